This design comes from an exercise in tuning for small area, a short achievable clock period and few clock cycles per item on the open sky130 flow, not from production work. RTL that was checked went through simulation tests only; none was proved equivalent to the original. Runs are listed by start time; runs that overlapped did not see each other's results, and the first one shown may already differ from the original design. Some runs may be left out. An edit can pass the tests and still lose a function that they never use. No functional check of the RTL was part of runs 3 to 6, 12 to 14, 21, 23, 24, 33 to 36, 38 and 40.

File: flow/design.v
module gf32_mul (
    input  wire [4:0] a,
    input  wire [4:0] b,
    output reg  [4:0] y
);
    reg [8:0] p;
    integer i;
    always @* begin
        p = 9'd0;
        for (i = 0; i < 5; i = i + 1)
            if (b[i]) p = p ^ ({4'd0, a} << i);
        for (i = 8; i >= 5; i = i - 1)
            if (p[i]) p = p ^ (9'b000100101 << (i - 5));
        y = p[4:0];
    end
endmodule
module gf32_inv (
    input  wire [4:0] a,
    output reg  [4:0] inv
);
    always @* begin
        case (a)
            5'd1: inv = 5'd1;
            5'd2: inv = 5'd18;
            5'd3: inv = 5'd28;
            5'd4: inv = 5'd9;
            5'd5: inv = 5'd23;
            5'd6: inv = 5'd14;
            5'd7: inv = 5'd12;
            5'd8: inv = 5'd22;
            5'd9: inv = 5'd4;
            5'd10: inv = 5'd25;
            5'd11: inv = 5'd16;
            5'd12: inv = 5'd7;
            5'd13: inv = 5'd15;
            5'd14: inv = 5'd6;
            5'd15: inv = 5'd13;
            5'd16: inv = 5'd11;
            5'd17: inv = 5'd24;
            5'd18: inv = 5'd2;
            5'd19: inv = 5'd29;
            5'd20: inv = 5'd30;
            5'd21: inv = 5'd26;
            5'd22: inv = 5'd8;
            5'd23: inv = 5'd5;
            5'd24: inv = 5'd17;
            5'd25: inv = 5'd10;
            5'd26: inv = 5'd21;
            5'd27: inv = 5'd31;
            5'd28: inv = 5'd3;
            5'd29: inv = 5'd19;
            5'd30: inv = 5'd20;
            5'd31: inv = 5'd27;
            default: inv = 5'd0;
        endcase
    end
endmodule
module gf32_log (
    input  wire [4:0] a,
    output reg  [4:0] lg
);
    always @* begin
        case (a)
            5'd1: lg = 5'd0;
            5'd2: lg = 5'd1;
            5'd3: lg = 5'd18;
            5'd4: lg = 5'd2;
            5'd5: lg = 5'd5;
            5'd6: lg = 5'd19;
            5'd7: lg = 5'd11;
            5'd8: lg = 5'd3;
            5'd9: lg = 5'd29;
            5'd10: lg = 5'd6;
            5'd11: lg = 5'd27;
            5'd12: lg = 5'd20;
            5'd13: lg = 5'd8;
            5'd14: lg = 5'd12;
            5'd15: lg = 5'd23;
            5'd16: lg = 5'd4;
            5'd17: lg = 5'd10;
            5'd18: lg = 5'd30;
            5'd19: lg = 5'd17;
            5'd20: lg = 5'd7;
            5'd21: lg = 5'd22;
            5'd22: lg = 5'd28;
            5'd23: lg = 5'd26;
            5'd24: lg = 5'd21;
            5'd25: lg = 5'd25;
            5'd26: lg = 5'd9;
            5'd27: lg = 5'd16;
            5'd28: lg = 5'd13;
            5'd29: lg = 5'd14;
            5'd30: lg = 5'd24;
            5'd31: lg = 5'd15;
            default: lg = 5'd0;
        endcase
    end
endmodule
module flex_bch (
    input  wire        clk,
    input  wire        rst,
    input  wire        in_valid,
    output wire        in_ready,
    input  wire        in_op,
    input  wire [31:0] in_word,
    output wire        out_valid,
    input  wire        out_ready,
    output reg  [31:0] out_word,
    output reg         out_ok,
    output reg  [1:0]  out_nfix
);
    localparam [1:0] S_IDLE  = 2'd0,
                     S_SYND  = 2'd1,
                     S_CHIEN = 2'd2,
                     S_DONE  = 2'd3;
    reg [1:0]  state;
    reg [31:0] word;
    reg        op;
    assign in_ready  = (state == S_IDLE);
    assign out_valid = (state == S_DONE);
    function [4:0] mul_a;
        input [4:0] v;
        mul_a = {v[3:0], 1'b0} ^ (v[4] ? 5'b00101 : 5'b00000);
    endfunction
    reg [9:0]  bb;
    reg        fb;
    reg [31:0] enc_word;
    integer    k;
    always @* begin
        bb = 10'd0;
        for (k = 20; k >= 0; k = k - 1) begin
            fb = word[20 - k] ^ bb[9];
            bb = {bb[8:0], 1'b0};
            if (fb) bb = bb ^ 10'h369;
        end
        enc_word = {1'b0, 10'd0, word[20:0]};
        for (k = 0; k < 10; k = k + 1)
            enc_word[30 - k] = bb[k];
    end
    reg [4:0] s1, s3;
    reg [4:0] p1, p3;
    integer   j;
    always @* begin
        s1 = 5'd0;
        s3 = 5'd0;
        p1 = 5'd1;
        p3 = 5'd1;
        for (j = 0; j < 31; j = j + 1) begin
            if (word[30 - j]) begin
                s1 = s1 ^ p1;
                s3 = s3 ^ p3;
            end
            p1 = mul_a(p1);
            p3 = mul_a(mul_a(mul_a(p3)));
        end
    end
    wire [4:0] s2, s1cube, aux, aux_inv, elp1, elp2, s1_log;
    gf32_mul u_sq   (.a(s1),   .b(s1),      .y(s2));
    gf32_mul u_cube (.a(s2),   .b(s1),      .y(s1cube));
    assign aux = s1cube ^ s3;
    gf32_inv u_inv  (.a(aux),  .inv(aux_inv));
    gf32_mul u_elp1 (.a(s2),   .b(aux_inv), .y(elp1));
    gf32_mul u_elp2 (.a(s1),   .b(aux_inv), .y(elp2));
    gf32_log u_log  (.a(s1),   .lg(s1_log));
    wire [30:0] single_mask = 31'h40000000 >> s1_log;
    reg [4:0]  t1, t2;
    reg [4:0]  ci;           
    reg [30:0] emask;        
    reg [1:0]  nroots;       
    wire        root     = ((5'd1 ^ t1 ^ t2) == 5'd0);
    wire [4:0]  root_pos = (ci == 5'd31) ? 5'd0 : ci;
    wire [30:0] root_bit = 31'h40000000 >> root_pos;
    always @(posedge clk) begin
        if (rst) begin
            state <= S_IDLE;
        end else begin
            case (state)
                S_IDLE: begin
                    if (in_valid) begin
                        word  <= in_word;
                        op    <= in_op;
                        state <= S_SYND;
                    end
                end
                S_SYND: begin
                    if (op) begin
                        out_word <= enc_word;
                        out_ok   <= 1'b1;
                        out_nfix <= 2'd0;
                        state    <= S_DONE;
                    end else if (s1 == 5'd0 && s3 == 5'd0) begin
                        out_word <= {1'b0, word[30:0]};
                        out_ok   <= 1'b1;
                        out_nfix <= 2'd0;
                        state    <= S_DONE;
                    end else if (s1 == 5'd0) begin
                        out_word <= word;
                        out_ok   <= 1'b0;
                        out_nfix <= 2'd0;
                        state    <= S_DONE;
                    end else if (s3 == s1cube) begin
                        out_word <= {1'b0, word[30:0] ^ single_mask};
                        out_ok   <= 1'b1;
                        out_nfix <= 2'd1;
                        state    <= S_DONE;
                    end else begin
                        t1     <= mul_a(elp1);
                        t2     <= mul_a(mul_a(elp2));
                        ci     <= 5'd1;
                        emask  <= 31'd0;
                        nroots <= 2'd0;
                        state  <= S_CHIEN;
                    end
                end
                S_CHIEN: begin
                    if (ci == 5'd31) begin
                        if (nroots + {1'b0, root} == 2'd2) begin
                            out_word <= {1'b0, word[30:0] ^ emask ^ (root ? root_bit : 31'd0)};
                            out_ok   <= 1'b1;
                            out_nfix <= 2'd2;
                        end else begin
                            out_word <= word;
                            out_ok   <= 1'b0;
                            out_nfix <= 2'd0;
                        end
                        state <= S_DONE;
                    end else begin
                        if (root) begin
                            emask <= emask | root_bit;
                            if (nroots != 2'd3) nroots <= nroots + 2'd1;
                        end
                        t1 <= mul_a(t1);
                        t2 <= mul_a(mul_a(t2));
                        ci <= ci + 5'd1;
                    end
                end
                S_DONE: begin
                    if (out_ready) state <= S_IDLE;
                end
                default: state <= S_IDLE;
            endcase
        end
    end
endmodule
File: flow/run.sh
#!/bin/bash
# synth_recipe.tcl (not shown) runs the flow's synth.tcl, then flattens the netlist and writes it again
# the make line also repeats each setting of config.mk as NAME=value (left out here)
make -C /OpenROAD-flow-scripts/flow DESIGN_CONFIG=/design/flow/config.mk WORK_HOME=/design/flow/orfs CLKGATE_MAP_FILE= SYNTH_SCRIPT=/design/flow/synth_recipe.tcl finish
File: flow/config.mk
export PLATFORM = sky130hd
export DESIGN_NAME = flex_bch
export DESIGN_NICKNAME = flex_bch
export VERILOG_FILES = /design/flow/design.v
export SDC_FILE = /design/flow/constraint.sdc
export NUM_CORES = 4
export LEC_CHECK = 0
export CAP_MARGIN = 20
export CORE_MARGIN = 2
export CORE_UTILIZATION = 40
export PLACE_DENSITY = 0.6
export SLEW_MARGIN = 20
File: flow/constraint.sdc
create_clock -name core_clock -period 8.0 [get_ports {clk}]
set_input_delay 1.6000 -clock core_clock [delete_from_list [all_inputs] [get_ports {clk}]]
set_output_delay 1.6000 -clock core_clock [all_outputs]
set_load 0.01 [all_outputs]
==> results.py, run 1 <==
metrics = {
    "run_status": {
        "status": "finished clean",
    },
    "critical_path": {
        "slowest_stage": "xor3_2",
        "critPathBufInv": 2,
        "max_stage_delay_ns": 0.78,
        "critPathKind": "reg2reg",
        "crit_fanout": 18,
        "cp_top_family": "XOR/XNOR gates",
        "worst_setup_path_end_kind": "flop",
        "worst-endpoint-arrival_ns": 6.99,
        "worstPathCellList": "xor3_2, xor3_2, inv_2, ha_1, inv_1, nand2_1, xor2_1, xor2_1, xnor2_2, mux4_2, mux2_2, nand2b_1, xnor3_1, xnor3_1, xnor2_1, o21ai_1",
        "required_ns": 8.16,
        "startpoint_type": "flop",
    },
    "synthesis": {
        "syn_nets": 1038,
        "synthMuxAreaShare": 0.0322,
        "yosys.area_share.xor_xnor": 0.285,
        "synth_adder_area_share": 0.0309,
        "synth-main-ff-cell": "edfxtp_1",
        "seq_area_frac_synth": 0.363,
        "synth_largest_area_cell": "edfxtp_1",
        "synth_edf_count": 116,
        "syn_inst": 977,
        "synth_seq_cells": 118,
        "netlist_area_um2": 9710,
        "synth_compound_area_frac": 0.117,
        "synth_top_area_frac": 0.359,
        "synth_cell_types": 64,
        "synth_simple_gate_area_frac": 0.133,
        "ys_top_cells_by_area": "edfxtp_1 (36%), xnor2_1 (16%), xor2_1 (5.8%)",
        "synth_comb_area_leader": "XOR/XNOR gates",
        "synth_area_per_cell_um2": 9.94,
        "async_flop_share": 0,
        "ys_warn_count": 4,
    },
    "floorplanning": {
        "fp.dieW_um": 160,
        "io_pins": 74,
        "die-area_um2": 25500,
        "rows": 57,
        "die_h_um": 160,
        "coreArea_um2": 24100,
        "start_util": 0.403,
    },
    "cts": {
        "clkSinkCount": 118,
        "root_buffer": "clkbuf_16",
        "path_clk_slew_ns": 0.06,
        "cts_tree": "built",
        "ctsHoldBuffers": 0,
        "cts-buffers-inserted": 17,
        "ctsResizeCount": 0,
        "htree_num_levels": 4,
        "clock_path_buffers": 2,
        "clkLatencyLatePin_ns": 0.43,
        "postCtsSetupRepairBufs": 0,
    },
    "route": {
        "avgViaCountPerCell": 5.28,
        "vias": 7134,
        "drt_iter0_drc": 590,
        "ant_nets": 0,
        "wire_per_inst_um": 19.1,
        "drtPass1Iterations": 5,
        "drc": 0,
        "wl_um": 25800,
    },
    "job": {
        "cap_violations": 0,
    },
    "timing": {
        "finalClockSkew_ns": 0.00859,
        "tns_ns": 0,
        "worst_slack_ns": 1.17,
        "rsz0062_at_grt": "false",
        "hold-worst-slack_ns": 0.566,
        "slew-limit-headroom": 0.251,
        "slew_violations": 0,
        "finalCritPeriodShare": 0.854,
        "hold_viol": 0,
        "tightest_slew_ns": 1.12,
        "timing.fmax_mhz": 146,
        "layout_min_cycle_time_ns": 6.83,
        "setup_viol": 0,
    },
    "global_routing": {
        "overflow": 0,
        "grt_max_degree": 83,
        "grt_pass1_vias": 6915,
        "grt_first_pass_wirelength_um": 40600,
        "antenna_found_initial": 0,
        "grtUsageTotal": 0.207,
    },
    "finish": {
        "final_cell_mix": "xnor2_1 (172), edfxtp_1 (116), nor2_1 (86)",
        "final_common_cell": "xnor2_1",
        "nets": 1075,
        "finalNonFillerCells": 1351,
        "n_antenna_cell": 0,
        "drive_above_1_share": 0.0789,
        "area.growth.synth_to_final_pct": 16.0,
    },
    "placed_design": {
        "gp_congestion": 0.883,
        "pre_cts_slack_ns": 1.28,
        "portBuffers": 73,
        "dp_cells": 1319,
        "dp_hpwl_um": 19000,
    },
    "hold_path": {
        "hold_path.class": "reg2reg",
    },
}
state kept, by name, summed over array words and instances (netlist names), 2 cells and up:
| signal | count |
|---|---|
| t2 | 5 |
| nroots | 2 |
| word | 32 |
| emask | 31 |
| out_nfix | 2 |
| out_word | 32 |
| state | 2 |
| t1 | 5 |
| ci | 5 |
per-stage QoR:
stage                     instance area, um^2   util
after global placement                  10700  0.443
after detailed placement                10700  0.443
final                                   11300  0.467
after global routing                    11300  0.467
after floorplan                          9720      -
after CTS                               11300  0.467
final timing paths:
| path | slack, ns | depth (start not counted) | from | end |
|---|---|---|---|---|
| setup / recovery | 1.17 | 16 | word[8] | t2[2] |
| hold / removal | 0.57 | 2 | state[1] | state[1] |
| setup reg to reg | 1.17 | 16 | word[8] | t2[2] |
| hold reg to reg | 0.57 | 2 | state[1] | state[1] |
final cells by class:
class	count	area, um^2
well taps	324	405
flip-flops and latches	118	3520
clock inverters	14	150
multi-input cells	766	5840
fillers	2301	12800
clock buffers	18	429
repair buffers	84	813
inverters	27	104
per-layer routing:
metal | part of all wire | track usage | vias up
met2 | 0.47 | 0.330 | 240
met5 | 0 | 0 | -
met1 | 0.45 | 0.281 | 3385
met4 | 0.028 | 0.0815 | 0
met3 | 0.051 | 0.0361 | 37
li1 | - | - | 3472
worst reg2reg max path: cells and delay by family, from the launching register on:
family / cells / cell delay, ns
DFF: 1 / 0.65
muxes: 2 / 0.97
adders and majority gates: 1 / 0.57
xor gates and xnor gates: 8 / 3.49
AOI/OAI and AO/OA: 1 / 0.07
and+or+nand+nor: 2 / 0.34
buffers and inverters: 2 / 0.48
synthesized netlist by cell type (all sizes together), types with 3 or more instances:
master / count
nor2: 89
nand2b: 14
nor2b: 32
inv: 26
or2: 3
a31oi: 12
a221oi: 9
mux2: 8
o21a: 18
xnor3: 18
o21ai: 30
a21oi: 50
nor4: 6
xnor2: 181
mux2i: 12
a22oi: 21
and3: 7
o211ai: 5
clkbuf: 39
xor3: 4
or3: 6
nor3: 25
and2: 8
ha: 24
nand2: 67
edfxtp: 116
mux4: 4
xor2: 65
nand3: 10
o22ai: 10
buf: 27
a21o: 5
kinds of logic after synthesis:
group | Yosys count
compound gates | 177
xor+xnor | 268
fa+ha+maj | 24
buf+inv | 93
flops | 118
mux | 24
simple gates | 273
Testbench counts, summed over its fixed seeds: cycles 65,705, items 4,800.
Power of run 1 is not shown: default switching activity piles up to over one toggle a cycle in this logic, so the estimate is an artifact.
==> inputs of run 2 (changes only) <==
==> flow/design.v (replaced) <==
module gf32_mul (
    input  wire [4:0] a,
    input  wire [4:0] b,
    output reg  [4:0] y
);
    reg [8:0] p;
    integer i;
    always @* begin
        p = 9'd0;
        for (i = 0; i < 5; i = i + 1)
            if (b[i]) p = p ^ ({4'd0, a} << i);
        for (i = 8; i >= 5; i = i - 1)
            if (p[i]) p = p ^ (9'b000100101 << (i - 5));
        y = p[4:0];
    end
endmodule
module gf32_inv3 (
    input  wire [4:0] a,
    output reg  [4:0] y
);
    always @* begin
        case (a)
            5'd1: y = 5'd1;
            5'd2: y = 5'd22;
            5'd3: y = 5'd13;
            5'd4: y = 5'd25;
            5'd5: y = 5'd27;
            5'd6: y = 5'd5;
            5'd7: y = 5'd9;
            5'd8: y = 5'd21;
            5'd9: y = 5'd10;
            5'd10: y = 5'd28;
            5'd11: y = 5'd14;
            5'd12: y = 5'd4;
            5'd13: y = 5'd20;
            5'd14: y = 5'd23;
            5'd15: y = 5'd30;
            5'd16: y = 5'd6;
            5'd17: y = 5'd2;
            5'd18: y = 5'd8;
            5'd19: y = 5'd7;
            5'd20: y = 5'd17;
            5'd21: y = 5'd11;
            5'd22: y = 5'd26;
            5'd23: y = 5'd31;
            5'd24: y = 5'd18;
            5'd25: y = 5'd3;
            5'd26: y = 5'd16;
            5'd27: y = 5'd29;
            5'd28: y = 5'd15;
            5'd29: y = 5'd12;
            5'd30: y = 5'd24;
            5'd31: y = 5'd19;
            default: y = 5'd0;
        endcase
    end
endmodule
module gf32_pos (
    input  wire [4:0]  a,
    output wire [30:0] m
);
    assign m[30] = (a == 5'd1);
    assign m[29] = (a == 5'd2);
    assign m[28] = (a == 5'd4);
    assign m[27] = (a == 5'd8);
    assign m[26] = (a == 5'd16);
    assign m[25] = (a == 5'd5);
    assign m[24] = (a == 5'd10);
    assign m[23] = (a == 5'd20);
    assign m[22] = (a == 5'd13);
    assign m[21] = (a == 5'd26);
    assign m[20] = (a == 5'd17);
    assign m[19] = (a == 5'd7);
    assign m[18] = (a == 5'd14);
    assign m[17] = (a == 5'd28);
    assign m[16] = (a == 5'd29);
    assign m[15] = (a == 5'd31);
    assign m[14] = (a == 5'd27);
    assign m[13] = (a == 5'd19);
    assign m[12] = (a == 5'd3);
    assign m[11] = (a == 5'd6);
    assign m[10] = (a == 5'd12);
    assign m[9] = (a == 5'd24);
    assign m[8] = (a == 5'd21);
    assign m[7] = (a == 5'd15);
    assign m[6] = (a == 5'd30);
    assign m[5] = (a == 5'd25);
    assign m[4] = (a == 5'd23);
    assign m[3] = (a == 5'd11);
    assign m[2] = (a == 5'd22);
    assign m[1] = (a == 5'd9);
    assign m[0] = (a == 5'd18);
endmodule
module flex_bch (
    input  wire        clk,
    input  wire        rst,
    input  wire        in_valid,
    output wire        in_ready,
    input  wire        in_op,
    input  wire [31:0] in_word,
    output wire        out_valid,
    input  wire        out_ready,
    output wire [31:0] out_word,
    output wire        out_ok,
    output wire [1:0]  out_nfix
);
    reg        full;
    reg        op;
    reg [31:0] w;
    assign in_ready  = !full || out_ready;
    assign out_valid = full;
    always @(posedge clk) begin
        if (rst)
            full <= 1'b0;
        else if (in_ready)
            full <= in_valid;
    end
    always @(posedge clk) begin
        if (in_ready && in_valid) begin
            op <= in_op;
            w  <= in_word;
        end
    end
    wire [9:0] E;
    wire [9:0] rem;
    assign E[0] = ^(w[20:0] & 21'h1ABC94);
    assign E[1] = ^(w[20:0] & 21'hD5E4A);
    assign E[2] = ^(w[20:0] & 21'h6AF25);
    assign E[3] = ^(w[20:0] & 21'h19EB06);
    assign E[4] = ^(w[20:0] & 21'hCF583);
    assign E[5] = ^(w[20:0] & 21'h1CC655);
    assign E[6] = ^(w[20:0] & 21'h14DFBE);
    assign E[7] = ^(w[20:0] & 21'hA6FDF);
    assign E[8] = ^(w[20:0] & 21'h1F8B7B);
    assign E[9] = ^(w[20:0] & 21'h157929);
    genvar gj;
    generate
        for (gj = 0; gj < 10; gj = gj + 1) begin : g_rem
            assign rem[gj] = w[30 - gj] ^ E[gj];
        end
    endgenerate
    wire [4:0] s1, s3;
    assign s1[0] = ^(rem & 10'h121);
    assign s1[1] = ^(rem & 10'h242);
    assign s1[2] = ^(rem & 10'h1A4);
    assign s1[3] = ^(rem & 10'h348);
    assign s1[4] = ^(rem & 10'h290);
    assign s3[0] = ^(rem & 10'h261);
    assign s3[1] = ^(rem & 10'h37C);
    assign s3[2] = ^(rem & 10'h130);
    assign s3[3] = ^(rem & 10'h3BE);
    assign s3[4] = ^(rem & 10'h1A8);
    wire [4:0] t, q, c, y0, x1, x2;
    gf32_inv3 u_inv3 (.a(s1), .y(t));
    gf32_mul  u_q    (.a(s3), .b(t), .y(q));
    assign c = q ^ 5'd1;
    assign y0[0] = ^(c & 5'h1F);
    assign y0[1] = ^(c & 5'h14);
    assign y0[2] = ^(c & 5'h18);
    assign y0[3] = ^(c & 5'h16);
    assign y0[4] = ^(c & 5'h8);
    wire trc = ^(c & 5'h9);
    gf32_mul  u_x1   (.a(s1), .b(y0), .y(x1));
    assign x2 = x1 ^ s1;
    wire [30:0] m1, m2;
    gf32_pos u_m1 (.a(x1), .m(m1));
    gf32_pos u_m2 (.a(x2), .m(m2));
    wire fix   = !op && !trc;               
    wire [30:0] mask = (m1 | m2) & {31{fix}};
    wire remz  = (rem == 10'd0);
    wire cz    = (c == 5'd0);
    assign out_ok      = op || remz || !trc;
    assign out_nfix    = {fix && !cz, fix && cz};
    assign out_word[31]    = w[31] && !out_ok;
    assign out_word[30:21] = op ? {E[0], E[1], E[2], E[3], E[4], E[5], E[6], E[7], E[8], E[9]} : (w[30:21] ^ mask[30:21]);
    assign out_word[20:0]  = w[20:0] ^ mask[20:0];
endmodule
==> results.py, run 2 <==
metrics = {
    "floorplanning": {
        "fp.dieW_um": 122,
        "die_h_um": 122,
        "rows": 42,
        "start_util": 0.413,
        "io_pins": 74,
        "coreArea_um2": 13400,
        "die-area_um2": 14800,
    },
    "synthesis": {
        "synth_common_cells": "xnor2_1 (68), xor2_1 (47), nor2_1 (40), nand3_1 (39), nand2_1 (38)",
        "seq_area_frac_synth": 0.183,
        "synth_cell_types": 81,
        "ys_top_cells_by_area": "edfxtp_1 (18%), xnor2_1 (11%), xor2_1 (7.4%)",
        "synth_area_per_cell_um2": 9.85,
        "synth-main-ff-cell": "edfxtp_1",
        "synth_largest_area_cell": "edfxtp_1",
        "async_flop_share": 0,
        "syn_inst": 562,
        "synth_edf_count": 33,
        "ys_warn_count": 3,
        "synth_most_common_cell": "xnor2_1",
        "synth_top_area_frac": 0.179,
        "syn_nets": 605,
        "synth_seq_cells": 34,
        "netlist_area_um2": 5540,
    },
    "finish": {
        "n_antenna_cell": 0,
        "final_cell_mix": "buf_4 (258), xnor2_1 (44), clkdlybuf4s50_1 (42)",
        "largest_reg_flops": 32,
        "finalNonFillerCells": 1071,
        "largest-register": "w",
        "final_common_cell": "buf_4",
        "nets": 937,
        "drive_above_1_share": 0.563,
        "area.growth.synth_to_final_pct": 73.9,
    },
    "hold_path": {
        "hold_path.class": "reg2reg",
    },
    "placed_design": {
        "dp_hpwl_um": 14800,
        "dp_cells": 989,
        "portBuffers": 73,
        "pre_cts_slack_ns": -0.877,
        "gp_congestion": 0.928,
    },
    "cts": {
        "clkLatencyLatePin_ns": 0.28,
        "ctsHoldBuffers": 0,
        "cts-buffers-inserted": 5,
        "path_clk_slew_ns": 0.05,
        "htree_num_levels": 2,
        "cts_tree": "built",
        "clock_path_buffers": 2,
        "clkSinkCount": 34,
        "root_buffer": "clkbuf_16",
    },
    "timing": {
        "finalClockSkew_ns": 0.00290,
        "slew-limit-headroom": 0.716,
        "setup_viol": 31,
        "rsz0062_at_grt": "true",
        "layout_min_cycle_time_ns": 8.93,
        "slew_violations": 0,
        "finalCritPeriodShare": 1.12,
        "tightest_slew_ns": 0.426,
        "hold_viol": 0,
        "tns_ns": -22.02,
        "hold-worst-slack_ns": 0.526,
        "worst_slack_ns": -0.935,
        "timing.fmax_mhz": 112,
    },
    "global_routing": {
        "grt_max_degree": 35,
        "overflow": 0,
        "grtUsageTotal": 0.264,
        "grt_first_pass_wirelength_um": 30200,
        "antenna_found_initial": 0,
        "grt_pass1_vias": 5602,
    },
    "critical_path": {
        "timing.rr.start": "full",
        "crit_top_cell": "buf_4",
        "rr_endpoint": "w[23]",
        "slowest_stage": "or4_4",
        "cp-startpoint": "w[4]",
        "max_stage_delay_ns": 0.49,
        "required_ns": 6.40,
        "rr_worst_depth": 3,
        "crit_fanout": 7,
        "reg2reg_setup_slack_ns": 6.71,
        "worst_setup_path_end_kind": "primary output",
        "critPathKind": "reg2out",
        "setup.worst_path.end": "out_word[29]",
        "startpoint_type": "flop",
        "worst-endpoint-arrival_ns": 7.33,
    },
    "route": {
        "drt_iter0_drc": 613,
        "wl_um": 20800,
        "drc": 0,
        "wire_per_inst_um": 19.4,
        "vias": 5893,
        "drtPass1Iterations": 6,
        "ant_nets": 0,
        "avgViaCountPerCell": 5.50,
    },
    "job": {
        "cap_violations": 0,
    },
    "run_status": {
        "status": "complete, but fails checks",
        "failed_checks": "setup timing",
    },
}
-- run 2: cell types whose count changed in the layout (fill, tap and decap cells not counted), sizes merged, moves of 19 or more --
cell and change:
buf +303, xnor2 -97, edfxtp -83, nor2 -49, a21oi -32, clkdlybuf4s50 -31, nand2 -29, nand3 +29
nor2b -23, a22oi -19
-- run 2: critical path, delay by kind of cell (launching register included) --
| family | cells | cell delay (ns) |
|---|---|---|
| and+or+nand+nor | 7 | 1.68 |
| buffers and inverters | 8 | 1.16 |
| AOI/OAI and AO/OA | 3 | 0.58 |
| DFF | 1 | 0.46 |
| xor gates and xnor gates | 10 | 3.17 |
-- run 2: cell type report --
type	count	area, um^2
timing repair buffer	358	2920
clock buffer	6	129
tap	176	220
fill	945	3770
clock inverter	2	10.0
multi-input combinational	482	5280
sequential	34	1010
inverter	13	56.3
-- run 2: worst min-delay path by stage --
| stage | start | end | slack [ns] | cells past startpoint |
|---|---|---|---|---|
| 2_1_floorplan | full | full | 0.59 | 2 |
| 3_3_place_gp | full | full | 0.49 | 2 |
| 3_5_place_dp | full | full | 0.53 | 2 |
| 4_1_cts | full | full | 0.54 | 2 |
| 5_1_grt | full | full | 0.56 | 2 |
| 6_report | full | full | 0.53 | 2 |
-- run 2: kinds of logic after synthesis --
group / after synthesis / synth area share
AOI/OAI and AO/OA: 115 / 0.161
muxes: 5 / 0.00926
DFF: 34 / 0.183
buffers and inverters: 48 / 0.0612
adders and majority gates: 6 / 0.0136
xor gates and xnor gates: 172 / 0.408
and+or+nand+nor: 182 / 0.164
-- run 2: metrics by stage --
stage,util,cell area [um^2]
after floorplan,-,5830
after global placement,0.604,8100
after detailed placement,0.604,8100
after CTS,0.666,8930
after global routing,0.718,9630
final,0.718,9630
-- run 2: per-layer routing --
metal,vias up,wire length (um),track usage
li1,2729,-,-
met1,2887,9150,0.379
met2,242,9860,0.422
met3,35,1370,0.0412
met4,0,387,0.0560
met5,-,0,0
-- run 2: timing repair --
| item | 4_1_cts | 5_1_grt |
|---|---|---|
| endpoints found under the hold margin | 0 | 0 |
| setup endpoints to repair | 31 | 31 |
| pin swaps | 38 | 47 |
| cloned | 1 | 2 |
| setup buffers | 38 | 33 |
| gates resized for setup | 177 | 107 |
Testbench counts for the RTL of run 2, summed over its fixed seeds: cycles 4,808, items 4,800.
Power of run 2 is left out for the same reason.
==> inputs of run 3 (changes only) <==
==> flow/design.v (replaced) <==
module gf32_mul (
    input  wire [24:0] a,
    input  wire [4:0]  b,
    output wire [4:0]  y
);
    assign y = (a[4:0]   & {5{b[0]}}) ^ (a[9:5]   & {5{b[1]}}) ^ (a[14:10] & {5{b[2]}}) ^
               (a[19:15] & {5{b[3]}}) ^ (a[24:20] & {5{b[4]}});
endmodule
module gf32_inv (
    input  wire [4:0]  a,
    output reg  [24:0] g,
    output reg  [4:0]  tau
);
    always @* begin
        case (a)
            5'd0: begin g = 25'h0000000; tau = 5'h00; end
            5'd1: begin g = 25'h0FAAD21; tau = 5'h09; end
            5'd2: begin g = 25'h12131BA; tau = 5'h08; end
            5'd3: begin g = 25'h1C2CA04; tau = 5'h1E; end
            5'd4: begin g = 25'h1A8EEA3; tau = 5'h02; end
            5'd5: begin g = 25'h0953770; tau = 5'h16; end
            5'd6: begin g = 25'h0546059; tau = 5'h13; end
            5'd7: begin g = 25'h14D1E43; tau = 5'h04; end
            5'd8: begin g = 25'h0F3782D; tau = 5'h15; end
            5'd9: begin g = 25'h11FF027; tau = 5'h19; end
            5'd10: begin g = 25'h132863B; tau = 5'h11; end
            5'd11: begin g = 25'h17C0555; tau = 5'h03; end
            5'd12: begin g = 25'h04BB8FB; tau = 5'h1A; end
            5'd13: begin g = 25'h17665F1; tau = 5'h1C; end
            5'd14: begin g = 25'h01332E2; tau = 5'h01; end
            5'd15: begin g = 25'h01539BC; tau = 5'h05; end
            5'd16: begin g = 25'h02D72C5; tau = 5'h0E; end
            5'd17: begin g = 25'h1B2094D; tau = 5'h14; end
            5'd18: begin g = 25'h02716B8; tau = 5'h0D; end
            5'd19: begin g = 25'h07C2DD0; tau = 5'h07; end
            5'd20: begin g = 25'h0799326; tau = 5'h0F; end
            5'd21: begin g = 25'h158A645; tau = 5'h10; end
            5'd22: begin g = 25'h147FF5D; tau = 5'h1F; end
            5'd23: begin g = 25'h0B4AB2C; tau = 5'h0C; end
            5'd24: begin g = 25'h0E99B1A; tau = 5'h12; end
            5'd25: begin g = 25'h1240EF6; tau = 5'h1D; end
            5'd26: begin g = 25'h1E3D7E2; tau = 5'h06; end
            5'd27: begin g = 25'h065FE2C; tau = 5'h18; end
            5'd28: begin g = 25'h0B22511; tau = 5'h0A; end
            5'd29: begin g = 25'h10399F4; tau = 5'h17; end
            5'd30: begin g = 25'h1AEE124; tau = 5'h0B; end
            5'd31: begin g = 25'h1E6EC77; tau = 5'h1B; end
            default: begin g = 25'h0; tau = 5'h0; end
        endcase
    end
endmodule
module gf32_log (
    input  wire [4:0]  a,
    output wire [30:0] m
);
    assign m[30] = (a == 5'd1);
    assign m[29] = (a == 5'd2);
    assign m[28] = (a == 5'd4);
    assign m[27] = (a == 5'd8);
    assign m[26] = (a == 5'd16);
    assign m[25] = (a == 5'd5);
    assign m[24] = (a == 5'd10);
    assign m[23] = (a == 5'd20);
    assign m[22] = (a == 5'd13);
    assign m[21] = (a == 5'd26);
    assign m[20] = (a == 5'd17);
    assign m[19] = (a == 5'd7);
    assign m[18] = (a == 5'd14);
    assign m[17] = (a == 5'd28);
    assign m[16] = (a == 5'd29);
    assign m[15] = (a == 5'd31);
    assign m[14] = (a == 5'd27);
    assign m[13] = (a == 5'd19);
    assign m[12] = (a == 5'd3);
    assign m[11] = (a == 5'd6);
    assign m[10] = (a == 5'd12);
    assign m[9] = (a == 5'd24);
    assign m[8] = (a == 5'd21);
    assign m[7] = (a == 5'd15);
    assign m[6] = (a == 5'd30);
    assign m[5] = (a == 5'd25);
    assign m[4] = (a == 5'd23);
    assign m[3] = (a == 5'd11);
    assign m[2] = (a == 5'd22);
    assign m[1] = (a == 5'd9);
    assign m[0] = (a == 5'd18);
endmodule
module flex_bch (
    input  wire        clk,
    input  wire        rst,
    input  wire        in_valid,
    output wire        in_ready,
    input  wire        in_op,
    input  wire [31:0] in_word,
    output wire        out_valid,
    input  wire        out_ready,
    output wire [31:0] out_word,
    output wire        out_ok,
    output wire [1:0]  out_nfix
);
    wire [4:0] s1, s3;
    wire [9:0] e;            
    assign s1[0] = ^(in_word[30:0] & 31'h4259F1BA);
    assign s1[1] = ^(in_word[30:0] & 31'h212CF8DD);
    assign s1[2] = ^(in_word[30:0] & 31'h12CF8DD4);
    assign s1[3] = ^(in_word[30:0] & 31'h967C6EA);
    assign s1[4] = ^(in_word[30:0] & 31'h4B3E375);
    assign s3[0] = ^(in_word[30:0] & 31'h4327DC56);
    assign s3[1] = ^(in_word[30:0] & 31'h1F715A19);
    assign s3[2] = ^(in_word[30:0] & 31'h64FB8AD);
    assign s3[3] = ^(in_word[30:0] & 31'h3EE2B432);
    assign s3[4] = ^(in_word[30:0] & 31'hAD0C9F7);
    assign e[0] = ^(in_word[20:0] & 21'h1ABC94);
    assign e[1] = ^(in_word[20:0] & 21'hD5E4A);
    assign e[2] = ^(in_word[20:0] & 21'h6AF25);
    assign e[3] = ^(in_word[20:0] & 21'h19EB06);
    assign e[4] = ^(in_word[20:0] & 21'hCF583);
    assign e[5] = ^(in_word[20:0] & 21'h1CC655);
    assign e[6] = ^(in_word[20:0] & 21'h14DFBE);
    assign e[7] = ^(in_word[20:0] & 21'hA6FDF);
    assign e[8] = ^(in_word[20:0] & 21'h1F8B7B);
    assign e[9] = ^(in_word[20:0] & 21'h157929);
    wire [24:0] g;
    wire [4:0]  tau, x1, x2, tr;
    gf32_inv u_tab (.a(s1), .g(g), .tau(tau));
    gf32_mul u_x2  (.a(g), .b(s3), .y(x2));
    assign x1 = x2 ^ s1;
    wire trc    = ~^(tau & s3);
    wire d_fix  = !in_op && !trc;
    wire d_ok   = in_op || (s1 == 5'd0 && s3 == 5'd0) || d_fix;
    wire [9:0] d_hi = in_op ? {e[0], e[1], e[2], e[3], e[4], e[5], e[6], e[7], e[8], e[9]}
                            : in_word[30:21];
    reg        full;
    reg        b31, ok, fix;
    reg [30:0] word;
    reg [4:0]  r1, r2;
    assign in_ready  = !full || out_ready;
    assign out_valid = full;
    always @(posedge clk) begin
        if (rst)
            full <= 1'b0;
        else if (in_ready)
            full <= in_valid;
    end
    always @(posedge clk) begin
        if (in_ready) begin
            b31  <= in_word[31] && !d_ok;
            ok   <= d_ok;
            fix  <= d_fix;
            word <= {d_hi, in_word[20:0]};
            r1   <= x1;
            r2   <= x2;
        end
    end
    wire [30:0] m1, m2;
    gf32_log u_m1 (.a(r1), .m(m1));
    gf32_log u_m2 (.a(r2), .m(m2));
    assign out_word = {b31, word ^ ((m1 | m2) & {31{fix}})};
    assign out_ok   = ok;
    assign out_nfix = {fix && r1 != 5'd0, fix && r1 == 5'd0};
endmodule
==> results.py, run 3 <==
metrics = {
    "cts": {
        "htree_num_levels": 2,
        "clock_path_buffers": 2,
        "postCtsSetupRepairBufs": 0,
        "root_buffer": "clkbuf_16",
        "path_clk_slew_ns": 0.06,
        "clkLatencyLatePin_ns": 0.28,
        "ctsHoldBuffers": 0,
        "ctsResizeCount": 0,
        "cts-buffers-inserted": 5,
        "cts_tree": "built",
        "clkSinkCount": 45,
    },
    "finish": {
        "final_cell_mix": "xnor2_1 (121), nand2_1 (74), clkdlybuf4s50_1 (73)",
        "nets": 712,
        "n_antenna_cell": 0,
        "final_common_cell": "xnor2_1",
        "largest-register": "word",
        "area.growth.synth_to_final_pct": 14.6,
        "largest_reg_flops": 31,
        "drive_above_1_share": 0.100,
    },
    "timing": {
        "layout_min_cycle_time_ns": 6.40,
        "finalCritPeriodShare": 0.800,
        "rsz0062_at_grt": "false",
        "slew-limit-headroom": 0.267,
        "tightest_slew_ns": 1.09,
        "setup_viol": 0,
        "hold_viol": 0,
        "tns_ns": 0,
        "timing.fmax_mhz": 156,
        "slew_violations": 0,
        "finalClockSkew_ns": 0.00884,
    },
    "critical_path": {
        "rr_worst_depth": 2,
        "reg2reg_setup_slack_ns": 6.74,
        "worstPathCellList": "clkdlybuf4s50_1, xnor2_2, xnor3_1, xnor3_2, ha_1, clkinv_1, nor2_1, o311ai_1, and4_1, o21ai_1, o2111ai_1, xnor2_1, xnor2_1",
        "max_stage_delay_ns": 0.70,
        "critPathBufInv": 2,
        "timing.rr.start": "full",
        "worst-endpoint-arrival_ns": 6.41,
        "slowest_stage": "ha_1",
        "required_ns": 8.02,
        "rr_endpoint": "r2[3]",
        "startpoint_type": "input port",
        "worst_setup_path_end_kind": "flop",
        "cp_top_family": "XOR/XNOR gates",
        "critPathKind": "in2reg",
        "crit_top_cell": "xnor2_1",
        "crit_fanout": 22,
    },
    "route": {
        "avgViaCountPerCell": 5.98,
        "drt_iter0_drc": 744,
        "vias": 5091,
        "drc": 0,
        "drtPass1Iterations": 6,
        "ant_nets": 0,
        "wire_per_inst_um": 21.6,
        "wl_um": 18400,
    },
    "hold_path": {
        "hold_path.class": "reg2reg",
        "min_from": "full",
        "hold_depth": 2,
        "whs_endpoint": "word[20]",
    },
    "global_routing": {
        "antenna_found_initial": 0,
        "overflow": 0,
        "grt_first_pass_wirelength_um": 28900,
        "grtUsageTotal": 0.232,
        "grt_max_degree": 48,
        "grt_pass1_vias": 4965,
    },
    "floorplanning": {
        "fp.dieW_um": 126,
        "die_h_um": 126,
        "coreArea_um2": 14500,
        "rows": 44,
        "die-area_um2": 15800,
        "start_util": 0.409,
        "io_pins": 74,
    },
    "placed_design": {
        "dp_hpwl_um": 13800,
        "gp_congestion": 0.927,
        "portBuffers": 73,
    },
    "synthesis": {
        "synth_simple_gate_area_frac": 0.125,
        "seq_area_frac_synth": 0.227,
        "synth_common_cells": "xnor2_1 (121), nand2_1 (74), edfxtp_1 (44), o22ai_1 (37), nor2_1 (25)",
        "ys_warn_count": 2,
        "ys_top_cells_by_area": "edfxtp_1 (22%), xnor2_1 (18%), xnor3_1 (7.6%)",
        "synth_seq_cells": 45,
        "synth-main-ff-cell": "edfxtp_1",
        "syn_inst": 631,
        "netlist_area_um2": 5920,
        "synth_cell_types": 68,
        "syn_nets": 676,
        "synth_compound_area_frac": 0.175,
        "synth_largest_area_cell": "edfxtp_1",
        "synth_comb_area_leader": "XOR/XNOR gates",
        "synth_most_common_cell": "xnor2_1",
        "synth_edf_count": 44,
        "synth_adder_area_share": 0.0169,
        "yosys.area_share.xor_xnor": 0.355,
        "synth_area_per_cell_um2": 9.38,
        "synth_top_area_frac": 0.223,
        "synthMuxAreaShare": 0.0433,
        "async_flop_share": 0,
    },
    "job": {
        "cap_violations": 0,
    },
    "run_status": {
        "status": "finished clean",
    },
}
==> run 3: worst max path at each step <==
stage | cells after the start | slack [ns] | from | to
after CTS | 13 | 1.75 | in_word[4] | r1[0]
final | 13 | 1.60 | in_word[4] | r1[0]
after global routing | 13 | 1.33 | in_word[4] | r1[3]
after floorplan | 14 | 2.73 | in_word[0] | r1[3]
after global placement | 13 | 1.59 | in_word[19] | r1[3]
after detailed placement | 13 | 1.47 | in_word[4] | r1[0]
==> run 3: area by class of cell <==
type,instances,area [um^2]
fillers,1369,7690
multi-input cells,525,4250
flip-flops and latches,45,1340
repair buffers,82,798
well taps,184,230
clock buffers,6,129
inverters,8,30.0
clock inverters,2,10.0
==> run 3: metal layers <==
metal / share of wire / GRT usage
met1: 0.43 / 0.321
met2: 0.47 / 0.370
met3: 0.079 / 0.0472
met4: 0.022 / 0.0641
met5: 0 / 0
==> run 3: logic make-up after synthesis <==
logic type | count (synthesis)
AO/OA/AOI/OAI | 150
XOR/XNOR | 183
adder cells (fa/ha/maj) | 8
buffers and inverters | 61
flip-flops | 45
multiplexers | 24
AND/OR/NAND/NOR | 160
==> run 3: stage by stage <==
stage          instance area (um^2)  std cells  worst slack (ns)  hold slack, ns  utilization
2_1_floorplan                  5920        631              2.73            1.59            -
3_3_place_gp                   6650        844              1.59           0.924        0.459
3_5_place_dp                   6650        844              1.47           0.946        0.459
4_1_cts                        6790        852              1.75           0.961        0.469
5_1_grt                        6790        852              1.33            1.01        0.469
6_report                       6790        852              1.60           0.938        0.469
==> run 3: tightest hold or removal path, cell delays in order (launching register included) <==
cell      delay [ns]
dfxtp_1         0.35
nand2b_2        0.06
buf_4           0.30
Power of run 3 is not shown: the default activity estimate is doubtful for this run.
==> inputs of run 4 (changes only) <==
--- a/flow/config.mk
+++ b/flow/config.mk
@@ -5,8 +5,10 @@
 export SDC_FILE = /design/flow/constraint.sdc
 export NUM_CORES = 4
 export LEC_CHECK = 0
+export ABC_CLOCK_PERIOD_IN_PS = 4000
 export CAP_MARGIN = 20
 export CORE_MARGIN = 2
 export CORE_UTILIZATION = 40
 export PLACE_DENSITY = 0.6
+export SETUP_SLACK_MARGIN = 3.5
 export SLEW_MARGIN = 20
==> results.py, run 4 <==
metrics = {
    "synthesis": {
        "synth_seq_cells": 45,
        "synth_area_per_cell_um2": 9.38,
        "synth-main-ff-cell": "edfxtp_1",
        "ys_top_cells_by_area": "edfxtp_1 (22%), xnor2_1 (18%), xnor3_1 (7.6%)",
        "seq_area_frac_synth": 0.227,
        "synth_cell_types": 68,
        "synth_largest_area_cell": "edfxtp_1",
        "syn_nets": 676,
        "synth_common_cells": "xnor2_1 (121), nand2_1 (74), edfxtp_1 (44), o22ai_1 (37), nor2_1 (25)",
        "synth_most_common_cell": "xnor2_1",
        "syn_inst": 631,
        "netlist_area_um2": 5920,
        "async_flop_share": 0,
        "ys_warn_count": 2,
        "synth_edf_count": 44,
        "synth_top_area_frac": 0.223,
    },
    "finish": {
        "final_cell_mix": "xnor2_1 (100), buf_4 (88), nand2_1 (69)",
        "largest_reg_flops": 31,
        "area.growth.synth_to_final_pct": 45.1,
        "final_common_cell": "xnor2_1",
        "nFillCells": 1135,
        "n_antenna_cell": 0,
        "nets": 815,
        "drive_above_1_share": 0.379,
        "fin_util": 0.593,
        "largest-register": "word",
        "multi_input_area_um2": 5090,
        "seqCellArea_um2": 1340,
    },
    "placed_design": {
        "dp_hpwl_um": 14300,
        "portBuffers": 73,
        "gp_congestion": 0.989,
    },
    "global_routing": {
        "grt_first_pass_wirelength_um": 33200,
        "grt_max_degree": 34,
        "grt_pass1_vias": 5638,
        "grtUsageTotal": 0.268,
        "antenna_found_initial": 0,
        "overflow": 0,
    },
    "timing": {
        "finalCritPeriodShare": 0.615,
        "timing.fmax_mhz": 203,
        "tightest_slew_ns": 0.998,
        "hold_viol": 0,
        "setup_viol": 0,
        "slew_violations": 0,
        "finalClockSkew_ns": 0.00497,
        "rsz0062_at_grt": "true",
        "tns_ns": 0,
        "layout_min_cycle_time_ns": 4.92,
        "slew-limit-headroom": 0.334,
    },
    "floorplanning": {
        "io_pins": 74,
        "start_util": 0.409,
        "rows": 44,
        "coreArea_um2": 14500,
        "die-area_um2": 15800,
        "fp.dieW_um": 126,
        "die_h_um": 126,
    },
    "route": {
        "met1_length_um": 9020,
        "wl_met3_um": 1850,
        "wire_per_inst_um": 23.6,
        "drt_iter0_drc": 1065,
        "drc": 0,
        "ant_nets": 0,
        "dr_wl_met2_um": 10300,
        "top_layer_used": "met4",
        "drtPass1Iterations": 8,
        "avgViaCountPerCell": 6.17,
        "vias": 5894,
        "wl_um": 22600,
    },
    "critical_path": {
        "slowest_stage": "xnor3_2",
        "worst-endpoint-arrival_ns": 4.94,
        "crit_fanout": 5,
        "worst_setup_path_end_kind": "flop",
        "startpoint_type": "input port",
        "required_ns": 8.02,
        "critPathKind": "in2reg",
        "worstPathCellList": "buf_12, xor3_2, xnor3_2, xnor3_4, buf_12, ha_4, clkinv_8, buf_8, mux2i_1, a2bb2oi_2, o221ai_2, xor2_2, xnor2_2, xnor2_2, xnor2_1",
        "max_stage_delay_ns": 0.44,
    },
    "run_status": {
        "status": "finished clean",
    },
    "cts": {
        "ctsHoldBuffers": 0,
        "clkSinkCount": 45,
        "htree_num_levels": 2,
        "cts-buffers-inserted": 5,
        "clkLatencyLatePin_ns": 0.28,
        "cts_tree": "built",
        "root_buffer": "clkbuf_16",
        "clock_path_buffers": 2,
        "path_clk_slew_ns": 0.06,
    },
    "job": {
        "cap_violations": 0,
    },
    "hold_path": {
        "hold_path.class": "reg2reg",
    },
}
## run 4: cell counts after synthesis
No cell type changed its count.
## run 4: cell type report
cell class,count,area share
clock buffer,5,0.0146
inverter,8,0.00990
tap,184,0.0268
sequential,45,0.156
multi-input combinational,529,0.592
timing repair buffer,181,0.198
clock inverter,3,0.00204
## run 4: worst max-delay path, delay by kind of cell
family	cells	cell delay, ns
AOI/OAI and AO/OA	2	0.37
xor gates and xnor gates	7	2.03
adders and majority gates	1	0.32
buffers and inverters	4	0.47
muxes	1	0.16
## run 4: per-layer routing
metal | global-route usage | up-vias
li1 | - | 2554
met1 | 0.355 | 2796
met2 | 0.438 | 420
met3 | 0.0310 | 124
met4 | 0.132 | 0
met5 | 0 | -
## run 4: path summary, 6_finish.rpt
path | start | to | slack, ns | depth (start not counted)
worst max-delay path | in_word[11] | r1[0] | 3.08 | 15
worst min-delay path | full | word[24] | 0.77 | 2
worst max register to register | full | word[26] | 6.94 | 2
worst min register to register | full | word[24] | 0.77 | 2
## run 4: cells by family (layout without fill, tap and decap cells)
group,Yosys count,in the layout,share of synthesized area
and+or+nand+nor,160,160,0.125
xor gates and xnor gates,183,187,0.355
buffers and inverters,61,197,0.0577
DFF,45,45,0.227
AOI/OAI and AO/OA,150,150,0.175
muxes,24,24,0.0433
adders and majority gates,8,8,0.0169
## run 4: through the flow
step / std cells / cell area [um^2] / hold slack, ns / setup slack, ns
global route: 955 / 8590 / 0.815 / 3.06
CTS: 921 / 8030 / 0.780 / 3.10
global placement: 843 / 6710 / 0.910 / 1.55
finish: 955 / 8590 / 0.770 / 3.08
detailed placement: 843 / 6710 / 0.936 / 1.64
floorplan: 631 / 6070 / 1.59 / 3.29
## run 4: repair_timing
item / 4_1_cts / 5_1_grt
setup buffers: 65 / 34
gates cloned: 5 / 0
resized for setup: 177 / 107
setup endpoints to repair: 14 / 13
pin swaps: 59 / 53
Power of run 4 is left out: the tool's default activity adds up to more than one toggle a clock period on the data nets, which glitch-free logic cannot reach.
==> inputs of run 5 (changes only) <==
--- a/flow/design.v
+++ b/flow/design.v
@@ -100,40 +100,72 @@
 );
     wire [4:0] s1, s3;
     wire [9:0] e;            
-    assign s1[0] = ^(in_word[30:0] & 31'h4259F1BA);
-    assign s1[1] = ^(in_word[30:0] & 31'h212CF8DD);
-    assign s1[2] = ^(in_word[30:0] & 31'h12CF8DD4);
-    assign s1[3] = ^(in_word[30:0] & 31'h967C6EA);
-    assign s1[4] = ^(in_word[30:0] & 31'h4B3E375);
-    assign s3[0] = ^(in_word[30:0] & 31'h4327DC56);
-    assign s3[1] = ^(in_word[30:0] & 31'h1F715A19);
-    assign s3[2] = ^(in_word[30:0] & 31'h64FB8AD);
-    assign s3[3] = ^(in_word[30:0] & 31'h3EE2B432);
-    assign s3[4] = ^(in_word[30:0] & 31'hAD0C9F7);
-    assign e[0] = ^(in_word[20:0] & 21'h1ABC94);
-    assign e[1] = ^(in_word[20:0] & 21'hD5E4A);
-    assign e[2] = ^(in_word[20:0] & 21'h6AF25);
-    assign e[3] = ^(in_word[20:0] & 21'h19EB06);
-    assign e[4] = ^(in_word[20:0] & 21'hCF583);
-    assign e[5] = ^(in_word[20:0] & 21'h1CC655);
-    assign e[6] = ^(in_word[20:0] & 21'h14DFBE);
-    assign e[7] = ^(in_word[20:0] & 21'hA6FDF);
-    assign e[8] = ^(in_word[20:0] & 21'h1F8B7B);
-    assign e[9] = ^(in_word[20:0] & 21'h157929);
-    wire [24:0] g;
-    wire [4:0]  tau, x1, x2, tr;
-    gf32_inv u_tab (.a(s1), .g(g), .tau(tau));
-    gf32_mul u_x2  (.a(g), .b(s3), .y(x2));
-    assign x1 = x2 ^ s1;
-    wire trc    = ~^(tau & s3);
-    wire d_fix  = !in_op && !trc;
-    wire d_ok   = in_op || (s1 == 5'd0 && s3 == 5'd0) || d_fix;
+    wire xn31 = in_word[4] ^ in_word[15];
+    wire xn32 = in_word[2] ^ in_word[11];
+    wire xn33 = in_word[1] ^ in_word[14];
+    wire xn34 = in_word[10] ^ in_word[18];
+    wire xn35 = in_word[0] ^ in_word[8];
+    wire xn36 = in_word[3] ^ in_word[12];
+    wire xn37 = in_word[7] ^ in_word[19];
+    wire xn38 = in_word[16] ^ in_word[17];
+    wire xn39 = in_word[22] ^ in_word[25];
+    wire xn40 = in_word[5] ^ in_word[20];
+    wire xn41 = in_word[6] ^ in_word[9];
+    wire xn42 = xn31 ^ xn32;
+    wire xn43 = xn33 ^ xn34;
+    wire xn44 = in_word[13] ^ in_word[15];
+    wire xn45 = in_word[21] ^ in_word[24];
+    wire xn46 = xn35 ^ xn40;
+    wire xn47 = in_word[13] ^ in_word[17];
+    wire xn48 = in_word[0] ^ in_word[14];
+    wire xn49 = in_word[11] ^ in_word[16];
+    wire xn50 = xn36 ^ xn37;
+    wire xn51 = xn38 ^ xn41;
+    wire xn52 = xn36 ^ xn49;
+    wire xn53 = xn32 ^ xn44;
+    wire xn54 = in_word[23] ^ in_word[26];
+    wire xn55 = in_word[8] ^ in_word[16];
+    wire xn56 = in_word[13] ^ in_word[14];
+    wire xn57 = in_word[9] ^ in_word[20];
+    wire xn58 = in_word[10] ^ in_word[12];
+    wire xn59 = in_word[27] ^ in_word[28];
+    wire xn60 = in_word[7] ^ in_word[27];
+    wire xn61 = in_word[6] ^ in_word[23];
+    wire xn62 = xn35 ^ xn37;
+    wire xn63 = in_word[19] ^ xn41;
+    wire xn64 = xn39 ^ xn59;
+    wire xn65 = xn33 ^ xn55;
+    wire xn66 = xn39 ^ xn61;
+    wire xn67 = xn45 ^ xn48;
+    wire xn68 = xn31 ^ xn54;
+    wire xn69 = xn47 ^ xn58;
+    wire xn70 = xn46 ^ xn51;
+    wire xn71 = xn42 ^ xn66;
+    wire xn72 = xn42 ^ xn43;
+    assign s1[0] = ((((in_word[13] ^ in_word[30]) ^ xn31) ^ (xn39 ^ xn40)) ^ (xn50 ^ xn65));
+    assign s1[1] = ((((in_word[13] ^ in_word[18]) ^ (in_word[29] ^ in_word[6])) ^ xn42) ^ (xn50 ^ xn67));
+    assign s1[2] = ((((in_word[28] ^ in_word[8]) ^ xn34) ^ (xn37 ^ xn38)) ^ xn71);
+    assign s1[3] = ((((in_word[15] ^ in_word[22]) ^ (in_word[3] ^ in_word[5])) ^ (xn45 ^ xn60)) ^ (xn43 ^ xn51));
+    assign s1[4] = ((((in_word[21] ^ in_word[2]) ^ xn56) ^ xn68) ^ xn70);
+    assign s3[0] = ((((in_word[12] ^ in_word[25]) ^ (in_word[30] ^ in_word[6])) ^ (xn38 ^ xn45)) ^ xn72);
+    assign s3[1] = ((((in_word[26] ^ in_word[4]) ^ xn57) ^ xn52) ^ (xn64 ^ xn67));
+    assign s3[2] = ((((in_word[0] ^ in_word[18]) ^ (in_word[26] ^ in_word[5])) ^ (xn38 ^ xn39)) ^ (xn50 ^ xn53));
+    assign s3[3] = ((((in_word[1] ^ in_word[21]) ^ (in_word[29] ^ in_word[5])) ^ xn64) ^ (xn68 ^ xn69));
+    assign s3[4] = (((xn33 ^ xn60) ^ xn46) ^ xn71);
+    assign e[0] = (xn69 ^ ((in_word[20] ^ xn37) ^ xn42));
+    assign e[1] = (xn63 ^ (xn43 ^ xn52));
+    assign e[2] = (xn53 ^ ((in_word[9] ^ (in_word[17] ^ in_word[5])) ^ (xn34 ^ xn35)));
+    assign e[3] = (xn65 ^ ((in_word[19] ^ xn57) ^ xn53));
+    assign e[4] = (xn62 ^ ((in_word[12] ^ xn44) ^ xn43));
+    assign e[5] = (xn63 ^ (((in_word[20] ^ in_word[2]) ^ xn31) ^ (xn34 ^ xn48)));
+    assign e[6] = (((in_word[9] ^ (in_word[7] ^ in_word[8])) ^ (xn36 ^ xn40)) ^ xn72);
+    assign e[7] = (((in_word[4] ^ (in_word[10] ^ in_word[3])) ^ (xn32 ^ xn33)) ^ ((xn41 ^ xn47) ^ xn62));
+    assign e[8] = ((((in_word[19] ^ in_word[1]) ^ xn31) ^ (in_word[3] ^ (in_word[11] ^ in_word[18]))) ^ xn70);
+    assign e[9] = (xn52 ^ ((in_word[18] ^ xn56) ^ xn46));
     wire [9:0] d_hi = in_op ? {e[0], e[1], e[2], e[3], e[4], e[5], e[6], e[7], e[8], e[9]}
                             : in_word[30:21];
     reg        full;
-    reg        b31, ok, fix;
     reg [30:0] word;
-    reg [4:0]  r1, r2;
     assign in_ready  = !full || out_ready;
     assign out_valid = full;
     always @(posedge clk) begin
@@ -142,20 +174,31 @@
         else if (in_ready)
             full <= in_valid;
     end
+    reg       b31, op;
+    reg [4:0] rs1, rs3;
     always @(posedge clk) begin
         if (in_ready) begin
-            b31  <= in_word[31] && !d_ok;
-            ok   <= d_ok;
-            fix  <= d_fix;
+            b31  <= in_word[31];
+            op   <= in_op;
             word <= {d_hi, in_word[20:0]};
-            r1   <= x1;
-            r2   <= x2;
+            rs1  <= s1;
+            rs3  <= s3;
         end
     end
+    wire [24:0] g;
+    wire [4:0]  tau, x1, x2;
+    gf32_inv u_tab (.a(rs1), .g(g), .tau(tau));
+    gf32_mul u_x2  (.a(g), .b(rs3), .y(x2));
+    assign x1 = x2 ^ rs1;
+    wire trc = ~^(tau & rs3);
+    wire fix = !op && !trc;
+    wire ok  = op || (rs1 == 5'd0 && rs3 == 5'd0) || fix;
+    wire [4:0] r1 = x1, r2 = x2;
+    wire b31_out = b31 && !ok;
     wire [30:0] m1, m2;
     gf32_log u_m1 (.a(r1), .m(m1));
     gf32_log u_m2 (.a(r2), .m(m2));
-    assign out_word = {b31, word ^ ((m1 | m2) & {31{fix}})};
+    assign out_word = {b31_out, word ^ ((m1 | m2) & {31{fix}})};
     assign out_ok   = ok;
     assign out_nfix = {fix && r1 != 5'd0, fix && r1 == 5'd0};
 endmodule
==> results.py, run 5 <==
metrics = {
    "synthesis": {
        "synth_cell_types": 67,
        "synth_top_area_frac": 0.199,
        "async_flop_share": 0,
        "ys_warn_count": 2,
        "synth_edf_count": 43,
        "seq_area_frac_synth": 0.291,
        "synth_common_cells": "xnor2_1 (119), nand2_1 (103), edfxtp_1 (43), o22ai_1 (37), nor2_1 (31)",
        "synth-main-ff-cell": "edfxtp_1",
        "netlist_area_um2": 6500,
        "syn_inst": 673,
        "synth_largest_area_cell": "edfxtp_1",
        "synth_seq_cells": 73,
        "synth_most_common_cell": "xnor2_1",
        "syn_nets": 718,
        "synth_area_per_cell_um2": 9.66,
        "ys_top_cells_by_area": "edfxtp_1 (20%), xnor2_1 (16%), dfxtp_1 (9.2%)",
    },
    "route": {
        "avgViaCountPerCell": 5.95,
        "vias": 6029,
        "wire_per_inst_um": 22.6,
        "ant_nets": 0,
        "drc": 0,
        "wl_um": 22900,
        "drtPass1Iterations": 5,
        "drt_iter0_drc": 834,
    },
    "timing": {
        "hold-worst-slack_ns": 0.793,
        "timing.fmax_mhz": 220,
        "slew_violations": 0,
        "tightest_slew_ns": 0.703,
        "finalCritPeriodShare": 0.569,
        "setup_viol": 0,
        "tns_ns": 0,
        "slew-limit-headroom": 0.530,
        "layout_min_cycle_time_ns": 4.55,
        "finalClockSkew_ns": 0.00922,
        "hold_viol": 0,
        "rsz0062_at_grt": "true",
    },
    "finish": {
        "largest-register": "word",
        "final_cell_mix": "xnor2_1 (95), nand2_1 (91), buf_4 (68)",
        "largest_reg_flops": 31,
        "final_common_cell": "xnor2_1",
        "drive_above_1_share": 0.311,
        "fin_util": 0.550,
        "n_antenna_cell": 0,
        "area.growth.synth_to_final_pct": 34.3,
        "fin_area_um2": 8730,
        "nets": 837,
        "nFillCells": 1449,
    },
    "cts": {
        "clkLatencyLatePin_ns": 0.34,
        "cts_tree": "built",
        "htree_num_levels": 3,
        "root_buffer": "clkbuf_16",
        "clkSinkCount": 73,
        "clock_path_buffers": 2,
        "path_clk_slew_ns": 0.06,
        "cts-buffers-inserted": 9,
    },
    "floorplanning": {
        "rows": 46,
        "die_h_um": 131,
        "die-area_um2": 17300,
        "start_util": 0.409,
        "coreArea_um2": 15900,
        "fp.dieW_um": 131,
        "io_pins": 74,
    },
    "critical_path": {
        "cp_top_family": "XOR/XNOR gates",
        "crit_fanout": 4,
        "cp-startpoint": "rs3[4]",
        "timing.rr.start": "full",
        "worstPathCellList": "buf_4, and2_1, xor3_1, xnor3_1, buf_4, or3_4, o22ai_2, nand2_1, xnor2_2, buf_2",
        "rr_worst_depth": 9,
        "max_stage_delay_ns": 0.51,
        "critPathKind": "reg2out",
        "critPathBufInv": 3,
        "worst-endpoint-arrival_ns": 2.95,
        "crit_cells": 10,
        "required_ns": 6.40,
        "crit_top_cell": "buf_4",
        "worst_setup_path_end_kind": "primary output",
        "slowest_stage": "edfxtp_1",
        "startpoint_type": "flop",
    },
    "global_routing": {
        "grtUsageTotal": 0.256,
        "antenna_found_initial": 0,
        "grt_max_degree": 42,
        "grt_first_pass_wirelength_um": 34000,
        "grt_pass1_vias": 5510,
        "overflow": 0,
    },
    "run_status": {
        "status": "finished clean",
    },
    "hold_path": {
        "min_from": "full",
        "hold_path.class": "reg2reg",
        "hold_depth": 2,
    },
    "placed_design": {
        "gp_congestion": 0.934,
        "portBuffers": 73,
        "dp_hpwl_um": 15300,
        "dpl-instance-area_um2": 7330,
    },
    "job": {
        "cap_violations": 0,
    },
}
-- run 5: cell count changes after synthesis, moves of 6 or more --
cell / before / now
o221ai_1: 8 / 2
nor2_1: 25 / 31
or2_2: 7 / 1
o21ai_0: 15 / 21
nand2_1: 74 / 103
a211oi_1: 8 / 2
xnor3_1: 20 / 26
o31ai_1: 6 / 0
o21ai_1: 6 / 0
dfxtp_1: 1 / 30
o211ai_1: 10 / 4
-- run 5: cells by family (layout without fill, tap and decap cells) --
family,after synthesis,count (layout),synth area share
flip-flops,73,73,0.291
adder cells (fa/ha/maj),8,8,0.0154
multiplexers,30,32,0.0566
AO/OA/AOI/OAI,135,135,0.145
buffers and inverters,57,178,0.0429
XOR/XNOR,184,184,0.325
AND/OR/NAND/NOR,186,187,0.124
-- run 5: worst register-to-register path: cells and delay by family (launching register included) --
kind,cells,cell delay [ns]
fa+ha+maj,1,0.27
buf+inv,3,0.73
simple gates,1,0.11
mux,2,0.77
compound gates,2,0.37
flops,1,0.34
-- run 5: area by class of cell --
cell class / count / area (um^2) / share of cell area
Tap cell: 216 / 270 / 0.0310
Clock buffer: 9 / 225 / 0.0258
Inverter: 10 / 46.3 / 0.00530
Multi-Input combinational cell: 546 / 4960 / 0.568
Sequential cell: 73 / 1890 / 0.217
Clock inverter: 7 / 73.8 / 0.00846
Timing Repair Buffer: 152 / 1260 / 0.144
-- run 5: layer usage --
layer,wire [um],track usage
met5,0,0
met4,576,0.0652
met3,1940,0.0328
met2,10500,0.407
met1,9860,0.369
-- run 5: final timing paths --
kind | endpoint | slack, ns
min | word[30] | 0.79
max | out_word[18] | 3.45
min reg2reg | word[30] | 0.79
max reg2reg | u_x2.a[6] | 5.34
-- run 5: metrics by stage --
stage,setup WS (ns),instances
floorplan,3.50,673
global placement,2.60,922
detailed placement,2.58,922
CTS,3.36,983
global route,3.35,1013
finish,3.45,1013
-- run 5: timing repair --
item / CTS / global route
gates cloned: 2 / 1
hold buffers: 0 / 0
hold endpoints to repair: 0 / 0
gates resized for setup: 154 / 95
setup endpoints to repair: 63 / 59
pin swaps: 18 / 25
setup buffers: 43 / 29
Power of run 5 is left out for the same reason.
==> inputs of run 6 (changes only) <==
--- a/flow/design.v
+++ b/flow/design.v
@@ -174,27 +174,27 @@
         else if (in_ready)
             full <= in_valid;
     end
-    reg       b31, op;
-    reg [4:0] rs1, rs3;
+    wire [24:0] g;
+    wire [4:0]  tau, x1, x2;
+    gf32_inv u_tab (.a(s1), .g(g), .tau(tau));
+    gf32_mul u_x2  (.a(g), .b(s3), .y(x2));
+    assign x1 = x2 ^ s1;
+    wire trc = ~^(tau & s3);
+    wire d_fix = !in_op && !trc;
+    wire d_ok  = in_op || (s1 == 5'd0 && s3 == 5'd0) || d_fix;
+    reg       b31, ok, fix;
+    reg [4:0] r1, r2;
     always @(posedge clk) begin
         if (in_ready) begin
-            b31  <= in_word[31];
-            op   <= in_op;
+            b31  <= in_word[31] && !d_ok;
+            ok   <= d_ok;
+            fix  <= d_fix;
             word <= {d_hi, in_word[20:0]};
-            rs1  <= s1;
-            rs3  <= s3;
+            r1   <= x1;
+            r2   <= x2;
         end
     end
-    wire [24:0] g;
-    wire [4:0]  tau, x1, x2;
-    gf32_inv u_tab (.a(rs1), .g(g), .tau(tau));
-    gf32_mul u_x2  (.a(g), .b(rs3), .y(x2));
-    assign x1 = x2 ^ rs1;
-    wire trc = ~^(tau & rs3);
-    wire fix = !op && !trc;
-    wire ok  = op || (rs1 == 5'd0 && rs3 == 5'd0) || fix;
-    wire [4:0] r1 = x1, r2 = x2;
-    wire b31_out = b31 && !ok;
+    wire b31_out = b31;
     wire [30:0] m1, m2;
     gf32_log u_m1 (.a(r1), .m(m1));
     gf32_log u_m2 (.a(r2), .m(m2));
--- a/flow/config.mk
+++ b/flow/config.mk
@@ -5,7 +5,6 @@
 export SDC_FILE = /design/flow/constraint.sdc
 export NUM_CORES = 4
 export LEC_CHECK = 0
-export ABC_CLOCK_PERIOD_IN_PS = 4000
 export CAP_MARGIN = 20
 export CORE_MARGIN = 2
 export CORE_UTILIZATION = 40
==> results.py, run 6 <==
metrics = {
    "finish": {
        "drive_above_1_share": 0.289,
        "largest-register": "word",
        "final_cell_mix": "xnor2_1 (94), buf_4 (62), nand2_1 (52)",
        "nets": 784,
        "largest_reg_flops": 31,
        "area.growth.synth_to_final_pct": 36.6,
        "final_common_cell": "xnor2_1",
        "n_antenna_cell": 0,
    },
    "critical_path": {
        "crit_fanout": 26,
        "worst-endpoint-arrival_ns": 5.14,
        "critPathKind": "in2reg",
        "worst_setup_path_end_kind": "flop",
        "startpoint_type": "input port",
        "required_ns": 8.04,
        "reg2reg_setup_slack_ns": 6.95,
    },
    "hold_path": {
        "hold_path.class": "reg2reg",
    },
    "synthesis": {
        "syn_nets": 671,
        "seq_area_frac_synth": 0.224,
        "syn_inst": 626,
        "synth_top_area_frac": 0.221,
        "synth-main-ff-cell": "edfxtp_1",
        "synth_edf_count": 44,
        "async_flop_share": 0,
        "netlist_area_um2": 5990,
        "ys_warn_count": 2,
        "synth_area_per_cell_um2": 9.56,
        "ys_top_cells_by_area": "edfxtp_1 (22%), xnor2_1 (16%), xnor3_1 (6.4%)",
        "synth_largest_area_cell": "edfxtp_1",
        "synth_most_common_cell": "xnor2_1",
        "synth_cell_types": 70,
        "synth_seq_cells": 45,
        "synth_common_cells": "xnor2_1 (110), nand2_1 (56), edfxtp_1 (44), mux2i_1 (34), o22ai_1 (33)",
    },
    "cts": {
        "cts-buffers-inserted": 5,
        "ctsHoldBuffers": 0,
        "root_buffer": "clkbuf_16",
        "cts_tree": "built",
        "clock_path_buffers": 2,
        "path_clk_slew_ns": 0.06,
        "clkSinkCount": 45,
        "clkLatencyLatePin_ns": 0.29,
        "htree_num_levels": 2,
    },
    "route": {
        "ant_nets": 0,
        "drtPass1Iterations": 6,
        "avgViaCountPerCell": 6.23,
        "drc": 0,
        "drt_iter0_drc": 728,
        "wire_per_inst_um": 23.6,
        "vias": 5752,
        "wl_um": 21800,
    },
    "run_status": {
        "status": "finished clean",
    },
    "timing": {
        "timing.fmax_mhz": 196,
        "setup_viol": 0,
        "rsz0062_at_grt": "true",
        "slew-limit-headroom": 0.371,
        "tightest_slew_ns": 0.944,
        "hold_viol": 0,
        "finalCritPeriodShare": 0.637,
        "slew_violations": 0,
        "finalClockSkew_ns": 0.00591,
        "layout_min_cycle_time_ns": 5.09,
        "tns_ns": 0,
    },
    "floorplanning": {
        "die-area_um2": 16000,
        "start_util": 0.410,
        "coreArea_um2": 14600,
        "fp.dieW_um": 126,
        "rows": 44,
        "io_pins": 74,
        "die_h_um": 126,
    },
    "global_routing": {
        "grt_pass1_vias": 5497,
        "antenna_found_initial": 0,
        "grtUsageTotal": 0.260,
        "grt_first_pass_wirelength_um": 32300,
        "overflow": 0,
        "grt_max_degree": 43,
    },
    "placed_design": {
        "gp_congestion": 0.932,
        "portBuffers": 73,
        "dp_hpwl_um": 14100,
    },
    "job": {
        "cap_violations": 0,
    },
}
## run 6: critical path, cell delays in order
cell and delay [ns]:
buf_12 0.10, xor3_1 0.43, buf_4 0.13, xnor3_2 0.46
xnor3_4 0.53, buf_12 0.20, nor2_2 0.17, a31oi_1 0.11
a211o_1 0.32, a221o_1 0.34, or3_4 0.35, and4b_1 0.21
o21a_1 0.16
## run 6: path summary, 6_finish.rpt
path	from	end	depth (start not counted)
worst min register to register	full	word[20]	2
worst max-delay path	in_word[6]	b31	13
worst max register to register	full	word[5]	2
worst min-delay path	full	word[20]	2
## run 6: layout make-up
class                           instances  area [um^2]
Fill cell                            1218         6410
Multi-Input combinational cell        525         4980
Timing Repair Buffer                  150         1390
Sequential cell                        45         1340
Tap cell                              184          230
Clock buffer                            7          143
Inverter                               12         63.8
Clock inverter                          1         30.0
## run 6: layer usage
layer	up-vias	routed length, um	global-route usage
li1	2534	-	-
met1	2765	8920	0.347
met2	361	10200	0.430
met3	92	1770	0.0325
met4	0	1000	0.107
met5	-	0	0
## run 6: timing repair
action,CTS,global route
gates cloned,6,0
setup endpoints to repair,14,13
pin swaps,41,36
resized for setup,141,57
setup buffers,48,21
## run 6: logic make-up after synthesis
kind of cell,count (synthesis),share of synthesized area
mux,45,0.0794
xor+xnor,173,0.337
simple gates,140,0.111
compound gates,154,0.184
fa+ha+maj,8,0.0167
flops,45,0.224
buf+inv,61,0.0479
## run 6: through the flow
step / util / hold slack [ns] / cell area [um^2] / cells / setup slack, ns
floorplan: - / 1.59 / 6180 / 626 / 2.92
global route: 0.561 / 0.794 / 8180 / 924 / 2.89
global placement: 0.471 / 0.913 / 6880 / 841 / 1.80
detailed placement: 0.471 / 0.934 / 6880 / 841 / 1.72
finish: 0.561 / 0.760 / 8180 / 924 / 2.91
CTS: 0.542 / 0.779 / 7910 / 903 / 2.93
Power of run 6 is left out for the same reason.
==> inputs of run 7 (changes only) <==
--- a/flow/design.v
+++ b/flow/design.v
@@ -175,26 +175,32 @@
             full <= in_valid;
     end
     wire [24:0] g;
-    wire [4:0]  tau, x1, x2;
+    wire [4:0]  tau;
     gf32_inv u_tab (.a(s1), .g(g), .tau(tau));
-    gf32_mul u_x2  (.a(g), .b(s3), .y(x2));
-    assign x1 = x2 ^ s1;
-    wire trc = ~^(tau & s3);
-    wire d_fix = !in_op && !trc;
-    wire d_ok  = in_op || (s1 == 5'd0 && s3 == 5'd0) || d_fix;
-    reg       b31, ok, fix;
-    reg [4:0] r1, r2;
+    wire [4:0] pa, pb;
+    gf32_mul u_pa (.a({10'd0, g[14:0]}), .b({2'b00, s3[2:0]}), .y(pa));
+    gf32_mul u_pb (.a({g[24:15], 15'd0}), .b({s3[4:3], 3'b000}), .y(pb));
+    wire d_ta = ~^(tau[2:0] & s3[2:0]);
+    wire d_tb = ^(tau[4:3] & s3[4:3]);
+    reg       b31, op, remz, ta, tb;
+    reg [4:0] ra, rb, rc;
     always @(posedge clk) begin
         if (in_ready) begin
-            b31  <= in_word[31] && !d_ok;
-            ok   <= d_ok;
-            fix  <= d_fix;
+            b31  <= in_word[31];
+            op   <= in_op;
+            remz <= (s1 == 5'd0 && s3 == 5'd0);
+            ta   <= d_ta;
+            tb   <= d_tb;
             word <= {d_hi, in_word[20:0]};
-            r1   <= x1;
-            r2   <= x2;
+            ra   <= pa;
+            rb   <= pb;
+            rc   <= pb ^ s1;
         end
     end
-    wire b31_out = b31;
+    wire fix = !op && !(ta ^ tb);
+    wire ok  = op || remz || fix;
+    wire [4:0] r1 = ra ^ rc, r2 = ra ^ rb;
+    wire b31_out = b31 && !ok;
     wire [30:0] m1, m2;
     gf32_log u_m1 (.a(r1), .m(m1));
     gf32_log u_m2 (.a(r2), .m(m2));
--- a/flow/config.mk
+++ b/flow/config.mk
@@ -9,5 +9,5 @@
 export CORE_MARGIN = 2
 export CORE_UTILIZATION = 40
 export PLACE_DENSITY = 0.6
-export SETUP_SLACK_MARGIN = 3.5
+export SETUP_SLACK_MARGIN = 0
 export SLEW_MARGIN = 20
==> results.py, run 7 <==
metrics = {
    "run_status": {
        "status": "finished clean",
    },
    "finish": {
        "seqCellArea_um2": 1550,
        "drive_above_1_share": 0.0606,
        "final_cell_mix": "xnor2_1 (142), nand2_1 (97), clkdlybuf4s50_1 (73)",
        "nFillCells": 1387,
        "nets": 753,
        "fin_area_um2": 6920,
        "largest-register": "word",
        "final_common_cell": "xnor2_1",
        "multi_input_area_um2": 4170,
        "n_antenna_cell": 0,
        "largest_reg_flops": 31,
        "area.growth.synth_to_final_pct": 16.8,
    },
    "global_routing": {
        "grt_max_degree": 53,
        "overflow": 0,
        "grtUsageTotal": 0.234,
        "grt_use_met2": 0.387,
        "antenna_found_initial": 0,
        "use_met3": 0.0251,
        "use_met1": 0.321,
        "grt_first_pass_wirelength_um": 29100,
        "busiest_layer": "met2",
        "grt_pass1_vias": 5159,
    },
    "critical_path": {
        "startpoint_type": "input port",
        "cp_top_family": "XOR/XNOR gates",
        "required_ns": 8.03,
        "crit_fanout": 17,
        "slowest_stage": "xnor2_1",
        "worst-endpoint-arrival_ns": 6.00,
        "max_stage_delay_ns": 0.67,
        "worstPathCellList": "clkdlybuf4s50_1, xnor2_1, xnor3_1, xor2_1, xor2_2, buf_4, inv_2, ha_1, nor2_1, a21oi_1, a2111oi_0, nor4_1, xor2_1, xnor2_1",
        "worst_setup_path_end_kind": "flop",
        "critPathKind": "in2reg",
        "critPathBufInv": 3,
    },
    "timing": {
        "finalClockSkew_ns": 0.00611,
        "slew-limit-headroom": 0.366,
        "slew_violations": 0,
        "rsz0062_at_grt": "false",
        "hold-worst-slack_ns": 1.05,
        "layout_min_cycle_time_ns": 5.97,
        "setup_viol": 0,
        "worst_slack_ns": 2.03,
        "tns_ns": 0,
        "timing.fmax_mhz": 168,
        "tightest_slew_ns": 0.949,
        "hold_viol": 0,
        "finalCritPeriodShare": 0.746,
    },
    "cts": {
        "clkLatencyLatePin_ns": 0.29,
        "ctsHoldBuffers": 0,
        "ctsResizeCount": 0,
        "cts-buffers-inserted": 5,
        "cts_tree": "built",
        "clock_path_buffers": 2,
        "postCtsSetupRepairBufs": 0,
        "path_clk_slew_ns": 0.07,
        "root_buffer": "clkbuf_16",
        "htree_num_levels": 2,
        "clkSinkCount": 52,
    },
    "floorplanning": {
        "die_h_um": 126,
        "die-area_um2": 15800,
        "start_util": 0.409,
        "io_pins": 74,
        "coreArea_um2": 14500,
        "fp.dieW_um": 126,
        "rows": 44,
    },
    "placed_design": {
        "dp_hpwl_um": 14200,
        "portBuffers": 73,
        "gp_congestion": 0.996,
        "pre_cts_slack_ns": 1.88,
        "dpl-instance-area_um2": 6770,
    },
    "synthesis": {
        "synth_area_per_cell_um2": 8.94,
        "async_flop_share": 0,
        "synth_simple_gate_area_frac": 0.133,
        "netlist_area_um2": 5930,
        "synth_edf_count": 51,
        "synth_cell_types": 60,
        "ys_warn_count": 2,
        "yosys.area_share.xor_xnor": 0.359,
        "synth_most_common_cell": "xnor2_1",
        "synth_common_cells": "xnor2_1 (143), nand2_1 (97), edfxtp_1 (51), nor2_1 (42), xor2_1 (36)",
        "synth_top_area_frac": 0.258,
        "syn_nets": 708,
        "synth_seq_cells": 52,
        "synth_adder_area_share": 0.0169,
        "ys_top_cells_by_area": "edfxtp_1 (26%), xnor2_1 (21%), nand2_1 (6.1%)",
        "synth_comb_area_leader": "XOR/XNOR gates",
        "synthMuxAreaShare": 0.0279,
        "seq_area_frac_synth": 0.262,
        "synth_compound_area_frac": 0.163,
        "synth-main-ff-cell": "edfxtp_1",
        "synth_largest_area_cell": "edfxtp_1",
        "syn_inst": 663,
    },
    "job": {
        "cap_violations": 0,
    },
    "route": {
        "wl_um": 18800,
        "ant_nets": 0,
        "avgViaCountPerCell": 5.97,
        "drtPass1Iterations": 6,
        "wire_per_inst_um": 21.0,
        "vias": 5331,
        "drt_iter0_drc": 652,
        "drc": 0,
    },
    "hold_path": {
        "hold_path.class": "reg2reg",
    },
}
## run 7: cell types whose count changed after synthesis, sizes merged, moves of 9 or more
cell   delta
nand3    +13
xor2     +17
mux2i    -31
a21oi    +10
nand2    +41
nor2     +13
xnor3    -11
buf       -9
xnor2    +28
## run 7: final timing paths
kind,start,to,depth (start not counted),slack [ns]
max,in_word[12],rc[3],14,2.03
min,full,op,2,1.05
max reg2reg,full,word[3],2,6.61
min reg2reg,full,op,2,1.05
## run 7: layout make-up
| cell class | instances | area share |
|---|---|---|
| clock buffer | 5 | 0.0181 |
| clock inverter | 3 | 0.00307 |
| multi-input combinational | 559 | 0.602 |
| timing repair buffer | 81 | 0.114 |
| inverter | 9 | 0.00488 |
| tap | 184 | 0.0333 |
| sequential | 52 | 0.224 |
## run 7: through the flow
step,std cells,utilization
finish,893,0.478
global route,893,0.478
CTS,893,0.478
detailed placement,885,0.468
global placement,885,0.468
floorplan,663,-
## run 7: tightest hold or removal path, stage by stage (launching register included)
cell      delay [ns]
dfxtp_1         0.34
nand2b_2        0.11
buf_4           0.34
## run 7: routing by layer
metal  vias up  wire length (um)
li1       2441                 -
met1      2557              8150
met2       300              9000
met3        33              1180
met4         0               425
met5         -                 0
## run 7: cell families after synthesis
kind of cell             after synthesis
XOR/XNOR                             205
adder cells (fa/ha/maj)                8
buffers and inverters                 52
flip-flops                            52
AND/OR/NAND/NOR                      188
multiplexers                          14
AO/OA/AOI/OAI                        144
Testbench counts for the RTL of run 7, summed over its fixed seeds: cycles 4,808, items 4,800.
Power of run 7 is not shown: the default activity estimate is doubtful for this run.
==> inputs of run 8 (changes only) <==
--- a/flow/config.mk
+++ b/flow/config.mk
@@ -9,5 +9,5 @@
 export CORE_MARGIN = 2
 export CORE_UTILIZATION = 40
 export PLACE_DENSITY = 0.6
-export SETUP_SLACK_MARGIN = 0
+export SETUP_SLACK_MARGIN = 2
 export SLEW_MARGIN = 20
==> results.py, run 8 <==
metrics = {
    "cts": {
        "ctsHoldBuffers": 0,
        "clock_path_buffers": 2,
        "path_clk_slew_ns": 0.07,
        "root_buffer": "clkbuf_16",
        "clkLatencyLatePin_ns": 0.29,
        "htree_num_levels": 2,
        "cts_tree": "built",
        "clkSinkCount": 52,
        "cts-buffers-inserted": 5,
    },
    "global_routing": {
        "grtUsageTotal": 0.234,
        "overflow": 0,
        "antenna_found_initial": 0,
        "grt_first_pass_wirelength_um": 29100,
        "grt_pass1_vias": 5159,
        "grt_max_degree": 53,
    },
    "finish": {
        "area.growth.synth_to_final_pct": 17.0,
        "largest-register": "word",
        "largest_reg_flops": 31,
        "nets": 753,
        "fin_area_um2": 6940,
        "final_cell_mix": "xnor2_1 (140), nand2_1 (97), clkdlybuf4s50_1 (73)",
        "final_common_cell": "xnor2_1",
        "drive_above_1_share": 0.0635,
        "n_antenna_cell": 0,
    },
    "critical_path": {
        "worst-endpoint-arrival_ns": 5.75,
        "critPathKind": "in2reg",
        "worst_setup_path_end_kind": "flop",
        "rr_endpoint": "word[3]",
        "reg2reg_setup_slack_ns": 6.61,
        "required_ns": 8.03,
        "timing.rr.start": "full",
        "startpoint_type": "input port",
        "rr_worst_depth": 2,
        "crit_fanout": 17,
    },
    "synthesis": {
        "synth_edf_count": 51,
        "synth-main-ff-cell": "edfxtp_1",
        "synth_seq_cells": 52,
        "ys_warn_count": 2,
        "synth_comb_area_leader": "XOR/XNOR gates",
        "synth_common_cells": "xnor2_1 (143), nand2_1 (97), edfxtp_1 (51), nor2_1 (42), xor2_1 (36)",
        "async_flop_share": 0,
        "netlist_area_um2": 5930,
        "synth_most_common_cell": "xnor2_1",
        "synth_largest_area_cell": "edfxtp_1",
        "synth_simple_gate_area_frac": 0.133,
        "yosys.area_share.xor_xnor": 0.359,
        "syn_nets": 708,
        "synth_top_area_frac": 0.258,
        "seq_area_frac_synth": 0.262,
        "syn_inst": 663,
        "synth_cell_types": 60,
        "synth_area_per_cell_um2": 8.94,
        "synth_adder_area_share": 0.0169,
        "ys_top_cells_by_area": "edfxtp_1 (26%), xnor2_1 (21%), nand2_1 (6.1%)",
        "synth_compound_area_frac": 0.163,
        "synthMuxAreaShare": 0.0279,
    },
    "floorplanning": {
        "die_h_um": 126,
        "coreArea_um2": 14500,
        "fp.dieW_um": 126,
        "die-area_um2": 15800,
        "rows": 44,
        "start_util": 0.409,
        "io_pins": 74,
    },
    "placed_design": {
        "dp_hpwl_um": 14200,
        "gp_congestion": 0.996,
        "portBuffers": 73,
        "dpl-instance-area_um2": 6770,
    },
    "timing": {
        "layout_min_cycle_time_ns": 5.72,
        "slew_violations": 0,
        "rsz0062_at_grt": "false",
        "finalCritPeriodShare": 0.715,
        "hold_viol": 0,
        "finalClockSkew_ns": 0.00571,
        "timing.fmax_mhz": 175,
        "slew-limit-headroom": 0.363,
        "tightest_slew_ns": 0.954,
        "tns_ns": 0,
        "setup_viol": 0,
    },
    "hold_path": {
        "whs_endpoint": "rc[2]",
        "min_from": "full",
        "hold_depth": 2,
        "hold_path.class": "reg2reg",
    },
    "run_status": {
        "status": "finished clean",
    },
    "route": {
        "wl_um": 18800,
        "drc": 0,
        "vias": 5339,
        "drt_iter0_drc": 650,
        "avgViaCountPerCell": 5.98,
        "wire_per_inst_um": 21.0,
        "ant_nets": 0,
        "drtPass1Iterations": 5,
    },
    "job": {
        "cap_violations": 0,
    },
}
-- run 8: changes by cell type in the layout (fill, tap and decap cells not counted) --
cell / before / now
xnor2_2: 5 / 7
xnor2_1: 142 / 140
-- run 8: routing by layer --
layer  vias to the layer above  GRT usage  share of wire
met5                         -          0              0
met4                         0     0.0752          0.030
met3                        51     0.0251          0.073
met2                       328      0.387           0.47
met1                      2520      0.321           0.42
li1                       2440          -              -
-- run 8: through the flow --
| stage | utilization | cells | hold WS (ns) | setup WS [ns] |
|---|---|---|---|---|
| 2_1_floorplan | - | 663 | 1.67 | 2.98 |
| 3_3_place_gp | 0.468 | 885 | 1.07 | 2.00 |
| 3_5_place_dp | 0.468 | 885 | 1.07 | 1.88 |
| 4_1_cts | 0.478 | 893 | 1.09 | 2.17 |
| 5_1_grt | 0.479 | 893 | 1.12 | 2.08 |
| 6_report | 0.479 | 893 | 1.05 | 2.28 |
-- run 8: critical path, stage by stage --
cell	delay [ns]
clkdlybuf4s50_1	0.58
xnor2_2	0.45
xnor3_1	0.41
xor2_1	0.47
xor2_2	0.17
buf_4	0.25
inv_2	0.14
ha_1	0.33
nor2_1	0.38
a21oi_1	0.13
a2111oi_0	0.37
nor4_1	0.12
xor2_1	0.20
xnor2_1	0.14
-- run 8: worst max path at each step --
stage | slack, ns | cells after the start | start | end
3_5_place_dp | 1.88 | 14 | in_word[12] | rc[3]
5_1_grt | 2.08 | 14 | in_word[12] | rc[3]
3_3_place_gp | 2.00 | 13 | in_word[12] | ra[3]
2_1_floorplan | 2.98 | 14 | in_word[3] | ra[0]
4_1_cts | 2.17 | 14 | in_word[12] | rc[3]
6_report | 2.28 | 14 | in_word[12] | rc[3]
-- run 8: area by class of cell --
cell class                 count  area (um^2)
clock buffer                   5          125
clock inverter                 3         21.3
fill                        1384         7540
inverter                       9         33.8
multi-input combinational    559         4180
sequential                    52         1550
tap                          184          230
timing repair buffer          81          791
-- run 8: kinds of logic after synthesis --
group                      count (synthesis)
and+or+nand+nor                          188
DFF                                       52
buffers and inverters                     52
muxes                                     14
AOI/OAI and AO/OA                        144
adders and majority gates                  8
xor gates and xnor gates                 205
-- run 8: repair_timing --
action,4_1_cts,5_1_grt
setup buffers,0,0
resized for setup,0,2
setup endpoints to repair,0,8
Power of run 8 is not shown: the default activity estimate is doubtful for this run.
==> inputs of run 9 (changes only) <==
--- a/flow/config.mk
+++ b/flow/config.mk
@@ -9,5 +9,5 @@
 export CORE_MARGIN = 2
 export CORE_UTILIZATION = 40
 export PLACE_DENSITY = 0.6
-export SETUP_SLACK_MARGIN = 2
+export SETUP_SLACK_MARGIN = 4.5
 export SLEW_MARGIN = 20
==> results.py, run 9 <==
metrics = {
    "finish": {
        "final_common_cell": "buf_4",
        "nFillCells": 961,
        "drive_above_1_share": 0.561,
        "seqCellArea_um2": 1550,
        "finalNonFillerCells": 1045,
        "fin_util": 0.708,
        "n_antenna_cell": 0,
        "area.growth.synth_to_final_pct": 72.9,
        "final_cell_mix": "buf_4 (105), xnor2_1 (90), nand2_1 (55)",
        "multi_input_area_um2": 6130,
        "largest-register": "word",
        "nets": 906,
        "largest_reg_flops": 31,
    },
    "critical_path": {
        "worst-endpoint-arrival_ns": 4.48,
        "required_ns": 8.02,
        "max_stage_delay_ns": 0.48,
        "crit_fanout": 11,
        "slowest_stage": "xor3_2",
        "critPathKind": "in2reg",
        "worstPathCellList": "clkbuf_4, xor3_2, xor2_4, buf_12, xor2_4, buf_4, inv_4, ha_4, buf_4, o21ai_0, nor2_1, nor3_1, o21bai_1, xnor2_1, xnor2_2",
        "worst_setup_path_end_kind": "flop",
        "startpoint_type": "input port",
    },
    "synthesis": {
        "synth_largest_area_cell": "edfxtp_1",
        "synth_seq_cells": 52,
        "synth-main-ff-cell": "edfxtp_1",
        "netlist_area_um2": 5930,
        "synth_top_area_frac": 0.258,
        "ys_warn_count": 2,
        "synth_area_per_cell_um2": 8.94,
        "seq_area_frac_synth": 0.262,
        "synth_edf_count": 51,
        "synth_common_cells": "xnor2_1 (143), nand2_1 (97), edfxtp_1 (51), nor2_1 (42), xor2_1 (36)",
        "synth_most_common_cell": "xnor2_1",
        "syn_inst": 663,
        "syn_nets": 708,
        "synth_cell_types": 60,
        "async_flop_share": 0,
        "ys_top_cells_by_area": "edfxtp_1 (26%), xnor2_1 (21%), nand2_1 (6.1%)",
    },
    "floorplanning": {
        "coreArea_um2": 14500,
        "start_util": 0.409,
        "die_h_um": 126,
        "rows": 44,
        "die-area_um2": 15800,
        "fp.dieW_um": 126,
        "io_pins": 74,
    },
    "placed_design": {
        "dp_hpwl_um": 14500,
        "portBuffers": 73,
        "dp_cells": 883,
        "gp_congestion": 0.946,
    },
    "global_routing": {
        "grtUsageTotal": 0.310,
        "overflow": 0,
        "grt_first_pass_wirelength_um": 37400,
        "antenna_found_initial": 0,
        "grt_pass1_vias": 6205,
        "grt_max_degree": 27,
    },
    "cts": {
        "ctsHoldBuffers": 0,
        "path_clk_slew_ns": 0.07,
        "cts-buffers-inserted": 5,
        "clkSinkCount": 52,
        "root_buffer": "clkbuf_16",
        "cts_tree": "built",
        "clock_path_buffers": 2,
        "htree_num_levels": 2,
        "clkLatencyLatePin_ns": 0.29,
    },
    "timing": {
        "finalCritPeriodShare": 0.557,
        "slew_violations": 0,
        "finalClockSkew_ns": 0.00430,
        "setup_viol": 0,
        "hold_viol": 0,
        "slew-limit-headroom": 0.521,
        "tns_ns": 0,
        "timing.fmax_mhz": 224,
        "tightest_slew_ns": 0.715,
        "layout_min_cycle_time_ns": 4.46,
        "rsz0062_at_grt": "true",
    },
    "run_status": {
        "status": "finished clean",
    },
    "job": {
        "cap_violations": 0,
    },
    "route": {
        "vias": 6546,
        "drc": 0,
        "ant_nets": 0,
        "avgViaCountPerCell": 6.26,
        "drt_iter0_drc": 990,
        "wire_per_inst_um": 25.6,
        "drtPass1Iterations": 6,
        "wl_um": 26700,
    },
    "hold_path": {
        "hold_path.class": "reg2reg",
    },
}
## run 9: cell counts after synthesis
No cell type changed its count.
## run 9: metrics by stage
stage	setup slack, ns	cell area (um^2)	hold WS [ns]
after floorplan	3.43	6140	0.949
after global placement	1.97	6890	1.04
after detailed placement	1.97	6890	1.04
after CTS	3.51	9250	0.933
after global routing	3.49	10200	0.987
final	3.54	10200	0.921
## run 9: logic make-up (layout without fill, tap and decap cells)
| group | after synthesis | count (layout) | share of synthesized area |
|---|---|---|---|
| xor gates and xnor gates | 205 | 207 | 0.359 |
| DFF | 52 | 52 | 0.262 |
| and+or+nand+nor | 188 | 191 | 0.133 |
| adders and majority gates | 8 | 8 | 0.0169 |
| AOI/OAI and AO/OA | 144 | 144 | 0.163 |
| buffers and inverters | 52 | 245 | 0.0380 |
| muxes | 14 | 14 | 0.0279 |
## run 9: layer usage
metal  up-vias  wire length [um]  GRT usage
met5         -                 0          0
met1      3092              9710      0.392
met2       520             12400      0.505
met4         0              2030      0.161
li1       2757                 -          -
met3       177              2590     0.0578
## run 9: what timing repair did
| item | in CTS | in global routing |
|---|---|---|
| endpoints found under the hold margin | 0 | 0 |
| cloned | 10 | 0 |
| pin swaps | 119 | 134 |
| setup endpoints to repair | 61 | 55 |
| gates resized for setup | 478 | 160 |
| setup buffers | 104 | 41 |
## run 9: worst max-delay path: cells and delay by family
family | cells | cell delay (ns)
AO/OA/AOI/OAI | 2 | 0.38
XOR/XNOR | 5 | 1.27
adder cells (fa/ha/maj) | 1 | 0.21
buffers and inverters | 5 | 0.74
AND/OR/NAND/NOR | 2 | 0.27
## run 9: cell type report
cell class                 instances  area share
clock buffer                       5      0.0122
clock inverter                     2     0.00122
inverter                           9     0.00415
multi-input combinational        564       0.598
sequential                        52       0.151
tap                              184      0.0225
timing repair buffer             229       0.210
## run 9: worst paths after layout
kind | to | slack (ns) | from | cells after the start
setup reg to reg | b31 | 6.60 | full | 1
setup / recovery | ta | 3.54 | in_word[4] | 15
hold / removal | word[7] | 0.92 | full | 1
hold reg to reg | word[7] | 0.92 | full | 1
Power of run 9 is left out: the tool's default activity adds up to more than one toggle a clock period on the data nets, which glitch-free logic cannot reach.
==> inputs of run 10 (changes only) <==
--- a/flow/config.mk
+++ b/flow/config.mk
@@ -9,5 +9,5 @@
 export CORE_MARGIN = 2
 export CORE_UTILIZATION = 40
 export PLACE_DENSITY = 0.6
-export SETUP_SLACK_MARGIN = 4.5
+export SETUP_SLACK_MARGIN = 4
 export SLEW_MARGIN = 20
==> results.py, run 10 <==
metrics = {
    "global_routing": {
        "antenna_found_initial": 0,
        "overflow": 0,
        "grt_first_pass_wirelength_um": 34700,
        "grtUsageTotal": 0.285,
        "grt_pass1_vias": 5834,
        "grt_max_degree": 38,
    },
    "floorplanning": {
        "rows": 44,
        "die-area_um2": 15800,
        "coreArea_um2": 14500,
        "fp.dieW_um": 126,
        "start_util": 0.409,
        "die_h_um": 126,
        "io_pins": 74,
    },
    "timing": {
        "slew-limit-headroom": 0.309,
        "rsz0062_at_grt": "true",
        "hold_viol": 0,
        "finalCritPeriodShare": 0.559,
        "hold-worst-slack_ns": 0.877,
        "finalClockSkew_ns": 0.00354,
        "tightest_slew_ns": 1.03,
        "slew_violations": 0,
        "timing.fmax_mhz": 223,
        "layout_min_cycle_time_ns": 4.47,
        "setup_viol": 0,
        "tns_ns": 0,
    },
    "synthesis": {
        "synth_top_area_frac": 0.258,
        "syn_nets": 708,
        "synth_seq_cells": 52,
        "synth_compound_area_frac": 0.163,
        "seq_area_frac_synth": 0.262,
        "syn_inst": 663,
        "synth_adder_area_share": 0.0169,
        "synth_simple_gate_area_frac": 0.133,
        "synth_largest_area_cell": "edfxtp_1",
        "synth_most_common_cell": "xnor2_1",
        "netlist_area_um2": 5930,
        "ys_warn_count": 2,
        "yosys.area_share.xor_xnor": 0.359,
        "synth_common_cells": "xnor2_1 (143), nand2_1 (97), edfxtp_1 (51), nor2_1 (42), xor2_1 (36)",
        "synth-main-ff-cell": "edfxtp_1",
        "synth_edf_count": 51,
        "synth_cell_types": 60,
        "synthMuxAreaShare": 0.0279,
        "async_flop_share": 0,
        "synth_comb_area_leader": "XOR/XNOR gates",
        "synth_area_per_cell_um2": 8.94,
        "ys_top_cells_by_area": "edfxtp_1 (26%), xnor2_1 (21%), nand2_1 (6.1%)",
    },
    "critical_path": {
        "worst_setup_path_end_kind": "flop",
        "worst-endpoint-arrival_ns": 4.50,
        "cp_top_family": "XOR/XNOR gates",
        "worstPathCellList": "buf_12, xnor2_4, xnor3_1, xnor2_2, xnor2_1, buf_6, clkinvlp_4, ha_4, nor2_4, buf_4, nand2_1, nand3_1, o31ai_1, a21oi_1, nor2_2, xnor2_2",
        "startpoint_type": "input port",
        "max_stage_delay_ns": 0.48,
        "required_ns": 8.03,
        "critPathKind": "in2reg",
        "crit_top_cell": "xnor2_2",
        "reg2reg_setup_slack_ns": 6.82,
        "crit_fanout": 7,
        "slowest_stage": "xnor3_1",
        "critPathBufInv": 4,
    },
    "placed_design": {
        "gp_congestion": 0.966,
        "dp_hpwl_um": 14400,
        "portBuffers": 73,
    },
    "cts": {
        "root_buffer": "clkbuf_16",
        "clkLatencyLatePin_ns": 0.29,
        "clkSinkCount": 52,
        "cts-buffers-inserted": 5,
        "clock_path_buffers": 2,
        "cts_tree": "built",
        "htree_num_levels": 2,
        "path_clk_slew_ns": 0.06,
        "ctsHoldBuffers": 0,
    },
    "route": {
        "drtPass1Iterations": 7,
        "wire_per_inst_um": 23.1,
        "drc": 0,
        "vias": 6263,
        "avgViaCountPerCell": 6.13,
        "ant_nets": 0,
        "drt_iter0_drc": 954,
        "wl_um": 23600,
    },
    "finish": {
        "largest_reg_flops": 31,
        "nFillCells": 1095,
        "area.growth.synth_to_final_pct": 59.2,
        "final_cell_mix": "xnor2_1 (109), buf_4 (93), nand2_1 (86)",
        "final_common_cell": "xnor2_1",
        "drive_above_1_share": 0.394,
        "n_antenna_cell": 0,
        "largest-register": "word",
        "nets": 882,
        "fin_util": 0.652,
    },
    "job": {
        "cap_violations": 0,
    },
    "hold_path": {
        "hold_path.class": "reg2reg",
    },
    "run_status": {
        "status": "finished clean",
    },
}
-- run 10: cell count changes in the layout (fill, tap and decap cells not counted), moves of 10 or more --
cell,change
xnor2_1,+19
nand2_2,-19
o22ai_1,+30
o22ai_2,-22
nand2_4,-12
xnor2_2,-13
nand2_1,+31
buf_2,-28
buf_6,-10
buf_4,-12
dlymetal6s2s_1,+15
dlygate4sd2_1,+13
-- run 10: metrics by stage --
stage          area, um^2  instances  setup slack [ns]
3_3_place_gp         6890        884              2.09
6_report             9430       1021              3.53
4_1_cts              9020       1006              3.71
2_1_floorplan        6130        663              3.43
3_5_place_dp         6890        884              2.07
5_1_grt              9430       1021              3.43
-- run 10: final timing paths --
| kind | start | endpoint | cells after the start |
|---|---|---|---|
| max | in_word[13] | ra[3] | 16 |
| min | full | word[9] | 3 |
| max reg2reg | full | ta | 3 |
| min reg2reg | full | word[9] | 3 |
-- run 10: layer usage --
layer / GRT usage / vias to the layer above / share of wire
met2: 0.465 / 473 / 0.47
met3: 0.0340 / 109 / 0.099
met1: 0.388 / 2973 / 0.39
li1: - / 2708 / -
met5: 0 / - / 0
met4: 0.109 / 0 / 0.045
-- run 10: cell type report --
| cell class | count | area [um^2] | share of cell area |
|---|---|---|---|
| multi-input cells | 563 | 5260 | 0.558 |
| inverters | 9 | 42.5 | 0.00451 |
| flip-flops and latches | 52 | 1550 | 0.164 |
| well taps | 184 | 230 | 0.0244 |
| repair buffers | 206 | 2160 | 0.229 |
| clock inverters | 2 | 60.1 | 0.00637 |
| clock buffers | 5 | 125 | 0.0133 |
-- run 10: worst reg2reg max path, stage by stage, from the launching register on --
cell,delay [ns]
dfxtp_1,0.33
nand2b_4,0.08
buf_4,0.14
bufbuf_16,0.32
-- run 10: what timing repair did --
item | 4_1_cts | 5_1_grt
setup buffers | 106 | 15
resized for setup | 338 | 71
gates cloned | 9 | 0
setup endpoints to repair | 52 | 35
pin swaps | 86 | 40
-- run 10: cells by family (layout without fill, tap and decap cells) --
logic type,Yosys count,count (layout)
buf+inv,52,222
fa+ha+maj,8,8
compound gates,144,144
xor+xnor,205,208
mux,14,14
flops,52,52
simple gates,188,189
Power of run 10 is not shown: the default activity estimate is doubtful for this run.
==> inputs of run 11 (changes only) <==
--- a/flow/config.mk
+++ b/flow/config.mk
@@ -9,5 +9,5 @@
 export CORE_MARGIN = 2
 export CORE_UTILIZATION = 40
 export PLACE_DENSITY = 0.6
-export SETUP_SLACK_MARGIN = 4
+export SETUP_SLACK_MARGIN = 3.0
 export SLEW_MARGIN = 20
==> results.py, run 11 <==
metrics = {
    "cts": {
        "ctsHoldBuffers": 0,
        "cts-buffers-inserted": 5,
        "root_buffer": "clkbuf_16",
        "htree_num_levels": 2,
        "clkSinkCount": 52,
        "cts_tree": "built",
        "clkLatencyLatePin_ns": 0.29,
        "clock_path_buffers": 2,
        "path_clk_slew_ns": 0.06,
    },
    "timing": {
        "slew_violations": 0,
        "slew-limit-headroom": 0.314,
        "rsz0062_at_grt": "true",
        "finalCritPeriodShare": 0.622,
        "tightest_slew_ns": 1.02,
        "layout_min_cycle_time_ns": 4.98,
        "worst_slack_ns": 3.02,
        "setup_viol": 0,
        "hold_viol": 0,
        "timing.fmax_mhz": 201,
        "finalClockSkew_ns": 0.00447,
        "tns_ns": 0,
    },
    "floorplanning": {
        "rows": 44,
        "die-area_um2": 15800,
        "io_pins": 74,
        "die_h_um": 126,
        "start_util": 0.409,
        "fp.dieW_um": 126,
        "coreArea_um2": 14500,
    },
    "global_routing": {
        "grt_max_degree": 54,
        "overflow": 0,
        "antenna_found_initial": 0,
        "grt_first_pass_wirelength_um": 30000,
        "grt_pass1_vias": 5093,
        "grtUsageTotal": 0.245,
    },
    "synthesis": {
        "synth_adder_area_share": 0.0169,
        "synth_common_cells": "xnor2_1 (143), nand2_1 (97), edfxtp_1 (51), nor2_1 (42), xor2_1 (36)",
        "synth_largest_area_cell": "edfxtp_1",
        "synth_edf_count": 51,
        "netlist_area_um2": 5930,
        "syn_inst": 663,
        "synth_seq_cells": 52,
        "synth_top_area_frac": 0.258,
        "synth-main-ff-cell": "edfxtp_1",
        "async_flop_share": 0,
        "yosys.area_share.xor_xnor": 0.359,
        "synth_area_per_cell_um2": 8.94,
        "synthMuxAreaShare": 0.0279,
        "synth_comb_area_leader": "XOR/XNOR gates",
        "synth_compound_area_frac": 0.163,
        "synth_most_common_cell": "xnor2_1",
        "synth_simple_gate_area_frac": 0.133,
        "synth_cell_types": 60,
        "ys_warn_count": 2,
        "syn_nets": 708,
        "ys_top_cells_by_area": "edfxtp_1 (26%), xnor2_1 (21%), nand2_1 (6.1%)",
        "seq_area_frac_synth": 0.262,
    },
    "placed_design": {
        "dp_hpwl_um": 14200,
        "portBuffers": 73,
        "gp_congestion": 0.956,
        "pre_cts_slack_ns": 1.49,
    },
    "critical_path": {
        "critPathBufInv": 3,
        "crit_fanout": 9,
        "crit_cells": 13,
        "rr_worst_depth": 2,
        "slowest_stage": "clkdlybuf4s50_1",
        "required_ns": 8.03,
        "startpoint_type": "input port",
        "cp_top_family": "XOR/XNOR gates",
        "worst_setup_path_end_kind": "flop",
        "worst-endpoint-arrival_ns": 5.01,
        "max_stage_delay_ns": 0.60,
        "worstPathCellList": "clkdlybuf4s50_1, xnor3_2, xor2_4, xor2_4, buf_4, inv_1, ha_1, and2_1, nor3_1, a311o_1, nand3_1, xnor2_1, xnor2_1",
        "critPathKind": "in2reg",
    },
    "hold_path": {
        "hold_path.class": "reg2reg",
        "hold_depth": 2,
    },
    "route": {
        "drtPass1Iterations": 5,
        "drt_iter0_drc": 801,
        "wl_um": 19700,
        "avgViaCountPerCell": 5.85,
        "drc": 0,
        "vias": 5398,
        "ant_nets": 0,
        "wire_per_inst_um": 21.4,
    },
    "finish": {
        "largest-register": "word",
        "largest_reg_flops": 31,
        "nFillCells": 1355,
        "area.growth.synth_to_final_pct": 26.1,
        "drive_above_1_share": 0.142,
        "final_common_cell": "xnor2_1",
        "nets": 783,
        "final_cell_mix": "xnor2_1 (126), nand2_1 (96), clkdlybuf4s50_1 (52)",
        "n_antenna_cell": 0,
    },
    "run_status": {
        "status": "finished clean",
    },
    "job": {
        "cap_violations": 0,
    },
}
-- run 11: cell families (layout without fill, tap and decap cells) --
logic type | after synthesis | in the layout
simple gates | 188 | 188
compound gates | 144 | 144
xor+xnor | 205 | 206
flops | 52 | 52
fa+ha+maj | 8 | 8
mux | 14 | 14
buf+inv | 52 | 127
-- run 11: layout make-up --
class                      instances  area [um^2]  share of cell area
clock buffer                       6          129              0.0172
clock inverter                     2         11.3             0.00151
inverter                           9         37.5             0.00502
multi-input combinational        560         4500               0.602
sequential                        52         1550               0.208
tap                              184          230              0.0308
timing repair buffer             110         1020               0.136
-- run 11: per-layer routing --
metal | vias to the layer above | GRT usage | share of wire
met5 | - | 0 | 0
met4 | 0 | 0.0693 | 0.021
met3 | 39 | 0.0340 | 0.080
met2 | 290 | 0.407 | 0.48
met1 | 2565 | 0.336 | 0.42
li1 | 2504 | - | -
-- run 11: stage by stage --
step | cells | hold WS [ns] | utilization | cell area, um^2
after floorplan | 663 | 1.67 | - | 5930
after global placement | 885 | 0.969 | 0.468 | 6780
after detailed placement | 885 | 0.986 | 0.468 | 6780
after CTS | 916 | 1.00 | 0.504 | 7300
after global routing | 923 | 0.947 | 0.516 | 7480
final | 923 | 0.877 | 0.516 | 7480
-- run 11: worst paths after layout --
check / startpoint / to / slack [ns]
worst max-delay path: in_word[29] / ra[1] / 3.02
worst min-delay path: full / b31 / 0.88
worst max register to register: full / word[14] / 6.83
worst min register to register: full / b31 / 0.88
-- run 11: worst reg2reg max path, cell delays in order, from the launching register on --
cell and delay, ns:
dfxtp_1 0.32, nand2b_2 0.07, buf_6 0.37
-- run 11: what timing repair did --
item,4_1_cts,5_1_grt
gates cloned,1,0
setup endpoints to repair,18,16
endpoints found under the hold margin,0,0
pin swaps,8,5
setup buffers,22,7
resized for setup,45,34
Power of run 11 is not shown: the default activity estimate is doubtful for this run.
==> inputs of run 12 (changes only) <==
--- a/flow/design.v
+++ b/flow/design.v
@@ -101,69 +101,43 @@
     wire [4:0] s1, s3;
     wire [9:0] e;            
     wire xn31 = in_word[4] ^ in_word[15];
-    wire xn32 = in_word[2] ^ in_word[11];
-    wire xn33 = in_word[1] ^ in_word[14];
-    wire xn34 = in_word[10] ^ in_word[18];
-    wire xn35 = in_word[0] ^ in_word[8];
-    wire xn36 = in_word[3] ^ in_word[12];
-    wire xn37 = in_word[7] ^ in_word[19];
-    wire xn38 = in_word[16] ^ in_word[17];
-    wire xn39 = in_word[22] ^ in_word[25];
-    wire xn40 = in_word[5] ^ in_word[20];
-    wire xn41 = in_word[6] ^ in_word[9];
-    wire xn42 = xn31 ^ xn32;
-    wire xn43 = xn33 ^ xn34;
-    wire xn44 = in_word[13] ^ in_word[15];
-    wire xn45 = in_word[21] ^ in_word[24];
-    wire xn46 = xn35 ^ xn40;
-    wire xn47 = in_word[13] ^ in_word[17];
-    wire xn48 = in_word[0] ^ in_word[14];
-    wire xn49 = in_word[11] ^ in_word[16];
-    wire xn50 = xn36 ^ xn37;
-    wire xn51 = xn38 ^ xn41;
-    wire xn52 = xn36 ^ xn49;
-    wire xn53 = xn32 ^ xn44;
-    wire xn54 = in_word[23] ^ in_word[26];
-    wire xn55 = in_word[8] ^ in_word[16];
-    wire xn56 = in_word[13] ^ in_word[14];
-    wire xn57 = in_word[9] ^ in_word[20];
-    wire xn58 = in_word[10] ^ in_word[12];
-    wire xn59 = in_word[27] ^ in_word[28];
-    wire xn60 = in_word[7] ^ in_word[27];
-    wire xn61 = in_word[6] ^ in_word[23];
-    wire xn62 = xn35 ^ xn37;
-    wire xn63 = in_word[19] ^ xn41;
-    wire xn64 = xn39 ^ xn59;
-    wire xn65 = xn33 ^ xn55;
-    wire xn66 = xn39 ^ xn61;
-    wire xn67 = xn45 ^ xn48;
-    wire xn68 = xn31 ^ xn54;
-    wire xn69 = xn47 ^ xn58;
-    wire xn70 = xn46 ^ xn51;
-    wire xn71 = xn42 ^ xn66;
-    wire xn72 = xn42 ^ xn43;
-    assign s1[0] = ((((in_word[13] ^ in_word[30]) ^ xn31) ^ (xn39 ^ xn40)) ^ (xn50 ^ xn65));
-    assign s1[1] = ((((in_word[13] ^ in_word[18]) ^ (in_word[29] ^ in_word[6])) ^ xn42) ^ (xn50 ^ xn67));
-    assign s1[2] = ((((in_word[28] ^ in_word[8]) ^ xn34) ^ (xn37 ^ xn38)) ^ xn71);
-    assign s1[3] = ((((in_word[15] ^ in_word[22]) ^ (in_word[3] ^ in_word[5])) ^ (xn45 ^ xn60)) ^ (xn43 ^ xn51));
-    assign s1[4] = ((((in_word[21] ^ in_word[2]) ^ xn56) ^ xn68) ^ xn70);
-    assign s3[0] = ((((in_word[12] ^ in_word[25]) ^ (in_word[30] ^ in_word[6])) ^ (xn38 ^ xn45)) ^ xn72);
-    assign s3[1] = ((((in_word[26] ^ in_word[4]) ^ xn57) ^ xn52) ^ (xn64 ^ xn67));
-    assign s3[2] = ((((in_word[0] ^ in_word[18]) ^ (in_word[26] ^ in_word[5])) ^ (xn38 ^ xn39)) ^ (xn50 ^ xn53));
-    assign s3[3] = ((((in_word[1] ^ in_word[21]) ^ (in_word[29] ^ in_word[5])) ^ xn64) ^ (xn68 ^ xn69));
-    assign s3[4] = (((xn33 ^ xn60) ^ xn46) ^ xn71);
-    assign e[0] = (xn69 ^ ((in_word[20] ^ xn37) ^ xn42));
-    assign e[1] = (xn63 ^ (xn43 ^ xn52));
-    assign e[2] = (xn53 ^ ((in_word[9] ^ (in_word[17] ^ in_word[5])) ^ (xn34 ^ xn35)));
-    assign e[3] = (xn65 ^ ((in_word[19] ^ xn57) ^ xn53));
-    assign e[4] = (xn62 ^ ((in_word[12] ^ xn44) ^ xn43));
-    assign e[5] = (xn63 ^ (((in_word[20] ^ in_word[2]) ^ xn31) ^ (xn34 ^ xn48)));
-    assign e[6] = (((in_word[9] ^ (in_word[7] ^ in_word[8])) ^ (xn36 ^ xn40)) ^ xn72);
-    assign e[7] = (((in_word[4] ^ (in_word[10] ^ in_word[3])) ^ (xn32 ^ xn33)) ^ ((xn41 ^ xn47) ^ xn62));
-    assign e[8] = ((((in_word[19] ^ in_word[1]) ^ xn31) ^ (in_word[3] ^ (in_word[11] ^ in_word[18]))) ^ xn70);
-    assign e[9] = (xn52 ^ ((in_word[18] ^ xn56) ^ xn46));
-    wire [9:0] d_hi = in_op ? {e[0], e[1], e[2], e[3], e[4], e[5], e[6], e[7], e[8], e[9]}
-                            : in_word[30:21];
+    wire xn32 = in_word[22] ^ in_word[25];
+    wire xn33 = in_word[6] ^ in_word[14];
+    wire xn34 = in_word[2] ^ in_word[11];
+    wire xn35 = in_word[16] ^ in_word[17];
+    wire xn36 = in_word[5] ^ in_word[7];
+    wire xn37 = in_word[21] ^ in_word[24];
+    wire xn38 = in_word[3] ^ in_word[12];
+    wire xn39 = xn31 ^ xn34;
+    wire xn40 = in_word[8] ^ in_word[23];
+    wire xn41 = in_word[1] ^ in_word[27];
+    wire xn42 = in_word[0] ^ in_word[26];
+    wire xn43 = in_word[13] ^ in_word[19];
+    wire xn44 = in_word[10] ^ in_word[18];
+    wire xn45 = xn38 ^ xn43;
+    wire xn46 = xn32 ^ xn36;
+    wire xn47 = xn35 ^ xn44;
+    wire xn48 = xn33 ^ xn37;
+    wire xn49 = in_word[14] ^ in_word[16];
+    wire xn50 = in_word[9] ^ in_word[20];
+    wire xn51 = in_word[5] ^ in_word[21];
+    wire xn52 = in_word[1] ^ in_word[30];
+    wire xn53 = xn31 ^ xn51;
+    wire xn54 = xn35 ^ xn42;
+    wire xn55 = xn33 ^ xn40;
+    wire xn56 = xn39 ^ xn47;
+    wire xn57 = xn45 ^ xn46;
+    assign s1[0] = ((((in_word[20] ^ in_word[8]) ^ xn31) ^ (xn49 ^ xn52)) ^ xn57);
+    assign s1[1] = ((((in_word[0] ^ in_word[18]) ^ (in_word[29] ^ in_word[7])) ^ xn39) ^ (xn45 ^ xn48));
+    assign s1[2] = ((((in_word[19] ^ in_word[28]) ^ (in_word[6] ^ in_word[7])) ^ (xn32 ^ xn40)) ^ xn56);
+    assign s1[3] = ((((in_word[15] ^ in_word[22]) ^ (in_word[3] ^ in_word[9])) ^ (xn36 ^ xn41)) ^ (xn47 ^ xn48));
+    assign s1[4] = ((((in_word[13] ^ in_word[2]) ^ xn50) ^ xn53) ^ (xn54 ^ xn55));
+    assign s3[0] = ((((in_word[12] ^ in_word[25]) ^ xn52) ^ xn48) ^ xn56);
+    assign s3[1] = ((((in_word[11] ^ in_word[27]) ^ (in_word[28] ^ in_word[4])) ^ (xn32 ^ xn37)) ^ ((xn38 ^ xn42) ^ (xn49 ^ xn50)));
+    assign s3[2] = ((((in_word[15] ^ in_word[18]) ^ xn34) ^ xn54) ^ xn57);
+    assign s3[3] = ((((in_word[10] ^ in_word[12]) ^ (in_word[13] ^ in_word[17])) ^ ((in_word[23] ^ in_word[26]) ^ (in_word[28] ^ in_word[29]))) ^ ((xn32 ^ xn41) ^ xn53));
+    assign s3[4] = ((((in_word[0] ^ in_word[20]) ^ xn41) ^ xn39) ^ (xn46 ^ xn55));
+    wire [9:0] d_hi = in_word[30:21];
     reg        full;
     reg [30:0] word;
     assign in_ready  = !full || out_ready;
@@ -204,7 +178,19 @@
     wire [30:0] m1, m2;
     gf32_log u_m1 (.a(r1), .m(m1));
     gf32_log u_m2 (.a(r2), .m(m2));
-    assign out_word = {b31_out, word ^ ((m1 | m2) & {31{fix}})};
+    wire [30:0] fixed = word ^ ((m1 | m2) & {31{fix}});
+    assign e[0] = ^(word[20:0] & 21'h1ABC94);
+    assign e[1] = ^(word[20:0] & 21'hD5E4A);
+    assign e[2] = ^(word[20:0] & 21'h6AF25);
+    assign e[3] = ^(word[20:0] & 21'h19EB06);
+    assign e[4] = ^(word[20:0] & 21'hCF583);
+    assign e[5] = ^(word[20:0] & 21'h1CC655);
+    assign e[6] = ^(word[20:0] & 21'h14DFBE);
+    assign e[7] = ^(word[20:0] & 21'hA6FDF);
+    assign e[8] = ^(word[20:0] & 21'h1F8B7B);
+    assign e[9] = ^(word[20:0] & 21'h157929);
+    assign out_word = {b31_out, op ? {e[0], e[1], e[2], e[3], e[4], e[5], e[6], e[7], e[8], e[9]}
+                                   : fixed[30:21], fixed[20:0]};
     assign out_ok   = ok;
     assign out_nfix = {fix && r1 != 5'd0, fix && r1 == 5'd0};
 endmodule
--- a/flow/config.mk
+++ b/flow/config.mk
@@ -9,5 +9,5 @@
 export CORE_MARGIN = 2
 export CORE_UTILIZATION = 40
 export PLACE_DENSITY = 0.6
-export SETUP_SLACK_MARGIN = 3.0
+export SETUP_SLACK_MARGIN = 3.5
 export SLEW_MARGIN = 20
==> results.py, run 12 <==
metrics = {
    "cts": {
        "path_clk_slew_ns": 0.08,
        "cts-buffers-inserted": 5,
        "clock_path_buffers": 2,
        "htree_num_levels": 2,
        "cts_tree": "built",
        "clkLatencyLatePin_ns": 0.30,
        "root_buffer": "clkbuf_16",
        "clkSinkCount": 52,
    },
    "synthesis": {
        "ys_warn_count": 2,
        "synth_largest_area_cell": "edfxtp_1",
        "synth_cell_types": 63,
        "synth_common_cells": "xnor2_1 (131), nand2_1 (95), edfxtp_1 (51), xor2_1 (50), a21oi_1 (38)",
        "synth-main-ff-cell": "edfxtp_1",
        "netlist_area_um2": 6080,
        "synth_seq_cells": 52,
        "synth_edf_count": 51,
        "synth_most_common_cell": "xnor2_1",
        "syn_nets": 713,
        "synth_area_per_cell_um2": 9.10,
        "seq_area_frac_synth": 0.255,
        "syn_inst": 668,
        "synth_top_area_frac": 0.252,
        "async_flop_share": 0,
        "ys_top_cells_by_area": "edfxtp_1 (25%), xnor2_1 (19%), xor2_1 (7.2%)",
    },
    "timing": {
        "tns_ns": 0,
        "timing.fmax_mhz": 221,
        "slew_violations": 0,
        "slew-limit-headroom": 0.404,
        "tightest_slew_ns": 0.888,
        "hold_viol": 0,
        "layout_min_cycle_time_ns": 4.52,
        "setup_viol": 0,
        "finalClockSkew_ns": 0.0120,
        "finalCritPeriodShare": 0.565,
        "rsz0062_at_grt": "true",
    },
    "critical_path": {
        "crit_fanout": 7,
        "slowest_stage": "xnor3_2",
        "max_stage_delay_ns": 0.51,
        "critPathBufInv": 3,
        "worst_setup_path_end_kind": "flop",
        "worst-endpoint-arrival_ns": 4.57,
        "required_ns": 8.05,
        "cp_top_family": "XOR/XNOR gates",
        "worstPathCellList": "buf_8, xnor3_2, xor3_1, xnor3_2, inv_8, buf_12, ha_4, nor2_1, nand3b_1, a31oi_1, o21ai_0, xor2_1, xnor2_1",
        "startpoint_type": "input port",
        "cp-startpoint": "in_word[15]",
        "timing.rr.start": "full",
        "critPathKind": "in2reg",
        "crit_top_cell": "xnor3_2",
    },
    "route": {
        "drc": 0,
        "drt_iter0_drc": 720,
        "wire_per_inst_um": 23.0,
        "vias": 5952,
        "ant_nets": 0,
        "drtPass1Iterations": 6,
        "avgViaCountPerCell": 6.09,
        "wl_um": 22500,
    },
    "finish": {
        "largest-register": "word",
        "area.growth.synth_to_final_pct": 35.6,
        "nFillCells": 1323,
        "largest_reg_flops": 31,
        "fin_util": 0.548,
        "final_common_cell": "xnor2_1",
        "final_cell_mix": "xnor2_1 (116), nand2_1 (88), buf_4 (66)",
        "nets": 834,
        "n_antenna_cell": 0,
        "drive_above_1_share": 0.261,
    },
    "floorplanning": {
        "die-area_um2": 16200,
        "rows": 45,
        "coreArea_um2": 15000,
        "start_util": 0.404,
        "io_pins": 74,
        "fp.dieW_um": 127,
        "die_h_um": 127,
    },
    "placed_design": {
        "dp_hpwl_um": 15300,
        "gp_congestion": 0.996,
        "portBuffers": 73,
    },
    "global_routing": {
        "use_met3": 0.0255,
        "grt_pass1_vias": 5456,
        "grt_first_pass_wirelength_um": 32600,
        "grt_use_met2": 0.449,
        "grtUsageTotal": 0.263,
        "overflow": 0,
        "busiest_layer": "met2",
        "use_met1": 0.334,
        "antenna_found_initial": 0,
        "grt_max_degree": 53,
    },
    "hold_path": {
        "min_from": "full",
        "hold_path.class": "reg2reg",
    },
    "job": {
        "cap_violations": 0,
    },
    "run_status": {
        "status": "finished clean",
    },
}
-- run 12: changes by cell type in the layout (fill, tap and decap cells not counted), sizes merged, moves of 8 or more --
| cell | delta |
|---|---|
| buf | +42 |
| clkbuf | +8 |
| mux2 | -9 |
| nor2 | -10 |
| a21oi | +9 |
| xor2 | +9 |
| xnor2 | -12 |
-- run 12: worst register-to-register path, stage by stage, from the launching register on --
cell and delay, ns:
dfxtp_1 0.33, nand2b_2 0.07, buf_4 0.55
-- run 12: through the flow --
| stage | worst slack, ns | instances | hold WS (ns) | instance area [um^2] |
|---|---|---|---|---|
| finish | 3.48 | 978 | 1.00 | 8240 |
| detailed placement | 2.10 | 895 | 1.01 | 6870 |
| global placement | 2.10 | 895 | 0.978 | 6870 |
| floorplan | 3.51 | 668 | 1.21 | 6080 |
| CTS | 3.44 | 952 | 1.02 | 7800 |
| global route | 3.41 | 978 | 1.08 | 8240 |
-- run 12: layer usage --
| layer | vias to the layer above | routed length, um | part of all wire |
|---|---|---|---|
| met5 | - | 0 | 0 |
| met4 | 0 | 1210 | 0.054 |
| met3 | 105 | 1560 | 0.069 |
| met2 | 393 | 11000 | 0.49 |
| met1 | 2826 | 8810 | 0.39 |
| li1 | 2628 | - | - |
-- run 12: final cells by class --
class | instances | area [um^2] | share of cell area
Clock buffer | 5 | 125 | 0.0152
Clock inverter | 3 | 27.5 | 0.00334
Inverter | 8 | 53.8 | 0.00653
Multi-Input combinational cell | 570 | 4850 | 0.589
Sequential cell | 52 | 1550 | 0.188
Tap cell | 188 | 235 | 0.0286
Timing Repair Buffer | 152 | 1400 | 0.170
-- run 12: worst paths after layout --
| check | endpoint | slack (ns) | cells past startpoint |
|---|---|---|---|
| min reg2reg | full | 1.0 | 3 |
| max reg2reg | op | 6.63 | 2 |
| min | full | 1.0 | 3 |
| max | ra[1] | 3.48 | 13 |
-- run 12: what timing repair did --
item,CTS,global route
resized for setup,116,84
setup endpoints to repair,45,26
cloned,2,3
pin swaps,33,45
hold buffers,0,0
setup buffers,47,23
-- run 12: cell families (layout without fill, tap and decap cells) --
group,Yosys count,count (layout),share of synthesized area
XOR/XNOR,211,213,0.369
AND/OR/NAND/NOR,180,181,0.130
AO/OA/AOI/OAI,161,161,0.174
flip-flops,52,52,0.255
buffers and inverters,49,168,0.0428
adder cells (fa/ha/maj),8,8,0.0165
multiplexers,7,7,0.0117
Power of run 12 is not shown: the default activity estimate is doubtful for this run.
==> inputs of run 13 (changes only) <==
--- a/flow/design.v
+++ b/flow/design.v
@@ -101,43 +101,69 @@
     wire [4:0] s1, s3;
     wire [9:0] e;            
     wire xn31 = in_word[4] ^ in_word[15];
-    wire xn32 = in_word[22] ^ in_word[25];
-    wire xn33 = in_word[6] ^ in_word[14];
-    wire xn34 = in_word[2] ^ in_word[11];
-    wire xn35 = in_word[16] ^ in_word[17];
-    wire xn36 = in_word[5] ^ in_word[7];
-    wire xn37 = in_word[21] ^ in_word[24];
-    wire xn38 = in_word[3] ^ in_word[12];
-    wire xn39 = xn31 ^ xn34;
-    wire xn40 = in_word[8] ^ in_word[23];
-    wire xn41 = in_word[1] ^ in_word[27];
-    wire xn42 = in_word[0] ^ in_word[26];
-    wire xn43 = in_word[13] ^ in_word[19];
-    wire xn44 = in_word[10] ^ in_word[18];
-    wire xn45 = xn38 ^ xn43;
-    wire xn46 = xn32 ^ xn36;
-    wire xn47 = xn35 ^ xn44;
-    wire xn48 = xn33 ^ xn37;
-    wire xn49 = in_word[14] ^ in_word[16];
-    wire xn50 = in_word[9] ^ in_word[20];
-    wire xn51 = in_word[5] ^ in_word[21];
-    wire xn52 = in_word[1] ^ in_word[30];
-    wire xn53 = xn31 ^ xn51;
-    wire xn54 = xn35 ^ xn42;
-    wire xn55 = xn33 ^ xn40;
-    wire xn56 = xn39 ^ xn47;
-    wire xn57 = xn45 ^ xn46;
-    assign s1[0] = ((((in_word[20] ^ in_word[8]) ^ xn31) ^ (xn49 ^ xn52)) ^ xn57);
-    assign s1[1] = ((((in_word[0] ^ in_word[18]) ^ (in_word[29] ^ in_word[7])) ^ xn39) ^ (xn45 ^ xn48));
-    assign s1[2] = ((((in_word[19] ^ in_word[28]) ^ (in_word[6] ^ in_word[7])) ^ (xn32 ^ xn40)) ^ xn56);
-    assign s1[3] = ((((in_word[15] ^ in_word[22]) ^ (in_word[3] ^ in_word[9])) ^ (xn36 ^ xn41)) ^ (xn47 ^ xn48));
-    assign s1[4] = ((((in_word[13] ^ in_word[2]) ^ xn50) ^ xn53) ^ (xn54 ^ xn55));
-    assign s3[0] = ((((in_word[12] ^ in_word[25]) ^ xn52) ^ xn48) ^ xn56);
-    assign s3[1] = ((((in_word[11] ^ in_word[27]) ^ (in_word[28] ^ in_word[4])) ^ (xn32 ^ xn37)) ^ ((xn38 ^ xn42) ^ (xn49 ^ xn50)));
-    assign s3[2] = ((((in_word[15] ^ in_word[18]) ^ xn34) ^ xn54) ^ xn57);
-    assign s3[3] = ((((in_word[10] ^ in_word[12]) ^ (in_word[13] ^ in_word[17])) ^ ((in_word[23] ^ in_word[26]) ^ (in_word[28] ^ in_word[29]))) ^ ((xn32 ^ xn41) ^ xn53));
-    assign s3[4] = ((((in_word[0] ^ in_word[20]) ^ xn41) ^ xn39) ^ (xn46 ^ xn55));
-    wire [9:0] d_hi = in_word[30:21];
+    wire xn32 = in_word[2] ^ in_word[11];
+    wire xn33 = in_word[1] ^ in_word[14];
+    wire xn34 = in_word[10] ^ in_word[18];
+    wire xn35 = in_word[0] ^ in_word[8];
+    wire xn36 = in_word[3] ^ in_word[12];
+    wire xn37 = in_word[7] ^ in_word[19];
+    wire xn38 = in_word[16] ^ in_word[17];
+    wire xn39 = in_word[22] ^ in_word[25];
+    wire xn40 = in_word[5] ^ in_word[20];
+    wire xn41 = in_word[6] ^ in_word[9];
+    wire xn42 = xn31 ^ xn32;
+    wire xn43 = xn33 ^ xn34;
+    wire xn44 = in_word[13] ^ in_word[15];
+    wire xn45 = in_word[21] ^ in_word[24];
+    wire xn46 = xn35 ^ xn40;
+    wire xn47 = in_word[13] ^ in_word[17];
+    wire xn48 = in_word[0] ^ in_word[14];
+    wire xn49 = in_word[11] ^ in_word[16];
+    wire xn50 = xn36 ^ xn37;
+    wire xn51 = xn38 ^ xn41;
+    wire xn52 = xn36 ^ xn49;
+    wire xn53 = xn32 ^ xn44;
+    wire xn54 = in_word[23] ^ in_word[26];
+    wire xn55 = in_word[8] ^ in_word[16];
+    wire xn56 = in_word[13] ^ in_word[14];
+    wire xn57 = in_word[9] ^ in_word[20];
+    wire xn58 = in_word[10] ^ in_word[12];
+    wire xn59 = in_word[27] ^ in_word[28];
+    wire xn60 = in_word[7] ^ in_word[27];
+    wire xn61 = in_word[6] ^ in_word[23];
+    wire xn62 = xn35 ^ xn37;
+    wire xn63 = in_word[19] ^ xn41;
+    wire xn64 = xn39 ^ xn59;
+    wire xn65 = xn33 ^ xn55;
+    wire xn66 = xn39 ^ xn61;
+    wire xn67 = xn45 ^ xn48;
+    wire xn68 = xn31 ^ xn54;
+    wire xn69 = xn47 ^ xn58;
+    wire xn70 = xn46 ^ xn51;
+    wire xn71 = xn42 ^ xn66;
+    wire xn72 = xn42 ^ xn43;
+    assign s1[0] = ((((in_word[13] ^ in_word[30]) ^ xn31) ^ (xn39 ^ xn40)) ^ (xn50 ^ xn65));
+    assign s1[1] = ((((in_word[13] ^ in_word[18]) ^ (in_word[29] ^ in_word[6])) ^ xn42) ^ (xn50 ^ xn67));
+    assign s1[2] = ((((in_word[28] ^ in_word[8]) ^ xn34) ^ (xn37 ^ xn38)) ^ xn71);
+    assign s1[3] = ((((in_word[15] ^ in_word[22]) ^ (in_word[3] ^ in_word[5])) ^ (xn45 ^ xn60)) ^ (xn43 ^ xn51));
+    assign s1[4] = ((((in_word[21] ^ in_word[2]) ^ xn56) ^ xn68) ^ xn70);
+    assign s3[0] = ((((in_word[12] ^ in_word[25]) ^ (in_word[30] ^ in_word[6])) ^ (xn38 ^ xn45)) ^ xn72);
+    assign s3[1] = ((((in_word[26] ^ in_word[4]) ^ xn57) ^ xn52) ^ (xn64 ^ xn67));
+    assign s3[2] = ((((in_word[0] ^ in_word[18]) ^ (in_word[26] ^ in_word[5])) ^ (xn38 ^ xn39)) ^ (xn50 ^ xn53));
+    assign s3[3] = ((((in_word[1] ^ in_word[21]) ^ (in_word[29] ^ in_word[5])) ^ xn64) ^ (xn68 ^ xn69));
+    assign s3[4] = (((xn33 ^ xn60) ^ xn46) ^ xn71);
+    assign e[0] = (xn69 ^ ((in_word[20] ^ xn37) ^ xn42));
+    assign e[1] = (xn63 ^ (xn43 ^ xn52));
+    assign e[2] = (xn53 ^ ((in_word[9] ^ (in_word[17] ^ in_word[5])) ^ (xn34 ^ xn35)));
+    assign e[3] = (xn65 ^ ((in_word[19] ^ xn57) ^ xn53));
+    assign e[4] = (xn62 ^ ((in_word[12] ^ xn44) ^ xn43));
+    assign e[5] = (xn63 ^ (((in_word[20] ^ in_word[2]) ^ xn31) ^ (xn34 ^ xn48)));
+    assign e[6] = (((in_word[9] ^ (in_word[7] ^ in_word[8])) ^ (xn36 ^ xn40)) ^ xn72);
+    assign e[7] = (((in_word[4] ^ (in_word[10] ^ in_word[3])) ^ (xn32 ^ xn33)) ^ ((xn41 ^ xn47) ^ xn62));
+    assign e[8] = ((((in_word[19] ^ in_word[1]) ^ xn31) ^ (in_word[3] ^ (in_word[11] ^ in_word[18]))) ^ xn70);
+    assign e[9] = (xn52 ^ ((in_word[18] ^ xn56) ^ xn46));
+    wire [9:0] d_hi = in_op ? {e[0], e[1], e[2], e[3], e[4], e[5], e[6], e[7], e[8], e[9]}
+                            : in_word[30:21];
     reg        full;
     reg [30:0] word;
     assign in_ready  = !full || out_ready;
@@ -151,46 +177,32 @@
     wire [24:0] g;
     wire [4:0]  tau;
     gf32_inv u_tab (.a(s1), .g(g), .tau(tau));
-    wire [4:0] pa, pb;
-    gf32_mul u_pa (.a({10'd0, g[14:0]}), .b({2'b00, s3[2:0]}), .y(pa));
-    gf32_mul u_pb (.a({g[24:15], 15'd0}), .b({s3[4:3], 3'b000}), .y(pb));
-    wire d_ta = ~^(tau[2:0] & s3[2:0]);
-    wire d_tb = ^(tau[4:3] & s3[4:3]);
-    reg       b31, op, remz, ta, tb;
-    reg [4:0] ra, rb, rc;
+    reg        b31, op, remz;
+    reg [24:0] rg;
+    reg [4:0]  rtau, rs1, rs3;
     always @(posedge clk) begin
         if (in_ready) begin
             b31  <= in_word[31];
             op   <= in_op;
             remz <= (s1 == 5'd0 && s3 == 5'd0);
-            ta   <= d_ta;
-            tb   <= d_tb;
             word <= {d_hi, in_word[20:0]};
-            ra   <= pa;
-            rb   <= pb;
-            rc   <= pb ^ s1;
+            rg   <= g;
+            rtau <= tau;
+            rs1  <= s1;
+            rs3  <= s3;
         end
     end
-    wire fix = !op && !(ta ^ tb);
+    wire [4:0] x2;
+    gf32_mul u_x2 (.a(rg), .b(rs3), .y(x2));
+    wire [4:0] r1 = x2 ^ rs1, r2 = x2;
+    wire fix = !op && ^(rtau & rs3);
     wire ok  = op || remz || fix;
-    wire [4:0] r1 = ra ^ rc, r2 = ra ^ rb;
     wire b31_out = b31 && !ok;
     wire [30:0] m1, m2;
     gf32_log u_m1 (.a(r1), .m(m1));
     gf32_log u_m2 (.a(r2), .m(m2));
     wire [30:0] fixed = word ^ ((m1 | m2) & {31{fix}});
-    assign e[0] = ^(word[20:0] & 21'h1ABC94);
-    assign e[1] = ^(word[20:0] & 21'hD5E4A);
-    assign e[2] = ^(word[20:0] & 21'h6AF25);
-    assign e[3] = ^(word[20:0] & 21'h19EB06);
-    assign e[4] = ^(word[20:0] & 21'hCF583);
-    assign e[5] = ^(word[20:0] & 21'h1CC655);
-    assign e[6] = ^(word[20:0] & 21'h14DFBE);
-    assign e[7] = ^(word[20:0] & 21'hA6FDF);
-    assign e[8] = ^(word[20:0] & 21'h1F8B7B);
-    assign e[9] = ^(word[20:0] & 21'h157929);
-    assign out_word = {b31_out, op ? {e[0], e[1], e[2], e[3], e[4], e[5], e[6], e[7], e[8], e[9]}
-                                   : fixed[30:21], fixed[20:0]};
+    assign out_word = {b31_out, fixed};
     assign out_ok   = ok;
     assign out_nfix = {fix && r1 != 5'd0, fix && r1 == 5'd0};
 endmodule
==> results.py, run 13 <==
metrics = {
    "run_status": {
        "status": "finished clean",
    },
    "critical_path": {
        "startpoint_type": "flop",
        "crit_fanout": 8,
        "worst-endpoint-arrival_ns": 2.96,
        "critPathKind": "reg2out",
        "required_ns": 6.40,
        "reg2reg_setup_slack_ns": 6.31,
        "rr_worst_depth": 3,
        "worst_setup_path_end_kind": "primary output",
    },
    "synthesis": {
        "synth_most_common_cell": "xnor2_1",
        "synth_area_per_cell_um2": 10.0,
        "synth_common_cells": "xnor2_1 (129), nand2_1 (91), edfxtp_1 (73), o22ai_1 (34), xor2_1 (33)",
        "syn_nets": 708,
        "synth_largest_area_cell": "edfxtp_1",
        "synth_top_area_frac": 0.330,
        "synth_cell_types": 64,
        "async_flop_share": 0,
        "ys_warn_count": 2,
        "seq_area_frac_synth": 0.333,
        "synth_edf_count": 73,
        "synth-main-ff-cell": "edfxtp_1",
        "synth_seq_cells": 74,
        "syn_inst": 663,
        "netlist_area_um2": 6650,
        "ys_top_cells_by_area": "edfxtp_1 (33%), xnor2_1 (17%), xnor3_1 (6.4%)",
    },
    "route": {
        "drtPass1Iterations": 6,
        "avgViaCountPerCell": 5.73,
        "drc": 0,
        "vias": 5645,
        "ant_nets": 0,
        "wl_um": 21600,
        "drt_iter0_drc": 778,
        "wire_per_inst_um": 21.9,
    },
    "floorplanning": {
        "rows": 47,
        "io_pins": 74,
        "die-area_um2": 17700,
        "start_util": 0.405,
        "die_h_um": 133,
        "coreArea_um2": 16400,
        "fp.dieW_um": 133,
    },
    "timing": {
        "slew-limit-headroom": 0.590,
        "hold_viol": 0,
        "tns_ns": 0,
        "finalCritPeriodShare": 0.570,
        "setup_viol": 0,
        "finalClockSkew_ns": 0.00879,
        "layout_min_cycle_time_ns": 4.56,
        "rsz0062_at_grt": "true",
        "tightest_slew_ns": 0.614,
        "slew_violations": 0,
        "timing.fmax_mhz": 219,
    },
    "cts": {
        "cts_tree": "built",
        "ctsHoldBuffers": 0,
        "clock_path_buffers": 2,
        "cts-buffers-inserted": 9,
        "path_clk_slew_ns": 0.07,
        "root_buffer": "clkbuf_16",
        "clkSinkCount": 74,
        "htree_num_levels": 3,
        "clkLatencyLatePin_ns": 0.35,
    },
    "finish": {
        "final_cell_mix": "xnor2_1 (100), nand2_1 (83), edfxtp_1 (73)",
        "multi_input_area_um2": 4890,
        "largest_reg_flops": 31,
        "largest-register": "word",
        "nets": 806,
        "drive_above_1_share": 0.312,
        "area.growth.synth_to_final_pct": 33.0,
        "nFillCells": 1395,
        "seqCellArea_um2": 2210,
        "n_antenna_cell": 0,
        "final_common_cell": "xnor2_1",
    },
    "placed_design": {
        "portBuffers": 73,
        "gp_congestion": 0.950,
        "dp_hpwl_um": 14700,
    },
    "global_routing": {
        "antenna_found_initial": 0,
        "grtUsageTotal": 0.243,
        "grt_pass1_vias": 5363,
        "grt_max_degree": 45,
        "grt_first_pass_wirelength_um": 32600,
        "overflow": 0,
    },
    "hold_path": {
        "hold_path.class": "reg2reg",
        "hold_depth": 2,
    },
    "job": {
        "cap_violations": 0,
    },
}
## run 13: cell count changes after synthesis, moves of 7 or more
cell / delta
a21oi_1: -8
edfxtp_1: +22
mux2_2: +9
mux2i_1: +9
nor2_1: -14
o211ai_1: -7
o21ai_0: -14
xor2_1: -17
## run 13: path summary, 6_finish.rpt
check	end	startpoint
worst max register to register	rg[6]	full
worst max-delay path	out_word[11]	rs3[0]
worst min register to register	full	full
worst min-delay path	full	full
## run 13: worst max-delay path: stages, from the launching register on
cell and delay (ns):
edfxtp_1 0.48, buf_6 0.17, nand2_2 0.05, xnor3_2 0.46, xnor3_2 0.33, or3_4 0.45
o22ai_2 0.18, nand2_1 0.12, xnor2_2 0.22, buf_2 0.17
## run 13: through the flow
| step | cells | utilization | hold slack (ns) | setup WS (ns) | cell area (um^2) |
|---|---|---|---|---|---|
| 3_3_place_gp | 916 | 0.457 | 0.918 | 2.36 | 7500 |
| 2_1_floorplan | 663 | - | 1.48 | 3.57 | 6650 |
| 6_report | 986 | 0.539 | 0.909 | 3.44 | 8840 |
| 3_5_place_dp | 916 | 0.457 | 0.927 | 2.21 | 7500 |
| 5_1_grt | 986 | 0.539 | 0.986 | 3.37 | 8840 |
| 4_1_cts | 968 | 0.517 | 0.931 | 3.40 | 8480 |
## run 13: timing repair
item | in CTS | in global routing
endpoints found under the hold margin | 0 | 0
gates cloned | 2 | 0
endpoints found under the setup margin | 64 | 60
pin swaps | 31 | 18
gates resized for setup | 178 | 73
setup buffers | 34 | 18
## run 13: area by class of cell
cell class                      instances  share of cell area
Clock inverter                          7             0.00948
Inverter                               13             0.00750
Tap cell                              220              0.0311
Sequential cell                        74               0.250
Multi-Input combinational cell        533               0.553
Clock buffer                            9              0.0255
Timing Repair Buffer                  130               0.123
## run 13: metal layers
metal  share of wire  track usage
met1            0.43        0.346
met2            0.47        0.375
met3           0.081       0.0563
met4           0.021       0.0603
met5               0            0
## run 13: cells by family after synthesis
group                    count (synthesis)  synth area share
AND/OR/NAND/NOR                        160             0.106
AO/OA/AOI/OAI                          141             0.142
flip-flops                              74             0.333
adder cells (fa/ha/maj)                  8            0.0151
XOR/XNOR                               197             0.323
multiplexers                            25            0.0395
buffers and inverters                   58            0.0427
Power of run 13 is not shown: default switching activity piles up to over one toggle a cycle in this logic, so the estimate is an artifact.
==> inputs of run 14 (changes only) <==
--- a/flow/config.mk
+++ b/flow/config.mk
@@ -9,5 +9,5 @@
 export CORE_MARGIN = 2
 export CORE_UTILIZATION = 40
 export PLACE_DENSITY = 0.6
-export SETUP_SLACK_MARGIN = 3.5
+export SETUP_SLACK_MARGIN = 3.9
 export SLEW_MARGIN = 20
==> results.py, run 14 <==
metrics = {
    "run_status": {
        "status": "finished clean",
    },
    "global_routing": {
        "antenna_found_initial": 0,
        "grtUsageTotal": 0.254,
        "grt_first_pass_wirelength_um": 34200,
        "grt_pass1_vias": 5808,
        "overflow": 0,
        "grt_max_degree": 66,
    },
    "synthesis": {
        "ys_top_cells_by_area": "edfxtp_1 (33%), xnor2_1 (17%), xnor3_1 (6.4%)",
        "synth_largest_area_cell": "edfxtp_1",
        "synth_common_cells": "xnor2_1 (129), nand2_1 (91), edfxtp_1 (73), o22ai_1 (34), xor2_1 (33)",
        "syn_inst": 663,
        "synth_edf_count": 73,
        "syn_nets": 708,
        "synth_top_area_frac": 0.330,
        "async_flop_share": 0,
        "seq_area_frac_synth": 0.333,
        "synth_most_common_cell": "xnor2_1",
        "ys_warn_count": 2,
        "synth_area_per_cell_um2": 10.0,
        "synth_seq_cells": 74,
        "synth_cell_types": 64,
        "netlist_area_um2": 6650,
        "synth-main-ff-cell": "edfxtp_1",
    },
    "timing": {
        "hold_viol": 0,
        "slew_violations": 0,
        "rsz0062_at_grt": "true",
        "tns_ns": 0,
        "worst_slack_ns": 3.51,
        "timing.fmax_mhz": 223,
        "tightest_slew_ns": 0.866,
        "finalClockSkew_ns": 0.00869,
        "layout_min_cycle_time_ns": 4.49,
        "finalCritPeriodShare": 0.561,
        "slew-limit-headroom": 0.422,
        "setup_viol": 0,
    },
    "route": {
        "ant_nets": 0,
        "wire_per_inst_um": 22.3,
        "wl_um": 22900,
        "drtPass1Iterations": 6,
        "drt_iter0_drc": 761,
        "vias": 6042,
        "avgViaCountPerCell": 5.88,
        "drc": 0,
    },
    "job": {
        "cap_violations": 0,
    },
    "critical_path": {
        "startpoint_type": "flop",
        "worst-endpoint-arrival_ns": 2.89,
        "slowest_stage": "xnor3_2",
        "crit_fanout": 5,
        "worst_setup_path_end_kind": "primary output",
        "required_ns": 6.40,
        "max_stage_delay_ns": 0.43,
        "critPathKind": "reg2out",
        "worstPathCellList": "buf_6, nand2_2, xnor3_2, xnor3_2, buf_6, or3_4, o22ai_2, nand2_2, xnor2_2, buf_2",
    },
    "finish": {
        "multi_input_area_um2": 5340,
        "n_antenna_cell": 0,
        "final_cell_mix": "xnor2_1 (86), buf_4 (75), edfxtp_1 (73)",
        "area.growth.synth_to_final_pct": 45.0,
        "final_common_cell": "xnor2_1",
        "nFillCells": 1307,
        "seqCellArea_um2": 2210,
        "largest-register": "word",
        "largest_reg_flops": 31,
        "nets": 847,
        "drive_above_1_share": 0.434,
        "finalNonFillerCells": 1027,
    },
    "cts": {
        "cts-buffers-inserted": 9,
        "htree_num_levels": 3,
        "root_buffer": "clkbuf_16",
        "path_clk_slew_ns": 0.06,
        "cts_tree": "built",
        "clkSinkCount": 74,
        "clock_path_buffers": 2,
        "clkLatencyLatePin_ns": 0.35,
    },
    "hold_path": {
        "hold_path.class": "reg2reg",
    },
    "floorplanning": {
        "io_pins": 74,
        "coreArea_um2": 16400,
        "die_h_um": 133,
        "start_util": 0.405,
        "fp.dieW_um": 133,
        "die-area_um2": 17700,
        "rows": 47,
    },
    "placed_design": {
        "dp_cells": 917,
        "gp_congestion": 0.995,
        "portBuffers": 73,
        "pre_cts_slack_ns": 2.33,
        "dp_hpwl_um": 14600,
    },
}
==> run 14: worst paths after layout <==
kind              cells past startpoint  slack (ns)    from      endpoint
setup / recovery                     10        3.51  rs3[0]  out_word[22]
hold / removal                        3        0.80    full          full
setup reg to reg                      3        6.20    full       rtau[4]
hold reg to reg                       3        0.80    full          full
==> run 14: through the flow <==
stage	utilization	hold slack, ns	area (um^2)
2_1_floorplan	-	1.11	6760
3_3_place_gp	0.462	0.638	7580
3_5_place_dp	0.462	0.657	7580
4_1_cts	0.550	0.814	9020
5_1_grt	0.588	0.849	9640
6_report	0.588	0.801	9640
==> run 14: area by class of cell <==
cell class | instances | share of cell area
multi-input combinational | 533 | 0.553
timing repair buffer | 171 | 0.147
tap | 220 | 0.0285
inverter | 13 | 0.0101
clock inverter | 7 | 0.00792
sequential | 74 | 0.229
clock buffer | 9 | 0.0234
==> run 14: cell families (layout without fill, tap and decap cells) <==
group           after synthesis  in the layout  share of synthesized area
compound gates              141            141                      0.142
mux                          25             25                     0.0395
xor+xnor                    197            198                      0.323
buf+inv                      58            200                     0.0427
fa+ha+maj                     8              8                     0.0151
simple gates                160            161                      0.106
flops                        74             74                      0.333
==> run 14: worst max-delay path: cells and delay by family (launching register included) <==
family | cells | cell delay (ns)
AND/OR/NAND/NOR | 3 | 0.57
AO/OA/AOI/OAI | 1 | 0.18
buffers and inverters | 3 | 0.46
XOR/XNOR | 3 | 0.92
flip-flops | 1 | 0.41
==> run 14: timing repair <==
action	in CTS	in global routing
setup buffers	59	33
hold buffers	0	0
gates cloned	2	0
gates resized for setup	326	103
endpoints found under the hold margin	0	0
pin swaps	71	57
setup endpoints to repair	68	64
==> run 14: layer usage <==
metal / routed length, um / vias up / GRT usage
met5: 0 / - / 0
met4: 781 / 0 / 0.0735
met3: 1760 / 87 / 0.0456
met2: 11000 / 385 / 0.412
met1: 9360 / 2917 / 0.348
li1: - / 2653 / -
Power of run 14 is left out for the same reason.
==> inputs of run 15 (changes only) <==
--- a/flow/design.v
+++ b/flow/design.v
@@ -177,32 +177,34 @@
     wire [24:0] g;
     wire [4:0]  tau;
     gf32_inv u_tab (.a(s1), .g(g), .tau(tau));
-    reg        b31, op, remz;
-    reg [24:0] rg;
-    reg [4:0]  rtau, rs1, rs3;
+    wire [4:0] pa, pb;
+    gf32_mul u_pa (.a({10'd0, g[14:0]}), .b({2'b00, s3[2:0]}), .y(pa));
+    gf32_mul u_pb (.a({g[24:15], 15'd0}), .b({s3[4:3], 3'b000}), .y(pb));
+    wire d_ta = ~^(tau[2:0] & s3[2:0]);
+    wire d_tb = ^(tau[4:3] & s3[4:3]);
+    reg       b31, op, remz, ta, tb;
+    reg [4:0] ra, rb, rc;
     always @(posedge clk) begin
         if (in_ready) begin
             b31  <= in_word[31];
             op   <= in_op;
             remz <= (s1 == 5'd0 && s3 == 5'd0);
+            ta   <= d_ta;
+            tb   <= d_tb;
             word <= {d_hi, in_word[20:0]};
-            rg   <= g;
-            rtau <= tau;
-            rs1  <= s1;
-            rs3  <= s3;
+            ra   <= pa;
+            rb   <= pb;
+            rc   <= pb ^ s1;
         end
     end
-    wire [4:0] x2;
-    gf32_mul u_x2 (.a(rg), .b(rs3), .y(x2));
-    wire [4:0] r1 = x2 ^ rs1, r2 = x2;
-    wire fix = !op && ^(rtau & rs3);
+    wire fix = !op && !(ta ^ tb);
     wire ok  = op || remz || fix;
+    wire [4:0] r1 = ra ^ rc, r2 = ra ^ rb;
     wire b31_out = b31 && !ok;
     wire [30:0] m1, m2;
     gf32_log u_m1 (.a(r1), .m(m1));
     gf32_log u_m2 (.a(r2), .m(m2));
-    wire [30:0] fixed = word ^ ((m1 | m2) & {31{fix}});
-    assign out_word = {b31_out, fixed};
+    assign out_word = {b31_out, word ^ ((m1 | m2) & {31{fix}})};
     assign out_ok   = ok;
     assign out_nfix = {fix && r1 != 5'd0, fix && r1 == 5'd0};
 endmodule
--- a/flow/config.mk
+++ b/flow/config.mk
@@ -9,5 +9,5 @@
 export CORE_MARGIN = 2
 export CORE_UTILIZATION = 40
 export PLACE_DENSITY = 0.6
-export SETUP_SLACK_MARGIN = 3.9
+export SETUP_SLACK_MARGIN = 3.5
 export SLEW_MARGIN = 20
==> results.py, run 15 <==
metrics = {
    "synthesis": {
        "synth_cell_types": 60,
        "synth_largest_area_cell": "edfxtp_1",
        "ys_warn_count": 2,
        "syn_nets": 708,
        "netlist_area_um2": 5930,
        "syn_inst": 663,
        "synth_edf_count": 51,
        "synth_most_common_cell": "xnor2_1",
        "ys_top_cells_by_area": "edfxtp_1 (26%), xnor2_1 (21%), nand2_1 (6.1%)",
        "synth_top_area_frac": 0.258,
        "seq_area_frac_synth": 0.262,
        "synth_area_per_cell_um2": 8.94,
        "async_flop_share": 0,
        "synth_seq_cells": 52,
        "synth_common_cells": "xnor2_1 (143), nand2_1 (97), edfxtp_1 (51), nor2_1 (42), xor2_1 (36)",
        "synth-main-ff-cell": "edfxtp_1",
    },
    "critical_path": {
        "worst-endpoint-arrival_ns": 4.57,
        "max_stage_delay_ns": 0.47,
        "critPathKind": "in2reg",
        "crit_top_cell": "xnor2_1",
        "worstPathCellList": "clkdlybuf4s50_1, xnor2_2, xnor3_2, xor2_4, buf_8, xor2_4, buf_12, xnor2_1, o2111a_1, a21oi_1, nand2_1, xnor2_1, xnor2_1",
        "crit_fanout": 18,
        "required_ns": 8.08,
        "startpoint_type": "input port",
        "critPathBufInv": 3,
        "slowest_stage": "clkdlybuf4s50_1",
        "cp_top_family": "XOR/XNOR gates",
        "worst_setup_path_end_kind": "flop",
    },
    "floorplanning": {
        "rows": 44,
        "io_pins": 74,
        "coreArea_um2": 14500,
        "fp.dieW_um": 126,
        "die_h_um": 126,
        "die-area_um2": 15800,
        "start_util": 0.409,
    },
    "job": {
        "cap_violations": 0,
    },
    "finish": {
        "multi_input_area_um2": 4790,
        "seqCellArea_um2": 1550,
        "final_common_cell": "xnor2_1",
        "largest_reg_flops": 31,
        "nets": 821,
        "final_cell_mix": "xnor2_1 (119), nand2_1 (96), buf_4 (60)",
        "n_antenna_cell": 0,
        "drive_above_1_share": 0.255,
        "largest-register": "word",
        "nFillCells": 1255,
        "area.growth.synth_to_final_pct": 37.9,
    },
    "global_routing": {
        "antenna_found_initial": 0,
        "grt_pass1_vias": 5291,
        "grtUsageTotal": 0.251,
        "overflow": 0,
        "grt_first_pass_wirelength_um": 31200,
        "grt_max_degree": 42,
    },
    "cts": {
        "clock_path_buffers": 2,
        "clkSinkCount": 52,
        "cts-buffers-inserted": 5,
        "ctsHoldBuffers": 0,
        "root_buffer": "clkbuf_16",
        "htree_num_levels": 2,
        "path_clk_slew_ns": 0.07,
        "clkLatencyLatePin_ns": 0.29,
        "cts_tree": "built",
    },
    "timing": {
        "finalClockSkew_ns": 0.00537,
        "hold_viol": 0,
        "layout_min_cycle_time_ns": 4.49,
        "tightest_slew_ns": 0.923,
        "slew-limit-headroom": 0.380,
        "rsz0062_at_grt": "true",
        "tns_ns": 0,
        "timing.fmax_mhz": 223,
        "setup_viol": 0,
        "finalCritPeriodShare": 0.561,
        "slew_violations": 0,
    },
    "route": {
        "ant_nets": 0,
        "wire_per_inst_um": 22.0,
        "avgViaCountPerCell": 5.97,
        "drtPass1Iterations": 6,
        "wl_um": 21200,
        "vias": 5735,
        "drt_iter0_drc": 890,
        "drc": 0,
    },
    "placed_design": {
        "portBuffers": 73,
        "dp_hpwl_um": 14000,
        "gp_congestion": 0.988,
    },
    "run_status": {
        "status": "finished clean",
    },
    "hold_path": {
        "hold_path.class": "reg2reg",
    },
}
run 15: cell count changes after synthesis, sizes merged, moves of 8 or more:
cell,delta
mux2i,-12
edfxtp,-22
nor2,+23
xnor3,-9
buf,-10
clkbuf,+8
run 15: kinds of logic after synthesis:
group | share of synthesized area
AOI/OAI and AO/OA | 0.163
DFF | 0.262
muxes | 0.0279
and+or+nand+nor | 0.133
xor gates and xnor gates | 0.359
buffers and inverters | 0.0380
adders and majority gates | 0.0169
run 15: final timing paths:
check | slack [ns] | start | cells past startpoint | to
worst min register to register | 0.79 | full | 2 | word[27]
worst max-delay path | 3.51 | in_word[28] | 13 | ra[2]
worst min-delay path | 0.79 | full | 2 | word[27]
worst max register to register | 6.92 | full | 2 | op
run 15: per-stage QoR:
step | cells | util | instance area (um^2) | worst slack [ns] | hold slack (ns)
floorplan | 663 | - | 6080 | 3.43 | 1.21
global placement | 884 | 0.474 | 6860 | 1.85 | 0.981
detailed placement | 884 | 0.474 | 6860 | 1.94 | 0.976
CTS | 932 | 0.538 | 7790 | 3.47 | 0.813
global route | 961 | 0.564 | 8170 | 3.42 | 0.844
finish | 961 | 0.564 | 8170 | 3.51 | 0.791
run 15: layer usage:
| layer | part of all wire | global-route usage | vias up | routed length (um) |
|---|---|---|---|---|
| li1 | - | - | 2590 | - |
| met1 | 0.40 | 0.346 | 2657 | 8450 |
| met2 | 0.47 | 0.415 | 413 | 10000 |
| met3 | 0.095 | 0.0370 | 75 | 2020 |
| met4 | 0.031 | 0.0680 | 0 | 653 |
| met5 | 0 | 0 | - | 0 |
run 15: layout make-up:
cell class,instances,area share
clock buffers,5,0.0153
clock inverters,3,0.00306
inverters,9,0.00490
multi-input cells,560,0.587
flip-flops and latches,52,0.190
well taps,184,0.0282
repair buffers,148,0.172
run 15: repair_timing:
action,CTS,global route
setup endpoints to repair,29,16
gates resized for setup,149,62
cloned,2,3
pin swaps,25,30
setup buffers,38,26
run 15: tightest hold or removal path, delay by kind of cell (launching register included):
family        cells  cell delay (ns)
simple gates      1             0.12
flops             1             0.32
buf+inv           1             0.19
Testbench counts for the RTL of run 15, summed over its fixed seeds: cycles 4,808, items 4,800.
Power of run 15 is not shown: the default activity estimate is doubtful for this run.
==> inputs of run 16 (changes only) <==
--- a/flow/config.mk
+++ b/flow/config.mk
@@ -7,7 +7,7 @@
 export LEC_CHECK = 0
 export CAP_MARGIN = 20
 export CORE_MARGIN = 2
-export CORE_UTILIZATION = 40
-export PLACE_DENSITY = 0.6
+export CORE_UTILIZATION = 65
+export PLACE_DENSITY = 0.8
 export SETUP_SLACK_MARGIN = 3.5
 export SLEW_MARGIN = 20
==> results.py, run 16 <==
metrics = {
    "synthesis": {
        "async_flop_share": 0,
        "synth_most_common_cell": "xnor2_1",
        "synth_compound_area_frac": 0.163,
        "synth_top_area_frac": 0.258,
        "synth_edf_count": 51,
        "synth_largest_area_cell": "edfxtp_1",
        "synth_comb_area_leader": "XOR/XNOR gates",
        "ys_top_cells_by_area": "edfxtp_1 (26%), xnor2_1 (21%), nand2_1 (6.1%)",
        "netlist_area_um2": 5930,
        "synth_adder_area_share": 0.0169,
        "syn_inst": 663,
        "synth_area_per_cell_um2": 8.94,
        "synth_common_cells": "xnor2_1 (143), nand2_1 (97), edfxtp_1 (51), nor2_1 (42), xor2_1 (36)",
        "synth_simple_gate_area_frac": 0.133,
        "ys_warn_count": 2,
        "synthMuxAreaShare": 0.0279,
        "synth_seq_cells": 52,
        "synth_cell_types": 60,
        "synth-main-ff-cell": "edfxtp_1",
        "syn_nets": 708,
        "yosys.area_share.xor_xnor": 0.359,
        "seq_area_frac_synth": 0.262,
    },
    "cts": {
        "cts-buffers-inserted": 5,
        "clkSinkCount": 52,
        "ctsHoldBuffers": 0,
        "root_buffer": "clkbuf_8",
        "htree_num_levels": 2,
        "clock_path_buffers": 2,
    },
    "floorplanning": {
        "fp.dieW_um": 99.5,
        "start_util": 0.676,
        "io_pins": 74,
        "die_h_um": 99.5,
        "rows": 34,
    },
    "timing": {
        "worst_endpoint": "rc[2]$_DFFE_PP_/D",
        "worstEndpointType": "sequential cell input",
    },
    "placed_design": {
        "portBuffers": 73,
        "dp_cells": 808,
        "gp_congestion": 1.09,
        "dp_hpwl_um": 14200,
    },
    "global_routing": {
        "grt_max_degree": 40,
        "grtUsageTotal": 0.744,
        "overflow": 58,
    },
    "run_status": {
        "stop_error": "[ERROR GRT-0232] Routing congestion too high. Check the congestion heatmap in the GUI.",
        "haltStage": "global routing",
        "status": "aborted with a tool error",
    },
}
==> run 16: cell counts after synthesis <==
Identical to the previous run, type by type.
==> run 16: timing repair <==
| item | 4_1_cts |
|---|---|
| gates cloned | 4 |
| gates resized for setup | 142 |
| endpoints found under the setup margin | 21 |
| pin swaps | 27 |
| setup buffers | 43 |
==> run 16: how the worst max path moves through the flow <==
stage / startpoint / end / slack, ns / cells past startpoint
2_1_floorplan: in_word[15] / ra[3] / 3.43 / 13
3_3_place_gp: in_word[12] / rc[3] / 1.96 / 13
3_5_place_dp: in_word[12] / rc[3] / 1.96 / 13
4_1_cts: in_word[6] / rc[2] / 3.48 / 13
==> run 16: metal layers <==
layer / overflow / global-route usage
met5: 0 / 0.113
met4: 36 / 0.728
met3: 0 / 0.569
met2: 22 / 0.910
met1: 0 / 0.777
==> run 16: cell families after synthesis <==
kind of cell,after synthesis
AOI/OAI and AO/OA,144
xor gates and xnor gates,205
adders and majority gates,8
buffers and inverters,52
DFF,52
muxes,14
and+or+nand+nor,188
==> run 16: per-stage QoR <==
| stage | hold WS, ns | instance area (um^2) | setup WS [ns] | utilization |
|---|---|---|---|---|
| global placement | 0.935 | 6760 | 1.96 | 0.772 |
| CTS | 0.754 | 7670 | 3.48 | 0.876 |
| floorplan | 1.21 | 6080 | 3.43 | - |
| detailed placement | 0.971 | 6760 | 1.96 | 0.772 |
==> inputs of run 17 (changes only) <==
==> flow/flow/run.sh (new file) <==
#!/bin/bash
# Layout: the standard flow (standard synthesis, floorplan, power grid, place,
# CTS, route), with small buf_2 cells as the port buffers instead of the delay
# cells buffer_ports picks by default. ORFS's own logs stay in orfs/logs/.
set -euo pipefail
export BUFFER_PORTS_ARGS="-buffer_cell sky130_fd_sc_hd__buf_2"
bash standard.sh > standard.log 2>&1
==> flow/standard.sh (new file) <==
#!/bin/bash
# synth_recipe.tcl (not shown) runs the flow's synth.tcl, then flattens the netlist and writes it again
# the make line also repeats each setting of config.mk as NAME=value (left out here)
make -C /OpenROAD-flow-scripts/flow DESIGN_CONFIG=/design/flow/config.mk WORK_HOME=/design/flow/orfs CLKGATE_MAP_FILE= SYNTH_SCRIPT=/design/flow/synth_recipe.tcl "${@:-finish}"
--- a/flow/config.mk
+++ b/flow/config.mk
@@ -7,7 +7,7 @@
 export LEC_CHECK = 0
 export CAP_MARGIN = 20
 export CORE_MARGIN = 2
-export CORE_UTILIZATION = 65
-export PLACE_DENSITY = 0.8
+export CORE_UTILIZATION = 40
+export PLACE_DENSITY = 0.6
 export SETUP_SLACK_MARGIN = 3.5
 export SLEW_MARGIN = 20
removed: flow/run.sh
==> results.py, run 17 <==
metrics = {
    "critical_path": {
        "critPathKind": "in2reg",
        "worst_setup_path_end_kind": "flop",
        "worst-endpoint-arrival_ns": 4.55,
        "crit_fanout": 51,
        "required_ns": 8.03,
        "startpoint_type": "input port",
    },
    "route": {
        "drt_iter0_drc": 687,
        "drc": 0,
        "avgViaCountPerCell": 5.98,
        "ant_nets": 0,
        "drtPass1Iterations": 6,
        "wl_um": 19900,
        "vias": 5527,
        "wire_per_inst_um": 21.6,
    },
    "timing": {
        "timing.fmax_mhz": 221,
        "finalCritPeriodShare": 0.566,
        "tightest_slew_ns": 1.16,
        "slew-limit-headroom": 0.220,
        "rsz0062_at_grt": "true",
        "finalClockSkew_ns": 0.00886,
        "layout_min_cycle_time_ns": 4.53,
        "hold_viol": 0,
        "tns_ns": 0,
        "setup_viol": 0,
        "hold-worst-slack_ns": 0.962,
        "slew_violations": 0,
    },
    "synthesis": {
        "ys_warn_count": 2,
        "synth_top_area_frac": 0.258,
        "synth_largest_area_cell": "edfxtp_1",
        "synth_most_common_cell": "xnor2_1",
        "syn_inst": 663,
        "synth_area_per_cell_um2": 8.94,
        "ys_top_cells_by_area": "edfxtp_1 (26%), xnor2_1 (21%), nand2_1 (6.1%)",
        "synth_common_cells": "xnor2_1 (143), nand2_1 (97), edfxtp_1 (51), nor2_1 (42), xor2_1 (36)",
        "async_flop_share": 0,
        "netlist_area_um2": 5930,
        "seq_area_frac_synth": 0.262,
        "synth-main-ff-cell": "edfxtp_1",
        "synth_seq_cells": 52,
        "synth_cell_types": 60,
        "syn_nets": 708,
        "synth_edf_count": 51,
    },
    "job": {
        "cap_violations": 0,
    },
    "cts": {
        "clkSinkCount": 52,
        "root_buffer": "clkbuf_16",
        "cts-buffers-inserted": 5,
        "cts_tree": "built",
        "clkLatencyLatePin_ns": 0.30,
        "clock_path_buffers": 2,
        "ctsHoldBuffers": 0,
        "path_clk_slew_ns": 0.08,
        "htree_num_levels": 2,
    },
    "global_routing": {
        "grt_first_pass_wirelength_um": 30600,
        "grtUsageTotal": 0.247,
        "overflow": 0,
        "grt_max_degree": 54,
        "grt_pass1_vias": 5210,
        "antenna_found_initial": 0,
    },
    "placed_design": {
        "dp_hpwl_um": 14100,
        "portBuffers": 73,
        "dp_cells": 884,
        "gp_congestion": 0.979,
    },
    "finish": {
        "final_common_cell": "xnor2_1",
        "drive_above_1_share": 0.253,
        "largest-register": "word",
        "nets": 784,
        "final_cell_mix": "xnor2_1 (129), nand2_1 (95), buf_2 (65)",
        "largest_reg_flops": 31,
        "n_antenna_cell": 0,
        "finalNonFillerCells": 924,
        "area.growth.synth_to_final_pct": 23.4,
    },
    "floorplanning": {
        "coreArea_um2": 14500,
        "rows": 44,
        "die-area_um2": 15800,
        "fp.dieW_um": 126,
        "die_h_um": 126,
        "start_util": 0.409,
        "io_pins": 74,
    },
    "run_status": {
        "status": "finished clean",
    },
    "hold_path": {
        "hold_path.class": "reg2reg",
    },
}
==> run 17: final timing paths <==
kind | from | end | slack [ns] | cells past startpoint
setup / recovery | in_word[1] | ra[3] | 3.47 | 12
hold / removal | full | tb | 0.96 | 2
setup reg to reg | full | word[13] | 6.68 | 2
hold reg to reg | full | tb | 0.96 | 2
==> run 17: metal layers <==
layer | global-route usage | routed length (um) | vias to the layer above
li1 | - | - | 2506
met1 | 0.350 | 8490 | 2625
met2 | 0.391 | 9190 | 337
met3 | 0.0455 | 1730 | 59
met4 | 0.0641 | 515 | 0
met5 | 0 | 0 | -
==> run 17: per-stage QoR <==
stage                     worst slack (ns)   util  cell area, um^2
after floorplan                       3.43      -             6080
after global placement                2.26  0.448             6490
after detailed placement              2.27  0.448             6490
after CTS                             3.49  0.491             7110
after global routing                  3.40  0.505             7310
final                                 3.47  0.505             7310
==> run 17: area by class of cell <==
type / instances / area (um^2)
clock buffers: 5 / 125
clock inverters: 3 / 27.5
fillers: 1352 / 7170
inverters: 9 / 40.0
multi-input cells: 560 / 4580
flip-flops and latches: 52 / 1550
well taps: 184 / 230
repair buffers: 111 / 763
==> run 17: kinds of logic (layout without fill, tap and decap cells) <==
family,Yosys count,count (layout),synth area share
AO/OA/AOI/OAI,144,144,0.163
XOR/XNOR,205,206,0.359
adder cells (fa/ha/maj),8,8,0.0169
buffers and inverters,52,128,0.0380
flip-flops,52,52,0.262
multiplexers,14,14,0.0279
AND/OR/NAND/NOR,188,188,0.133
==> run 17: critical path, cell delays in order <==
cell and delay [ns]:
buf_2 0.17, xnor2_4 0.17, buf_4 0.15, xnor3_1 0.40
xor3_1 0.46, buf_6 0.23, nor2_1 0.43, nand2_1 0.15
a21oi_1 0.17, o21ai_0 0.16, xnor2_2 0.25, xnor2_2 0.17
==> run 17: what timing repair did <==
action | 4_1_cts | 5_1_grt
endpoints found under the setup margin | 18 | 16
gates cloned | 1 | 0
setup buffers | 25 | 6
resized for setup | 41 | 24
pin swaps | 16 | 8
Power of run 17 is not shown: the default activity estimate is doubtful for this run.
==> inputs of run 18 (changes only) <==
--- a/flow/config.mk
+++ b/flow/config.mk
@@ -8,6 +8,7 @@
 export CAP_MARGIN = 20
 export CORE_MARGIN = 2
 export CORE_UTILIZATION = 40
+export CTS_BUF_LIST = sky130_fd_sc_hd__clkbuf_4 sky130_fd_sc_hd__clkbuf_8
 export PLACE_DENSITY = 0.6
 export SETUP_SLACK_MARGIN = 3.5
 export SLEW_MARGIN = 20
==> results.py, run 18 <==
metrics = {
    "global_routing": {
        "grt_first_pass_wirelength_um": 30500,
        "grt_max_degree": 54,
        "grtUsageTotal": 0.246,
        "antenna_found_initial": 0,
        "overflow": 0,
        "grt_pass1_vias": 5208,
    },
    "finish": {
        "drive_above_1_share": 0.251,
        "largest-register": "word",
        "nets": 780,
        "area.growth.synth_to_final_pct": 21.3,
        "final_common_cell": "xnor2_1",
        "largest_reg_flops": 31,
        "n_antenna_cell": 0,
        "nFillCells": 1362,
        "final_cell_mix": "xnor2_1 (128), nand2_1 (95), buf_2 (67)",
    },
    "critical_path": {
        "cp_top_family": "XOR/XNOR gates",
        "critPathKind": "in2reg",
        "crit_fanout": 10,
        "required_ns": 8.07,
        "max_stage_delay_ns": 0.45,
        "crit_top_cell": "xnor2_1",
        "startpoint_type": "input port",
        "worst_setup_path_end_kind": "flop",
        "slowest_stage": "xnor3_1",
        "critPathBufInv": 3,
        "worstPathCellList": "clkbuf_4, xnor2_2, xnor3_1, xnor2_1, xnor2_1, buf_6, clkinvlp_4, ha_2, nand2_1, a21oi_1, a211oi_1, nor4_2, xor2_1, xnor2_1",
        "worst-endpoint-arrival_ns": 4.53,
    },
    "job": {
        "cap_violations": 0,
    },
    "floorplanning": {
        "rows": 44,
        "coreArea_um2": 14500,
        "die_h_um": 126,
        "start_util": 0.409,
        "io_pins": 74,
        "die-area_um2": 15800,
        "fp.dieW_um": 126,
    },
    "run_status": {
        "status": "finished clean",
    },
    "placed_design": {
        "dp_hpwl_um": 14100,
        "gp_congestion": 0.979,
        "portBuffers": 73,
    },
    "timing": {
        "layout_min_cycle_time_ns": 4.46,
        "hold_viol": 0,
        "tightest_slew_ns": 1.15,
        "finalCritPeriodShare": 0.558,
        "timing.fmax_mhz": 224,
        "rsz0062_at_grt": "true",
        "slew-limit-headroom": 0.228,
        "slew_violations": 0,
        "finalClockSkew_ns": 0.0111,
        "tns_ns": 0,
        "setup_viol": 0,
    },
    "synthesis": {
        "ys_warn_count": 2,
        "synth_seq_cells": 52,
        "synth_area_per_cell_um2": 8.94,
        "syn_nets": 708,
        "synth_edf_count": 51,
        "synth_most_common_cell": "xnor2_1",
        "synth_top_area_frac": 0.258,
        "synth-main-ff-cell": "edfxtp_1",
        "synth_cell_types": 60,
        "synth_largest_area_cell": "edfxtp_1",
        "netlist_area_um2": 5930,
        "seq_area_frac_synth": 0.262,
        "syn_inst": 663,
        "async_flop_share": 0,
        "ys_top_cells_by_area": "edfxtp_1 (26%), xnor2_1 (21%), nand2_1 (6.1%)",
        "synth_common_cells": "xnor2_1 (143), nand2_1 (97), edfxtp_1 (51), nor2_1 (42), xor2_1 (36)",
    },
    "cts": {
        "htree_num_levels": 2,
        "clkSinkCount": 52,
        "clock_path_buffers": 2,
        "cts_tree": "built",
        "path_clk_slew_ns": 0.11,
        "ctsHoldBuffers": 0,
        "root_buffer": "clkbuf_8",
        "cts-buffers-inserted": 5,
        "clkLatencyLatePin_ns": 0.32,
    },
    "route": {
        "drt_iter0_drc": 604,
        "drc": 0,
        "vias": 5476,
        "ant_nets": 0,
        "drtPass1Iterations": 6,
        "wire_per_inst_um": 21.7,
        "wl_um": 19900,
        "avgViaCountPerCell": 5.95,
    },
    "hold_path": {
        "hold_path.class": "reg2reg",
    },
}
## run 18: stage by stage
step | utilization | instance area (um^2) | setup slack [ns] | hold slack [ns] | cells
final | 0.497 | 7190 | 3.54 | 0.975 | 920
after global routing | 0.497 | 7190 | 3.45 | 1.04 | 920
after detailed placement | 0.448 | 6490 | 2.27 | 0.978 | 884
after global placement | 0.448 | 6490 | 2.26 | 0.975 | 884
after CTS | 0.483 | 6990 | 3.50 | 0.998 | 918
after floorplan | - | 6080 | 3.43 | 1.21 | 663
## run 18: area by class of cell
class,instances,area (um^2),share of cell area
Clock inverter,3,27.5,0.00383
Inverter,9,40.0,0.00557
Tap cell,184,230,0.0320
Multi-Input combinational cell,560,4560,0.635
Sequential cell,52,1550,0.216
Timing Repair Buffer,107,709,0.0986
Clock buffer,5,68.8,0.00957
## run 18: logic make-up (layout without fill, tap and decap cells)
logic type / count (synthesis) / after routing / synth area share
AOI/OAI and AO/OA: 144 / 144 / 0.163
buffers and inverters: 52 / 124 / 0.0380
xor gates and xnor gates: 205 / 206 / 0.359
DFF: 52 / 52 / 0.262
and+or+nand+nor: 188 / 188 / 0.133
adders and majority gates: 8 / 8 / 0.0169
muxes: 14 / 14 / 0.0279
## run 18: per-layer routing
| metal | wire length (um) | vias to the layer above | part of all wire | GRT usage |
|---|---|---|---|---|
| met5 | 0 | - | 0 | 0 |
| met4 | 342 | 0 | 0.017 | 0.0706 |
| met3 | 1900 | 34 | 0.096 | 0.0455 |
| met2 | 9330 | 336 | 0.47 | 0.386 |
| met1 | 8360 | 2613 | 0.42 | 0.348 |
| li1 | - | 2493 | - | - |
## run 18: worst register-to-register path: cells and delay by family (launching register included)
family / cells / cell delay, ns
buffers and inverters: 1 / 0.54
and+or+nand+nor: 1 / 0.06
DFF: 1 / 0.33
## run 18: repair_timing
item | CTS | global route
pin swaps | 13 | 9
endpoints found under the setup margin | 17 | 15
cloned | 1 | 0
setup buffers | 25 | 2
resized for setup | 29 | 33
## run 18: path summary, 6_finish.rpt
path                                  from  slack [ns]  cells past startpoint  endpoint
worst max register to register        full        6.68                      2  word[13]
worst min-delay path                  full        0.98                      2        tb
worst min register to register        full        0.98                      2        tb
worst max-delay path            in_word[8]        3.54                     14     rc[3]
Power of run 18 is not shown: the default activity estimate is doubtful for this run.
==> inputs of run 19 (changes only) <==
==> flow/flow/run.sh (replaced) <==
#!/bin/bash
# Layout: the standard flow (standard synthesis, floorplan, power grid, place,
# CTS, route), with small buf_1 cells as the port buffers instead of the delay
# cells buffer_ports picks by default. ORFS's own logs stay in orfs/logs/.
set -euo pipefail
export BUFFER_PORTS_ARGS="-buffer_cell sky130_fd_sc_hd__buf_1"
bash standard.sh > standard.log 2>&1
--- a/flow/config.mk
+++ b/flow/config.mk
@@ -8,7 +8,6 @@
 export CAP_MARGIN = 20
 export CORE_MARGIN = 2
 export CORE_UTILIZATION = 40
-export CTS_BUF_LIST = sky130_fd_sc_hd__clkbuf_4 sky130_fd_sc_hd__clkbuf_8
 export PLACE_DENSITY = 0.6
 export SETUP_SLACK_MARGIN = 3.5
 export SLEW_MARGIN = 20
==> results.py, run 19 <==
metrics = {
    "finish": {
        "drive_above_1_share": 0.227,
        "nets": 807,
        "area.growth.synth_to_final_pct": 28.8,
        "largest-register": "word",
        "n_antenna_cell": 0,
        "final_cell_mix": "xnor2_1 (130), nand2_1 (95), buf_1 (52)",
        "final_common_cell": "xnor2_1",
        "largest_reg_flops": 31,
        "nFillCells": 1268,
    },
    "placed_design": {
        "portBuffers": 73,
        "gp_congestion": 1.02,
        "dp_hpwl_um": 14000,
    },
    "synthesis": {
        "syn_inst": 663,
        "yosys.area_share.xor_xnor": 0.359,
        "synth_adder_area_share": 0.0169,
        "netlist_area_um2": 5930,
        "seq_area_frac_synth": 0.262,
        "synth_area_per_cell_um2": 8.94,
        "synth_common_cells": "xnor2_1 (143), nand2_1 (97), edfxtp_1 (51), nor2_1 (42), xor2_1 (36)",
        "synth_most_common_cell": "xnor2_1",
        "synth_top_area_frac": 0.258,
        "synth_simple_gate_area_frac": 0.133,
        "synth_comb_area_leader": "XOR/XNOR gates",
        "ys_top_cells_by_area": "edfxtp_1 (26%), xnor2_1 (21%), nand2_1 (6.1%)",
        "synth_compound_area_frac": 0.163,
        "synth_cell_types": 60,
        "synth_seq_cells": 52,
        "async_flop_share": 0,
        "synth_edf_count": 51,
        "ys_warn_count": 2,
        "synth_largest_area_cell": "edfxtp_1",
        "synth-main-ff-cell": "edfxtp_1",
        "synthMuxAreaShare": 0.0279,
        "syn_nets": 708,
    },
    "floorplanning": {
        "coreArea_um2": 14500,
        "io_pins": 74,
        "start_util": 0.409,
        "fp.dieW_um": 126,
        "die_h_um": 126,
        "rows": 44,
        "die-area_um2": 15800,
    },
    "timing": {
        "hold_viol": 0,
        "finalCritPeriodShare": 0.563,
        "tightest_slew_ns": 1.07,
        "layout_min_cycle_time_ns": 4.50,
        "slew-limit-headroom": 0.283,
        "setup_viol": 0,
        "rsz0062_at_grt": "false",
        "slew_violations": 0,
        "tns_ns": 0,
        "timing.fmax_mhz": 222,
        "hold-worst-slack_ns": 0.975,
        "finalClockSkew_ns": 0.00727,
    },
    "cts": {
        "path_clk_slew_ns": 0.07,
        "clock_path_buffers": 2,
        "root_buffer": "clkbuf_16",
        "clkSinkCount": 52,
        "clkLatencyLatePin_ns": 0.29,
        "cts-buffers-inserted": 5,
        "ctsHoldBuffers": 0,
        "cts_tree": "built",
        "htree_num_levels": 2,
    },
    "route": {
        "avgViaCountPerCell": 6.14,
        "ant_nets": 0,
        "wl_um": 20700,
        "vias": 5816,
        "drtPass1Iterations": 6,
        "drt_iter0_drc": 1087,
        "drc": 0,
        "wire_per_inst_um": 21.9,
    },
    "global_routing": {
        "overflow": 0,
        "grt_first_pass_wirelength_um": 30200,
        "grt_pass1_vias": 5257,
        "antenna_found_initial": 0,
        "grt_max_degree": 54,
        "grtUsageTotal": 0.243,
    },
    "critical_path": {
        "worst-endpoint-arrival_ns": 4.54,
        "required_ns": 8.04,
        "rr_worst_depth": 2,
        "critPathKind": "in2reg",
        "worst_setup_path_end_kind": "flop",
        "crit_fanout": 8,
        "startpoint_type": "input port",
    },
    "hold_path": {
        "hold_depth": 2,
        "hold_path.class": "reg2reg",
    },
    "run_status": {
        "status": "finished clean",
    },
    "job": {
        "cap_violations": 0,
    },
}
-- run 19: metal layers --
| layer | global-route usage | part of all wire | vias up |
|---|---|---|---|
| met5 | 0 | 0 | - |
| met4 | 0.103 | 0.045 | 0 |
| met3 | 0.0208 | 0.099 | 91 |
| met2 | 0.380 | 0.46 | 425 |
| met1 | 0.346 | 0.40 | 2747 |
| li1 | - | - | 2553 |
-- run 19: cells by family after synthesis --
logic type               Yosys count
XOR/XNOR                         205
AND/OR/NAND/NOR                  188
AO/OA/AOI/OAI                    144
buffers and inverters             52
flip-flops                        52
multiplexers                      14
adder cells (fa/ha/maj)            8
-- run 19: area by class of cell --
type	count	area (um^2)	share of cell area
tap	184	230	0.0302
clock buffer	5	125	0.0164
inverter	9	42.5	0.00557
sequential	52	1550	0.203
clock inverter	3	17.5	0.00229
multi-input combinational	562	4760	0.623
timing repair buffer	132	908	0.119
-- run 19: final timing paths --
| kind | startpoint | to | slack [ns] |
|---|---|---|---|
| worst max register to register | full | word[14] | 6.69 |
| worst max-delay path | in_word[15] | ra[3] | 3.50 |
| worst min-delay path | full | ra[4] | 0.97 |
| worst min register to register | full | ra[4] | 0.97 |
-- run 19: timing repair --
| item | in CTS | in global routing |
|---|---|---|
| pin swaps | 11 | 19 |
| gates resized for setup | 49 | 61 |
| setup endpoints to repair | 18 | 15 |
| setup buffers | 27 | 24 |
| cloned | 1 | 3 |
-- run 19: worst max-delay path, stage by stage --
cell and delay, ns:
buf_2 0.26, xnor2_1 0.20, xnor3_1 0.40, xnor2_2 0.16, xnor2_1 0.22, buf_6 0.16
clkinvlp_4 0.10, buf_4 0.16, ha_2 0.23, mux4_2 0.46, o21ai_1 0.13, nand2_1 0.09
xnor2_1 0.26, xnor2_1 0.10
-- run 19: metrics by stage --
step,util,cell area [um^2],std cells,setup WS [ns]
final,0.527,7630,947,3.50
after global routing,0.527,7630,947,3.40
after CTS,0.487,7050,920,3.50
after detailed placement,0.443,6410,884,2.38
after global placement,0.442,6400,884,2.43
after floorplan,-,6080,663,3.43
Power of run 19 is not shown: the default activity estimate is doubtful for this run.
==> inputs of run 20 (changes only) <==
==> flow/flow/run.sh (replaced) <==
#!/bin/bash
# Layout: the standard flow (standard synthesis, floorplan, power grid, place,
# CTS, route), with small buf_2 cells as the port buffers instead of the delay
# cells buffer_ports picks by default. ORFS's own logs stay in orfs/logs/.
set -euo pipefail
export BUFFER_PORTS_ARGS="-buffer_cell sky130_fd_sc_hd__buf_2"
bash standard.sh > standard.log 2>&1
--- a/flow/config.mk
+++ b/flow/config.mk
@@ -8,6 +8,8 @@
 export CAP_MARGIN = 20
 export CORE_MARGIN = 2
 export CORE_UTILIZATION = 40
+export CTS_BUF_LIST = sky130_fd_sc_hd__clkbuf_4 sky130_fd_sc_hd__clkbuf_8
+export GPL_TIMING_DRIVEN = 1
 export PLACE_DENSITY = 0.6
 export SETUP_SLACK_MARGIN = 3.5
 export SLEW_MARGIN = 20
==> results.py, run 20 <==
metrics = {
    "cts": {
        "htree_num_levels": 2,
        "clkSinkCount": 52,
        "clkLatencyLatePin_ns": 0.32,
        "ctsHoldBuffers": 0,
        "root_buffer": "clkbuf_8",
        "cts-buffers-inserted": 5,
        "cts_tree": "built",
        "clock_path_buffers": 2,
        "path_clk_slew_ns": 0.11,
    },
    "synthesis": {
        "netlist_area_um2": 5930,
        "synth_most_common_cell": "xnor2_1",
        "seq_area_frac_synth": 0.262,
        "synth_common_cells": "xnor2_1 (143), nand2_1 (97), edfxtp_1 (51), nor2_1 (42), xor2_1 (36)",
        "syn_inst": 663,
        "synth_cell_types": 60,
        "ys_warn_count": 2,
        "syn_nets": 708,
        "synth_edf_count": 51,
        "synth_largest_area_cell": "edfxtp_1",
        "synth_area_per_cell_um2": 8.94,
        "synth_top_area_frac": 0.258,
        "ys_top_cells_by_area": "edfxtp_1 (26%), xnor2_1 (21%), nand2_1 (6.1%)",
        "synth-main-ff-cell": "edfxtp_1",
        "async_flop_share": 0,
        "synth_seq_cells": 52,
    },
    "route": {
        "vias": 5476,
        "avgViaCountPerCell": 5.95,
        "wire_per_inst_um": 21.7,
        "ant_nets": 0,
        "drc": 0,
        "drtPass1Iterations": 6,
        "wl_um": 19900,
        "drt_iter0_drc": 604,
    },
    "floorplanning": {
        "io_pins": 74,
        "die-area_um2": 15800,
        "die_h_um": 126,
        "coreArea_um2": 14500,
        "rows": 44,
        "fp.dieW_um": 126,
        "start_util": 0.409,
    },
    "global_routing": {
        "grtUsageTotal": 0.246,
        "antenna_found_initial": 0,
        "grt_max_degree": 54,
        "grt_first_pass_wirelength_um": 30500,
        "grt_pass1_vias": 5208,
        "overflow": 0,
    },
    "critical_path": {
        "worst-endpoint-arrival_ns": 4.53,
        "startpoint_type": "input port",
        "critPathKind": "in2reg",
        "reg2reg_setup_slack_ns": 6.68,
        "worst_setup_path_end_kind": "flop",
        "crit_fanout": 10,
        "required_ns": 8.07,
    },
    "placed_design": {
        "portBuffers": 73,
        "gp_congestion": 0.979,
        "dpl-instance-area_um2": 6490,
        "dp_hpwl_um": 14100,
    },
    "run_status": {
        "status": "finished clean",
    },
    "finish": {
        "largest_reg_flops": 31,
        "final_cell_mix": "xnor2_1 (128), nand2_1 (95), buf_2 (67)",
        "nets": 780,
        "area.growth.synth_to_final_pct": 21.3,
        "n_antenna_cell": 0,
        "final_common_cell": "xnor2_1",
        "fin_area_um2": 7190,
        "drive_above_1_share": 0.251,
        "largest-register": "word",
    },
    "timing": {
        "rsz0062_at_grt": "true",
        "tightest_slew_ns": 1.15,
        "timing.fmax_mhz": 224,
        "finalClockSkew_ns": 0.0111,
        "setup_viol": 0,
        "slew-limit-headroom": 0.228,
        "tns_ns": 0,
        "layout_min_cycle_time_ns": 4.46,
        "finalCritPeriodShare": 0.558,
        "slew_violations": 0,
        "hold_viol": 0,
    },
    "hold_path": {
        "hold_path.class": "reg2reg",
    },
    "job": {
        "cap_violations": 0,
    },
}
run 20: cell counts after synthesis:
No cell type changed its count.
run 20: cell families after synthesis:
logic type,Yosys count,share of synthesized area
AND/OR/NAND/NOR,188,0.133
XOR/XNOR,205,0.359
multiplexers,14,0.0279
AO/OA/AOI/OAI,144,0.163
buffers and inverters,52,0.0380
flip-flops,52,0.262
adder cells (fa/ha/maj),8,0.0169
run 20: routing by layer:
metal / track usage / wire, um / vias to the layer above
met1: 0.348 / 8360 / 2613
met5: 0 / 0 / -
met2: 0.386 / 9330 / 336
met3: 0.0455 / 1900 / 34
met4: 0.0706 / 342 / 0
li1: - / - / 2493
run 20: path summary, 6_finish.rpt:
check / start / to / cells after the start
setup / recovery: in_word[8] / rc[3] / 14
hold / removal: full / tb / 2
setup reg to reg: full / word[13] / 2
hold reg to reg: full / tb / 2
run 20: critical path, stage by stage:
cell and delay, ns:
clkbuf_4 0.17, xnor2_2 0.18, xnor3_1 0.45, xnor2_1 0.15
xnor2_1 0.14, buf_6 0.14, clkinvlp_4 0.11, ha_2 0.36
nand2_1 0.19, a21oi_1 0.27, a211oi_1 0.12, nor4_2 0.22
xor2_1 0.31, xnor2_1 0.11
run 20: cell type report:
type / instances / area (um^2)
Tap cell: 184 / 230
Clock buffer: 5 / 68.8
Clock inverter: 3 / 27.5
Sequential cell: 52 / 1550
Fill cell: 1362 / 7290
Inverter: 9 / 40.0
Multi-Input combinational cell: 560 / 4560
Timing Repair Buffer: 107 / 709
run 20: metrics by stage:
step | utilization | worst slack (ns) | hold slack [ns] | std cells
2_1_floorplan | - | 3.43 | 1.21 | 663
3_3_place_gp | 0.448 | 2.26 | 0.975 | 884
3_5_place_dp | 0.448 | 2.27 | 0.978 | 884
4_1_cts | 0.483 | 3.50 | 0.998 | 918
5_1_grt | 0.497 | 3.45 | 1.04 | 920
6_report | 0.497 | 3.54 | 0.975 | 920
run 20: repair_timing:
action	in CTS	in global routing
pin swaps	13	9
setup buffers	25	2
endpoints found under the hold margin	0	0
setup endpoints to repair	17	15
gates cloned	1	0
resized for setup	29	33
Power of run 20 is not shown: the default activity estimate is doubtful for this run.
==> inputs of run 21 (changes only) <==
--- a/flow/design.v
+++ b/flow/design.v
@@ -177,13 +177,15 @@
     wire [24:0] g;
     wire [4:0]  tau;
     gf32_inv u_tab (.a(s1), .g(g), .tau(tau));
-    wire [4:0] pa, pb;
-    gf32_mul u_pa (.a({10'd0, g[14:0]}), .b({2'b00, s3[2:0]}), .y(pa));
-    gf32_mul u_pb (.a({g[24:15], 15'd0}), .b({s3[4:3], 3'b000}), .y(pb));
-    wire d_ta = ~^(tau[2:0] & s3[2:0]);
-    wire d_tb = ^(tau[4:3] & s3[4:3]);
-    reg       b31, op, remz, ta, tb;
-    reg [4:0] ra, rb, rc;
+    wire [4:0] pa, pb, pc;
+    gf32_mul u_pa (.a({15'd0, g[9:0]}), .b({3'b000, s3[1:0]}), .y(pa));
+    gf32_mul u_pb (.a({5'd0, g[19:10], 10'd0}), .b({1'b0, s3[3:2], 2'b00}), .y(pb));
+    assign pc = g[24:20] & {5{s3[4]}};
+    wire d_ta = ~^(tau[1:0] & s3[1:0]);
+    wire d_tb = ^(tau[3:2] & s3[3:2]);
+    wire d_tc = tau[4] & s3[4];
+    reg       b31, op, remz, ta, tb, tc;
+    reg [4:0] ra, rb, rc, rd;
     always @(posedge clk) begin
         if (in_ready) begin
             b31  <= in_word[31];
@@ -191,20 +193,24 @@
             remz <= (s1 == 5'd0 && s3 == 5'd0);
             ta   <= d_ta;
             tb   <= d_tb;
+            tc   <= d_tc;
             word <= {d_hi, in_word[20:0]};
             ra   <= pa;
             rb   <= pb;
-            rc   <= pb ^ s1;
+            rc   <= pc;
+            rd   <= pc ^ s1;
         end
     end
-    wire fix = !op && !(ta ^ tb);
+    wire fix = !op && !(ta ^ tb ^ tc);
     wire ok  = op || remz || fix;
-    wire [4:0] r1 = ra ^ rc, r2 = ra ^ rb;
+    wire [4:0] rab = ra ^ rb;
+    wire [4:0] r1 = rab ^ rd, r2 = rab ^ rc;
     wire b31_out = b31 && !ok;
     wire [30:0] m1, m2;
     gf32_log u_m1 (.a(r1), .m(m1));
     gf32_log u_m2 (.a(r2), .m(m2));
-    assign out_word = {b31_out, word ^ ((m1 | m2) & {31{fix}})};
+    wire [30:0] fixed = word ^ ((m1 | m2) & {31{fix}});
+    assign out_word = {b31_out, fixed};
     assign out_ok   = ok;
     assign out_nfix = {fix && r1 != 5'd0, fix && r1 == 5'd0};
 endmodule
--- a/flow/config.mk
+++ b/flow/config.mk
@@ -9,7 +9,6 @@
 export CORE_MARGIN = 2
 export CORE_UTILIZATION = 40
 export CTS_BUF_LIST = sky130_fd_sc_hd__clkbuf_4 sky130_fd_sc_hd__clkbuf_8
-export GPL_TIMING_DRIVEN = 1
 export PLACE_DENSITY = 0.6
 export SETUP_SLACK_MARGIN = 3.5
 export SLEW_MARGIN = 20
==> results.py, run 21 <==
metrics = {
    "route": {
        "vias": 5324,
        "drc": 0,
        "ant_nets": 0,
        "avgViaCountPerCell": 5.92,
        "drt_iter0_drc": 597,
        "drtPass1Iterations": 5,
        "wl_um": 18900,
        "wire_per_inst_um": 21.0,
    },
    "timing": {
        "slew_violations": 0,
        "rsz0062_at_grt": "false",
        "tns_ns": 0,
        "tightest_slew_ns": 1.12,
        "timing.fmax_mhz": 227,
        "layout_min_cycle_time_ns": 4.41,
        "slew-limit-headroom": 0.247,
        "hold_viol": 0,
        "setup_viol": 0,
        "finalClockSkew_ns": 0.00911,
        "finalCritPeriodShare": 0.552,
    },
    "critical_path": {
        "startpoint_type": "input port",
        "worstPathCellList": "buf_2, xnor2_4, xor2_1, xnor2_1, xnor3_4, ha_4, clkinvlp_4, mux4_1, nor2_1, a211oi_2, xnor2_1",
        "slowest_stage": "xnor3_4",
        "crit_fanout": 12,
        "max_stage_delay_ns": 0.63,
        "critPathKind": "in2reg",
        "crit_top_cell": "xnor2_1",
        "worst-endpoint-arrival_ns": 4.51,
        "required_ns": 8.09,
        "worst_setup_path_end_kind": "flop",
    },
    "placed_design": {
        "gp_congestion": 0.952,
        "dpl-instance-area_um2": 6670,
        "portBuffers": 73,
        "dp_hpwl_um": 13500,
    },
    "cts": {
        "clock_path_buffers": 2,
        "cts-buffers-inserted": 9,
        "htree_num_levels": 3,
        "ctsHoldBuffers": 0,
        "clkSinkCount": 58,
        "root_buffer": "clkbuf_8",
        "clkLatencyLatePin_ns": 0.34,
        "path_clk_slew_ns": 0.08,
        "cts_tree": "built",
    },
    "synthesis": {
        "ys_warn_count": 2,
        "synth_common_cells": "xnor2_1 (154), nand2_1 (71), edfxtp_1 (57), xor2_1 (38), o22ai_1 (37)",
        "synth-main-ff-cell": "edfxtp_1",
        "synth_largest_area_cell": "edfxtp_1",
        "synth_top_area_frac": 0.282,
        "seq_area_frac_synth": 0.285,
        "syn_inst": 640,
        "synth_seq_cells": 58,
        "synth_area_per_cell_um2": 9.48,
        "async_flop_share": 0,
        "syn_nets": 685,
        "synth_cell_types": 58,
        "synth_edf_count": 57,
        "synth_most_common_cell": "xnor2_1",
        "ys_top_cells_by_area": "edfxtp_1 (28%), xnor2_1 (22%), xor2_1 (5.5%)",
        "netlist_area_um2": 6070,
    },
    "floorplanning": {
        "start_util": 0.404,
        "fp.dieW_um": 127,
        "coreArea_um2": 15000,
        "die-area_um2": 16200,
        "die_h_um": 127,
        "io_pins": 74,
        "rows": 45,
    },
    "finish": {
        "area.growth.synth_to_final_pct": 20.7,
        "fin_area_um2": 7320,
        "largest_reg_flops": 31,
        "final_common_cell": "xnor2_1",
        "nets": 752,
        "drive_above_1_share": 0.253,
        "n_antenna_cell": 0,
        "final_cell_mix": "xnor2_1 (140), buf_2 (72), nand2_1 (71)",
        "largest-register": "word",
    },
    "hold_path": {
        "hold_path.class": "reg2reg",
    },
    "global_routing": {
        "grt_pass1_vias": 4987,
        "antenna_found_initial": 0,
        "grt_first_pass_wirelength_um": 28700,
        "overflow": 0,
        "grtUsageTotal": 0.230,
        "grt_max_degree": 60,
    },
    "run_status": {
        "status": "finished clean",
    },
    "job": {
        "cap_violations": 0,
    },
}
run 21: repair_timing:
action | 4_1_cts | 5_1_grt
gates resized for setup | 21 | 24
pin swaps | 2 | 5
setup buffers | 9 | 6
endpoints found under the setup margin | 24 | 18
endpoints found under the hold margin | 0 | 0
run 21: path summary, 6_finish.rpt:
path,from,to,slack [ns],cells after the start
max,in_word[13],rb[4],3.59,11
min,full,full,0.99,3
max reg2reg,full,word[27],6.65,2
min reg2reg,full,full,0.99,3
run 21: metrics by stage:
stage / setup slack (ns) / std cells / utilization / hold WS [ns]
after floorplan: 3.49 / 640 / - / 1.29
after global placement: 2.38 / 869 / 0.443 / 0.976
after detailed placement: 2.37 / 869 / 0.444 / 1.00
after CTS: 3.50 / 894 / 0.474 / 1.03
after global routing: 3.50 / 900 / 0.487 / 1.06
final: 3.59 / 900 / 0.487 / 0.993
run 21: layout make-up:
class                      count  area [um^2]
clock buffer                   9          124
clock inverter                 7          125
inverter                      13         67.6
fill                        1382         7710
timing repair buffer          95          566
sequential                    58         1730
tap                          188          235
multi-input combinational    530         4470
run 21: critical path: cells and delay by family:
| family | cells | cell delay (ns) |
|---|---|---|
| buf+inv | 2 | 0.41 |
| compound gates | 1 | 0.06 |
| mux | 1 | 0.53 |
| xor+xnor | 5 | 1.39 |
| fa+ha+maj | 1 | 0.37 |
| simple gates | 1 | 0.12 |
run 21: kinds of logic after synthesis:
family / Yosys count / synth area share
xor+xnor: 210 / 0.333
simple gates: 147 / 0.106
compound gates: 133 / 0.152
flops: 58 / 0.285
buf+inv: 52 / 0.0386
mux: 32 / 0.0687
fa+ha+maj: 8 / 0.0165
run 21: layer usage:
layer  up-vias  global-route usage  wire (um)
met3        37              0.0394       1340
met5         -                   0          0
met4         0              0.0737        447
met1      2567               0.317       8180
li1       2439                   -          -
met2       281               0.369       8950
Power of run 21 is left out: the tool's default activity adds up to more than one toggle a clock period on the data nets, which glitch-free logic cannot reach.
==> inputs of run 22 (changes only) <==
--- a/flow/design.v
+++ b/flow/design.v
@@ -177,15 +177,13 @@
     wire [24:0] g;
     wire [4:0]  tau;
     gf32_inv u_tab (.a(s1), .g(g), .tau(tau));
-    wire [4:0] pa, pb, pc;
-    gf32_mul u_pa (.a({15'd0, g[9:0]}), .b({3'b000, s3[1:0]}), .y(pa));
-    gf32_mul u_pb (.a({5'd0, g[19:10], 10'd0}), .b({1'b0, s3[3:2], 2'b00}), .y(pb));
-    assign pc = g[24:20] & {5{s3[4]}};
-    wire d_ta = ~^(tau[1:0] & s3[1:0]);
-    wire d_tb = ^(tau[3:2] & s3[3:2]);
-    wire d_tc = tau[4] & s3[4];
-    reg       b31, op, remz, ta, tb, tc;
-    reg [4:0] ra, rb, rc, rd;
+    wire [4:0] pa, pb;
+    gf32_mul u_pa (.a({10'd0, g[14:0]}), .b({2'b00, s3[2:0]}), .y(pa));
+    gf32_mul u_pb (.a({g[24:15], 15'd0}), .b({s3[4:3], 3'b000}), .y(pb));
+    wire d_ta = ~^(tau[2:0] & s3[2:0]);
+    wire d_tb = ^(tau[4:3] & s3[4:3]);
+    reg       b31, op, remz, ta, tb;
+    reg [4:0] ra, rb, rc;
     always @(posedge clk) begin
         if (in_ready) begin
             b31  <= in_word[31];
@@ -193,24 +191,20 @@
             remz <= (s1 == 5'd0 && s3 == 5'd0);
             ta   <= d_ta;
             tb   <= d_tb;
-            tc   <= d_tc;
             word <= {d_hi, in_word[20:0]};
             ra   <= pa;
             rb   <= pb;
-            rc   <= pc;
-            rd   <= pc ^ s1;
+            rc   <= pb ^ s1;
         end
     end
-    wire fix = !op && !(ta ^ tb ^ tc);
+    wire fix = !op && !(ta ^ tb);
     wire ok  = op || remz || fix;
-    wire [4:0] rab = ra ^ rb;
-    wire [4:0] r1 = rab ^ rd, r2 = rab ^ rc;
+    wire [4:0] r1 = ra ^ rc, r2 = ra ^ rb;
     wire b31_out = b31 && !ok;
     wire [30:0] m1, m2;
     gf32_log u_m1 (.a(r1), .m(m1));
     gf32_log u_m2 (.a(r2), .m(m2));
-    wire [30:0] fixed = word ^ ((m1 | m2) & {31{fix}});
-    assign out_word = {b31_out, fixed};
+    assign out_word = {b31_out, word ^ ((m1 | m2) & {31{fix}})};
     assign out_ok   = ok;
     assign out_nfix = {fix && r1 != 5'd0, fix && r1 == 5'd0};
 endmodule
==> flow/flow/run.sh (replaced) <==
#!/bin/bash
# Layout: the standard flow (standard synthesis, floorplan, power grid, place,
# CTS, route), with small buf_2 cells as the port buffers instead of the delay
# cells buffer_ports picks by default, and an area-recovery pass after global
# routing (flow/post_grt.tcl). ORFS's own logs stay in orfs/logs/.
set -euo pipefail
export BUFFER_PORTS_ARGS="-buffer_cell sky130_fd_sc_hd__buf_2"
export POST_GLOBAL_ROUTE_TCL="$PWD/flow/post_grt.tcl"
bash standard.sh > standard.log 2>&1
==> flow/flow/post_grt.tcl (new file) <==
# After global routing and its timing repair: give back area on paths that keep
# the setup margin (downsize cells off the critical paths), then reroute the nets
# that changed.
log_cmd global_route -start_incremental
log_cmd repair_timing -recover_power 100 -setup_margin $::env(SETUP_SLACK_MARGIN) -verbose
log_cmd global_route -end_incremental -congestion_report_file $::env(REPORTS_DIR)/congestion_post_area_recovery.rpt
report_wns
report_tns
==> results.py, run 22 <==
metrics = {
    "run_status": {
        "status": "complete, but fails checks",
        "failed_checks": "capacitance limit, slew limit",
    },
    "synthesis": {
        "syn_inst": 663,
        "ys_warn_count": 2,
        "ys_top_cells_by_area": "edfxtp_1 (26%), xnor2_1 (21%), nand2_1 (6.1%)",
        "synth_area_per_cell_um2": 8.94,
        "synth_common_cells": "xnor2_1 (143), nand2_1 (97), edfxtp_1 (51), nor2_1 (42), xor2_1 (36)",
        "synth_comb_area_leader": "XOR/XNOR gates",
        "synthMuxAreaShare": 0.0279,
        "synth_adder_area_share": 0.0169,
        "synth_simple_gate_area_frac": 0.133,
        "synth_cell_types": 60,
        "synth_seq_cells": 52,
        "synth_edf_count": 51,
        "synth-main-ff-cell": "edfxtp_1",
        "synth_largest_area_cell": "edfxtp_1",
        "seq_area_frac_synth": 0.262,
        "async_flop_share": 0,
        "yosys.area_share.xor_xnor": 0.359,
        "syn_nets": 708,
        "synth_most_common_cell": "xnor2_1",
        "netlist_area_um2": 5930,
        "synth_top_area_frac": 0.258,
        "synth_compound_area_frac": 0.163,
    },
    "cts": {
        "cts-buffers-inserted": 5,
        "postCtsSetupRepairBufs": 25,
        "path_clk_slew_ns": 0.10,
        "clkLatencyLatePin_ns": 0.32,
        "ctsResizeCount": 29,
        "ctsHoldBuffers": 0,
        "clkSinkCount": 52,
        "clock_path_buffers": 2,
        "cts_tree": "built",
        "root_buffer": "clkbuf_8",
        "htree_num_levels": 2,
    },
    "placed_design": {
        "dp_hpwl_um": 14100,
        "dp_cells": 884,
        "pre_cts_slack_ns": 2.27,
        "portBuffers": 73,
        "gp_congestion": 0.979,
    },
    "finish": {
        "nFillCells": 1416,
        "area.growth.synth_to_final_pct": 18.3,
        "drive_above_1_share": 0.151,
        "largest-register": "word",
        "largest_reg_flops": 31,
        "n_antenna_cell": 0,
        "finalNonFillerCells": 920,
        "final_common_cell": "xnor2_1",
        "final_cell_mix": "xnor2_1 (133), nand2_1 (95), clkbuf_1 (62)",
        "nets": 780,
    },
    "critical_path": {
        "crit_fanout": 37,
        "cp-startpoint": "in_word[19]",
        "timing.rr.start": "full",
        "required_ns": 8.01,
        "critPathKind": "in2reg",
        "worst_setup_path_end_kind": "flop",
        "startpoint_type": "input port",
        "worst-endpoint-arrival_ns": 6.00,
    },
    "global_routing": {
        "grtUsageTotal": 0.246,
        "antenna_found_initial": 0,
        "grt_pass1_vias": 5208,
        "overflow": 0,
        "grt_max_degree": 54,
        "grt_first_pass_wirelength_um": 30500,
    },
    "floorplanning": {
        "start_util": 0.409,
        "io_pins": 74,
        "fp.dieW_um": 126,
        "die_h_um": 126,
        "rows": 44,
        "coreArea_um2": 14500,
        "die-area_um2": 15800,
    },
    "route": {
        "wl_um": 20000,
        "vias": 5503,
        "ant_nets": 0,
        "drc": 0,
        "avgViaCountPerCell": 5.98,
        "wire_per_inst_um": 21.7,
        "drt_iter0_drc": 685,
        "drtPass1Iterations": 6,
    },
    "timing": {
        "setup_viol": 0,
        "slew-limit-headroom": -0.927,
        "tns_ns": 0,
        "finalCritPeriodShare": 0.748,
        "slew_violations": 125,
        "finalClockSkew_ns": 0.0107,
        "layout_min_cycle_time_ns": 5.98,
        "hold_viol": 0,
        "timing.fmax_mhz": 167,
        "tightest_slew_ns": 2.89,
        "worst_slack_ns": 2.02,
        "hold-worst-slack_ns": 1.43,
    },
    "job": {
        "cap_violations": 3,
    },
    "hold_path": {
        "min_from": "rst",
        "hold_path.class": "in2reg",
    },
}
==> run 22: changes by cell type in the layout (fill, tap and decap cells not counted), moves of 5 or more <==
cell	previous run	this run
o22ai_1	37	32
xnor2_2	12	7
a21oi_1	23	29
clkbuf_1	0	62
xnor3_1	3	9
o21ai_0	12	21
nand2_1	71	95
nor2_1	29	40
a31oi_1	10	4
buf_2	72	15
edfxtp_1	57	51
mux2i_1	15	3
xnor2_1	140	133
==> run 22: worst paths after layout <==
check,to,slack (ns),cells after the start
worst max-delay path,rc[2],2.02,13
worst min-delay path,full,1.43,2
worst max register to register,word[8],5.11,2
worst min register to register,tb,1.93,2
==> run 22: kinds of logic (layout without fill, tap and decap cells) <==
family / after synthesis / in the layout
multiplexers: 14 / 14
buffers and inverters: 52 / 124
adder cells (fa/ha/maj): 8 / 8
flip-flops: 52 / 52
XOR/XNOR: 205 / 206
AO/OA/AOI/OAI: 144 / 144
AND/OR/NAND/NOR: 188 / 188
==> run 22: through the flow <==
step,util,cell area (um^2)
6_report,0.484,7010
4_1_cts,0.483,6990
3_5_place_dp,0.448,6490
3_3_place_gp,0.448,6490
2_1_floorplan,-,6080
==> run 22: per-layer routing <==
layer	wire length (um)	global-route usage	share of wire	vias to the layer above
li1	-	-	-	2505
met1	8510	0.348	0.43	2604
met2	9080	0.386	0.45	350
met3	1870	0.0455	0.093	44
met4	524	0.0706	0.026	0
met5	0	0	0	-
==> run 22: area by class of cell <==
type	instances	area [um^2]	share of cell area
flip-flops and latches	52	1550	0.221
well taps	184	230	0.0328
inverters	9	40.0	0.00571
multi-input cells	560	4490	0.640
repair buffers	107	603	0.0860
clock inverters	3	27.5	0.00393
clock buffers	5	68.8	0.00981
==> run 22: worst max-delay path, cell delays in order <==
cell	delay [ns]
clkbuf_1	0.49
xnor2_4	0.19
xor2_1	0.44
xor2_4	0.21
buf_12	0.14
xnor2_1	0.12
clkbuf_1	1.32
xnor2_1	0.50
a22oi_1	0.47
nand4_1	0.14
o21a_1	0.17
o311ai_2	0.09
xnor2_1	0.10
Testbench counts for the RTL of run 22, summed over its fixed seeds: cycles 4,808, items 4,800.
Power of run 22 is not shown: the default activity estimate is doubtful for this run.
==> inputs of run 23 (changes only) <==
--- a/flow/design.v
+++ b/flow/design.v
@@ -177,13 +177,15 @@
     wire [24:0] g;
     wire [4:0]  tau;
     gf32_inv u_tab (.a(s1), .g(g), .tau(tau));
-    wire [4:0] pa, pb;
-    gf32_mul u_pa (.a({10'd0, g[14:0]}), .b({2'b00, s3[2:0]}), .y(pa));
-    gf32_mul u_pb (.a({g[24:15], 15'd0}), .b({s3[4:3], 3'b000}), .y(pb));
-    wire d_ta = ~^(tau[2:0] & s3[2:0]);
-    wire d_tb = ^(tau[4:3] & s3[4:3]);
-    reg       b31, op, remz, ta, tb;
-    reg [4:0] ra, rb, rc;
+    wire [4:0] pa, pb, pc;
+    gf32_mul u_pa (.a({15'd0, g[9:0]}), .b({3'b000, s3[1:0]}), .y(pa));
+    gf32_mul u_pb (.a({5'd0, g[19:10], 10'd0}), .b({1'b0, s3[3:2], 2'b00}), .y(pb));
+    assign pc = g[24:20] & {5{s3[4]}};
+    wire d_ta = ~^(tau[1:0] & s3[1:0]);
+    wire d_tb = ^(tau[3:2] & s3[3:2]);
+    wire d_tc = tau[4] & s3[4];
+    reg       b31, op, remz, ta, tb, tc;
+    reg [4:0] ra, rb, rc, rd;
     always @(posedge clk) begin
         if (in_ready) begin
             b31  <= in_word[31];
@@ -191,20 +193,24 @@
             remz <= (s1 == 5'd0 && s3 == 5'd0);
             ta   <= d_ta;
             tb   <= d_tb;
+            tc   <= d_tc;
             word <= {d_hi, in_word[20:0]};
             ra   <= pa;
             rb   <= pb;
-            rc   <= pb ^ s1;
+            rc   <= pc;
+            rd   <= pc ^ s1;
         end
     end
-    wire fix = !op && !(ta ^ tb);
+    wire fix = !op && !(ta ^ tb ^ tc);
     wire ok  = op || remz || fix;
-    wire [4:0] r1 = ra ^ rc, r2 = ra ^ rb;
+    wire [4:0] rab = ra ^ rb;
+    wire [4:0] r1 = rab ^ rd, r2 = rab ^ rc;
     wire b31_out = b31 && !ok;
     wire [30:0] m1, m2;
     gf32_log u_m1 (.a(r1), .m(m1));
     gf32_log u_m2 (.a(r2), .m(m2));
-    assign out_word = {b31_out, word ^ ((m1 | m2) & {31{fix}})};
+    wire [30:0] fixed = word ^ ((m1 | m2) & {31{fix}});
+    assign out_word = {b31_out, fixed};
     assign out_ok   = ok;
     assign out_nfix = {fix && r1 != 5'd0, fix && r1 == 5'd0};
 endmodule
==> flow/flow/run.sh (replaced) <==
#!/bin/bash
# Layout: the standard flow (ORFS synthesis, floorplan, power grid, place, CTS,
# route) with two changes:
#  - the half/full adder cells and the 3-input XOR/XNOR cells are added to the
#    platform's don't-use list, so Yosys's adder extraction leaves the XOR logic to
#    ABC, which maps it into faster 2-input gates;
#  - the port buffers are buf_2 cells instead of the delay cells buffer_ports picks.
# Registers are untouched: same names and cell types as the standard synthesis.
# ORFS writes each step's log to orfs/logs/; make's output goes to standard.log.
set -euo pipefail
export BUFFER_PORTS_ARGS="-buffer_cell sky130_fd_sc_hd__buf_2"
PLATFORM_DONT_USE=$(make -s -C "$FLOW_HOME" DESIGN_CONFIG="$PWD/config.mk" WORK_HOME="$PWD/orfs_q" print-DONT_USE_CELLS 2>/dev/null | sed -n 's/^DONT_USE_CELLS *: *//p')
rm -rf orfs_q
EXTRA=""
for c in ha_1 ha_2 ha_4 fa_1 fa_2 fa_4 xor3_1 xor3_2 xor3_4 xnor3_1 xnor3_2 xnor3_4; do
  EXTRA="$EXTRA sky130_fd_sc_hd__$c"
done
echo "DONT_USE_CELLS=$PLATFORM_DONT_USE$EXTRA" > dont_use.log
bash standard.sh "DONT_USE_CELLS=$PLATFORM_DONT_USE$EXTRA" finish > standard.log 2>&1
removed: flow/flow/post_grt.tcl
==> results.py, run 23 <==
metrics = {
    "finish": {
        "seqCellArea_um2": 1730,
        "largest-register": "word",
        "largest_reg_flops": 31,
        "multi_input_area_um2": 4160,
        "nFillCells": 1318,
        "area.growth.synth_to_final_pct": 17.7,
        "final_common_cell": "xnor2_1",
        "n_antenna_cell": 0,
        "final_cell_mix": "xnor2_1 (150), nand2_1 (92), buf_2 (73)",
        "nets": 766,
        "drive_above_1_share": 0.207,
    },
    "synthesis": {
        "synth_area_per_cell_um2": 8.59,
        "ys_top_cells_by_area": "edfxtp_1 (30%), xnor2_1 (26%), nand2_1 (6.1%)",
        "synth_edf_count": 57,
        "synth_largest_area_cell": "edfxtp_1",
        "synth_top_area_frac": 0.298,
        "synth_most_common_cell": "xnor2_1",
        "async_flop_share": 0,
        "synth-main-ff-cell": "edfxtp_1",
        "syn_inst": 669,
        "synth_common_cells": "xnor2_1 (171), nand2_1 (93), edfxtp_1 (57), o21ai_0 (48), nor2_1 (45)",
        "synth_cell_types": 50,
        "syn_nets": 706,
        "netlist_area_um2": 5750,
        "ys_warn_count": 2,
        "seq_area_frac_synth": 0.301,
        "synth_seq_cells": 58,
    },
    "run_status": {
        "status": "finished clean",
    },
    "route": {
        "vias": 5477,
        "ant_nets": 0,
        "wire_per_inst_um": 21.0,
        "drt_iter0_drc": 909,
        "avgViaCountPerCell": 5.99,
        "drtPass1Iterations": 8,
        "drc": 0,
        "wl_um": 19200,
    },
    "cts": {
        "path_clk_slew_ns": 0.07,
        "cts_tree": "built",
        "root_buffer": "clkbuf_8",
        "ctsHoldBuffers": 0,
        "cts-buffers-inserted": 9,
        "clock_path_buffers": 2,
        "clkLatencyLatePin_ns": 0.34,
        "htree_num_levels": 3,
        "clkSinkCount": 58,
    },
    "floorplanning": {
        "io_pins": 74,
        "start_util": 0.412,
        "die_h_um": 124,
        "coreArea_um2": 13900,
        "die-area_um2": 15300,
        "rows": 43,
        "fp.dieW_um": 124,
    },
    "timing": {
        "setup_viol": 0,
        "slew_violations": 0,
        "slew-limit-headroom": 0.259,
        "layout_min_cycle_time_ns": 4.41,
        "finalClockSkew_ns": 0.00691,
        "timing.fmax_mhz": 227,
        "tns_ns": 0,
        "rsz0062_at_grt": "true",
        "worst_slack_ns": 3.59,
        "hold_viol": 0,
        "finalCritPeriodShare": 0.551,
        "tightest_slew_ns": 1.10,
    },
    "critical_path": {
        "worst-endpoint-arrival_ns": 4.50,
        "startpoint_type": "input port",
        "crit_top_cell": "xnor2_4",
        "worst_setup_path_end_kind": "flop",
        "max_stage_delay_ns": 0.42,
        "required_ns": 8.09,
        "slowest_stage": "a22oi_1",
        "critPathKind": "in2reg",
        "worstPathCellList": "buf_2, xor2_4, xor2_4, xnor2_4, xnor2_4, xnor2_4, buf_4, nor2_1, o311ai_1, a22oi_1, nand2_1, xor2_1",
        "crit_fanout": 21,
    },
    "job": {
        "cap_violations": 0,
    },
    "placed_design": {
        "gp_congestion": 1.03,
        "pre_cts_slack_ns": 2.78,
        "portBuffers": 73,
        "dp_hpwl_um": 14000,
    },
    "global_routing": {
        "antenna_found_initial": 0,
        "grt_pass1_vias": 4975,
        "grt_first_pass_wirelength_um": 28800,
        "grtUsageTotal": 0.249,
        "overflow": 0,
        "grt_max_degree": 60,
    },
    "hold_path": {
        "hold_path.class": "reg2reg",
    },
}
run 23: changes by cell type after synthesis, moves of 7 or more:
cell      change
o21ai_1       +8
xnor2_1      +28
nand3_1       -8
o211ai_1      -8
a31oi_1       +9
xor2_1        -7
o22ai_1       +7
xnor3_1      -10
xor3_1        -7
ha_1          -8
o21ai_0      +26
run 23: what timing repair did:
item | 4_1_cts | 5_1_grt
resized for setup | 11 | 22
pin swaps | 0 | 4
setup endpoints to repair | 21 | 19
cloned | 0 | 1
setup buffers | 0 | 1
run 23: cell families (layout without fill, tap and decap cells):
kind of cell	after synthesis	in the layout	synth area share
flops	58	58	0.301
simple gates	175	175	0.126
buf+inv	41	105	0.0316
compound gates	176	176	0.187
mux	10	10	0.0194
xor+xnor	209	210	0.334
run 23: metal layers:
layer  wire (um)  GRT usage  vias to the layer above
met5           0          0                        -
met4         384     0.0682                        0
met3        1870     0.0449                       44
met2        8920      0.379                      367
met1        8040      0.360                     2569
li1            -          -                     2497
run 23: path summary, 6_finish.rpt:
| kind | from | endpoint | slack [ns] | cells past startpoint |
|---|---|---|---|---|
| worst min register to register | full | word[26] | 1.00 | 2 |
| worst max register to register | full | word[8] | 6.64 | 2 |
| worst min-delay path | full | word[26] | 1.00 | 2 |
| worst max-delay path | in_word[15] | rb[1] | 3.59 | 12 |
run 23: final cells by class:
cell class / count / area share
clock buffers: 9 / 0.0183
clock inverters: 7 / 0.00666
inverters: 4 / 0.00222
multi-input cells: 571 / 0.615
flip-flops and latches: 58 / 0.256
well taps: 180 / 0.0333
repair buffers: 85 / 0.0684
run 23: critical path: cells and delay by family:
kind                   cells  cell delay, ns
AO/OA/AOI/OAI              2            0.56
XOR/XNOR                   6            1.47
buffers and inverters      2            0.45
AND/OR/NAND/NOR            2            0.41
run 23: through the flow:
step / instances / util / area, um^2 / hold slack (ns)
after global placement: 896 / 0.453 / 6320 / 0.992
after floorplan: 669 / - / 5750 / 1.29
after CTS: 912 / 0.471 / 6570 / 1.03
after global routing: 914 / 0.486 / 6770 / 1.07
after detailed placement: 896 / 0.453 / 6320 / 1.02
final: 914 / 0.486 / 6770 / 1.00
Power of run 23 is not shown: the default activity estimate is doubtful for this run.
==> inputs of run 24 (changes only) <==
--- a/flow/design.v
+++ b/flow/design.v
@@ -175,42 +175,30 @@
             full <= in_valid;
     end
     wire [24:0] g;
-    wire [4:0]  tau;
+    wire [4:0]  tau, x1, x2;
     gf32_inv u_tab (.a(s1), .g(g), .tau(tau));
-    wire [4:0] pa, pb, pc;
-    gf32_mul u_pa (.a({15'd0, g[9:0]}), .b({3'b000, s3[1:0]}), .y(pa));
-    gf32_mul u_pb (.a({5'd0, g[19:10], 10'd0}), .b({1'b0, s3[3:2], 2'b00}), .y(pb));
-    assign pc = g[24:20] & {5{s3[4]}};
-    wire d_ta = ~^(tau[1:0] & s3[1:0]);
-    wire d_tb = ^(tau[3:2] & s3[3:2]);
-    wire d_tc = tau[4] & s3[4];
-    reg       b31, op, remz, ta, tb, tc;
-    reg [4:0] ra, rb, rc, rd;
+    gf32_mul u_x2  (.a(g), .b(s3), .y(x2));
+    assign x1 = x2 ^ s1;
+    wire trc = ~^(tau & s3);
+    wire d_fix = !in_op && !trc;
+    wire d_ok  = in_op || (s1 == 5'd0 && s3 == 5'd0) || d_fix;
+    reg       b31, ok, fix;
+    reg [4:0] r1, r2;
     always @(posedge clk) begin
         if (in_ready) begin
-            b31  <= in_word[31];
-            op   <= in_op;
-            remz <= (s1 == 5'd0 && s3 == 5'd0);
-            ta   <= d_ta;
-            tb   <= d_tb;
-            tc   <= d_tc;
+            b31  <= in_word[31] && !d_ok;
+            ok   <= d_ok;
+            fix  <= d_fix;
             word <= {d_hi, in_word[20:0]};
-            ra   <= pa;
-            rb   <= pb;
-            rc   <= pc;
-            rd   <= pc ^ s1;
+            r1   <= x1;
+            r2   <= x2;
         end
     end
-    wire fix = !op && !(ta ^ tb ^ tc);
-    wire ok  = op || remz || fix;
-    wire [4:0] rab = ra ^ rb;
-    wire [4:0] r1 = rab ^ rd, r2 = rab ^ rc;
-    wire b31_out = b31 && !ok;
+    wire b31_out = b31;
     wire [30:0] m1, m2;
     gf32_log u_m1 (.a(r1), .m(m1));
     gf32_log u_m2 (.a(r2), .m(m2));
-    wire [30:0] fixed = word ^ ((m1 | m2) & {31{fix}});
-    assign out_word = {b31_out, fixed};
+    assign out_word = {b31_out, word ^ ((m1 | m2) & {31{fix}})};
     assign out_ok   = ok;
     assign out_nfix = {fix && r1 != 5'd0, fix && r1 == 5'd0};
 endmodule
==> results.py, run 24 <==
metrics = {
    "critical_path": {
        "worst_setup_path_end_kind": "flop",
        "worstPathCellList": "buf_2, xnor2_4, xor2_2, xnor2_2, xnor2_2, xor2_2, clkbuf_4, nor2_1, a221oi_1, a21oi_1, o21ai_0, xnor2_2, xnor2_2, buf_4",
        "cp_top_family": "XOR/XNOR gates",
        "max_stage_delay_ns": 0.36,
        "timing.rr.start": "full",
        "cp-startpoint": "in_word[9]",
        "crit_fanout": 5,
        "startpoint_type": "input port",
        "crit_top_cell": "xnor2_2",
        "required_ns": 8.08,
        "worst-endpoint-arrival_ns": 4.64,
        "critPathBufInv": 3,
        "critPathKind": "in2reg",
        "slowest_stage": "o21ai_0",
    },
    "placed_design": {
        "portBuffers": 73,
        "dp_hpwl_um": 12400,
        "gp_congestion": 1.02,
    },
    "synthesis": {
        "ys_warn_count": 2,
        "synth_area_per_cell_um2": 8.56,
        "ys_top_cells_by_area": "edfxtp_1 (25%), xnor2_1 (24%), o22ai_1 (5.2%)",
        "synth_cell_types": 49,
        "synth_common_cells": "xnor2_1 (145), nand2_1 (72), a21oi_1 (48), nor2_1 (45)",
        "synth_most_common_cell": "xnor2_1",
        "syn_inst": 615,
        "synth_top_area_frac": 0.251,
        "synth_edf_count": 44,
        "netlist_area_um2": 5260,
        "synth_seq_cells": 45,
        "seq_area_frac_synth": 0.255,
        "synth-main-ff-cell": "edfxtp_1",
        "async_flop_share": 0,
        "synth_largest_area_cell": "edfxtp_1",
        "syn_nets": 652,
    },
    "floorplanning": {
        "start_util": 0.414,
        "io_pins": 74,
        "die-area_um2": 14100,
        "rows": 41,
        "coreArea_um2": 12700,
        "die_h_um": 119,
        "fp.dieW_um": 119,
    },
    "timing": {
        "slew_violations": 0,
        "finalClockSkew_ns": 0.00480,
        "finalCritPeriodShare": 0.570,
        "tightest_slew_ns": 0.933,
        "slew-limit-headroom": 0.373,
        "layout_min_cycle_time_ns": 4.56,
        "tns_ns": 0,
        "timing.fmax_mhz": 219,
        "rsz0062_at_grt": "true",
        "setup_viol": 0,
        "hold_viol": 0,
    },
    "hold_path": {
        "min_from": "full",
        "hold_path.class": "reg2reg",
    },
    "global_routing": {
        "grt_max_degree": 47,
        "grt_first_pass_wirelength_um": 26900,
        "grtUsageTotal": 0.243,
        "antenna_found_initial": 0,
        "grt_pass1_vias": 4689,
        "overflow": 0,
    },
    "route": {
        "drtPass1Iterations": 7,
        "avgViaCountPerCell": 5.97,
        "drc": 0,
        "wl_um": 19100,
        "ant_nets": 0,
        "drt_iter0_drc": 1079,
        "wire_per_inst_um": 21.4,
        "vias": 5321,
    },
    "finish": {
        "largest-register": "word",
        "area.growth.synth_to_final_pct": 35.3,
        "final_common_cell": "xnor2_1",
        "largest_reg_flops": 31,
        "final_cell_mix": "xnor2_1 (115), buf_2 (67), nand2_1 (63)",
        "drive_above_1_share": 0.344,
        "nets": 755,
        "n_antenna_cell": 0,
    },
    "cts": {
        "path_clk_slew_ns": 0.09,
        "clock_path_buffers": 2,
        "cts-buffers-inserted": 5,
        "clkSinkCount": 45,
        "root_buffer": "clkbuf_8",
        "cts_tree": "built",
        "clkLatencyLatePin_ns": 0.31,
        "htree_num_levels": 2,
        "ctsHoldBuffers": 0,
    },
    "job": {
        "cap_violations": 0,
    },
    "run_status": {
        "status": "finished clean",
    },
}
## run 24: area by class of cell
class,instances,area [um^2]
inverter,2,7.51
multi-input combinational,534,4410
timing repair buffer,130,1030
sequential,45,1340
fill,1121,5600
tap,172,215
clock buffer,5,68.8
clock inverter,3,46.3
## run 24: path summary, 6_finish.rpt
path	slack (ns)	end	cells past startpoint
worst max-delay path	3.44	r2[2]	14
worst min-delay path	1.0	full	2
worst max register to register	6.78	fix	1
worst min register to register	1.0	full	2
## run 24: through the flow
step | hold WS, ns | utilization | instance area, um^2 | worst slack (ns) | instances
2_1_floorplan | 1.59 | - | 5260 | 3.52 | 615
3_3_place_gp | 1.31 | 0.453 | 5760 | 2.53 | 834
3_5_place_dp | 1.35 | 0.453 | 5760 | 2.51 | 834
4_1_cts | 1.36 | 0.494 | 6290 | 3.50 | 858
5_1_grt | 1.08 | 0.560 | 7120 | 3.38 | 891
6_report | 0.996 | 0.560 | 7120 | 3.44 | 891
## run 24: cells by family (layout without fill, tap and decap cells)
group	after synthesis	in the layout	share of synthesized area
xor+xnor	197	198	0.366
flops	45	45	0.255
compound gates	167	167	0.192
buf+inv	37	140	0.0328
mux	10	10	0.0214
simple gates	159	159	0.133
## run 24: repair_timing
action	4_1_cts	5_1_grt
setup endpoints to repair	13	13
pin swaps	9	50
setup buffers	15	27
gates cloned	1	6
gates resized for setup	46	100
## run 24: worst min-delay path: stages, from the launching register on
cell and delay (ns):
dfxtp_1 0.34, nand2b_4 0.47, a21oi_1 0.15
## run 24: metal layers
metal | track usage | vias up | part of all wire
li1 | - | 2389 | -
met5 | 0 | - | 0
met3 | 0.0367 | 88 | 0.096
met1 | 0.343 | 2437 | 0.40
met2 | 0.383 | 407 | 0.46
met4 | 0.0737 | 0 | 0.040
Power of run 24 is not shown: the default activity estimate is doubtful for this run.
==> inputs of run 25 (changes only) <==
--- a/flow/design.v
+++ b/flow/design.v
@@ -175,26 +175,32 @@
             full <= in_valid;
     end
     wire [24:0] g;
-    wire [4:0]  tau, x1, x2;
+    wire [4:0]  tau;
     gf32_inv u_tab (.a(s1), .g(g), .tau(tau));
-    gf32_mul u_x2  (.a(g), .b(s3), .y(x2));
-    assign x1 = x2 ^ s1;
-    wire trc = ~^(tau & s3);
-    wire d_fix = !in_op && !trc;
-    wire d_ok  = in_op || (s1 == 5'd0 && s3 == 5'd0) || d_fix;
-    reg       b31, ok, fix;
-    reg [4:0] r1, r2;
+    wire [4:0] pa, pb;
+    gf32_mul u_pa (.a({10'd0, g[14:0]}), .b({2'b00, s3[2:0]}), .y(pa));
+    gf32_mul u_pb (.a({g[24:15], 15'd0}), .b({s3[4:3], 3'b000}), .y(pb));
+    wire d_ta = ~^(tau[2:0] & s3[2:0]);
+    wire d_tb = ^(tau[4:3] & s3[4:3]);
+    reg       b31, op, remz, ta, tb;
+    reg [4:0] ra, rb, rc;
     always @(posedge clk) begin
         if (in_ready) begin
-            b31  <= in_word[31] && !d_ok;
-            ok   <= d_ok;
-            fix  <= d_fix;
+            b31  <= in_word[31];
+            op   <= in_op;
+            remz <= (s1 == 5'd0 && s3 == 5'd0);
+            ta   <= d_ta;
+            tb   <= d_tb;
             word <= {d_hi, in_word[20:0]};
-            r1   <= x1;
-            r2   <= x2;
+            ra   <= pa;
+            rb   <= pb;
+            rc   <= pb ^ s1;
         end
     end
-    wire b31_out = b31;
+    wire fix = !op && !(ta ^ tb);
+    wire ok  = op || remz || fix;
+    wire [4:0] r1 = ra ^ rc, r2 = ra ^ rb;
+    wire b31_out = b31 && !ok;
     wire [30:0] m1, m2;
     gf32_log u_m1 (.a(r1), .m(m1));
     gf32_log u_m2 (.a(r2), .m(m2));
--- a/flow/config.mk
+++ b/flow/config.mk
@@ -10,5 +10,5 @@
 export CORE_UTILIZATION = 40
 export CTS_BUF_LIST = sky130_fd_sc_hd__clkbuf_4 sky130_fd_sc_hd__clkbuf_8
 export PLACE_DENSITY = 0.6
-export SETUP_SLACK_MARGIN = 3.5
+export SETUP_SLACK_MARGIN = 3.8
 export SLEW_MARGIN = 20
==> results.py, run 25 <==
metrics = {
    "run_status": {
        "status": "finished clean",
    },
    "synthesis": {
        "synth-main-ff-cell": "edfxtp_1",
        "synth_seq_cells": 52,
        "synth_edf_count": 51,
        "seq_area_frac_synth": 0.279,
        "async_flop_share": 0,
        "syn_nets": 669,
        "synth_most_common_cell": "xnor2_1",
        "synth_largest_area_cell": "edfxtp_1",
        "synth_area_per_cell_um2": 8.79,
        "ys_warn_count": 2,
        "syn_inst": 632,
        "ys_top_cells_by_area": "edfxtp_1 (28%), xnor2_1 (26%), nand2_1 (6.2%)",
        "netlist_area_um2": 5550,
        "synth_cell_types": 55,
        "synth_common_cells": "xnor2_1 (167), nand2_1 (92), edfxtp_1 (51), o22ai_1 (40)",
        "synth_top_area_frac": 0.276,
    },
    "timing": {
        "slew_violations": 0,
        "hold_viol": 0,
        "finalClockSkew_ns": 0.0102,
        "tns_ns": 0,
        "slew-limit-headroom": 0.368,
        "layout_min_cycle_time_ns": 4.22,
        "rsz0062_at_grt": "true",
        "hold-worst-slack_ns": 0.953,
        "setup_viol": 0,
        "timing.fmax_mhz": 237,
        "tightest_slew_ns": 0.941,
        "finalCritPeriodShare": 0.528,
    },
    "global_routing": {
        "grt_first_pass_wirelength_um": 26000,
        "grtUsageTotal": 0.227,
        "antenna_found_initial": 0,
        "grt_max_degree": 54,
        "grt_pass1_vias": 4644,
        "overflow": 0,
    },
    "route": {
        "drtPass1Iterations": 6,
        "vias": 5423,
        "avgViaCountPerCell": 5.90,
        "drt_iter0_drc": 1022,
        "wl_um": 18600,
        "ant_nets": 0,
        "drc": 0,
        "wire_per_inst_um": 20.2,
    },
    "finish": {
        "largest_reg_flops": 31,
        "fin_area_um2": 7240,
        "nets": 776,
        "finalNonFillerCells": 919,
        "final_cell_mix": "xnor2_1 (139), nand2_1 (89), buf_2 (67)",
        "final_common_cell": "xnor2_1",
        "drive_above_1_share": 0.300,
        "area.growth.synth_to_final_pct": 30.3,
        "largest-register": "word",
        "n_antenna_cell": 0,
    },
    "floorplanning": {
        "die-area_um2": 14800,
        "start_util": 0.405,
        "fp.dieW_um": 122,
        "io_pins": 74,
        "rows": 43,
        "coreArea_um2": 13700,
        "die_h_um": 122,
    },
    "cts": {
        "clkSinkCount": 52,
        "cts-buffers-inserted": 5,
        "clkLatencyLatePin_ns": 0.30,
        "root_buffer": "clkbuf_8",
        "clock_path_buffers": 2,
        "path_clk_slew_ns": 0.08,
        "cts_tree": "built",
        "htree_num_levels": 2,
    },
    "critical_path": {
        "startpoint_type": "input port",
        "worst-endpoint-arrival_ns": 4.32,
        "crit_top_cell": "xnor2_1",
        "cp_top_family": "XOR/XNOR gates",
        "max_stage_delay_ns": 0.34,
        "required_ns": 8.10,
        "slowest_stage": "a211o_1",
        "worst_setup_path_end_kind": "flop",
        "crit_fanout": 5,
        "critPathKind": "in2reg",
        "critPathBufInv": 3,
        "worstPathCellList": "buf_2, xor2_1, xnor2_1, xnor2_2, xnor2_2, xor2_2, buf_4, clkbuf_16, nor2_1, a211o_1, o211ai_1, a21oi_1, xnor2_1, xnor2_1",
    },
    "placed_design": {
        "dpl-instance-area_um2": 6050,
        "dp_hpwl_um": 12400,
        "dp_cells": 858,
        "portBuffers": 73,
        "gp_congestion": 0.975,
    },
    "job": {
        "cap_violations": 0,
    },
    "hold_path": {
        "hold_path.class": "reg2reg",
    },
}
==> run 25: cell count changes in the layout (fill, tap and decap cells not counted), sizes merged, moves of 6 or more <==
cell / before / now
edfxtp: 44 / 51
xnor2: 162 / 184
a21oi: 48 / 38
or2: 6 / 0
nand2b: 7 / 1
nand2: 73 / 92
o21ai: 41 / 31
==> run 25: final timing paths <==
path | from | end | slack [ns] | cells after the start
worst max register to register | full | rc[2] | 6.70 | 2
worst min-delay path | full | full | 0.95 | 3
worst max-delay path | in_word[13] | ra[1] | 3.78 | 14
worst min register to register | full | full | 0.95 | 3
==> run 25: through the flow <==
stage	setup WS (ns)	utilization
floorplan	3.83	-
global placement	2.98	0.441
detailed placement	2.94	0.441
CTS	3.83	0.476
global route	3.72	0.527
finish	3.78	0.527
==> run 25: area by class of cell <==
cell class                 instances  area, um^2
clock buffer                       5        68.8
tap                              180         225
inverter                           6        22.5
multi-input combinational        538        4270
timing repair buffer             136        1090
fill                            1204        6480
clock inverter                     2        7.51
sequential                        52        1550
==> run 25: repair_timing <==
item,in CTS,in global routing
setup endpoints to repair,17,13
hold buffers,0,0
resized for setup,40,54
cloned,2,7
pin swaps,10,31
setup buffers,13,32
==> run 25: metal layers <==
layer / global-route usage / vias up / share of wire / wire length (um)
li1: - / 2429 / - / -
met1: 0.321 / 2480 / 0.40 / 7390
met2: 0.364 / 405 / 0.46 / 8570
met3: 0.0225 / 109 / 0.097 / 1800
met4: 0.0740 / 0 / 0.045 / 836
met5: 0 / - / 0 / 0
==> run 25: worst min-delay path: cells and delay by family, from the launching register on <==
| kind | cells | cell delay (ns) |
|---|---|---|
| DFF | 1 | 0.35 |
| buffers and inverters | 1 | 0.31 |
| AOI/OAI and AO/OA | 1 | 0.21 |
| and+or+nand+nor | 1 | 0.05 |
==> run 25: cells by family (layout without fill, tap and decap cells) <==
logic type | Yosys count | after routing | share of synthesized area
simple gates | 159 | 159 | 0.118
compound gates | 153 | 153 | 0.175
xor+xnor | 215 | 216 | 0.370
flops | 52 | 52 | 0.279
buf+inv | 43 | 149 | 0.0385
mux | 10 | 10 | 0.0198
Testbench counts for the RTL of run 25, summed over its fixed seeds: cycles 4,808, items 4,800.
Power of run 25 is not shown: the default activity estimate is doubtful for this run.
==> inputs of run 26 (changes only) <==
--- a/flow/config.mk
+++ b/flow/config.mk
@@ -10,5 +10,5 @@
 export CORE_UTILIZATION = 40
 export CTS_BUF_LIST = sky130_fd_sc_hd__clkbuf_4 sky130_fd_sc_hd__clkbuf_8
 export PLACE_DENSITY = 0.6
-export SETUP_SLACK_MARGIN = 3.8
+export SETUP_SLACK_MARGIN = 3.5
 export SLEW_MARGIN = 20
==> results.py, run 26 <==
metrics = {
    "route": {
        "vias": 5075,
        "wire_per_inst_um": 19.2,
        "drtPass1Iterations": 6,
        "wl_um": 16800,
        "drt_iter0_drc": 745,
        "avgViaCountPerCell": 5.83,
        "drc": 0,
        "ant_nets": 0,
    },
    "cts": {
        "ctsHoldBuffers": 0,
        "cts-buffers-inserted": 5,
        "path_clk_slew_ns": 0.08,
        "clkSinkCount": 52,
        "htree_num_levels": 2,
        "cts_tree": "built",
        "clkLatencyLatePin_ns": 0.30,
        "root_buffer": "clkbuf_8",
        "clock_path_buffers": 2,
    },
    "placed_design": {
        "dpl-instance-area_um2": 6050,
        "dp_hpwl_um": 12400,
        "gp_congestion": 0.975,
        "portBuffers": 73,
    },
    "timing": {
        "rsz0062_at_grt": "true",
        "setup_viol": 0,
        "hold_viol": 0,
        "slew_violations": 0,
        "layout_min_cycle_time_ns": 4.42,
        "hold-worst-slack_ns": 0.962,
        "tns_ns": 0,
        "slew-limit-headroom": 0.388,
        "timing.fmax_mhz": 226,
        "finalClockSkew_ns": 0.00961,
        "finalCritPeriodShare": 0.552,
        "tightest_slew_ns": 0.912,
    },
    "critical_path": {
        "required_ns": 8.04,
        "critPathKind": "in2reg",
        "startpoint_type": "input port",
        "worst_setup_path_end_kind": "flop",
        "worst-endpoint-arrival_ns": 4.46,
        "crit_fanout": 12,
        "rr_worst_depth": 2,
    },
    "synthesis": {
        "synth_area_per_cell_um2": 8.79,
        "synth-main-ff-cell": "edfxtp_1",
        "synthMuxAreaShare": 0.0198,
        "synth_common_cells": "xnor2_1 (167), nand2_1 (92), edfxtp_1 (51), o22ai_1 (40)",
        "ys_top_cells_by_area": "edfxtp_1 (28%), xnor2_1 (26%), nand2_1 (6.2%)",
        "synth_largest_area_cell": "edfxtp_1",
        "synth_edf_count": 51,
        "yosys.area_share.xor_xnor": 0.370,
        "synth_cell_types": 55,
        "syn_nets": 669,
        "netlist_area_um2": 5550,
        "synth_adder_area_share": 0,
        "async_flop_share": 0,
        "synth_simple_gate_area_frac": 0.118,
        "synth_compound_area_frac": 0.175,
        "seq_area_frac_synth": 0.279,
        "synth_top_area_frac": 0.276,
        "synth_comb_area_leader": "XOR/XNOR gates",
        "ys_warn_count": 2,
        "synth_seq_cells": 52,
        "syn_inst": 632,
        "synth_most_common_cell": "xnor2_1",
    },
    "finish": {
        "final_cell_mix": "xnor2_1 (152), nand2_1 (92), buf_2 (73)",
        "nets": 728,
        "n_antenna_cell": 0,
        "fin_area_um2": 6410,
        "final_common_cell": "xnor2_1",
        "largest-register": "word",
        "fin_util": 0.467,
        "drive_above_1_share": 0.216,
        "area.growth.synth_to_final_pct": 15.4,
        "largest_reg_flops": 31,
    },
    "floorplanning": {
        "die_h_um": 122,
        "die-area_um2": 14800,
        "fp.dieW_um": 122,
        "io_pins": 74,
        "coreArea_um2": 13700,
        "start_util": 0.405,
        "rows": 43,
    },
    "job": {
        "cap_violations": 0,
    },
    "hold_path": {
        "hold_path.class": "reg2reg",
        "hold_depth": 3,
    },
    "global_routing": {
        "grt_pass1_vias": 4489,
        "busiest_layer": "met2",
        "overflow": 0,
        "antenna_found_initial": 0,
        "grt_max_degree": 54,
        "grt_first_pass_wirelength_um": 25100,
        "use_met3": 0.0178,
        "use_met1": 0.315,
        "grt_use_met2": 0.347,
        "grtUsageTotal": 0.218,
    },
    "run_status": {
        "status": "finished clean",
    },
}
run 26: cell counts after synthesis:
Identical to the previous run, type by type.
run 26: repair_timing:
| item | 4_1_cts | 5_1_grt |
|---|---|---|
| setup buffers | 0 | 5 |
| endpoints found under the setup margin | 13 | 14 |
| gates cloned | 0 | 1 |
| pin swaps | 0 | 6 |
| gates resized for setup | 9 | 23 |
run 26: cells by family after synthesis:
logic type,Yosys count
buffers and inverters,43
XOR/XNOR,215
multiplexers,10
flip-flops,52
AND/OR/NAND/NOR,159
AO/OA/AOI/OAI,153
run 26: layout make-up:
type	instances	area (um^2)
Inverter	6	22.5
Fill cell	1303	7310
Clock inverter	2	7.51
Clock buffer	5	68.8
Multi-Input combinational cell	538	4020
Sequential cell	52	1550
Timing Repair Buffer	88	514
Tap cell	180	225
run 26: worst max-delay path, cell delays in order:
cell and delay, ns:
buf_2 0.17, xor2_1 0.19, xnor2_1 0.28, xnor2_2 0.14, xnor2_2 0.20, buf_4 0.19, xnor2_4 0.36, buf_4 0.27
xnor2_1 0.19, nand2_1 0.12, a32oi_1 0.30, nor2_1 0.10, xnor2_1 0.18, xnor2_1 0.16
run 26: path summary, 6_finish.rpt:
check | to | startpoint | slack (ns)
max | ra[2] | in_word[13] | 3.58
min | full | full | 0.96
max reg2reg | rc[2] | full | 6.69
min reg2reg | full | full | 0.96
run 26: routing by layer:
layer,share of wire,up-vias
met5,0,-
met4,0.031,0
met3,0.075,46
met2,0.46,308
met1,0.43,2396
li1,-,2325
run 26: stage by stage:
step / worst slack (ns) / std cells
2_1_floorplan: 3.83 / 632
3_3_place_gp: 2.98 / 858
3_5_place_dp: 2.94 / 858
4_1_cts: 3.52 / 865
5_1_grt: 3.44 / 871
6_report: 3.58 / 871
Power of run 26 is not shown: the default activity estimate is doubtful for this run.
==> inputs of run 27 (changes only) <==
--- a/flow/design.v
+++ b/flow/design.v
@@ -101,69 +101,65 @@
     wire [4:0] s1, s3;
     wire [9:0] e;            
     wire xn31 = in_word[4] ^ in_word[15];
-    wire xn32 = in_word[2] ^ in_word[11];
-    wire xn33 = in_word[1] ^ in_word[14];
-    wire xn34 = in_word[10] ^ in_word[18];
-    wire xn35 = in_word[0] ^ in_word[8];
-    wire xn36 = in_word[3] ^ in_word[12];
-    wire xn37 = in_word[7] ^ in_word[19];
-    wire xn38 = in_word[16] ^ in_word[17];
-    wire xn39 = in_word[22] ^ in_word[25];
-    wire xn40 = in_word[5] ^ in_word[20];
-    wire xn41 = in_word[6] ^ in_word[9];
-    wire xn42 = xn31 ^ xn32;
-    wire xn43 = xn33 ^ xn34;
-    wire xn44 = in_word[13] ^ in_word[15];
-    wire xn45 = in_word[21] ^ in_word[24];
-    wire xn46 = xn35 ^ xn40;
-    wire xn47 = in_word[13] ^ in_word[17];
-    wire xn48 = in_word[0] ^ in_word[14];
-    wire xn49 = in_word[11] ^ in_word[16];
-    wire xn50 = xn36 ^ xn37;
-    wire xn51 = xn38 ^ xn41;
-    wire xn52 = xn36 ^ xn49;
-    wire xn53 = xn32 ^ xn44;
-    wire xn54 = in_word[23] ^ in_word[26];
-    wire xn55 = in_word[8] ^ in_word[16];
-    wire xn56 = in_word[13] ^ in_word[14];
-    wire xn57 = in_word[9] ^ in_word[20];
-    wire xn58 = in_word[10] ^ in_word[12];
-    wire xn59 = in_word[27] ^ in_word[28];
-    wire xn60 = in_word[7] ^ in_word[27];
-    wire xn61 = in_word[6] ^ in_word[23];
-    wire xn62 = xn35 ^ xn37;
-    wire xn63 = in_word[19] ^ xn41;
-    wire xn64 = xn39 ^ xn59;
-    wire xn65 = xn33 ^ xn55;
-    wire xn66 = xn39 ^ xn61;
-    wire xn67 = xn45 ^ xn48;
-    wire xn68 = xn31 ^ xn54;
-    wire xn69 = xn47 ^ xn58;
-    wire xn70 = xn46 ^ xn51;
-    wire xn71 = xn42 ^ xn66;
-    wire xn72 = xn42 ^ xn43;
-    assign s1[0] = ((((in_word[13] ^ in_word[30]) ^ xn31) ^ (xn39 ^ xn40)) ^ (xn50 ^ xn65));
-    assign s1[1] = ((((in_word[13] ^ in_word[18]) ^ (in_word[29] ^ in_word[6])) ^ xn42) ^ (xn50 ^ xn67));
-    assign s1[2] = ((((in_word[28] ^ in_word[8]) ^ xn34) ^ (xn37 ^ xn38)) ^ xn71);
-    assign s1[3] = ((((in_word[15] ^ in_word[22]) ^ (in_word[3] ^ in_word[5])) ^ (xn45 ^ xn60)) ^ (xn43 ^ xn51));
-    assign s1[4] = ((((in_word[21] ^ in_word[2]) ^ xn56) ^ xn68) ^ xn70);
-    assign s3[0] = ((((in_word[12] ^ in_word[25]) ^ (in_word[30] ^ in_word[6])) ^ (xn38 ^ xn45)) ^ xn72);
-    assign s3[1] = ((((in_word[26] ^ in_word[4]) ^ xn57) ^ xn52) ^ (xn64 ^ xn67));
-    assign s3[2] = ((((in_word[0] ^ in_word[18]) ^ (in_word[26] ^ in_word[5])) ^ (xn38 ^ xn39)) ^ (xn50 ^ xn53));
-    assign s3[3] = ((((in_word[1] ^ in_word[21]) ^ (in_word[29] ^ in_word[5])) ^ xn64) ^ (xn68 ^ xn69));
-    assign s3[4] = (((xn33 ^ xn60) ^ xn46) ^ xn71);
-    assign e[0] = (xn69 ^ ((in_word[20] ^ xn37) ^ xn42));
-    assign e[1] = (xn63 ^ (xn43 ^ xn52));
-    assign e[2] = (xn53 ^ ((in_word[9] ^ (in_word[17] ^ in_word[5])) ^ (xn34 ^ xn35)));
-    assign e[3] = (xn65 ^ ((in_word[19] ^ xn57) ^ xn53));
-    assign e[4] = (xn62 ^ ((in_word[12] ^ xn44) ^ xn43));
-    assign e[5] = (xn63 ^ (((in_word[20] ^ in_word[2]) ^ xn31) ^ (xn34 ^ xn48)));
-    assign e[6] = (((in_word[9] ^ (in_word[7] ^ in_word[8])) ^ (xn36 ^ xn40)) ^ xn72);
-    assign e[7] = (((in_word[4] ^ (in_word[10] ^ in_word[3])) ^ (xn32 ^ xn33)) ^ ((xn41 ^ xn47) ^ xn62));
-    assign e[8] = ((((in_word[19] ^ in_word[1]) ^ xn31) ^ (in_word[3] ^ (in_word[11] ^ in_word[18]))) ^ xn70);
-    assign e[9] = (xn52 ^ ((in_word[18] ^ xn56) ^ xn46));
-    wire [9:0] d_hi = in_op ? {e[0], e[1], e[2], e[3], e[4], e[5], e[6], e[7], e[8], e[9]}
-                            : in_word[30:21];
+    wire xn32 = in_word[22] ^ in_word[25];
+    wire xn33 = in_word[6] ^ in_word[14];
+    wire xn34 = in_word[2] ^ in_word[11];
+    wire xn35 = in_word[16] ^ in_word[17];
+    wire xn36 = in_word[5] ^ in_word[7];
+    wire xn37 = in_word[21] ^ in_word[24];
+    wire xn38 = in_word[3] ^ in_word[12];
+    wire xn39 = xn31 ^ xn34;
+    wire xn40 = in_word[8] ^ in_word[23];
+    wire xn41 = in_word[1] ^ in_word[27];
+    wire xn42 = in_word[0] ^ in_word[26];
+    wire xn43 = in_word[13] ^ in_word[19];
+    wire xn44 = in_word[10] ^ in_word[18];
+    wire xn45 = xn38 ^ xn43;
+    wire xn46 = xn32 ^ xn36;
+    wire xn47 = xn35 ^ xn44;
+    wire xn48 = xn33 ^ xn37;
+    wire xn49 = in_word[14] ^ in_word[16];
+    wire xn50 = in_word[9] ^ in_word[20];
+    wire xn51 = in_word[5] ^ in_word[21];
+    wire xn52 = in_word[1] ^ in_word[30];
+    wire xn53 = xn31 ^ xn51;
+    wire xn54 = xn35 ^ xn42;
+    wire xn55 = xn33 ^ xn40;
+    wire xn56 = xn39 ^ xn47;
+    wire xn57 = xn45 ^ xn46;
+    assign s1[0] = ((((in_word[20] ^ in_word[8]) ^ xn31) ^ (xn49 ^ xn52)) ^ xn57);
+    assign s1[1] = ((((in_word[0] ^ in_word[18]) ^ (in_word[29] ^ in_word[7])) ^ xn39) ^ (xn45 ^ xn48));
+    assign s1[2] = ((((in_word[19] ^ in_word[28]) ^ (in_word[6] ^ in_word[7])) ^ (xn32 ^ xn40)) ^ xn56);
+    assign s1[3] = ((((in_word[15] ^ in_word[22]) ^ (in_word[3] ^ in_word[9])) ^ (xn36 ^ xn41)) ^ (xn47 ^ xn48));
+    assign s1[4] = ((((in_word[13] ^ in_word[2]) ^ xn50) ^ xn53) ^ (xn54 ^ xn55));
+    assign s3[0] = ((((in_word[12] ^ in_word[25]) ^ xn52) ^ xn48) ^ xn56);
+    assign s3[1] = ((((in_word[11] ^ in_word[27]) ^ (in_word[28] ^ in_word[4])) ^ (xn32 ^ xn37)) ^ ((xn38 ^ xn42) ^ (xn49 ^ xn50)));
+    assign s3[2] = ((((in_word[15] ^ in_word[18]) ^ xn34) ^ xn54) ^ xn57);
+    assign s3[3] = ((((in_word[10] ^ in_word[12]) ^ (in_word[13] ^ in_word[17])) ^ ((in_word[23] ^ in_word[26]) ^ (in_word[28] ^ in_word[29]))) ^ ((xn32 ^ xn41) ^ xn53));
+    assign s3[4] = ((((in_word[0] ^ in_word[20]) ^ xn41) ^ xn39) ^ (xn46 ^ xn55));
+    wire [9:0] rem;          
+    wire [9:0] s = {s3, s1};
+    wire xm10 = s[0] ^ s[5];
+    wire xm11 = s[3] ^ xm10;
+    wire xm12 = s[1] ^ s[4];
+    wire xm13 = s[7] ^ s[9];
+    wire xm14 = s[8] ^ xm12;
+    wire xm15 = s[2] ^ s[6];
+    wire xm16 = s[6] ^ xm14;
+    wire xm17 = s[2] ^ s[9];
+    wire xm18 = xm13 ^ xm15;
+    wire xm19 = s[4] ^ xm11;
+    assign rem[0] = ((s[0] ^ s[7]) ^ xm16);
+    assign rem[1] = (s[1] ^ xm18);
+    assign rem[2] = (xm17 ^ xm11);
+    assign rem[3] = xm11;
+    assign rem[4] = xm16;
+    assign rem[5] = ((xm10 ^ xm17) ^ xm14);
+    assign rem[6] = (xm15 ^ xm19);
+    assign rem[7] = ((xm13 ^ xm11) ^ xm16);
+    assign rem[8] = (xm10 ^ xm18);
+    assign rem[9] = (xm13 ^ xm19);
+    wire [9:0] d_hi = in_word[30:21] ^ ({rem[0], rem[1], rem[2], rem[3], rem[4], rem[5], rem[6], rem[7], rem[8], rem[9]} & {10{in_op}});
     reg        full;
     reg [30:0] word;
     assign in_ready  = !full || out_ready;
@@ -204,7 +200,8 @@
     wire [30:0] m1, m2;
     gf32_log u_m1 (.a(r1), .m(m1));
     gf32_log u_m2 (.a(r2), .m(m2));
-    assign out_word = {b31_out, word ^ ((m1 | m2) & {31{fix}})};
+    wire [30:0] fixed = word ^ ((m1 | m2) & {31{fix}});
+    assign out_word = {b31_out, fixed};
     assign out_ok   = ok;
     assign out_nfix = {fix && r1 != 5'd0, fix && r1 == 5'd0};
 endmodule
--- a/flow/config.mk
+++ b/flow/config.mk
@@ -10,5 +10,5 @@
 export CORE_UTILIZATION = 40
 export CTS_BUF_LIST = sky130_fd_sc_hd__clkbuf_4 sky130_fd_sc_hd__clkbuf_8
 export PLACE_DENSITY = 0.6
-export SETUP_SLACK_MARGIN = 3.5
+export SETUP_SLACK_MARGIN = 3.7
 export SLEW_MARGIN = 20
==> results.py, run 27 <==
metrics = {
    "cts": {
        "cts_tree": "built",
        "clock_path_buffers": 2,
        "clkLatencyLatePin_ns": 0.30,
        "root_buffer": "clkbuf_8",
        "clkSinkCount": 52,
        "cts-buffers-inserted": 5,
        "path_clk_slew_ns": 0.09,
        "ctsHoldBuffers": 0,
        "htree_num_levels": 2,
    },
    "synthesis": {
        "synth-main-ff-cell": "edfxtp_1",
        "synth_cell_types": 42,
        "netlist_area_um2": 5280,
        "synth_area_per_cell_um2": 8.57,
        "syn_nets": 653,
        "synth_edf_count": 51,
        "synth_common_cells": "xnor2_1 (144), nand2_1 (102), edfxtp_1 (51), o21ai_0 (47), nor2_1 (39)",
        "ys_warn_count": 2,
        "ys_top_cells_by_area": "edfxtp_1 (29%), xnor2_1 (24%), nand2_1 (7.3%)",
        "async_flop_share": 0,
        "synth_most_common_cell": "xnor2_1",
        "syn_inst": 616,
        "synth_top_area_frac": 0.290,
        "synth_largest_area_cell": "edfxtp_1",
        "seq_area_frac_synth": 0.294,
        "synth_seq_cells": 52,
    },
    "finish": {
        "nets": 735,
        "fin_util": 0.515,
        "largest_reg_flops": 31,
        "finalNonFillerCells": 871,
        "final_cell_mix": "xnor2_1 (120), nand2_1 (97), buf_2 (71)",
        "final_common_cell": "xnor2_1",
        "drive_above_1_share": 0.258,
        "n_antenna_cell": 0,
        "area.growth.synth_to_final_pct": 24.6,
        "largest-register": "word",
    },
    "critical_path": {
        "cp_top_family": "XOR/XNOR gates",
        "slowest_stage": "xnor2_2",
        "crit_fanout": 12,
        "critPathKind": "in2reg",
        "critPathBufInv": 3,
        "worstPathCellList": "buf_2, xnor2_1, xnor2_2, xnor2_2, xnor2_4, xor2_4, buf_12, buf_4, nor2_4, a221oi_1, o211ai_1, xnor2_1, xnor2_1",
        "rr_worst_depth": 2,
        "rr_endpoint": "word[28]",
        "timing.rr.start": "full",
        "reg2reg_setup_slack_ns": 6.70,
        "worst-endpoint-arrival_ns": 4.40,
        "worst_setup_path_end_kind": "flop",
        "max_stage_delay_ns": 0.35,
        "required_ns": 8.11,
        "crit_top_cell": "xnor2_1",
        "startpoint_type": "input port",
    },
    "run_status": {
        "status": "finished clean",
    },
    "route": {
        "ant_nets": 0,
        "wire_per_inst_um": 20.4,
        "vias": 5066,
        "avgViaCountPerCell": 5.82,
        "wl_um": 17800,
        "drc": 0,
        "drtPass1Iterations": 5,
        "drt_iter0_drc": 615,
    },
    "timing": {
        "tightest_slew_ns": 0.652,
        "slew_violations": 0,
        "slew-limit-headroom": 0.562,
        "finalClockSkew_ns": 0.0137,
        "finalCritPeriodShare": 0.537,
        "setup_viol": 0,
        "tns_ns": 0,
        "timing.fmax_mhz": 233,
        "layout_min_cycle_time_ns": 4.29,
        "hold_viol": 0,
        "rsz0062_at_grt": "true",
    },
    "hold_path": {
        "min_from": "full",
        "hold_depth": 3,
        "hold_path.class": "reg2reg",
        "whs_endpoint": "full",
    },
    "placed_design": {
        "dp_cells": 841,
        "portBuffers": 73,
        "gp_congestion": 1.03,
        "dp_hpwl_um": 12700,
    },
    "global_routing": {
        "grt_first_pass_wirelength_um": 26500,
        "overflow": 0,
        "grt_max_degree": 54,
        "antenna_found_initial": 0,
        "grt_pass1_vias": 4680,
        "grtUsageTotal": 0.239,
    },
    "floorplanning": {
        "fp.dieW_um": 119,
        "die-area_um2": 14100,
        "io_pins": 74,
        "die_h_um": 119,
        "start_util": 0.413,
        "rows": 41,
        "coreArea_um2": 12800,
    },
    "job": {
        "cap_violations": 0,
    },
}
-- run 27: cell count changes after synthesis, moves of 3 or more --
cell,previous run,this run
xnor2_1,167,144
o21ai_0,27,47
nand2_1,92,102
mux2_2,8,0
a21oi_1,38,31
xor2_2,2,6
a221oi_1,1,4
a31oi_1,8,11
inv_1,6,3
nor3_1,4,7
-- run 27: final cells by class --
type / instances / area [um^2]
repair buffers: 106 / 712
flip-flops and latches: 52 / 1550
clock buffers: 7 / 96.3
clock inverters: 1 / 30.0
inverters: 3 / 11.3
fillers: 1205 / 6200
well taps: 172 / 215
multi-input cells: 530 / 3960
-- run 27: layer usage --
| layer | up-vias | track usage | share of wire |
|---|---|---|---|
| li1 | 2342 | - | - |
| met1 | 2330 | 0.324 | 0.40 |
| met2 | 338 | 0.397 | 0.48 |
| met3 | 56 | 0.0268 | 0.086 |
| met4 | 0 | 0.0811 | 0.030 |
| met5 | - | 0 | 0 |
-- run 27: cell families after synthesis --
kind of cell,synth area share
XOR/XNOR,0.353
AND/OR/NAND/NOR,0.135
AO/OA/AOI/OAI,0.187
flip-flops,0.294
buffers and inverters,0.0313
-- run 27: how the worst max path moves through the flow --
stage	start	end	slack (ns)	cells after the start
floorplan	in_word[17]	ra[3]	3.93	12
global placement	in_word[17]	ra[3]	2.85	12
detailed placement	in_word[17]	ra[3]	2.81	12
CTS	in_word[7]	ra[3]	3.68	13
global route	in_word[4]	ta	3.61	13
finish	in_word[13]	ra[3]	3.71	13
-- run 27: timing repair --
| action | CTS | global route |
|---|---|---|
| endpoints found under the hold margin | 0 | 0 |
| setup buffers | 7 | 13 |
| resized for setup | 29 | 46 |
| cloned | 1 | 1 |
| pin swaps | 7 | 15 |
| setup endpoints to repair | 26 | 21 |
-- run 27: worst reg2reg max path: stages (launching register included) --
cell and delay, ns:
dfxtp_1 0.33, nand2b_2 0.06, buf_4 0.50
-- run 27: stage by stage --
stage	setup slack, ns	hold slack [ns]	instance area (um^2)
2_1_floorplan	3.93	1.21	5280
3_3_place_gp	2.85	0.961	5820
3_5_place_dp	2.81	0.972	5820
4_1_cts	3.68	0.997	6170
5_1_grt	3.61	1.04	6580
6_report	3.71	0.953	6580
Testbench counts for the RTL of run 27, summed over its fixed seeds: cycles 4,808, items 4,800.
Power of run 27 is left out: the tool's default activity adds up to more than one toggle a clock period on the data nets, which glitch-free logic cannot reach.
==> inputs of run 28 (changes only) <==
--- a/flow/config.mk
+++ b/flow/config.mk
@@ -10,5 +10,5 @@
 export CORE_UTILIZATION = 40
 export CTS_BUF_LIST = sky130_fd_sc_hd__clkbuf_4 sky130_fd_sc_hd__clkbuf_8
 export PLACE_DENSITY = 0.6
-export SETUP_SLACK_MARGIN = 3.7
+export SETUP_SLACK_MARGIN = 3.2
 export SLEW_MARGIN = 20
==> results.py, run 28 <==
metrics = {
    "critical_path": {
        "required_ns": 8.05,
        "crit_fanout": 44,
        "timing.rr.start": "full",
        "worst_setup_path_end_kind": "flop",
        "worst-endpoint-arrival_ns": 4.69,
        "critPathKind": "in2reg",
        "cp-startpoint": "in_word[7]",
        "startpoint_type": "input port",
    },
    "timing": {
        "slew_violations": 0,
        "hold_viol": 0,
        "rsz0062_at_grt": "false",
        "timing.fmax_mhz": 216,
        "slew-limit-headroom": 0.499,
        "finalClockSkew_ns": 0.0131,
        "layout_min_cycle_time_ns": 4.63,
        "setup_viol": 0,
        "tns_ns": 0,
        "finalCritPeriodShare": 0.579,
        "tightest_slew_ns": 0.748,
    },
    "floorplanning": {
        "start_util": 0.413,
        "coreArea_um2": 12800,
        "rows": 41,
        "die_h_um": 119,
        "fp.dieW_um": 119,
        "die-area_um2": 14100,
        "io_pins": 74,
    },
    "job": {
        "cap_violations": 0,
    },
    "finish": {
        "finalNonFillerCells": 851,
        "drive_above_1_share": 0.191,
        "seqCellArea_um2": 1550,
        "final_cell_mix": "xnor2_1 (137), nand2_1 (101), buf_2 (73)",
        "multi_input_area_um2": 3670,
        "fin_util": 0.469,
        "n_antenna_cell": 0,
        "fin_area_um2": 5990,
        "area.growth.synth_to_final_pct": 13.5,
        "largest_reg_flops": 31,
        "nets": 715,
        "nFillCells": 1246,
        "final_common_cell": "xnor2_1",
        "largest-register": "word",
    },
    "cts": {
        "clock_path_buffers": 2,
        "path_clk_slew_ns": 0.09,
        "cts_tree": "built",
        "clkSinkCount": 52,
        "cts-buffers-inserted": 5,
        "htree_num_levels": 2,
        "clkLatencyLatePin_ns": 0.30,
        "root_buffer": "clkbuf_8",
    },
    "synthesis": {
        "synth_area_per_cell_um2": 8.57,
        "async_flop_share": 0,
        "syn_inst": 616,
        "synth_largest_area_cell": "edfxtp_1",
        "synth-main-ff-cell": "edfxtp_1",
        "synth_top_area_frac": 0.290,
        "synth_seq_cells": 52,
        "synth_edf_count": 51,
        "ys_warn_count": 2,
        "synth_most_common_cell": "xnor2_1",
        "ys_top_cells_by_area": "edfxtp_1 (29%), xnor2_1 (24%), nand2_1 (7.3%)",
        "seq_area_frac_synth": 0.294,
        "synth_cell_types": 42,
        "synth_common_cells": "xnor2_1 (144), nand2_1 (102), edfxtp_1 (51), o21ai_0 (47), nor2_1 (39)",
        "netlist_area_um2": 5280,
        "syn_nets": 653,
    },
    "route": {
        "vias": 5007,
        "drt_iter0_drc": 657,
        "ant_nets": 0,
        "wl_um": 16800,
        "wire_per_inst_um": 19.7,
        "avgViaCountPerCell": 5.88,
        "drc": 0,
        "drtPass1Iterations": 6,
    },
    "global_routing": {
        "grt_first_pass_wirelength_um": 25700,
        "grtUsageTotal": 0.231,
        "antenna_found_initial": 0,
        "overflow": 0,
        "grt_pass1_vias": 4497,
        "grt_max_degree": 54,
    },
    "hold_path": {
        "min_from": "full",
        "hold_path.class": "reg2reg",
    },
    "placed_design": {
        "gp_congestion": 0.996,
        "dpl-instance-area_um2": 5820,
        "dp_cells": 841,
        "portBuffers": 73,
        "dp_hpwl_um": 12300,
    },
    "run_status": {
        "status": "finished clean",
    },
}
## run 28: changes by cell type in the layout (fill, tap and decap cells not counted), moves of 3 or more
cell / previous run / this run
xnor2_1: 120 / 137
nand2_2: 4 / 1
nor2_4: 3 / 0
nand2_1: 97 / 101
xnor2_2: 30 / 20
buf_4: 23 / 13
nor2_1: 34 / 38
buf_12: 4 / 0
xnor2_4: 9 / 2
buf_6: 3 / 0
## run 28: area by class of cell
cell class                 count  share of cell area
inverter                       3             0.00188
timing repair buffer          86              0.0772
tap                          172              0.0359
sequential                    52               0.259
clock inverter                 1            0.000626
clock buffer                   7              0.0140
multi-input combinational    530               0.612
## run 28: cell families (layout without fill, tap and decap cells)
kind of cell,Yosys count,after routing,synth area share
buf+inv,35,97,0.0313
flops,52,52,0.294
simple gates,173,173,0.135
compound gates,163,163,0.187
xor+xnor,193,194,0.353
## run 28: routing by layer
layer	vias up	global-route usage	routed length, um
li1	2290	-	-
met1	2339	0.319	7010
met2	315	0.368	7680
met3	63	0.0321	1420
met4	0	0.0878	646
met5	-	0	0
## run 28: metrics by stage
step | hold WS (ns) | setup slack, ns
floorplan | 1.67 | 3.45
global placement | 0.967 | 2.69
detailed placement | 0.987 | 2.73
CTS | 1.01 | 3.19
global route | 1.05 | 3.21
finish | 0.971 | 3.37
## run 28: critical path, stage by stage
cell      delay (ns)
buf_2           0.15
xnor2_1         0.18
xnor2_1         0.44
xnor2_1         0.19
xnor2_2         0.27
xnor2_2         0.14
buf_4           0.42
nor2_1          0.27
a22oi_1         0.20
nand3_1         0.11
a221oi_2        0.33
xor2_1          0.25
xnor2_1         0.11
## run 28: repair_timing
action | 4_1_cts | 5_1_grt
pin swaps | 1 | 1
setup endpoints to repair | 11 | 14
hold buffers | 0 | 0
cloned | 1 | 0
setup buffers | 0 | 1
gates resized for setup | 2 | 6
## run 28: path summary, 6_finish.rpt
check,endpoint,slack (ns),cells past startpoint
max,rc[1],3.37,13
min reg2reg,full,0.97,3
min,full,0.97,3
max reg2reg,word[18],6.67,2
Power of run 28 is left out for the same reason.
==> inputs of run 29 (changes only) <==
--- a/flow/config.mk
+++ b/flow/config.mk
@@ -10,5 +10,6 @@
 export CORE_UTILIZATION = 40
 export CTS_BUF_LIST = sky130_fd_sc_hd__clkbuf_4 sky130_fd_sc_hd__clkbuf_8
 export PLACE_DENSITY = 0.6
-export SETUP_SLACK_MARGIN = 3.2
+export SETUP_SLACK_MARGIN = 3.5
 export SLEW_MARGIN = 20
+export TNS_END_PERCENT = 0
==> results.py, run 29 <==
metrics = {
    "run_status": {
        "status": "finished clean",
    },
    "global_routing": {
        "antenna_found_initial": 0,
        "grtUsageTotal": 0.236,
        "overflow": 0,
        "grt_max_degree": 54,
        "grt_pass1_vias": 4624,
        "use_met1": 0.323,
        "use_met3": 0.0287,
        "grt_first_pass_wirelength_um": 26200,
        "grt_use_met2": 0.384,
        "busiest_layer": "met2",
    },
    "finish": {
        "n_antenna_cell": 0,
        "final_cell_mix": "xnor2_1 (135), nand2_1 (101), buf_2 (73)",
        "area.growth.synth_to_final_pct": 15.5,
        "largest-register": "word",
        "drive_above_1_share": 0.204,
        "final_common_cell": "xnor2_1",
        "nets": 719,
        "largest_reg_flops": 31,
    },
    "critical_path": {
        "worst-endpoint-arrival_ns": 4.63,
        "startpoint_type": "input port",
        "rr_worst_depth": 2,
        "critPathKind": "in2reg",
        "crit_fanout": 24,
        "required_ns": 8.10,
        "worst_setup_path_end_kind": "flop",
    },
    "timing": {
        "slew_violations": 0,
        "finalCritPeriodShare": 0.566,
        "hold-worst-slack_ns": 0.951,
        "hold_viol": 0,
        "tightest_slew_ns": 1.02,
        "finalClockSkew_ns": 0.0149,
        "rsz0062_at_grt": "true",
        "tns_ns": 0,
        "layout_min_cycle_time_ns": 4.53,
        "setup_viol": 0,
        "slew-limit-headroom": 0.317,
        "timing.fmax_mhz": 221,
    },
    "cts": {
        "clock_path_buffers": 2,
        "cts-buffers-inserted": 5,
        "clkSinkCount": 52,
        "path_clk_slew_ns": 0.09,
        "clkLatencyLatePin_ns": 0.30,
        "ctsHoldBuffers": 0,
        "cts_tree": "built",
        "root_buffer": "clkbuf_8",
        "htree_num_levels": 2,
    },
    "synthesis": {
        "ys_top_cells_by_area": "edfxtp_1 (29%), xnor2_1 (24%), nand2_1 (7.3%)",
        "synth-main-ff-cell": "edfxtp_1",
        "ys_warn_count": 2,
        "netlist_area_um2": 5280,
        "synth_cell_types": 42,
        "syn_inst": 616,
        "synth_common_cells": "xnor2_1 (144), nand2_1 (102), edfxtp_1 (51), o21ai_0 (47), nor2_1 (39)",
        "synth_seq_cells": 52,
        "synth_largest_area_cell": "edfxtp_1",
        "syn_nets": 653,
        "synth_edf_count": 51,
        "synth_top_area_frac": 0.290,
        "async_flop_share": 0,
        "synth_area_per_cell_um2": 8.57,
        "synth_most_common_cell": "xnor2_1",
        "seq_area_frac_synth": 0.294,
    },
    "floorplanning": {
        "io_pins": 74,
        "rows": 41,
        "die-area_um2": 14100,
        "start_util": 0.413,
        "coreArea_um2": 12800,
        "fp.dieW_um": 119,
        "die_h_um": 119,
    },
    "route": {
        "vias": 4899,
        "drt_iter0_drc": 623,
        "drc": 0,
        "wl_um": 17100,
        "ant_nets": 0,
        "wire_per_inst_um": 20.0,
        "drtPass1Iterations": 7,
        "avgViaCountPerCell": 5.73,
    },
    "placed_design": {
        "gp_congestion": 1.03,
        "dp_hpwl_um": 12700,
        "portBuffers": 73,
    },
    "hold_path": {
        "hold_depth": 3,
        "hold_path.class": "reg2reg",
    },
    "job": {
        "cap_violations": 0,
    },
}
[run 29: repair_timing]
item	CTS	global route
endpoints found under the setup margin	22	23
pin swaps	2	5
resized for setup	4	12
setup buffers	1	4
gates cloned	1	0
[run 29: path summary, 6_finish.rpt]
check,slack (ns),endpoint,startpoint
max,3.47,ra[3],in_word[17]
max reg2reg,6.71,word[28],full
min reg2reg,0.95,full,full
min,0.95,full,full
[run 29: layout make-up]
| class | instances | area (um^2) |
|---|---|---|
| clock inverter | 1 | 30.0 |
| fill | 1246 | 6680 |
| sequential | 52 | 1550 |
| timing repair buffer | 90 | 497 |
| clock buffer | 7 | 96.3 |
| tap | 172 | 215 |
| inverter | 3 | 11.3 |
| multi-input combinational | 530 | 3700 |
[run 29: logic make-up (layout without fill, tap and decap cells)]
| family | Yosys count | in the layout | share of synthesized area |
|---|---|---|---|
| XOR/XNOR | 193 | 194 | 0.353 |
| buffers and inverters | 35 | 101 | 0.0313 |
| AND/OR/NAND/NOR | 173 | 173 | 0.135 |
| flip-flops | 52 | 52 | 0.294 |
| AO/OA/AOI/OAI | 163 | 163 | 0.187 |
[run 29: per-layer routing]
| layer | part of all wire | routed length (um) | vias up |
|---|---|---|---|
| li1 | - | - | 2297 |
| met5 | 0 | 0 | - |
| met1 | 0.43 | 7320 | 2283 |
| met2 | 0.47 | 7970 | 277 |
| met4 | 0.027 | 469 | 0 |
| met3 | 0.078 | 1330 | 42 |
[run 29: worst max-delay path, stage by stage]
cell,delay (ns)
buf_2,0.13
xnor2_1,0.30
xnor2_1,0.19
xnor2_2,0.38
xnor2_2,0.23
xor2_2,0.16
buf_4,0.32
nand2_1,0.27
o21ai_0,0.22
a221oi_1,0.10
o211ai_1,0.28
xnor2_1,0.12
xnor2_1,0.31
[run 29: per-stage QoR]
stage                     instance area, um^2  utilization  setup slack, ns  std cells
after CTS                                6000        0.469             3.29        851
after global routing                     6100        0.477             3.32        855
final                                    6100        0.477             3.47        855
after global placement                   5820        0.455             2.85        841
after detailed placement                 5820        0.455             2.81        841
after floorplan                          5280            -             3.93        616
Power of run 29 is left out for the same reason.
==> inputs of run 30 (changes only) <==
--- a/flow/config.mk
+++ b/flow/config.mk
@@ -12,4 +12,4 @@
 export PLACE_DENSITY = 0.6
 export SETUP_SLACK_MARGIN = 3.5
 export SLEW_MARGIN = 20
-export TNS_END_PERCENT = 0
+export TNS_END_PERCENT = 30
==> results.py, run 30 <==
metrics = {
    "timing": {
        "tightest_slew_ns": 1.03,
        "setup_viol": 0,
        "finalClockSkew_ns": 0.0147,
        "slew-limit-headroom": 0.310,
        "rsz0062_at_grt": "true",
        "slew_violations": 0,
        "timing.fmax_mhz": 223,
        "finalCritPeriodShare": 0.562,
        "hold_viol": 0,
        "tns_ns": 0,
        "layout_min_cycle_time_ns": 4.49,
    },
    "critical_path": {
        "crit_top_cell": "xnor2_1",
        "cp_top_family": "XOR/XNOR gates",
        "worst_setup_path_end_kind": "flop",
        "critPathKind": "in2reg",
        "worstPathCellList": "buf_2, xnor2_1, xnor2_2, xor2_1, xnor2_2, xor2_2, buf_4, nand2_1, o21ai_0, a221oi_1, o211ai_1, xnor2_1, xnor2_1",
        "slowest_stage": "xnor2_2",
        "critPathBufInv": 2,
        "startpoint_type": "input port",
        "reg2reg_setup_slack_ns": 6.70,
        "required_ns": 8.11,
        "max_stage_delay_ns": 0.33,
        "crit_fanout": 24,
        "worst-endpoint-arrival_ns": 4.60,
    },
    "floorplanning": {
        "rows": 41,
        "io_pins": 74,
        "die-area_um2": 14100,
        "coreArea_um2": 12800,
        "fp.dieW_um": 119,
        "die_h_um": 119,
        "start_util": 0.413,
    },
    "global_routing": {
        "grt_max_degree": 54,
        "grt_pass1_vias": 4649,
        "overflow": 0,
        "antenna_found_initial": 0,
        "grt_first_pass_wirelength_um": 26300,
        "grtUsageTotal": 0.237,
    },
    "finish": {
        "nFillCells": 1238,
        "seqCellArea_um2": 1550,
        "multi_input_area_um2": 3740,
        "drive_above_1_share": 0.217,
        "largest_reg_flops": 31,
        "final_cell_mix": "xnor2_1 (129), nand2_1 (101), buf_2 (73)",
        "area.growth.synth_to_final_pct": 17.2,
        "fin_util": 0.484,
        "final_common_cell": "xnor2_1",
        "n_antenna_cell": 0,
        "nets": 722,
        "largest-register": "word",
        "fin_area_um2": 6190,
    },
    "synthesis": {
        "synth_area_per_cell_um2": 8.57,
        "syn_nets": 653,
        "netlist_area_um2": 5280,
        "synth_cell_types": 42,
        "synth_largest_area_cell": "edfxtp_1",
        "ys_warn_count": 2,
        "synth_seq_cells": 52,
        "seq_area_frac_synth": 0.294,
        "synth-main-ff-cell": "edfxtp_1",
        "synth_common_cells": "xnor2_1 (144), nand2_1 (102), edfxtp_1 (51), o21ai_0 (47), nor2_1 (39)",
        "syn_inst": 616,
        "ys_top_cells_by_area": "edfxtp_1 (29%), xnor2_1 (24%), nand2_1 (7.3%)",
        "synth_top_area_frac": 0.290,
        "async_flop_share": 0,
        "synth_edf_count": 51,
        "synth_most_common_cell": "xnor2_1",
    },
    "cts": {
        "cts_tree": "built",
        "htree_num_levels": 2,
        "root_buffer": "clkbuf_8",
        "clkSinkCount": 52,
        "path_clk_slew_ns": 0.09,
        "ctsHoldBuffers": 0,
        "clock_path_buffers": 2,
        "clkLatencyLatePin_ns": 0.30,
        "cts-buffers-inserted": 5,
    },
    "hold_path": {
        "hold_path.class": "reg2reg",
    },
    "route": {
        "drt_iter0_drc": 566,
        "drtPass1Iterations": 5,
        "met1_length_um": 7160,
        "wl_met3_um": 1370,
        "ant_nets": 0,
        "top_layer_used": "met4",
        "vias": 4935,
        "avgViaCountPerCell": 5.75,
        "wl_um": 17100,
        "wire_per_inst_um": 20.0,
        "drc": 0,
        "dr_wl_met2_um": 8070,
    },
    "placed_design": {
        "dp_hpwl_um": 12700,
        "dpl-instance-area_um2": 5820,
        "portBuffers": 73,
        "gp_congestion": 1.03,
    },
    "job": {
        "cap_violations": 0,
    },
    "run_status": {
        "status": "finished clean",
    },
}
==> run 30: timing repair <==
item,4_1_cts,5_1_grt
setup buffers,6,2
pin swaps,3,2
resized for setup,7,18
gates cloned,1,0
setup endpoints to repair,22,21
==> run 30: layout make-up <==
type | count | area share
multi-input cells | 530 | 0.604
flip-flops and latches | 52 | 0.251
repair buffers | 93 | 0.0878
well taps | 172 | 0.0348
clock buffers | 7 | 0.0156
clock inverters | 1 | 0.00485
inverters | 3 | 0.00182
==> run 30: cell families (layout without fill, tap and decap cells) <==
family / count (synthesis) / after routing / synth area share
AO/OA/AOI/OAI: 163 / 163 / 0.187
XOR/XNOR: 193 / 194 / 0.353
buffers and inverters: 35 / 104 / 0.0313
flip-flops: 52 / 52 / 0.294
AND/OR/NAND/NOR: 173 / 173 / 0.135
==> run 30: routing by layer <==
layer / vias to the layer above / global-route usage
met3: 55 / 0.0283
li1: 2301 / -
met1: 2266 / 0.325
met4: 0 / 0.0796
met5: - / 0
met2: 313 / 0.386
==> run 30: path summary, 6_finish.rpt <==
kind / from / to / depth (start not counted)
setup / recovery: in_word[8] / ra[3] / 13
hold / removal: full / full / 3
setup reg to reg: full / word[28] / 2
hold reg to reg: full / full / 3
==> run 30: through the flow <==
stage                     std cells  hold slack [ns]  worst slack, ns
after floorplan                 616             1.21             3.93
after global placement          841            0.961             2.85
after detailed placement        841            0.972             2.81
after CTS                       856            0.997             3.48
after global routing            858             1.04             3.38
final                           858            0.959             3.51
==> run 30: worst reg2reg max path: cells and delay by family, from the launching register on <==
family / cells / cell delay, ns
buf+inv: 1 / 0.51
flops: 1 / 0.33
simple gates: 1 / 0.06
Power of run 30 is left out for the same reason.
==> inputs of run 31 (changes only) <==
--- a/flow/config.mk
+++ b/flow/config.mk
@@ -12,4 +12,3 @@
 export PLACE_DENSITY = 0.6
 export SETUP_SLACK_MARGIN = 3.5
 export SLEW_MARGIN = 20
-export TNS_END_PERCENT = 30
==> results.py, run 31 <==
metrics = {
    "synthesis": {
        "synth_compound_area_frac": 0.187,
        "yosys.area_share.xor_xnor": 0.353,
        "synth_simple_gate_area_frac": 0.135,
        "synth_most_common_cell": "xnor2_1",
        "async_flop_share": 0,
        "netlist_area_um2": 5280,
        "synth_adder_area_share": 0,
        "synth-main-ff-cell": "edfxtp_1",
        "synth_top_area_frac": 0.290,
        "syn_nets": 653,
        "synth_largest_area_cell": "edfxtp_1",
        "synth_common_cells": "xnor2_1 (144), nand2_1 (102), edfxtp_1 (51), o21ai_0 (47), nor2_1 (39)",
        "synth_area_per_cell_um2": 8.57,
        "synth_seq_cells": 52,
        "seq_area_frac_synth": 0.294,
        "synth_comb_area_leader": "XOR/XNOR gates",
        "synth_edf_count": 51,
        "ys_warn_count": 2,
        "synth_cell_types": 42,
        "ys_top_cells_by_area": "edfxtp_1 (29%), xnor2_1 (24%), nand2_1 (7.3%)",
        "synthMuxAreaShare": 0,
        "syn_inst": 616,
    },
    "timing": {
        "tns_ns": 0,
        "finalClockSkew_ns": 0.0146,
        "rsz0062_at_grt": "true",
        "finalCritPeriodShare": 0.555,
        "tightest_slew_ns": 0.678,
        "hold_viol": 0,
        "slew-limit-headroom": 0.546,
        "setup_viol": 0,
        "slew_violations": 0,
        "timing.fmax_mhz": 225,
        "layout_min_cycle_time_ns": 4.44,
    },
    "cts": {
        "root_buffer": "clkbuf_8",
        "htree_num_levels": 2,
        "path_clk_slew_ns": 0.09,
        "clkSinkCount": 52,
        "cts-buffers-inserted": 5,
        "cts_tree": "built",
        "clkLatencyLatePin_ns": 0.30,
        "clock_path_buffers": 2,
        "ctsHoldBuffers": 0,
    },
    "floorplanning": {
        "fp.dieW_um": 119,
        "io_pins": 74,
        "coreArea_um2": 12800,
        "start_util": 0.413,
        "die-area_um2": 14100,
        "rows": 41,
        "die_h_um": 119,
    },
    "global_routing": {
        "grtUsageTotal": 0.237,
        "overflow": 0,
        "grt_max_degree": 54,
        "grt_pass1_vias": 4644,
        "antenna_found_initial": 0,
        "grt_first_pass_wirelength_um": 26200,
    },
    "placed_design": {
        "gp_congestion": 1.03,
        "portBuffers": 73,
        "dp_hpwl_um": 12700,
        "dpl-instance-area_um2": 5820,
    },
    "route": {
        "vias": 4893,
        "wl_um": 17000,
        "wire_per_inst_um": 19.8,
        "drtPass1Iterations": 6,
        "drt_iter0_drc": 552,
        "avgViaCountPerCell": 5.70,
        "drc": 0,
        "ant_nets": 0,
    },
    "critical_path": {
        "rr_endpoint": "word[28]",
        "reg2reg_setup_slack_ns": 6.70,
        "critPathKind": "in2reg",
        "rr_worst_depth": 2,
        "required_ns": 8.11,
        "timing.rr.start": "full",
        "worstPathCellList": "buf_2, xnor2_2, xnor2_1, xnor2_2, xnor2_2, xor2_2, buf_4, nand2_1, o21ai_0, a221oi_1, o211ai_1, xnor2_1, xnor2_1",
        "critPathBufInv": 2,
        "slowest_stage": "xnor2_2",
        "startpoint_type": "input port",
        "cp_top_family": "XOR/XNOR gates",
        "max_stage_delay_ns": 0.39,
        "crit_fanout": 24,
        "worst_setup_path_end_kind": "flop",
        "worst-endpoint-arrival_ns": 4.55,
    },
    "finish": {
        "fin_area_um2": 6210,
        "n_antenna_cell": 0,
        "final_common_cell": "xnor2_1",
        "drive_above_1_share": 0.220,
        "largest_reg_flops": 31,
        "fin_util": 0.486,
        "nets": 722,
        "final_cell_mix": "xnor2_1 (128), nand2_1 (100), buf_2 (73)",
        "largest-register": "word",
        "area.growth.synth_to_final_pct": 17.6,
    },
    "run_status": {
        "status": "finished clean",
    },
    "hold_path": {
        "whs_endpoint": "full",
        "hold_depth": 3,
        "min_from": "full",
        "hold_path.class": "reg2reg",
    },
    "job": {
        "cap_violations": 0,
    },
}
[run 31: per-layer routing]
metal | vias to the layer above | track usage | wire length (um)
met5 | - | 0 | 0
met4 | 0 | 0.0766 | 448
met3 | 46 | 0.0278 | 1440
met2 | 281 | 0.390 | 8010
met1 | 2262 | 0.323 | 7080
li1 | 2304 | - | -
[run 31: per-stage QoR]
step | hold WS (ns) | setup slack, ns | instances
2_1_floorplan | 1.21 | 3.93 | 616
3_3_place_gp | 0.961 | 2.85 | 841
3_5_place_dp | 0.972 | 2.81 | 841
4_1_cts | 0.997 | 3.48 | 856
5_1_grt | 1.04 | 3.44 | 858
6_report | 0.956 | 3.56 | 858
[run 31: worst max-delay path by stage]
stage / startpoint / endpoint / slack (ns) / cells after the start
floorplan: in_word[17] / ra[3] / 3.93 / 12
global placement: in_word[17] / ra[3] / 2.85 / 12
detailed placement: in_word[17] / ra[3] / 2.81 / 12
CTS: in_word[17] / ra[3] / 3.48 / 13
global route: in_word[19] / rc[1] / 3.44 / 13
finish: in_word[7] / ra[3] / 3.56 / 13
[run 31: cell type report]
type	instances	area, um^2
Sequential cell	52	1550
Tap cell	172	215
Multi-Input combinational cell	530	3760
Clock inverter	1	30.0
Clock buffer	7	96.3
Timing Repair Buffer	93	543
Inverter	3	11.3
Fill cell	1238	6570
[run 31: worst reg2reg max path, stage by stage, from the launching register on]
cell,delay (ns)
dfxtp_1,0.33
nand2b_2,0.06
buf_4,0.51
[run 31: repair_timing]
action,CTS,global route
setup endpoints to repair,22,21
pin swaps,3,2
resized for setup,8,20
setup buffers,6,2
gates cloned,1,0
[run 31: cell families after synthesis]
logic type,after synthesis
AOI/OAI and AO/OA,163
buffers and inverters,35
and+or+nand+nor,173
DFF,52
xor gates and xnor gates,193
Power of run 31 is left out for the same reason.
==> inputs of run 32 (changes only) <==
--- a/flow/config.mk
+++ b/flow/config.mk
@@ -5,10 +5,11 @@
 export SDC_FILE = /design/flow/constraint.sdc
 export NUM_CORES = 4
 export LEC_CHECK = 0
+export ABC_AREA = 1
 export CAP_MARGIN = 20
 export CORE_MARGIN = 2
 export CORE_UTILIZATION = 40
 export CTS_BUF_LIST = sky130_fd_sc_hd__clkbuf_4 sky130_fd_sc_hd__clkbuf_8
 export PLACE_DENSITY = 0.6
-export SETUP_SLACK_MARGIN = 3.5
+export SETUP_SLACK_MARGIN = 4.0
 export SLEW_MARGIN = 20
==> results.py, run 32 <==
metrics = {
    "job": {
        "cap_violations": 0,
    },
    "synthesis": {
        "synth_area_per_cell_um2": 5.88,
        "synth_top_area_frac": 0.323,
        "ys_top_cells_by_area": "nand2_1 (32%), edfxtp_1 (23%), xnor2_1 (8.8%)",
        "synth_edf_count": 51,
        "synth-main-ff-cell": "edfxtp_1",
        "async_flop_share": 0,
        "synth_most_common_cell": "nand2_1",
        "synth_largest_area_cell": "nand2_1",
        "ys_warn_count": 2,
        "syn_inst": 1112,
        "synth_common_cells": "nand2_1 (563), nand3_1 (101), inv_1 (82), xnor2_1 (66), nor2_1 (56)",
        "synth_cell_types": 32,
        "syn_nets": 1149,
        "seq_area_frac_synth": 0.237,
        "netlist_area_um2": 6540,
        "synth_seq_cells": 52,
    },
    "route": {
        "avgViaCountPerCell": 5.22,
        "vias": 7282,
        "met1_length_um": 9700,
        "wire_per_inst_um": 15.8,
        "wl_met3_um": 1730,
        "drt_iter0_drc": 996,
        "wl_um": 22100,
        "dr_wl_met2_um": 9910,
        "drc": 0,
        "top_layer_used": "met4",
        "drtPass1Iterations": 8,
        "ant_nets": 0,
    },
    "hold_path": {
        "hold_path.class": "reg2reg",
        "whs_endpoint": "full",
        "min_from": "full",
        "hold_depth": 3,
    },
    "cts": {
        "htree_num_levels": 2,
        "cts-buffers-inserted": 5,
        "clkSinkCount": 52,
        "path_clk_slew_ns": 0.09,
        "clock_path_buffers": 2,
        "root_buffer": "clkbuf_8",
        "ctsHoldBuffers": 0,
        "cts_tree": "built",
        "clkLatencyLatePin_ns": 0.32,
    },
    "finish": {
        "drive_above_1_share": 0.154,
        "largest_reg_flops": 31,
        "final_common_cell": "nand2_1",
        "n_antenna_cell": 0,
        "final_cell_mix": "nand2_1 (550), nand3_1 (101), inv_1 (82)",
        "nets": 1214,
        "multi_input_area_um2": 4640,
        "seqCellArea_um2": 1550,
        "fin_area_um2": 7480,
        "area.growth.synth_to_final_pct": 14.4,
        "nFillCells": 1768,
        "largest-register": "word",
    },
    "floorplanning": {
        "die-area_um2": 17400,
        "io_pins": 74,
        "die_h_um": 132,
        "start_util": 0.410,
        "rows": 46,
        "fp.dieW_um": 132,
        "coreArea_um2": 15900,
    },
    "critical_path": {
        "crit_top_cell": "nand2_1",
        "timing.rr.start": "full",
        "rr_worst_depth": 2,
        "slowest_stage": "nand2_1",
        "rr_endpoint": "word[12]",
        "required_ns": 8.07,
        "crit_fanout": 17,
        "worst_setup_path_end_kind": "flop",
        "worstPathCellList": "buf_2, inv_1, nand2_1, nand2_1, nand2_1, nand2_1, nand2_1, inv_1, nor2_1, nand2_2, nand2_8, inv_4, nand2_1, nand3_1, nand3_1, a21oi_2, nand2_1, nand3_1, nand2_1",
        "critPathKind": "in2reg",
        "worst-endpoint-arrival_ns": 3.97,
        "max_stage_delay_ns": 0.24,
        "reg2reg_setup_slack_ns": 6.98,
        "startpoint_type": "input port",
    },
    "timing": {
        "setup_viol": 0,
        "layout_min_cycle_time_ns": 3.91,
        "tns_ns": 0,
        "tightest_slew_ns": 0.564,
        "timing.fmax_mhz": 256,
        "slew-limit-headroom": 0.624,
        "hold_viol": 0,
        "slew_violations": 0,
        "finalCritPeriodShare": 0.488,
        "rsz0062_at_grt": "true",
        "worst_slack_ns": 4.10,
        "finalClockSkew_ns": 0.00765,
    },
    "global_routing": {
        "overflow": 0,
        "grt_pass1_vias": 6245,
        "grtUsageTotal": 0.238,
        "antenna_found_initial": 0,
        "grt_first_pass_wirelength_um": 32700,
        "grt_max_degree": 54,
    },
    "placed_design": {
        "portBuffers": 73,
        "gp_congestion": 1.01,
        "dpl-instance-area_um2": 6980,
        "dp_hpwl_um": 16700,
        "pre_cts_slack_ns": 3.51,
    },
    "run_status": {
        "status": "finished clean",
    },
}
[run 32: worst max-delay path by stage]
stage	from	to	slack, ns	cells after the start
final	in_word[14]	rc[4]	4.10	19
after global routing	in_word[14]	ra[0]	3.92	21
after CTS	out_ready	in_ready	3.96	5
after detailed placement	in_word[21]	word[23]	3.51	16
after global placement	in_word[21]	word[23]	3.48	16
after floorplan	out_ready	in_ready	4.10	2
[run 32: cell type report]
cell class / count / share of cell area
multi-input cells: 931 / 0.620
flip-flops and latches: 52 / 0.207
repair buffers: 91 / 0.0686
inverters: 96 / 0.0495
well taps: 216 / 0.0361
clock buffers: 6 / 0.0102
clock inverters: 2 / 0.00803
[run 32: cell families (layout without fill, tap and decap cells)]
| family | count (synthesis) | after routing | share of synthesized area |
|---|---|---|---|
| DFF | 52 | 52 | 0.237 |
| AOI/OAI and AO/OA | 67 | 67 | 0.0587 |
| xor gates and xnor gates | 98 | 98 | 0.137 |
| buffers and inverters | 131 | 195 | 0.0905 |
| and+or+nand+nor | 764 | 766 | 0.477 |
[run 32: layer usage]
| metal | global-route usage | vias to the layer above |
|---|---|---|
| li1 | - | 3627 |
| met1 | 0.329 | 3240 |
| met2 | 0.396 | 350 |
| met3 | 0.0250 | 65 |
| met4 | 0.0610 | 0 |
| met5 | 0 | - |
[run 32: critical path, delay by kind of cell]
family	cells	cell delay, ns
and+or+nand+nor	14	1.71
AOI/OAI and AO/OA	1	0.19
buffers and inverters	4	0.49
[run 32: what timing repair did]
action / in CTS / in global routing
setup buffers: 0 / 14
setup endpoints to repair: 11 / 35
gates resized for setup: 7 / 42
gates cloned: 0 / 2
pin swaps: 0 / 4
[run 32: per-stage QoR]
step	hold slack (ns)	util	cells
final	0.782	0.469	1394
after global routing	0.845	0.469	1394
after CTS	0.869	0.448	1378
after detailed placement	0.952	0.438	1370
after global placement	0.966	0.438	1370
after floorplan	1.18	-	1112
Power of run 32 is not shown: the default activity estimate is doubtful for this run.
==> inputs of run 33 (changes only) <==
--- a/flow/design.v
+++ b/flow/design.v
@@ -173,28 +173,29 @@
     wire [24:0] g;
     wire [4:0]  tau;
     gf32_inv u_tab (.a(s1), .g(g), .tau(tau));
+    wire [4:0] s1g = s1 & {5{!in_op}};
+    wire [4:0] s3g = s3 & {5{!in_op}};
+    wire remz = (s1 == 5'd0 && s3 == 5'd0);
     wire [4:0] pa, pb;
-    gf32_mul u_pa (.a({10'd0, g[14:0]}), .b({2'b00, s3[2:0]}), .y(pa));
-    gf32_mul u_pb (.a({g[24:15], 15'd0}), .b({s3[4:3], 3'b000}), .y(pb));
-    wire d_ta = ~^(tau[2:0] & s3[2:0]);
-    wire d_tb = ^(tau[4:3] & s3[4:3]);
-    reg       b31, op, remz, ta, tb;
+    gf32_mul u_pa (.a({10'd0, g[14:0]}), .b({2'b00, s3g[2:0]}), .y(pa));
+    gf32_mul u_pb (.a({g[24:15], 15'd0}), .b({s3g[4:3], 3'b000}), .y(pb));
+    wire d_ta = ~^(tau[2:0] & s3g[2:0]);
+    wire d_tb = (^(tau[4:3] & s3g[4:3])) || in_op || remz;
+    reg       b31, ta, tb;
     reg [4:0] ra, rb, rc;
     always @(posedge clk) begin
         if (in_ready) begin
             b31  <= in_word[31];
-            op   <= in_op;
-            remz <= (s1 == 5'd0 && s3 == 5'd0);
             ta   <= d_ta;
             tb   <= d_tb;
             word <= {d_hi, in_word[20:0]};
             ra   <= pa;
             rb   <= pb;
-            rc   <= pb ^ s1;
+            rc   <= pb ^ s1g;
         end
     end
-    wire fix = !op && !(ta ^ tb);
-    wire ok  = op || remz || fix;
+    wire fix = !(ta ^ tb);
+    wire ok  = fix;
     wire [4:0] r1 = ra ^ rc, r2 = ra ^ rb;
     wire b31_out = b31 && !ok;
     wire [30:0] m1, m2;
@@ -203,5 +204,5 @@
     wire [30:0] fixed = word ^ ((m1 | m2) & {31{fix}});
     assign out_word = {b31_out, fixed};
     assign out_ok   = ok;
-    assign out_nfix = {fix && r1 != 5'd0, fix && r1 == 5'd0};
-endmodule
+    assign out_nfix = {fix && r1 != 5'd0, fix && r1 == 5'd0 && r2 != 5'd0};
+endmodule
--- a/flow/config.mk
+++ b/flow/config.mk
@@ -5,11 +5,10 @@
 export SDC_FILE = /design/flow/constraint.sdc
 export NUM_CORES = 4
 export LEC_CHECK = 0
-export ABC_AREA = 1
 export CAP_MARGIN = 20
 export CORE_MARGIN = 2
 export CORE_UTILIZATION = 40
 export CTS_BUF_LIST = sky130_fd_sc_hd__clkbuf_4 sky130_fd_sc_hd__clkbuf_8
 export PLACE_DENSITY = 0.6
-export SETUP_SLACK_MARGIN = 4.0
+export SETUP_SLACK_MARGIN = 3.5
 export SLEW_MARGIN = 20
==> results.py, run 33 <==
metrics = {
    "synthesis": {
        "synth_area_per_cell_um2": 8.55,
        "ys_top_cells_by_area": "edfxtp_1 (27%), xnor2_1 (20%), xor2_1 (7.2%)",
        "synth_seq_cells": 50,
        "synth_edf_count": 49,
        "syn_inst": 642,
        "netlist_area_um2": 5490,
        "synth_top_area_frac": 0.268,
        "seq_area_frac_synth": 0.272,
        "synth_most_common_cell": "xnor2_1",
        "ys_warn_count": 2,
        "synth_common_cells": "xnor2_1 (124), nand2_1 (81), nor2_1 (58), edfxtp_1 (49), xor2_1 (45)",
        "synth_cell_types": 56,
        "syn_nets": 679,
        "synth-main-ff-cell": "edfxtp_1",
        "synth_largest_area_cell": "edfxtp_1",
        "async_flop_share": 0,
    },
    "critical_path": {
        "crit_top_cell": "xnor2_1",
        "required_ns": 8.13,
        "max_stage_delay_ns": 0.57,
        "slowest_stage": "nor2b_1",
        "timing.rr.start": "full",
        "reg2reg_setup_slack_ns": 6.72,
        "cp_top_family": "XOR/XNOR gates",
        "worst_setup_path_end_kind": "flop",
        "rr_endpoint": "word[29]",
        "crit_fanout": 6,
        "critPathBufInv": 1,
        "worst-endpoint-arrival_ns": 4.56,
        "rr_worst_depth": 2,
        "critPathKind": "in2reg",
        "worstPathCellList": "buf_2, xnor2_1, xnor2_1, xnor2_2, xnor2_1, nor2b_1, o211ai_1, or3_1, xnor2_1, xor2_1",
        "startpoint_type": "input port",
    },
    "cts": {
        "cts_tree": "built",
        "ctsHoldBuffers": 0,
        "path_clk_slew_ns": 0.09,
        "clock_path_buffers": 2,
        "cts-buffers-inserted": 5,
        "htree_num_levels": 2,
        "clkLatencyLatePin_ns": 0.30,
        "clkSinkCount": 50,
        "root_buffer": "clkbuf_8",
    },
    "route": {
        "ant_nets": 0,
        "drc": 0,
        "drt_iter0_drc": 610,
        "vias": 5147,
        "drtPass1Iterations": 5,
        "wl_um": 17800,
        "avgViaCountPerCell": 5.88,
        "wire_per_inst_um": 20.4,
    },
    "finish": {
        "final_cell_mix": "xnor2_1 (115), nand2_1 (80), buf_2 (73)",
        "n_antenna_cell": 0,
        "area.growth.synth_to_final_pct": 13.6,
        "largest-register": "word",
        "drive_above_1_share": 0.200,
        "largest_reg_flops": 31,
        "nets": 735,
        "final_common_cell": "xnor2_1",
    },
    "timing": {
        "timing.fmax_mhz": 226,
        "finalCritPeriodShare": 0.553,
        "tns_ns": 0,
        "hold_viol": 0,
        "worst_slack_ns": 3.58,
        "rsz0062_at_grt": "true",
        "slew-limit-headroom": 0.532,
        "setup_viol": 0,
        "layout_min_cycle_time_ns": 4.42,
        "slew_violations": 0,
        "tightest_slew_ns": 0.693,
        "hold-worst-slack_ns": 0.942,
        "finalClockSkew_ns": 0.00482,
    },
    "global_routing": {
        "overflow": 0,
        "grt_pass1_vias": 4735,
        "grtUsageTotal": 0.240,
        "antenna_found_initial": 0,
        "grt_first_pass_wirelength_um": 27400,
        "grt_max_degree": 52,
    },
    "floorplanning": {
        "io_pins": 74,
        "coreArea_um2": 13300,
        "fp.dieW_um": 121,
        "start_util": 0.411,
        "die-area_um2": 14700,
        "rows": 42,
        "die_h_um": 121,
    },
    "placed_design": {
        "dp_hpwl_um": 13400,
        "portBuffers": 73,
        "gp_congestion": 0.933,
        "pre_cts_slack_ns": 3.11,
    },
    "hold_path": {
        "hold_path.class": "reg2reg",
        "whs_endpoint": "b31",
        "hold_depth": 2,
        "min_from": "full",
    },
    "run_status": {
        "status": "finished clean",
    },
    "job": {
        "cap_violations": 0,
    },
}
run 33: cell count changes after synthesis, sizes merged, moves of 7 or more:
cell,change
nand2,-507
inv,-94
nand3,-89
xnor2,+73
o21ai,+27
xor2,+20
nor3,+14
a31oi,+13
o211ai,+9
nand4,-7
run 33: worst min-delay path, cell delays in order, from the launching register on:
cell      delay [ns]
dfxtp_1         0.35
nand2b_2        0.05
buf_4           0.30
run 33: worst max-delay path by stage:
stage / start / end / slack [ns] / cells past startpoint
6_report: in_word[14] / ra[0] / 3.58 / 10
5_1_grt: in_word[15] / ra[0] / 3.48 / 13
4_1_cts: in_word[14] / word[23] / 3.51 / 12
3_5_place_dp: in_word[14] / ra[0] / 3.11 / 12
3_3_place_gp: in_word[4] / ra[0] / 3.13 / 12
2_1_floorplan: in_word[14] / tb / 3.90 / 10
run 33: kinds of logic (layout without fill, tap and decap cells):
family | after synthesis | after routing | synth area share
and+or+nand+nor | 195 | 195 | 0.155
xor gates and xnor gates | 191 | 191 | 0.335
AOI/OAI and AO/OA | 163 | 163 | 0.194
DFF | 50 | 50 | 0.272
buffers and inverters | 39 | 96 | 0.0378
muxes | 3 | 3 | 0.00547
adders and majority gates | 1 | 1 | 0.00182
run 33: cell type report:
cell class | instances | area (um^2)
Clock buffer | 6 | 76.3
Clock inverter | 2 | 37.5
Fill cell | 1301 | 7110
Inverter | 2 | 7.51
Multi-Input combinational cell | 553 | 3920
Sequential cell | 50 | 1490
Tap cell | 176 | 220
Timing Repair Buffer | 86 | 482
run 33: stage by stage:
step                       util  cell area [um^2]  cells
after floorplan               -              5490    642
after global placement    0.449              5990    866
after detailed placement  0.449              5990    866
after CTS                 0.461              6150    874
after global routing      0.467              6230    875
final                     0.467              6230    875
run 33: layer usage:
layer | track usage | up-vias | share of wire
met1 | 0.344 | 2450 | 0.43
met2 | 0.384 | 264 | 0.47
met5 | 0 | - | 0
met4 | 0.0682 | 0 | 0.024
li1 | - | 2403 | -
met3 | 0.0244 | 30 | 0.080
run 33: timing repair:
action,4_1_cts,5_1_grt
setup buffers,0,1
pin swaps,0,2
setup endpoints to repair,4,15
resized for setup,8,15
Power of run 33 is left out: the tool's default activity adds up to more than one toggle a clock period on the data nets, which glitch-free logic cannot reach.
==> inputs of run 34 (changes only) <==
--- a/flow/flow/run.sh
+++ b/flow/flow/run.sh
@@ -8,7 +8,8 @@
 # Registers are untouched: same names and cell types as the standard synthesis.
 # ORFS writes each step's log to orfs/logs/; make's output goes to standard.log.
 set -euo pipefail
-export BUFFER_PORTS_ARGS="-buffer_cell sky130_fd_sc_hd__buf_2"
+export BUFFER_PORTS_ARGS="-inputs -buffer_cell sky130_fd_sc_hd__buf_2"
+export POST_GLOBAL_PLACE_TCL="$PWD/flow/post_gpl.tcl"
 PLATFORM_DONT_USE=$(make -s -C "$FLOW_HOME" DESIGN_CONFIG="$PWD/config.mk" WORK_HOME="$PWD/orfs_q" print-DONT_USE_CELLS 2>/dev/null | sed -n 's/^DONT_USE_CELLS *: *//p')
 rm -rf orfs_q
 EXTRA=""
==> flow/flow/post_gpl.tcl (new file) <==
# Buffer the output ports with buf_1 cells (the inputs got buf_2 cells from
# global_place.tcl's buffer_ports -inputs call).
log_cmd buffer_ports -outputs -buffer_cell sky130_fd_sc_hd__buf_1
==> results.py, run 34 <==
metrics = {
    "run_status": {
        "status": "finished clean",
    },
    "finish": {
        "drive_above_1_share": 0.145,
        "seqCellArea_um2": 1490,
        "largest-register": "word",
        "multi_input_area_um2": 3940,
        "largest_reg_flops": 31,
        "n_antenna_cell": 0,
        "nFillCells": 1313,
        "final_common_cell": "xnor2_1",
        "area.growth.synth_to_final_pct": 12.2,
        "final_cell_mix": "xnor2_1 (109), nand2_1 (81), nor2_1 (57)",
        "fin_area_um2": 6160,
        "nets": 734,
        "finalNonFillerCells": 872,
    },
    "timing": {
        "hold_viol": 0,
        "finalCritPeriodShare": 0.555,
        "rsz0062_at_grt": "true",
        "worst_slack_ns": 3.56,
        "setup_viol": 0,
        "finalClockSkew_ns": 0.00628,
        "slew_violations": 0,
        "slew-limit-headroom": 0.504,
        "layout_min_cycle_time_ns": 4.44,
        "timing.fmax_mhz": 225,
        "tns_ns": 0,
        "tightest_slew_ns": 0.741,
    },
    "synthesis": {
        "netlist_area_um2": 5490,
        "synth_most_common_cell": "xnor2_1",
        "synth_comb_area_leader": "XOR/XNOR gates",
        "ys_top_cells_by_area": "edfxtp_1 (27%), xnor2_1 (20%), xor2_1 (7.2%)",
        "synth_top_area_frac": 0.268,
        "synth-main-ff-cell": "edfxtp_1",
        "synth_adder_area_share": 0.00182,
        "synth_common_cells": "xnor2_1 (124), nand2_1 (81), nor2_1 (58), edfxtp_1 (49), xor2_1 (45)",
        "synth_compound_area_frac": 0.194,
        "synth_edf_count": 49,
        "seq_area_frac_synth": 0.272,
        "syn_nets": 679,
        "synth_largest_area_cell": "edfxtp_1",
        "ys_warn_count": 2,
        "synthMuxAreaShare": 0.00547,
        "syn_inst": 642,
        "async_flop_share": 0,
        "synth_seq_cells": 50,
        "yosys.area_share.xor_xnor": 0.335,
        "synth_area_per_cell_um2": 8.55,
        "synth_cell_types": 56,
        "synth_simple_gate_area_frac": 0.155,
    },
    "critical_path": {
        "startpoint_type": "input port",
        "worst_setup_path_end_kind": "flop",
        "required_ns": 8.06,
        "critPathKind": "in2reg",
        "cp_top_family": "XOR/XNOR gates",
        "critPathBufInv": 2,
        "slowest_stage": "a2111oi_0",
        "crit_fanout": 33,
        "crit_top_cell": "xnor2_2",
        "max_stage_delay_ns": 0.44,
        "worstPathCellList": "buf_2, xnor2_2, xnor2_1, xnor2_2, xor2_2, xnor2_2, buf_6, nor2_1, a2111oi_0, nand3_1, xnor2_2, xor2_1",
        "worst-endpoint-arrival_ns": 4.50,
    },
    "floorplanning": {
        "die-area_um2": 14700,
        "die_h_um": 121,
        "fp.dieW_um": 121,
        "rows": 42,
        "io_pins": 74,
        "start_util": 0.411,
        "coreArea_um2": 13300,
    },
    "hold_path": {
        "hold_path.class": "reg2reg",
    },
    "route": {
        "ant_nets": 0,
        "drtPass1Iterations": 5,
        "wl_um": 17400,
        "drc": 0,
        "vias": 5148,
        "drt_iter0_drc": 588,
        "wire_per_inst_um": 20.0,
        "avgViaCountPerCell": 5.90,
    },
    "global_routing": {
        "grt_pass1_vias": 4840,
        "grt_first_pass_wirelength_um": 27200,
        "grt_max_degree": 51,
        "antenna_found_initial": 0,
        "grtUsageTotal": 0.237,
        "overflow": 0,
    },
    "placed_design": {
        "dp_hpwl_um": 12900,
        "dpl-instance-area_um2": 5940,
        "dp_cells": 866,
        "portBuffers": 73,
        "pre_cts_slack_ns": 3.10,
    },
    "cts": {
        "cts-buffers-inserted": 5,
        "clkSinkCount": 50,
        "clkLatencyLatePin_ns": 0.30,
        "root_buffer": "clkbuf_8",
        "cts_tree": "built",
        "clock_path_buffers": 2,
        "path_clk_slew_ns": 0.09,
        "htree_num_levels": 2,
        "ctsHoldBuffers": 0,
        "ctsResizeCount": 8,
        "postCtsSetupRepairBufs": 0,
    },
    "job": {
        "cap_violations": 0,
    },
}
-- run 34: cell counts after synthesis --
Identical to the previous run, type by type.
-- run 34: path summary, 6_finish.rpt --
path,startpoint,to,slack (ns),cells after the start
min,full,full,0.96,3
min reg2reg,full,full,0.96,3
max,in_word[17],rc[1],3.56,12
max reg2reg,full,word[20],6.70,2
-- run 34: per-stage QoR --
stage	util	hold WS, ns
after global routing	0.461	1.03
after global placement	0.435	1.08
after detailed placement	0.445	0.975
after floorplan	-	1.19
final	0.461	0.956
after CTS	0.455	0.994
-- run 34: worst register-to-register path, cell delays in order (launching register included) --
cell and delay, ns:
dfxtp_1 0.33, nand2b_2 0.07, buf_4 0.49
-- run 34: cell type report --
type | instances | share of cell area
multi-input combinational | 553 | 0.640
sequential | 50 | 0.242
timing repair buffer | 85 | 0.0695
tap | 176 | 0.0358
clock buffer | 5 | 0.0112
inverter | 2 | 0.00122
clock inverter | 1 | 0.000610
-- run 34: cells by family (layout without fill, tap and decap cells) --
logic type	Yosys count	after routing
compound gates	163	163
xor+xnor	191	191
fa+ha+maj	1	1
buf+inv	39	93
flops	50	50
mux	3	3
simple gates	195	195
-- run 34: layer usage --
layer  part of all wire  wire length, um  track usage  vias up
met3              0.084             1460       0.0296       44
met1               0.42             7310        0.332     2417
li1                   -                -            -     2383
met2               0.46             8050        0.376      304
met4              0.034              590       0.0876        0
met5                  0                0            0        -
Power of run 34 is left out for the same reason.
==> inputs of run 35 (changes only) <==
--- a/flow/flow/run.sh
+++ b/flow/flow/run.sh
@@ -8,8 +8,7 @@
 # Registers are untouched: same names and cell types as the standard synthesis.
 # ORFS writes each step's log to orfs/logs/; make's output goes to standard.log.
 set -euo pipefail
-export BUFFER_PORTS_ARGS="-inputs -buffer_cell sky130_fd_sc_hd__buf_2"
-export POST_GLOBAL_PLACE_TCL="$PWD/flow/post_gpl.tcl"
+export BUFFER_PORTS_ARGS="-buffer_cell sky130_fd_sc_hd__buf_2"
 PLATFORM_DONT_USE=$(make -s -C "$FLOW_HOME" DESIGN_CONFIG="$PWD/config.mk" WORK_HOME="$PWD/orfs_q" print-DONT_USE_CELLS 2>/dev/null | sed -n 's/^DONT_USE_CELLS *: *//p')
 rm -rf orfs_q
 EXTRA=""
--- a/flow/config.mk
+++ b/flow/config.mk
@@ -7,8 +7,8 @@
 export LEC_CHECK = 0
 export CAP_MARGIN = 20
 export CORE_MARGIN = 2
-export CORE_UTILIZATION = 40
+export CORE_UTILIZATION = 50
 export CTS_BUF_LIST = sky130_fd_sc_hd__clkbuf_4 sky130_fd_sc_hd__clkbuf_8
-export PLACE_DENSITY = 0.6
+export PLACE_DENSITY = 0.7
 export SETUP_SLACK_MARGIN = 3.5
 export SLEW_MARGIN = 20
removed: flow/flow/post_gpl.tcl
==> results.py, run 35 <==
metrics = {
    "cts": {
        "clock_path_buffers": 2,
        "cts_tree": "built",
        "path_clk_slew_ns": 0.10,
        "clkLatencyLatePin_ns": 0.31,
        "ctsHoldBuffers": 0,
        "cts-buffers-inserted": 5,
        "root_buffer": "clkbuf_8",
        "htree_num_levels": 2,
        "clkSinkCount": 50,
    },
    "timing": {
        "layout_min_cycle_time_ns": 4.37,
        "hold_viol": 0,
        "finalCritPeriodShare": 0.546,
        "setup_viol": 0,
        "rsz0062_at_grt": "true",
        "slew_violations": 0,
        "tns_ns": 0,
        "timing.fmax_mhz": 229,
        "slew-limit-headroom": 0.519,
        "tightest_slew_ns": 0.713,
        "finalClockSkew_ns": 0.00470,
    },
    "critical_path": {
        "cp_top_family": "XOR/XNOR gates",
        "required_ns": 8.06,
        "timing.rr.start": "full",
        "worstPathCellList": "buf_2, xnor2_2, xnor2_2, xor2_4, xor2_4, buf_6, nor2_2, a22oi_1, o2bb2ai_1, o31ai_2, xnor2_1, or3_1",
        "rr_endpoint": "word[4]",
        "max_stage_delay_ns": 0.44,
        "startpoint_type": "input port",
        "critPathBufInv": 2,
        "worst-endpoint-arrival_ns": 4.43,
        "reg2reg_setup_slack_ns": 6.69,
        "critPathKind": "in2reg",
        "rr_worst_depth": 2,
        "slowest_stage": "xnor2_2",
        "crit_fanout": 29,
        "worst_setup_path_end_kind": "flop",
    },
    "synthesis": {
        "synth_edf_count": 49,
        "syn_inst": 642,
        "seq_area_frac_synth": 0.272,
        "synth_compound_area_frac": 0.194,
        "synth-main-ff-cell": "edfxtp_1",
        "synth_cell_types": 56,
        "synth_top_area_frac": 0.268,
        "synth_simple_gate_area_frac": 0.155,
        "async_flop_share": 0,
        "synth_seq_cells": 50,
        "synth_common_cells": "xnor2_1 (124), nand2_1 (81), nor2_1 (58), edfxtp_1 (49), xor2_1 (45)",
        "synthMuxAreaShare": 0.00547,
        "synth_most_common_cell": "xnor2_1",
        "ys_top_cells_by_area": "edfxtp_1 (27%), xnor2_1 (20%), xor2_1 (7.2%)",
        "yosys.area_share.xor_xnor": 0.335,
        "synth_adder_area_share": 0.00182,
        "ys_warn_count": 2,
        "synth_comb_area_leader": "XOR/XNOR gates",
        "syn_nets": 679,
        "synth_largest_area_cell": "edfxtp_1",
        "netlist_area_um2": 5490,
        "synth_area_per_cell_um2": 8.55,
    },
    "route": {
        "vias": 5231,
        "wire_per_inst_um": 21.5,
        "wl_um": 18100,
        "drtPass1Iterations": 5,
        "drt_iter0_drc": 603,
        "avgViaCountPerCell": 6.22,
        "drc": 0,
        "ant_nets": 0,
    },
    "floorplanning": {
        "start_util": 0.509,
        "fp.dieW_um": 109,
        "io_pins": 74,
        "die_h_um": 109,
        "coreArea_um2": 10800,
        "die-area_um2": 11800,
        "rows": 38,
    },
    "job": {
        "cap_violations": 0,
    },
    "run_status": {
        "status": "finished clean",
    },
    "finish": {
        "nFillCells": 987,
        "largest_reg_flops": 31,
        "drive_above_1_share": 0.208,
        "finalNonFillerCells": 841,
        "final_common_cell": "xnor2_1",
        "fin_area_um2": 6290,
        "area.growth.synth_to_final_pct": 14.5,
        "nets": 737,
        "final_cell_mix": "xnor2_1 (111), nand2_1 (80), buf_2 (73)",
        "n_antenna_cell": 0,
        "fin_util": 0.582,
        "largest-register": "word",
    },
    "placed_design": {
        "portBuffers": 73,
        "dpl-instance-area_um2": 5950,
        "gp_congestion": 0.993,
        "dp_cells": 830,
        "dp_hpwl_um": 13400,
    },
    "hold_path": {
        "whs_endpoint": "b31",
        "min_from": "full",
        "hold_depth": 2,
        "hold_path.class": "reg2reg",
    },
    "global_routing": {
        "overflow": 0,
        "grt_max_degree": 52,
        "grt_pass1_vias": 4974,
        "grtUsageTotal": 0.307,
        "antenna_found_initial": 0,
        "grt_first_pass_wirelength_um": 27800,
    },
}
## run 35: cell counts after synthesis
Identical to the previous run, type by type.
## run 35: through the flow
step           setup WS [ns]  hold slack (ns)
2_1_floorplan           3.90             1.19
3_3_place_gp            2.89            0.935
3_5_place_dp            2.91            0.971
4_1_cts                 3.43            0.994
5_1_grt                 3.46             1.01
6_report                3.63            0.957
## run 35: worst max-delay path by stage
stage | end | slack [ns] | depth (start not counted) | from
final | tb | 3.63 | 12 | in_word[17]
after global routing | rc[0] | 3.46 | 12 | in_word[17]
after CTS | ra[0] | 3.43 | 12 | in_word[17]
after detailed placement | ra[0] | 2.91 | 12 | in_word[14]
after global placement | ra[0] | 2.89 | 12 | in_word[14]
after floorplan | tb | 3.90 | 10 | in_word[14]
## run 35: cell type report
type / instances / area (um^2) / share of cell area
clock buffers: 6 / 76.3 / 0.0121
clock inverters: 2 / 37.5 / 0.00597
inverters: 2 / 7.51 / 0.00119
multi-input cells: 553 / 4000 / 0.637
flip-flops and latches: 50 / 1490 / 0.237
well taps: 140 / 175 / 0.0279
repair buffers: 88 / 497 / 0.0790
## run 35: repair_timing
item,CTS,global route
resized for setup,6,25
setup endpoints to repair,12,23
endpoints found under the hold margin,0,0
pin swaps,0,0
setup buffers,0,3
## run 35: kinds of logic after synthesis
family / Yosys count
AND/OR/NAND/NOR: 195
XOR/XNOR: 191
AO/OA/AOI/OAI: 163
flip-flops: 50
buffers and inverters: 39
multiplexers: 3
adder cells (fa/ha/maj): 1
## run 35: routing by layer
layer	vias up	routed length (um)	global-route usage
met1	2413	7220	0.403
met5	-	0	0
met2	357	8540	0.503
met4	0	813	0.141
li1	2399	-	-
met3	62	1510	0.0412
## run 35: worst reg2reg max path, delay by kind of cell (launching register included)
kind	cells	cell delay [ns]
flops	1	0.33
buf+inv	1	0.52
simple gates	1	0.06
Power of run 35 is left out for the same reason.
==> inputs of run 36 (changes only) <==
--- a/flow/design.v
+++ b/flow/design.v
@@ -177,26 +177,31 @@
     wire [4:0] s3g = s3 & {5{!in_op}};
     wire remz = (s1 == 5'd0 && s3 == 5'd0);
     wire [4:0] pa, pb;
-    gf32_mul u_pa (.a({10'd0, g[14:0]}), .b({2'b00, s3g[2:0]}), .y(pa));
-    gf32_mul u_pb (.a({g[24:15], 15'd0}), .b({s3g[4:3], 3'b000}), .y(pb));
-    wire d_ta = ~^(tau[2:0] & s3g[2:0]);
-    wire d_tb = (^(tau[4:3] & s3g[4:3])) || in_op || remz;
-    reg       b31, ta, tb;
-    reg [4:0] ra, rb, rc;
+    gf32_mul u_pa (.a({15'd0, g[9:0]}), .b({3'b000, s3g[1:0]}), .y(pa));
+    gf32_mul u_pb (.a({5'd0, g[19:10], 10'd0}), .b({1'b0, s3g[3:2], 2'b00}), .y(pb));
+    wire d_ta = ~^(tau[1:0] & s3g[1:0]);
+    wire d_tb = (^(tau[3:2] & s3g[3:2])) || in_op || remz;
+    wire d_tc = tau[4] && s3g[4];
+    reg       b31, ta, tb, tc, rs34;
+    reg [4:0] ra, rb, rg4, rs1;
     always @(posedge clk) begin
         if (in_ready) begin
             b31  <= in_word[31];
             ta   <= d_ta;
             tb   <= d_tb;
+            tc   <= d_tc;
             word <= {d_hi, in_word[20:0]};
             ra   <= pa;
             rb   <= pb;
-            rc   <= pb ^ s1g;
+            rg4  <= g[24:20];
+            rs34 <= s3g[4];
+            rs1  <= s1g;
         end
     end
-    wire fix = !(ta ^ tb);
+    wire fix = !(ta ^ tb ^ tc);
     wire ok  = fix;
-    wire [4:0] r1 = ra ^ rc, r2 = ra ^ rb;
+    wire [4:0] r2 = ra ^ rb ^ (rg4 & {5{rs34}});
+    wire [4:0] r1 = r2 ^ rs1;
     wire b31_out = b31 && !ok;
     wire [30:0] m1, m2;
     gf32_log u_m1 (.a(r1), .m(m1));
--- a/flow/flow/run.sh
+++ b/flow/flow/run.sh
@@ -8,7 +8,8 @@
 # Registers are untouched: same names and cell types as the standard synthesis.
 # ORFS writes each step's log to orfs/logs/; make's output goes to standard.log.
 set -euo pipefail
-export BUFFER_PORTS_ARGS="-buffer_cell sky130_fd_sc_hd__buf_2"
+export BUFFER_PORTS_ARGS="-inputs -buffer_cell sky130_fd_sc_hd__buf_2"
+export POST_GLOBAL_PLACE_TCL="$PWD/flow/post_gpl.tcl"
 PLATFORM_DONT_USE=$(make -s -C "$FLOW_HOME" DESIGN_CONFIG="$PWD/config.mk" WORK_HOME="$PWD/orfs_q" print-DONT_USE_CELLS 2>/dev/null | sed -n 's/^DONT_USE_CELLS *: *//p')
 rm -rf orfs_q
 EXTRA=""
==> flow/flow/post_gpl.tcl (new file) <==
# Buffer the output ports with buf_1 cells (the inputs got buf_2 cells from
# global_place.tcl's buffer_ports -inputs call).
log_cmd buffer_ports -outputs -buffer_cell sky130_fd_sc_hd__buf_1
--- a/flow/config.mk
+++ b/flow/config.mk
@@ -7,8 +7,8 @@
 export LEC_CHECK = 0
 export CAP_MARGIN = 20
 export CORE_MARGIN = 2
-export CORE_UTILIZATION = 50
+export CORE_UTILIZATION = 40
 export CTS_BUF_LIST = sky130_fd_sc_hd__clkbuf_4 sky130_fd_sc_hd__clkbuf_8
-export PLACE_DENSITY = 0.7
+export PLACE_DENSITY = 0.6
 export SETUP_SLACK_MARGIN = 3.5
 export SLEW_MARGIN = 20
==> results.py, run 36 <==
metrics = {
    "critical_path": {
        "rr_endpoint": "word[18]",
        "worstPathCellList": "buf_2, xnor2_1, xnor2_1, xor2_1, xnor2_2, buf_4, xnor2_2, nor2_1, a21oi_1, o221ai_1, a21oi_1, xnor2_1",
        "slowest_stage": "xnor2_2",
        "critPathBufInv": 2,
        "worst-endpoint-arrival_ns": 4.46,
        "timing.rr.start": "full",
        "cp_top_family": "XOR/XNOR gates",
        "rr_worst_depth": 2,
        "reg2reg_setup_slack_ns": 6.66,
        "worst_setup_path_end_kind": "flop",
        "max_stage_delay_ns": 0.70,
        "crit_fanout": 14,
        "critPathKind": "in2reg",
        "required_ns": 8.07,
        "crit_top_cell": "xnor2_1",
        "startpoint_type": "input port",
    },
    "synthesis": {
        "syn_inst": 623,
        "async_flop_share": 0,
        "synth_common_cells": "xnor2_1 (115), nand2_1 (81), nor2_1 (65), edfxtp_1 (56), xor2_1 (43)",
        "synth_most_common_cell": "xnor2_1",
        "synth_top_area_frac": 0.296,
        "synth-main-ff-cell": "edfxtp_1",
        "synth_seq_cells": 57,
        "ys_top_cells_by_area": "edfxtp_1 (30%), xnor2_1 (18%), xor2_1 (6.6%)",
        "synth_cell_types": 52,
        "syn_nets": 660,
        "seq_area_frac_synth": 0.299,
        "synth_largest_area_cell": "edfxtp_1",
        "synth_edf_count": 56,
        "netlist_area_um2": 5680,
        "synth_area_per_cell_um2": 9.12,
        "ys_warn_count": 2,
    },
    "placed_design": {
        "portBuffers": 73,
        "dpl-instance-area_um2": 6200,
        "dp_hpwl_um": 12600,
        "dp_cells": 855,
    },
    "finish": {
        "area.growth.synth_to_final_pct": 18.3,
        "largest_reg_flops": 31,
        "multi_input_area_um2": 4000,
        "finalNonFillerCells": 895,
        "seqCellArea_um2": 1700,
        "final_cell_mix": "xnor2_1 (105), nand2_1 (81), nor2_1 (65)",
        "fin_area_um2": 6720,
        "final_common_cell": "xnor2_1",
        "nFillCells": 1339,
        "drive_above_1_share": 0.192,
        "nets": 749,
        "n_antenna_cell": 0,
        "largest-register": "word",
    },
    "timing": {
        "slew_violations": 0,
        "setup_viol": 0,
        "tns_ns": 0,
        "slew-limit-headroom": 0.376,
        "hold_viol": 0,
        "finalCritPeriodShare": 0.549,
        "timing.fmax_mhz": 228,
        "tightest_slew_ns": 0.935,
        "rsz0062_at_grt": "true",
        "finalClockSkew_ns": 0.0107,
        "layout_min_cycle_time_ns": 4.39,
    },
    "route": {
        "drt_iter0_drc": 690,
        "avgViaCountPerCell": 5.72,
        "drc": 0,
        "wire_per_inst_um": 19.5,
        "drtPass1Iterations": 6,
        "wl_um": 17500,
        "vias": 5117,
        "ant_nets": 0,
    },
    "cts": {
        "cts_tree": "built",
        "path_clk_slew_ns": 0.06,
        "clkLatencyLatePin_ns": 0.34,
        "cts-buffers-inserted": 9,
        "htree_num_levels": 3,
        "clock_path_buffers": 2,
        "root_buffer": "clkbuf_8",
        "clkSinkCount": 57,
        "ctsHoldBuffers": 0,
    },
    "floorplanning": {
        "die_h_um": 123,
        "start_util": 0.409,
        "die-area_um2": 15200,
        "coreArea_um2": 13900,
        "rows": 43,
        "fp.dieW_um": 123,
        "io_pins": 74,
    },
    "job": {
        "cap_violations": 0,
    },
    "global_routing": {
        "grt_first_pass_wirelength_um": 26600,
        "antenna_found_initial": 0,
        "grt_pass1_vias": 4583,
        "grtUsageTotal": 0.232,
        "grt_max_degree": 59,
        "overflow": 0,
    },
    "hold_path": {
        "min_from": "full",
        "hold_path.class": "reg2reg",
        "hold_depth": 2,
        "whs_endpoint": "b31",
    },
    "run_status": {
        "status": "finished clean",
    },
}
[run 36: what timing repair did]
item | 4_1_cts | 5_1_grt
setup endpoints to repair | 28 | 41
pin swaps | 1 | 9
hold endpoints to repair | 0 | 0
gates cloned | 2 | 0
resized for setup | 5 | 9
setup buffers | 0 | 24
[run 36: area by class of cell]
cell class | instances | area share
Timing Repair Buffer | 107 | 0.0860
Clock buffer | 10 | 0.0195
Multi-Input combinational cell | 534 | 0.596
Sequential cell | 57 | 0.253
Inverter | 3 | 0.00168
Tap cell | 180 | 0.0335
Clock inverter | 4 | 0.0104
[run 36: worst max path at each step]
stage	cells past startpoint	to	startpoint
5_1_grt	12	ra[1]	in_word[0]
2_1_floorplan	1	in_ready	out_ready
3_5_place_dp	12	ra[1]	in_word[4]
3_3_place_gp	11	rb[4]	in_word[26]
6_report	12	ra[4]	in_word[17]
4_1_cts	12	ra[1]	in_word[4]
[run 36: logic make-up after synthesis]
family	after synthesis	synth area share
and+or+nand+nor	191	0.141
xor gates and xnor gates	189	0.352
AOI/OAI and AO/OA	150	0.175
DFF	57	0.299
buffers and inverters	34	0.0284
muxes	1	0.00176
adders and majority gates	1	0.00176
[run 36: through the flow]
| step | hold slack, ns | worst slack (ns) | util |
|---|---|---|---|
| 4_1_cts | 1.02 | 3.53 | 0.466 |
| 3_3_place_gp | 1.09 | 3.02 | 0.436 |
| 5_1_grt | 1.09 | 3.47 | 0.484 |
| 3_5_place_dp | 1.01 | 3.10 | 0.446 |
| 2_1_floorplan | 1.27 | 3.99 | - |
| 6_report | 0.984 | 3.61 | 0.484 |
[run 36: worst reg2reg max path, stage by stage, from the launching register on]
cell and delay, ns:
dfxtp_1 0.32, nand2b_2 0.06, buf_4 0.56
[run 36: layer usage]
| layer | vias up | global-route usage | part of all wire |
|---|---|---|---|
| met3 | 41 | 0.0387 | 0.080 |
| met4 | 0 | 0.0696 | 0.026 |
| met1 | 2422 | 0.339 | 0.44 |
| li1 | 2380 | - | - |
| met2 | 274 | 0.350 | 0.45 |
| met5 | - | 0 | 0 |
Power of run 36 is left out for the same reason.
==> inputs of run 37 (changes only) <==
--- a/flow/design.v
+++ b/flow/design.v
@@ -173,35 +173,29 @@
     wire [24:0] g;
     wire [4:0]  tau;
     gf32_inv u_tab (.a(s1), .g(g), .tau(tau));
-    wire [4:0] s1g = s1 & {5{!in_op}};
-    wire [4:0] s3g = s3 & {5{!in_op}};
-    wire remz = (s1 == 5'd0 && s3 == 5'd0);
     wire [4:0] pa, pb;
-    gf32_mul u_pa (.a({15'd0, g[9:0]}), .b({3'b000, s3g[1:0]}), .y(pa));
-    gf32_mul u_pb (.a({5'd0, g[19:10], 10'd0}), .b({1'b0, s3g[3:2], 2'b00}), .y(pb));
-    wire d_ta = ~^(tau[1:0] & s3g[1:0]);
-    wire d_tb = (^(tau[3:2] & s3g[3:2])) || in_op || remz;
-    wire d_tc = tau[4] && s3g[4];
-    reg       b31, ta, tb, tc, rs34;
-    reg [4:0] ra, rb, rg4, rs1;
+    gf32_mul u_pa (.a({10'd0, g[14:0]}), .b({2'b00, s3[2:0]}), .y(pa));
+    gf32_mul u_pb (.a({g[24:15], 15'd0}), .b({s3[4:3], 3'b000}), .y(pb));
+    wire d_ta = ~^(tau[2:0] & s3[2:0]);
+    wire d_tb = ^(tau[4:3] & s3[4:3]);
+    reg       b31, op, remz, ta, tb;
+    reg [4:0] ra, rb, rc;
     always @(posedge clk) begin
         if (in_ready) begin
             b31  <= in_word[31];
+            op   <= in_op;
+            remz <= (s1 == 5'd0 && s3 == 5'd0);
             ta   <= d_ta;
             tb   <= d_tb;
-            tc   <= d_tc;
             word <= {d_hi, in_word[20:0]};
             ra   <= pa;
             rb   <= pb;
-            rg4  <= g[24:20];
-            rs34 <= s3g[4];
-            rs1  <= s1g;
+            rc   <= pb ^ s1;
         end
     end
-    wire fix = !(ta ^ tb ^ tc);
-    wire ok  = fix;
-    wire [4:0] r2 = ra ^ rb ^ (rg4 & {5{rs34}});
-    wire [4:0] r1 = r2 ^ rs1;
+    wire fix = !op && !(ta ^ tb);
+    wire ok  = op || remz || fix;
+    wire [4:0] r1 = ra ^ rc, r2 = ra ^ rb;
     wire b31_out = b31 && !ok;
     wire [30:0] m1, m2;
     gf32_log u_m1 (.a(r1), .m(m1));
@@ -209,5 +203,5 @@
     wire [30:0] fixed = word ^ ((m1 | m2) & {31{fix}});
     assign out_word = {b31_out, fixed};
     assign out_ok   = ok;
-    assign out_nfix = {fix && r1 != 5'd0, fix && r1 == 5'd0 && r2 != 5'd0};
-endmodule
+    assign out_nfix = {fix && r1 != 5'd0, fix && r1 == 5'd0};
+endmodule
--- a/flow/config.mk
+++ b/flow/config.mk
@@ -7,8 +7,8 @@
 export LEC_CHECK = 0
 export CAP_MARGIN = 20
 export CORE_MARGIN = 2
-export CORE_UTILIZATION = 40
+export CORE_UTILIZATION = 50
 export CTS_BUF_LIST = sky130_fd_sc_hd__clkbuf_4 sky130_fd_sc_hd__clkbuf_8
-export PLACE_DENSITY = 0.6
+export PLACE_DENSITY = 0.7
 export SETUP_SLACK_MARGIN = 3.5
 export SLEW_MARGIN = 20
==> results.py, run 37 <==
metrics = {
    "route": {
        "drc": 0,
        "vias": 5034,
        "avgViaCountPerCell": 6.09,
        "wire_per_inst_um": 20.3,
        "ant_nets": 0,
        "drtPass1Iterations": 6,
        "wl_um": 16800,
        "drt_iter0_drc": 579,
    },
    "synthesis": {
        "synth_seq_cells": 52,
        "synth_area_per_cell_um2": 8.57,
        "async_flop_share": 0,
        "synth_edf_count": 51,
        "netlist_area_um2": 5280,
        "ys_top_cells_by_area": "edfxtp_1 (29%), xnor2_1 (24%), nand2_1 (7.3%)",
        "synth_top_area_frac": 0.290,
        "seq_area_frac_synth": 0.294,
        "synth-main-ff-cell": "edfxtp_1",
        "synth_largest_area_cell": "edfxtp_1",
        "syn_inst": 616,
        "ys_warn_count": 2,
        "synth_common_cells": "xnor2_1 (144), nand2_1 (102), edfxtp_1 (51), o21ai_0 (47), nor2_1 (39)",
        "synth_cell_types": 42,
        "syn_nets": 653,
        "synth_most_common_cell": "xnor2_1",
    },
    "timing": {
        "timing.fmax_mhz": 225,
        "layout_min_cycle_time_ns": 4.44,
        "finalCritPeriodShare": 0.555,
        "tightest_slew_ns": 0.841,
        "slew-limit-headroom": 0.435,
        "tns_ns": 0,
        "slew_violations": 0,
        "rsz0062_at_grt": "true",
        "setup_viol": 0,
        "finalClockSkew_ns": 0.00977,
        "hold_viol": 0,
    },
    "cts": {
        "clkLatencyLatePin_ns": 0.30,
        "ctsHoldBuffers": 0,
        "path_clk_slew_ns": 0.09,
        "clock_path_buffers": 2,
        "htree_num_levels": 2,
        "clkSinkCount": 52,
        "cts_tree": "built",
        "cts-buffers-inserted": 5,
        "root_buffer": "clkbuf_8",
    },
    "finish": {
        "largest_reg_flops": 31,
        "final_cell_mix": "xnor2_1 (131), nand2_1 (100), edfxtp_1 (51)",
        "final_common_cell": "xnor2_1",
        "area.growth.synth_to_final_pct": 16.0,
        "n_antenna_cell": 0,
        "drive_above_1_share": 0.171,
        "nFillCells": 918,
        "largest-register": "word",
        "fin_area_um2": 6130,
        "nets": 727,
    },
    "critical_path": {
        "setup.worst_path.end": "rc[1]",
        "cp-startpoint": "in_word[13]",
        "required_ns": 8.05,
        "crit_fanout": 25,
        "rr_worst_depth": 2,
        "reg2reg_setup_slack_ns": 6.71,
        "worst_setup_path_end_kind": "flop",
        "rr_endpoint": "ra[3]",
        "critPathKind": "in2reg",
        "timing.rr.start": "full",
        "worst-endpoint-arrival_ns": 4.48,
        "startpoint_type": "input port",
    },
    "floorplanning": {
        "die-area_um2": 11400,
        "die_h_um": 107,
        "start_util": 0.514,
        "rows": 37,
        "io_pins": 74,
        "fp.dieW_um": 107,
        "coreArea_um2": 10300,
    },
    "hold_path": {
        "hold_path.class": "reg2reg",
    },
    "placed_design": {
        "dp_hpwl_um": 12100,
        "portBuffers": 73,
        "dpl-instance-area_um2": 5730,
    },
    "global_routing": {
        "grt_max_degree": 54,
        "grtUsageTotal": 0.285,
        "antenna_found_initial": 0,
        "overflow": 0,
        "grt_first_pass_wirelength_um": 25200,
        "grt_pass1_vias": 4585,
    },
    "job": {
        "cap_violations": 0,
    },
    "run_status": {
        "status": "finished clean",
    },
}
run 37: cells by family (layout without fill, tap and decap cells):
logic type | Yosys count | count (layout) | synth area share
xor gates and xnor gates | 193 | 195 | 0.353
AOI/OAI and AO/OA | 163 | 163 | 0.187
DFF | 52 | 52 | 0.294
buffers and inverters | 35 | 108 | 0.0313
and+or+nand+nor | 173 | 173 | 0.135
run 37: per-layer routing:
layer  up-vias  global-route usage  share of wire
li1       2318                   -              -
met1      2341               0.390           0.40
met2       315               0.465           0.47
met3        60              0.0280          0.085
met4         0               0.111          0.041
met5         -                   0              0
run 37: stage by stage:
step | std cells | worst slack (ns) | util | hold WS [ns]
detailed placement | 805 | 2.76 | 0.558 | 0.966
global route | 827 | 3.34 | 0.596 | 1.03
global placement | 767 | 2.78 | 0.543 | 1.01
finish | 827 | 3.56 | 0.596 | 0.964
floorplan | 616 | 3.93 | - | 1.21
CTS | 818 | 3.50 | 0.580 | 0.990
run 37: repair_timing:
action / CTS / global route
endpoints found under the hold margin: 0 / 0
pin swaps: 5 / 6
gates cloned: 2 / 0
setup buffers: 3 / 9
gates resized for setup: 11 / 17
setup endpoints to repair: 19 / 19
run 37: layout make-up:
type | instances | area [um^2] | share of cell area
sequential | 52 | 1550 | 0.253
multi-input combinational | 531 | 3800 | 0.620
inverter | 3 | 11.3 | 0.00184
tap | 136 | 170 | 0.0278
timing repair buffer | 97 | 507 | 0.0827
clock inverter | 3 | 18.8 | 0.00306
clock buffer | 5 | 68.8 | 0.0112
run 37: worst min-delay path by stage:
stage / startpoint / endpoint / cells after the start
finish: full / full / 3
CTS: full / ra[0] / 2
detailed placement: full / ra[0] / 2
global placement: full / full / 3
floorplan: full / full / 2
global route: full / rc[4] / 2
run 37: critical path: stages:
cell and delay, ns:
buf_2 0.15, xnor2_1 0.27, xnor2_2 0.16, xnor2_1 0.38, xnor2_2 0.22, xnor2_2 0.15, buf_4 0.32, nor2_1 0.20
a22oi_1 0.22, nand3_1 0.13, a221oi_2 0.34, xor2_1 0.26, xnor2_1 0.09
Testbench counts for the RTL of run 37, summed over its fixed seeds: cycles 4,808, items 4,800.
Power of run 37 is left out for the same reason.
==> inputs of run 38 (changes only) <==
--- a/flow/design.v
+++ b/flow/design.v
@@ -173,28 +173,29 @@
     wire [24:0] g;
     wire [4:0]  tau;
     gf32_inv u_tab (.a(s1), .g(g), .tau(tau));
+    wire [4:0] s1g = s1 & {5{!in_op}};
+    wire [4:0] s3g = s3 & {5{!in_op}};
+    wire remz = (s1 == 5'd0 && s3 == 5'd0);
     wire [4:0] pa, pb;
-    gf32_mul u_pa (.a({10'd0, g[14:0]}), .b({2'b00, s3[2:0]}), .y(pa));
-    gf32_mul u_pb (.a({g[24:15], 15'd0}), .b({s3[4:3], 3'b000}), .y(pb));
-    wire d_ta = ~^(tau[2:0] & s3[2:0]);
-    wire d_tb = ^(tau[4:3] & s3[4:3]);
-    reg       b31, op, remz, ta, tb;
+    gf32_mul u_pa (.a({10'd0, g[14:0]}), .b({2'b00, s3g[2:0]}), .y(pa));
+    gf32_mul u_pb (.a({g[24:15], 15'd0}), .b({s3g[4:3], 3'b000}), .y(pb));
+    wire d_ta = ~^(tau[2:0] & s3g[2:0]);
+    wire d_tb = (^(tau[4:3] & s3g[4:3])) || in_op || remz;
+    reg       b31, ta, tb;
     reg [4:0] ra, rb, rc;
     always @(posedge clk) begin
         if (in_ready) begin
             b31  <= in_word[31];
-            op   <= in_op;
-            remz <= (s1 == 5'd0 && s3 == 5'd0);
             ta   <= d_ta;
             tb   <= d_tb;
             word <= {d_hi, in_word[20:0]};
             ra   <= pa;
             rb   <= pb;
-            rc   <= pb ^ s1;
+            rc   <= pb ^ s1g;
         end
     end
-    wire fix = !op && !(ta ^ tb);
-    wire ok  = op || remz || fix;
+    wire fix = !(ta ^ tb);
+    wire ok  = fix;
     wire [4:0] r1 = ra ^ rc, r2 = ra ^ rb;
     wire b31_out = b31 && !ok;
     wire [30:0] m1, m2;
@@ -203,5 +204,5 @@
     wire [30:0] fixed = word ^ ((m1 | m2) & {31{fix}});
     assign out_word = {b31_out, fixed};
     assign out_ok   = ok;
-    assign out_nfix = {fix && r1 != 5'd0, fix && r1 == 5'd0};
-endmodule
+    assign out_nfix = {fix && r1 != 5'd0, fix && r1 == 5'd0 && r2 != 5'd0};
+endmodule
==> results.py, run 38 <==
metrics = {
    "synthesis": {
        "synth_common_cells": "xnor2_1 (124), nand2_1 (81), nor2_1 (58), edfxtp_1 (49), xor2_1 (45)",
        "synth_seq_cells": 50,
        "synth_cell_types": 56,
        "synth_edf_count": 49,
        "seq_area_frac_synth": 0.272,
        "async_flop_share": 0,
        "synth_top_area_frac": 0.268,
        "syn_inst": 642,
        "netlist_area_um2": 5490,
        "synth-main-ff-cell": "edfxtp_1",
        "synth_most_common_cell": "xnor2_1",
        "synth_largest_area_cell": "edfxtp_1",
        "syn_nets": 679,
        "ys_warn_count": 2,
        "ys_top_cells_by_area": "edfxtp_1 (27%), xnor2_1 (20%), xor2_1 (7.2%)",
        "synth_area_per_cell_um2": 8.55,
    },
    "critical_path": {
        "required_ns": 8.14,
        "startpoint_type": "input port",
        "worst-endpoint-arrival_ns": 4.58,
        "worstPathCellList": "buf_2, xnor2_2, xnor2_1, xnor2_2, xor2_2, xor2_2, buf_12, nor2_1, a22o_1, a2111oi_4, xnor2_1, xor2_1",
        "slowest_stage": "a2111oi_4",
        "crit_fanout": 44,
        "critPathKind": "in2reg",
        "worst_setup_path_end_kind": "flop",
        "rr_worst_depth": 2,
        "max_stage_delay_ns": 0.40,
    },
    "timing": {
        "slew_violations": 0,
        "finalCritPeriodShare": 0.555,
        "finalClockSkew_ns": 0.0116,
        "slew-limit-headroom": 0.427,
        "setup_viol": 0,
        "timing.fmax_mhz": 225,
        "rsz0062_at_grt": "false",
        "layout_min_cycle_time_ns": 4.44,
        "hold_viol": 0,
        "tns_ns": 0,
        "tightest_slew_ns": 0.856,
    },
    "global_routing": {
        "grt_first_pass_wirelength_um": 26400,
        "grt_pass1_vias": 4802,
        "grtUsageTotal": 0.294,
        "antenna_found_initial": 1,
        "overflow": 0,
        "grt_max_degree": 51,
    },
    "floorplanning": {
        "io_pins": 74,
        "die-area_um2": 11800,
        "coreArea_um2": 10800,
        "fp.dieW_um": 109,
        "rows": 38,
        "die_h_um": 109,
        "start_util": 0.509,
    },
    "finish": {
        "nets": 740,
        "n_antenna_cell": 0,
        "largest_reg_flops": 31,
        "final_common_cell": "xnor2_1",
        "largest-register": "word",
        "area.growth.synth_to_final_pct": 13.6,
        "drive_above_1_share": 0.152,
        "fin_util": 0.578,
        "final_cell_mix": "xnor2_1 (111), nand2_1 (80), nor2_1 (58)",
    },
    "cts": {
        "clkLatencyLatePin_ns": 0.32,
        "htree_num_levels": 2,
        "root_buffer": "clkbuf_8",
        "cts-buffers-inserted": 5,
        "ctsHoldBuffers": 0,
        "path_clk_slew_ns": 0.09,
        "cts_tree": "built",
        "clkSinkCount": 50,
        "clock_path_buffers": 2,
    },
    "route": {
        "wire_per_inst_um": 21.1,
        "vias": 5264,
        "ant_nets": 0,
        "avgViaCountPerCell": 6.24,
        "drc": 0,
        "wl_um": 17800,
        "drtPass1Iterations": 5,
        "drt_iter0_drc": 627,
    },
    "hold_path": {
        "hold_depth": 2,
        "hold_path.class": "reg2reg",
    },
    "run_status": {
        "status": "finished clean",
    },
    "placed_design": {
        "dp_hpwl_um": 12800,
        "portBuffers": 73,
    },
    "job": {
        "cap_violations": 0,
    },
}
## run 38: cell types whose count changed after synthesis, sizes merged, moves of 4 or more
cell    before  now
o211ai       3    9
nand2      102   81
xnor2      158  141
nor3         8   14
o21ai       50   43
nor2b        1    6
a21oi       31   21
nor2        41   58
o22ai       38   34
xor2        35   50
buf         22   26
and2         0    4
## run 38: through the flow
step,hold slack [ns],std cells,setup slack [ns],cell area [um^2]
after global routing,1.03,844,3.49,6240
after floorplan,1.19,642,3.90,5490
after detailed placement,0.974,830,2.85,5900
after CTS,1.00,841,3.51,6080
after global placement,1.08,793,2.98,5760
final,0.964,844,3.56,6240
## run 38: timing repair
action | CTS | global route
pin swaps | 2 | 3
setup endpoints to repair | 14 | 15
cloned | 0 | 0
resized for setup | 8 | 21
setup buffers | 3 | 3
## run 38: cell families after synthesis
| logic type | synth area share |
|---|---|
| buf+inv | 0.0378 |
| fa+ha+maj | 0.00182 |
| mux | 0.00547 |
| flops | 0.272 |
| compound gates | 0.194 |
| xor+xnor | 0.335 |
| simple gates | 0.155 |
## run 38: path summary, 6_finish.rpt
path / start / end / slack [ns]
setup reg to reg: full / word[16] / 6.71
setup / recovery: in_word[17] / ra[0] / 3.56
hold / removal: full / b31 / 0.96
hold reg to reg: full / b31 / 0.96
## run 38: routing by layer
layer,GRT usage,up-vias,part of all wire
met1,0.407,2485,0.41
met3,0.0442,51,0.081
met2,0.453,316,0.47
met5,0,-,0.00090
met4,0.131,2,0.041
li1,-,2410,-
## run 38: worst max-delay path, delay by kind of cell
kind | cells | cell delay [ns]
AOI/OAI and AO/OA | 2 | 0.69
and+or+nand+nor | 1 | 0.15
xor gates and xnor gates | 7 | 1.73
buffers and inverters | 2 | 0.37
## run 38: layout make-up
cell class              instances  area [um^2]
multi-input cells             553         3980
flip-flops and latches         50         1490
inverters                       2         7.51
repair buffers                 91          484
clock inverters                 3         28.8
clock buffers                   5         68.8
well taps                     140          175
fillers                       960         4560
Power of run 38 is left out for the same reason.
==> inputs of run 39 (changes only) <==
--- a/flow/design.v
+++ b/flow/design.v
@@ -173,29 +173,28 @@
     wire [24:0] g;
     wire [4:0]  tau;
     gf32_inv u_tab (.a(s1), .g(g), .tau(tau));
-    wire [4:0] s1g = s1 & {5{!in_op}};
-    wire [4:0] s3g = s3 & {5{!in_op}};
-    wire remz = (s1 == 5'd0 && s3 == 5'd0);
     wire [4:0] pa, pb;
-    gf32_mul u_pa (.a({10'd0, g[14:0]}), .b({2'b00, s3g[2:0]}), .y(pa));
-    gf32_mul u_pb (.a({g[24:15], 15'd0}), .b({s3g[4:3], 3'b000}), .y(pb));
-    wire d_ta = ~^(tau[2:0] & s3g[2:0]);
-    wire d_tb = (^(tau[4:3] & s3g[4:3])) || in_op || remz;
-    reg       b31, ta, tb;
+    gf32_mul u_pa (.a({10'd0, g[14:0]}), .b({2'b00, s3[2:0]}), .y(pa));
+    gf32_mul u_pb (.a({g[24:15], 15'd0}), .b({s3[4:3], 3'b000}), .y(pb));
+    wire d_ta = ~^(tau[2:0] & s3[2:0]);
+    wire d_tb = ^(tau[4:3] & s3[4:3]);
+    reg       b31, op, remz, ta, tb;
     reg [4:0] ra, rb, rc;
     always @(posedge clk) begin
         if (in_ready) begin
             b31  <= in_word[31];
+            op   <= in_op;
+            remz <= (s1 == 5'd0 && s3 == 5'd0);
             ta   <= d_ta;
             tb   <= d_tb;
             word <= {d_hi, in_word[20:0]};
             ra   <= pa;
             rb   <= pb;
-            rc   <= pb ^ s1g;
+            rc   <= pb ^ s1;
         end
     end
-    wire fix = !(ta ^ tb);
-    wire ok  = fix;
+    wire fix = !op && !(ta ^ tb);
+    wire ok  = op || remz || fix;
     wire [4:0] r1 = ra ^ rc, r2 = ra ^ rb;
     wire b31_out = b31 && !ok;
     wire [30:0] m1, m2;
@@ -204,5 +203,5 @@
     wire [30:0] fixed = word ^ ((m1 | m2) & {31{fix}});
     assign out_word = {b31_out, fixed};
     assign out_ok   = ok;
-    assign out_nfix = {fix && r1 != 5'd0, fix && r1 == 5'd0 && r2 != 5'd0};
-endmodule
+    assign out_nfix = {fix && r1 != 5'd0, fix && r1 == 5'd0};
+endmodule
--- a/flow/flow/run.sh
+++ b/flow/flow/run.sh
@@ -8,8 +8,7 @@
 # Registers are untouched: same names and cell types as the standard synthesis.
 # ORFS writes each step's log to orfs/logs/; make's output goes to standard.log.
 set -euo pipefail
-export BUFFER_PORTS_ARGS="-inputs -buffer_cell sky130_fd_sc_hd__buf_2"
-export POST_GLOBAL_PLACE_TCL="$PWD/flow/post_gpl.tcl"
+export BUFFER_PORTS_ARGS="-buffer_cell sky130_fd_sc_hd__buf_2"
 PLATFORM_DONT_USE=$(make -s -C "$FLOW_HOME" DESIGN_CONFIG="$PWD/config.mk" WORK_HOME="$PWD/orfs_q" print-DONT_USE_CELLS 2>/dev/null | sed -n 's/^DONT_USE_CELLS *: *//p')
 rm -rf orfs_q
 EXTRA=""
removed: flow/flow/post_gpl.tcl
==> results.py, run 39 <==
metrics = {
    "global_routing": {
        "grt_max_degree": 54,
        "grtUsageTotal": 0.279,
        "antenna_found_initial": 1,
        "grt_first_pass_wirelength_um": 24900,
        "grt_pass1_vias": 4564,
        "overflow": 0,
    },
    "synthesis": {
        "async_flop_share": 0,
        "synth_seq_cells": 52,
        "netlist_area_um2": 5280,
        "seq_area_frac_synth": 0.294,
        "synthMuxAreaShare": 0,
        "synth_common_cells": "xnor2_1 (144), nand2_1 (102), edfxtp_1 (51), o21ai_0 (47), nor2_1 (39)",
        "synth_simple_gate_area_frac": 0.135,
        "synth_area_per_cell_um2": 8.57,
        "ys_warn_count": 2,
        "syn_inst": 616,
        "syn_nets": 653,
        "synth_comb_area_leader": "XOR/XNOR gates",
        "ys_top_cells_by_area": "edfxtp_1 (29%), xnor2_1 (24%), nand2_1 (7.3%)",
        "synth_top_area_frac": 0.290,
        "synth_most_common_cell": "xnor2_1",
        "synth_compound_area_frac": 0.187,
        "synth-main-ff-cell": "edfxtp_1",
        "synth_cell_types": 42,
        "synth_adder_area_share": 0,
        "synth_largest_area_cell": "edfxtp_1",
        "yosys.area_share.xor_xnor": 0.353,
        "synth_edf_count": 51,
    },
    "timing": {
        "hold_viol": 0,
        "finalClockSkew_ns": 0.00641,
        "timing.fmax_mhz": 225,
        "slew_violations": 0,
        "hold-worst-slack_ns": 0.959,
        "rsz0062_at_grt": "true",
        "tns_ns": 0,
        "setup_viol": 0,
        "finalCritPeriodShare": 0.555,
        "tightest_slew_ns": 0.730,
        "layout_min_cycle_time_ns": 4.44,
        "slew-limit-headroom": 0.511,
    },
    "critical_path": {
        "cp_top_family": "XOR/XNOR gates",
        "worst_setup_path_end_kind": "flop",
        "worst-endpoint-arrival_ns": 4.49,
        "worstPathCellList": "buf_2, xor2_2, xnor2_2, xnor2_2, xnor2_2, buf_4, xnor2_2, buf_6, nor2_1, a22oi_1, nand3_1, a221oi_2, xor2_1, xnor2_1",
        "crit_fanout": 25,
        "crit_top_cell": "xnor2_2",
        "timing.rr.start": "full",
        "required_ns": 8.05,
        "max_stage_delay_ns": 0.32,
        "rr_endpoint": "word[8]",
        "rr_worst_depth": 2,
        "critPathKind": "in2reg",
        "critPathBufInv": 3,
        "slowest_stage": "xnor2_2",
        "startpoint_type": "input port",
        "reg2reg_setup_slack_ns": 6.72,
    },
    "placed_design": {
        "portBuffers": 73,
        "gp_congestion": 1.04,
        "dp_hpwl_um": 11700,
    },
    "floorplanning": {
        "start_util": 0.514,
        "coreArea_um2": 10300,
        "io_pins": 74,
        "die_h_um": 107,
        "rows": 37,
        "fp.dieW_um": 107,
        "die-area_um2": 11400,
    },
    "finish": {
        "nFillCells": 920,
        "final_common_cell": "xnor2_1",
        "drive_above_1_share": 0.212,
        "largest_reg_flops": 31,
        "final_cell_mix": "xnor2_1 (128), nand2_1 (102), buf_2 (73)",
        "area.growth.synth_to_final_pct": 14.7,
        "n_antenna_cell": 0,
        "largest-register": "word",
        "nets": 719,
    },
    "cts": {
        "clkSinkCount": 52,
        "htree_num_levels": 2,
        "cts_tree": "built",
        "clkLatencyLatePin_ns": 0.30,
        "root_buffer": "clkbuf_8",
        "path_clk_slew_ns": 0.09,
        "clock_path_buffers": 2,
        "cts-buffers-inserted": 5,
    },
    "route": {
        "avgViaCountPerCell": 6.12,
        "ant_nets": 0,
        "drt_iter0_drc": 661,
        "wl_um": 16100,
        "drtPass1Iterations": 8,
        "wire_per_inst_um": 19.6,
        "drc": 0,
        "vias": 5014,
    },
    "hold_path": {
        "hold_path.class": "reg2reg",
        "hold_depth": 2,
        "min_from": "full",
        "whs_endpoint": "rc[4]",
    },
    "run_status": {
        "status": "finished clean",
    },
    "job": {
        "cap_violations": 0,
    },
}
==> run 39: tightest hold or removal path, stage by stage, from the launching register on <==
cell and delay [ns]:
dfxtp_1 0.34, nand2b_2 0.05, buf_4 0.31
==> run 39: metrics by stage <==
stage | std cells | worst slack (ns) | instance area [um^2] | util
2_1_floorplan | 616 | 3.93 | 5280 | -
3_3_place_gp | 804 | 3.02 | 5760 | 0.561
3_5_place_dp | 804 | 2.99 | 5760 | 0.561
4_1_cts | 815 | 3.44 | 5930 | 0.577
5_1_grt | 819 | 3.46 | 6060 | 0.589
6_report | 819 | 3.56 | 6060 | 0.589
==> run 39: cell type report <==
class | count | area, um^2 | share of cell area
repair buffers | 90 | 504 | 0.0833
multi-input cells | 530 | 3730 | 0.616
clock buffers | 5 | 68.8 | 0.0114
flip-flops and latches | 52 | 1550 | 0.256
clock inverters | 3 | 17.5 | 0.00289
well taps | 136 | 170 | 0.0281
inverters | 3 | 11.3 | 0.00186
==> run 39: what timing repair did <==
item / CTS / global route
setup buffers: 2 / 4
setup endpoints to repair: 19 / 17
hold buffers: 0 / 0
resized for setup: 8 / 14
pin swaps: 2 / 4
gates cloned: 1 / 0
==> run 39: kinds of logic after synthesis <==
group,after synthesis
XOR/XNOR,193
AND/OR/NAND/NOR,173
flip-flops,52
buffers and inverters,35
AO/OA/AOI/OAI,163
==> run 39: metal layers <==
metal	vias up	wire [um]	global-route usage
met5	-	0	0
met4	0	544	0.0826
met3	66	1630	0.0419
met2	375	7420	0.452
met1	2278	6490	0.386
li1	2295	-	-
==> run 39: worst max-delay path by stage <==
stage               slack (ns)         from    end  cells past startpoint
detailed placement        2.99  in_word[17]  rc[1]                     13
finish                    3.56  in_word[15]  rc[1]                     14
floorplan                 3.93  in_word[17]  ra[3]                     12
global placement          3.02  in_word[17]  rc[1]                     13
global route              3.46  in_word[15]  rc[1]                     14
CTS                       3.44  in_word[22]  rc[1]                     13
Testbench counts for the RTL of run 39, summed over its fixed seeds: cycles 4,808, items 4,800.
Power of run 39 is left out for the same reason.
==> inputs of run 40 (changes only) <==
--- a/flow/design.v
+++ b/flow/design.v
@@ -8,44 +8,87 @@
 endmodule
 module gf32_inv (
     input  wire [4:0]  a,
-    output reg  [24:0] g,
-    output reg  [4:0]  tau
+    output reg  [14:0] g,
+    output reg  [2:0]  tau
 );
     always @* begin
         case (a)
-            5'd0: begin g = 25'h0000000; tau = 5'h00; end
-            5'd1: begin g = 25'h0FAAD21; tau = 5'h09; end
-            5'd2: begin g = 25'h12131BA; tau = 5'h08; end
-            5'd3: begin g = 25'h1C2CA04; tau = 5'h1E; end
-            5'd4: begin g = 25'h1A8EEA3; tau = 5'h02; end
-            5'd5: begin g = 25'h0953770; tau = 5'h16; end
-            5'd6: begin g = 25'h0546059; tau = 5'h13; end
-            5'd7: begin g = 25'h14D1E43; tau = 5'h04; end
-            5'd8: begin g = 25'h0F3782D; tau = 5'h15; end
-            5'd9: begin g = 25'h11FF027; tau = 5'h19; end
-            5'd10: begin g = 25'h132863B; tau = 5'h11; end
-            5'd11: begin g = 25'h17C0555; tau = 5'h03; end
-            5'd12: begin g = 25'h04BB8FB; tau = 5'h1A; end
-            5'd13: begin g = 25'h17665F1; tau = 5'h1C; end
-            5'd14: begin g = 25'h01332E2; tau = 5'h01; end
-            5'd15: begin g = 25'h01539BC; tau = 5'h05; end
-            5'd16: begin g = 25'h02D72C5; tau = 5'h0E; end
-            5'd17: begin g = 25'h1B2094D; tau = 5'h14; end
-            5'd18: begin g = 25'h02716B8; tau = 5'h0D; end
-            5'd19: begin g = 25'h07C2DD0; tau = 5'h07; end
-            5'd20: begin g = 25'h0799326; tau = 5'h0F; end
-            5'd21: begin g = 25'h158A645; tau = 5'h10; end
-            5'd22: begin g = 25'h147FF5D; tau = 5'h1F; end
-            5'd23: begin g = 25'h0B4AB2C; tau = 5'h0C; end
-            5'd24: begin g = 25'h0E99B1A; tau = 5'h12; end
-            5'd25: begin g = 25'h1240EF6; tau = 5'h1D; end
-            5'd26: begin g = 25'h1E3D7E2; tau = 5'h06; end
-            5'd27: begin g = 25'h065FE2C; tau = 5'h18; end
-            5'd28: begin g = 25'h0B22511; tau = 5'h0A; end
-            5'd29: begin g = 25'h10399F4; tau = 5'h17; end
-            5'd30: begin g = 25'h1AEE124; tau = 5'h0B; end
-            5'd31: begin g = 25'h1E6EC77; tau = 5'h1B; end
-            default: begin g = 25'h0; tau = 5'h0; end
+            5'd0: begin g = 15'h0000; tau = 3'h0; end
+            5'd1: begin g = 15'h2D21; tau = 3'h1; end
+            5'd2: begin g = 15'h31BA; tau = 3'h0; end
+            5'd3: begin g = 15'h4A04; tau = 3'h6; end
+            5'd4: begin g = 15'h6EA3; tau = 3'h2; end
+            5'd5: begin g = 15'h3770; tau = 3'h6; end
+            5'd6: begin g = 15'h6059; tau = 3'h3; end
+            5'd7: begin g = 15'h1E43; tau = 3'h4; end
+            5'd8: begin g = 15'h782D; tau = 3'h5; end
+            5'd9: begin g = 15'h7027; tau = 3'h1; end
+            5'd10: begin g = 15'h063B; tau = 3'h1; end
+            5'd11: begin g = 15'h0555; tau = 3'h3; end
+            5'd12: begin g = 15'h38FB; tau = 3'h2; end
+            5'd13: begin g = 15'h65F1; tau = 3'h4; end
+            5'd14: begin g = 15'h32E2; tau = 3'h1; end
+            5'd15: begin g = 15'h39BC; tau = 3'h5; end
+            5'd16: begin g = 15'h72C5; tau = 3'h6; end
+            5'd17: begin g = 15'h094D; tau = 3'h4; end
+            5'd18: begin g = 15'h16B8; tau = 3'h5; end
+            5'd19: begin g = 15'h2DD0; tau = 3'h7; end
+            5'd20: begin g = 15'h1326; tau = 3'h7; end
+            5'd21: begin g = 15'h2645; tau = 3'h0; end
+            5'd22: begin g = 15'h7F5D; tau = 3'h7; end
+            5'd23: begin g = 15'h2B2C; tau = 3'h4; end
+            5'd24: begin g = 15'h1B1A; tau = 3'h2; end
+            5'd25: begin g = 15'h0EF6; tau = 3'h5; end
+            5'd26: begin g = 15'h57E2; tau = 3'h6; end
+            5'd27: begin g = 15'h7E2C; tau = 3'h0; end
+            5'd28: begin g = 15'h2511; tau = 3'h2; end
+            5'd29: begin g = 15'h19F4; tau = 3'h7; end
+            5'd30: begin g = 15'h6124; tau = 3'h3; end
+            5'd31: begin g = 15'h6C77; tau = 3'h3; end
+            default: begin g = 15'h0; tau = 3'h0; end
+        endcase
+    end
+endmodule
+module gf32_inv_sq (
+    input  wire [4:0]  b,
+    output reg  [9:0]  g,
+    output reg  [1:0]  tau
+);
+    always @* begin
+        case (b)
+            5'd0: begin g = 10'h000; tau = 2'h0; end
+            5'd1: begin g = 10'h1F5; tau = 2'h1; end
+            5'd2: begin g = 10'h0CB; tau = 2'h3; end
+            5'd3: begin g = 10'h3C7; tau = 2'h0; end
+            5'd4: begin g = 10'h242; tau = 2'h1; end
+            5'd5: begin g = 10'h385; tau = 2'h3; end
+            5'd6: begin g = 10'h248; tau = 2'h3; end
+            5'd7: begin g = 10'h1D3; tau = 2'h2; end
+            5'd8: begin g = 10'h0F8; tau = 2'h0; end
+            5'd9: begin g = 10'h04E; tau = 2'h1; end
+            5'd10: begin g = 10'h1E6; tau = 2'h2; end
+            5'd11: begin g = 10'h23F; tau = 2'h3; end
+            5'd12: begin g = 10'h364; tau = 2'h2; end
+            5'd13: begin g = 10'h05A; tau = 2'h1; end
+            5'd14: begin g = 10'h265; tau = 2'h2; end
+            5'd15: begin g = 10'h2F8; tau = 2'h0; end
+            5'd16: begin g = 10'h351; tau = 2'h0; end
+            5'd17: begin g = 10'h12A; tau = 2'h2; end
+            5'd18: begin g = 10'h3CD; tau = 2'h3; end
+            5'd19: begin g = 10'h35D; tau = 2'h1; end
+            5'd20: begin g = 10'h0A8; tau = 2'h2; end
+            5'd21: begin g = 10'h29A; tau = 2'h0; end
+            5'd22: begin g = 10'h207; tau = 2'h2; end
+            5'd23: begin g = 10'h164; tau = 2'h1; end
+            5'd24: begin g = 10'h169; tau = 2'h1; end
+            5'd25: begin g = 10'h28F; tau = 2'h3; end
+            5'd26: begin g = 10'h097; tau = 2'h3; end
+            5'd27: begin g = 10'h2EC; tau = 2'h3; end
+            5'd28: begin g = 10'h2B1; tau = 2'h2; end
+            5'd29: begin g = 10'h0F3; tau = 2'h1; end
+            5'd30: begin g = 10'h026; tau = 2'h0; end
+            5'd31: begin g = 10'h02A; tau = 2'h0; end
+            default: begin g = 10'h0; tau = 2'h0; end
         endcase
     end
 endmodule
@@ -170,31 +213,39 @@
         else if (in_ready)
             full <= in_valid;
     end
+    wire [4:0] s2;
+    assign s2[0] = ^(in_word[30:0] & 31'h46EA12CF);
+    assign s2[1] = ^(in_word[30:0] & 31'h967C6EA);
+    assign s2[2] = ^(in_word[30:0] & 31'h259F1BA8);
+    assign s2[3] = ^(in_word[30:0] & 31'hDD4259F);
+    assign s2[4] = ^(in_word[30:0] & 31'h12CF8DD4);
     wire [24:0] g;
     wire [4:0]  tau;
-    gf32_inv u_tab (.a(s1), .g(g), .tau(tau));
+    gf32_inv    u_tab  (.a(s1), .g(g[14:0]), .tau(tau[2:0]));
+    gf32_inv_sq u_tab2 (.b(s2), .g(g[24:15]), .tau(tau[4:3]));
+    wire [4:0] s1g = s1 & {5{!in_op}};
+    wire [4:0] s3g = s3 & {5{!in_op}};
+    wire remz = (s1 == 5'd0 && s3 == 5'd0);
     wire [4:0] pa, pb;
-    gf32_mul u_pa (.a({10'd0, g[14:0]}), .b({2'b00, s3[2:0]}), .y(pa));
-    gf32_mul u_pb (.a({g[24:15], 15'd0}), .b({s3[4:3], 3'b000}), .y(pb));
-    wire d_ta = ~^(tau[2:0] & s3[2:0]);
-    wire d_tb = ^(tau[4:3] & s3[4:3]);
-    reg       b31, op, remz, ta, tb;
+    gf32_mul u_pa (.a({10'd0, g[14:0]}), .b({2'b00, s3g[2:0]}), .y(pa));
+    gf32_mul u_pb (.a({g[24:15], 15'd0}), .b({s3g[4:3], 3'b000}), .y(pb));
+    wire d_ta = ~^(tau[2:0] & s3g[2:0]);
+    wire d_tb = (^(tau[4:3] & s3g[4:3])) || in_op || remz;
+    reg       b31, ta, tb;
     reg [4:0] ra, rb, rc;
     always @(posedge clk) begin
         if (in_ready) begin
             b31  <= in_word[31];
-            op   <= in_op;
-            remz <= (s1 == 5'd0 && s3 == 5'd0);
             ta   <= d_ta;
             tb   <= d_tb;
             word <= {d_hi, in_word[20:0]};
             ra   <= pa;
             rb   <= pb;
-            rc   <= pb ^ s1;
+            rc   <= pb ^ s1g;
         end
     end
-    wire fix = !op && !(ta ^ tb);
-    wire ok  = op || remz || fix;
+    wire fix = !(ta ^ tb);
+    wire ok  = fix;
     wire [4:0] r1 = ra ^ rc, r2 = ra ^ rb;
     wire b31_out = b31 && !ok;
     wire [30:0] m1, m2;
@@ -203,5 +254,5 @@
     wire [30:0] fixed = word ^ ((m1 | m2) & {31{fix}});
     assign out_word = {b31_out, fixed};
     assign out_ok   = ok;
-    assign out_nfix = {fix && r1 != 5'd0, fix && r1 == 5'd0};
-endmodule
+    assign out_nfix = {fix && r1 != 5'd0, fix && r1 == 5'd0 && r2 != 5'd0};
+endmodule
==> results.py, run 40 <==
metrics = {
    "run_status": {
        "status": "finished clean",
    },
    "critical_path": {
        "crit_fanout": 14,
        "crit_top_cell": "xnor2_2",
        "startpoint_type": "input port",
        "timing.rr.start": "full",
        "cp-startpoint": "in_word[4]",
        "max_stage_delay_ns": 0.63,
        "worstPathCellList": "buf_2, xnor2_1, xnor2_1, xnor2_2, xnor2_2, nor2_1, a211oi_1, a31o_2, a21o_1, xnor2_2, xor2_1",
        "critPathBufInv": 1,
        "reg2reg_setup_slack_ns": 6.71,
        "worst_setup_path_end_kind": "flop",
        "worst-endpoint-arrival_ns": 4.52,
        "rr_endpoint": "word[24]",
        "critPathKind": "in2reg",
        "rr_worst_depth": 2,
        "required_ns": 8.05,
        "cp_top_family": "XOR/XNOR gates",
        "slowest_stage": "xnor2_1",
    },
    "synthesis": {
        "synth_seq_cells": 50,
        "async_flop_share": 0,
        "syn_inst": 682,
        "netlist_area_um2": 5720,
        "ys_warn_count": 3,
        "ys_top_cells_by_area": "edfxtp_1 (26%), xnor2_1 (25%), xor2_1 (6.7%)",
        "synth_largest_area_cell": "edfxtp_1",
        "synth_common_cells": "xnor2_1 (161), nand2_1 (100), edfxtp_1 (49), nor2_1 (46), o21ai_0 (46)",
        "syn_nets": 719,
        "synth_edf_count": 49,
        "synth_area_per_cell_um2": 8.39,
        "synth_top_area_frac": 0.257,
        "synth_most_common_cell": "xnor2_1",
        "synth_cell_types": 54,
        "synth-main-ff-cell": "edfxtp_1",
        "seq_area_frac_synth": 0.261,
    },
    "timing": {
        "setup_viol": 0,
        "finalCritPeriodShare": 0.558,
        "worst_slack_ns": 3.54,
        "layout_min_cycle_time_ns": 4.46,
        "slew-limit-headroom": 0.476,
        "hold-worst-slack_ns": 0.963,
        "finalClockSkew_ns": 0.0183,
        "timing.fmax_mhz": 224,
        "hold_viol": 0,
        "rsz0062_at_grt": "true",
        "tightest_slew_ns": 0.780,
        "tns_ns": 0,
        "slew_violations": 0,
    },
    "route": {
        "wire_per_inst_um": 19.8,
        "drtPass1Iterations": 6,
        "drt_iter0_drc": 846,
        "wl_um": 17500,
        "ant_nets": 0,
        "drc": 0,
        "vias": 5328,
        "avgViaCountPerCell": 6.03,
    },
    "finish": {
        "final_cell_mix": "xnor2_1 (143), nand2_1 (100), buf_2 (73)",
        "largest_reg_flops": 31,
        "multi_input_area_um2": 4310,
        "nets": 777,
        "drive_above_1_share": 0.206,
        "fin_util": 0.586,
        "area.growth.synth_to_final_pct": 15.3,
        "largest-register": "word",
        "nFillCells": 1021,
        "final_common_cell": "xnor2_1",
        "n_antenna_cell": 0,
        "seqCellArea_um2": 1490,
    },
    "global_routing": {
        "grtUsageTotal": 0.275,
        "grt_max_degree": 52,
        "overflow": 0,
        "grt_pass1_vias": 4930,
        "grt_first_pass_wirelength_um": 27200,
        "antenna_found_initial": 0,
    },
    "floorplanning": {
        "rows": 39,
        "coreArea_um2": 11300,
        "fp.dieW_um": 111,
        "die_h_um": 111,
        "io_pins": 74,
        "start_util": 0.508,
        "die-area_um2": 12300,
    },
    "job": {
        "cap_violations": 0,
    },
    "placed_design": {
        "pre_cts_slack_ns": 2.81,
        "dp_hpwl_um": 12900,
        "portBuffers": 73,
        "gp_congestion": 0.935,
    },
    "cts": {
        "clkSinkCount": 50,
        "cts_tree": "built",
        "path_clk_slew_ns": 0.09,
        "ctsHoldBuffers": 0,
        "root_buffer": "clkbuf_8",
        "clock_path_buffers": 2,
        "clkLatencyLatePin_ns": 0.32,
        "htree_num_levels": 2,
        "cts-buffers-inserted": 5,
    },
    "hold_path": {
        "min_from": "full",
        "whs_endpoint": "tb",
        "hold_depth": 2,
        "hold_path.class": "reg2reg",
    },
}
==> run 40: cell count changes in the layout (fill, tap and decap cells not counted), sizes merged, moves of 3 or more <==
cell | before | now
a211oi | 5 | 8
nor3 | 8 | 11
nor2 | 41 | 47
o22ai | 38 | 35
nand3 | 10 | 14
a21oi | 31 | 38
or3 | 5 | 1
o311ai | 3 | 0
xor2 | 35 | 47
xnor2 | 159 | 179
nor2b | 1 | 5
==> run 40: layout make-up <==
class,count,area share
sequential,50,0.226
clock buffer,5,0.0104
clock inverter,3,0.00360
multi-input combinational,590,0.653
timing repair buffer,89,0.0777
inverter,4,0.00227
tap,143,0.0271
==> run 40: worst max-delay path by stage <==
| stage | end | slack [ns] | depth (start not counted) |
|---|---|---|---|
| finish | rc[2] | 3.54 | 11 |
| global route | ra[0] | 3.36 | 13 |
| CTS | rc[2] | 3.47 | 12 |
| detailed placement | rc[4] | 2.81 | 12 |
| global placement | rc[4] | 2.82 | 12 |
| floorplan | ra[0] | 3.82 | 13 |
==> run 40: tightest hold or removal path, stage by stage (launching register included) <==
cell	delay, ns
dfxtp_1	0.35
nand2b_2	0.05
buf_4	0.31
==> run 40: stage by stage <==
| stage | area [um^2] | cells |
|---|---|---|
| 6_report | 6600 | 884 |
| 5_1_grt | 6600 | 884 |
| 4_1_cts | 6390 | 879 |
| 3_5_place_dp | 6170 | 870 |
| 3_3_place_gp | 6170 | 870 |
| 2_1_floorplan | 5730 | 682 |
==> run 40: cell families (layout without fill, tap and decap cells) <==
group,Yosys count,after routing,synth area share
xor+xnor,226,226,0.373
fa+ha+maj,1,1,0.00175
compound gates,172,172,0.185
flops,50,50,0.261
buf+inv,42,101,0.0387
simple gates,191,191,0.141
==> run 40: layer usage <==
metal	share of wire	global-route usage	vias up
met5	0	0	-
met4	0.021	0.0558	0
met3	0.076	0.0437	35
met2	0.47	0.437	292
met1	0.43	0.399	2505
li1	-	-	2496
==> run 40: timing repair <==
action                     CTS  global route
setup buffers                1             5
setup endpoints to repair   20            18
gates resized for setup     16            27
pin swaps                    1             6
Power of run 40 is not shown: the default activity estimate is doubtful for this run.
==> inputs of run 41 (changes only) <==
==> flow/design.v: back to that of run 27 <==
--- a/flow/config.mk
+++ b/flow/config.mk
@@ -9,6 +9,6 @@
 export CORE_MARGIN = 2
 export CORE_UTILIZATION = 50
 export CTS_BUF_LIST = sky130_fd_sc_hd__clkbuf_4 sky130_fd_sc_hd__clkbuf_8
-export PLACE_DENSITY = 0.7
+export PLACE_DENSITY = 0.65
 export SETUP_SLACK_MARGIN = 3.5
 export SLEW_MARGIN = 20
==> results.py, run 41 <==
metrics = {
    "critical_path": {
        "reg2reg_setup_slack_ns": 6.71,
        "timing.rr.start": "full",
        "crit_top_cell": "xnor2_2",
        "rr_worst_depth": 2,
        "startpoint_type": "input port",
        "cp_top_family": "XOR/XNOR gates",
        "critPathKind": "in2reg",
        "worst_setup_path_end_kind": "flop",
        "max_stage_delay_ns": 0.40,
        "crit_fanout": 25,
        "worst-endpoint-arrival_ns": 4.51,
        "slowest_stage": "nor2_1",
        "required_ns": 8.04,
        "critPathBufInv": 3,
        "rr_endpoint": "ta",
        "worstPathCellList": "buf_2, xor2_2, xnor2_2, xnor2_2, xnor2_2, buf_4, xnor2_2, buf_4, nor2_1, a211oi_1, a211o_1, a21oi_1, xnor2_1, xnor2_2",
    },
    "hold_path": {
        "hold_depth": 3,
        "hold_path.class": "reg2reg",
        "whs_endpoint": "full",
        "min_from": "full",
    },
    "synthesis": {
        "synth_common_cells": "xnor2_1 (144), nand2_1 (102), edfxtp_1 (51), o21ai_0 (47), nor2_1 (39)",
        "synth_most_common_cell": "xnor2_1",
        "synth_largest_area_cell": "edfxtp_1",
        "synth_seq_cells": 52,
        "ys_warn_count": 2,
        "synth_top_area_frac": 0.290,
        "synth_edf_count": 51,
        "synth_area_per_cell_um2": 8.57,
        "syn_nets": 653,
        "synth-main-ff-cell": "edfxtp_1",
        "async_flop_share": 0,
        "syn_inst": 616,
        "ys_top_cells_by_area": "edfxtp_1 (29%), xnor2_1 (24%), nand2_1 (7.3%)",
        "seq_area_frac_synth": 0.294,
        "synth_cell_types": 42,
        "netlist_area_um2": 5280,
    },
    "route": {
        "avgViaCountPerCell": 6.11,
        "wire_per_inst_um": 20.7,
        "drtPass1Iterations": 6,
        "wl_um": 17200,
        "vias": 5084,
        "drt_iter0_drc": 514,
        "ant_nets": 0,
        "drc": 0,
    },
    "cts": {
        "htree_num_levels": 2,
        "clkSinkCount": 52,
        "clkLatencyLatePin_ns": 0.31,
        "ctsHoldBuffers": 0,
        "cts_tree": "built",
        "root_buffer": "clkbuf_8",
        "clock_path_buffers": 2,
        "cts-buffers-inserted": 5,
        "path_clk_slew_ns": 0.09,
    },
    "global_routing": {
        "grtUsageTotal": 0.297,
        "antenna_found_initial": 0,
        "grt_max_degree": 54,
        "grt_pass1_vias": 4713,
        "overflow": 0,
        "grt_first_pass_wirelength_um": 26100,
    },
    "floorplanning": {
        "fp.dieW_um": 107,
        "coreArea_um2": 10300,
        "die-area_um2": 11400,
        "die_h_um": 107,
        "rows": 37,
        "io_pins": 74,
        "start_util": 0.514,
    },
    "placed_design": {
        "pre_cts_slack_ns": 2.93,
        "portBuffers": 73,
        "dp_cells": 806,
        "dp_hpwl_um": 12200,
        "gp_congestion": 0.994,
    },
    "finish": {
        "final_cell_mix": "xnor2_1 (130), nand2_1 (99), buf_2 (72)",
        "finalNonFillerCells": 832,
        "final_common_cell": "xnor2_1",
        "nFillCells": 938,
        "n_antenna_cell": 0,
        "area.growth.synth_to_final_pct": 17.7,
        "drive_above_1_share": 0.228,
        "largest-register": "word",
        "largest_reg_flops": 31,
        "fin_util": 0.605,
        "nets": 732,
    },
    "timing": {
        "setup_viol": 0,
        "timing.fmax_mhz": 224,
        "rsz0062_at_grt": "true",
        "layout_min_cycle_time_ns": 4.47,
        "finalCritPeriodShare": 0.558,
        "worst_slack_ns": 3.53,
        "tns_ns": 0,
        "tightest_slew_ns": 0.768,
        "slew_violations": 0,
        "finalClockSkew_ns": 0.0101,
        "hold_viol": 0,
        "slew-limit-headroom": 0.485,
    },
    "job": {
        "cap_violations": 0,
    },
    "run_status": {
        "status": "finished clean",
    },
}
## run 41: stage by stage
stage / area, um^2 / hold WS, ns
floorplan: 5280 / 1.21
global placement: 5790 / 0.939
detailed placement: 5800 / 0.952
CTS: 6020 / 0.974
global route: 6210 / 1.04
finish: 6210 / 0.959
## run 41: repair_timing
| item | in CTS | in global routing |
|---|---|---|
| gates cloned | 2 | 0 |
| setup buffers | 7 | 9 |
| resized for setup | 7 | 22 |
| endpoints found under the hold margin | 0 | 0 |
| pin swaps | 4 | 3 |
| endpoints found under the setup margin | 18 | 21 |
## run 41: metal layers
| metal | global-route usage | vias up | part of all wire |
|---|---|---|---|
| met5 | 0 | - | 0 |
| li1 | - | 2328 | - |
| met1 | 0.403 | 2333 | 0.40 |
| met2 | 0.467 | 354 | 0.45 |
| met3 | 0.0505 | 69 | 0.10 |
| met4 | 0.131 | 0 | 0.046 |
## run 41: final cells by class
| type | instances | area [um^2] | share of cell area |
|---|---|---|---|
| clock buffers | 5 | 68.8 | 0.0111 |
| clock inverters | 3 | 21.3 | 0.00342 |
| inverters | 3 | 11.3 | 0.00181 |
| multi-input cells | 531 | 3780 | 0.608 |
| flip-flops and latches | 52 | 1550 | 0.250 |
| well taps | 136 | 170 | 0.0274 |
| repair buffers | 102 | 613 | 0.0987 |
## run 41: worst max path at each step
stage	startpoint	endpoint	slack, ns	cells after the start
6_report	in_word[15]	ra[3]	3.53	14
2_1_floorplan	in_word[17]	ra[3]	3.93	12
3_3_place_gp	in_word[14]	rc[1]	2.91	13
5_1_grt	in_word[15]	ra[3]	3.44	14
3_5_place_dp	in_word[7]	rc[1]	2.93	13
4_1_cts	in_word[17]	ra[3]	3.52	13
## run 41: kinds of logic (layout without fill, tap and decap cells)
logic type      count (synthesis)  after routing  synth area share
compound gates                163            163             0.187
xor+xnor                      193            195             0.353
buf+inv                        35            113            0.0313
flops                          52             52             0.294
simple gates                  173            173             0.135
## run 41: worst reg2reg max path: cells and delay by family, from the launching register on
| kind | cells | cell delay (ns) |
|---|---|---|
| buf+inv | 1 | 0.52 |
| flops | 1 | 0.32 |
| simple gates | 1 | 0.06 |
Testbench counts for the RTL of run 41, summed over its fixed seeds: cycles 4,808, items 4,800.
Power of run 41 is not shown: default switching activity piles up to over one toggle a cycle in this logic, so the estimate is an artifact.
==> inputs of run 42 (changes only) <==
--- a/flow/config.mk
+++ b/flow/config.mk
@@ -9,6 +9,6 @@
 export CORE_MARGIN = 2
 export CORE_UTILIZATION = 50
 export CTS_BUF_LIST = sky130_fd_sc_hd__clkbuf_4 sky130_fd_sc_hd__clkbuf_8
-export PLACE_DENSITY = 0.65
+export PLACE_DENSITY = 0.8
 export SETUP_SLACK_MARGIN = 3.5
 export SLEW_MARGIN = 20
==> results.py, run 42 <==
metrics = {
    "cts": {
        "clkSinkCount": 52,
        "htree_num_levels": 2,
        "clkLatencyLatePin_ns": 0.31,
        "root_buffer": "clkbuf_8",
        "path_clk_slew_ns": 0.10,
        "cts_tree": "built",
        "cts-buffers-inserted": 5,
        "clock_path_buffers": 2,
    },
    "route": {
        "wire_per_inst_um": 19.9,
        "drt_iter0_drc": 687,
        "ant_nets": 0,
        "vias": 5041,
        "drtPass1Iterations": 7,
        "drc": 0,
        "avgViaCountPerCell": 6.13,
        "wl_um": 16300,
    },
    "timing": {
        "finalClockSkew_ns": 0.0144,
        "timing.fmax_mhz": 222,
        "layout_min_cycle_time_ns": 4.51,
        "slew_violations": 0,
        "finalCritPeriodShare": 0.564,
        "setup_viol": 0,
        "hold_viol": 0,
        "tightest_slew_ns": 0.739,
        "slew-limit-headroom": 0.505,
        "tns_ns": 0,
        "rsz0062_at_grt": "true",
    },
    "critical_path": {
        "critPathKind": "in2reg",
        "cp-startpoint": "in_word[6]",
        "setup.worst_path.end": "rc[1]",
        "rr_endpoint": "word[23]",
        "slowest_stage": "xor2_1",
        "crit_fanout": 25,
        "crit_top_cell": "xnor2_2",
        "worst-endpoint-arrival_ns": 4.56,
        "required_ns": 8.06,
        "worstPathCellList": "buf_2, xor2_1, xnor2_2, xnor2_2, xnor2_2, xnor2_2, buf_4, nor2_1, a22oi_1, nand3_1, a221oi_2, xor2_1, xnor2_1",
        "rr_worst_depth": 2,
        "worst_setup_path_end_kind": "flop",
        "max_stage_delay_ns": 0.42,
        "timing.rr.start": "full",
        "reg2reg_setup_slack_ns": 6.73,
        "startpoint_type": "input port",
    },
    "placed_design": {
        "gp_congestion": 1.01,
        "dpl-instance-area_um2": 5780,
        "portBuffers": 73,
        "dp_hpwl_um": 12000,
    },
    "synthesis": {
        "netlist_area_um2": 5280,
        "syn_inst": 616,
        "synth_cell_types": 42,
        "synth_edf_count": 51,
        "synth-main-ff-cell": "edfxtp_1",
        "seq_area_frac_synth": 0.294,
        "synth_common_cells": "xnor2_1 (144), nand2_1 (102), edfxtp_1 (51), o21ai_0 (47), nor2_1 (39)",
        "ys_top_cells_by_area": "edfxtp_1 (29%), xnor2_1 (24%), nand2_1 (7.3%)",
        "async_flop_share": 0,
        "syn_nets": 653,
        "synth_most_common_cell": "xnor2_1",
        "synth_area_per_cell_um2": 8.57,
        "synth_seq_cells": 52,
        "synth_largest_area_cell": "edfxtp_1",
        "ys_warn_count": 2,
        "synth_top_area_frac": 0.290,
    },
    "floorplanning": {
        "io_pins": 74,
        "start_util": 0.514,
        "die-area_um2": 11400,
        "rows": 37,
        "coreArea_um2": 10300,
        "fp.dieW_um": 107,
        "die_h_um": 107,
    },
    "hold_path": {
        "min_from": "full",
        "hold_path.class": "reg2reg",
    },
    "global_routing": {
        "antenna_found_initial": 0,
        "overflow": 0,
        "grt_max_degree": 54,
        "grt_first_pass_wirelength_um": 25100,
        "grtUsageTotal": 0.283,
        "grt_pass1_vias": 4563,
    },
    "job": {
        "cap_violations": 0,
    },
    "finish": {
        "final_common_cell": "xnor2_1",
        "nets": 722,
        "largest-register": "word",
        "fin_area_um2": 6040,
        "largest_reg_flops": 31,
        "final_cell_mix": "xnor2_1 (134), nand2_1 (101), buf_2 (73)",
        "n_antenna_cell": 0,
        "area.growth.synth_to_final_pct": 14.4,
        "drive_above_1_share": 0.207,
    },
    "run_status": {
        "status": "finished clean",
    },
}
## run 42: logic make-up (layout without fill, tap and decap cells)
kind of cell | Yosys count | count (layout) | synth area share
xor+xnor | 193 | 194 | 0.353
simple gates | 173 | 173 | 0.135
buf+inv | 35 | 104 | 0.0313
compound gates | 163 | 163 | 0.187
flops | 52 | 52 | 0.294
## run 42: cell type report
cell class | instances | area (um^2)
sequential | 52 | 1550
inverter | 3 | 11.3
clock inverter | 3 | 25.0
tap | 136 | 170
multi-input combinational | 530 | 3680
fill | 930 | 4240
timing repair buffer | 93 | 527
clock buffer | 5 | 68.8
## run 42: timing repair
action | in CTS | in global routing
pin swaps | 2 | 2
setup endpoints to repair | 16 | 17
gates resized for setup | 5 | 10
cloned | 1 | 0
hold buffers | 0 | 0
setup buffers | 2 | 6
## run 42: layer usage
layer / share of wire / GRT usage / vias up
met5: 0 / 0 / -
met4: 0.032 / 0.104 / 0
met3: 0.11 / 0.0432 / 49
met2: 0.46 / 0.439 / 361
met1: 0.40 / 0.399 / 2327
li1: - / - / 2304
## run 42: critical path, delay by kind of cell
kind	cells	cell delay, ns
and+or+nand+nor	2	0.34
AOI/OAI and AO/OA	2	0.51
xor gates and xnor gates	7	1.61
buffers and inverters	2	0.47
## run 42: worst min path at each step
stage / end / depth (start not counted) / slack (ns)
after global routing: rb[4] / 2 / 1.03
final: full / 3 / 0.95
after global placement: full / 3 / 0.94
after CTS: word[24] / 2 / 0.97
after detailed placement: full / 3 / 0.95
after floorplan: full / 2 / 1.21
## run 42: metrics by stage
step	worst slack [ns]	cells	util	hold slack, ns
3_3_place_gp	2.98	805	0.562	0.942
2_1_floorplan	3.93	616	-	1.21
6_report	3.49	822	0.588	0.954
5_1_grt	3.38	822	0.588	1.03
4_1_cts	3.51	816	0.578	0.974
3_5_place_dp	3.02	805	0.562	0.953
Power of run 42 is left out for the same reason.
==> inputs of run 43 (changes only) <==
--- a/flow/flow/run.sh
+++ b/flow/flow/run.sh
@@ -12,7 +12,7 @@
 PLATFORM_DONT_USE=$(make -s -C "$FLOW_HOME" DESIGN_CONFIG="$PWD/config.mk" WORK_HOME="$PWD/orfs_q" print-DONT_USE_CELLS 2>/dev/null | sed -n 's/^DONT_USE_CELLS *: *//p')
 rm -rf orfs_q
 EXTRA=""
-for c in ha_1 ha_2 ha_4 fa_1 fa_2 fa_4 xor3_1 xor3_2 xor3_4 xnor3_1 xnor3_2 xnor3_4; do
+for c in ha_1 ha_2 ha_4 fa_1 fa_2 fa_4 xor3_1 xor3_2 xor3_4 xnor3_1 xnor3_2 xnor3_4 mux2_1 mux2_2 mux2_4 mux2_8 mux2i_1 mux2i_2 mux2i_4; do
   EXTRA="$EXTRA sky130_fd_sc_hd__$c"
 done
 echo "DONT_USE_CELLS=$PLATFORM_DONT_USE$EXTRA" > dont_use.log
--- a/flow/config.mk
+++ b/flow/config.mk
@@ -9,6 +9,6 @@
 export CORE_MARGIN = 2
 export CORE_UTILIZATION = 50
 export CTS_BUF_LIST = sky130_fd_sc_hd__clkbuf_4 sky130_fd_sc_hd__clkbuf_8
-export PLACE_DENSITY = 0.8
+export PLACE_DENSITY = 0.7
 export SETUP_SLACK_MARGIN = 3.5
 export SLEW_MARGIN = 20
==> results.py, run 43 <==
metrics = {
    "timing": {
        "slew_violations": 0,
        "finalClockSkew_ns": 0.0101,
        "hold_viol": 0,
        "setup_viol": 0,
        "finalCritPeriodShare": 0.561,
        "tightest_slew_ns": 0.813,
        "tns_ns": 0,
        "rsz0062_at_grt": "false",
        "timing.fmax_mhz": 223,
        "layout_min_cycle_time_ns": 4.49,
        "slew-limit-headroom": 0.455,
    },
    "finish": {
        "final_cell_mix": "xnor2_1 (122), nand2_1 (96), buf_2 (73)",
        "nets": 724,
        "final_common_cell": "xnor2_1",
        "nFillCells": 923,
        "largest_reg_flops": 31,
        "drive_above_1_share": 0.234,
        "area.growth.synth_to_final_pct": 17.7,
        "n_antenna_cell": 0,
        "largest-register": "word",
        "multi_input_area_um2": 3820,
        "seqCellArea_um2": 1550,
    },
    "synthesis": {
        "synth_seq_cells": 52,
        "syn_inst": 614,
        "seq_area_frac_synth": 0.293,
        "synth-main-ff-cell": "edfxtp_1",
        "synth_common_cells": "xnor2_1 (136), nand2_1 (99), edfxtp_1 (51), a21oi_1 (43), nor2_1 (40)",
        "synth_most_common_cell": "xnor2_1",
        "syn_nets": 651,
        "synth_cell_types": 44,
        "netlist_area_um2": 5300,
        "synth_edf_count": 51,
        "synth_area_per_cell_um2": 8.63,
        "synth_largest_area_cell": "edfxtp_1",
        "ys_top_cells_by_area": "edfxtp_1 (29%), xnor2_1 (22%), nand2_1 (7.0%)",
        "synth_top_area_frac": 0.289,
        "ys_warn_count": 2,
        "async_flop_share": 0,
    },
    "global_routing": {
        "antenna_found_initial": 0,
        "grt_pass1_vias": 4726,
        "grt_first_pass_wirelength_um": 26200,
        "grtUsageTotal": 0.299,
        "grt_max_degree": 54,
        "overflow": 0,
    },
    "route": {
        "drc": 0,
        "vias": 5057,
        "drt_iter0_drc": 828,
        "ant_nets": 0,
        "avgViaCountPerCell": 6.14,
        "drtPass1Iterations": 6,
        "wire_per_inst_um": 21.1,
        "wl_um": 17400,
    },
    "critical_path": {
        "critPathKind": "in2reg",
        "max_stage_delay_ns": 0.33,
        "cp_top_family": "XOR/XNOR gates",
        "worstPathCellList": "buf_2, xor2_4, xnor2_4, xor2_1, xnor2_2, xor2_2, buf_4, nor2_1, a21oi_1, o221ai_1, a21oi_1, xor2_1, xnor2_1",
        "critPathBufInv": 2,
        "worst_setup_path_end_kind": "flop",
        "slowest_stage": "buf_4",
        "crit_fanout": 23,
        "required_ns": 8.04,
        "startpoint_type": "input port",
        "worst-endpoint-arrival_ns": 4.53,
    },
    "cts": {
        "htree_num_levels": 2,
        "cts_tree": "built",
        "cts-buffers-inserted": 5,
        "clkSinkCount": 52,
        "path_clk_slew_ns": 0.08,
        "ctsHoldBuffers": 0,
        "clkLatencyLatePin_ns": 0.30,
        "clock_path_buffers": 2,
        "root_buffer": "clkbuf_8",
    },
    "floorplanning": {
        "die-area_um2": 11400,
        "die_h_um": 107,
        "fp.dieW_um": 107,
        "io_pins": 74,
        "rows": 37,
        "start_util": 0.513,
        "coreArea_um2": 10300,
    },
    "placed_design": {
        "portBuffers": 73,
        "gp_congestion": 0.987,
        "dp_hpwl_um": 12500,
    },
    "job": {
        "cap_violations": 0,
    },
    "run_status": {
        "status": "finished clean",
    },
    "hold_path": {
        "hold_path.class": "reg2reg",
    },
}
==> run 43: cell count changes in the layout (fill, tap and decap cells not counted), sizes merged, moves of 3 or more <==
cell    delta
a31oi      -3
o21ai     -18
xnor2      -5
buf        +5
o221ai     +3
a21oi     +12
a221oi     -3
xor2       +4
==> run 43: routing by layer <==
metal  GRT usage  vias to the layer above  wire, um
met5           0                        -         0
met4       0.100                        0       520
met3      0.0395                       45      1460
met2       0.487                      340      8130
met1       0.412                     2370      7250
li1            -                     2302         -
==> run 43: repair_timing <==
item / 4_1_cts / 5_1_grt
setup buffers: 14 / 0
endpoints found under the setup margin: 20 / 25
pin swaps: 4 / 0
gates resized for setup: 8 / 21
gates cloned: 1 / 0
==> run 43: area by class of cell <==
type                    count  share of cell area
clock buffers               5              0.0110
clock inverters             3             0.00682
inverters                   3             0.00181
multi-input cells         527               0.614
flip-flops and latches     52               0.249
well taps                 136              0.0273
repair buffers             98              0.0905
==> run 43: final timing paths <==
path	to	from	depth (start not counted)	slack, ns
worst min-delay path	full	full	3	0.96
worst max register to register	word[7]	full	2	6.72
worst min register to register	full	full	3	0.96
worst max-delay path	ra[0]	in_word[15]	13	3.51
==> run 43: cell families (layout without fill, tap and decap cells) <==
kind of cell	Yosys count	after routing	share of synthesized area
xor gates and xnor gates	192	193	0.353
and+or+nand+nor	175	175	0.137
AOI/OAI and AO/OA	159	159	0.186
DFF	52	52	0.293
buffers and inverters	36	109	0.0317
==> run 43: stage by stage <==
| step | instances | area, um^2 | worst slack, ns | util | hold WS, ns |
|---|---|---|---|---|---|
| after floorplan | 614 | 5300 | 3.92 | - | 1.21 |
| after global placement | 801 | 5790 | 2.81 | 0.560 | 0.947 |
| after detailed placement | 801 | 5790 | 2.94 | 0.561 | 0.955 |
| after CTS | 824 | 6080 | 3.43 | 0.589 | 0.976 |
| after global routing | 824 | 6230 | 3.49 | 0.604 | 1.03 |
| final | 824 | 6230 | 3.51 | 0.604 | 0.956 |
==> run 43: tightest hold or removal path: cells and delay by family (launching register included) <==
kind | cells | cell delay (ns)
AO/OA/AOI/OAI | 1 | 0.21
AND/OR/NAND/NOR | 1 | 0.05
buffers and inverters | 1 | 0.31
flip-flops | 1 | 0.35
Power of run 43 is left out for the same reason.
==> inputs of run 44 (changes only) <==
--- a/flow/flow/run.sh
+++ b/flow/flow/run.sh
@@ -12,7 +12,7 @@
 PLATFORM_DONT_USE=$(make -s -C "$FLOW_HOME" DESIGN_CONFIG="$PWD/config.mk" WORK_HOME="$PWD/orfs_q" print-DONT_USE_CELLS 2>/dev/null | sed -n 's/^DONT_USE_CELLS *: *//p')
 rm -rf orfs_q
 EXTRA=""
-for c in ha_1 ha_2 ha_4 fa_1 fa_2 fa_4 xor3_1 xor3_2 xor3_4 xnor3_1 xnor3_2 xnor3_4 mux2_1 mux2_2 mux2_4 mux2_8 mux2i_1 mux2i_2 mux2i_4; do
+for c in ha_1 ha_2 ha_4 fa_1 fa_2 fa_4 xor3_1 xor3_2 xor3_4 xnor3_1 xnor3_2 xnor3_4; do
   EXTRA="$EXTRA sky130_fd_sc_hd__$c"
 done
 echo "DONT_USE_CELLS=$PLATFORM_DONT_USE$EXTRA" > dont_use.log
--- a/flow/config.mk
+++ b/flow/config.mk
@@ -10,5 +10,5 @@
 export CORE_UTILIZATION = 50
 export CTS_BUF_LIST = sky130_fd_sc_hd__clkbuf_4 sky130_fd_sc_hd__clkbuf_8
 export PLACE_DENSITY = 0.7
-export SETUP_SLACK_MARGIN = 3.5
+export SETUP_SLACK_MARGIN = 3.3
 export SLEW_MARGIN = 20
==> results.py, run 44 <==
metrics = {
    "run_status": {
        "status": "finished clean",
    },
    "finish": {
        "largest_reg_flops": 31,
        "nets": 726,
        "nFillCells": 947,
        "n_antenna_cell": 0,
        "final_cell_mix": "xnor2_1 (132), nand2_1 (101), buf_2 (73)",
        "area.growth.synth_to_final_pct": 16.1,
        "drive_above_1_share": 0.213,
        "fin_area_um2": 6130,
        "largest-register": "word",
        "final_common_cell": "xnor2_1",
    },
    "synthesis": {
        "ys_warn_count": 2,
        "synth_common_cells": "xnor2_1 (144), nand2_1 (102), edfxtp_1 (51), o21ai_0 (47), nor2_1 (39)",
        "synth-main-ff-cell": "edfxtp_1",
        "seq_area_frac_synth": 0.294,
        "async_flop_share": 0,
        "netlist_area_um2": 5280,
        "synth_area_per_cell_um2": 8.57,
        "synth_largest_area_cell": "edfxtp_1",
        "synth_cell_types": 42,
        "ys_top_cells_by_area": "edfxtp_1 (29%), xnor2_1 (24%), nand2_1 (7.3%)",
        "synth_seq_cells": 52,
        "syn_nets": 653,
        "synth_top_area_frac": 0.290,
        "synth_most_common_cell": "xnor2_1",
        "syn_inst": 616,
        "synth_edf_count": 51,
    },
    "global_routing": {
        "grt_max_degree": 54,
        "use_met3": 0.0334,
        "overflow": 0,
        "use_met1": 0.410,
        "grt_pass1_vias": 4705,
        "busiest_layer": "met2",
        "grt_use_met2": 0.472,
        "antenna_found_initial": 0,
        "grtUsageTotal": 0.294,
        "grt_first_pass_wirelength_um": 26000,
    },
    "critical_path": {
        "worst-endpoint-arrival_ns": 4.68,
        "reg2reg_setup_slack_ns": 6.70,
        "critPathKind": "in2reg",
        "slowest_stage": "xnor2_1",
        "worst_setup_path_end_kind": "flop",
        "max_stage_delay_ns": 0.40,
        "worstPathCellList": "buf_2, xnor2_1, xnor2_2, xnor2_2, xnor2_4, xnor2_2, buf_4, nor2_1, a21oi_1, a31oi_1, nor3_1, xnor2_1, xnor2_1",
        "required_ns": 8.05,
        "crit_fanout": 25,
        "startpoint_type": "input port",
    },
    "timing": {
        "worst_slack_ns": 3.37,
        "tightest_slew_ns": 0.875,
        "finalCritPeriodShare": 0.579,
        "hold_viol": 0,
        "tns_ns": 0,
        "rsz0062_at_grt": "true",
        "setup_viol": 0,
        "hold-worst-slack_ns": 0.961,
        "finalClockSkew_ns": 0.0144,
        "timing.fmax_mhz": 216,
        "slew-limit-headroom": 0.415,
        "slew_violations": 0,
        "layout_min_cycle_time_ns": 4.63,
    },
    "cts": {
        "clkSinkCount": 52,
        "htree_num_levels": 2,
        "root_buffer": "clkbuf_8",
        "cts-buffers-inserted": 5,
        "path_clk_slew_ns": 0.10,
        "clock_path_buffers": 2,
        "clkLatencyLatePin_ns": 0.31,
        "cts_tree": "built",
    },
    "placed_design": {
        "dpl-instance-area_um2": 5770,
        "portBuffers": 73,
        "gp_congestion": 1.01,
        "dp_hpwl_um": 12200,
        "pre_cts_slack_ns": 2.71,
    },
    "floorplanning": {
        "fp.dieW_um": 107,
        "start_util": 0.514,
        "die_h_um": 107,
        "rows": 37,
        "io_pins": 74,
        "coreArea_um2": 10300,
        "die-area_um2": 11400,
    },
    "route": {
        "drt_iter0_drc": 597,
        "wl_um": 17100,
        "avgViaCountPerCell": 6.12,
        "ant_nets": 0,
        "drtPass1Iterations": 5,
        "drc": 0,
        "wire_per_inst_um": 20.6,
        "vias": 5056,
    },
    "job": {
        "cap_violations": 0,
    },
    "hold_path": {
        "hold_path.class": "reg2reg",
    },
}
run 44: cell count changes in the layout (fill, tap and decap cells not counted), sizes merged, moves of 2 or more:
cell    delta
a21oi     -12
a221oi     +3
a311o      -2
a311oi     -2
a31oi      +3
buf        -2
nor3       -2
o211ai     -2
o21ai     +18
o21bai     +2
o221ai     -3
xnor2      +5
xor2       -3
run 44: cell type report:
class | instances | area [um^2] | area share
multi-input combinational | 531 | 3740 | 0.611
timing repair buffer | 96 | 542 | 0.0884
clock inverter | 2 | 35.0 | 0.00572
inverter | 3 | 11.3 | 0.00184
clock buffer | 6 | 76.3 | 0.0125
sequential | 52 | 1550 | 0.253
tap | 136 | 170 | 0.0278
run 44: metal layers:
metal  up-vias  part of all wire
li1       2314                 -
met1      2331              0.41
met2       349              0.46
met3        62             0.089
met4         0             0.038
met5         -                 0
run 44: final timing paths:
kind,startpoint,end,depth (start not counted)
max reg2reg,full,word[9],2
max,in_word[21],ra[2],13
min,full,full,3
min reg2reg,full,full,3
run 44: worst max-delay path, delay by kind of cell:
family,cells,cell delay [ns]
simple gates,2,0.52
compound gates,2,0.42
buf+inv,2,0.40
xor+xnor,7,1.75
run 44: repair_timing:
action,in CTS,in global routing
pin swaps,2,4
setup endpoints to repair,19,16
gates resized for setup,6,10
hold buffers,0,0
setup buffers,2,9
hold endpoints to repair,0,0
gates cloned,1,1
run 44: kinds of logic (layout without fill, tap and decap cells):
kind of cell / after synthesis / count (layout) / synth area share
AOI/OAI and AO/OA: 163 / 163 / 0.187
and+or+nand+nor: 173 / 173 / 0.135
DFF: 52 / 52 / 0.294
buffers and inverters: 35 / 107 / 0.0313
xor gates and xnor gates: 193 / 195 / 0.353
run 44: per-stage QoR:
stage	utilization	std cells
after floorplan	-	616
final	0.596	826
after CTS	0.580	816
after global placement	0.562	805
after global routing	0.596	826
after detailed placement	0.562	805
Power of run 44 is left out for the same reason.
==> inputs of run 45 (changes only) <==
--- a/flow/config.mk
+++ b/flow/config.mk
@@ -10,5 +10,5 @@
 export CORE_UTILIZATION = 50
 export CTS_BUF_LIST = sky130_fd_sc_hd__clkbuf_4 sky130_fd_sc_hd__clkbuf_8
 export PLACE_DENSITY = 0.7
-export SETUP_SLACK_MARGIN = 3.3
+export SETUP_SLACK_MARGIN = 3.7
 export SLEW_MARGIN = 20
==> results.py, run 45 <==
metrics = {
    "cts": {
        "root_buffer": "clkbuf_8",
        "clkSinkCount": 52,
        "clkLatencyLatePin_ns": 0.30,
        "cts_tree": "built",
        "htree_num_levels": 2,
        "path_clk_slew_ns": 0.09,
        "cts-buffers-inserted": 5,
        "clock_path_buffers": 2,
    },
    "timing": {
        "slew_violations": 0,
        "slew-limit-headroom": 0.510,
        "rsz0062_at_grt": "true",
        "tightest_slew_ns": 0.732,
        "layout_min_cycle_time_ns": 4.31,
        "timing.fmax_mhz": 232,
        "tns_ns": 0,
        "finalClockSkew_ns": 0.00469,
        "finalCritPeriodShare": 0.539,
        "setup_viol": 0,
        "hold_viol": 0,
    },
    "global_routing": {
        "grtUsageTotal": 0.279,
        "grt_pass1_vias": 4599,
        "grt_max_degree": 54,
        "overflow": 0,
        "antenna_found_initial": 0,
        "grt_first_pass_wirelength_um": 25000,
    },
    "synthesis": {
        "syn_nets": 653,
        "synth_edf_count": 51,
        "synth_common_cells": "xnor2_1 (144), nand2_1 (102), edfxtp_1 (51), o21ai_0 (47), nor2_1 (39)",
        "synth_largest_area_cell": "edfxtp_1",
        "synth_most_common_cell": "xnor2_1",
        "synth_cell_types": 42,
        "ys_warn_count": 2,
        "seq_area_frac_synth": 0.294,
        "synth-main-ff-cell": "edfxtp_1",
        "netlist_area_um2": 5280,
        "synth_top_area_frac": 0.290,
        "async_flop_share": 0,
        "syn_inst": 616,
        "synth_area_per_cell_um2": 8.57,
        "synth_seq_cells": 52,
        "ys_top_cells_by_area": "edfxtp_1 (29%), xnor2_1 (24%), nand2_1 (7.3%)",
    },
    "route": {
        "vias": 5062,
        "wl_um": 16400,
        "avgViaCountPerCell": 6.14,
        "drtPass1Iterations": 6,
        "drt_iter0_drc": 656,
        "wire_per_inst_um": 19.8,
        "drc": 0,
        "ant_nets": 0,
    },
    "finish": {
        "nets": 725,
        "nFillCells": 897,
        "n_antenna_cell": 0,
        "area.growth.synth_to_final_pct": 17.7,
        "final_cell_mix": "xnor2_1 (125), nand2_1 (101), buf_2 (73)",
        "largest_reg_flops": 31,
        "largest-register": "word",
        "drive_above_1_share": 0.229,
        "final_common_cell": "xnor2_1",
    },
    "critical_path": {
        "worst-endpoint-arrival_ns": 4.37,
        "startpoint_type": "input port",
        "reg2reg_setup_slack_ns": 6.72,
        "crit_fanout": 9,
        "required_ns": 8.06,
        "critPathKind": "in2reg",
        "worst_setup_path_end_kind": "flop",
    },
    "floorplanning": {
        "rows": 37,
        "die-area_um2": 11400,
        "fp.dieW_um": 107,
        "start_util": 0.514,
        "coreArea_um2": 10300,
        "io_pins": 74,
        "die_h_um": 107,
    },
    "placed_design": {
        "gp_congestion": 1.04,
        "portBuffers": 73,
        "dp_hpwl_um": 11700,
    },
    "run_status": {
        "status": "finished clean",
    },
    "hold_path": {
        "hold_path.class": "reg2reg",
    },
    "job": {
        "cap_violations": 0,
    },
}
run 45: worst max-delay path, cell delays in order:
cell and delay (ns):
buf_2 0.17, xor2_4 0.22, xnor2_1 0.30, xnor2_2 0.16, xnor2_2 0.26, buf_4 0.19, xnor2_4 0.12, nor2_1 0.41
nor2_1 0.13, o21ai_0 0.33, o31ai_1 0.14, xnor2_1 0.23, xnor2_1 0.09
run 45: metal layers:
| metal | track usage | share of wire | wire, um |
|---|---|---|---|
| met3 | 0.0395 | 0.099 | 1620 |
| met1 | 0.388 | 0.41 | 6680 |
| met2 | 0.451 | 0.46 | 7580 |
| met4 | 0.0863 | 0.030 | 497 |
| met5 | 0 | 0 | 0 |
run 45: timing repair:
item                                    CTS  global route
cloned                                    1             0
pin swaps                                 4             7
setup buffers                             7             5
endpoints found under the setup margin   26            23
hold buffers                              0             0
gates resized for setup                  20            26
run 45: kinds of logic (layout without fill, tap and decap cells):
| kind of cell | Yosys count | in the layout | share of synthesized area |
|---|---|---|---|
| AO/OA/AOI/OAI | 163 | 163 | 0.187 |
| XOR/XNOR | 193 | 194 | 0.353 |
| buffers and inverters | 35 | 107 | 0.0313 |
| flip-flops | 52 | 52 | 0.294 |
| AND/OR/NAND/NOR | 173 | 173 | 0.135 |
run 45: metrics by stage:
step | instance area [um^2] | utilization | std cells | setup slack [ns] | hold WS (ns)
floorplan | 5280 | - | 616 | 3.93 | 1.21
global placement | 5760 | 0.561 | 804 | 3.02 | 0.938
detailed placement | 5760 | 0.561 | 804 | 2.99 | 0.965
CTS | 6040 | 0.587 | 820 | 3.67 | 0.985
global route | 6210 | 0.605 | 825 | 3.61 | 1.01
finish | 6210 | 0.605 | 825 | 3.69 | 0.953
run 45: path summary, 6_finish.rpt:
path | endpoint | cells after the start | from
setup / recovery | ra[4] | 13 | in_word[15]
hold / removal | ra[0] | 2 | full
setup reg to reg | word[8] | 2 | full
hold reg to reg | ra[0] | 2 | full
run 45: area by class of cell:
| class | instances | area, um^2 | share of cell area |
|---|---|---|---|
| Clock buffer | 5 | 68.8 | 0.0111 |
| Clock inverter | 3 | 17.5 | 0.00282 |
| Tap cell | 136 | 170 | 0.0274 |
| Inverter | 3 | 11.3 | 0.00181 |
| Sequential cell | 52 | 1550 | 0.250 |
| Timing Repair Buffer | 96 | 581 | 0.0934 |
| Multi-Input combinational cell | 530 | 3810 | 0.614 |
Power of run 45 is left out for the same reason.

## afterwards: timing with drivers on the ports
In the flow no input, the clock included, has a driving cell. The finished layouts below were timed again as built, in two steps.
Step 1 assumes that a clkbuf_16 drives the clock port and a buf_2 every other input.
Step 2 also shifts input and output timing later by t, the mid clock arrival at the registers, as if the neighbouring blocks saw the same clock.
a / b / c = ideal / step 1 / step 2; a / b = the first two.
run	t (ns)	slack for setup (ns)	hold slack, ns	worst setup path after step 2	pins driven straight from the clock port
run 1	0.470	1.170 / 1.170 / 1.170	0.566 / 0.566 / 0.566	register to register	1
run 2	0.317	-0.935 / -0.971 / -0.654	0.526 / 0.526 / 0.526	register to output	1
run 3	0.313	1.604 / 1.607 / 1.294	0.938 / 0.938 / 0.938	input to register	1
run 4	0.316	3.083 / 3.065 / 2.750	0.770 / 0.770 / 0.770	input to register	1
run 5	0.380	3.449 / 3.405 / 3.164	0.793 / 0.793 / 0.793	input to register	1
run 6	0.322	2.908 / 2.896 / 2.574	0.760 / 0.760 / 0.760	input to register	1
run 7	0.324	2.033 / 2.043 / 1.719	1.049 / 1.049 / 1.049	input to register	1
run 8	0.325	2.282 / 2.292 / 1.967	1.051 / 1.051 / 1.051	input to register	1
run 9	0.323	3.541 / 3.531 / 3.208	0.921 / 0.921 / 0.921	input to register	1
run 10	0.324	3.525 / 3.509 / 3.185	0.877 / 0.877 / 0.877	input to register	1
run 11	0.330	3.023 / 3.039 / 2.709	0.877 / 0.877 / 0.877	input to register	1
run 12	0.334	3.482 / 3.466 / 3.132	1.000 / 1.000 / 1.000	input to register	1
run 13	0.389	3.440 / 3.399 / 3.195	0.909 / 0.909 / 0.909	input to register	1
run 14	0.385	3.508 / 3.467 / 3.595	0.801 / 0.801 / 0.801	input to register	1
run 15	0.328	3.510 / 3.518 / 3.190	0.791 / 0.791 / 0.791	input to register	1
run 17	0.331	3.475 / 3.490 / 3.160	0.962 / 0.962 / 0.962	input to register	1
run 18	0.351	3.538 / 3.545 / 3.194	0.975 / 0.975 / 0.975	input to register	1
run 19	0.326	3.498 / 3.512 / 3.187	0.975 / 0.975 / 0.975	input to register	1
run 20	0.351	3.538 / 3.545 / 3.194	0.975 / 0.975 / 0.975	input to register	1
run 21	0.371	3.587 / 3.603 / 3.232	0.993 / 0.993 / 0.993	input to register	1
run 22	0.349	2.019 / 2.028 / 1.679	1.431 / 1.423 / 1.772	input to register	1
run 23	0.372	3.590 / 3.596 / 3.223	1.001 / 1.001 / 1.001	input to register	1
run 24	0.341	3.438 / 3.448 / 3.107	0.996 / 0.996 / 0.996	input to register	1
run 25	0.331	3.779 / 3.791 / 3.460	0.953 / 0.953 / 0.953	input to register	1
run 26	0.332	3.580 / 3.595 / 3.264	0.962 / 0.962 / 0.962	input to register	1
run 27	0.331	3.708 / 3.720 / 3.389	0.953 / 0.953 / 0.953	input to register	1
run 28	0.334	3.366 / 3.381 / 3.047	0.971 / 0.971 / 0.971	input to register	1
run 29	0.329	3.469 / 3.480 / 3.151	0.951 / 0.951 / 0.951	input to register	1
run 30	0.328	3.507 / 3.517 / 3.189	0.959 / 0.959 / 0.959	input to register	1
run 31	0.328	3.556 / 3.567 / 3.239	0.956 / 0.956 / 0.956	input to register	1
run 32	0.349	4.095 / 4.098 / 3.763	0.782 / 0.782 / 0.782	input to register	1
run 33	0.337	3.575 / 3.587 / 3.250	0.942 / 0.942 / 0.942	input to register	1
run 34	0.333	3.557 / 3.571 / 3.238	0.956 / 0.956 / 0.956	input to register	1
run 35	0.341	3.630 / 3.639 / 3.298	0.957 / 0.957 / 0.957	input to register	1
run 36	0.361	3.612 / 3.622 / 3.261	0.984 / 0.984 / 0.984	input to register	1
run 37	0.329	3.562 / 3.571 / 3.242	0.964 / 0.964 / 0.964	input to register	1
run 38	0.344	3.561 / 3.569 / 3.225	0.964 / 0.964 / 0.964	input to register	1
run 39	0.325	3.561 / 3.566 / 3.241	0.959 / 0.959 / 0.959	input to register	1
run 40	0.340	3.537 / 3.546 / 3.206	0.963 / 0.963 / 0.963	input to register	1
run 41	0.332	3.533 / 3.543 / 3.212	0.959 / 0.959 / 0.959	input to register	1
run 42	0.333	3.491 / 3.498 / 3.165	0.954 / 0.954 / 0.954	input to register	1
run 43	0.331	3.511 / 3.523 / 3.192	0.956 / 0.956 / 0.956	input to register	1
run 44	0.334	3.371 / 3.382 / 3.048	0.961 / 0.961 / 0.961	input to register	1
run 45	0.327	3.687 / 3.692 / 3.366	0.953 / 0.953 / 0.953	input to register	1
For run 23, which loses most, drivers alone change the setup slack by +0.006 ns; drivers and shift together by -0.367 ns.
